This is an optimization exercise on Yosys and OpenROAD, whose aim is small area, not a production implementation.
The RTL was checked by simulation tests, not by an equivalence proof against the original design.
The runs stand in the order in which they began. Some may have run side by side, so a run need not build on the results above it, and the first need not be the original design.
Not every run is shown, and edits may drop behaviour that the tests do not exercise.

File: config.mk
export PLATFORM = sky130hd
export DESIGN_NAME = fsk_rx
export DESIGN_NICKNAME = fsk_rx
export VERILOG_FILES = /design/flow/design.v
export SDC_FILE = /design/flow/constraint.sdc
export NUM_CORES = 4
export LEC_CHECK = 0
export CAP_MARGIN = 20
export CORE_MARGIN = 2
export CORE_UTILIZATION = 40
export SLEW_MARGIN = 20
File: constraint.sdc
create_clock -name core_clock -period 12.0 [get_ports {clk}]
set_input_delay 2.4000 -clock core_clock [delete_from_list [all_inputs] [get_ports {clk}]]
set_output_delay 2.4000 -clock core_clock [all_outputs]
set_load 0.01 [all_outputs]
File: design.v
module fsk_rx (
    input  wire        clk,
    input  wire        rst,           
    input  wire        in_valid,
    input  wire [15:0] in_i,
    input  wire [15:0] in_q,
    output reg         db_valid,
    output reg  [7:0]  db_level,
    output reg  [31:0] db_maxsq,
    output reg         hit_valid,
    output reg         byte_valid,
    output reg  [7:0]  byte_data,
    output reg         byte_first,
    output reg         byte_last
);
    localparam [31:0] SYNC_WORD = 32'h8E89BED6;
    function [31:0] db_threshold(input [6:0] idx);
        begin
            case (idx)
                7'd0: db_threshold = 32'd1;
                7'd1: db_threshold = 32'd2;
                7'd2: db_threshold = 32'd2;
                7'd3: db_threshold = 32'd2;
                7'd4: db_threshold = 32'd3;
                7'd5: db_threshold = 32'd3;
                7'd6: db_threshold = 32'd4;
                7'd7: db_threshold = 32'd5;
                7'd8: db_threshold = 32'd6;
                7'd9: db_threshold = 32'd7;
                7'd10: db_threshold = 32'd9;
                7'd11: db_threshold = 32'd11;
                7'd12: db_threshold = 32'd14;
                7'd13: db_threshold = 32'd18;
                7'd14: db_threshold = 32'd22;
                7'd15: db_threshold = 32'd27;
                7'd16: db_threshold = 32'd34;
                7'd17: db_threshold = 32'd43;
                7'd18: db_threshold = 32'd54;
                7'd19: db_threshold = 32'd68;
                7'd20: db_threshold = 32'd86;
                7'd21: db_threshold = 32'd108;
                7'd22: db_threshold = 32'd136;
                7'd23: db_threshold = 32'd171;
                7'd24: db_threshold = 32'd215;
                7'd25: db_threshold = 32'd270;
                7'd26: db_threshold = 32'd340;
                7'd27: db_threshold = 32'd428;
                7'd28: db_threshold = 32'd539;
                7'd29: db_threshold = 32'd678;
                7'd30: db_threshold = 32'd853;
                7'd31: db_threshold = 32'd1074;
                7'd32: db_threshold = 32'd1352;
                7'd33: db_threshold = 32'd1702;
                7'd34: db_threshold = 32'd2143;
                7'd35: db_threshold = 32'd2698;
                7'd36: db_threshold = 32'd3396;
                7'd37: db_threshold = 32'd4275;
                7'd38: db_threshold = 32'd5382;
                7'd39: db_threshold = 32'd6775;
                7'd40: db_threshold = 32'd8530;
                7'd41: db_threshold = 32'd10738;
                7'd42: db_threshold = 32'd13518;
                7'd43: db_threshold = 32'd17018;
                7'd44: db_threshold = 32'd21424;
                7'd45: db_threshold = 32'd26972;
                7'd46: db_threshold = 32'd33955;
                7'd47: db_threshold = 32'd42747;
                7'd48: db_threshold = 32'd53815;
                7'd49: db_threshold = 32'd67749;
                7'd50: db_threshold = 32'd85291;
                7'd51: db_threshold = 32'd107375;
                7'd52: db_threshold = 32'd135177;
                7'd53: db_threshold = 32'd170177;
                7'd54: db_threshold = 32'd214240;
                7'd55: db_threshold = 32'd269712;
                7'd56: db_threshold = 32'd339547;
                7'd57: db_threshold = 32'd427465;
                7'd58: db_threshold = 32'd538146;
                7'd59: db_threshold = 32'd677486;
                7'd60: db_threshold = 32'd852904;
                7'd61: db_threshold = 32'd1073742;
                7'd62: db_threshold = 32'd1351761;
                7'd63: db_threshold = 32'd1701767;
                7'd64: db_threshold = 32'd2142397;
                7'd65: db_threshold = 32'd2697118;
                7'd66: db_threshold = 32'd3395470;
                7'd67: db_threshold = 32'd4274644;
                7'd68: db_threshold = 32'd5381457;
                7'd69: db_threshold = 32'd6774853;
                7'd70: db_threshold = 32'd8529035;
                7'd71: db_threshold = 32'd10737419;
                7'd72: db_threshold = 32'd13517609;
                7'd73: db_threshold = 32'd17017662;
                7'd74: db_threshold = 32'd21423966;
                7'd75: db_threshold = 32'd26971176;
                7'd76: db_threshold = 32'd33954698;
                7'd77: db_threshold = 32'd42746432;
                7'd78: db_threshold = 32'd53814570;
                7'd79: db_threshold = 32'd67748529;
                7'd80: db_threshold = 32'd85290345;
                7'd81: db_threshold = 32'd107374183;
                7'd82: db_threshold = 32'd135176087;
                7'd83: db_threshold = 32'd170176611;
                7'd84: db_threshold = 32'd214239660;
                7'd85: db_threshold = 32'd269711752;
                7'd86: db_threshold = 32'd339546979;
                7'd87: db_threshold = 32'd427464320;
                7'd88: db_threshold = 32'd538145695;
                7'd89: db_threshold = 32'd677485290;
                7'd90: db_threshold = 32'd852903448;
                7'd91: db_threshold = 32'd1073741824;
                7'd92: db_threshold = 32'd1351760868;
                7'd93: db_threshold = 32'd1701766108;
                7'd94: db_threshold = 32'd2142396598;
                default: db_threshold = 32'hFFFFFFFF;
            endcase
        end
    endfunction
    reg [10:0] rawcnt;
    always @(posedge clk) begin
        if (rst)
            rawcnt <= 11'd0;
        else if (in_valid)
            rawcnt <= rawcnt + 11'd1;
    end
    wire sym_take = in_valid && (rawcnt[1:0] == 2'b11);
    wire [14:0] in_i_y = in_i[14:0] ^ {15{in_i[15]}};
    wire p1 = in_i_y[0] & in_i_y[1];
    wire p2 = in_i_y[0] & in_i_y[2];
    wire p3 = in_i_y[0] & in_i_y[3];
    wire p4 = in_i_y[0] & in_i_y[4];
    wire p5 = in_i_y[0] & in_i_y[5];
    wire p6 = in_i_y[0] & in_i_y[6];
    wire p7 = in_i_y[0] & in_i_y[7];
    wire p8 = in_i_y[0] & in_i_y[8];
    wire p9 = in_i_y[0] & in_i_y[9];
    wire p10 = in_i_y[0] & in_i_y[10];
    wire p11 = in_i_y[0] & in_i_y[11];
    wire p12 = in_i_y[0] & in_i_y[12];
    wire p13 = in_i_y[0] & in_i_y[13];
    wire p14 = in_i_y[0] & in_i_y[14];
    wire p15 = in_i[15] & in_i_y[0];
    wire p16 = in_i_y[1] & in_i_y[2];
    wire p17 = in_i_y[1] & in_i_y[3];
    wire p18 = in_i_y[1] & in_i_y[4];
    wire p19 = in_i_y[1] & in_i_y[5];
    wire p20 = in_i_y[1] & in_i_y[6];
    wire p21 = in_i_y[1] & in_i_y[7];
    wire p22 = in_i_y[1] & in_i_y[8];
    wire p23 = in_i_y[1] & in_i_y[9];
    wire p24 = in_i_y[1] & in_i_y[10];
    wire p25 = in_i_y[1] & in_i_y[11];
    wire p26 = in_i_y[1] & in_i_y[12];
    wire p27 = in_i_y[1] & in_i_y[13];
    wire p28 = in_i_y[1] & in_i_y[14];
    wire p29 = in_i[15] & in_i_y[1];
    wire p30 = in_i_y[2] & in_i_y[3];
    wire p31 = in_i_y[2] & in_i_y[4];
    wire p32 = in_i_y[2] & in_i_y[5];
    wire p33 = in_i_y[2] & in_i_y[6];
    wire p34 = in_i_y[2] & in_i_y[7];
    wire p35 = in_i_y[2] & in_i_y[8];
    wire p36 = in_i_y[2] & in_i_y[9];
    wire p37 = in_i_y[2] & in_i_y[10];
    wire p38 = in_i_y[2] & in_i_y[11];
    wire p39 = in_i_y[2] & in_i_y[12];
    wire p40 = in_i_y[2] & in_i_y[13];
    wire p41 = in_i_y[2] & in_i_y[14];
    wire p42 = in_i[15] & in_i_y[2];
    wire p43 = in_i_y[3] & in_i_y[4];
    wire p44 = in_i_y[3] & in_i_y[5];
    wire p45 = in_i_y[3] & in_i_y[6];
    wire p46 = in_i_y[3] & in_i_y[7];
    wire p47 = in_i_y[3] & in_i_y[8];
    wire p48 = in_i_y[3] & in_i_y[9];
    wire p49 = in_i_y[3] & in_i_y[10];
    wire p50 = in_i_y[3] & in_i_y[11];
    wire p51 = in_i_y[3] & in_i_y[12];
    wire p52 = in_i_y[3] & in_i_y[13];
    wire p53 = in_i_y[3] & in_i_y[14];
    wire p54 = in_i[15] & in_i_y[3];
    wire p55 = in_i_y[4] & in_i_y[5];
    wire p56 = in_i_y[4] & in_i_y[6];
    wire p57 = in_i_y[4] & in_i_y[7];
    wire p58 = in_i_y[4] & in_i_y[8];
    wire p59 = in_i_y[4] & in_i_y[9];
    wire p60 = in_i_y[4] & in_i_y[10];
    wire p61 = in_i_y[4] & in_i_y[11];
    wire p62 = in_i_y[4] & in_i_y[12];
    wire p63 = in_i_y[4] & in_i_y[13];
    wire p64 = in_i_y[4] & in_i_y[14];
    wire p65 = in_i[15] & in_i_y[4];
    wire p66 = in_i_y[5] & in_i_y[6];
    wire p67 = in_i_y[5] & in_i_y[7];
    wire p68 = in_i_y[5] & in_i_y[8];
    wire p69 = in_i_y[5] & in_i_y[9];
    wire p70 = in_i_y[5] & in_i_y[10];
    wire p71 = in_i_y[5] & in_i_y[11];
    wire p72 = in_i_y[5] & in_i_y[12];
    wire p73 = in_i_y[5] & in_i_y[13];
    wire p74 = in_i_y[5] & in_i_y[14];
    wire p75 = in_i[15] & in_i_y[5];
    wire p76 = in_i_y[6] & in_i_y[7];
    wire p77 = in_i_y[6] & in_i_y[8];
    wire p78 = in_i_y[6] & in_i_y[9];
    wire p79 = in_i_y[6] & in_i_y[10];
    wire p80 = in_i_y[6] & in_i_y[11];
    wire p81 = in_i_y[6] & in_i_y[12];
    wire p82 = in_i_y[6] & in_i_y[13];
    wire p83 = in_i_y[6] & in_i_y[14];
    wire p84 = in_i[15] & in_i_y[6];
    wire p85 = in_i_y[7] & in_i_y[8];
    wire p86 = in_i_y[7] & in_i_y[9];
    wire p87 = in_i_y[7] & in_i_y[10];
    wire p88 = in_i_y[7] & in_i_y[11];
    wire p89 = in_i_y[7] & in_i_y[12];
    wire p90 = in_i_y[7] & in_i_y[13];
    wire p91 = in_i_y[7] & in_i_y[14];
    wire p92 = in_i[15] & in_i_y[7];
    wire p93 = in_i_y[8] & in_i_y[9];
    wire p94 = in_i_y[8] & in_i_y[10];
    wire p95 = in_i_y[8] & in_i_y[11];
    wire p96 = in_i_y[8] & in_i_y[12];
    wire p97 = in_i_y[8] & in_i_y[13];
    wire p98 = in_i_y[8] & in_i_y[14];
    wire p99 = in_i[15] & in_i_y[8];
    wire p100 = in_i_y[9] & in_i_y[10];
    wire p101 = in_i_y[9] & in_i_y[11];
    wire p102 = in_i_y[9] & in_i_y[12];
    wire p103 = in_i_y[9] & in_i_y[13];
    wire p104 = in_i_y[9] & in_i_y[14];
    wire p105 = in_i[15] & in_i_y[9];
    wire p106 = in_i_y[10] & in_i_y[11];
    wire p107 = in_i_y[10] & in_i_y[12];
    wire p108 = in_i_y[10] & in_i_y[13];
    wire p109 = in_i_y[10] & in_i_y[14];
    wire p110 = in_i[15] & in_i_y[10];
    wire p111 = in_i_y[11] & in_i_y[12];
    wire p112 = in_i_y[11] & in_i_y[13];
    wire p113 = in_i_y[11] & in_i_y[14];
    wire p114 = in_i[15] & in_i_y[11];
    wire p115 = in_i_y[12] & in_i_y[13];
    wire p116 = in_i_y[12] & in_i_y[14];
    wire p117 = in_i[15] & in_i_y[12];
    wire p118 = in_i_y[13] & in_i_y[14];
    wire p119 = in_i[15] & in_i_y[13];
    wire p120 = in_i[15] & in_i_y[14];
    wire [14:0] in_q_y = in_q[14:0] ^ {15{in_q[15]}};
    wire p121 = in_q_y[0] & in_q_y[1];
    wire p122 = in_q_y[0] & in_q_y[2];
    wire p123 = in_q_y[0] & in_q_y[3];
    wire p124 = in_q_y[0] & in_q_y[4];
    wire p125 = in_q_y[0] & in_q_y[5];
    wire p126 = in_q_y[0] & in_q_y[6];
    wire p127 = in_q_y[0] & in_q_y[7];
    wire p128 = in_q_y[0] & in_q_y[8];
    wire p129 = in_q_y[0] & in_q_y[9];
    wire p130 = in_q_y[0] & in_q_y[10];
    wire p131 = in_q_y[0] & in_q_y[11];
    wire p132 = in_q_y[0] & in_q_y[12];
    wire p133 = in_q_y[0] & in_q_y[13];
    wire p134 = in_q_y[0] & in_q_y[14];
    wire p135 = in_q[15] & in_q_y[0];
    wire p136 = in_q_y[1] & in_q_y[2];
    wire p137 = in_q_y[1] & in_q_y[3];
    wire p138 = in_q_y[1] & in_q_y[4];
    wire p139 = in_q_y[1] & in_q_y[5];
    wire p140 = in_q_y[1] & in_q_y[6];
    wire p141 = in_q_y[1] & in_q_y[7];
    wire p142 = in_q_y[1] & in_q_y[8];
    wire p143 = in_q_y[1] & in_q_y[9];
    wire p144 = in_q_y[1] & in_q_y[10];
    wire p145 = in_q_y[1] & in_q_y[11];
    wire p146 = in_q_y[1] & in_q_y[12];
    wire p147 = in_q_y[1] & in_q_y[13];
    wire p148 = in_q_y[1] & in_q_y[14];
    wire p149 = in_q[15] & in_q_y[1];
    wire p150 = in_q_y[2] & in_q_y[3];
    wire p151 = in_q_y[2] & in_q_y[4];
    wire p152 = in_q_y[2] & in_q_y[5];
    wire p153 = in_q_y[2] & in_q_y[6];
    wire p154 = in_q_y[2] & in_q_y[7];
    wire p155 = in_q_y[2] & in_q_y[8];
    wire p156 = in_q_y[2] & in_q_y[9];
    wire p157 = in_q_y[2] & in_q_y[10];
    wire p158 = in_q_y[2] & in_q_y[11];
    wire p159 = in_q_y[2] & in_q_y[12];
    wire p160 = in_q_y[2] & in_q_y[13];
    wire p161 = in_q_y[2] & in_q_y[14];
    wire p162 = in_q[15] & in_q_y[2];
    wire p163 = in_q_y[3] & in_q_y[4];
    wire p164 = in_q_y[3] & in_q_y[5];
    wire p165 = in_q_y[3] & in_q_y[6];
    wire p166 = in_q_y[3] & in_q_y[7];
    wire p167 = in_q_y[3] & in_q_y[8];
    wire p168 = in_q_y[3] & in_q_y[9];
    wire p169 = in_q_y[3] & in_q_y[10];
    wire p170 = in_q_y[3] & in_q_y[11];
    wire p171 = in_q_y[3] & in_q_y[12];
    wire p172 = in_q_y[3] & in_q_y[13];
    wire p173 = in_q_y[3] & in_q_y[14];
    wire p174 = in_q[15] & in_q_y[3];
    wire p175 = in_q_y[4] & in_q_y[5];
    wire p176 = in_q_y[4] & in_q_y[6];
    wire p177 = in_q_y[4] & in_q_y[7];
    wire p178 = in_q_y[4] & in_q_y[8];
    wire p179 = in_q_y[4] & in_q_y[9];
    wire p180 = in_q_y[4] & in_q_y[10];
    wire p181 = in_q_y[4] & in_q_y[11];
    wire p182 = in_q_y[4] & in_q_y[12];
    wire p183 = in_q_y[4] & in_q_y[13];
    wire p184 = in_q_y[4] & in_q_y[14];
    wire p185 = in_q[15] & in_q_y[4];
    wire p186 = in_q_y[5] & in_q_y[6];
    wire p187 = in_q_y[5] & in_q_y[7];
    wire p188 = in_q_y[5] & in_q_y[8];
    wire p189 = in_q_y[5] & in_q_y[9];
    wire p190 = in_q_y[5] & in_q_y[10];
    wire p191 = in_q_y[5] & in_q_y[11];
    wire p192 = in_q_y[5] & in_q_y[12];
    wire p193 = in_q_y[5] & in_q_y[13];
    wire p194 = in_q_y[5] & in_q_y[14];
    wire p195 = in_q[15] & in_q_y[5];
    wire p196 = in_q_y[6] & in_q_y[7];
    wire p197 = in_q_y[6] & in_q_y[8];
    wire p198 = in_q_y[6] & in_q_y[9];
    wire p199 = in_q_y[6] & in_q_y[10];
    wire p200 = in_q_y[6] & in_q_y[11];
    wire p201 = in_q_y[6] & in_q_y[12];
    wire p202 = in_q_y[6] & in_q_y[13];
    wire p203 = in_q_y[6] & in_q_y[14];
    wire p204 = in_q[15] & in_q_y[6];
    wire p205 = in_q_y[7] & in_q_y[8];
    wire p206 = in_q_y[7] & in_q_y[9];
    wire p207 = in_q_y[7] & in_q_y[10];
    wire p208 = in_q_y[7] & in_q_y[11];
    wire p209 = in_q_y[7] & in_q_y[12];
    wire p210 = in_q_y[7] & in_q_y[13];
    wire p211 = in_q_y[7] & in_q_y[14];
    wire p212 = in_q[15] & in_q_y[7];
    wire p213 = in_q_y[8] & in_q_y[9];
    wire p214 = in_q_y[8] & in_q_y[10];
    wire p215 = in_q_y[8] & in_q_y[11];
    wire p216 = in_q_y[8] & in_q_y[12];
    wire p217 = in_q_y[8] & in_q_y[13];
    wire p218 = in_q_y[8] & in_q_y[14];
    wire p219 = in_q[15] & in_q_y[8];
    wire p220 = in_q_y[9] & in_q_y[10];
    wire p221 = in_q_y[9] & in_q_y[11];
    wire p222 = in_q_y[9] & in_q_y[12];
    wire p223 = in_q_y[9] & in_q_y[13];
    wire p224 = in_q_y[9] & in_q_y[14];
    wire p225 = in_q[15] & in_q_y[9];
    wire p226 = in_q_y[10] & in_q_y[11];
    wire p227 = in_q_y[10] & in_q_y[12];
    wire p228 = in_q_y[10] & in_q_y[13];
    wire p229 = in_q_y[10] & in_q_y[14];
    wire p230 = in_q[15] & in_q_y[10];
    wire p231 = in_q_y[11] & in_q_y[12];
    wire p232 = in_q_y[11] & in_q_y[13];
    wire p233 = in_q_y[11] & in_q_y[14];
    wire p234 = in_q[15] & in_q_y[11];
    wire p235 = in_q_y[12] & in_q_y[13];
    wire p236 = in_q_y[12] & in_q_y[14];
    wire p237 = in_q[15] & in_q_y[12];
    wire p238 = in_q_y[13] & in_q_y[14];
    wire p239 = in_q[15] & in_q_y[13];
    wire p240 = in_q[15] & in_q_y[14];
    wire s241 = p9 ^ p22;
    wire c242 = p9 & p22;
    wire s243 = p11 ^ p24 ^ p36;
    wire c244 = (p11 & p24) | (p11 & p36) | (p24 & p36);
    wire s245 = p47 ^ p57;
    wire c246 = p47 & p57;
    wire s247 = p12 ^ p25 ^ p37;
    wire c248 = (p12 & p25) | (p12 & p37) | (p25 & p37);
    wire s249 = p48 ^ p58;
    wire c250 = p48 & p58;
    wire s251 = p13 ^ p26 ^ p38;
    wire c252 = (p13 & p26) | (p13 & p38) | (p26 & p38);
    wire s253 = p49 ^ p59 ^ p68;
    wire c254 = (p49 & p59) | (p49 & p68) | (p59 & p68);
    wire s255 = p76 ^ in_i_y[7] ^ p119;
    wire c256 = (p76 & in_i_y[7]) | (p76 & p119) | (in_i_y[7] & p119);
    wire s257 = p133 ^ p146;
    wire c258 = p133 & p146;
    wire s259 = p14 ^ p27 ^ p39;
    wire c260 = (p14 & p27) | (p14 & p39) | (p27 & p39);
    wire s261 = p50 ^ p60 ^ p69;
    wire c262 = (p50 & p60) | (p50 & p69) | (p60 & p69);
    wire s263 = p77 ^ p120 ^ p134;
    wire c264 = (p77 & p120) | (p77 & p134) | (p120 & p134);
    wire s265 = p147 ^ p159;
    wire c266 = p147 & p159;
    wire s267 = p28 ^ p40 ^ p51;
    wire c268 = (p28 & p40) | (p28 & p51) | (p40 & p51);
    wire s269 = p61 ^ p70 ^ p78;
    wire c270 = (p61 & p70) | (p61 & p78) | (p70 & p78);
    wire s271 = p85 ^ in_i_y[8] ^ p148;
    wire c272 = (p85 & in_i_y[8]) | (p85 & p148) | (in_i_y[8] & p148);
    wire s273 = p160 ^ p171;
    wire c274 = p160 & p171;
    wire s275 = p41 ^ p52 ^ p62;
    wire c276 = (p41 & p52) | (p41 & p62) | (p52 & p62);
    wire s277 = p71 ^ p79;
    wire c278 = p71 & p79;
    wire s279 = p53 ^ p63 ^ p72;
    wire c280 = (p53 & p63) | (p53 & p72) | (p63 & p72);
    wire s281 = p80 ^ p87;
    wire c282 = p80 & p87;
    wire s283 = p5 ^ p18;
    wire c284 = p5 & p18;
    wire s285 = p7 ^ p20 ^ p32;
    wire c286 = (p7 & p20) | (p7 & p32) | (p20 & p32);
    wire s287 = p43 ^ in_i_y[4];
    wire c288 = p43 & in_i_y[4];
    wire s289 = p8 ^ p21 ^ p33;
    wire c290 = (p8 & p21) | (p8 & p33) | (p21 & p33);
    wire s291 = p44 ^ p99;
    wire c292 = p44 & p99;
    wire s293 = s241 ^ p34 ^ p45;
    wire c294 = (s241 & p34) | (s241 & p45) | (p34 & p45);
    wire s295 = p55 ^ in_i_y[5] ^ p105;
    wire c296 = (p55 & in_i_y[5]) | (p55 & p105) | (in_i_y[5] & p105);
    wire s297 = p129 ^ p142 ^ p154;
    wire c298 = (p129 & p142) | (p129 & p154) | (p142 & p154);
    wire s299 = p10 ^ p23 ^ p35;
    wire c300 = (p10 & p23) | (p10 & p35) | (p23 & p35);
    wire s301 = p46 ^ p56 ^ p110;
    wire c302 = (p46 & p56) | (p46 & p110) | (p56 & p110);
    wire s303 = p130 ^ p143 ^ p155;
    wire c304 = (p130 & p143) | (p130 & p155) | (p143 & p155);
    wire s305 = p166 ^ p176;
    wire c306 = p166 & p176;
    wire s307 = s243 ^ s245 ^ p66;
    wire c308 = (s243 & s245) | (s243 & p66) | (s245 & p66);
    wire s309 = in_i_y[6] ^ p114 ^ p131;
    wire c310 = (in_i_y[6] & p114) | (in_i_y[6] & p131) | (p114 & p131);
    wire s311 = p144 ^ p156 ^ p167;
    wire c312 = (p144 & p156) | (p144 & p167) | (p156 & p167);
    wire s313 = p177 ^ p186 ^ in_q_y[6];
    wire c314 = (p177 & p186) | (p177 & in_q_y[6]) | (p186 & in_q_y[6]);
    wire s315 = s247 ^ s249 ^ p67;
    wire c316 = (s247 & s249) | (s247 & p67) | (s249 & p67);
    wire s317 = p117 ^ p132 ^ p145;
    wire c318 = (p117 & p132) | (p117 & p145) | (p132 & p145);
    wire s319 = p157 ^ p168 ^ p178;
    wire c320 = (p157 & p168) | (p157 & p178) | (p168 & p178);
    wire s321 = p187 ^ p237 ^ c244;
    wire c322 = (p187 & p237) | (p187 & c244) | (p237 & c244);
    wire s323 = s251 ^ s253 ^ s255;
    wire c324 = (s251 & s253) | (s251 & s255) | (s253 & s255);
    wire s325 = s257 ^ p158 ^ p169;
    wire c326 = (s257 & p158) | (s257 & p169) | (p158 & p169);
    wire s327 = p179 ^ p188 ^ p196;
    wire c328 = (p179 & p188) | (p179 & p196) | (p188 & p196);
    wire s329 = in_q_y[7] ^ p239 ^ c248;
    wire c330 = (in_q_y[7] & p239) | (in_q_y[7] & c248) | (p239 & c248);
    wire s331 = s259 ^ s261 ^ s263;
    wire c332 = (s259 & s261) | (s259 & s263) | (s261 & s263);
    wire s333 = s265 ^ p170 ^ p180;
    wire c334 = (s265 & p170) | (s265 & p180) | (p170 & p180);
    wire s335 = p189 ^ p197 ^ p240;
    wire c336 = (p189 & p197) | (p189 & p240) | (p197 & p240);
    wire s337 = c252 ^ c254 ^ c256;
    wire c338 = (c252 & c254) | (c252 & c256) | (c254 & c256);
    wire s339 = s267 ^ s269 ^ s271;
    wire c340 = (s267 & s269) | (s267 & s271) | (s269 & s271);
    wire s341 = s273 ^ p181 ^ p190;
    wire c342 = (s273 & p181) | (s273 & p190) | (p181 & p190);
    wire s343 = p198 ^ p205 ^ in_q_y[8];
    wire c344 = (p198 & p205) | (p198 & in_q_y[8]) | (p205 & in_q_y[8]);
    wire s345 = c260 ^ c262 ^ c264;
    wire c346 = (c260 & c262) | (c260 & c264) | (c262 & c264);
    wire s347 = s275 ^ s277 ^ p86;
    wire c348 = (s275 & s277) | (s275 & p86) | (s277 & p86);
    wire s349 = p161 ^ p172 ^ p182;
    wire c350 = (p161 & p172) | (p161 & p182) | (p172 & p182);
    wire s351 = p191 ^ p199 ^ p206;
    wire c352 = (p191 & p199) | (p191 & p206) | (p199 & p206);
    wire s353 = c268 ^ c270 ^ c272;
    wire c354 = (c268 & c270) | (c268 & c272) | (c270 & c272);
    wire s355 = s279 ^ s281 ^ p93;
    wire c356 = (s279 & s281) | (s279 & p93) | (s281 & p93);
    wire s357 = in_i_y[9] ^ p173 ^ p183;
    wire c358 = (in_i_y[9] & p173) | (in_i_y[9] & p183) | (p173 & p183);
    wire s359 = p192 ^ p200 ^ p207;
    wire c360 = (p192 & p200) | (p192 & p207) | (p200 & p207);
    wire s361 = p213 ^ in_q_y[9] ^ c276;
    wire c362 = (p213 & in_q_y[9]) | (p213 & c276) | (in_q_y[9] & c276);
    wire s363 = p64 ^ p73 ^ p81;
    wire c364 = (p64 & p73) | (p64 & p81) | (p73 & p81);
    wire s365 = p88 ^ p94 ^ p184;
    wire c366 = (p88 & p94) | (p88 & p184) | (p94 & p184);
    wire s367 = p193 ^ p201 ^ p208;
    wire c368 = (p193 & p201) | (p193 & p208) | (p201 & p208);
    wire s369 = p214 ^ c280;
    wire c370 = p214 & c280;
    wire s371 = p74 ^ p82 ^ p89;
    wire c372 = (p74 & p82) | (p74 & p89) | (p82 & p89);
    wire s373 = p95 ^ p100 ^ in_i_y[10];
    wire c374 = (p95 & p100) | (p95 & in_i_y[10]) | (p100 & in_i_y[10]);
    wire s375 = p194 ^ p202 ^ p209;
    wire c376 = (p194 & p202) | (p194 & p209) | (p202 & p209);
    wire s377 = p215 ^ p220;
    wire c378 = p215 & p220;
    wire s379 = p83 ^ p90 ^ p96;
    wire c380 = (p83 & p90) | (p83 & p96) | (p90 & p96);
    wire s381 = p101 ^ p203;
    wire c382 = p101 & p203;
    wire s383 = p91 ^ p97 ^ p102;
    wire c384 = (p91 & p97) | (p91 & p102) | (p97 & p102);
    wire s385 = p106 ^ in_i_y[11];
    wire c386 = p106 & in_i_y[11];
    wire s387 = p3 ^ p16 ^ in_i_y[2];
    wire c388 = (p3 & p16) | (p3 & in_i_y[2]) | (p16 & in_i_y[2]);
    wire s389 = p4 ^ p17;
    wire c390 = p4 & p17;
    wire s391 = s283 ^ p30 ^ in_i_y[3];
    wire c392 = (s283 & p30) | (s283 & in_i_y[3]) | (p30 & in_i_y[3]);
    wire s393 = p75 ^ p125 ^ p138;
    wire c394 = (p75 & p125) | (p75 & p138) | (p125 & p138);
    wire s395 = p6 ^ p19 ^ p31;
    wire c396 = (p6 & p19) | (p6 & p31) | (p19 & p31);
    wire s397 = p84 ^ p126 ^ p139;
    wire c398 = (p84 & p126) | (p84 & p139) | (p126 & p139);
    wire s399 = p151 ^ p204;
    wire c400 = p151 & p204;
    wire s401 = s285 ^ s287 ^ p92;
    wire c402 = (s285 & s287) | (s285 & p92) | (s287 & p92);
    wire s403 = p127 ^ p140 ^ p152;
    wire c404 = (p127 & p140) | (p127 & p152) | (p140 & p152);
    wire s405 = p163 ^ in_q_y[4] ^ p212;
    wire c406 = (p163 & in_q_y[4]) | (p163 & p212) | (in_q_y[4] & p212);
    wire s407 = s289 ^ s291 ^ p128;
    wire c408 = (s289 & s291) | (s289 & p128) | (s291 & p128);
    wire s409 = p141 ^ p153 ^ p164;
    wire c410 = (p141 & p153) | (p141 & p164) | (p153 & p164);
    wire s411 = p219 ^ c286 ^ c288;
    wire c412 = (p219 & c286) | (p219 & c288) | (c286 & c288);
    wire s413 = s293 ^ s295 ^ s297;
    wire c414 = (s293 & s295) | (s293 & s297) | (s295 & s297);
    wire s415 = p165 ^ p175 ^ in_q_y[5];
    wire c416 = (p165 & p175) | (p165 & in_q_y[5]) | (p175 & in_q_y[5]);
    wire s417 = p225 ^ c290 ^ c292;
    wire c418 = (p225 & c290) | (p225 & c292) | (c290 & c292);
    wire s419 = s299 ^ s301 ^ s303;
    wire c420 = (s299 & s301) | (s299 & s303) | (s301 & s303);
    wire s421 = s305 ^ p230 ^ c242;
    wire c422 = (s305 & p230) | (s305 & c242) | (p230 & c242);
    wire s423 = c294 ^ c296 ^ c298;
    wire c424 = (c294 & c296) | (c294 & c298) | (c296 & c298);
    wire s425 = s307 ^ s309 ^ s311;
    wire c426 = (s307 & s309) | (s307 & s311) | (s309 & s311);
    wire s427 = s313 ^ p234 ^ c300;
    wire c428 = (s313 & p234) | (s313 & c300) | (p234 & c300);
    wire s429 = c302 ^ c304 ^ c306;
    wire c430 = (c302 & c304) | (c302 & c306) | (c304 & c306);
    wire s431 = s315 ^ s317 ^ s319;
    wire c432 = (s315 & s317) | (s315 & s319) | (s317 & s319);
    wire s433 = s321 ^ c246 ^ c308;
    wire c434 = (s321 & c246) | (s321 & c308) | (c246 & c308);
    wire s435 = c310 ^ c312 ^ c314;
    wire c436 = (c310 & c312) | (c310 & c314) | (c312 & c314);
    wire s437 = s323 ^ s325 ^ s327;
    wire c438 = (s323 & s325) | (s323 & s327) | (s325 & s327);
    wire s439 = s329 ^ c250 ^ c316;
    wire c440 = (s329 & c250) | (s329 & c316) | (c250 & c316);
    wire s441 = c318 ^ c320 ^ c322;
    wire c442 = (c318 & c320) | (c318 & c322) | (c320 & c322);
    wire s443 = s331 ^ s333 ^ s335;
    wire c444 = (s331 & s333) | (s331 & s335) | (s333 & s335);
    wire s445 = s337 ^ c258 ^ c324;
    wire c446 = (s337 & c258) | (s337 & c324) | (c258 & c324);
    wire s447 = c326 ^ c328 ^ c330;
    wire c448 = (c326 & c328) | (c326 & c330) | (c328 & c330);
    wire s449 = s339 ^ s341 ^ s343;
    wire c450 = (s339 & s341) | (s339 & s343) | (s341 & s343);
    wire s451 = s345 ^ c266 ^ c332;
    wire c452 = (s345 & c266) | (s345 & c332) | (c266 & c332);
    wire s453 = c334 ^ c336 ^ c338;
    wire c454 = (c334 & c336) | (c334 & c338) | (c336 & c338);
    wire s455 = s347 ^ s349 ^ s351;
    wire c456 = (s347 & s349) | (s347 & s351) | (s349 & s351);
    wire s457 = s353 ^ c274 ^ c340;
    wire c458 = (s353 & c274) | (s353 & c340) | (c274 & c340);
    wire s459 = c342 ^ c344 ^ c346;
    wire c460 = (c342 & c344) | (c342 & c346) | (c344 & c346);
    wire s461 = s355 ^ s357 ^ s359;
    wire c462 = (s355 & s357) | (s355 & s359) | (s357 & s359);
    wire s463 = s361 ^ c278 ^ c348;
    wire c464 = (s361 & c278) | (s361 & c348) | (c278 & c348);
    wire s465 = c350 ^ c352 ^ c354;
    wire c466 = (c350 & c352) | (c350 & c354) | (c352 & c354);
    wire s467 = s363 ^ s365 ^ s367;
    wire c468 = (s363 & s365) | (s363 & s367) | (s365 & s367);
    wire s469 = s369 ^ c282 ^ c356;
    wire c470 = (s369 & c282) | (s369 & c356) | (c282 & c356);
    wire s471 = c358 ^ c360 ^ c362;
    wire c472 = (c358 & c360) | (c358 & c362) | (c360 & c362);
    wire s473 = s371 ^ s373 ^ s375;
    wire c474 = (s371 & s373) | (s371 & s375) | (s373 & s375);
    wire s475 = s377 ^ in_q_y[10] ^ c364;
    wire c476 = (s377 & in_q_y[10]) | (s377 & c364) | (in_q_y[10] & c364);
    wire s477 = c366 ^ c368 ^ c370;
    wire c478 = (c366 & c368) | (c366 & c370) | (c368 & c370);
    wire s479 = s379 ^ s381 ^ p210;
    wire c480 = (s379 & s381) | (s379 & p210) | (s381 & p210);
    wire s481 = p216 ^ p221 ^ c372;
    wire c482 = (p216 & p221) | (p216 & c372) | (p221 & c372);
    wire s483 = c374 ^ c376 ^ c378;
    wire c484 = (c374 & c376) | (c374 & c378) | (c376 & c378);
    wire s485 = s383 ^ s385 ^ p211;
    wire c486 = (s383 & s385) | (s383 & p211) | (s385 & p211);
    wire s487 = p217 ^ p222 ^ p226;
    wire c488 = (p217 & p222) | (p217 & p226) | (p222 & p226);
    wire s489 = in_q_y[11] ^ c380 ^ c382;
    wire c490 = (in_q_y[11] & c380) | (in_q_y[11] & c382) | (c380 & c382);
    wire s491 = p98 ^ p103 ^ p107;
    wire c492 = (p98 & p103) | (p98 & p107) | (p103 & p107);
    wire s493 = p218 ^ p223 ^ p227;
    wire c494 = (p218 & p223) | (p218 & p227) | (p223 & p227);
    wire s495 = c384 ^ c386;
    wire c496 = c384 & c386;
    wire s497 = p104 ^ p108 ^ p111;
    wire c498 = (p104 & p108) | (p104 & p111) | (p108 & p111);
    wire s499 = in_i_y[12] ^ p224 ^ p228;
    wire c500 = (in_i_y[12] & p224) | (in_i_y[12] & p228) | (p224 & p228);
    wire s501 = p231 ^ in_q_y[12];
    wire c502 = p231 & in_q_y[12];
    wire s503 = p109 ^ p112;
    wire c504 = p109 & p112;
    wire s505 = p113 ^ p115;
    wire c506 = p113 & p115;
    wire s507 = p1 ^ in_i_y[1] ^ p29;
    wire c508 = (p1 & in_i_y[1]) | (p1 & p29) | (in_i_y[1] & p29);
    wire s509 = p2 ^ p42;
    wire c510 = p2 & p42;
    wire s511 = s387 ^ p54 ^ p123;
    wire c512 = (s387 & p54) | (s387 & p123) | (p54 & p123);
    wire s513 = p136 ^ in_q_y[2];
    wire c514 = p136 & in_q_y[2];
    wire s515 = s389 ^ p65 ^ p124;
    wire c516 = (s389 & p65) | (s389 & p124) | (p65 & p124);
    wire s517 = p137 ^ p185 ^ c388;
    wire c518 = (p137 & p185) | (p137 & c388) | (p185 & c388);
    wire s519 = s391 ^ s393 ^ p150;
    wire c520 = (s391 & s393) | (s391 & p150) | (s393 & p150);
    wire s521 = in_q_y[3] ^ p195 ^ c390;
    wire c522 = (in_q_y[3] & p195) | (in_q_y[3] & c390) | (p195 & c390);
    wire s523 = s395 ^ s397 ^ s399;
    wire c524 = (s395 & s397) | (s395 & s399) | (s397 & s399);
    wire s525 = c284 ^ c392 ^ c394;
    wire c526 = (c284 & c392) | (c284 & c394) | (c392 & c394);
    wire s527 = s401 ^ s403 ^ s405;
    wire c528 = (s401 & s403) | (s401 & s405) | (s403 & s405);
    wire s529 = c396 ^ c398 ^ c400;
    wire c530 = (c396 & c398) | (c396 & c400) | (c398 & c400);
    wire s531 = s407 ^ s409 ^ s411;
    wire c532 = (s407 & s409) | (s407 & s411) | (s409 & s411);
    wire s533 = c402 ^ c404 ^ c406;
    wire c534 = (c402 & c404) | (c402 & c406) | (c404 & c406);
    wire s535 = s413 ^ s415 ^ s417;
    wire c536 = (s413 & s415) | (s413 & s417) | (s415 & s417);
    wire s537 = c408 ^ c410 ^ c412;
    wire c538 = (c408 & c410) | (c408 & c412) | (c410 & c412);
    wire s539 = s419 ^ s421 ^ s423;
    wire c540 = (s419 & s421) | (s419 & s423) | (s421 & s423);
    wire s541 = c414 ^ c416 ^ c418;
    wire c542 = (c414 & c416) | (c414 & c418) | (c416 & c418);
    wire s543 = s425 ^ s427 ^ s429;
    wire c544 = (s425 & s427) | (s425 & s429) | (s427 & s429);
    wire s545 = c420 ^ c422 ^ c424;
    wire c546 = (c420 & c422) | (c420 & c424) | (c422 & c424);
    wire s547 = s431 ^ s433 ^ s435;
    wire c548 = (s431 & s433) | (s431 & s435) | (s433 & s435);
    wire s549 = c426 ^ c428 ^ c430;
    wire c550 = (c426 & c428) | (c426 & c430) | (c428 & c430);
    wire s551 = s437 ^ s439 ^ s441;
    wire c552 = (s437 & s439) | (s437 & s441) | (s439 & s441);
    wire s553 = c432 ^ c434 ^ c436;
    wire c554 = (c432 & c434) | (c432 & c436) | (c434 & c436);
    wire s555 = s443 ^ s445 ^ s447;
    wire c556 = (s443 & s445) | (s443 & s447) | (s445 & s447);
    wire s557 = c438 ^ c440 ^ c442;
    wire c558 = (c438 & c440) | (c438 & c442) | (c440 & c442);
    wire s559 = s449 ^ s451 ^ s453;
    wire c560 = (s449 & s451) | (s449 & s453) | (s451 & s453);
    wire s561 = c444 ^ c446 ^ c448;
    wire c562 = (c444 & c446) | (c444 & c448) | (c446 & c448);
    wire s563 = s455 ^ s457 ^ s459;
    wire c564 = (s455 & s457) | (s455 & s459) | (s457 & s459);
    wire s565 = c450 ^ c452 ^ c454;
    wire c566 = (c450 & c452) | (c450 & c454) | (c452 & c454);
    wire s567 = s461 ^ s463 ^ s465;
    wire c568 = (s461 & s463) | (s461 & s465) | (s463 & s465);
    wire s569 = c456 ^ c458 ^ c460;
    wire c570 = (c456 & c458) | (c456 & c460) | (c458 & c460);
    wire s571 = s467 ^ s469 ^ s471;
    wire c572 = (s467 & s469) | (s467 & s471) | (s469 & s471);
    wire s573 = c462 ^ c464 ^ c466;
    wire c574 = (c462 & c464) | (c462 & c466) | (c464 & c466);
    wire s575 = s473 ^ s475 ^ s477;
    wire c576 = (s473 & s475) | (s473 & s477) | (s475 & s477);
    wire s577 = c468 ^ c470 ^ c472;
    wire c578 = (c468 & c470) | (c468 & c472) | (c470 & c472);
    wire s579 = s479 ^ s481 ^ s483;
    wire c580 = (s479 & s481) | (s479 & s483) | (s481 & s483);
    wire s581 = c474 ^ c476 ^ c478;
    wire c582 = (c474 & c476) | (c474 & c478) | (c476 & c478);
    wire s583 = s485 ^ s487 ^ s489;
    wire c584 = (s485 & s487) | (s485 & s489) | (s487 & s489);
    wire s585 = c480 ^ c482 ^ c484;
    wire c586 = (c480 & c482) | (c480 & c484) | (c482 & c484);
    wire s587 = s491 ^ s493 ^ s495;
    wire c588 = (s491 & s493) | (s491 & s495) | (s493 & s495);
    wire s589 = c486 ^ c488 ^ c490;
    wire c590 = (c486 & c488) | (c486 & c490) | (c488 & c490);
    wire s591 = s497 ^ s499 ^ s501;
    wire c592 = (s497 & s499) | (s497 & s501) | (s499 & s501);
    wire s593 = c492 ^ c494 ^ c496;
    wire c594 = (c492 & c494) | (c492 & c496) | (c494 & c496);
    wire s595 = s503 ^ p229 ^ p232;
    wire c596 = (s503 & p229) | (s503 & p232) | (p229 & p232);
    wire s597 = c498 ^ c500 ^ c502;
    wire c598 = (c498 & c500) | (c498 & c502) | (c500 & c502);
    wire s599 = s505 ^ in_i_y[13] ^ p233;
    wire c600 = (s505 & in_i_y[13]) | (s505 & p233) | (in_i_y[13] & p233);
    wire s601 = p235 ^ in_q_y[13] ^ c504;
    wire c602 = (p235 & in_q_y[13]) | (p235 & c504) | (in_q_y[13] & c504);
    wire s603 = p116 ^ p236;
    wire c604 = p116 & p236;
    wire s605 = p118 ^ in_i_y[14];
    wire c606 = p118 & in_i_y[14];
    wire s607 = in_i_y[0] ^ in_i[15];
    wire c608 = in_i_y[0] & in_i[15];
    wire s609 = s507 ^ p121;
    wire c610 = s507 & p121;
    wire s611 = s509 ^ p122 ^ p162;
    wire c612 = (s509 & p122) | (s509 & p162) | (p122 & p162);
    wire s613 = s511 ^ s513 ^ p174;
    wire c614 = (s511 & s513) | (s511 & p174) | (s513 & p174);
    wire s615 = s515 ^ s517 ^ c512;
    wire c616 = (s515 & s517) | (s515 & c512) | (s517 & c512);
    wire s617 = s519 ^ s521 ^ c516;
    wire c618 = (s519 & s521) | (s519 & c516) | (s521 & c516);
    wire s619 = s523 ^ s525 ^ c520;
    wire c620 = (s523 & s525) | (s523 & c520) | (s525 & c520);
    wire s621 = s527 ^ s529 ^ c524;
    wire c622 = (s527 & s529) | (s527 & c524) | (s529 & c524);
    wire s623 = s531 ^ s533 ^ c528;
    wire c624 = (s531 & s533) | (s531 & c528) | (s533 & c528);
    wire s625 = s535 ^ s537 ^ c532;
    wire c626 = (s535 & s537) | (s535 & c532) | (s537 & c532);
    wire s627 = s539 ^ s541 ^ c536;
    wire c628 = (s539 & s541) | (s539 & c536) | (s541 & c536);
    wire s629 = s543 ^ s545 ^ c540;
    wire c630 = (s543 & s545) | (s543 & c540) | (s545 & c540);
    wire s631 = s547 ^ s549 ^ c544;
    wire c632 = (s547 & s549) | (s547 & c544) | (s549 & c544);
    wire s633 = s551 ^ s553 ^ c548;
    wire c634 = (s551 & s553) | (s551 & c548) | (s553 & c548);
    wire s635 = s555 ^ s557 ^ c552;
    wire c636 = (s555 & s557) | (s555 & c552) | (s557 & c552);
    wire s637 = s559 ^ s561 ^ c556;
    wire c638 = (s559 & s561) | (s559 & c556) | (s561 & c556);
    wire s639 = s563 ^ s565 ^ c560;
    wire c640 = (s563 & s565) | (s563 & c560) | (s565 & c560);
    wire s641 = s567 ^ s569 ^ c564;
    wire c642 = (s567 & s569) | (s567 & c564) | (s569 & c564);
    wire s643 = s571 ^ s573 ^ c568;
    wire c644 = (s571 & s573) | (s571 & c568) | (s573 & c568);
    wire s645 = s575 ^ s577 ^ c572;
    wire c646 = (s575 & s577) | (s575 & c572) | (s577 & c572);
    wire s647 = s579 ^ s581 ^ c576;
    wire c648 = (s579 & s581) | (s579 & c576) | (s581 & c576);
    wire s649 = s583 ^ s585 ^ c580;
    wire c650 = (s583 & s585) | (s583 & c580) | (s585 & c580);
    wire s651 = s587 ^ s589 ^ c584;
    wire c652 = (s587 & s589) | (s587 & c584) | (s589 & c584);
    wire s653 = s591 ^ s593 ^ c588;
    wire c654 = (s591 & s593) | (s591 & c588) | (s593 & c588);
    wire s655 = s595 ^ s597 ^ c592;
    wire c656 = (s595 & s597) | (s595 & c592) | (s597 & c592);
    wire s657 = s599 ^ s601 ^ c596;
    wire c658 = (s599 & s601) | (s599 & c596) | (s601 & c596);
    wire s659 = s603 ^ c506 ^ c600;
    wire c660 = (s603 & c506) | (s603 & c600) | (c506 & c600);
    wire s661 = s605 ^ p238 ^ in_q_y[14];
    wire c662 = (s605 & p238) | (s605 & in_q_y[14]) | (p238 & in_q_y[14]);
    wire s663 = s607 ^ in_q_y[0];
    wire c664 = s607 & in_q_y[0];
    wire s665 = p15 ^ p135 ^ c608;
    wire c666 = (p15 & p135) | (p15 & c608) | (p135 & c608);
    wire s667 = s609 ^ in_q_y[1] ^ p149;
    wire c668 = (s609 & in_q_y[1]) | (s609 & p149) | (in_q_y[1] & p149);
    wire s669 = s611 ^ c508 ^ c610;
    wire c670 = (s611 & c508) | (s611 & c610) | (c508 & c610);
    wire s671 = s613 ^ c510 ^ c612;
    wire c672 = (s613 & c510) | (s613 & c612) | (c510 & c612);
    wire s673 = s615 ^ c514 ^ c614;
    wire c674 = (s615 & c514) | (s615 & c614) | (c514 & c614);
    wire s675 = s617 ^ c518 ^ c616;
    wire c676 = (s617 & c518) | (s617 & c616) | (c518 & c616);
    wire s677 = s619 ^ c522 ^ c618;
    wire c678 = (s619 & c522) | (s619 & c618) | (c522 & c618);
    wire s679 = s621 ^ c526 ^ c620;
    wire c680 = (s621 & c526) | (s621 & c620) | (c526 & c620);
    wire s681 = s623 ^ c530 ^ c622;
    wire c682 = (s623 & c530) | (s623 & c622) | (c530 & c622);
    wire s683 = s625 ^ c534 ^ c624;
    wire c684 = (s625 & c534) | (s625 & c624) | (c534 & c624);
    wire s685 = s627 ^ c538 ^ c626;
    wire c686 = (s627 & c538) | (s627 & c626) | (c538 & c626);
    wire s687 = s629 ^ c542 ^ c628;
    wire c688 = (s629 & c542) | (s629 & c628) | (c542 & c628);
    wire s689 = s631 ^ c546 ^ c630;
    wire c690 = (s631 & c546) | (s631 & c630) | (c546 & c630);
    wire s691 = s633 ^ c550 ^ c632;
    wire c692 = (s633 & c550) | (s633 & c632) | (c550 & c632);
    wire s693 = s635 ^ c554 ^ c634;
    wire c694 = (s635 & c554) | (s635 & c634) | (c554 & c634);
    wire s695 = s637 ^ c558 ^ c636;
    wire c696 = (s637 & c558) | (s637 & c636) | (c558 & c636);
    wire s697 = s639 ^ c562 ^ c638;
    wire c698 = (s639 & c562) | (s639 & c638) | (c562 & c638);
    wire s699 = s641 ^ c566 ^ c640;
    wire c700 = (s641 & c566) | (s641 & c640) | (c566 & c640);
    wire s701 = s643 ^ c570 ^ c642;
    wire c702 = (s643 & c570) | (s643 & c642) | (c570 & c642);
    wire s703 = s645 ^ c574 ^ c644;
    wire c704 = (s645 & c574) | (s645 & c644) | (c574 & c644);
    wire s705 = s647 ^ c578 ^ c646;
    wire c706 = (s647 & c578) | (s647 & c646) | (c578 & c646);
    wire s707 = s649 ^ c582 ^ c648;
    wire c708 = (s649 & c582) | (s649 & c648) | (c582 & c648);
    wire s709 = s651 ^ c586 ^ c650;
    wire c710 = (s651 & c586) | (s651 & c650) | (c586 & c650);
    wire s711 = s653 ^ c590 ^ c652;
    wire c712 = (s653 & c590) | (s653 & c652) | (c590 & c652);
    wire s713 = s655 ^ c594 ^ c654;
    wire c714 = (s655 & c594) | (s655 & c654) | (c594 & c654);
    wire s715 = s657 ^ c598 ^ c656;
    wire c716 = (s657 & c598) | (s657 & c656) | (c598 & c656);
    wire s717 = s659 ^ c602 ^ c658;
    wire c718 = (s659 & c602) | (s659 & c658) | (c602 & c658);
    wire s719 = s661 ^ c604 ^ c660;
    wire c720 = (s661 & c604) | (s661 & c660) | (c604 & c660);
    wire s721 = c606 ^ c662;
    wire c722 = c606 & c662;
    wire [31:0] sq_a = {1'b0, c722, s721, s719, s717, s715, s713, s711, s709, s707, s705, s703, s701, s699, s697, s695, s693, s691, s689, s687, s685, s683, s681, s679, s677, s675, s673, s671, s669, s667, s665, s663};
    wire [31:0] sq_b = {1'b0, 1'b0, c720, c718, c716, c714, c712, c710, c708, c706, c704, c702, c700, c698, c696, c694, c692, c690, c688, c686, c684, c682, c680, c678, c676, c674, c672, c670, c668, c666, c664, in_q[15]};
    wire [31:0] mag = sq_a + sq_b;
    reg [31:0] curmax;
    always @(posedge clk) begin
        if (in_valid && (rawcnt == 11'd0 || mag > curmax))
            curmax <= mag;
    end
    always @(posedge clk) begin
        if (rst)
            db_valid <= 1'b0;
        else
            db_valid <= in_valid && (rawcnt == 11'd2047);
    end
    reg [94:0] db_reach;
    reg [6:0]  db_index;
    integer    k;
    always @(*) begin
        for (k = 0; k < 95; k = k + 1)
            db_reach[k] = (curmax >= db_threshold(k[6:0]));
        db_index = 7'd0;
        for (k = 0; k < 95; k = k + 1)
            if (k == 94)
                db_index = db_index | ({7{db_reach[k]}} & k[6:0]);
            else
                db_index = db_index | ({7{db_reach[k] & ~db_reach[k+1]}} & k[6:0]);
        if (curmax == 32'd0)
            db_level = 8'h80;
        else
            db_level = {1'b0, db_index} - 8'd91;
        db_maxsq = curmax;
    end
    reg signed [15:0] ci, cq;        
    reg        [15:0] pi, pq;        
    reg               have_prev;
    reg               busy;
    reg        [1:0]  step;
    reg signed [17:0] acc;
    reg               sticky;
    wire        top   = (step == 2'd3);
    wire signed [4:0] pi_c = {top & pi[3], pi[3:0]};
    wire signed [4:0] pq_c = {top & pq[3], pq[3:0]};
    wire signed [21:0] term = cq * pi_c - ci * pq_c;
    wire signed [21:0] usum = acc + term;
    wire        bit_now = ~usum[21] && ((|usum) || sticky);
    wire        bit_valid = busy && top;
    always @(posedge clk) begin
        if (sym_take) begin
            ci <= in_i;
            cq <= in_q;
            pi <= ci;
            pq <= cq;
        end else begin
            pi <= {4'd0, pi[15:4]};
            pq <= {4'd0, pq[15:4]};
        end
    end
    always @(posedge clk) begin
        if (rst) begin
            have_prev <= 1'b0;
            busy      <= 1'b0;
            step      <= 2'd0;
        end else if (sym_take) begin
            have_prev <= 1'b1;
            busy      <= have_prev;
            step      <= 2'd0;
        end else begin
            step <= step + 2'd1;
            if (top)
                busy <= 1'b0;
        end
    end
    always @(posedge clk) begin
        if (sym_take) begin
            acc    <= 18'd0;
            sticky <= 1'b0;
        end else begin
            acc    <= usum[21:4];
            sticky <= sticky | (|usum[3:0]);
        end
    end
    localparam [1:0] S_BEGIN   = 2'd0;
    localparam [1:0] S_HEADER  = 2'd1;
    localparam [1:0] S_PAYLOAD = 2'd2;
    reg [1:0]  state;
    reg [31:0] win;
    reg [11:0] cnt;
    reg        evt;        
    wire [31:0] win_next = {bit_now, win[31:1]};
    wire        cnt_zero = (cnt == 12'd0);
    always @(posedge clk) begin
        if (bit_valid)
            win <= win_next;
    end
    always @(posedge clk) begin
        if (rst) begin
            state <= S_BEGIN;
            cnt   <= 12'd31;
            evt   <= 1'b0;
        end else begin
            evt <= bit_valid;
            if (bit_valid) begin
                case (state)
                    S_BEGIN: begin
                        if (cnt_zero) begin
                            if (win_next == SYNC_WORD) begin
                                state <= S_HEADER;
                                cnt   <= 12'd15;
                            end
                        end else
                            cnt <= cnt - 12'd1;
                    end
                    S_HEADER: begin
                        if (cnt_zero) begin
                            state <= S_PAYLOAD;
                            cnt   <= {win_next[31:24] + 9'd2, 3'b111};
                        end else
                            cnt <= cnt - 12'd1;
                    end
                    default: begin
                        if (cnt_zero) begin
                            state <= S_BEGIN;
                            cnt   <= 12'd31;
                        end else
                            cnt <= cnt - 12'd1;
                    end
                endcase
            end
        end
    end
    always @(*) begin
        hit_valid  = evt && (state == S_HEADER) && (cnt == 12'd15);
        byte_valid = evt && (((state == S_HEADER) && (cnt == 12'd7)) ||
                             ((state == S_PAYLOAD) && (cnt[2:0] == 3'd7)) ||
                             ((state == S_BEGIN) && (cnt == 12'd31)));
        byte_data  = win[31:24];
        byte_first = (state == S_HEADER);
        byte_last  = (state == S_BEGIN);
    end
endmodule
File: run.sh
#!/bin/bash
# synth_recipe.tcl (not shown) runs the flow's synth.tcl, then flattens the netlist and writes it again
# the make line also repeats each setting of config.mk as NAME=value (left out here)
make -C /OpenROAD-flow-scripts/flow DESIGN_CONFIG=/design/flow/config.mk WORK_HOME=/design/flow/orfs CLKGATE_MAP_FILE= SYNTH_SCRIPT=/design/flow/synth_recipe.tcl finish
==> out/results.ini, run 1 <==
[floorplanning]
io_pins=88
die_w_um=264
die_h_um=264
dieArea_um2=69400
rows=95
core_um2=66900
start_util_pct=40.3

[placement]
placed_cell_area_um2=28700
hpwl_mm=78.8
gp_congestion=1.01
port_buffers=87

[drt]
drt_iter0_markers=2464
drc=0
routed_wl_mm=99.9
routedWlPerCell_um=24.8
first_pass_iters=6
final_antenna_net_count=0
routed_via_density=5.91
vias=23800

[setup_path]
timing.critical_path.buf_inv=6
cp_max_fo=22
max_stage_delay_ps=600
path_delay_family=adder cells
worst_ep_arrival_time_ps=11580
cp-start-kind=input pin
crit_top_cell=fa_1
cp_slowest_cell=o311ai_0
cp-end-kind=flop
critPathKind=input pin to flop
critPathRequiredTime_ps=12190

[synth]
syn_avg_cell_area_um2=8.61
yosysWarnings=1
synth_area_um2=26900
synth_seq_cells=177
yosys.area.top_type=fa_1
netlist_top_cells_area=fa_1, edfxtp_1, ha_1
syn-num-nets=3708
synth_enable_flop_cells=95
synthDistinctLibCells=106
async_flop_share_pct=0
netlist.area_leader.share_pct=26.0
syn_inst=3127
yosysSeqAreaShare_pct=16.7
synthFlopType=edfxtp_1

[layout]
stdcell_area_um2=29300
final_common_cell=inv_1
final_cell_mix=inv_1, fa_1, nor2_1
fin_util_pct=43.8
finalNetCount=3723
drive_above_1_share_pct=7.26
synthToLayoutAreaGrowth_pct=8.84
diodes=0

[sta]
tightestPinTransition_ps=1050
finalCritPeriodShare_pct=94.9
hold_violations=0
maxSlewHeadroom_pct=28.1
setup_viol=0
rsz0062_at_grt=false
finalMaxSlewViolations=0
fin_crit_ps=11390
fmax_mhz=87.8
fin_worst_skew_ps=11.4

[run]
max-cap-violations=0

[cts]
ctsLongestPathBuffers=2
cts_hold_buf=0
ctsResizeCount=0
post_cts_buffers=0
cts-root-buf=clkbuf_16
insertion_delay_ps=490
cts_buffers=17
tritoncts=done
path_clk_slew_ps=70
cts_sinks=177
htreeDepth=4

[hold_path]
hold_class=flop to flop

[global_routing]
grt_antenna_before_repair=4
globalRoute.totalOverflow=0
grt_pass1_vias=24300
grt_first_pass_wirelength_mm=153
grt_usage_pct=29.2
grt_max_degree=76

[run_status]
status=complete, no violations

cells by family (layout without fill, tap and decap cells):
logic type | Yosys count | count (layout) | synth area share [%]
multiplexers | 6 | 6 | 0.223
XOR/XNOR | 88 | 88 | 2.86
buffers and inverters | 621 | 649 | 9.16
AO/OA/AOI/OAI | 529 | 529 | 13.8
AND/OR/NAND/NOR | 1160 | 1160 | 22.2
flip-flops | 177 | 177 | 16.7
adder cells (fa/ha/maj) | 546 | 546 | 35.1
state kept, by name (all words and copies together), names as in the netlist, 12 cells and up:
name    count
curmax     32
ci         16
pi         16
pq         16
win        31
cnt        12
acc        18
cq         16
layer usage:
layer / wire length, µm / global-route usage (%) / vias up
met2: 43600 / 44.0 / 1095
li1: - / - / 10600
met4: 4370 / 12.0 / 8
met1: 42600 / 39.8 / 11900
met5: 48 / 0 / -
met3: 9260 / 7.40 / 262
cells in the mapped netlist (all sizes together), types with 11 or more instances:
| library cell | instances |
|---|---|
| nor3 | 69 |
| and2 | 75 |
| a2111oi | 11 |
| inv | 456 |
| buf | 81 |
| clkbuf | 82 |
| o2111ai | 16 |
| nor4bb | 11 |
| and3 | 32 |
| a211oi | 22 |
| xor2 | 28 |
| or4 | 15 |
| a31o | 12 |
| a21o | 34 |
| nand2b | 25 |
| o31ai | 20 |
| nor4 | 38 |
| xnor2 | 60 |
| or3 | 20 |
| nand4 | 51 |
| nor2 | 336 |
| fa | 350 |
| o21ai | 89 |
| o211ai | 19 |
| nor2b | 35 |
| edfxtp | 95 |
| o21a | 25 |
| a211o | 11 |
| a31oi | 40 |
| ha | 196 |
| o21bai | 14 |
| nand2 | 263 |
| a21oi | 103 |
| nand3 | 57 |
| dfxtp | 82 |
| or2 | 77 |
stage by stage:
step / hold WS [ps] / setup slack (ps) / setup TNS (ps) / std cells
final: 423 / 611 / 0 / 4028
after floorplan: 399 / 450 / 0 / 3127
after global routing: 439 / 5.07 / 0 / 4028
after CTS: 426 / 323 / 0 / 4027
after detailed placement: 409 / -168 / -5200 / 3995
after global placement: 404 / 22.7 / 0 / 3995
worst min-delay path, stage by stage (launching register included):
cell,delay [ps]
dfxtp_1,300
nand2_1,50
nand2_1,40
worst paths after layout:
path           start  cells past startpoint         to  slack (ps)
max          in_i[2]                     31  curmax[1]         610
min            pi[6]                      2      pi[2]         420
max reg2reg    pi[3]                     22     cnt[4]        3020
min reg2reg    pi[6]                      2      pi[2]         420
layout make-up:
| type | instances | area, µm² |
|---|---|---|
| fill | 6733 | 37600 |
| multi-input combinational | 2329 | 20000 |
| sequential | 177 | 4490 |
| inverter | 458 | 1720 |
| timing repair buffer | 159 | 1440 |
| tap | 873 | 1090 |
| clock buffer | 21 | 460 |
| clock inverter | 11 | 116 |
Power of run 1 is not shown: default switching activity piles up to over one toggle a cycle in this logic, so the estimate is an artifact.
==> inputs of run 2 (changes only) <==
--- a/design.v
+++ b/design.v
@@ -890,6 +890,401 @@
     wire        top   = (step == 2'd3);
-    wire signed [4:0] pi_c = {top & pi[3], pi[3:0]};
-    wire signed [4:0] pq_c = {top & pq[3], pq[3:0]};
-    wire signed [21:0] term = cq * pi_c - ci * pq_c;
-    wire signed [21:0] usum = acc + term;
+    wire [15:0] cqx = cq ^ {16{top}};
+    wire [15:0] cix = ci ^ {16{~top}};
+    wire x723 = pi[0] & cq[0];
+    wire x724 = pi[0] & cq[1];
+    wire x725 = pi[0] & cq[2];
+    wire x726 = pi[0] & cq[3];
+    wire x727 = pi[0] & cq[4];
+    wire x728 = pi[0] & cq[5];
+    wire x729 = pi[0] & cq[6];
+    wire x730 = pi[0] & cq[7];
+    wire x731 = pi[0] & cq[8];
+    wire x732 = pi[0] & cq[9];
+    wire x733 = pi[0] & cq[10];
+    wire x734 = pi[0] & cq[11];
+    wire x735 = pi[0] & cq[12];
+    wire x736 = pi[0] & cq[13];
+    wire x737 = pi[0] & cq[14];
+    wire x738 = ~(pi[0] & cq[15]);
+    wire x739 = pi[1] & cq[0];
+    wire x740 = pi[1] & cq[1];
+    wire x741 = pi[1] & cq[2];
+    wire x742 = pi[1] & cq[3];
+    wire x743 = pi[1] & cq[4];
+    wire x744 = pi[1] & cq[5];
+    wire x745 = pi[1] & cq[6];
+    wire x746 = pi[1] & cq[7];
+    wire x747 = pi[1] & cq[8];
+    wire x748 = pi[1] & cq[9];
+    wire x749 = pi[1] & cq[10];
+    wire x750 = pi[1] & cq[11];
+    wire x751 = pi[1] & cq[12];
+    wire x752 = pi[1] & cq[13];
+    wire x753 = pi[1] & cq[14];
+    wire x754 = ~(pi[1] & cq[15]);
+    wire x755 = pi[2] & cq[0];
+    wire x756 = pi[2] & cq[1];
+    wire x757 = pi[2] & cq[2];
+    wire x758 = pi[2] & cq[3];
+    wire x759 = pi[2] & cq[4];
+    wire x760 = pi[2] & cq[5];
+    wire x761 = pi[2] & cq[6];
+    wire x762 = pi[2] & cq[7];
+    wire x763 = pi[2] & cq[8];
+    wire x764 = pi[2] & cq[9];
+    wire x765 = pi[2] & cq[10];
+    wire x766 = pi[2] & cq[11];
+    wire x767 = pi[2] & cq[12];
+    wire x768 = pi[2] & cq[13];
+    wire x769 = pi[2] & cq[14];
+    wire x770 = ~(pi[2] & cq[15]);
+    wire x771 = pi[3] & cqx[0];
+    wire x772 = pi[3] & cqx[1];
+    wire x773 = pi[3] & cqx[2];
+    wire x774 = pi[3] & cqx[3];
+    wire x775 = pi[3] & cqx[4];
+    wire x776 = pi[3] & cqx[5];
+    wire x777 = pi[3] & cqx[6];
+    wire x778 = pi[3] & cqx[7];
+    wire x779 = pi[3] & cqx[8];
+    wire x780 = pi[3] & cqx[9];
+    wire x781 = pi[3] & cqx[10];
+    wire x782 = pi[3] & cqx[11];
+    wire x783 = pi[3] & cqx[12];
+    wire x784 = pi[3] & cqx[13];
+    wire x785 = pi[3] & cqx[14];
+    wire x786 = ~(pi[3] & cqx[15]);
+    wire x787 = pi[3] & top;
+    wire x788 = pq[0] & ~ci[0];
+    wire x789 = pq[0] & ~ci[1];
+    wire x790 = pq[0] & ~ci[2];
+    wire x791 = pq[0] & ~ci[3];
+    wire x792 = pq[0] & ~ci[4];
+    wire x793 = pq[0] & ~ci[5];
+    wire x794 = pq[0] & ~ci[6];
+    wire x795 = pq[0] & ~ci[7];
+    wire x796 = pq[0] & ~ci[8];
+    wire x797 = pq[0] & ~ci[9];
+    wire x798 = pq[0] & ~ci[10];
+    wire x799 = pq[0] & ~ci[11];
+    wire x800 = pq[0] & ~ci[12];
+    wire x801 = pq[0] & ~ci[13];
+    wire x802 = pq[0] & ~ci[14];
+    wire x803 = ~(pq[0] & ~ci[15]);
+    wire x804 = pq[1] & ~ci[0];
+    wire x805 = pq[1] & ~ci[1];
+    wire x806 = pq[1] & ~ci[2];
+    wire x807 = pq[1] & ~ci[3];
+    wire x808 = pq[1] & ~ci[4];
+    wire x809 = pq[1] & ~ci[5];
+    wire x810 = pq[1] & ~ci[6];
+    wire x811 = pq[1] & ~ci[7];
+    wire x812 = pq[1] & ~ci[8];
+    wire x813 = pq[1] & ~ci[9];
+    wire x814 = pq[1] & ~ci[10];
+    wire x815 = pq[1] & ~ci[11];
+    wire x816 = pq[1] & ~ci[12];
+    wire x817 = pq[1] & ~ci[13];
+    wire x818 = pq[1] & ~ci[14];
+    wire x819 = ~(pq[1] & ~ci[15]);
+    wire x820 = pq[2] & ~ci[0];
+    wire x821 = pq[2] & ~ci[1];
+    wire x822 = pq[2] & ~ci[2];
+    wire x823 = pq[2] & ~ci[3];
+    wire x824 = pq[2] & ~ci[4];
+    wire x825 = pq[2] & ~ci[5];
+    wire x826 = pq[2] & ~ci[6];
+    wire x827 = pq[2] & ~ci[7];
+    wire x828 = pq[2] & ~ci[8];
+    wire x829 = pq[2] & ~ci[9];
+    wire x830 = pq[2] & ~ci[10];
+    wire x831 = pq[2] & ~ci[11];
+    wire x832 = pq[2] & ~ci[12];
+    wire x833 = pq[2] & ~ci[13];
+    wire x834 = pq[2] & ~ci[14];
+    wire x835 = ~(pq[2] & ~ci[15]);
+    wire x836 = pq[3] & cix[0];
+    wire x837 = pq[3] & cix[1];
+    wire x838 = pq[3] & cix[2];
+    wire x839 = pq[3] & cix[3];
+    wire x840 = pq[3] & cix[4];
+    wire x841 = pq[3] & cix[5];
+    wire x842 = pq[3] & cix[6];
+    wire x843 = pq[3] & cix[7];
+    wire x844 = pq[3] & cix[8];
+    wire x845 = pq[3] & cix[9];
+    wire x846 = pq[3] & cix[10];
+    wire x847 = pq[3] & cix[11];
+    wire x848 = pq[3] & cix[12];
+    wire x849 = pq[3] & cix[13];
+    wire x850 = pq[3] & cix[14];
+    wire x851 = ~(pq[3] & cix[15]);
+    wire x852 = pq[3] & ~top;
+    wire s853 = x726 ^ x741 ^ x756;
+    wire c854 = (x726 & x741) | (x726 & x756) | (x741 & x756);
+    wire s855 = x727 ^ x742;
+    wire c856 = x727 & x742;
+    wire s857 = x728 ^ x743;
+    wire c858 = x728 & x743;
+    wire s859 = x729 ^ x744;
+    wire c860 = x729 & x744;
+    wire s861 = x730 ^ x745;
+    wire c862 = x730 & x745;
+    wire s863 = x731 ^ x746;
+    wire c864 = x731 & x746;
+    wire s865 = x732 ^ x747;
+    wire c866 = x732 & x747;
+    wire s867 = x733 ^ x748;
+    wire c868 = x733 & x748;
+    wire s869 = x734 ^ x749;
+    wire c870 = x734 & x749;
+    wire s871 = x735 ^ x750;
+    wire c872 = x735 & x750;
+    wire s873 = x736 ^ x751;
+    wire c874 = x736 & x751;
+    wire s875 = x737 ^ x752;
+    wire c876 = x737 & x752;
+    wire s877 = x738 ^ x753;
+    wire c878 = x738 & x753;
+    wire s879 = x725 ^ x740 ^ x755;
+    wire c880 = (x725 & x740) | (x725 & x755) | (x740 & x755);
+    wire s881 = s853 ^ x771 ^ x787;
+    wire c882 = (s853 & x771) | (s853 & x787) | (x771 & x787);
+    wire s883 = x791 ^ x806 ^ x821;
+    wire c884 = (x791 & x806) | (x791 & x821) | (x806 & x821);
+    wire s885 = s855 ^ x757 ^ x772;
+    wire c886 = (s855 & x757) | (s855 & x772) | (x757 & x772);
+    wire s887 = x792 ^ x807 ^ x822;
+    wire c888 = (x792 & x807) | (x792 & x822) | (x807 & x822);
+    wire s889 = x837 ^ acc[4];
+    wire c890 = x837 & acc[4];
+    wire s891 = s857 ^ x758 ^ x773;
+    wire c892 = (s857 & x758) | (s857 & x773) | (x758 & x773);
+    wire s893 = x793 ^ x808 ^ x823;
+    wire c894 = (x793 & x808) | (x793 & x823) | (x808 & x823);
+    wire s895 = x838 ^ acc[5] ^ c856;
+    wire c896 = (x838 & acc[5]) | (x838 & c856) | (acc[5] & c856);
+    wire s897 = s859 ^ x759 ^ x774;
+    wire c898 = (s859 & x759) | (s859 & x774) | (x759 & x774);
+    wire s899 = x794 ^ x809 ^ x824;
+    wire c900 = (x794 & x809) | (x794 & x824) | (x809 & x824);
+    wire s901 = x839 ^ acc[6] ^ c858;
+    wire c902 = (x839 & acc[6]) | (x839 & c858) | (acc[6] & c858);
+    wire s903 = s861 ^ x760 ^ x775;
+    wire c904 = (s861 & x760) | (s861 & x775) | (x760 & x775);
+    wire s905 = x795 ^ x810 ^ x825;
+    wire c906 = (x795 & x810) | (x795 & x825) | (x810 & x825);
+    wire s907 = x840 ^ acc[7] ^ c860;
+    wire c908 = (x840 & acc[7]) | (x840 & c860) | (acc[7] & c860);
+    wire s909 = s863 ^ x761 ^ x776;
+    wire c910 = (s863 & x761) | (s863 & x776) | (x761 & x776);
+    wire s911 = x796 ^ x811 ^ x826;
+    wire c912 = (x796 & x811) | (x796 & x826) | (x811 & x826);
+    wire s913 = x841 ^ acc[8] ^ c862;
+    wire c914 = (x841 & acc[8]) | (x841 & c862) | (acc[8] & c862);
+    wire s915 = s865 ^ x762 ^ x777;
+    wire c916 = (s865 & x762) | (s865 & x777) | (x762 & x777);
+    wire s917 = x797 ^ x812 ^ x827;
+    wire c918 = (x797 & x812) | (x797 & x827) | (x812 & x827);
+    wire s919 = x842 ^ acc[9] ^ c864;
+    wire c920 = (x842 & acc[9]) | (x842 & c864) | (acc[9] & c864);
+    wire s921 = s867 ^ x763 ^ x778;
+    wire c922 = (s867 & x763) | (s867 & x778) | (x763 & x778);
+    wire s923 = x798 ^ x813 ^ x828;
+    wire c924 = (x798 & x813) | (x798 & x828) | (x813 & x828);
+    wire s925 = x843 ^ acc[10] ^ c866;
+    wire c926 = (x843 & acc[10]) | (x843 & c866) | (acc[10] & c866);
+    wire s927 = s869 ^ x764 ^ x779;
+    wire c928 = (s869 & x764) | (s869 & x779) | (x764 & x779);
+    wire s929 = x799 ^ x814 ^ x829;
+    wire c930 = (x799 & x814) | (x799 & x829) | (x814 & x829);
+    wire s931 = x844 ^ acc[11] ^ c868;
+    wire c932 = (x844 & acc[11]) | (x844 & c868) | (acc[11] & c868);
+    wire s933 = s871 ^ x765 ^ x780;
+    wire c934 = (s871 & x765) | (s871 & x780) | (x765 & x780);
+    wire s935 = x800 ^ x815 ^ x830;
+    wire c936 = (x800 & x815) | (x800 & x830) | (x815 & x830);
+    wire s937 = x845 ^ acc[12] ^ c870;
+    wire c938 = (x845 & acc[12]) | (x845 & c870) | (acc[12] & c870);
+    wire s939 = s873 ^ x766 ^ x781;
+    wire c940 = (s873 & x766) | (s873 & x781) | (x766 & x781);
+    wire s941 = x801 ^ x816 ^ x831;
+    wire c942 = (x801 & x816) | (x801 & x831) | (x816 & x831);
+    wire s943 = x846 ^ acc[13] ^ c872;
+    wire c944 = (x846 & acc[13]) | (x846 & c872) | (acc[13] & c872);
+    wire s945 = s875 ^ x767 ^ x782;
+    wire c946 = (s875 & x767) | (s875 & x782) | (x767 & x782);
+    wire s947 = x802 ^ x817 ^ x832;
+    wire c948 = (x802 & x817) | (x802 & x832) | (x817 & x832);
+    wire s949 = x847 ^ acc[14] ^ c874;
+    wire c950 = (x847 & acc[14]) | (x847 & c874) | (acc[14] & c874);
+    wire s951 = s877 ^ x768 ^ x783;
+    wire c952 = (s877 & x768) | (s877 & x783) | (x768 & x783);
+    wire s953 = x803 ^ x818 ^ x833;
+    wire c954 = (x803 & x818) | (x803 & x833) | (x818 & x833);
+    wire s955 = x848 ^ acc[15] ^ c876;
+    wire c956 = (x848 & acc[15]) | (x848 & c876) | (acc[15] & c876);
+    wire s957 = x754 ^ x769 ^ x784;
+    wire c958 = (x754 & x769) | (x754 & x784) | (x769 & x784);
+    wire s959 = x819 ^ x834 ^ x849;
+    wire c960 = (x819 & x834) | (x819 & x849) | (x834 & x849);
+    wire s961 = acc[16] ^ 1'b1 ^ c878;
+    wire c962 = (acc[16] & 1'b1) | (acc[16] & c878) | (1'b1 & c878);
+    wire s963 = x770 ^ x785 ^ x835;
+    wire c964 = (x770 & x785) | (x770 & x835) | (x785 & x835);
+    wire s965 = x850 ^ ~acc[17];
+    wire c966 = x850 & ~acc[17];
+    wire s967 = x724 ^ x739 ^ x789;
+    wire c968 = (x724 & x739) | (x724 & x789) | (x739 & x789);
+    wire s969 = s879 ^ x790 ^ x805;
+    wire c970 = (s879 & x790) | (s879 & x805) | (x790 & x805);
+    wire s971 = x820 ^ pq[2];
+    wire c972 = x820 & pq[2];
+    wire s973 = s881 ^ s883 ^ x836;
+    wire c974 = (s881 & s883) | (s881 & x836) | (s883 & x836);
+    wire s975 = x852 ^ acc[3] ^ c880;
+    wire c976 = (x852 & acc[3]) | (x852 & c880) | (acc[3] & c880);
+    wire s977 = s885 ^ s887 ^ s889;
+    wire c978 = (s885 & s887) | (s885 & s889) | (s887 & s889);
+    wire s979 = c854 ^ c882 ^ c884;
+    wire c980 = (c854 & c882) | (c854 & c884) | (c882 & c884);
+    wire s981 = s891 ^ s893 ^ s895;
+    wire c982 = (s891 & s893) | (s891 & s895) | (s893 & s895);
+    wire s983 = c886 ^ c888 ^ c890;
+    wire c984 = (c886 & c888) | (c886 & c890) | (c888 & c890);
+    wire s985 = s897 ^ s899 ^ s901;
+    wire c986 = (s897 & s899) | (s897 & s901) | (s899 & s901);
+    wire s987 = c892 ^ c894 ^ c896;
+    wire c988 = (c892 & c894) | (c892 & c896) | (c894 & c896);
+    wire s989 = s903 ^ s905 ^ s907;
+    wire c990 = (s903 & s905) | (s903 & s907) | (s905 & s907);
+    wire s991 = c898 ^ c900 ^ c902;
+    wire c992 = (c898 & c900) | (c898 & c902) | (c900 & c902);
+    wire s993 = s909 ^ s911 ^ s913;
+    wire c994 = (s909 & s911) | (s909 & s913) | (s911 & s913);
+    wire s995 = c904 ^ c906 ^ c908;
+    wire c996 = (c904 & c906) | (c904 & c908) | (c906 & c908);
+    wire s997 = s915 ^ s917 ^ s919;
+    wire c998 = (s915 & s917) | (s915 & s919) | (s917 & s919);
+    wire s999 = c910 ^ c912 ^ c914;
+    wire c1000 = (c910 & c912) | (c910 & c914) | (c912 & c914);
+    wire s1001 = s921 ^ s923 ^ s925;
+    wire c1002 = (s921 & s923) | (s921 & s925) | (s923 & s925);
+    wire s1003 = c916 ^ c918 ^ c920;
+    wire c1004 = (c916 & c918) | (c916 & c920) | (c918 & c920);
+    wire s1005 = s927 ^ s929 ^ s931;
+    wire c1006 = (s927 & s929) | (s927 & s931) | (s929 & s931);
+    wire s1007 = c922 ^ c924 ^ c926;
+    wire c1008 = (c922 & c924) | (c922 & c926) | (c924 & c926);
+    wire s1009 = s933 ^ s935 ^ s937;
+    wire c1010 = (s933 & s935) | (s933 & s937) | (s935 & s937);
+    wire s1011 = c928 ^ c930 ^ c932;
+    wire c1012 = (c928 & c930) | (c928 & c932) | (c930 & c932);
+    wire s1013 = s939 ^ s941 ^ s943;
+    wire c1014 = (s939 & s941) | (s939 & s943) | (s941 & s943);
+    wire s1015 = c934 ^ c936 ^ c938;
+    wire c1016 = (c934 & c936) | (c934 & c938) | (c936 & c938);
+    wire s1017 = s945 ^ s947 ^ s949;
+    wire c1018 = (s945 & s947) | (s945 & s949) | (s947 & s949);
+    wire s1019 = c940 ^ c942 ^ c944;
+    wire c1020 = (c940 & c942) | (c940 & c944) | (c942 & c944);
+    wire s1021 = s951 ^ s953 ^ s955;
+    wire c1022 = (s951 & s953) | (s951 & s955) | (s953 & s955);
+    wire s1023 = c946 ^ c948 ^ c950;
+    wire c1024 = (c946 & c948) | (c946 & c950) | (c948 & c950);
+    wire s1025 = s957 ^ s959 ^ s961;
+    wire c1026 = (s957 & s959) | (s957 & s961) | (s959 & s961);
+    wire s1027 = c952 ^ c954 ^ c956;
+    wire c1028 = (c952 & c954) | (c952 & c956) | (c954 & c956);
+    wire s1029 = s963 ^ s965 ^ 1'b1;
+    wire c1030 = (s963 & s965) | (s963 & 1'b1) | (s965 & 1'b1);
+    wire s1031 = c958 ^ c960 ^ c962;
+    wire c1032 = (c958 & c960) | (c958 & c962) | (c960 & c962);
+    wire s1033 = x786 ^ x851 ^ 1'b1;
+    wire c1034 = (x786 & x851) | (x786 & 1'b1) | (x851 & 1'b1);
+    wire s1035 = c964 ^ c966;
+    wire c1036 = c964 & c966;
+    wire s1037 = x723 ^ x788;
+    wire c1038 = x723 & x788;
+    wire s1039 = s967 ^ x804 ^ pq[1];
+    wire c1040 = (s967 & x804) | (s967 & pq[1]) | (x804 & pq[1]);
+    wire s1041 = s969 ^ s971 ^ acc[2];
+    wire c1042 = (s969 & s971) | (s969 & acc[2]) | (s971 & acc[2]);
+    wire s1043 = s973 ^ s975 ^ c970;
+    wire c1044 = (s973 & s975) | (s973 & c970) | (s975 & c970);
+    wire s1045 = s977 ^ s979 ^ c974;
+    wire c1046 = (s977 & s979) | (s977 & c974) | (s979 & c974);
+    wire s1047 = s981 ^ s983 ^ c978;
+    wire c1048 = (s981 & s983) | (s981 & c978) | (s983 & c978);
+    wire s1049 = s985 ^ s987 ^ c982;
+    wire c1050 = (s985 & s987) | (s985 & c982) | (s987 & c982);
+    wire s1051 = s989 ^ s991 ^ c986;
+    wire c1052 = (s989 & s991) | (s989 & c986) | (s991 & c986);
+    wire s1053 = s993 ^ s995 ^ c990;
+    wire c1054 = (s993 & s995) | (s993 & c990) | (s995 & c990);
+    wire s1055 = s997 ^ s999 ^ c994;
+    wire c1056 = (s997 & s999) | (s997 & c994) | (s999 & c994);
+    wire s1057 = s1001 ^ s1003 ^ c998;
+    wire c1058 = (s1001 & s1003) | (s1001 & c998) | (s1003 & c998);
+    wire s1059 = s1005 ^ s1007 ^ c1002;
+    wire c1060 = (s1005 & s1007) | (s1005 & c1002) | (s1007 & c1002);
+    wire s1061 = s1009 ^ s1011 ^ c1006;
+    wire c1062 = (s1009 & s1011) | (s1009 & c1006) | (s1011 & c1006);
+    wire s1063 = s1013 ^ s1015 ^ c1010;
+    wire c1064 = (s1013 & s1015) | (s1013 & c1010) | (s1015 & c1010);
+    wire s1065 = s1017 ^ s1019 ^ c1014;
+    wire c1066 = (s1017 & s1019) | (s1017 & c1014) | (s1019 & c1014);
+    wire s1067 = s1021 ^ s1023 ^ c1018;
+    wire c1068 = (s1021 & s1023) | (s1021 & c1018) | (s1023 & c1018);
+    wire s1069 = s1025 ^ s1027 ^ c1022;
+    wire c1070 = (s1025 & s1027) | (s1025 & c1022) | (s1027 & c1022);
+    wire s1071 = s1029 ^ s1031 ^ c1026;
+    wire c1072 = (s1029 & s1031) | (s1029 & c1026) | (s1031 & c1026);
+    wire s1073 = s1033 ^ s1035 ^ c1030;
+    wire c1074 = (s1033 & s1035) | (s1033 & c1030) | (s1035 & c1030);
+    wire s1075 = 1'b1 ^ c1034;
+    wire c1076 = 1'b1 & c1034;
+    wire s1077 = s1037 ^ pq[0];
+    wire c1078 = s1037 & pq[0];
+    wire s1079 = s1039 ^ acc[1] ^ c1038;
+    wire c1080 = (s1039 & acc[1]) | (s1039 & c1038) | (acc[1] & c1038);
+    wire s1081 = s1041 ^ c968 ^ c1040;
+    wire c1082 = (s1041 & c968) | (s1041 & c1040) | (c968 & c1040);
+    wire s1083 = s1043 ^ c972 ^ c1042;
+    wire c1084 = (s1043 & c972) | (s1043 & c1042) | (c972 & c1042);
+    wire s1085 = s1045 ^ c976 ^ c1044;
+    wire c1086 = (s1045 & c976) | (s1045 & c1044) | (c976 & c1044);
+    wire s1087 = s1047 ^ c980 ^ c1046;
+    wire c1088 = (s1047 & c980) | (s1047 & c1046) | (c980 & c1046);
+    wire s1089 = s1049 ^ c984 ^ c1048;
+    wire c1090 = (s1049 & c984) | (s1049 & c1048) | (c984 & c1048);
+    wire s1091 = s1051 ^ c988 ^ c1050;
+    wire c1092 = (s1051 & c988) | (s1051 & c1050) | (c988 & c1050);
+    wire s1093 = s1053 ^ c992 ^ c1052;
+    wire c1094 = (s1053 & c992) | (s1053 & c1052) | (c992 & c1052);
+    wire s1095 = s1055 ^ c996 ^ c1054;
+    wire c1096 = (s1055 & c996) | (s1055 & c1054) | (c996 & c1054);
+    wire s1097 = s1057 ^ c1000 ^ c1056;
+    wire c1098 = (s1057 & c1000) | (s1057 & c1056) | (c1000 & c1056);
+    wire s1099 = s1059 ^ c1004 ^ c1058;
+    wire c1100 = (s1059 & c1004) | (s1059 & c1058) | (c1004 & c1058);
+    wire s1101 = s1061 ^ c1008 ^ c1060;
+    wire c1102 = (s1061 & c1008) | (s1061 & c1060) | (c1008 & c1060);
+    wire s1103 = s1063 ^ c1012 ^ c1062;
+    wire c1104 = (s1063 & c1012) | (s1063 & c1062) | (c1012 & c1062);
+    wire s1105 = s1065 ^ c1016 ^ c1064;
+    wire c1106 = (s1065 & c1016) | (s1065 & c1064) | (c1016 & c1064);
+    wire s1107 = s1067 ^ c1020 ^ c1066;
+    wire c1108 = (s1067 & c1020) | (s1067 & c1066) | (c1020 & c1066);
+    wire s1109 = s1069 ^ c1024 ^ c1068;
+    wire c1110 = (s1069 & c1024) | (s1069 & c1068) | (c1024 & c1068);
+    wire s1111 = s1071 ^ c1028 ^ c1070;
+    wire c1112 = (s1071 & c1028) | (s1071 & c1070) | (c1028 & c1070);
+    wire s1113 = s1073 ^ c1032 ^ c1072;
+    wire c1114 = (s1073 & c1032) | (s1073 & c1072) | (c1032 & c1072);
+    wire s1115 = s1075 ^ c1036 ^ c1074;
+    wire c1116 = (s1075 & c1036) | (s1075 & c1074) | (c1036 & c1074);
+    wire [21:0] xs_a = {1'b1, c1076, s1115, s1113, s1111, s1109, s1107, s1105, s1103, s1101, s1099, s1097, s1095, s1093, s1091, s1089, s1087, s1085, s1083, s1081, s1079, s1077};
+    wire [21:0] xs_b = {1'b0, c1116, c1114, c1112, c1110, c1108, c1106, c1104, c1102, c1100, c1098, c1096, c1094, c1092, c1090, c1088, c1086, c1084, c1082, c1080, c1078, acc[0]};
+    wire        [21:0] usum = xs_a + xs_b;
     wire        bit_now = ~usum[21] && ((|usum) || sticky);
==> run 2 against run 1 <==
Register-to-register slack better by 1700 ps; worst hold slack worse by 8.3 ps; cell area down 5.2%; synthesized cell count down 4.8%; still clean; routed wire length down 3.2%; worst setup slack better by 140 ps; via count down 2.0%.
==> out/results.ini, run 2 <==
[drt]
routed_via_density=6.07  ; +2.7%
vias=23300  ; -2.0%
routed_wl_mm=96.7  ; -3.2%
first_pass_iters=8  ; +2
drc=0  ; unchanged
drt_iter0_markers=2827  ; +15%
final_antenna_net_count=0  ; unchanged
routedWlPerCell_um=25.1  ; +1.4%

[cts]
ctsLongestPathBuffers=2  ; unchanged
cts-root-buf=clkbuf_16
path_clk_slew_ps=80  ; about the same
cts_buffers=17  ; unchanged
post_cts_buffers=0  ; unchanged
cts_sinks=177  ; unchanged
tritoncts=done
cts_hold_buf=0  ; unchanged
htreeDepth=4  ; unchanged
insertion_delay_ps=480  ; about the same
ctsResizeCount=0  ; unchanged

[global_routing]
grt_first_pass_wirelength_mm=147  ; -3.7%
grt_pass1_vias=23500  ; -3.4%
grt_antenna_before_repair=4  ; unchanged
grt_usage_pct=29.3  ; +0.16 points
grt_max_degree=57  ; -25%
globalRoute.totalOverflow=0  ; unchanged

[sta]
finalSetupTns_ps=0  ; unchanged
maxSlewHeadroom_pct=14.1  ; -14 points
tightestPinTransition_ps=1270  ; +221 ps
rsz0062_at_grt=false
finalCritPeriodShare_pct=93.7  ; -1.2 points
setup_viol=0  ; unchanged
fmax_mhz=88.9  ; +1.3%
post-route-worst-setup-slack_ps=756  ; +144 ps
fin_worst_skew_ps=19.0  ; +7.61 ps
fin_crit_ps=11240  ; -144 ps
hold_violations=0  ; unchanged
finalMaxSlewViolations=0  ; unchanged

[setup_path]
r2r-start=pi[2]
critPathRequiredTime_ps=12120  ; -70 ps
crit_top_cell=fa_1
critPathKind=input pin to flop
worst_ep_arrival_time_ps=11360  ; -220 ps
cp_max_fo=32  ; +45%
max_stage_delay_ps=850  ; +250 ps
cp_num_cells=29  ; -6.5%
cp-end-kind=flop
endpoint=curmax[8]
timing.critical_path.buf_inv=4  ; -2
r2r_slack_ps=4720  ; +1700 ps
path_delay_family=adder cells
r2r-end=cnt[8]
r2r_cells=19  ; -14%
cp_slowest_cell=ha_1
cp-start-kind=input pin
crit_start=in_i[15]

[layout]
drive_above_1_share_pct=6.17  ; -1.1 points
final_cell_mix=inv_1, fa_1, nor2_1
finalNetCount=3496  ; -6.1%
synthToLayoutAreaGrowth_pct=9.30
final_common_cell=inv_1
fin_cells=3845  ; -4.5%
reg_top3=curmax (32), win (31), acc (18)
stdcell_area_um2=27800  ; -5.2%
top_register=curmax
largest_reg_flops=32  ; unchanged

[placement]
gp_congestion=1.04  ; +3.0%
placed_cell_area_um2=27200  ; -5.4%
hpwl_mm=75.7  ; -3.9%
port_buffers=87  ; unchanged
dp.cells=3810  ; -4.6%
dp_slack_ps=349  ; +517 ps

[synth]
synthDistinctLibCells=99  ; -6.6%
synthFlopType=edfxtp_1
synth_enable_flop_cells=95  ; unchanged
synth_common_cells=inv_1, fa_1, nor2_1
yosys.area.top_type=fa_1
synth_area_um2=25400  ; -5.6%
syn_avg_cell_area_um2=8.55  ; -0.80%
yosysSeqAreaShare_pct=17.7  ; +0.98 points
syn_inst=2977  ; -4.8%
synth_most_common_cell=inv_1
netlist.area_leader.share_pct=24.0  ; -2.0 points
async_flop_share_pct=0  ; unchanged
yosysWarnings=1  ; unchanged
syn-num-nets=3490  ; -5.9%
netlist_top_cells_area=fa_1, edfxtp_1, ha_1
synth_seq_cells=177  ; unchanged

[hold_path]
worstHoldPathCells=2  ; unchanged
hold_class=flop to flop

[floorplanning]
die_h_um=256  ; -2.8%
start_util_pct=40.4  ; +0.15 points
dieArea_um2=65600  ; -5.5%
rows=92  ; -3.2%
core_um2=63000  ; -5.9%
io_pins=88  ; unchanged
die_w_um=256  ; -2.8%

[run_status]
status=complete, no violations

[run]
max-cap-violations=0  ; unchanged

-- run 2: cell count changes after synthesis, sizes merged, moves of 24 or more --
| cell | delta |
|---|---|
| fa | -45 |
| inv | -80 |
| nand2 | -24 |
| nor2 | -47 |
| nor2b | +37 |
-- run 2: worst reg2reg max path: stages (launching register included) --
cell and delay (ps):
dfxtp_1 740, nand2_1 150, fa_1 490, fa_1 520, fa_1 520, fa_1 540, inv_1 50, fa_1 470
ha_1 350, o21ai_0 160, o21ai_0 270, a211o_1 390, a211oi_1 450, a21oi_1 230, xnor2_1 190, and4b_1 240
a211o_1 330, a31oi_1 620, a31oi_1 180, a311oi_1 300
-- run 2: metal layers --
layer  vias up  wire [µm]  global-route usage, %  share of wire (%)
li1      10200          -                      -                  -
met3       234       8450                   6.57                8.7
met5         -          0                      0                  0
met2      1181      43200                   45.7                 45
met4         0       3850                   11.0                4.0
met1     11700      41100                   39.8                 43
-- run 2: area by class of cell --
cell class	instances	area [µm²]
clock inverter	14	194
multi-input combinational	2253	18800
tap	846	1060
inverter	379	1420
sequential	177	4490
timing repair buffer	155	1380
fill	6218	35200
clock buffer	18	429
antenna	3	7.51
-- run 2: cell families (layout without fill, tap and decap cells) --
family	after synthesis	in the layout	share of synthesized area (%)
AND/OR/NAND/NOR	1126	1126	23.1
AO/OA/AOI/OAI	537	537	14.4
XOR/XNOR	106	106	3.65
buffers and inverters	547	566	8.44
other	0	3	0
multiplexers	5	5	0.207
flip-flops	177	177	17.7
adder cells (fa/ha/maj)	479	479	32.5
-- run 2: how the worst min path moves through the flow --
stage / startpoint / endpoint / slack, ps
2_1_floorplan: pq[4] / pq[0] / 400
3_3_place_gp: pi[7] / pi[3] / 410
3_5_place_dp: pi[7] / pi[3] / 410
4_1_cts: pq[7] / pq[3] / 420
5_1_grt: pi[6] / pi[2] / 450
6_report: pq[7] / pq[3] / 410
-- run 2: stage by stage --
step                      util (%)  hold WS, ps
after global routing          44.2          450
final                         44.2          415
after global placement        43.2          406
after floorplan                  -          399
after detailed placement      43.2          412
after CTS                     44.1          423
Power of run 2 is left out for the same reason.
==> inputs of run 3 (changes only) <==
--- a/design.v
+++ b/design.v
@@ -16,102 +16,52 @@
     localparam [31:0] SYNC_WORD = 32'h8E89BED6;
-    function [31:0] db_threshold(input [6:0] idx);
+    function [7:0] db_level_of(input [31:0] x);
+        reg [4:0] p;
+        reg [7:0] base;
+        reg [31:0] t0;
+        reg [31:0] t1;
+        reg [31:0] t2;
+        integer i;
         begin
-            case (idx)
-                7'd0: db_threshold = 32'd1;
-                7'd1: db_threshold = 32'd2;
-                7'd2: db_threshold = 32'd2;
-                7'd3: db_threshold = 32'd2;
-                7'd4: db_threshold = 32'd3;
-                7'd5: db_threshold = 32'd3;
-                7'd6: db_threshold = 32'd4;
-                7'd7: db_threshold = 32'd5;
-                7'd8: db_threshold = 32'd6;
-                7'd9: db_threshold = 32'd7;
-                7'd10: db_threshold = 32'd9;
-                7'd11: db_threshold = 32'd11;
-                7'd12: db_threshold = 32'd14;
-                7'd13: db_threshold = 32'd18;
-                7'd14: db_threshold = 32'd22;
-                7'd15: db_threshold = 32'd27;
-                7'd16: db_threshold = 32'd34;
-                7'd17: db_threshold = 32'd43;
-                7'd18: db_threshold = 32'd54;
-                7'd19: db_threshold = 32'd68;
-                7'd20: db_threshold = 32'd86;
-                7'd21: db_threshold = 32'd108;
-                7'd22: db_threshold = 32'd136;
-                7'd23: db_threshold = 32'd171;
-                7'd24: db_threshold = 32'd215;
-                7'd25: db_threshold = 32'd270;
-                7'd26: db_threshold = 32'd340;
-                7'd27: db_threshold = 32'd428;
-                7'd28: db_threshold = 32'd539;
-                7'd29: db_threshold = 32'd678;
-                7'd30: db_threshold = 32'd853;
-                7'd31: db_threshold = 32'd1074;
-                7'd32: db_threshold = 32'd1352;
-                7'd33: db_threshold = 32'd1702;
-                7'd34: db_threshold = 32'd2143;
-                7'd35: db_threshold = 32'd2698;
-                7'd36: db_threshold = 32'd3396;
-                7'd37: db_threshold = 32'd4275;
-                7'd38: db_threshold = 32'd5382;
-                7'd39: db_threshold = 32'd6775;
-                7'd40: db_threshold = 32'd8530;
-                7'd41: db_threshold = 32'd10738;
-                7'd42: db_threshold = 32'd13518;
-                7'd43: db_threshold = 32'd17018;
-                7'd44: db_threshold = 32'd21424;
-                7'd45: db_threshold = 32'd26972;
-                7'd46: db_threshold = 32'd33955;
-                7'd47: db_threshold = 32'd42747;
-                7'd48: db_threshold = 32'd53815;
-                7'd49: db_threshold = 32'd67749;
-                7'd50: db_threshold = 32'd85291;
-                7'd51: db_threshold = 32'd107375;
-                7'd52: db_threshold = 32'd135177;
-                7'd53: db_threshold = 32'd170177;
-                7'd54: db_threshold = 32'd214240;
-                7'd55: db_threshold = 32'd269712;
-                7'd56: db_threshold = 32'd339547;
-                7'd57: db_threshold = 32'd427465;
-                7'd58: db_threshold = 32'd538146;
-                7'd59: db_threshold = 32'd677486;
-                7'd60: db_threshold = 32'd852904;
-                7'd61: db_threshold = 32'd1073742;
-                7'd62: db_threshold = 32'd1351761;
-                7'd63: db_threshold = 32'd1701767;
-                7'd64: db_threshold = 32'd2142397;
-                7'd65: db_threshold = 32'd2697118;
-                7'd66: db_threshold = 32'd3395470;
-                7'd67: db_threshold = 32'd4274644;
-                7'd68: db_threshold = 32'd5381457;
-                7'd69: db_threshold = 32'd6774853;
-                7'd70: db_threshold = 32'd8529035;
-                7'd71: db_threshold = 32'd10737419;
-                7'd72: db_threshold = 32'd13517609;
-                7'd73: db_threshold = 32'd17017662;
-                7'd74: db_threshold = 32'd21423966;
-                7'd75: db_threshold = 32'd26971176;
-                7'd76: db_threshold = 32'd33954698;
-                7'd77: db_threshold = 32'd42746432;
-                7'd78: db_threshold = 32'd53814570;
-                7'd79: db_threshold = 32'd67748529;
-                7'd80: db_threshold = 32'd85290345;
-                7'd81: db_threshold = 32'd107374183;
-                7'd82: db_threshold = 32'd135176087;
-                7'd83: db_threshold = 32'd170176611;
-                7'd84: db_threshold = 32'd214239660;
-                7'd85: db_threshold = 32'd269711752;
-                7'd86: db_threshold = 32'd339546979;
-                7'd87: db_threshold = 32'd427464320;
-                7'd88: db_threshold = 32'd538145695;
-                7'd89: db_threshold = 32'd677485290;
-                7'd90: db_threshold = 32'd852903448;
-                7'd91: db_threshold = 32'd1073741824;
-                7'd92: db_threshold = 32'd1351760868;
-                7'd93: db_threshold = 32'd1701766108;
-                7'd94: db_threshold = 32'd2142396598;
-                default: db_threshold = 32'hFFFFFFFF;
+            p = 5'd0;
+            for (i = 1; i < 32; i = i + 1)
+                if (x[i]) p = i[4:0];
+            case (p)
+                5'd0: begin base = 8'd165; t0 = 32'd4294967295; t1 = 32'd4294967295; t2 = 32'd4294967295; end
+                5'd1: begin base = 8'd168; t0 = 32'd3; t1 = 32'd3; t2 = 32'd4294967295; end
+                5'd2: begin base = 8'd171; t0 = 32'd5; t1 = 32'd6; t2 = 32'd7; end
+                5'd3: begin base = 8'd174; t0 = 32'd9; t1 = 32'd11; t2 = 32'd14; end
+                5'd4: begin base = 8'd177; t0 = 32'd18; t1 = 32'd22; t2 = 32'd27; end
+                5'd5: begin base = 8'd180; t0 = 32'd34; t1 = 32'd43; t2 = 32'd54; end
+                5'd6: begin base = 8'd183; t0 = 32'd68; t1 = 32'd86; t2 = 32'd108; end
+                5'd7: begin base = 8'd186; t0 = 32'd136; t1 = 32'd171; t2 = 32'd215; end
+                5'd8: begin base = 8'd189; t0 = 32'd270; t1 = 32'd340; t2 = 32'd428; end
+                5'd9: begin base = 8'd192; t0 = 32'd539; t1 = 32'd678; t2 = 32'd853; end
+                5'd10: begin base = 8'd195; t0 = 32'd1074; t1 = 32'd1352; t2 = 32'd1702; end
+                5'd11: begin base = 8'd198; t0 = 32'd2143; t1 = 32'd2698; t2 = 32'd3396; end
+                5'd12: begin base = 8'd201; t0 = 32'd4275; t1 = 32'd5382; t2 = 32'd6775; end
+                5'd13: begin base = 8'd204; t0 = 32'd8530; t1 = 32'd10738; t2 = 32'd13518; end
+                5'd14: begin base = 8'd207; t0 = 32'd17018; t1 = 32'd21424; t2 = 32'd26972; end
+                5'd15: begin base = 8'd210; t0 = 32'd33955; t1 = 32'd42747; t2 = 32'd53815; end
+                5'd16: begin base = 8'd213; t0 = 32'd67749; t1 = 32'd85291; t2 = 32'd107375; end
+                5'd17: begin base = 8'd216; t0 = 32'd135177; t1 = 32'd170177; t2 = 32'd214240; end
+                5'd18: begin base = 8'd219; t0 = 32'd269712; t1 = 32'd339547; t2 = 32'd427465; end
+                5'd19: begin base = 8'd222; t0 = 32'd538146; t1 = 32'd677486; t2 = 32'd852904; end
+                5'd20: begin base = 8'd225; t0 = 32'd1073742; t1 = 32'd1351761; t2 = 32'd1701767; end
+                5'd21: begin base = 8'd228; t0 = 32'd2142397; t1 = 32'd2697118; t2 = 32'd3395470; end
+                5'd22: begin base = 8'd231; t0 = 32'd4274644; t1 = 32'd5381457; t2 = 32'd6774853; end
+                5'd23: begin base = 8'd234; t0 = 32'd8529035; t1 = 32'd10737419; t2 = 32'd13517609; end
+                5'd24: begin base = 8'd237; t0 = 32'd17017662; t1 = 32'd21423966; t2 = 32'd26971176; end
+                5'd25: begin base = 8'd240; t0 = 32'd33954698; t1 = 32'd42746432; t2 = 32'd53814570; end
+                5'd26: begin base = 8'd243; t0 = 32'd67748529; t1 = 32'd85290345; t2 = 32'd107374183; end
+                5'd27: begin base = 8'd246; t0 = 32'd135176087; t1 = 32'd170176611; t2 = 32'd214239660; end
+                5'd28: begin base = 8'd249; t0 = 32'd269711752; t1 = 32'd339546979; t2 = 32'd427464320; end
+                5'd29: begin base = 8'd252; t0 = 32'd538145695; t1 = 32'd677485290; t2 = 32'd852903448; end
+                5'd30: begin base = 8'd0; t0 = 32'd1351760868; t1 = 32'd1701766108; t2 = 32'd2142396598; end
+                5'd31: begin base = 8'd3; t0 = 32'd4294967295; t1 = 32'd4294967295; t2 = 32'd4294967295; end
+                default: begin base = 8'd0; t0 = 32'd0; t1 = 32'd0; t2 = 32'd0; end
             endcase
+            if (x == 32'd0)
+                db_level_of = 8'h80;
+            else
+                db_level_of = base + {7'd0, x >= t0} + {7'd0, x >= t1} + {7'd0, x >= t2};
         end
@@ -864,18 +814,4 @@
     end
-    reg [94:0] db_reach;
-    reg [6:0]  db_index;
-    integer    k;
     always @(*) begin
-        for (k = 0; k < 95; k = k + 1)
-            db_reach[k] = (curmax >= db_threshold(k[6:0]));
-        db_index = 7'd0;
-        for (k = 0; k < 95; k = k + 1)
-            if (k == 94)
-                db_index = db_index | ({7{db_reach[k]}} & k[6:0]);
-            else
-                db_index = db_index | ({7{db_reach[k] & ~db_reach[k+1]}} & k[6:0]);
-        if (curmax == 32'd0)
-            db_level = 8'h80;
-        else
-            db_level = {1'b0, db_index} - 8'd91;
+        db_level = db_level_of(curmax);
         db_maxsq = curmax;
@@ -884,2 +820,3 @@
     reg        [15:0] pi, pq;        
+    reg               pib, pqb;      
     reg               have_prev;
@@ -890,400 +827,224 @@
     wire        top   = (step == 2'd3);
-    wire [15:0] cqx = cq ^ {16{top}};
-    wire [15:0] cix = ci ^ {16{~top}};
-    wire x723 = pi[0] & cq[0];
-    wire x724 = pi[0] & cq[1];
-    wire x725 = pi[0] & cq[2];
-    wire x726 = pi[0] & cq[3];
-    wire x727 = pi[0] & cq[4];
-    wire x728 = pi[0] & cq[5];
-    wire x729 = pi[0] & cq[6];
-    wire x730 = pi[0] & cq[7];
-    wire x731 = pi[0] & cq[8];
-    wire x732 = pi[0] & cq[9];
-    wire x733 = pi[0] & cq[10];
-    wire x734 = pi[0] & cq[11];
-    wire x735 = pi[0] & cq[12];
-    wire x736 = pi[0] & cq[13];
-    wire x737 = pi[0] & cq[14];
-    wire x738 = ~(pi[0] & cq[15]);
-    wire x739 = pi[1] & cq[0];
-    wire x740 = pi[1] & cq[1];
-    wire x741 = pi[1] & cq[2];
-    wire x742 = pi[1] & cq[3];
-    wire x743 = pi[1] & cq[4];
-    wire x744 = pi[1] & cq[5];
-    wire x745 = pi[1] & cq[6];
-    wire x746 = pi[1] & cq[7];
-    wire x747 = pi[1] & cq[8];
-    wire x748 = pi[1] & cq[9];
-    wire x749 = pi[1] & cq[10];
-    wire x750 = pi[1] & cq[11];
-    wire x751 = pi[1] & cq[12];
-    wire x752 = pi[1] & cq[13];
-    wire x753 = pi[1] & cq[14];
-    wire x754 = ~(pi[1] & cq[15]);
-    wire x755 = pi[2] & cq[0];
-    wire x756 = pi[2] & cq[1];
-    wire x757 = pi[2] & cq[2];
-    wire x758 = pi[2] & cq[3];
-    wire x759 = pi[2] & cq[4];
-    wire x760 = pi[2] & cq[5];
-    wire x761 = pi[2] & cq[6];
-    wire x762 = pi[2] & cq[7];
-    wire x763 = pi[2] & cq[8];
-    wire x764 = pi[2] & cq[9];
-    wire x765 = pi[2] & cq[10];
-    wire x766 = pi[2] & cq[11];
-    wire x767 = pi[2] & cq[12];
-    wire x768 = pi[2] & cq[13];
-    wire x769 = pi[2] & cq[14];
-    wire x770 = ~(pi[2] & cq[15]);
-    wire x771 = pi[3] & cqx[0];
-    wire x772 = pi[3] & cqx[1];
-    wire x773 = pi[3] & cqx[2];
-    wire x774 = pi[3] & cqx[3];
-    wire x775 = pi[3] & cqx[4];
-    wire x776 = pi[3] & cqx[5];
-    wire x777 = pi[3] & cqx[6];
-    wire x778 = pi[3] & cqx[7];
-    wire x779 = pi[3] & cqx[8];
-    wire x780 = pi[3] & cqx[9];
-    wire x781 = pi[3] & cqx[10];
-    wire x782 = pi[3] & cqx[11];
-    wire x783 = pi[3] & cqx[12];
-    wire x784 = pi[3] & cqx[13];
-    wire x785 = pi[3] & cqx[14];
-    wire x786 = ~(pi[3] & cqx[15]);
-    wire x787 = pi[3] & top;
-    wire x788 = pq[0] & ~ci[0];
-    wire x789 = pq[0] & ~ci[1];
-    wire x790 = pq[0] & ~ci[2];
-    wire x791 = pq[0] & ~ci[3];
-    wire x792 = pq[0] & ~ci[4];
-    wire x793 = pq[0] & ~ci[5];
-    wire x794 = pq[0] & ~ci[6];
-    wire x795 = pq[0] & ~ci[7];
-    wire x796 = pq[0] & ~ci[8];
-    wire x797 = pq[0] & ~ci[9];
-    wire x798 = pq[0] & ~ci[10];
-    wire x799 = pq[0] & ~ci[11];
-    wire x800 = pq[0] & ~ci[12];
-    wire x801 = pq[0] & ~ci[13];
-    wire x802 = pq[0] & ~ci[14];
-    wire x803 = ~(pq[0] & ~ci[15]);
-    wire x804 = pq[1] & ~ci[0];
-    wire x805 = pq[1] & ~ci[1];
-    wire x806 = pq[1] & ~ci[2];
-    wire x807 = pq[1] & ~ci[3];
-    wire x808 = pq[1] & ~ci[4];
-    wire x809 = pq[1] & ~ci[5];
-    wire x810 = pq[1] & ~ci[6];
-    wire x811 = pq[1] & ~ci[7];
-    wire x812 = pq[1] & ~ci[8];
-    wire x813 = pq[1] & ~ci[9];
-    wire x814 = pq[1] & ~ci[10];
-    wire x815 = pq[1] & ~ci[11];
-    wire x816 = pq[1] & ~ci[12];
-    wire x817 = pq[1] & ~ci[13];
-    wire x818 = pq[1] & ~ci[14];
-    wire x819 = ~(pq[1] & ~ci[15]);
-    wire x820 = pq[2] & ~ci[0];
-    wire x821 = pq[2] & ~ci[1];
-    wire x822 = pq[2] & ~ci[2];
-    wire x823 = pq[2] & ~ci[3];
-    wire x824 = pq[2] & ~ci[4];
-    wire x825 = pq[2] & ~ci[5];
-    wire x826 = pq[2] & ~ci[6];
-    wire x827 = pq[2] & ~ci[7];
-    wire x828 = pq[2] & ~ci[8];
-    wire x829 = pq[2] & ~ci[9];
-    wire x830 = pq[2] & ~ci[10];
-    wire x831 = pq[2] & ~ci[11];
-    wire x832 = pq[2] & ~ci[12];
-    wire x833 = pq[2] & ~ci[13];
-    wire x834 = pq[2] & ~ci[14];
-    wire x835 = ~(pq[2] & ~ci[15]);
-    wire x836 = pq[3] & cix[0];
-    wire x837 = pq[3] & cix[1];
-    wire x838 = pq[3] & cix[2];
-    wire x839 = pq[3] & cix[3];
-    wire x840 = pq[3] & cix[4];
-    wire x841 = pq[3] & cix[5];
-    wire x842 = pq[3] & cix[6];
-    wire x843 = pq[3] & cix[7];
-    wire x844 = pq[3] & cix[8];
-    wire x845 = pq[3] & cix[9];
-    wire x846 = pq[3] & cix[10];
-    wire x847 = pq[3] & cix[11];
-    wire x848 = pq[3] & cix[12];
-    wire x849 = pq[3] & cix[13];
-    wire x850 = pq[3] & cix[14];
-    wire x851 = ~(pq[3] & cix[15]);
-    wire x852 = pq[3] & ~top;
-    wire s853 = x726 ^ x741 ^ x756;
-    wire c854 = (x726 & x741) | (x726 & x756) | (x741 & x756);
-    wire s855 = x727 ^ x742;
-    wire c856 = x727 & x742;
-    wire s857 = x728 ^ x743;
-    wire c858 = x728 & x743;
-    wire s859 = x729 ^ x744;
-    wire c860 = x729 & x744;
-    wire s861 = x730 ^ x745;
-    wire c862 = x730 & x745;
-    wire s863 = x731 ^ x746;
-    wire c864 = x731 & x746;
-    wire s865 = x732 ^ x747;
-    wire c866 = x732 & x747;
-    wire s867 = x733 ^ x748;
-    wire c868 = x733 & x748;
-    wire s869 = x734 ^ x749;
-    wire c870 = x734 & x749;
-    wire s871 = x735 ^ x750;
-    wire c872 = x735 & x750;
-    wire s873 = x736 ^ x751;
-    wire c874 = x736 & x751;
-    wire s875 = x737 ^ x752;
-    wire c876 = x737 & x752;
-    wire s877 = x738 ^ x753;
-    wire c878 = x738 & x753;
-    wire s879 = x725 ^ x740 ^ x755;
-    wire c880 = (x725 & x740) | (x725 & x755) | (x740 & x755);
-    wire s881 = s853 ^ x771 ^ x787;
-    wire c882 = (s853 & x771) | (s853 & x787) | (x771 & x787);
-    wire s883 = x791 ^ x806 ^ x821;
-    wire c884 = (x791 & x806) | (x791 & x821) | (x806 & x821);
-    wire s885 = s855 ^ x757 ^ x772;
-    wire c886 = (s855 & x757) | (s855 & x772) | (x757 & x772);
-    wire s887 = x792 ^ x807 ^ x822;
-    wire c888 = (x792 & x807) | (x792 & x822) | (x807 & x822);
-    wire s889 = x837 ^ acc[4];
-    wire c890 = x837 & acc[4];
-    wire s891 = s857 ^ x758 ^ x773;
-    wire c892 = (s857 & x758) | (s857 & x773) | (x758 & x773);
-    wire s893 = x793 ^ x808 ^ x823;
-    wire c894 = (x793 & x808) | (x793 & x823) | (x808 & x823);
-    wire s895 = x838 ^ acc[5] ^ c856;
-    wire c896 = (x838 & acc[5]) | (x838 & c856) | (acc[5] & c856);
-    wire s897 = s859 ^ x759 ^ x774;
-    wire c898 = (s859 & x759) | (s859 & x774) | (x759 & x774);
-    wire s899 = x794 ^ x809 ^ x824;
-    wire c900 = (x794 & x809) | (x794 & x824) | (x809 & x824);
-    wire s901 = x839 ^ acc[6] ^ c858;
-    wire c902 = (x839 & acc[6]) | (x839 & c858) | (acc[6] & c858);
-    wire s903 = s861 ^ x760 ^ x775;
-    wire c904 = (s861 & x760) | (s861 & x775) | (x760 & x775);
-    wire s905 = x795 ^ x810 ^ x825;
-    wire c906 = (x795 & x810) | (x795 & x825) | (x810 & x825);
-    wire s907 = x840 ^ acc[7] ^ c860;
-    wire c908 = (x840 & acc[7]) | (x840 & c860) | (acc[7] & c860);
-    wire s909 = s863 ^ x761 ^ x776;
-    wire c910 = (s863 & x761) | (s863 & x776) | (x761 & x776);
-    wire s911 = x796 ^ x811 ^ x826;
-    wire c912 = (x796 & x811) | (x796 & x826) | (x811 & x826);
-    wire s913 = x841 ^ acc[8] ^ c862;
-    wire c914 = (x841 & acc[8]) | (x841 & c862) | (acc[8] & c862);
-    wire s915 = s865 ^ x762 ^ x777;
-    wire c916 = (s865 & x762) | (s865 & x777) | (x762 & x777);
-    wire s917 = x797 ^ x812 ^ x827;
-    wire c918 = (x797 & x812) | (x797 & x827) | (x812 & x827);
-    wire s919 = x842 ^ acc[9] ^ c864;
-    wire c920 = (x842 & acc[9]) | (x842 & c864) | (acc[9] & c864);
-    wire s921 = s867 ^ x763 ^ x778;
-    wire c922 = (s867 & x763) | (s867 & x778) | (x763 & x778);
-    wire s923 = x798 ^ x813 ^ x828;
-    wire c924 = (x798 & x813) | (x798 & x828) | (x813 & x828);
-    wire s925 = x843 ^ acc[10] ^ c866;
-    wire c926 = (x843 & acc[10]) | (x843 & c866) | (acc[10] & c866);
-    wire s927 = s869 ^ x764 ^ x779;
-    wire c928 = (s869 & x764) | (s869 & x779) | (x764 & x779);
-    wire s929 = x799 ^ x814 ^ x829;
-    wire c930 = (x799 & x814) | (x799 & x829) | (x814 & x829);
-    wire s931 = x844 ^ acc[11] ^ c868;
-    wire c932 = (x844 & acc[11]) | (x844 & c868) | (acc[11] & c868);
-    wire s933 = s871 ^ x765 ^ x780;
-    wire c934 = (s871 & x765) | (s871 & x780) | (x765 & x780);
-    wire s935 = x800 ^ x815 ^ x830;
-    wire c936 = (x800 & x815) | (x800 & x830) | (x815 & x830);
-    wire s937 = x845 ^ acc[12] ^ c870;
-    wire c938 = (x845 & acc[12]) | (x845 & c870) | (acc[12] & c870);
-    wire s939 = s873 ^ x766 ^ x781;
-    wire c940 = (s873 & x766) | (s873 & x781) | (x766 & x781);
-    wire s941 = x801 ^ x816 ^ x831;
-    wire c942 = (x801 & x816) | (x801 & x831) | (x816 & x831);
-    wire s943 = x846 ^ acc[13] ^ c872;
-    wire c944 = (x846 & acc[13]) | (x846 & c872) | (acc[13] & c872);
-    wire s945 = s875 ^ x767 ^ x782;
-    wire c946 = (s875 & x767) | (s875 & x782) | (x767 & x782);
-    wire s947 = x802 ^ x817 ^ x832;
-    wire c948 = (x802 & x817) | (x802 & x832) | (x817 & x832);
-    wire s949 = x847 ^ acc[14] ^ c874;
-    wire c950 = (x847 & acc[14]) | (x847 & c874) | (acc[14] & c874);
-    wire s951 = s877 ^ x768 ^ x783;
-    wire c952 = (s877 & x768) | (s877 & x783) | (x768 & x783);
-    wire s953 = x803 ^ x818 ^ x833;
-    wire c954 = (x803 & x818) | (x803 & x833) | (x818 & x833);
-    wire s955 = x848 ^ acc[15] ^ c876;
-    wire c956 = (x848 & acc[15]) | (x848 & c876) | (acc[15] & c876);
-    wire s957 = x754 ^ x769 ^ x784;
-    wire c958 = (x754 & x769) | (x754 & x784) | (x769 & x784);
-    wire s959 = x819 ^ x834 ^ x849;
-    wire c960 = (x819 & x834) | (x819 & x849) | (x834 & x849);
-    wire s961 = acc[16] ^ 1'b1 ^ c878;
-    wire c962 = (acc[16] & 1'b1) | (acc[16] & c878) | (1'b1 & c878);
-    wire s963 = x770 ^ x785 ^ x835;
-    wire c964 = (x770 & x785) | (x770 & x835) | (x785 & x835);
-    wire s965 = x850 ^ ~acc[17];
-    wire c966 = x850 & ~acc[17];
-    wire s967 = x724 ^ x739 ^ x789;
-    wire c968 = (x724 & x739) | (x724 & x789) | (x739 & x789);
-    wire s969 = s879 ^ x790 ^ x805;
-    wire c970 = (s879 & x790) | (s879 & x805) | (x790 & x805);
-    wire s971 = x820 ^ pq[2];
-    wire c972 = x820 & pq[2];
-    wire s973 = s881 ^ s883 ^ x836;
-    wire c974 = (s881 & s883) | (s881 & x836) | (s883 & x836);
-    wire s975 = x852 ^ acc[3] ^ c880;
-    wire c976 = (x852 & acc[3]) | (x852 & c880) | (acc[3] & c880);
-    wire s977 = s885 ^ s887 ^ s889;
-    wire c978 = (s885 & s887) | (s885 & s889) | (s887 & s889);
-    wire s979 = c854 ^ c882 ^ c884;
-    wire c980 = (c854 & c882) | (c854 & c884) | (c882 & c884);
-    wire s981 = s891 ^ s893 ^ s895;
-    wire c982 = (s891 & s893) | (s891 & s895) | (s893 & s895);
-    wire s983 = c886 ^ c888 ^ c890;
-    wire c984 = (c886 & c888) | (c886 & c890) | (c888 & c890);
-    wire s985 = s897 ^ s899 ^ s901;
-    wire c986 = (s897 & s899) | (s897 & s901) | (s899 & s901);
-    wire s987 = c892 ^ c894 ^ c896;
-    wire c988 = (c892 & c894) | (c892 & c896) | (c894 & c896);
-    wire s989 = s903 ^ s905 ^ s907;
-    wire c990 = (s903 & s905) | (s903 & s907) | (s905 & s907);
-    wire s991 = c898 ^ c900 ^ c902;
-    wire c992 = (c898 & c900) | (c898 & c902) | (c900 & c902);
-    wire s993 = s909 ^ s911 ^ s913;
-    wire c994 = (s909 & s911) | (s909 & s913) | (s911 & s913);
-    wire s995 = c904 ^ c906 ^ c908;
-    wire c996 = (c904 & c906) | (c904 & c908) | (c906 & c908);
-    wire s997 = s915 ^ s917 ^ s919;
-    wire c998 = (s915 & s917) | (s915 & s919) | (s917 & s919);
-    wire s999 = c910 ^ c912 ^ c914;
-    wire c1000 = (c910 & c912) | (c910 & c914) | (c912 & c914);
-    wire s1001 = s921 ^ s923 ^ s925;
-    wire c1002 = (s921 & s923) | (s921 & s925) | (s923 & s925);
-    wire s1003 = c916 ^ c918 ^ c920;
-    wire c1004 = (c916 & c918) | (c916 & c920) | (c918 & c920);
-    wire s1005 = s927 ^ s929 ^ s931;
-    wire c1006 = (s927 & s929) | (s927 & s931) | (s929 & s931);
-    wire s1007 = c922 ^ c924 ^ c926;
-    wire c1008 = (c922 & c924) | (c922 & c926) | (c924 & c926);
-    wire s1009 = s933 ^ s935 ^ s937;
-    wire c1010 = (s933 & s935) | (s933 & s937) | (s935 & s937);
-    wire s1011 = c928 ^ c930 ^ c932;
-    wire c1012 = (c928 & c930) | (c928 & c932) | (c930 & c932);
-    wire s1013 = s939 ^ s941 ^ s943;
-    wire c1014 = (s939 & s941) | (s939 & s943) | (s941 & s943);
-    wire s1015 = c934 ^ c936 ^ c938;
-    wire c1016 = (c934 & c936) | (c934 & c938) | (c936 & c938);
-    wire s1017 = s945 ^ s947 ^ s949;
-    wire c1018 = (s945 & s947) | (s945 & s949) | (s947 & s949);
-    wire s1019 = c940 ^ c942 ^ c944;
-    wire c1020 = (c940 & c942) | (c940 & c944) | (c942 & c944);
-    wire s1021 = s951 ^ s953 ^ s955;
-    wire c1022 = (s951 & s953) | (s951 & s955) | (s953 & s955);
-    wire s1023 = c946 ^ c948 ^ c950;
-    wire c1024 = (c946 & c948) | (c946 & c950) | (c948 & c950);
-    wire s1025 = s957 ^ s959 ^ s961;
-    wire c1026 = (s957 & s959) | (s957 & s961) | (s959 & s961);
-    wire s1027 = c952 ^ c954 ^ c956;
-    wire c1028 = (c952 & c954) | (c952 & c956) | (c954 & c956);
-    wire s1029 = s963 ^ s965 ^ 1'b1;
-    wire c1030 = (s963 & s965) | (s963 & 1'b1) | (s965 & 1'b1);
-    wire s1031 = c958 ^ c960 ^ c962;
-    wire c1032 = (c958 & c960) | (c958 & c962) | (c960 & c962);
-    wire s1033 = x786 ^ x851 ^ 1'b1;
-    wire c1034 = (x786 & x851) | (x786 & 1'b1) | (x851 & 1'b1);
-    wire s1035 = c964 ^ c966;
-    wire c1036 = c964 & c966;
-    wire s1037 = x723 ^ x788;
-    wire c1038 = x723 & x788;
-    wire s1039 = s967 ^ x804 ^ pq[1];
-    wire c1040 = (s967 & x804) | (s967 & pq[1]) | (x804 & pq[1]);
-    wire s1041 = s969 ^ s971 ^ acc[2];
-    wire c1042 = (s969 & s971) | (s969 & acc[2]) | (s971 & acc[2]);
-    wire s1043 = s973 ^ s975 ^ c970;
-    wire c1044 = (s973 & s975) | (s973 & c970) | (s975 & c970);
-    wire s1045 = s977 ^ s979 ^ c974;
-    wire c1046 = (s977 & s979) | (s977 & c974) | (s979 & c974);
-    wire s1047 = s981 ^ s983 ^ c978;
-    wire c1048 = (s981 & s983) | (s981 & c978) | (s983 & c978);
-    wire s1049 = s985 ^ s987 ^ c982;
-    wire c1050 = (s985 & s987) | (s985 & c982) | (s987 & c982);
-    wire s1051 = s989 ^ s991 ^ c986;
-    wire c1052 = (s989 & s991) | (s989 & c986) | (s991 & c986);
-    wire s1053 = s993 ^ s995 ^ c990;
-    wire c1054 = (s993 & s995) | (s993 & c990) | (s995 & c990);
-    wire s1055 = s997 ^ s999 ^ c994;
-    wire c1056 = (s997 & s999) | (s997 & c994) | (s999 & c994);
-    wire s1057 = s1001 ^ s1003 ^ c998;
-    wire c1058 = (s1001 & s1003) | (s1001 & c998) | (s1003 & c998);
-    wire s1059 = s1005 ^ s1007 ^ c1002;
-    wire c1060 = (s1005 & s1007) | (s1005 & c1002) | (s1007 & c1002);
-    wire s1061 = s1009 ^ s1011 ^ c1006;
-    wire c1062 = (s1009 & s1011) | (s1009 & c1006) | (s1011 & c1006);
-    wire s1063 = s1013 ^ s1015 ^ c1010;
-    wire c1064 = (s1013 & s1015) | (s1013 & c1010) | (s1015 & c1010);
-    wire s1065 = s1017 ^ s1019 ^ c1014;
-    wire c1066 = (s1017 & s1019) | (s1017 & c1014) | (s1019 & c1014);
-    wire s1067 = s1021 ^ s1023 ^ c1018;
-    wire c1068 = (s1021 & s1023) | (s1021 & c1018) | (s1023 & c1018);
-    wire s1069 = s1025 ^ s1027 ^ c1022;
-    wire c1070 = (s1025 & s1027) | (s1025 & c1022) | (s1027 & c1022);
-    wire s1071 = s1029 ^ s1031 ^ c1026;
-    wire c1072 = (s1029 & s1031) | (s1029 & c1026) | (s1031 & c1026);
-    wire s1073 = s1033 ^ s1035 ^ c1030;
-    wire c1074 = (s1033 & s1035) | (s1033 & c1030) | (s1035 & c1030);
-    wire s1075 = 1'b1 ^ c1034;
-    wire c1076 = 1'b1 & c1034;
-    wire s1077 = s1037 ^ pq[0];
-    wire c1078 = s1037 & pq[0];
-    wire s1079 = s1039 ^ acc[1] ^ c1038;
-    wire c1080 = (s1039 & acc[1]) | (s1039 & c1038) | (acc[1] & c1038);
-    wire s1081 = s1041 ^ c968 ^ c1040;
-    wire c1082 = (s1041 & c968) | (s1041 & c1040) | (c968 & c1040);
-    wire s1083 = s1043 ^ c972 ^ c1042;
-    wire c1084 = (s1043 & c972) | (s1043 & c1042) | (c972 & c1042);
-    wire s1085 = s1045 ^ c976 ^ c1044;
-    wire c1086 = (s1045 & c976) | (s1045 & c1044) | (c976 & c1044);
-    wire s1087 = s1047 ^ c980 ^ c1046;
-    wire c1088 = (s1047 & c980) | (s1047 & c1046) | (c980 & c1046);
-    wire s1089 = s1049 ^ c984 ^ c1048;
-    wire c1090 = (s1049 & c984) | (s1049 & c1048) | (c984 & c1048);
-    wire s1091 = s1051 ^ c988 ^ c1050;
-    wire c1092 = (s1051 & c988) | (s1051 & c1050) | (c988 & c1050);
-    wire s1093 = s1053 ^ c992 ^ c1052;
-    wire c1094 = (s1053 & c992) | (s1053 & c1052) | (c992 & c1052);
-    wire s1095 = s1055 ^ c996 ^ c1054;
-    wire c1096 = (s1055 & c996) | (s1055 & c1054) | (c996 & c1054);
-    wire s1097 = s1057 ^ c1000 ^ c1056;
-    wire c1098 = (s1057 & c1000) | (s1057 & c1056) | (c1000 & c1056);
-    wire s1099 = s1059 ^ c1004 ^ c1058;
-    wire c1100 = (s1059 & c1004) | (s1059 & c1058) | (c1004 & c1058);
-    wire s1101 = s1061 ^ c1008 ^ c1060;
-    wire c1102 = (s1061 & c1008) | (s1061 & c1060) | (c1008 & c1060);
-    wire s1103 = s1063 ^ c1012 ^ c1062;
-    wire c1104 = (s1063 & c1012) | (s1063 & c1062) | (c1012 & c1062);
-    wire s1105 = s1065 ^ c1016 ^ c1064;
-    wire c1106 = (s1065 & c1016) | (s1065 & c1064) | (c1016 & c1064);
-    wire s1107 = s1067 ^ c1020 ^ c1066;
-    wire c1108 = (s1067 & c1020) | (s1067 & c1066) | (c1020 & c1066);
-    wire s1109 = s1069 ^ c1024 ^ c1068;
-    wire c1110 = (s1069 & c1024) | (s1069 & c1068) | (c1024 & c1068);
-    wire s1111 = s1071 ^ c1028 ^ c1070;
-    wire c1112 = (s1071 & c1028) | (s1071 & c1070) | (c1028 & c1070);
-    wire s1113 = s1073 ^ c1032 ^ c1072;
-    wire c1114 = (s1073 & c1032) | (s1073 & c1072) | (c1032 & c1072);
-    wire s1115 = s1075 ^ c1036 ^ c1074;
-    wire c1116 = (s1075 & c1036) | (s1075 & c1074) | (c1036 & c1074);
-    wire [21:0] xs_a = {1'b1, c1076, s1115, s1113, s1111, s1109, s1107, s1105, s1103, s1101, s1099, s1097, s1095, s1093, s1091, s1089, s1087, s1085, s1083, s1081, s1079, s1077};
-    wire [21:0] xs_b = {1'b0, c1116, c1114, c1112, c1110, c1108, c1106, c1104, c1102, c1100, c1098, c1096, c1094, c1092, c1090, c1088, c1086, c1084, c1082, c1080, c1078, acc[0]};
+    wire bo723 = pi[0] ^ pib;
+    wire bt724 = (pi[1] ^ pi[0]) & ~bo723;
+    wire bn725 = pi[1];
+    wire x726 = (bo723 & cq[0]) ^ bn725;
+    wire x727 = ((bo723 & cq[1]) | (bt724 & cq[0])) ^ bn725;
+    wire x728 = ((bo723 & cq[2]) | (bt724 & cq[1])) ^ bn725;
+    wire x729 = ((bo723 & cq[3]) | (bt724 & cq[2])) ^ bn725;
+    wire x730 = ((bo723 & cq[4]) | (bt724 & cq[3])) ^ bn725;
+    wire x731 = ((bo723 & cq[5]) | (bt724 & cq[4])) ^ bn725;
+    wire x732 = ((bo723 & cq[6]) | (bt724 & cq[5])) ^ bn725;
+    wire x733 = ((bo723 & cq[7]) | (bt724 & cq[6])) ^ bn725;
+    wire x734 = ((bo723 & cq[8]) | (bt724 & cq[7])) ^ bn725;
+    wire x735 = ((bo723 & cq[9]) | (bt724 & cq[8])) ^ bn725;
+    wire x736 = ((bo723 & cq[10]) | (bt724 & cq[9])) ^ bn725;
+    wire x737 = ((bo723 & cq[11]) | (bt724 & cq[10])) ^ bn725;
+    wire x738 = ((bo723 & cq[12]) | (bt724 & cq[11])) ^ bn725;
+    wire x739 = ((bo723 & cq[13]) | (bt724 & cq[12])) ^ bn725;
+    wire x740 = ((bo723 & cq[14]) | (bt724 & cq[13])) ^ bn725;
+    wire x741 = ((bo723 & cq[15]) | (bt724 & cq[14])) ^ bn725;
+    wire x742 = ~(((bo723 & cq[15]) | (bt724 & cq[15])) ^ bn725);
+    wire bo743 = pi[2] ^ pi[1];
+    wire bt744 = (pi[3] ^ pi[2]) & ~bo743;
+    wire bn745 = pi[3];
+    wire x746 = (bo743 & cq[0]) ^ bn745;
+    wire x747 = ((bo743 & cq[1]) | (bt744 & cq[0])) ^ bn745;
+    wire x748 = ((bo743 & cq[2]) | (bt744 & cq[1])) ^ bn745;
+    wire x749 = ((bo743 & cq[3]) | (bt744 & cq[2])) ^ bn745;
+    wire x750 = ((bo743 & cq[4]) | (bt744 & cq[3])) ^ bn745;
+    wire x751 = ((bo743 & cq[5]) | (bt744 & cq[4])) ^ bn745;
+    wire x752 = ((bo743 & cq[6]) | (bt744 & cq[5])) ^ bn745;
+    wire x753 = ((bo743 & cq[7]) | (bt744 & cq[6])) ^ bn745;
+    wire x754 = ((bo743 & cq[8]) | (bt744 & cq[7])) ^ bn745;
+    wire x755 = ((bo743 & cq[9]) | (bt744 & cq[8])) ^ bn745;
+    wire x756 = ((bo743 & cq[10]) | (bt744 & cq[9])) ^ bn745;
+    wire x757 = ((bo743 & cq[11]) | (bt744 & cq[10])) ^ bn745;
+    wire x758 = ((bo743 & cq[12]) | (bt744 & cq[11])) ^ bn745;
+    wire x759 = ((bo743 & cq[13]) | (bt744 & cq[12])) ^ bn745;
+    wire x760 = ((bo743 & cq[14]) | (bt744 & cq[13])) ^ bn745;
+    wire x761 = ((bo743 & cq[15]) | (bt744 & cq[14])) ^ bn745;
+    wire x762 = ~(((bo743 & cq[15]) | (bt744 & cq[15])) ^ bn745);
+    wire bo763 = pq[0] ^ pqb;
+    wire bt764 = (pq[1] ^ pq[0]) & ~bo763;
+    wire bn765 = ~pq[1];
+    wire x766 = (bo763 & ci[0]) ^ bn765;
+    wire x767 = ((bo763 & ci[1]) | (bt764 & ci[0])) ^ bn765;
+    wire x768 = ((bo763 & ci[2]) | (bt764 & ci[1])) ^ bn765;
+    wire x769 = ((bo763 & ci[3]) | (bt764 & ci[2])) ^ bn765;
+    wire x770 = ((bo763 & ci[4]) | (bt764 & ci[3])) ^ bn765;
+    wire x771 = ((bo763 & ci[5]) | (bt764 & ci[4])) ^ bn765;
+    wire x772 = ((bo763 & ci[6]) | (bt764 & ci[5])) ^ bn765;
+    wire x773 = ((bo763 & ci[7]) | (bt764 & ci[6])) ^ bn765;
+    wire x774 = ((bo763 & ci[8]) | (bt764 & ci[7])) ^ bn765;
+    wire x775 = ((bo763 & ci[9]) | (bt764 & ci[8])) ^ bn765;
+    wire x776 = ((bo763 & ci[10]) | (bt764 & ci[9])) ^ bn765;
+    wire x777 = ((bo763 & ci[11]) | (bt764 & ci[10])) ^ bn765;
+    wire x778 = ((bo763 & ci[12]) | (bt764 & ci[11])) ^ bn765;
+    wire x779 = ((bo763 & ci[13]) | (bt764 & ci[12])) ^ bn765;
+    wire x780 = ((bo763 & ci[14]) | (bt764 & ci[13])) ^ bn765;
+    wire x781 = ((bo763 & ci[15]) | (bt764 & ci[14])) ^ bn765;
+    wire x782 = ~(((bo763 & ci[15]) | (bt764 & ci[15])) ^ bn765);
+    wire bo783 = pq[2] ^ pq[1];
+    wire bt784 = (pq[3] ^ pq[2]) & ~bo783;
+    wire bn785 = ~pq[3];
+    wire x786 = (bo783 & ci[0]) ^ bn785;
+    wire x787 = ((bo783 & ci[1]) | (bt784 & ci[0])) ^ bn785;
+    wire x788 = ((bo783 & ci[2]) | (bt784 & ci[1])) ^ bn785;
+    wire x789 = ((bo783 & ci[3]) | (bt784 & ci[2])) ^ bn785;
+    wire x790 = ((bo783 & ci[4]) | (bt784 & ci[3])) ^ bn785;
+    wire x791 = ((bo783 & ci[5]) | (bt784 & ci[4])) ^ bn785;
+    wire x792 = ((bo783 & ci[6]) | (bt784 & ci[5])) ^ bn785;
+    wire x793 = ((bo783 & ci[7]) | (bt784 & ci[6])) ^ bn785;
+    wire x794 = ((bo783 & ci[8]) | (bt784 & ci[7])) ^ bn785;
+    wire x795 = ((bo783 & ci[9]) | (bt784 & ci[8])) ^ bn785;
+    wire x796 = ((bo783 & ci[10]) | (bt784 & ci[9])) ^ bn785;
+    wire x797 = ((bo783 & ci[11]) | (bt784 & ci[10])) ^ bn785;
+    wire x798 = ((bo783 & ci[12]) | (bt784 & ci[11])) ^ bn785;
+    wire x799 = ((bo783 & ci[13]) | (bt784 & ci[12])) ^ bn785;
+    wire x800 = ((bo783 & ci[14]) | (bt784 & ci[13])) ^ bn785;
+    wire x801 = ((bo783 & ci[15]) | (bt784 & ci[14])) ^ bn785;
+    wire x802 = ~(((bo783 & ci[15]) | (bt784 & ci[15])) ^ bn785);
+    wire s803 = x728 ^ x746;
+    wire c804 = x728 & x746;
+    wire s805 = x726 ^ bn725;
+    wire c806 = x726 & bn725;
+    wire s807 = s803 ^ bn745 ^ x768;
+    wire c808 = (s803 & bn745) | (s803 & x768) | (bn745 & x768);
+    wire s809 = x729 ^ x747 ^ x769;
+    wire c810 = (x729 & x747) | (x729 & x769) | (x747 & x769);
+    wire s811 = x787 ^ acc[3];
+    wire c812 = x787 & acc[3];
+    wire s813 = x730 ^ x748 ^ x770;
+    wire c814 = (x730 & x748) | (x730 & x770) | (x748 & x770);
+    wire s815 = x788 ^ acc[4];
+    wire c816 = x788 & acc[4];
+    wire s817 = x731 ^ x749 ^ x771;
+    wire c818 = (x731 & x749) | (x731 & x771) | (x749 & x771);
+    wire s819 = x789 ^ acc[5];
+    wire c820 = x789 & acc[5];
+    wire s821 = x732 ^ x750 ^ x772;
+    wire c822 = (x732 & x750) | (x732 & x772) | (x750 & x772);
+    wire s823 = x790 ^ acc[6];
+    wire c824 = x790 & acc[6];
+    wire s825 = x733 ^ x751 ^ x773;
+    wire c826 = (x733 & x751) | (x733 & x773) | (x751 & x773);
+    wire s827 = x791 ^ acc[7];
+    wire c828 = x791 & acc[7];
+    wire s829 = x734 ^ x752 ^ x774;
+    wire c830 = (x734 & x752) | (x734 & x774) | (x752 & x774);
+    wire s831 = x792 ^ acc[8];
+    wire c832 = x792 & acc[8];
+    wire s833 = x735 ^ x753 ^ x775;
+    wire c834 = (x735 & x753) | (x735 & x775) | (x753 & x775);
+    wire s835 = x793 ^ acc[9];
+    wire c836 = x793 & acc[9];
+    wire s837 = x736 ^ x754 ^ x776;
+    wire c838 = (x736 & x754) | (x736 & x776) | (x754 & x776);
+    wire s839 = x794 ^ acc[10];
+    wire c840 = x794 & acc[10];
+    wire s841 = x737 ^ x755 ^ x777;
+    wire c842 = (x737 & x755) | (x737 & x777) | (x755 & x777);
+    wire s843 = x795 ^ acc[11];
+    wire c844 = x795 & acc[11];
+    wire s845 = x738 ^ x756 ^ x778;
+    wire c846 = (x738 & x756) | (x738 & x778) | (x756 & x778);
+    wire s847 = x796 ^ acc[12];
+    wire c848 = x796 & acc[12];
+    wire s849 = x739 ^ x757 ^ x779;
+    wire c850 = (x739 & x757) | (x739 & x779) | (x757 & x779);
+    wire s851 = x797 ^ acc[13];
+    wire c852 = x797 & acc[13];
+    wire s853 = x740 ^ x758 ^ x780;
+    wire c854 = (x740 & x758) | (x740 & x780) | (x758 & x780);
+    wire s855 = x798 ^ acc[14];
+    wire c856 = x798 & acc[14];
+    wire s857 = x741 ^ x759 ^ x781;
+    wire c858 = (x741 & x759) | (x741 & x781) | (x759 & x781);
+    wire s859 = x799 ^ acc[15];
+    wire c860 = x799 & acc[15];
+    wire s861 = x742 ^ x760 ^ x782;
+    wire c862 = (x742 & x760) | (x742 & x782) | (x760 & x782);
+    wire s863 = x800 ^ acc[16];
+    wire c864 = x800 & acc[16];
+    wire s865 = x761 ^ x801;
+    wire c866 = x761 & x801;
+    wire s867 = s805 ^ x766;
+    wire c868 = s805 & x766;
+    wire s869 = x727 ^ x767 ^ acc[1];
+    wire c870 = (x727 & x767) | (x727 & acc[1]) | (x767 & acc[1]);
+    wire s871 = s807 ^ x786 ^ bn785;
+    wire c872 = (s807 & x786) | (s807 & bn785) | (x786 & bn785);
+    wire s873 = s809 ^ s811 ^ c804;
+    wire c874 = (s809 & s811) | (s809 & c804) | (s811 & c804);
+    wire s875 = s813 ^ s815 ^ c810;
+    wire c876 = (s813 & s815) | (s813 & c810) | (s815 & c810);
+    wire s877 = s817 ^ s819 ^ c814;
+    wire c878 = (s817 & s819) | (s817 & c814) | (s819 & c814);
+    wire s879 = s821 ^ s823 ^ c818;
+    wire c880 = (s821 & s823) | (s821 & c818) | (s823 & c818);
+    wire s881 = s825 ^ s827 ^ c822;
+    wire c882 = (s825 & s827) | (s825 & c822) | (s827 & c822);
+    wire s883 = s829 ^ s831 ^ c826;
+    wire c884 = (s829 & s831) | (s829 & c826) | (s831 & c826);
+    wire s885 = s833 ^ s835 ^ c830;
+    wire c886 = (s833 & s835) | (s833 & c830) | (s835 & c830);
+    wire s887 = s837 ^ s839 ^ c834;
+    wire c888 = (s837 & s839) | (s837 & c834) | (s839 & c834);
+    wire s889 = s841 ^ s843 ^ c838;
+    wire c890 = (s841 & s843) | (s841 & c838) | (s843 & c838);
+    wire s891 = s845 ^ s847 ^ c842;
+    wire c892 = (s845 & s847) | (s845 & c842) | (s847 & c842);
+    wire s893 = s849 ^ s851 ^ c846;
+    wire c894 = (s849 & s851) | (s849 & c846) | (s851 & c846);
+    wire s895 = s853 ^ s855 ^ c850;
+    wire c896 = (s853 & s855) | (s853 & c850) | (s855 & c850);
+    wire s897 = s857 ^ s859 ^ c854;
+    wire c898 = (s857 & s859) | (s857 & c854) | (s859 & c854);
+    wire s899 = s861 ^ s863 ^ c858;
+    wire c900 = (s861 & s863) | (s861 & c858) | (s863 & c858);
+    wire s901 = s865 ^ ~acc[17] ^ c862;
+    wire c902 = (s865 & ~acc[17]) | (s865 & c862) | (~acc[17] & c862);
+    wire s903 = x762 ^ x802 ^ 1'b1;
+    wire c904 = (x762 & x802) | (x762 & 1'b1) | (x802 & 1'b1);
+    wire s905 = s867 ^ bn765;
+    wire c906 = s867 & bn765;
+    wire s907 = s869 ^ c806 ^ c868;
+    wire c908 = (s869 & c806) | (s869 & c868) | (c806 & c868);
+    wire s909 = s871 ^ acc[2] ^ c870;
+    wire c910 = (s871 & acc[2]) | (s871 & c870) | (acc[2] & c870);
+    wire s911 = s873 ^ c808 ^ c872;
+    wire c912 = (s873 & c808) | (s873 & c872) | (c808 & c872);
+    wire s913 = s875 ^ c812 ^ c874;
+    wire c914 = (s875 & c812) | (s875 & c874) | (c812 & c874);
+    wire s915 = s877 ^ c816 ^ c876;
+    wire c916 = (s877 & c816) | (s877 & c876) | (c816 & c876);
+    wire s917 = s879 ^ c820 ^ c878;
+    wire c918 = (s879 & c820) | (s879 & c878) | (c820 & c878);
+    wire s919 = s881 ^ c824 ^ c880;
+    wire c920 = (s881 & c824) | (s881 & c880) | (c824 & c880);
+    wire s921 = s883 ^ c828 ^ c882;
+    wire c922 = (s883 & c828) | (s883 & c882) | (c828 & c882);
+    wire s923 = s885 ^ c832 ^ c884;
+    wire c924 = (s885 & c832) | (s885 & c884) | (c832 & c884);
+    wire s925 = s887 ^ c836 ^ c886;
+    wire c926 = (s887 & c836) | (s887 & c886) | (c836 & c886);
+    wire s927 = s889 ^ c840 ^ c888;
+    wire c928 = (s889 & c840) | (s889 & c888) | (c840 & c888);
+    wire s929 = s891 ^ c844 ^ c890;
+    wire c930 = (s891 & c844) | (s891 & c890) | (c844 & c890);
+    wire s931 = s893 ^ c848 ^ c892;
+    wire c932 = (s893 & c848) | (s893 & c892) | (c848 & c892);
+    wire s933 = s895 ^ c852 ^ c894;
+    wire c934 = (s895 & c852) | (s895 & c894) | (c852 & c894);
+    wire s935 = s897 ^ c856 ^ c896;
+    wire c936 = (s897 & c856) | (s897 & c896) | (c856 & c896);
+    wire s937 = s899 ^ c860 ^ c898;
+    wire c938 = (s899 & c860) | (s899 & c898) | (c860 & c898);
+    wire s939 = s901 ^ c864 ^ c900;
+    wire c940 = (s901 & c864) | (s901 & c900) | (c864 & c900);
+    wire s941 = s903 ^ c866 ^ c902;
+    wire c942 = (s903 & c866) | (s903 & c902) | (c866 & c902);
+    wire [21:0] xs_a = {1'b1, 1'b1, c904, s941, s939, s937, s935, s933, s931, s929, s927, s925, s923, s921, s919, s917, s915, s913, s911, s909, s907, s905};
+    wire [21:0] xs_b = {1'b0, 1'b0, c942, c940, c938, c936, c934, c932, c930, c928, c926, c924, c922, c920, c918, c916, c914, c912, c910, c908, c906, acc[0]};
     wire        [21:0] usum = xs_a + xs_b;
@@ -1293,9 +1054,13 @@
         if (sym_take) begin
-            ci <= in_i;
-            cq <= in_q;
-            pi <= ci;
-            pq <= cq;
+            ci  <= in_i;
+            cq  <= in_q;
+            pi  <= ci;
+            pq  <= cq;
+            pib <= 1'b0;
+            pqb <= 1'b0;
         end else begin
-            pi <= {4'd0, pi[15:4]};
-            pq <= {4'd0, pq[15:4]};
+            pi  <= {4'd0, pi[15:4]};
+            pq  <= {4'd0, pq[15:4]};
+            pib <= pi[3];
+            pqb <= pq[3];
         end
@@ -1326,2 +1091,71 @@
     end
+    function [4:0] kmp_next(input [4:0] st, input b);
+        case ({st, b})
+            6'd0: kmp_next = 5'd1;
+            6'd1: kmp_next = 5'd0;
+            6'd2: kmp_next = 5'd1;
+            6'd3: kmp_next = 5'd2;
+            6'd4: kmp_next = 5'd1;
+            6'd5: kmp_next = 5'd3;
+            6'd6: kmp_next = 5'd4;
+            6'd7: kmp_next = 5'd0;
+            6'd8: kmp_next = 5'd1;
+            6'd9: kmp_next = 5'd5;
+            6'd10: kmp_next = 5'd6;
+            6'd11: kmp_next = 5'd3;
+            6'd12: kmp_next = 5'd1;
+            6'd13: kmp_next = 5'd7;
+            6'd14: kmp_next = 5'd1;
+            6'd15: kmp_next = 5'd8;
+            6'd16: kmp_next = 5'd9;
+            6'd17: kmp_next = 5'd0;
+            6'd18: kmp_next = 5'd1;
+            6'd19: kmp_next = 5'd10;
+            6'd20: kmp_next = 5'd6;
+            6'd21: kmp_next = 5'd11;
+            6'd22: kmp_next = 5'd4;
+            6'd23: kmp_next = 5'd12;
+            6'd24: kmp_next = 5'd1;
+            6'd25: kmp_next = 5'd13;
+            6'd26: kmp_next = 5'd1;
+            6'd27: kmp_next = 5'd14;
+            6'd28: kmp_next = 5'd15;
+            6'd29: kmp_next = 5'd0;
+            6'd30: kmp_next = 5'd1;
+            6'd31: kmp_next = 5'd16;
+            6'd32: kmp_next = 5'd1;
+            6'd33: kmp_next = 5'd17;
+            6'd34: kmp_next = 5'd18;
+            6'd35: kmp_next = 5'd0;
+            6'd36: kmp_next = 5'd19;
+            6'd37: kmp_next = 5'd5;
+            6'd38: kmp_next = 5'd1;
+            6'd39: kmp_next = 5'd20;
+            6'd40: kmp_next = 5'd21;
+            6'd41: kmp_next = 5'd3;
+            6'd42: kmp_next = 5'd22;
+            6'd43: kmp_next = 5'd2;
+            6'd44: kmp_next = 5'd23;
+            6'd45: kmp_next = 5'd2;
+            6'd46: kmp_next = 5'd1;
+            6'd47: kmp_next = 5'd24;
+            6'd48: kmp_next = 5'd25;
+            6'd49: kmp_next = 5'd3;
+            6'd50: kmp_next = 5'd1;
+            6'd51: kmp_next = 5'd26;
+            6'd52: kmp_next = 5'd1;
+            6'd53: kmp_next = 5'd27;
+            6'd54: kmp_next = 5'd4;
+            6'd55: kmp_next = 5'd28;
+            6'd56: kmp_next = 5'd29;
+            6'd57: kmp_next = 5'd0;
+            6'd58: kmp_next = 5'd30;
+            6'd59: kmp_next = 5'd2;
+            6'd60: kmp_next = 5'd31;
+            6'd61: kmp_next = 5'd2;
+            6'd62: kmp_next = 5'd1;
+            6'd63: kmp_next = 5'd0;
+            default: kmp_next = 5'd0;
+        endcase
+    endfunction
     localparam [1:0] S_BEGIN   = 2'd0;
@@ -1330,10 +1164,10 @@
     reg [1:0]  state;
-    reg [31:0] win;
+    reg [7:0]  shreg;      
     reg [11:0] cnt;
     reg        evt;        
-    wire [31:0] win_next = {bit_now, win[31:1]};
-    wire        cnt_zero = (cnt == 12'd0);
+    wire [7:0] byte_now = {bit_now, shreg[7:1]};
+    wire       cnt_zero = (cnt == 12'd0);
     always @(posedge clk) begin
         if (bit_valid)
-            win <= win_next;
+            shreg <= byte_now;
     end
@@ -1342,3 +1176,3 @@
             state <= S_BEGIN;
-            cnt   <= 12'd31;
+            cnt   <= 12'd0;
             evt   <= 1'b0;
@@ -1349,9 +1183,7 @@
                     S_BEGIN: begin
-                        if (cnt_zero) begin
-                            if (win_next == SYNC_WORD) begin
-                                state <= S_HEADER;
-                                cnt   <= 12'd15;
-                            end
+                        if (cnt[4:0] == 5'd31 && bit_now == SYNC_WORD[31]) begin
+                            state <= S_HEADER;
+                            cnt   <= 12'd15;
                         end else
-                            cnt <= cnt - 12'd1;
+                            cnt <= {7'd0, kmp_next(cnt[4:0], bit_now)};
                     end
@@ -1360,3 +1192,3 @@
                             state <= S_PAYLOAD;
-                            cnt   <= {win_next[31:24] + 9'd2, 3'b111};
+                            cnt   <= {byte_now + 9'd2, 3'b111};
                         end else
@@ -1367,3 +1199,3 @@
                             state <= S_BEGIN;
-                            cnt   <= 12'd31;
+                            cnt   <= 12'd32;
                         end else
@@ -1379,4 +1211,4 @@
                              ((state == S_PAYLOAD) && (cnt[2:0] == 3'd7)) ||
-                             ((state == S_BEGIN) && (cnt == 12'd31)));
-        byte_data  = win[31:24];
+                             ((state == S_BEGIN) && cnt[5]));
+        byte_data  = shreg;
         byte_first = (state == S_HEADER);
==> run 3 against run 2 <==
Still clean on timing, DRC and antenna; cell area down 2.7%; synthesized cell count up 5.5%; synthesized area is 2.2% lower; routed wire length fell by 18%; global-route usage decreased by 4.4 points; final cell count up 3.0%; core utilization is 0.26 points lower; via count decreased by 2.2%; critical path type is now flop to output port; critical endpoint is now db_level[6].
==> out/results.ini, run 3 <==
[synth]
synthFlopType=dfxtp_1
yosys.area.top_type=fa_1
syn_avg_cell_area_um2=7.92  ; -7.4%
synth_enable_flop_cells=72  ; -24%
yosysWarnings=1  ; unchanged
synth_seq_cells=156  ; -12%
synthDistinctLibCells=79  ; -20%
synth_area_um2=24900  ; -2.2%
netlist.area_leader.share_pct=19.9  ; -4.1 points
synth_most_common_cell=nor2_1
syn-num-nets=3713  ; +6.4%
netlist_top_cells_area=fa_1, ha_1, edfxtp_1
syn_inst=3142  ; +5.5%
async_flop_share_pct=0  ; unchanged
synth_common_cells=nor2_1, inv_1, nand2_1
yosysSeqAreaShare_pct=15.5  ; -2.2 points

[cts]
cts_buffers=17  ; unchanged
htreeDepth=4  ; unchanged
path_clk_slew_ps=70  ; about the same
ctsLongestPathBuffers=2  ; unchanged
cts_sinks=156  ; -12%
tritoncts=done
insertion_delay_ps=490  ; about the same
ctsResizeCount=0  ; unchanged
post_cts_buffers=0  ; unchanged
cts-root-buf=clkbuf_16
cts_hold_buf=0  ; unchanged

[setup_path]
path_delay_family=compound AO/OA/AOI/OAI gates
cp_max_fo=14  ; -56%
worst_ep_arrival_time_ps=9070  ; -2290 ps
critPathKind=flop to output port
crit_top_cell=o311ai_0
cp_slowest_cell=ha_1
timing.critical_path.buf_inv=2  ; -2
cp-end-kind=output port
max_stage_delay_ps=620  ; -230 ps
cp-start-kind=flop
critPathRequiredTime_ps=9600  ; -2520 ps

[layout]
final_common_cell=nor2_1
largest_reg_flops=32  ; unchanged
final_cell_mix=nor2_1, inv_1, nand2_1
nFillCells=6229  ; +0.18%
finalNetCount=3682  ; +5.3%
top_register=curmax
drive_above_1_share_pct=5.06  ; -1.1 points
diodes=0  ; -3
reg_top3=curmax (32), acc (18)
synthToLayoutAreaGrowth_pct=8.74

[floorplanning]
io_pins=88  ; unchanged
dieArea_um2=64200  ; -2.2%
core_um2=61600  ; -2.2%
die_h_um=253  ; -1.1%
die_w_um=253  ; -1.1%
start_util_pct=40.4  ; about the same
rows=91  ; -1.1%

[placement]
gp_congestion=1.02  ; -2.1%
port_buffers=87  ; unchanged
hpwl_mm=60.6  ; -20%

[drt]
drc=0  ; unchanged
routed_wl_mm=79.3  ; -18%
routed_via_density=5.76  ; -5.0%
vias=22800  ; -2.2%
first_pass_iters=7  ; -1
final_antenna_net_count=0  ; unchanged
routedWlPerCell_um=20.0  ; -20%
drt_iter0_markers=2458  ; -13%

[global_routing]
grt_usage_pct=24.9  ; -4.4 points
globalRoute.totalOverflow=0  ; unchanged
grt_first_pass_wirelength_mm=125  ; -15%
grt_antenna_before_repair=1  ; -3
grt_pass1_vias=22200  ; -5.4%
grt_max_degree=58  ; +1.8%

[hold_path]
hold_class=flop to flop

[sta]
finalMaxSlewViolations=0  ; unchanged
hold_violations=0  ; unchanged
fin_worst_skew_ps=21.9  ; +2.87 ps
finalCritPeriodShare_pct=95.6  ; +1.9 points
finalSetupTns_ps=0  ; unchanged
maxSlewHeadroom_pct=31.0  ; +17 points
fmax_mhz=87.2  ; -2.0%
tightestPinTransition_ps=1010  ; -264 ps
setup_viol=0  ; unchanged
rsz0062_at_grt=false
fin_crit_ps=11470  ; +227 ps

[run_status]
status=complete, no violations

[run]
max-cap-violations=0  ; unchanged

## run 3: worst paths after layout
kind	depth (start not counted)	endpoint	startpoint	slack, ps
min	2	pi[11]	pi[15]	420
max	29	db_level[6]	curmax[5]	530
min reg2reg	2	pi[11]	pi[15]	420
max reg2reg	26	cnt[4]	pi[2]	3450
## run 3: cell type report
cell class	instances	area (µm²)	area share [%]
inverter	339	1270	4.71
timing repair buffer	143	1310	4.83
tap	837	1050	3.87
sequential	156	3840	14.2
multi-input combinational	2454	19000	70.4
clock inverter	15	113	0.416
clock buffer	17	425	1.57
## run 3: logic make-up (layout without fill, tap and decap cells)
kind of cell    after synthesis  count (layout)  share of synthesized area, %
flops                       156             156                          15.5
buf+inv                     532             514                          8.06
compound gates              786             786                          19.9
fa+ha+maj                   536             536                          34.4
xor+xnor                     85              85                          2.99
mux                           4               4                         0.216
simple gates               1043            1043                          19.0
## run 3: tightest hold or removal path: cells and delay by family (launching register included)
kind          cells  cell delay [ps]
simple gates      2               90
flops             1              300
## run 3: per-layer routing
| metal | GRT usage [%] | share of wire [%] | vias up | wire length [µm] |
|---|---|---|---|---|
| met4 | 11.4 | 4.9 | 0 | 3860 |
| met1 | 32.7 | 43 | 10900 | 33700 |
| met5 | 0 | 0 | - | 0 |
| met2 | 39.9 | 46 | 965 | 36200 |
| li1 | - | - | 10700 | - |
| met3 | 4.47 | 6.9 | 244 | 5490 |
## run 3: metrics by stage
step           area (µm²)  std cells  hold WS, ps  setup WS [ps]  util (%)
6_report            27000       3961          424            529      43.9
5_1_grt             27000       3961          443           29.1      43.9
4_1_cts             27000       3961          424            669      43.9
3_5_place_dp        26500       3929          409            724      43.0
3_3_place_gp        26500       3928          405            737      43.0
2_1_floorplan       24900       3142          399           1480         -
Power of run 3 is left out for the same reason.
==> inputs of run 4 (changes only) <==
==> design.v (replaced) <==
module fsk_rx (
    input  wire        clk,
    input  wire        rst,           
    input  wire        in_valid,
    input  wire [15:0] in_i,
    input  wire [15:0] in_q,
    output reg         db_valid,
    output reg  [7:0]  db_level,
    output reg  [31:0] db_maxsq,
    output reg         hit_valid,
    output reg         byte_valid,
    output reg  [7:0]  byte_data,
    output reg         byte_first,
    output reg         byte_last
);
    localparam [31:0] SYNC_WORD = 32'h8E89BED6;
    function [7:0] db_level_of(input [31:0] x);
        reg [4:0] p;
        reg [7:0] base;
        reg [31:0] t0;
        reg [31:0] t1;
        reg [31:0] t2;
        integer i;
        begin
            p = 5'd0;
            for (i = 1; i < 32; i = i + 1)
                if (x[i]) p = i[4:0];
            case (p)
                5'd0: begin base = 8'd165; t0 = 32'd4294967295; t1 = 32'd4294967295; t2 = 32'd4294967295; end
                5'd1: begin base = 8'd168; t0 = 32'd3; t1 = 32'd3; t2 = 32'd4294967295; end
                5'd2: begin base = 8'd171; t0 = 32'd5; t1 = 32'd6; t2 = 32'd7; end
                5'd3: begin base = 8'd174; t0 = 32'd9; t1 = 32'd11; t2 = 32'd14; end
                5'd4: begin base = 8'd177; t0 = 32'd18; t1 = 32'd22; t2 = 32'd27; end
                5'd5: begin base = 8'd180; t0 = 32'd34; t1 = 32'd43; t2 = 32'd54; end
                5'd6: begin base = 8'd183; t0 = 32'd68; t1 = 32'd86; t2 = 32'd108; end
                5'd7: begin base = 8'd186; t0 = 32'd136; t1 = 32'd171; t2 = 32'd215; end
                5'd8: begin base = 8'd189; t0 = 32'd270; t1 = 32'd340; t2 = 32'd428; end
                5'd9: begin base = 8'd192; t0 = 32'd539; t1 = 32'd678; t2 = 32'd853; end
                5'd10: begin base = 8'd195; t0 = 32'd1074; t1 = 32'd1352; t2 = 32'd1702; end
                5'd11: begin base = 8'd198; t0 = 32'd2143; t1 = 32'd2698; t2 = 32'd3396; end
                5'd12: begin base = 8'd201; t0 = 32'd4275; t1 = 32'd5382; t2 = 32'd6775; end
                5'd13: begin base = 8'd204; t0 = 32'd8530; t1 = 32'd10738; t2 = 32'd13518; end
                5'd14: begin base = 8'd207; t0 = 32'd17018; t1 = 32'd21424; t2 = 32'd26972; end
                5'd15: begin base = 8'd210; t0 = 32'd33955; t1 = 32'd42747; t2 = 32'd53815; end
                5'd16: begin base = 8'd213; t0 = 32'd67749; t1 = 32'd85291; t2 = 32'd107375; end
                5'd17: begin base = 8'd216; t0 = 32'd135177; t1 = 32'd170177; t2 = 32'd214240; end
                5'd18: begin base = 8'd219; t0 = 32'd269712; t1 = 32'd339547; t2 = 32'd427465; end
                5'd19: begin base = 8'd222; t0 = 32'd538146; t1 = 32'd677486; t2 = 32'd852904; end
                5'd20: begin base = 8'd225; t0 = 32'd1073742; t1 = 32'd1351761; t2 = 32'd1701767; end
                5'd21: begin base = 8'd228; t0 = 32'd2142397; t1 = 32'd2697118; t2 = 32'd3395470; end
                5'd22: begin base = 8'd231; t0 = 32'd4274644; t1 = 32'd5381457; t2 = 32'd6774853; end
                5'd23: begin base = 8'd234; t0 = 32'd8529035; t1 = 32'd10737419; t2 = 32'd13517609; end
                5'd24: begin base = 8'd237; t0 = 32'd17017662; t1 = 32'd21423966; t2 = 32'd26971176; end
                5'd25: begin base = 8'd240; t0 = 32'd33954698; t1 = 32'd42746432; t2 = 32'd53814570; end
                5'd26: begin base = 8'd243; t0 = 32'd67748529; t1 = 32'd85290345; t2 = 32'd107374183; end
                5'd27: begin base = 8'd246; t0 = 32'd135176087; t1 = 32'd170176611; t2 = 32'd214239660; end
                5'd28: begin base = 8'd249; t0 = 32'd269711752; t1 = 32'd339546979; t2 = 32'd427464320; end
                5'd29: begin base = 8'd252; t0 = 32'd538145695; t1 = 32'd677485290; t2 = 32'd852903448; end
                5'd30: begin base = 8'd0; t0 = 32'd1351760868; t1 = 32'd1701766108; t2 = 32'd2142396598; end
                5'd31: begin base = 8'd3; t0 = 32'd4294967295; t1 = 32'd4294967295; t2 = 32'd4294967295; end
                default: begin base = 8'd0; t0 = 32'd0; t1 = 32'd0; t2 = 32'd0; end
            endcase
            if (x == 32'd0)
                db_level_of = 8'h80;
            else
                db_level_of = base + {7'd0, x >= t0} + {7'd0, x >= t1} + {7'd0, x >= t2};
        end
    endfunction
    reg [10:0] rawcnt;
    always @(posedge clk) begin
        if (rst)
            rawcnt <= 11'd0;
        else if (in_valid)
            rawcnt <= rawcnt + 11'd1;
    end
    wire sym_take = in_valid && (rawcnt[1:0] == 2'b11);
    wire p1 = in_i[0] & in_i[1];
    wire p2 = in_i[0] & in_i[2];
    wire p3 = in_i[0] & in_i[3];
    wire p4 = in_i[0] & in_i[4];
    wire p5 = in_i[0] & in_i[5];
    wire p6 = in_i[0] & in_i[6];
    wire p7 = in_i[0] & in_i[7];
    wire p8 = in_i[0] & in_i[8];
    wire p9 = in_i[0] & in_i[9];
    wire p10 = in_i[0] & in_i[10];
    wire p11 = in_i[0] & in_i[11];
    wire p12 = in_i[0] & in_i[12];
    wire p13 = in_i[0] & in_i[13];
    wire p14 = in_i[0] & in_i[14];
    wire p15 = ~(in_i[15] & in_i[0]);
    wire p16 = in_i[1] & in_i[2];
    wire p17 = in_i[1] & in_i[3];
    wire p18 = in_i[1] & in_i[4];
    wire p19 = in_i[1] & in_i[5];
    wire p20 = in_i[1] & in_i[6];
    wire p21 = in_i[1] & in_i[7];
    wire p22 = in_i[1] & in_i[8];
    wire p23 = in_i[1] & in_i[9];
    wire p24 = in_i[1] & in_i[10];
    wire p25 = in_i[1] & in_i[11];
    wire p26 = in_i[1] & in_i[12];
    wire p27 = in_i[1] & in_i[13];
    wire p28 = in_i[1] & in_i[14];
    wire p29 = ~(in_i[15] & in_i[1]);
    wire p30 = in_i[2] & in_i[3];
    wire p31 = in_i[2] & in_i[4];
    wire p32 = in_i[2] & in_i[5];
    wire p33 = in_i[2] & in_i[6];
    wire p34 = in_i[2] & in_i[7];
    wire p35 = in_i[2] & in_i[8];
    wire p36 = in_i[2] & in_i[9];
    wire p37 = in_i[2] & in_i[10];
    wire p38 = in_i[2] & in_i[11];
    wire p39 = in_i[2] & in_i[12];
    wire p40 = in_i[2] & in_i[13];
    wire p41 = in_i[2] & in_i[14];
    wire p42 = ~(in_i[15] & in_i[2]);
    wire p43 = in_i[3] & in_i[4];
    wire p44 = in_i[3] & in_i[5];
    wire p45 = in_i[3] & in_i[6];
    wire p46 = in_i[3] & in_i[7];
    wire p47 = in_i[3] & in_i[8];
    wire p48 = in_i[3] & in_i[9];
    wire p49 = in_i[3] & in_i[10];
    wire p50 = in_i[3] & in_i[11];
    wire p51 = in_i[3] & in_i[12];
    wire p52 = in_i[3] & in_i[13];
    wire p53 = in_i[3] & in_i[14];
    wire p54 = ~(in_i[15] & in_i[3]);
    wire p55 = in_i[4] & in_i[5];
    wire p56 = in_i[4] & in_i[6];
    wire p57 = in_i[4] & in_i[7];
    wire p58 = in_i[4] & in_i[8];
    wire p59 = in_i[4] & in_i[9];
    wire p60 = in_i[4] & in_i[10];
    wire p61 = in_i[4] & in_i[11];
    wire p62 = in_i[4] & in_i[12];
    wire p63 = in_i[4] & in_i[13];
    wire p64 = in_i[4] & in_i[14];
    wire p65 = ~(in_i[15] & in_i[4]);
    wire p66 = in_i[5] & in_i[6];
    wire p67 = in_i[5] & in_i[7];
    wire p68 = in_i[5] & in_i[8];
    wire p69 = in_i[5] & in_i[9];
    wire p70 = in_i[5] & in_i[10];
    wire p71 = in_i[5] & in_i[11];
    wire p72 = in_i[5] & in_i[12];
    wire p73 = in_i[5] & in_i[13];
    wire p74 = in_i[5] & in_i[14];
    wire p75 = ~(in_i[15] & in_i[5]);
    wire p76 = in_i[6] & in_i[7];
    wire p77 = in_i[6] & in_i[8];
    wire p78 = in_i[6] & in_i[9];
    wire p79 = in_i[6] & in_i[10];
    wire p80 = in_i[6] & in_i[11];
    wire p81 = in_i[6] & in_i[12];
    wire p82 = in_i[6] & in_i[13];
    wire p83 = in_i[6] & in_i[14];
    wire p84 = ~(in_i[15] & in_i[6]);
    wire p85 = in_i[7] & in_i[8];
    wire p86 = in_i[7] & in_i[9];
    wire p87 = in_i[7] & in_i[10];
    wire p88 = in_i[7] & in_i[11];
    wire p89 = in_i[7] & in_i[12];
    wire p90 = in_i[7] & in_i[13];
    wire p91 = in_i[7] & in_i[14];
    wire p92 = ~(in_i[15] & in_i[7]);
    wire p93 = in_i[8] & in_i[9];
    wire p94 = in_i[8] & in_i[10];
    wire p95 = in_i[8] & in_i[11];
    wire p96 = in_i[8] & in_i[12];
    wire p97 = in_i[8] & in_i[13];
    wire p98 = in_i[8] & in_i[14];
    wire p99 = ~(in_i[15] & in_i[8]);
    wire p100 = in_i[9] & in_i[10];
    wire p101 = in_i[9] & in_i[11];
    wire p102 = in_i[9] & in_i[12];
    wire p103 = in_i[9] & in_i[13];
    wire p104 = in_i[9] & in_i[14];
    wire p105 = ~(in_i[15] & in_i[9]);
    wire p106 = in_i[10] & in_i[11];
    wire p107 = in_i[10] & in_i[12];
    wire p108 = in_i[10] & in_i[13];
    wire p109 = in_i[10] & in_i[14];
    wire p110 = ~(in_i[15] & in_i[10]);
    wire p111 = in_i[11] & in_i[12];
    wire p112 = in_i[11] & in_i[13];
    wire p113 = in_i[11] & in_i[14];
    wire p114 = ~(in_i[15] & in_i[11]);
    wire p115 = in_i[12] & in_i[13];
    wire p116 = in_i[12] & in_i[14];
    wire p117 = ~(in_i[15] & in_i[12]);
    wire p118 = in_i[13] & in_i[14];
    wire p119 = ~(in_i[15] & in_i[13]);
    wire p120 = ~(in_i[15] & in_i[14]);
    wire p121 = in_q[0] & in_q[1];
    wire p122 = in_q[0] & in_q[2];
    wire p123 = in_q[0] & in_q[3];
    wire p124 = in_q[0] & in_q[4];
    wire p125 = in_q[0] & in_q[5];
    wire p126 = in_q[0] & in_q[6];
    wire p127 = in_q[0] & in_q[7];
    wire p128 = in_q[0] & in_q[8];
    wire p129 = in_q[0] & in_q[9];
    wire p130 = in_q[0] & in_q[10];
    wire p131 = in_q[0] & in_q[11];
    wire p132 = in_q[0] & in_q[12];
    wire p133 = in_q[0] & in_q[13];
    wire p134 = in_q[0] & in_q[14];
    wire p135 = ~(in_q[15] & in_q[0]);
    wire p136 = in_q[1] & in_q[2];
    wire p137 = in_q[1] & in_q[3];
    wire p138 = in_q[1] & in_q[4];
    wire p139 = in_q[1] & in_q[5];
    wire p140 = in_q[1] & in_q[6];
    wire p141 = in_q[1] & in_q[7];
    wire p142 = in_q[1] & in_q[8];
    wire p143 = in_q[1] & in_q[9];
    wire p144 = in_q[1] & in_q[10];
    wire p145 = in_q[1] & in_q[11];
    wire p146 = in_q[1] & in_q[12];
    wire p147 = in_q[1] & in_q[13];
    wire p148 = in_q[1] & in_q[14];
    wire p149 = ~(in_q[15] & in_q[1]);
    wire p150 = in_q[2] & in_q[3];
    wire p151 = in_q[2] & in_q[4];
    wire p152 = in_q[2] & in_q[5];
    wire p153 = in_q[2] & in_q[6];
    wire p154 = in_q[2] & in_q[7];
    wire p155 = in_q[2] & in_q[8];
    wire p156 = in_q[2] & in_q[9];
    wire p157 = in_q[2] & in_q[10];
    wire p158 = in_q[2] & in_q[11];
    wire p159 = in_q[2] & in_q[12];
    wire p160 = in_q[2] & in_q[13];
    wire p161 = in_q[2] & in_q[14];
    wire p162 = ~(in_q[15] & in_q[2]);
    wire p163 = in_q[3] & in_q[4];
    wire p164 = in_q[3] & in_q[5];
    wire p165 = in_q[3] & in_q[6];
    wire p166 = in_q[3] & in_q[7];
    wire p167 = in_q[3] & in_q[8];
    wire p168 = in_q[3] & in_q[9];
    wire p169 = in_q[3] & in_q[10];
    wire p170 = in_q[3] & in_q[11];
    wire p171 = in_q[3] & in_q[12];
    wire p172 = in_q[3] & in_q[13];
    wire p173 = in_q[3] & in_q[14];
    wire p174 = ~(in_q[15] & in_q[3]);
    wire p175 = in_q[4] & in_q[5];
    wire p176 = in_q[4] & in_q[6];
    wire p177 = in_q[4] & in_q[7];
    wire p178 = in_q[4] & in_q[8];
    wire p179 = in_q[4] & in_q[9];
    wire p180 = in_q[4] & in_q[10];
    wire p181 = in_q[4] & in_q[11];
    wire p182 = in_q[4] & in_q[12];
    wire p183 = in_q[4] & in_q[13];
    wire p184 = in_q[4] & in_q[14];
    wire p185 = ~(in_q[15] & in_q[4]);
    wire p186 = in_q[5] & in_q[6];
    wire p187 = in_q[5] & in_q[7];
    wire p188 = in_q[5] & in_q[8];
    wire p189 = in_q[5] & in_q[9];
    wire p190 = in_q[5] & in_q[10];
    wire p191 = in_q[5] & in_q[11];
    wire p192 = in_q[5] & in_q[12];
    wire p193 = in_q[5] & in_q[13];
    wire p194 = in_q[5] & in_q[14];
    wire p195 = ~(in_q[15] & in_q[5]);
    wire p196 = in_q[6] & in_q[7];
    wire p197 = in_q[6] & in_q[8];
    wire p198 = in_q[6] & in_q[9];
    wire p199 = in_q[6] & in_q[10];
    wire p200 = in_q[6] & in_q[11];
    wire p201 = in_q[6] & in_q[12];
    wire p202 = in_q[6] & in_q[13];
    wire p203 = in_q[6] & in_q[14];
    wire p204 = ~(in_q[15] & in_q[6]);
    wire p205 = in_q[7] & in_q[8];
    wire p206 = in_q[7] & in_q[9];
    wire p207 = in_q[7] & in_q[10];
    wire p208 = in_q[7] & in_q[11];
    wire p209 = in_q[7] & in_q[12];
    wire p210 = in_q[7] & in_q[13];
    wire p211 = in_q[7] & in_q[14];
    wire p212 = ~(in_q[15] & in_q[7]);
    wire p213 = in_q[8] & in_q[9];
    wire p214 = in_q[8] & in_q[10];
    wire p215 = in_q[8] & in_q[11];
    wire p216 = in_q[8] & in_q[12];
    wire p217 = in_q[8] & in_q[13];
    wire p218 = in_q[8] & in_q[14];
    wire p219 = ~(in_q[15] & in_q[8]);
    wire p220 = in_q[9] & in_q[10];
    wire p221 = in_q[9] & in_q[11];
    wire p222 = in_q[9] & in_q[12];
    wire p223 = in_q[9] & in_q[13];
    wire p224 = in_q[9] & in_q[14];
    wire p225 = ~(in_q[15] & in_q[9]);
    wire p226 = in_q[10] & in_q[11];
    wire p227 = in_q[10] & in_q[12];
    wire p228 = in_q[10] & in_q[13];
    wire p229 = in_q[10] & in_q[14];
    wire p230 = ~(in_q[15] & in_q[10]);
    wire p231 = in_q[11] & in_q[12];
    wire p232 = in_q[11] & in_q[13];
    wire p233 = in_q[11] & in_q[14];
    wire p234 = ~(in_q[15] & in_q[11]);
    wire p235 = in_q[12] & in_q[13];
    wire p236 = in_q[12] & in_q[14];
    wire p237 = ~(in_q[15] & in_q[12]);
    wire p238 = in_q[13] & in_q[14];
    wire p239 = ~(in_q[15] & in_q[13]);
    wire p240 = ~(in_q[15] & in_q[14]);
    wire s241 = p11 ^ p24;
    wire c242 = p11 & p24;
    wire s243 = p13 ^ p26 ^ p38;
    wire c244 = (p13 & p26) | (p13 & p38) | (p26 & p38);
    wire s245 = p49 ^ p59;
    wire c246 = p49 & p59;
    wire s247 = p14 ^ p27 ^ p39;
    wire c248 = (p14 & p27) | (p14 & p39) | (p27 & p39);
    wire s249 = p50 ^ p60;
    wire c250 = p50 & p60;
    wire s251 = p15 ^ p28 ^ p40;
    wire c252 = (p15 & p28) | (p15 & p40) | (p28 & p40);
    wire s253 = p51 ^ p61 ^ p70;
    wire c254 = (p51 & p61) | (p51 & p70) | (p61 & p70);
    wire s255 = p78 ^ p85 ^ in_i[8];
    wire c256 = (p78 & p85) | (p78 & in_i[8]) | (p85 & in_i[8]);
    wire s257 = p135 ^ p148;
    wire c258 = p135 & p148;
    wire s259 = p29 ^ p41 ^ p52;
    wire c260 = (p29 & p41) | (p29 & p52) | (p41 & p52);
    wire s261 = p62 ^ p71 ^ p79;
    wire c262 = (p62 & p71) | (p62 & p79) | (p71 & p79);
    wire s263 = p86 ^ p149 ^ p161;
    wire c264 = (p86 & p149) | (p86 & p161) | (p149 & p161);
    wire s265 = p42 ^ p53 ^ p63;
    wire c266 = (p42 & p53) | (p42 & p63) | (p53 & p63);
    wire s267 = p72 ^ p80 ^ p87;
    wire c268 = (p72 & p80) | (p72 & p87) | (p80 & p87);
    wire s269 = p93 ^ in_i[9] ^ p162;
    wire c270 = (p93 & in_i[9]) | (p93 & p162) | (in_i[9] & p162);
    wire s271 = p54 ^ p64 ^ p73;
    wire c272 = (p54 & p64) | (p54 & p73) | (p64 & p73);
    wire s273 = p65 ^ p74 ^ p82;
    wire c274 = (p65 & p74) | (p65 & p82) | (p74 & p82);
    wire s275 = p7 ^ p20;
    wire c276 = p7 & p20;
    wire s277 = p9 ^ p22 ^ p34;
    wire c278 = (p9 & p22) | (p9 & p34) | (p22 & p34);
    wire s279 = p45 ^ p55;
    wire c280 = p45 & p55;
    wire s281 = p10 ^ p23 ^ p35;
    wire c282 = (p10 & p23) | (p10 & p35) | (p23 & p35);
    wire s283 = p46 ^ p56;
    wire c284 = p46 & p56;
    wire s285 = s241 ^ p36 ^ p47;
    wire c286 = (s241 & p36) | (s241 & p47) | (p36 & p47);
    wire s287 = p57 ^ p66 ^ in_i[6];
    wire c288 = (p57 & p66) | (p57 & in_i[6]) | (p66 & in_i[6]);
    wire s289 = p131 ^ p144 ^ p156;
    wire c290 = (p131 & p144) | (p131 & p156) | (p144 & p156);
    wire s291 = p12 ^ p25 ^ p37;
    wire c292 = (p12 & p25) | (p12 & p37) | (p25 & p37);
    wire s293 = p48 ^ p58 ^ p67;
    wire c294 = (p48 & p58) | (p48 & p67) | (p58 & p67);
    wire s295 = p132 ^ p145 ^ p157;
    wire c296 = (p132 & p145) | (p132 & p157) | (p145 & p157);
    wire s297 = p168 ^ p178;
    wire c298 = p168 & p178;
    wire s299 = s243 ^ s245 ^ p68;
    wire c300 = (s243 & s245) | (s243 & p68) | (s245 & p68);
    wire s301 = p76 ^ in_i[7] ^ p133;
    wire c302 = (p76 & in_i[7]) | (p76 & p133) | (in_i[7] & p133);
    wire s303 = p146 ^ p158 ^ p169;
    wire c304 = (p146 & p158) | (p146 & p169) | (p158 & p169);
    wire s305 = p179 ^ p188 ^ p196;
    wire c306 = (p179 & p188) | (p179 & p196) | (p188 & p196);
    wire s307 = s247 ^ s249 ^ p69;
    wire c308 = (s247 & s249) | (s247 & p69) | (s249 & p69);
    wire s309 = p77 ^ p134 ^ p147;
    wire c310 = (p77 & p134) | (p77 & p147) | (p134 & p147);
    wire s311 = p159 ^ p170 ^ p180;
    wire c312 = (p159 & p170) | (p159 & p180) | (p170 & p180);
    wire s313 = p189 ^ p197 ^ c244;
    wire c314 = (p189 & p197) | (p189 & c244) | (p197 & c244);
    wire s315 = s251 ^ s253 ^ s255;
    wire c316 = (s251 & s253) | (s251 & s255) | (s253 & s255);
    wire s317 = s257 ^ p160 ^ p171;
    wire c318 = (s257 & p160) | (s257 & p171) | (p160 & p171);
    wire s319 = p181 ^ p190 ^ p198;
    wire c320 = (p181 & p190) | (p181 & p198) | (p190 & p198);
    wire s321 = p205 ^ in_q[8] ^ c248;
    wire c322 = (p205 & in_q[8]) | (p205 & c248) | (in_q[8] & c248);
    wire s323 = s259 ^ s261 ^ s263;
    wire c324 = (s259 & s261) | (s259 & s263) | (s261 & s263);
    wire s325 = p172 ^ p182 ^ p191;
    wire c326 = (p172 & p182) | (p172 & p191) | (p182 & p191);
    wire s327 = p199 ^ p206 ^ 1'b1;
    wire c328 = (p199 & p206) | (p199 & 1'b1) | (p206 & 1'b1);
    wire s329 = c252 ^ c254 ^ c256;
    wire c330 = (c252 & c254) | (c252 & c256) | (c254 & c256);
    wire s331 = s265 ^ s267 ^ s269;
    wire c332 = (s265 & s267) | (s265 & s269) | (s267 & s269);
    wire s333 = p173 ^ p183 ^ p192;
    wire c334 = (p173 & p183) | (p173 & p192) | (p183 & p192);
    wire s335 = p200 ^ p207 ^ p213;
    wire c336 = (p200 & p207) | (p200 & p213) | (p207 & p213);
    wire s337 = in_q[9] ^ c260 ^ c262;
    wire c338 = (in_q[9] & c260) | (in_q[9] & c262) | (c260 & c262);
    wire s339 = s271 ^ p81 ^ p88;
    wire c340 = (s271 & p81) | (s271 & p88) | (p81 & p88);
    wire s341 = p94 ^ p174 ^ p184;
    wire c342 = (p94 & p174) | (p94 & p184) | (p174 & p184);
    wire s343 = p193 ^ p201 ^ p208;
    wire c344 = (p193 & p201) | (p193 & p208) | (p201 & p208);
    wire s345 = p214 ^ c266 ^ c268;
    wire c346 = (p214 & c266) | (p214 & c268) | (c266 & c268);
    wire s347 = s273 ^ p89 ^ p95;
    wire c348 = (s273 & p89) | (s273 & p95) | (p89 & p95);
    wire s349 = p100 ^ in_i[10] ^ p185;
    wire c350 = (p100 & in_i[10]) | (p100 & p185) | (in_i[10] & p185);
    wire s351 = p194 ^ p202 ^ p209;
    wire c352 = (p194 & p202) | (p194 & p209) | (p202 & p209);
    wire s353 = p215 ^ p220 ^ in_q[10];
    wire c354 = (p215 & p220) | (p215 & in_q[10]) | (p220 & in_q[10]);
    wire s355 = p75 ^ p83 ^ p90;
    wire c356 = (p75 & p83) | (p75 & p90) | (p83 & p90);
    wire s357 = p96 ^ p101 ^ p195;
    wire c358 = (p96 & p101) | (p96 & p195) | (p101 & p195);
    wire s359 = p203 ^ p210 ^ p216;
    wire c360 = (p203 & p210) | (p203 & p216) | (p210 & p216);
    wire s361 = p84 ^ p91 ^ p97;
    wire c362 = (p84 & p91) | (p84 & p97) | (p91 & p97);
    wire s363 = p102 ^ p106 ^ in_i[11];
    wire c364 = (p102 & p106) | (p102 & in_i[11]) | (p106 & in_i[11]);
    wire s365 = p204 ^ p211 ^ p217;
    wire c366 = (p204 & p211) | (p204 & p217) | (p211 & p217);
    wire s367 = p92 ^ p98 ^ p103;
    wire c368 = (p92 & p98) | (p92 & p103) | (p98 & p103);
    wire s369 = p99 ^ p104 ^ p108;
    wire c370 = (p99 & p104) | (p99 & p108) | (p104 & p108);
    wire s371 = p5 ^ p18 ^ p30;
    wire c372 = (p5 & p18) | (p5 & p30) | (p18 & p30);
    wire s373 = p6 ^ p19;
    wire c374 = p6 & p19;
    wire s375 = s275 ^ p32 ^ p43;
    wire c376 = (s275 & p32) | (s275 & p43) | (p32 & p43);
    wire s377 = in_i[4] ^ p127 ^ p140;
    wire c378 = (in_i[4] & p127) | (in_i[4] & p140) | (p127 & p140);
    wire s379 = p8 ^ p21 ^ p33;
    wire c380 = (p8 & p21) | (p8 & p33) | (p21 & p33);
    wire s381 = p44 ^ p128 ^ p141;
    wire c382 = (p44 & p128) | (p44 & p141) | (p128 & p141);
    wire s383 = p153 ^ p164;
    wire c384 = p153 & p164;
    wire s385 = s277 ^ s279 ^ in_i[5];
    wire c386 = (s277 & s279) | (s277 & in_i[5]) | (s279 & in_i[5]);
    wire s387 = p129 ^ p142 ^ p154;
    wire c388 = (p129 & p142) | (p129 & p154) | (p142 & p154);
    wire s389 = p165 ^ p175 ^ in_q[5];
    wire c390 = (p165 & p175) | (p165 & in_q[5]) | (p175 & in_q[5]);
    wire s391 = s281 ^ s283 ^ p130;
    wire c392 = (s281 & s283) | (s281 & p130) | (s283 & p130);
    wire s393 = p143 ^ p155 ^ p166;
    wire c394 = (p143 & p155) | (p143 & p166) | (p155 & p166);
    wire s395 = p176 ^ c278 ^ c280;
    wire c396 = (p176 & c278) | (p176 & c280) | (c278 & c280);
    wire s397 = s285 ^ s287 ^ s289;
    wire c398 = (s285 & s287) | (s285 & s289) | (s287 & s289);
    wire s399 = p167 ^ p177 ^ p186;
    wire c400 = (p167 & p177) | (p167 & p186) | (p177 & p186);
    wire s401 = in_q[6] ^ c282 ^ c284;
    wire c402 = (in_q[6] & c282) | (in_q[6] & c284) | (c282 & c284);
    wire s403 = s291 ^ s293 ^ s295;
    wire c404 = (s291 & s293) | (s291 & s295) | (s293 & s295);
    wire s405 = s297 ^ p187 ^ c242;
    wire c406 = (s297 & p187) | (s297 & c242) | (p187 & c242);
    wire s407 = c286 ^ c288 ^ c290;
    wire c408 = (c286 & c288) | (c286 & c290) | (c288 & c290);
    wire s409 = s299 ^ s301 ^ s303;
    wire c410 = (s299 & s301) | (s299 & s303) | (s301 & s303);
    wire s411 = s305 ^ in_q[7] ^ c292;
    wire c412 = (s305 & in_q[7]) | (s305 & c292) | (in_q[7] & c292);
    wire s413 = c294 ^ c296 ^ c298;
    wire c414 = (c294 & c296) | (c294 & c298) | (c296 & c298);
    wire s415 = s307 ^ s309 ^ s311;
    wire c416 = (s307 & s309) | (s307 & s311) | (s309 & s311);
    wire s417 = s313 ^ c246 ^ c300;
    wire c418 = (s313 & c246) | (s313 & c300) | (c246 & c300);
    wire s419 = c302 ^ c304 ^ c306;
    wire c420 = (c302 & c304) | (c302 & c306) | (c304 & c306);
    wire s421 = s315 ^ s317 ^ s319;
    wire c422 = (s315 & s317) | (s315 & s319) | (s317 & s319);
    wire s423 = s321 ^ c250 ^ c308;
    wire c424 = (s321 & c250) | (s321 & c308) | (c250 & c308);
    wire s425 = c310 ^ c312 ^ c314;
    wire c426 = (c310 & c312) | (c310 & c314) | (c312 & c314);
    wire s427 = s323 ^ s325 ^ s327;
    wire c428 = (s323 & s325) | (s323 & s327) | (s325 & s327);
    wire s429 = s329 ^ c258 ^ c316;
    wire c430 = (s329 & c258) | (s329 & c316) | (c258 & c316);
    wire s431 = c318 ^ c320 ^ c322;
    wire c432 = (c318 & c320) | (c318 & c322) | (c320 & c322);
    wire s433 = s331 ^ s333 ^ s335;
    wire c434 = (s331 & s333) | (s331 & s335) | (s333 & s335);
    wire s435 = s337 ^ c264 ^ c324;
    wire c436 = (s337 & c264) | (s337 & c324) | (c264 & c324);
    wire s437 = c326 ^ c328 ^ c330;
    wire c438 = (c326 & c328) | (c326 & c330) | (c328 & c330);
    wire s439 = s339 ^ s341 ^ s343;
    wire c440 = (s339 & s341) | (s339 & s343) | (s341 & s343);
    wire s441 = s345 ^ c270 ^ c332;
    wire c442 = (s345 & c270) | (s345 & c332) | (c270 & c332);
    wire s443 = c334 ^ c336 ^ c338;
    wire c444 = (c334 & c336) | (c334 & c338) | (c336 & c338);
    wire s445 = s347 ^ s349 ^ s351;
    wire c446 = (s347 & s349) | (s347 & s351) | (s349 & s351);
    wire s447 = s353 ^ c272 ^ c340;
    wire c448 = (s353 & c272) | (s353 & c340) | (c272 & c340);
    wire s449 = c342 ^ c344 ^ c346;
    wire c450 = (c342 & c344) | (c342 & c346) | (c344 & c346);
    wire s451 = s355 ^ s357 ^ s359;
    wire c452 = (s355 & s357) | (s355 & s359) | (s357 & s359);
    wire s453 = p221 ^ c274 ^ c348;
    wire c454 = (p221 & c274) | (p221 & c348) | (c274 & c348);
    wire s455 = c350 ^ c352 ^ c354;
    wire c456 = (c350 & c352) | (c350 & c354) | (c352 & c354);
    wire s457 = s361 ^ s363 ^ s365;
    wire c458 = (s361 & s363) | (s361 & s365) | (s363 & s365);
    wire s459 = p222 ^ p226 ^ in_q[11];
    wire c460 = (p222 & p226) | (p222 & in_q[11]) | (p226 & in_q[11]);
    wire s461 = c356 ^ c358 ^ c360;
    wire c462 = (c356 & c358) | (c356 & c360) | (c358 & c360);
    wire s463 = s367 ^ p107 ^ p212;
    wire c464 = (s367 & p107) | (s367 & p212) | (p107 & p212);
    wire s465 = p218 ^ p223 ^ p227;
    wire c466 = (p218 & p223) | (p218 & p227) | (p223 & p227);
    wire s467 = c362 ^ c364 ^ c366;
    wire c468 = (c362 & c364) | (c362 & c366) | (c364 & c366);
    wire s469 = s369 ^ p111 ^ in_i[12];
    wire c470 = (s369 & p111) | (s369 & in_i[12]) | (p111 & in_i[12]);
    wire s471 = p219 ^ p224 ^ p228;
    wire c472 = (p219 & p224) | (p219 & p228) | (p224 & p228);
    wire s473 = p231 ^ in_q[12] ^ c368;
    wire c474 = (p231 & in_q[12]) | (p231 & c368) | (in_q[12] & c368);
    wire s475 = p105 ^ p109 ^ p112;
    wire c476 = (p105 & p109) | (p105 & p112) | (p109 & p112);
    wire s477 = p225 ^ p229 ^ p232;
    wire c478 = (p225 & p229) | (p225 & p232) | (p229 & p232);
    wire s479 = p110 ^ p113 ^ p115;
    wire c480 = (p110 & p113) | (p110 & p115) | (p113 & p115);
    wire s481 = in_i[13] ^ p230 ^ p233;
    wire c482 = (in_i[13] & p230) | (in_i[13] & p233) | (p230 & p233);
    wire s483 = p3 ^ p16 ^ in_i[2];
    wire c484 = (p3 & p16) | (p3 & in_i[2]) | (p16 & in_i[2]);
    wire s485 = p4 ^ p17;
    wire c486 = p4 & p17;
    wire s487 = s371 ^ in_i[3] ^ p125;
    wire c488 = (s371 & in_i[3]) | (s371 & p125) | (in_i[3] & p125);
    wire s489 = p138 ^ p150;
    wire c490 = p138 & p150;
    wire s491 = s373 ^ p31 ^ p126;
    wire c492 = (s373 & p31) | (s373 & p126) | (p31 & p126);
    wire s493 = p139 ^ p151 ^ c372;
    wire c494 = (p139 & p151) | (p139 & c372) | (p151 & c372);
    wire s495 = s375 ^ s377 ^ p152;
    wire c496 = (s375 & s377) | (s375 & p152) | (s377 & p152);
    wire s497 = p163 ^ in_q[4] ^ c374;
    wire c498 = (p163 & in_q[4]) | (p163 & c374) | (in_q[4] & c374);
    wire s499 = s379 ^ s381 ^ s383;
    wire c500 = (s379 & s381) | (s379 & s383) | (s381 & s383);
    wire s501 = c276 ^ c376 ^ c378;
    wire c502 = (c276 & c376) | (c276 & c378) | (c376 & c378);
    wire s503 = s385 ^ s387 ^ s389;
    wire c504 = (s385 & s387) | (s385 & s389) | (s387 & s389);
    wire s505 = c380 ^ c382 ^ c384;
    wire c506 = (c380 & c382) | (c380 & c384) | (c382 & c384);
    wire s507 = s391 ^ s393 ^ s395;
    wire c508 = (s391 & s393) | (s391 & s395) | (s393 & s395);
    wire s509 = c386 ^ c388 ^ c390;
    wire c510 = (c386 & c388) | (c386 & c390) | (c388 & c390);
    wire s511 = s397 ^ s399 ^ s401;
    wire c512 = (s397 & s399) | (s397 & s401) | (s399 & s401);
    wire s513 = c392 ^ c394 ^ c396;
    wire c514 = (c392 & c394) | (c392 & c396) | (c394 & c396);
    wire s515 = s403 ^ s405 ^ s407;
    wire c516 = (s403 & s405) | (s403 & s407) | (s405 & s407);
    wire s517 = c398 ^ c400 ^ c402;
    wire c518 = (c398 & c400) | (c398 & c402) | (c400 & c402);
    wire s519 = s409 ^ s411 ^ s413;
    wire c520 = (s409 & s411) | (s409 & s413) | (s411 & s413);
    wire s521 = c404 ^ c406 ^ c408;
    wire c522 = (c404 & c406) | (c404 & c408) | (c406 & c408);
    wire s523 = s415 ^ s417 ^ s419;
    wire c524 = (s415 & s417) | (s415 & s419) | (s417 & s419);
    wire s525 = c410 ^ c412 ^ c414;
    wire c526 = (c410 & c412) | (c410 & c414) | (c412 & c414);
    wire s527 = s421 ^ s423 ^ s425;
    wire c528 = (s421 & s423) | (s421 & s425) | (s423 & s425);
    wire s529 = c416 ^ c418 ^ c420;
    wire c530 = (c416 & c418) | (c416 & c420) | (c418 & c420);
    wire s531 = s427 ^ s429 ^ s431;
    wire c532 = (s427 & s429) | (s427 & s431) | (s429 & s431);
    wire s533 = c422 ^ c424 ^ c426;
    wire c534 = (c422 & c424) | (c422 & c426) | (c424 & c426);
    wire s535 = s433 ^ s435 ^ s437;
    wire c536 = (s433 & s435) | (s433 & s437) | (s435 & s437);
    wire s537 = c428 ^ c430 ^ c432;
    wire c538 = (c428 & c430) | (c428 & c432) | (c430 & c432);
    wire s539 = s439 ^ s441 ^ s443;
    wire c540 = (s439 & s441) | (s439 & s443) | (s441 & s443);
    wire s541 = c434 ^ c436 ^ c438;
    wire c542 = (c434 & c436) | (c434 & c438) | (c436 & c438);
    wire s543 = s445 ^ s447 ^ s449;
    wire c544 = (s445 & s447) | (s445 & s449) | (s447 & s449);
    wire s545 = c440 ^ c442 ^ c444;
    wire c546 = (c440 & c442) | (c440 & c444) | (c442 & c444);
    wire s547 = s451 ^ s453 ^ s455;
    wire c548 = (s451 & s453) | (s451 & s455) | (s453 & s455);
    wire s549 = c446 ^ c448 ^ c450;
    wire c550 = (c446 & c448) | (c446 & c450) | (c448 & c450);
    wire s551 = s457 ^ s459 ^ s461;
    wire c552 = (s457 & s459) | (s457 & s461) | (s459 & s461);
    wire s553 = c452 ^ c454 ^ c456;
    wire c554 = (c452 & c454) | (c452 & c456) | (c454 & c456);
    wire s555 = s463 ^ s465 ^ s467;
    wire c556 = (s463 & s465) | (s463 & s467) | (s465 & s467);
    wire s557 = c458 ^ c460 ^ c462;
    wire c558 = (c458 & c460) | (c458 & c462) | (c460 & c462);
    wire s559 = s469 ^ s471 ^ s473;
    wire c560 = (s469 & s471) | (s469 & s473) | (s471 & s473);
    wire s561 = c464 ^ c466 ^ c468;
    wire c562 = (c464 & c466) | (c464 & c468) | (c466 & c468);
    wire s563 = s475 ^ s477 ^ c370;
    wire c564 = (s475 & s477) | (s475 & c370) | (s477 & c370);
    wire s565 = c470 ^ c472 ^ c474;
    wire c566 = (c470 & c472) | (c470 & c474) | (c472 & c474);
    wire s567 = s479 ^ s481 ^ p235;
    wire c568 = (s479 & s481) | (s479 & p235) | (s481 & p235);
    wire s569 = in_q[13] ^ c476 ^ c478;
    wire c570 = (in_q[13] & c476) | (in_q[13] & c478) | (c476 & c478);
    wire s571 = p114 ^ p116 ^ p234;
    wire c572 = (p114 & p116) | (p114 & p234) | (p116 & p234);
    wire s573 = p236 ^ c480 ^ c482;
    wire c574 = (p236 & c480) | (p236 & c482) | (c480 & c482);
    wire s575 = p117 ^ p118 ^ in_i[14];
    wire c576 = (p117 & p118) | (p117 & in_i[14]) | (p118 & in_i[14]);
    wire s577 = p237 ^ p238 ^ in_q[14];
    wire c578 = (p237 & p238) | (p237 & in_q[14]) | (p238 & in_q[14]);
    wire s579 = p1 ^ in_i[1];
    wire c580 = p1 & in_i[1];
    wire s581 = s483 ^ p123;
    wire c582 = s483 & p123;
    wire s583 = s485 ^ p124 ^ p137;
    wire c584 = (s485 & p124) | (s485 & p137) | (p124 & p137);
    wire s585 = s487 ^ s489 ^ in_q[3];
    wire c586 = (s487 & s489) | (s487 & in_q[3]) | (s489 & in_q[3]);
    wire s587 = s491 ^ s493 ^ c488;
    wire c588 = (s491 & s493) | (s491 & c488) | (s493 & c488);
    wire s589 = s495 ^ s497 ^ c492;
    wire c590 = (s495 & s497) | (s495 & c492) | (s497 & c492);
    wire s591 = s499 ^ s501 ^ c496;
    wire c592 = (s499 & s501) | (s499 & c496) | (s501 & c496);
    wire s593 = s503 ^ s505 ^ c500;
    wire c594 = (s503 & s505) | (s503 & c500) | (s505 & c500);
    wire s595 = s507 ^ s509 ^ c504;
    wire c596 = (s507 & s509) | (s507 & c504) | (s509 & c504);
    wire s597 = s511 ^ s513 ^ c508;
    wire c598 = (s511 & s513) | (s511 & c508) | (s513 & c508);
    wire s599 = s515 ^ s517 ^ c512;
    wire c600 = (s515 & s517) | (s515 & c512) | (s517 & c512);
    wire s601 = s519 ^ s521 ^ c516;
    wire c602 = (s519 & s521) | (s519 & c516) | (s521 & c516);
    wire s603 = s523 ^ s525 ^ c520;
    wire c604 = (s523 & s525) | (s523 & c520) | (s525 & c520);
    wire s605 = s527 ^ s529 ^ c524;
    wire c606 = (s527 & s529) | (s527 & c524) | (s529 & c524);
    wire s607 = s531 ^ s533 ^ c528;
    wire c608 = (s531 & s533) | (s531 & c528) | (s533 & c528);
    wire s609 = s535 ^ s537 ^ c532;
    wire c610 = (s535 & s537) | (s535 & c532) | (s537 & c532);
    wire s611 = s539 ^ s541 ^ c536;
    wire c612 = (s539 & s541) | (s539 & c536) | (s541 & c536);
    wire s613 = s543 ^ s545 ^ c540;
    wire c614 = (s543 & s545) | (s543 & c540) | (s545 & c540);
    wire s615 = s547 ^ s549 ^ c544;
    wire c616 = (s547 & s549) | (s547 & c544) | (s549 & c544);
    wire s617 = s551 ^ s553 ^ c548;
    wire c618 = (s551 & s553) | (s551 & c548) | (s553 & c548);
    wire s619 = s555 ^ s557 ^ c552;
    wire c620 = (s555 & s557) | (s555 & c552) | (s557 & c552);
    wire s621 = s559 ^ s561 ^ c556;
    wire c622 = (s559 & s561) | (s559 & c556) | (s561 & c556);
    wire s623 = s563 ^ s565 ^ c560;
    wire c624 = (s563 & s565) | (s563 & c560) | (s565 & c560);
    wire s625 = s567 ^ s569 ^ c564;
    wire c626 = (s567 & s569) | (s567 & c564) | (s569 & c564);
    wire s627 = s571 ^ s573 ^ c568;
    wire c628 = (s571 & s573) | (s571 & c568) | (s573 & c568);
    wire s629 = s575 ^ s577 ^ c572;
    wire c630 = (s575 & s577) | (s575 & c572) | (s577 & c572);
    wire s631 = p119 ^ p239 ^ c576;
    wire c632 = (p119 & p239) | (p119 & c576) | (p239 & c576);
    wire s633 = p120 ^ in_i[15] ^ p240;
    wire c634 = (p120 & in_i[15]) | (p120 & p240) | (in_i[15] & p240);
    wire s635 = s579 ^ p121;
    wire c636 = s579 & p121;
    wire s637 = p2 ^ p122 ^ c580;
    wire c638 = (p2 & p122) | (p2 & c580) | (p122 & c580);
    wire s639 = s581 ^ p136 ^ in_q[2];
    wire c640 = (s581 & p136) | (s581 & in_q[2]) | (p136 & in_q[2]);
    wire s641 = s583 ^ c484 ^ c582;
    wire c642 = (s583 & c484) | (s583 & c582) | (c484 & c582);
    wire s643 = s585 ^ c486 ^ c584;
    wire c644 = (s585 & c486) | (s585 & c584) | (c486 & c584);
    wire s645 = s587 ^ c490 ^ c586;
    wire c646 = (s587 & c490) | (s587 & c586) | (c490 & c586);
    wire s647 = s589 ^ c494 ^ c588;
    wire c648 = (s589 & c494) | (s589 & c588) | (c494 & c588);
    wire s649 = s591 ^ c498 ^ c590;
    wire c650 = (s591 & c498) | (s591 & c590) | (c498 & c590);
    wire s651 = s593 ^ c502 ^ c592;
    wire c652 = (s593 & c502) | (s593 & c592) | (c502 & c592);
    wire s653 = s595 ^ c506 ^ c594;
    wire c654 = (s595 & c506) | (s595 & c594) | (c506 & c594);
    wire s655 = s597 ^ c510 ^ c596;
    wire c656 = (s597 & c510) | (s597 & c596) | (c510 & c596);
    wire s657 = s599 ^ c514 ^ c598;
    wire c658 = (s599 & c514) | (s599 & c598) | (c514 & c598);
    wire s659 = s601 ^ c518 ^ c600;
    wire c660 = (s601 & c518) | (s601 & c600) | (c518 & c600);
    wire s661 = s603 ^ c522 ^ c602;
    wire c662 = (s603 & c522) | (s603 & c602) | (c522 & c602);
    wire s663 = s605 ^ c526 ^ c604;
    wire c664 = (s605 & c526) | (s605 & c604) | (c526 & c604);
    wire s665 = s607 ^ c530 ^ c606;
    wire c666 = (s607 & c530) | (s607 & c606) | (c530 & c606);
    wire s667 = s609 ^ c534 ^ c608;
    wire c668 = (s609 & c534) | (s609 & c608) | (c534 & c608);
    wire s669 = s611 ^ c538 ^ c610;
    wire c670 = (s611 & c538) | (s611 & c610) | (c538 & c610);
    wire s671 = s613 ^ c542 ^ c612;
    wire c672 = (s613 & c542) | (s613 & c612) | (c542 & c612);
    wire s673 = s615 ^ c546 ^ c614;
    wire c674 = (s615 & c546) | (s615 & c614) | (c546 & c614);
    wire s675 = s617 ^ c550 ^ c616;
    wire c676 = (s617 & c550) | (s617 & c616) | (c550 & c616);
    wire s677 = s619 ^ c554 ^ c618;
    wire c678 = (s619 & c554) | (s619 & c618) | (c554 & c618);
    wire s679 = s621 ^ c558 ^ c620;
    wire c680 = (s621 & c558) | (s621 & c620) | (c558 & c620);
    wire s681 = s623 ^ c562 ^ c622;
    wire c682 = (s623 & c562) | (s623 & c622) | (c562 & c622);
    wire s683 = s625 ^ c566 ^ c624;
    wire c684 = (s625 & c566) | (s625 & c624) | (c566 & c624);
    wire s685 = s627 ^ c570 ^ c626;
    wire c686 = (s627 & c570) | (s627 & c626) | (c570 & c626);
    wire s687 = s629 ^ c574 ^ c628;
    wire c688 = (s629 & c574) | (s629 & c628) | (c574 & c628);
    wire s689 = s631 ^ c578 ^ c630;
    wire c690 = (s631 & c578) | (s631 & c630) | (c578 & c630);
    wire s691 = s633 ^ in_q[15] ^ c632;
    wire c692 = (s633 & in_q[15]) | (s633 & c632) | (in_q[15] & c632);
    wire [31:0] sq_a = {c634, s691, s689, s687, s685, s683, s681, s679, s677, s675, s673, s671, s669, s667, s665, s663, s661, s659, s657, s655, s653, s651, s649, s647, s645, s643, s641, s639, s637, s635, 1'b0, in_i[0]};
    wire [31:0] sq_b = {c692, c690, c688, c686, c684, c682, c680, c678, c676, c674, c672, c670, c668, c666, c664, c662, c660, c658, c656, c654, c652, c650, c648, c646, c644, c642, c640, c638, c636, in_q[1], 1'b0, in_q[0]};
    wire g693 = in_i[0] & in_q[0];
    wire t694 = in_i[0] ^ in_q[0];
    wire g695 = 1'b0 & 1'b0;
    wire t696 = 1'b0 ^ 1'b0;
    wire g697 = s635 & in_q[1];
    wire t698 = s635 ^ in_q[1];
    wire g699 = s637 & c636;
    wire t700 = s637 ^ c636;
    wire g701 = s639 & c638;
    wire t702 = s639 ^ c638;
    wire g703 = s641 & c640;
    wire t704 = s641 ^ c640;
    wire g705 = s643 & c642;
    wire t706 = s643 ^ c642;
    wire g707 = s645 & c644;
    wire t708 = s645 ^ c644;
    wire g709 = s647 & c646;
    wire t710 = s647 ^ c646;
    wire g711 = s649 & c648;
    wire t712 = s649 ^ c648;
    wire g713 = s651 & c650;
    wire t714 = s651 ^ c650;
    wire g715 = s653 & c652;
    wire t716 = s653 ^ c652;
    wire g717 = s655 & c654;
    wire t718 = s655 ^ c654;
    wire g719 = s657 & c656;
    wire t720 = s657 ^ c656;
    wire g721 = s659 & c658;
    wire t722 = s659 ^ c658;
    wire g723 = s661 & c660;
    wire t724 = s661 ^ c660;
    wire g725 = s663 & c662;
    wire t726 = s663 ^ c662;
    wire g727 = s665 & c664;
    wire t728 = s665 ^ c664;
    wire g729 = s667 & c666;
    wire t730 = s667 ^ c666;
    wire g731 = s669 & c668;
    wire t732 = s669 ^ c668;
    wire g733 = s671 & c670;
    wire t734 = s671 ^ c670;
    wire g735 = s673 & c672;
    wire t736 = s673 ^ c672;
    wire g737 = s675 & c674;
    wire t738 = s675 ^ c674;
    wire g739 = s677 & c676;
    wire t740 = s677 ^ c676;
    wire g741 = s679 & c678;
    wire t742 = s679 ^ c678;
    wire g743 = s681 & c680;
    wire t744 = s681 ^ c680;
    wire g745 = s683 & c682;
    wire t746 = s683 ^ c682;
    wire g747 = s685 & c684;
    wire t748 = s685 ^ c684;
    wire g749 = s687 & c686;
    wire t750 = s687 ^ c686;
    wire g751 = s689 & c688;
    wire t752 = s689 ^ c688;
    wire g753 = s691 & c690;
    wire t754 = s691 ^ c690;
    wire g755 = c634 & c692;
    wire t756 = c634 ^ c692;
    wire g757 = g695 | (t696 & g693);
    wire t758 = t696 & t694;
    wire g759 = g699 | (t700 & g697);
    wire t760 = t700 & t698;
    wire g761 = g703 | (t704 & g701);
    wire t762 = t704 & t702;
    wire g763 = g707 | (t708 & g705);
    wire t764 = t708 & t706;
    wire g765 = g711 | (t712 & g709);
    wire t766 = t712 & t710;
    wire g767 = g715 | (t716 & g713);
    wire t768 = t716 & t714;
    wire g769 = g719 | (t720 & g717);
    wire t770 = t720 & t718;
    wire g771 = g723 | (t724 & g721);
    wire t772 = t724 & t722;
    wire g773 = g727 | (t728 & g725);
    wire t774 = t728 & t726;
    wire g775 = g731 | (t732 & g729);
    wire t776 = t732 & t730;
    wire g777 = g735 | (t736 & g733);
    wire t778 = t736 & t734;
    wire g779 = g739 | (t740 & g737);
    wire t780 = t740 & t738;
    wire g781 = g743 | (t744 & g741);
    wire t782 = t744 & t742;
    wire g783 = g747 | (t748 & g745);
    wire t784 = t748 & t746;
    wire g785 = g751 | (t752 & g749);
    wire t786 = t752 & t750;
    wire g787 = g755 | (t756 & g753);
    wire t788 = t756 & t754;
    wire g789 = g759 | (t760 & g757);
    wire t790 = t760 & t758;
    wire g791 = g763 | (t764 & g761);
    wire t792 = t764 & t762;
    wire g793 = g767 | (t768 & g765);
    wire t794 = t768 & t766;
    wire g795 = g771 | (t772 & g769);
    wire t796 = t772 & t770;
    wire g797 = g775 | (t776 & g773);
    wire t798 = t776 & t774;
    wire g799 = g779 | (t780 & g777);
    wire t800 = t780 & t778;
    wire g801 = g783 | (t784 & g781);
    wire t802 = t784 & t782;
    wire g803 = g787 | (t788 & g785);
    wire t804 = t788 & t786;
    wire g805 = g791 | (t792 & g789);
    wire t806 = t792 & t790;
    wire g807 = g795 | (t796 & g793);
    wire t808 = t796 & t794;
    wire g809 = g799 | (t800 & g797);
    wire t810 = t800 & t798;
    wire g811 = g803 | (t804 & g801);
    wire t812 = t804 & t802;
    wire g813 = g807 | (t808 & g805);
    wire t814 = t808 & t806;
    wire g815 = g811 | (t812 & g809);
    wire t816 = t812 & t810;
    wire g817 = g815 | (t816 & g813);
    wire t818 = t816 & t814;
    wire g819 = g809 | (t810 & g813);
    wire t820 = t810 & t814;
    wire g821 = g793 | (t794 & g805);
    wire t822 = t794 & t806;
    wire g823 = g797 | (t798 & g813);
    wire t824 = t798 & t814;
    wire g825 = g801 | (t802 & g819);
    wire t826 = t802 & t820;
    wire g827 = g761 | (t762 & g789);
    wire t828 = t762 & t790;
    wire g829 = g765 | (t766 & g805);
    wire t830 = t766 & t806;
    wire g831 = g769 | (t770 & g821);
    wire t832 = t770 & t822;
    wire g833 = g773 | (t774 & g813);
    wire t834 = t774 & t814;
    wire g835 = g777 | (t778 & g823);
    wire t836 = t778 & t824;
    wire g837 = g781 | (t782 & g819);
    wire t838 = t782 & t820;
    wire g839 = g785 | (t786 & g825);
    wire t840 = t786 & t826;
    wire g841 = g697 | (t698 & g757);
    wire t842 = t698 & t758;
    wire g843 = g701 | (t702 & g789);
    wire t844 = t702 & t790;
    wire g845 = g705 | (t706 & g827);
    wire t846 = t706 & t828;
    wire g847 = g709 | (t710 & g805);
    wire t848 = t710 & t806;
    wire g849 = g713 | (t714 & g829);
    wire t850 = t714 & t830;
    wire g851 = g717 | (t718 & g821);
    wire t852 = t718 & t822;
    wire g853 = g721 | (t722 & g831);
    wire t854 = t722 & t832;
    wire g855 = g725 | (t726 & g813);
    wire t856 = t726 & t814;
    wire g857 = g729 | (t730 & g833);
    wire t858 = t730 & t834;
    wire g859 = g733 | (t734 & g823);
    wire t860 = t734 & t824;
    wire g861 = g737 | (t738 & g835);
    wire t862 = t738 & t836;
    wire g863 = g741 | (t742 & g819);
    wire t864 = t742 & t820;
    wire g865 = g745 | (t746 & g837);
    wire t866 = t746 & t838;
    wire g867 = g749 | (t750 & g825);
    wire t868 = t750 & t826;
    wire g869 = g753 | (t754 & g839);
    wire t870 = t754 & t840;
    wire [31:0] mag = {(t756 ^ g869), (t754 ^ g839), (t752 ^ g867), (t750 ^ g825), (t748 ^ g865), (t746 ^ g837), (t744 ^ g863), (t742 ^ g819), (t740 ^ g861), (t738 ^ g835), (t736 ^ g859), (t734 ^ g823), (t732 ^ g857), (t730 ^ g833), (t728 ^ g855), (t726 ^ g813), (t724 ^ g853), (t722 ^ g831), (t720 ^ g851), (t718 ^ g821), (t716 ^ g849), (t714 ^ g829), (t712 ^ g847), (t710 ^ g805), (t708 ^ g845), (t706 ^ g827), (t704 ^ g843), (t702 ^ g789), (t700 ^ g841), (t698 ^ g757), (t696 ^ g693), (t694)};
    reg [31:0] curmax;
    always @(posedge clk) begin
        if (in_valid && (rawcnt == 11'd0 || mag > curmax))
            curmax <= mag;
    end
    always @(posedge clk) begin
        if (rst)
            db_valid <= 1'b0;
        else
            db_valid <= in_valid && (rawcnt == 11'd2047);
    end
    always @(*) begin
        db_level = db_level_of(curmax);
        db_maxsq = curmax;
    end
    reg signed [15:0] ci, cq;        
    reg        [15:0] pi, pq;        
    reg               pib, pqb;      
    reg               have_prev;
    reg               busy;
    reg        [1:0]  step;
    reg signed [17:0] acc;
    reg               sticky;
    wire        top   = (step == 2'd3);
    wire bo871 = pi[0] ^ pib;
    wire bt872 = (pi[1] ^ pi[0]) & ~bo871;
    wire bn873 = pi[1];
    wire x874 = (bo871 & cq[0]) ^ bn873;
    wire x875 = ((bo871 & cq[1]) | (bt872 & cq[0])) ^ bn873;
    wire x876 = ((bo871 & cq[2]) | (bt872 & cq[1])) ^ bn873;
    wire x877 = ((bo871 & cq[3]) | (bt872 & cq[2])) ^ bn873;
    wire x878 = ((bo871 & cq[4]) | (bt872 & cq[3])) ^ bn873;
    wire x879 = ((bo871 & cq[5]) | (bt872 & cq[4])) ^ bn873;
    wire x880 = ((bo871 & cq[6]) | (bt872 & cq[5])) ^ bn873;
    wire x881 = ((bo871 & cq[7]) | (bt872 & cq[6])) ^ bn873;
    wire x882 = ((bo871 & cq[8]) | (bt872 & cq[7])) ^ bn873;
    wire x883 = ((bo871 & cq[9]) | (bt872 & cq[8])) ^ bn873;
    wire x884 = ((bo871 & cq[10]) | (bt872 & cq[9])) ^ bn873;
    wire x885 = ((bo871 & cq[11]) | (bt872 & cq[10])) ^ bn873;
    wire x886 = ((bo871 & cq[12]) | (bt872 & cq[11])) ^ bn873;
    wire x887 = ((bo871 & cq[13]) | (bt872 & cq[12])) ^ bn873;
    wire x888 = ((bo871 & cq[14]) | (bt872 & cq[13])) ^ bn873;
    wire x889 = ((bo871 & cq[15]) | (bt872 & cq[14])) ^ bn873;
    wire x890 = ~(((bo871 & cq[15]) | (bt872 & cq[15])) ^ bn873);
    wire bo891 = pi[2] ^ pi[1];
    wire bt892 = (pi[3] ^ pi[2]) & ~bo891;
    wire bn893 = pi[3];
    wire x894 = (bo891 & cq[0]) ^ bn893;
    wire x895 = ((bo891 & cq[1]) | (bt892 & cq[0])) ^ bn893;
    wire x896 = ((bo891 & cq[2]) | (bt892 & cq[1])) ^ bn893;
    wire x897 = ((bo891 & cq[3]) | (bt892 & cq[2])) ^ bn893;
    wire x898 = ((bo891 & cq[4]) | (bt892 & cq[3])) ^ bn893;
    wire x899 = ((bo891 & cq[5]) | (bt892 & cq[4])) ^ bn893;
    wire x900 = ((bo891 & cq[6]) | (bt892 & cq[5])) ^ bn893;
    wire x901 = ((bo891 & cq[7]) | (bt892 & cq[6])) ^ bn893;
    wire x902 = ((bo891 & cq[8]) | (bt892 & cq[7])) ^ bn893;
    wire x903 = ((bo891 & cq[9]) | (bt892 & cq[8])) ^ bn893;
    wire x904 = ((bo891 & cq[10]) | (bt892 & cq[9])) ^ bn893;
    wire x905 = ((bo891 & cq[11]) | (bt892 & cq[10])) ^ bn893;
    wire x906 = ((bo891 & cq[12]) | (bt892 & cq[11])) ^ bn893;
    wire x907 = ((bo891 & cq[13]) | (bt892 & cq[12])) ^ bn893;
    wire x908 = ((bo891 & cq[14]) | (bt892 & cq[13])) ^ bn893;
    wire x909 = ((bo891 & cq[15]) | (bt892 & cq[14])) ^ bn893;
    wire x910 = ~(((bo891 & cq[15]) | (bt892 & cq[15])) ^ bn893);
    wire bo911 = pq[0] ^ pqb;
    wire bt912 = (pq[1] ^ pq[0]) & ~bo911;
    wire bn913 = ~pq[1];
    wire x914 = (bo911 & ci[0]) ^ bn913;
    wire x915 = ((bo911 & ci[1]) | (bt912 & ci[0])) ^ bn913;
    wire x916 = ((bo911 & ci[2]) | (bt912 & ci[1])) ^ bn913;
    wire x917 = ((bo911 & ci[3]) | (bt912 & ci[2])) ^ bn913;
    wire x918 = ((bo911 & ci[4]) | (bt912 & ci[3])) ^ bn913;
    wire x919 = ((bo911 & ci[5]) | (bt912 & ci[4])) ^ bn913;
    wire x920 = ((bo911 & ci[6]) | (bt912 & ci[5])) ^ bn913;
    wire x921 = ((bo911 & ci[7]) | (bt912 & ci[6])) ^ bn913;
    wire x922 = ((bo911 & ci[8]) | (bt912 & ci[7])) ^ bn913;
    wire x923 = ((bo911 & ci[9]) | (bt912 & ci[8])) ^ bn913;
    wire x924 = ((bo911 & ci[10]) | (bt912 & ci[9])) ^ bn913;
    wire x925 = ((bo911 & ci[11]) | (bt912 & ci[10])) ^ bn913;
    wire x926 = ((bo911 & ci[12]) | (bt912 & ci[11])) ^ bn913;
    wire x927 = ((bo911 & ci[13]) | (bt912 & ci[12])) ^ bn913;
    wire x928 = ((bo911 & ci[14]) | (bt912 & ci[13])) ^ bn913;
    wire x929 = ((bo911 & ci[15]) | (bt912 & ci[14])) ^ bn913;
    wire x930 = ~(((bo911 & ci[15]) | (bt912 & ci[15])) ^ bn913);
    wire bo931 = pq[2] ^ pq[1];
    wire bt932 = (pq[3] ^ pq[2]) & ~bo931;
    wire bn933 = ~pq[3];
    wire x934 = (bo931 & ci[0]) ^ bn933;
    wire x935 = ((bo931 & ci[1]) | (bt932 & ci[0])) ^ bn933;
    wire x936 = ((bo931 & ci[2]) | (bt932 & ci[1])) ^ bn933;
    wire x937 = ((bo931 & ci[3]) | (bt932 & ci[2])) ^ bn933;
    wire x938 = ((bo931 & ci[4]) | (bt932 & ci[3])) ^ bn933;
    wire x939 = ((bo931 & ci[5]) | (bt932 & ci[4])) ^ bn933;
    wire x940 = ((bo931 & ci[6]) | (bt932 & ci[5])) ^ bn933;
    wire x941 = ((bo931 & ci[7]) | (bt932 & ci[6])) ^ bn933;
    wire x942 = ((bo931 & ci[8]) | (bt932 & ci[7])) ^ bn933;
    wire x943 = ((bo931 & ci[9]) | (bt932 & ci[8])) ^ bn933;
    wire x944 = ((bo931 & ci[10]) | (bt932 & ci[9])) ^ bn933;
    wire x945 = ((bo931 & ci[11]) | (bt932 & ci[10])) ^ bn933;
    wire x946 = ((bo931 & ci[12]) | (bt932 & ci[11])) ^ bn933;
    wire x947 = ((bo931 & ci[13]) | (bt932 & ci[12])) ^ bn933;
    wire x948 = ((bo931 & ci[14]) | (bt932 & ci[13])) ^ bn933;
    wire x949 = ((bo931 & ci[15]) | (bt932 & ci[14])) ^ bn933;
    wire x950 = ~(((bo931 & ci[15]) | (bt932 & ci[15])) ^ bn933);
    wire s951 = x876 ^ x894;
    wire c952 = x876 & x894;
    wire s953 = x874 ^ bn873;
    wire c954 = x874 & bn873;
    wire s955 = s951 ^ bn893 ^ x916;
    wire c956 = (s951 & bn893) | (s951 & x916) | (bn893 & x916);
    wire s957 = x877 ^ x895 ^ x917;
    wire c958 = (x877 & x895) | (x877 & x917) | (x895 & x917);
    wire s959 = x935 ^ acc[3];
    wire c960 = x935 & acc[3];
    wire s961 = x878 ^ x896 ^ x918;
    wire c962 = (x878 & x896) | (x878 & x918) | (x896 & x918);
    wire s963 = x936 ^ acc[4];
    wire c964 = x936 & acc[4];
    wire s965 = x879 ^ x897 ^ x919;
    wire c966 = (x879 & x897) | (x879 & x919) | (x897 & x919);
    wire s967 = x937 ^ acc[5];
    wire c968 = x937 & acc[5];
    wire s969 = x880 ^ x898 ^ x920;
    wire c970 = (x880 & x898) | (x880 & x920) | (x898 & x920);
    wire s971 = x938 ^ acc[6];
    wire c972 = x938 & acc[6];
    wire s973 = x881 ^ x899 ^ x921;
    wire c974 = (x881 & x899) | (x881 & x921) | (x899 & x921);
    wire s975 = x939 ^ acc[7];
    wire c976 = x939 & acc[7];
    wire s977 = x882 ^ x900 ^ x922;
    wire c978 = (x882 & x900) | (x882 & x922) | (x900 & x922);
    wire s979 = x940 ^ acc[8];
    wire c980 = x940 & acc[8];
    wire s981 = x883 ^ x901 ^ x923;
    wire c982 = (x883 & x901) | (x883 & x923) | (x901 & x923);
    wire s983 = x941 ^ acc[9];
    wire c984 = x941 & acc[9];
    wire s985 = x884 ^ x902 ^ x924;
    wire c986 = (x884 & x902) | (x884 & x924) | (x902 & x924);
    wire s987 = x942 ^ acc[10];
    wire c988 = x942 & acc[10];
    wire s989 = x885 ^ x903 ^ x925;
    wire c990 = (x885 & x903) | (x885 & x925) | (x903 & x925);
    wire s991 = x943 ^ acc[11];
    wire c992 = x943 & acc[11];
    wire s993 = x886 ^ x904 ^ x926;
    wire c994 = (x886 & x904) | (x886 & x926) | (x904 & x926);
    wire s995 = x944 ^ acc[12];
    wire c996 = x944 & acc[12];
    wire s997 = x887 ^ x905 ^ x927;
    wire c998 = (x887 & x905) | (x887 & x927) | (x905 & x927);
    wire s999 = x945 ^ acc[13];
    wire c1000 = x945 & acc[13];
    wire s1001 = x888 ^ x906 ^ x928;
    wire c1002 = (x888 & x906) | (x888 & x928) | (x906 & x928);
    wire s1003 = x946 ^ acc[14];
    wire c1004 = x946 & acc[14];
    wire s1005 = x889 ^ x907 ^ x929;
    wire c1006 = (x889 & x907) | (x889 & x929) | (x907 & x929);
    wire s1007 = x947 ^ acc[15];
    wire c1008 = x947 & acc[15];
    wire s1009 = x890 ^ x908 ^ x930;
    wire c1010 = (x890 & x908) | (x890 & x930) | (x908 & x930);
    wire s1011 = x948 ^ acc[16];
    wire c1012 = x948 & acc[16];
    wire s1013 = x909 ^ x949;
    wire c1014 = x909 & x949;
    wire s1015 = s953 ^ x914;
    wire c1016 = s953 & x914;
    wire s1017 = x875 ^ x915 ^ acc[1];
    wire c1018 = (x875 & x915) | (x875 & acc[1]) | (x915 & acc[1]);
    wire s1019 = s955 ^ x934 ^ bn933;
    wire c1020 = (s955 & x934) | (s955 & bn933) | (x934 & bn933);
    wire s1021 = s957 ^ s959 ^ c952;
    wire c1022 = (s957 & s959) | (s957 & c952) | (s959 & c952);
    wire s1023 = s961 ^ s963 ^ c958;
    wire c1024 = (s961 & s963) | (s961 & c958) | (s963 & c958);
    wire s1025 = s965 ^ s967 ^ c962;
    wire c1026 = (s965 & s967) | (s965 & c962) | (s967 & c962);
    wire s1027 = s969 ^ s971 ^ c966;
    wire c1028 = (s969 & s971) | (s969 & c966) | (s971 & c966);
    wire s1029 = s973 ^ s975 ^ c970;
    wire c1030 = (s973 & s975) | (s973 & c970) | (s975 & c970);
    wire s1031 = s977 ^ s979 ^ c974;
    wire c1032 = (s977 & s979) | (s977 & c974) | (s979 & c974);
    wire s1033 = s981 ^ s983 ^ c978;
    wire c1034 = (s981 & s983) | (s981 & c978) | (s983 & c978);
    wire s1035 = s985 ^ s987 ^ c982;
    wire c1036 = (s985 & s987) | (s985 & c982) | (s987 & c982);
    wire s1037 = s989 ^ s991 ^ c986;
    wire c1038 = (s989 & s991) | (s989 & c986) | (s991 & c986);
    wire s1039 = s993 ^ s995 ^ c990;
    wire c1040 = (s993 & s995) | (s993 & c990) | (s995 & c990);
    wire s1041 = s997 ^ s999 ^ c994;
    wire c1042 = (s997 & s999) | (s997 & c994) | (s999 & c994);
    wire s1043 = s1001 ^ s1003 ^ c998;
    wire c1044 = (s1001 & s1003) | (s1001 & c998) | (s1003 & c998);
    wire s1045 = s1005 ^ s1007 ^ c1002;
    wire c1046 = (s1005 & s1007) | (s1005 & c1002) | (s1007 & c1002);
    wire s1047 = s1009 ^ s1011 ^ c1006;
    wire c1048 = (s1009 & s1011) | (s1009 & c1006) | (s1011 & c1006);
    wire s1049 = s1013 ^ ~acc[17] ^ c1010;
    wire c1050 = (s1013 & ~acc[17]) | (s1013 & c1010) | (~acc[17] & c1010);
    wire s1051 = x910 ^ x950 ^ 1'b1;
    wire c1052 = (x910 & x950) | (x910 & 1'b1) | (x950 & 1'b1);
    wire s1053 = s1015 ^ bn913;
    wire c1054 = s1015 & bn913;
    wire s1055 = s1017 ^ c954 ^ c1016;
    wire c1056 = (s1017 & c954) | (s1017 & c1016) | (c954 & c1016);
    wire s1057 = s1019 ^ acc[2] ^ c1018;
    wire c1058 = (s1019 & acc[2]) | (s1019 & c1018) | (acc[2] & c1018);
    wire s1059 = s1021 ^ c956 ^ c1020;
    wire c1060 = (s1021 & c956) | (s1021 & c1020) | (c956 & c1020);
    wire s1061 = s1023 ^ c960 ^ c1022;
    wire c1062 = (s1023 & c960) | (s1023 & c1022) | (c960 & c1022);
    wire s1063 = s1025 ^ c964 ^ c1024;
    wire c1064 = (s1025 & c964) | (s1025 & c1024) | (c964 & c1024);
    wire s1065 = s1027 ^ c968 ^ c1026;
    wire c1066 = (s1027 & c968) | (s1027 & c1026) | (c968 & c1026);
    wire s1067 = s1029 ^ c972 ^ c1028;
    wire c1068 = (s1029 & c972) | (s1029 & c1028) | (c972 & c1028);
    wire s1069 = s1031 ^ c976 ^ c1030;
    wire c1070 = (s1031 & c976) | (s1031 & c1030) | (c976 & c1030);
    wire s1071 = s1033 ^ c980 ^ c1032;
    wire c1072 = (s1033 & c980) | (s1033 & c1032) | (c980 & c1032);
    wire s1073 = s1035 ^ c984 ^ c1034;
    wire c1074 = (s1035 & c984) | (s1035 & c1034) | (c984 & c1034);
    wire s1075 = s1037 ^ c988 ^ c1036;
    wire c1076 = (s1037 & c988) | (s1037 & c1036) | (c988 & c1036);
    wire s1077 = s1039 ^ c992 ^ c1038;
    wire c1078 = (s1039 & c992) | (s1039 & c1038) | (c992 & c1038);
    wire s1079 = s1041 ^ c996 ^ c1040;
    wire c1080 = (s1041 & c996) | (s1041 & c1040) | (c996 & c1040);
    wire s1081 = s1043 ^ c1000 ^ c1042;
    wire c1082 = (s1043 & c1000) | (s1043 & c1042) | (c1000 & c1042);
    wire s1083 = s1045 ^ c1004 ^ c1044;
    wire c1084 = (s1045 & c1004) | (s1045 & c1044) | (c1004 & c1044);
    wire s1085 = s1047 ^ c1008 ^ c1046;
    wire c1086 = (s1047 & c1008) | (s1047 & c1046) | (c1008 & c1046);
    wire s1087 = s1049 ^ c1012 ^ c1048;
    wire c1088 = (s1049 & c1012) | (s1049 & c1048) | (c1012 & c1048);
    wire s1089 = s1051 ^ c1014 ^ c1050;
    wire c1090 = (s1051 & c1014) | (s1051 & c1050) | (c1014 & c1050);
    wire [21:0] xs_a = {1'b1, 1'b1, c1052, s1089, s1087, s1085, s1083, s1081, s1079, s1077, s1075, s1073, s1071, s1069, s1067, s1065, s1063, s1061, s1059, s1057, s1055, s1053};
    wire [21:0] xs_b = {1'b0, 1'b0, c1090, c1088, c1086, c1084, c1082, c1080, c1078, c1076, c1074, c1072, c1070, c1068, c1066, c1064, c1062, c1060, c1058, c1056, c1054, acc[0]};
    wire g1091 = s1053 & acc[0];
    wire t1092 = s1053 ^ acc[0];
    wire g1093 = s1055 & c1054;
    wire t1094 = s1055 ^ c1054;
    wire g1095 = s1057 & c1056;
    wire t1096 = s1057 ^ c1056;
    wire g1097 = s1059 & c1058;
    wire t1098 = s1059 ^ c1058;
    wire g1099 = s1061 & c1060;
    wire t1100 = s1061 ^ c1060;
    wire g1101 = s1063 & c1062;
    wire t1102 = s1063 ^ c1062;
    wire g1103 = s1065 & c1064;
    wire t1104 = s1065 ^ c1064;
    wire g1105 = s1067 & c1066;
    wire t1106 = s1067 ^ c1066;
    wire g1107 = s1069 & c1068;
    wire t1108 = s1069 ^ c1068;
    wire g1109 = s1071 & c1070;
    wire t1110 = s1071 ^ c1070;
    wire g1111 = s1073 & c1072;
    wire t1112 = s1073 ^ c1072;
    wire g1113 = s1075 & c1074;
    wire t1114 = s1075 ^ c1074;
    wire g1115 = s1077 & c1076;
    wire t1116 = s1077 ^ c1076;
    wire g1117 = s1079 & c1078;
    wire t1118 = s1079 ^ c1078;
    wire g1119 = s1081 & c1080;
    wire t1120 = s1081 ^ c1080;
    wire g1121 = s1083 & c1082;
    wire t1122 = s1083 ^ c1082;
    wire g1123 = s1085 & c1084;
    wire t1124 = s1085 ^ c1084;
    wire g1125 = s1087 & c1086;
    wire t1126 = s1087 ^ c1086;
    wire g1127 = s1089 & c1088;
    wire t1128 = s1089 ^ c1088;
    wire g1129 = c1052 & c1090;
    wire t1130 = c1052 ^ c1090;
    wire g1131 = 1'b1 & 1'b0;
    wire t1132 = 1'b1 ^ 1'b0;
    wire g1133 = 1'b1 & 1'b0;
    wire t1134 = 1'b1 ^ 1'b0;
    wire g1135 = g1093 | (t1094 & g1091);
    wire t1136 = t1094 & t1092;
    wire g1137 = g1097 | (t1098 & g1095);
    wire t1138 = t1098 & t1096;
    wire g1139 = g1101 | (t1102 & g1099);
    wire t1140 = t1102 & t1100;
    wire g1141 = g1105 | (t1106 & g1103);
    wire t1142 = t1106 & t1104;
    wire g1143 = g1109 | (t1110 & g1107);
    wire t1144 = t1110 & t1108;
    wire g1145 = g1113 | (t1114 & g1111);
    wire t1146 = t1114 & t1112;
    wire g1147 = g1117 | (t1118 & g1115);
    wire t1148 = t1118 & t1116;
    wire g1149 = g1121 | (t1122 & g1119);
    wire t1150 = t1122 & t1120;
    wire g1151 = g1125 | (t1126 & g1123);
    wire t1152 = t1126 & t1124;
    wire g1153 = g1129 | (t1130 & g1127);
    wire t1154 = t1130 & t1128;
    wire g1155 = g1133 | (t1134 & g1131);
    wire t1156 = t1134 & t1132;
    wire g1157 = g1137 | (t1138 & g1135);
    wire t1158 = t1138 & t1136;
    wire g1159 = g1141 | (t1142 & g1139);
    wire t1160 = t1142 & t1140;
    wire g1161 = g1145 | (t1146 & g1143);
    wire t1162 = t1146 & t1144;
    wire g1163 = g1149 | (t1150 & g1147);
    wire t1164 = t1150 & t1148;
    wire g1165 = g1153 | (t1154 & g1151);
    wire t1166 = t1154 & t1152;
    wire g1167 = g1159 | (t1160 & g1157);
    wire t1168 = t1160 & t1158;
    wire g1169 = g1163 | (t1164 & g1161);
    wire t1170 = t1164 & t1162;
    wire g1171 = g1169 | (t1170 & g1167);
    wire t1172 = t1170 & t1168;
    wire g1173 = g1161 | (t1162 & g1167);
    wire t1174 = t1162 & t1168;
    wire g1175 = g1165 | (t1166 & g1171);
    wire t1176 = t1166 & t1172;
    wire g1177 = g1139 | (t1140 & g1157);
    wire t1178 = t1140 & t1158;
    wire g1179 = g1143 | (t1144 & g1167);
    wire t1180 = t1144 & t1168;
    wire g1181 = g1147 | (t1148 & g1173);
    wire t1182 = t1148 & t1174;
    wire g1183 = g1151 | (t1152 & g1171);
    wire t1184 = t1152 & t1172;
    wire g1185 = g1155 | (t1156 & g1175);
    wire t1186 = t1156 & t1176;
    wire g1187 = g1095 | (t1096 & g1135);
    wire t1188 = t1096 & t1136;
    wire g1189 = g1099 | (t1100 & g1157);
    wire t1190 = t1100 & t1158;
    wire g1191 = g1103 | (t1104 & g1177);
    wire t1192 = t1104 & t1178;
    wire g1193 = g1107 | (t1108 & g1167);
    wire t1194 = t1108 & t1168;
    wire g1195 = g1111 | (t1112 & g1179);
    wire t1196 = t1112 & t1180;
    wire g1197 = g1115 | (t1116 & g1173);
    wire t1198 = t1116 & t1174;
    wire g1199 = g1119 | (t1120 & g1181);
    wire t1200 = t1120 & t1182;
    wire g1201 = g1123 | (t1124 & g1171);
    wire t1202 = t1124 & t1172;
    wire g1203 = g1127 | (t1128 & g1183);
    wire t1204 = t1128 & t1184;
    wire g1205 = g1131 | (t1132 & g1175);
    wire t1206 = t1132 & t1176;
    wire [21:0] usum = {(t1134 ^ g1205), (t1132 ^ g1175), (t1130 ^ g1203), (t1128 ^ g1183), (t1126 ^ g1201), (t1124 ^ g1171), (t1122 ^ g1199), (t1120 ^ g1181), (t1118 ^ g1197), (t1116 ^ g1173), (t1114 ^ g1195), (t1112 ^ g1179), (t1110 ^ g1193), (t1108 ^ g1167), (t1106 ^ g1191), (t1104 ^ g1177), (t1102 ^ g1189), (t1100 ^ g1157), (t1098 ^ g1187), (t1096 ^ g1135), (t1094 ^ g1091), (t1092)};
    wire        bit_now = ~usum[21] && ((|usum) || sticky);
    wire        bit_valid = busy && top;
    always @(posedge clk) begin
        if (sym_take) begin
            ci  <= in_i;
            cq  <= in_q;
            pi  <= ci;
            pq  <= cq;
            pib <= 1'b0;
            pqb <= 1'b0;
        end else begin
            pi  <= {4'd0, pi[15:4]};
            pq  <= {4'd0, pq[15:4]};
            pib <= pi[3];
            pqb <= pq[3];
        end
    end
    always @(posedge clk) begin
        if (rst) begin
            have_prev <= 1'b0;
            busy      <= 1'b0;
            step      <= 2'd0;
        end else if (sym_take) begin
            have_prev <= 1'b1;
            busy      <= have_prev;
            step      <= 2'd0;
        end else begin
            step <= step + 2'd1;
            if (top)
                busy <= 1'b0;
        end
    end
    always @(posedge clk) begin
        if (sym_take) begin
            acc    <= 18'd0;
            sticky <= 1'b0;
        end else begin
            acc    <= usum[21:4];
            sticky <= sticky | (|usum[3:0]);
        end
    end
    function [4:0] kmp_next(input [4:0] st, input b);
        case ({st, b})
            6'd0: kmp_next = 5'd1;
            6'd1: kmp_next = 5'd0;
            6'd2: kmp_next = 5'd1;
            6'd3: kmp_next = 5'd2;
            6'd4: kmp_next = 5'd1;
            6'd5: kmp_next = 5'd3;
            6'd6: kmp_next = 5'd4;
            6'd7: kmp_next = 5'd0;
            6'd8: kmp_next = 5'd1;
            6'd9: kmp_next = 5'd5;
            6'd10: kmp_next = 5'd6;
            6'd11: kmp_next = 5'd3;
            6'd12: kmp_next = 5'd1;
            6'd13: kmp_next = 5'd7;
            6'd14: kmp_next = 5'd1;
            6'd15: kmp_next = 5'd8;
            6'd16: kmp_next = 5'd9;
            6'd17: kmp_next = 5'd0;
            6'd18: kmp_next = 5'd1;
            6'd19: kmp_next = 5'd10;
            6'd20: kmp_next = 5'd6;
            6'd21: kmp_next = 5'd11;
            6'd22: kmp_next = 5'd4;
            6'd23: kmp_next = 5'd12;
            6'd24: kmp_next = 5'd1;
            6'd25: kmp_next = 5'd13;
            6'd26: kmp_next = 5'd1;
            6'd27: kmp_next = 5'd14;
            6'd28: kmp_next = 5'd15;
            6'd29: kmp_next = 5'd0;
            6'd30: kmp_next = 5'd1;
            6'd31: kmp_next = 5'd16;
            6'd32: kmp_next = 5'd1;
            6'd33: kmp_next = 5'd17;
            6'd34: kmp_next = 5'd18;
            6'd35: kmp_next = 5'd0;
            6'd36: kmp_next = 5'd19;
            6'd37: kmp_next = 5'd5;
            6'd38: kmp_next = 5'd1;
            6'd39: kmp_next = 5'd20;
            6'd40: kmp_next = 5'd21;
            6'd41: kmp_next = 5'd3;
            6'd42: kmp_next = 5'd22;
            6'd43: kmp_next = 5'd2;
            6'd44: kmp_next = 5'd23;
            6'd45: kmp_next = 5'd2;
            6'd46: kmp_next = 5'd1;
            6'd47: kmp_next = 5'd24;
            6'd48: kmp_next = 5'd25;
            6'd49: kmp_next = 5'd3;
            6'd50: kmp_next = 5'd1;
            6'd51: kmp_next = 5'd26;
            6'd52: kmp_next = 5'd1;
            6'd53: kmp_next = 5'd27;
            6'd54: kmp_next = 5'd4;
            6'd55: kmp_next = 5'd28;
            6'd56: kmp_next = 5'd29;
            6'd57: kmp_next = 5'd0;
            6'd58: kmp_next = 5'd30;
            6'd59: kmp_next = 5'd2;
            6'd60: kmp_next = 5'd31;
            6'd61: kmp_next = 5'd2;
            6'd62: kmp_next = 5'd1;
            6'd63: kmp_next = 5'd0;
            default: kmp_next = 5'd0;
        endcase
    endfunction
    localparam [1:0] S_BEGIN   = 2'd0;
    localparam [1:0] S_HEADER  = 2'd1;
    localparam [1:0] S_PAYLOAD = 2'd2;
    reg [1:0]  state;
    reg [7:0]  shreg;      
    reg [11:0] cnt;
    reg        evt;        
    wire [7:0] byte_now = {bit_now, shreg[7:1]};
    wire       cnt_zero = (cnt == 12'd0);
    always @(posedge clk) begin
        if (bit_valid)
            shreg <= byte_now;
    end
    always @(posedge clk) begin
        if (rst) begin
            state <= S_BEGIN;
            cnt   <= 12'd0;
            evt   <= 1'b0;
        end else begin
            evt <= bit_valid;
            if (bit_valid) begin
                case (state)
                    S_BEGIN: begin
                        if (cnt[4:0] == 5'd31 && bit_now == SYNC_WORD[31]) begin
                            state <= S_HEADER;
                            cnt   <= 12'd15;
                        end else
                            cnt <= {7'd0, kmp_next(cnt[4:0], bit_now)};
                    end
                    S_HEADER: begin
                        if (cnt_zero) begin
                            state <= S_PAYLOAD;
                            cnt   <= {byte_now + 9'd2, 3'b111};
                        end else
                            cnt <= cnt - 12'd1;
                    end
                    default: begin
                        if (cnt_zero) begin
                            state <= S_BEGIN;
                            cnt   <= 12'd32;
                        end else
                            cnt <= cnt - 12'd1;
                    end
                endcase
            end
        end
    end
    always @(*) begin
        hit_valid  = evt && (state == S_HEADER) && (cnt == 12'd15);
        byte_valid = evt && (((state == S_HEADER) && (cnt == 12'd7)) ||
                             ((state == S_PAYLOAD) && (cnt[2:0] == 3'd7)) ||
                             ((state == S_BEGIN) && cnt[5]));
        byte_data  = shreg;
        byte_first = (state == S_HEADER);
        byte_last  = (state == S_BEGIN);
    end
endmodule
==> flow/run.sh (new file) <==
#!/bin/bash
# Standard layout, with two changes:
#  - after the standard synthesis, flow/polarity.py removes the inverters
#    Yosys leaves between full adders (same function, same registers);
#  - ports are buffered with sky130_fd_sc_hd__buf_1.
set -euo pipefail
RES=$(sed -n 's/.*WORK_HOME=\([^ ]*\).*/\1/p' standard.sh | head -1)/results/$FLOW_PLATFORM/fsk_rx/base
LIB=$FLOW_HOME/platforms/$FLOW_PLATFORM/lib/sky130_fd_sc_hd__tt_025C_1v80.lib
bash standard.sh synth > synth.log 2>&1
cp "$RES/1_2_yosys.v" yosys_standard.v
python3 flow/polarity.py "$LIB" yosys_standard.v yosys_polarity.v > polarity.log 2>&1
cp yosys_polarity.v "$RES/1_2_yosys.v"
rm -f "$RES/1_synth.odb" "$RES/1_synth.sdc"
bash standard.sh "BUFFER_PORTS_ARGS=-buffer_cell sky130_fd_sc_hd__buf_1" finish > layout.log 2>&1
==> flow/polarity.py (new file) <==
#!/usr/bin/env python3
"""Polarity clean-up of a flat sky130 gate netlist written by Yosys.

Yosys's full-adder extraction leaves many inverters between adder cells.
This pass removes every inverter and then picks, per cell, a polarity:

  - fa_1 and maj3 cells are self-dual (all inputs and outputs inverted give
    the same function), so each may be used in inverted polarity;
  - a single-output gate may be swapped for the library cell computing the
    complement of its function on the same pins (and2 <-> nand2, ...);

and finally adds back one inverter per net whose loads still need the
complement.  Registers, ports and their names are unchanged, and the
result computes the same function on every register input and output port.

usage: polarity.py lib in.v out.v
"""
import re
import sys
import random
import itertools
from collections import defaultdict

LIB, IN, OUT = sys.argv[1], sys.argv[2], sys.argv[3]
P = "sky130_fd_sc_hd__"
INV_AREA = 3.7536

# ---------------------------------------------------------------- library
lib = open(LIB).read()
libcells = {}
for m in re.finditer(r'cell \("(' + P + r'\w+)"\)\s*\{', lib):
    name = m.group(1)
    end = lib.find('\n    cell ("', m.end())
    body = lib[m.end(): end if end > 0 else len(lib)]
    am = re.search(r"area\s*:\s*([0-9.]+)", body)
    pins, outs = [], {}
    for pm in re.finditer(r'pin \("(\w+)"\)\s*\{(.*?)\n        \}', body, re.S):
        dm = re.search(r'direction\s*:\s*"?(\w+)', pm.group(2))
        fm = re.search(r'function\s*:\s*"([^"]*)"', pm.group(2))
        if fm:
            outs[pm.group(1)] = fm.group(1)
        elif dm and dm.group(1) == "input":
            pins.append(pm.group(1))
    seq = re.search(r"\b(ff|latch|ff_bank|statetable)\s*\(", body) is not None
    libcells[name] = dict(area=float(am.group(1)) if am else 0.0, ins=sorted(pins),
                          outs=outs, seq=seq)


def truth(cell):
    c = libcells[cell]
    if c["seq"] or len(c["outs"]) != 1 or not c["ins"] or len(c["ins"]) > 6:
        return None
    (op, expr), = c["outs"].items()
    e = expr.replace("!", " not ").replace("*", " and ").replace("+", " or ")
    e = e.replace("^", " != ").replace("&", " and ").replace("|", " or ")
    e = re.sub(r"\b([A-Z]\w*)\b", r"v['\1']", e)
    tt = []
    for bits in itertools.product((0, 1), repeat=len(c["ins"])):
        v = dict(zip(c["ins"], [bool(b) for b in bits]))
        tt.append(bool(eval(e)))
    return op, tuple(tt)


bad_names = ("lpflow", "probe", "clkinv", "clkbuf", "dlygate", "dlymetal", "clkdly")
tts = {}
for name in libcells:
    if any(b in name for b in bad_names):
        continue
    t = truth(name)
    if t:
        tts[name] = t


def complement_cell(cell):
    """smallest library cell with the same input pins computing ~f."""
    if cell not in tts:
        return None
    op, tt = tts[cell]
    want = tuple(not x for x in tt)
    best = None
    for name, (op2, tt2) in tts.items():
        if libcells[name]["ins"] == libcells[cell]["ins"] and tt2 == want:
            if best is None or libcells[name]["area"] < libcells[best]["area"]:
                best = name
    return best


SELF_DUAL = {P + "fa_1", P + "fa_2", P + "maj3_1", P + "maj3_2"}
INV_CELLS = {P + "inv_1", P + "clkinv_1"}

# ---------------------------------------------------------------- netlist
src = open(IN).read()
cell_re = re.compile(r"^(\s*)(" + P + r"\w+)\s+(\S+)\s*\((.*?)\);\n", re.S | re.M)
pin_re = re.compile(r"\.(\w+)\(\s*(.*?)\s*\)\s*(?:,|$)", re.S)
cells = []          # [type, name, {pin: net}, span]
for m in cell_re.finditer(src):
    pins = dict((p, n.strip()) for p, n in pin_re.findall(m.group(4)))
    cells.append([m.group(2), m.group(3), pins, m.span()])
rest_text = []
last = 0
for c in cells:
    rest_text.append(src[last:c[3][0]])
    last = c[3][1]
rest_text.append(src[last:])
rest_text = "".join(rest_text)
assert "assign" not in rest_text, "assign statements not supported"


def is_out_pin(typ, p):
    return p in libcells[typ]["outs"] or p in ("Q", "Q_N")


drv = {}
for i, (typ, name, pins, _) in enumerate(cells):
    for p, n in pins.items():
        if is_out_pin(typ, p):
            drv[n] = i

inv_idx = set(i for i, c in enumerate(cells) if c[0] in INV_CELLS)


def base_of(net):
    inv = 0
    while net in drv and drv[net] in inv_idx:
        net = cells[drv[net]][2]["A"]
        inv ^= 1
    return net, inv


out_names = set()
for m in re.finditer(r"^\s*output\s+(\[\d+:\d+\]\s*)?(\S+?)\s*;", rest_text, re.M):
    out_names.add(m.group(2))


def is_port(n):
    return n.split("[")[0].strip() in out_names


# loads per base net
loads = defaultdict(list)   # base -> [(cell idx, pin, inversion)]
for i, (typ, name, pins, _) in enumerate(cells):
    if i in inv_idx:
        continue
    for p, n in pins.items():
        if not is_out_pin(typ, p):
            b, v = base_of(n)
            loads[b].append((i, p, v))
# output ports: nets that are ports keep their logical value
port_req = defaultdict(list)   # base -> [(port net, inversion)]
for i in inv_idx:
    y = cells[i][2]["Y"]
    if is_port(y):
        b, v = base_of(y)
        port_req[b].append((y, v))
for n in list(drv):
    if is_port(n) and drv[n] not in inv_idx:
        port_req[n].append((n, 0))

# polarity variables
flip = defaultdict(int)
kind = {}                   # cell idx -> "dual" | "swap"
swap_to, swap_delta = {}, {}
src_of = {}                 # base net -> cell idx with a variable
for i, (typ, name, pins, _) in enumerate(cells):
    if typ in SELF_DUAL:
        kind[i] = "dual"
        for p in libcells[typ]["outs"]:
            if p in pins:
                src_of[pins[p]] = i
    elif i not in inv_idx and typ in tts:
        comp = complement_cell(typ)
        op = tts[typ][0]
        if comp and op in pins and not is_port(pins[op]):
            kind[i] = "swap"
            swap_to[i] = comp
            swap_delta[i] = libcells[comp]["area"] - libcells[typ]["area"]
            src_of[pins[op]] = i


def need_inv(b):
    xb = flip[src_of[b]] if b in src_of else 0
    for (ci, p, v) in loads[b]:
        xg = flip[ci] if kind.get(ci) == "dual" else 0
        if v ^ xg ^ xb:
            return 1
    for (y, v) in port_req[b]:
        if v ^ xb:
            return 1
    return 0


touch = defaultdict(set)
for i, k in kind.items():
    typ, name, pins, _ = cells[i]
    for p, n in pins.items():
        if is_out_pin(typ, p):
            touch[i].add(n)
        elif k == "dual":
            touch[i].add(base_of(n)[0])


def local_cost(i):
    c = sum(need_inv(b) for b in touch[i]) * INV_AREA
    if kind[i] == "swap" and flip[i]:
        c += swap_delta[i]
    return c


all_bases = set(loads) | set(port_req) | set(src_of)


def total_cost():
    c = sum(need_inv(b) for b in all_bases) * INV_AREA
    return c + sum(swap_delta[i] for i in kind if kind[i] == "swap" and flip[i])


cost0 = total_cost()
best_cost, best_flip = cost0, dict(flip)
random.seed(1)
vars_ = sorted(kind)
for restart in range(6):
    for rnd in range(60):
        improved = False
        random.shuffle(vars_)
        for i in vars_:
            before = local_cost(i)
            flip[i] ^= 1
            after = local_cost(i)
            if after < before - 1e-9:
                improved = True
            elif after > before + 1e-9 or random.random() < 0.7:
                flip[i] ^= 1
        if not improved and rnd > 5:
            break
    c = total_cost()
    if c < best_cost - 1e-9:
        best_cost, best_flip = c, dict(flip)
    # perturb from the best
    flip = defaultdict(int, best_flip)
    for i in random.sample(vars_, max(1, len(vars_) // 20)):
        flip[i] ^= 1
flip = defaultdict(int, best_flip)
cost1 = total_cost()

# ---------------------------------------------------------------- rebuild
odd_inv_nets = defaultdict(list)
for i in inv_idx:
    y = cells[i][2]["Y"]
    b, v = base_of(y)
    if v:
        odd_inv_nets[b].append(y)

new_cells, new_wires = [], []
phys = {}       # base -> (net carrying b ^ xb, net carrying its complement)
ctr = [0]


def fresh():
    ctr[0] += 1
    n = "_pol%d_" % ctr[0]
    new_wires.append(n)
    return n


for b in sorted(all_bases):
    xb = flip[src_of[b]] if b in src_of else 0
    direct = b
    if xb and is_port(b):
        # the source now gives ~b: drive it on a fresh net, the port via an
        # inverter below
        direct = fresh()
        i = src_of[b]
        for p, n in list(cells[i][2].items()):
            if n == b and is_out_pin(cells[i][0], p):
                cells[i][2][p] = direct
    comp = None
    if need_inv(b):
        if xb and is_port(b):
            comp = b
        elif not xb and odd_inv_nets[b]:
            comp = odd_inv_nets[b][0]
        else:
            comp = fresh()
        new_cells.append([P + "inv_1", "_polc%d_" % len(new_cells), {"A": direct, "Y": comp}])
    phys[b] = (direct, comp)

for b in all_bases:
    xb = flip[src_of[b]] if b in src_of else 0
    direct, comp = phys[b]
    for (ci, p, v) in loads[b]:
        xg = flip[ci] if kind.get(ci) == "dual" else 0
        cells[ci][2][p] = comp if (v ^ xg ^ xb) else direct
    for (y, v) in port_req[b]:
        want_comp = v ^ xb
        have = comp if want_comp else direct
        if have != y:
            if want_comp:
                new_cells.append([P + "inv_1", "_polp%d_" % len(new_cells), {"A": direct, "Y": y}])
            else:
                new_cells.append([P + "buf_1", "_polp%d_" % len(new_cells), {"A": direct, "X": y}])

# swapped cells
for i in kind:
    if kind[i] == "swap" and flip[i]:
        typ = cells[i][0]
        op = tts[typ][0]
        nop = tts[swap_to[i]][0]
        pins = cells[i][2]
        if op != nop:
            pins[nop] = pins.pop(op)
        cells[i][0] = swap_to[i]


def esc(n):
    return n + " " if n.startswith("\\") else n


def cell_text(typ, name, pins):
    body = ",\n".join("    .%s(%s)" % (p, esc(n)) for p, n in pins.items())
    return "  %s %s (\n%s\n  );\n" % (typ, name, body)


out = []
last = 0
for i, (typ, name, pins, span) in enumerate(cells):
    out.append(src[last:span[0]])
    last = span[1]
    if i in inv_idx:
        continue
    out.append(cell_text(typ, name, pins))
tail = src[last:]
k = tail.rfind("endmodule")
tail = tail[:k] + "".join(cell_text(*c) for c in new_cells) + tail[k:]
text = "".join(out) + tail
m = re.search(r"^\s*wire\s", text, re.M)
text = text[:m.start()] + "\n" + "".join("  wire %s;\n" % n for n in new_wires) + text[m.start():]
open(OUT, "w").write(text)
nswap = sum(1 for i in kind if kind[i] == "swap" and flip[i])
ndual = sum(1 for i in kind if kind[i] == "dual" and flip[i])
sys.stderr.write("polarity: inverters %d -> %d, %d self-dual cells and %d gates flipped, "
                 "cost %.1f -> %.1f um2\n" % (len(inv_idx), len(new_cells), ndual, nswap,
                                             cost0, cost1))
==> standard.sh (new file) <==
#!/bin/bash
# synth_recipe.tcl (not shown) runs the flow's synth.tcl, then flattens the netlist and writes it again
# the make line also repeats each setting of config.mk as NAME=value (left out here)
make -C /OpenROAD-flow-scripts/flow DESIGN_CONFIG=/design/flow/config.mk WORK_HOME=/design/flow/orfs CLKGATE_MAP_FILE= SYNTH_SCRIPT=/design/flow/synth_recipe.tcl "${@:-finish}"
removed: run.sh
==> run 4 against run 3 <==
Global-route usage rose by 1.5 points; worst setup slack better by 290 ps; synthesized cell count decreased by 7.8%; cell area fell by 3.3%; critical path depth grew 6; final cell count fell by 7.3%; via count shrank 2.5%; routed wire length up 4.7%; clock skew decreased by 8.0 ps; synthesized area shrank 1.9%; flip-flop and latch count shrank 1; critical path type unchanged; critical endpoint unchanged; largest cell class unchanged.
==> out/results.ini, run 4 <==
[sta]
fin_crit_ps=11180  ; -290 ps
rsz0062_at_grt=false
fmax_mhz=89.4  ; +2.6%
hold_ws_ps=420  ; -3.48 ps
setup_viol=0  ; unchanged
finalSetupTns_ps=0  ; unchanged
tightestPinTransition_ps=1130  ; +118 ps
fin_worst_skew_ps=13.9  ; -8.00 ps
finalCritPeriodShare_pct=93.2  ; -2.4 points
finalMaxSlewViolations=0  ; unchanged
hold_violations=0  ; unchanged
maxSlewHeadroom_pct=24.6  ; -6.4 points

[drt]
routed_via_density=6.06  ; +5.2%
routed_wl_mm=83.0  ; +4.7%
vias=22300  ; -2.5%
drt_iter0_markers=1762  ; -28%
drc=0  ; unchanged
routedWlPerCell_um=22.6  ; +13%
final_antenna_net_count=0  ; unchanged
first_pass_iters=6  ; -1

[cts]
cts-root-buf=clkbuf_16
cts_buffers=17  ; unchanged
htreeDepth=4  ; unchanged
insertion_delay_ps=470  ; -20 ps
cts_sinks=155  ; -0.64%
post_cts_buffers=0  ; unchanged
cts_hold_buf=0  ; unchanged
tritoncts=done
ctsLongestPathBuffers=2  ; unchanged
ctsResizeCount=0  ; unchanged
path_clk_slew_ps=80  ; about the same

[floorplanning]
io_pins=88  ; unchanged
dieArea_um2=63000  ; -1.9%
die_h_um=251  ; -0.93%
start_util_pct=40.4  ; +0.052 points
core_um2=60400  ; -2.0%
die_w_um=251  ; -0.93%
rows=90  ; -1.1%

[synth]
syn-num-nets=3450  ; -7.1%
yosysWarnings=1  ; unchanged
syn_avg_cell_area_um2=8.42  ; +6.4%
syn_inst=2897  ; -7.8%
synth_area_um2=24400  ; -1.9%

[setup_path]
cp-end-kind=output port
worst_ep_arrival_time_ps=8780  ; -290 ps
critPathRequiredTime_ps=9600  ; about the same
max_stage_delay_ps=790  ; +170 ps
cp_max_fo=19  ; +5
crit_top_cell=inv_1
r2r_slack_ps=2450  ; -1000 ps
r2r_cells=30  ; +15%
cp-start-kind=flop
cp_slowest_cell=nor4_1
critPathKind=flop to output port

[layout]
nFillCells=6057  ; -2.8%
top_register=curmax
final_common_cell=nand2_1
fin_util_pct=43.3  ; -0.59 points
final_cell_mix=nand2_1, fa_1, ha_1
reg_top3=curmax (32), acc (17)
finalNetCount=3431  ; -6.8%
drive_above_1_share_pct=4.70  ; -0.35 points
diodes=0  ; unchanged
synthToLayoutAreaGrowth_pct=7.14
largest_reg_flops=32  ; unchanged

[global_routing]
grt_first_pass_wirelength_mm=130  ; +3.8%
grt_pass1_vias=22400  ; +1.2%
globalRoute.totalOverflow=0  ; unchanged
grt_max_degree=76  ; +31%
grt_antenna_before_repair=1  ; unchanged
grt_usage_pct=26.5  ; +1.5 points

[run]
max-cap-violations=0  ; unchanged

[run_status]
status=complete, no violations

[hold_path]
hold_class=flop to flop
worstHoldPathCells=2  ; unchanged

[placement]
port_buffers=87  ; unchanged
gp_congestion=1.01  ; -1.0%
hpwl_mm=63.1  ; +4.1%

-- run 4: cell type report --
| class | count | area (µm²) | area share (%) |
|---|---|---|---|
| multi-input combinational | 2363 | 19200 | 73.3 |
| timing repair buffer | 164 | 905 | 3.46 |
| clock buffer | 17 | 425 | 1.63 |
| clock inverter | 15 | 179 | 0.684 |
| sequential | 155 | 3830 | 14.6 |
| inverter | 177 | 667 | 2.55 |
| tap | 782 | 978 | 3.74 |
-- run 4: critical path: cells and delay by family (launching register included) --
kind | cells | cell delay, ps
DFF | 1 | 600
AOI/OAI and AO/OA | 9 | 2480
adders and majority gates | 5 | 1580
and+or+nand+nor | 6 | 1930
xor gates and xnor gates | 1 | 110
buffers and inverters | 14 | 1620
-- run 4: final timing paths --
path                       to       start
setup / recovery  db_level[6]  curmax[14]
setup reg to reg       cnt[0]       pq[0]
hold reg to reg         pi[1]       pi[5]
hold / removal          pi[1]       pi[5]
-- run 4: routing by layer --
| metal | vias to the layer above | share of wire, % | track usage (%) |
|---|---|---|---|
| met5 | - | 0.016 | 0 |
| met4 | 2 | 3.9 | 10.4 |
| met3 | 199 | 7.1 | 4.95 |
| met2 | 940 | 47 | 43.2 |
| met1 | 11000 | 42 | 34.7 |
| li1 | 10100 | - | - |
-- run 4: per-stage QoR --
| stage | worst slack (ps) | area (µm²) | cells |
|---|---|---|---|
| after floorplan | 987 | 24400 | 2897 |
| after global placement | 1130 | 25500 | 3641 |
| after detailed placement | 945 | 25500 | 3641 |
| after CTS | 935 | 26100 | 3673 |
| after global routing | 461 | 26100 | 3673 |
| final | 819 | 26100 | 3673 |
Power of run 4 is not shown: the default activity estimate is doubtful for this run.
==> inputs of run 5 (changes only) <==
==> run.sh (new file) <==
#!/bin/bash
# synth_recipe.tcl (not shown) runs the flow's synth.tcl, then flattens the netlist and writes it again
# the make line also repeats each setting of config.mk as NAME=value (left out here)
make -C /OpenROAD-flow-scripts/flow DESIGN_CONFIG=/design/flow/config.mk WORK_HOME=/design/flow/orfs CLKGATE_MAP_FILE= SYNTH_SCRIPT=/design/flow/synth_recipe.tcl finish
removed: flow/run.sh
removed: flow/polarity.py
removed: standard.sh
==> run 5 against run 4 <==
First-iteration DRC count up 27%; register-to-register slack improved by 250 ps; core utilization rose by 0.89 points; critical path depth decreased by 8; worst hold slack got worse by 2.1 ps; worst setup slack got worse by 160 ps; final cell count rose by 5.9%; critical path type unchanged; critical endpoint unchanged.
==> out/results.ini, run 5 <==
[floorplanning]
dieArea_um2=64900  ; +3.0%
die_w_um=255  ; +1.5%
rows=91  ; +1.1%
die_h_um=255  ; +1.5%
start_util_pct=40.6  ; +0.15 points
io_pins=88  ; unchanged
core_um2=61900  ; +2.6%

[global_routing]
grt_antenna_before_repair=4  ; +3
grt_usage_pct=25.2  ; -1.2 points
globalRoute.totalOverflow=0  ; unchanged
grt_pass1_vias=22600  ; +0.52%
grt_max_degree=76  ; unchanged
grt_first_pass_wirelength_mm=127  ; -1.9%

[layout]
fin_util_pct=44.2  ; +0.89 points
synthToLayoutAreaGrowth_pct=8.93
reg_top3=curmax (32), acc (17)
fin_cells=3889  ; +5.9%
final_common_cell=nand2_1
largest_reg_flops=32  ; unchanged
finalNetCount=3589  ; +4.6%
top_register=curmax
drive_above_1_share_pct=4.76  ; +0.051 points
final_cell_mix=nand2_1, inv_1, fa_1
nFillCells=6161  ; +1.7%

[drt]
vias=22600  ; +1.4%
final_antenna_net_count=0  ; unchanged
wl_met3_mm=6.33  ; +8.0%
routedWlPerCell_um=20.8  ; -8.0%
highest_layer=met5
routed_via_density=5.80  ; -4.2%
routed_wl_mm=80.8  ; -2.6%
drc=0  ; unchanged
met2_length_mm=36.9  ; -5.8%
first_pass_iters=7  ; +1
drt_iter0_markers=2233  ; +27%
wl_met1_mm=35.1  ; +1.3%

[setup_path]
max_stage_delay_ps=790  ; about the same
worst_ep_arrival_time_ps=8940  ; +160 ps
cp_slowest_cell=a2111oi_0
cp_max_fo=14  ; -5
cp-start-kind=flop
critPathKind=flop to output port
critPathRequiredTime_ps=9600  ; about the same
cp-end-kind=output port

[synth]
synth_common_cells=nand2_1, inv_1, fa_1
yosys.area.top_type=fa_1
async_flop_share_pct=0
synth_most_common_cell=nand2_1
synthFlopType=dfxtp_1
yosysSeqAreaShare_pct=15.2
netlist.area_leader.share_pct=21.3
synth_area_um2=25100  ; +3.0%
syn_avg_cell_area_um2=8.19  ; -2.7%
netlist_top_cells_area=fa_1, ha_1, edfxtp_1
synth_enable_flop_cells=72
synthDistinctLibCells=97
synth_seq_cells=155
yosysWarnings=1  ; unchanged
syn_inst=3068  ; +5.9%
syn-num-nets=3621  ; +5.0%

[cts]
tritoncts=done
htreeDepth=4  ; unchanged
ctsResizeCount=0  ; unchanged
insertion_delay_ps=470  ; about the same
cts_sinks=155  ; unchanged
cts_hold_buf=0  ; unchanged
ctsLongestPathBuffers=2  ; unchanged
post_cts_buffers=0  ; unchanged
cts-root-buf=clkbuf_16
cts_buffers=17  ; unchanged
path_clk_slew_ps=80  ; about the same

[sta]
tightestPinTransition_ps=1170  ; +42.7 ps
hold_violations=0  ; unchanged
finalCritPeriodShare_pct=94.5  ; +1.3 points
finalSetupTns_ps=0  ; unchanged
fin_worst_skew_ps=17.0  ; +3.08 ps
fmax_mhz=88.2  ; -1.4%
setup_viol=0  ; unchanged
rsz0062_at_grt=false
fin_crit_ps=11340  ; +161 ps
finalMaxSlewViolations=0  ; unchanged
maxSlewHeadroom_pct=21.4  ; -3.2 points

[run]
max-cap-violations=0  ; unchanged

[placement]
port_buffers=87  ; unchanged
gp_congestion=0.974  ; -3.3%
dp.cells=3854  ; +5.9%
hpwl_mm=61.8  ; -1.9%

[hold_path]
hold_class=flop to flop

[run_status]
status=complete, no violations

==> run 5: cell count changes in the layout (fill, tap and decap cells not counted), moves of 19 or more <==
cell,previous run,this run
buf_1,87,0
clkdlybuf4s50_1,0,87
nand2_1,316,335
inv_1,174,333
and2_0,25,1
==> run 5: worst paths after layout <==
kind	start	endpoint	slack, ps	cells past startpoint
worst min-delay path	pq[6]	pq[2]	420	2
worst max-delay path	curmax[2]	db_level[6]	660	27
worst max register to register	pq[0]	cnt[0]	2700	32
worst min register to register	pq[6]	pq[2]	420	2
==> run 5: stage by stage <==
stage          worst slack (ps)  area, µm²  hold WS [ps]
2_1_floorplan               829      25100           399
3_3_place_gp                778      26800           405
3_5_place_dp                482      26800           411
4_1_cts                     876      27400           424
5_1_grt                     344      27400           443
6_report                    658      27400           418
==> run 5: final cells by class <==
| type | instances | area, µm² | share of cell area (%) |
|---|---|---|---|
| well taps | 837 | 1050 | 3.82 |
| clock inverters | 15 | 144 | 0.526 |
| inverters | 340 | 1280 | 4.67 |
| flip-flops and latches | 155 | 3830 | 14.0 |
| clock buffers | 17 | 425 | 1.55 |
| multi-input cells | 2363 | 19200 | 70.2 |
| diodes | 3 | 7.51 | 0.0274 |
| repair buffers | 159 | 1440 | 5.27 |
==> run 5: layer usage <==
metal  track usage, %  vias up
met5                0        -
met4             8.60        2
met3             5.09      150
met2             40.0      907
met1             34.3    11100
li1                 -    10400
==> run 5: cell families after synthesis <==
| kind of cell | share of synthesized area, % |
|---|---|
| XOR/XNOR | 2.68 |
| adder cells (fa/ha/maj) | 35.0 |
| multiplexers | 0.338 |
| buffers and inverters | 8.47 |
| AO/OA/AOI/OAI | 19.7 |
| flip-flops | 15.2 |
| AND/OR/NAND/NOR | 18.7 |
==> run 5: critical path, delay by kind of cell (launching register included) <==
family / cells / cell delay, ps
AO/OA/AOI/OAI: 13 / 3940
adder cells (fa/ha/maj): 5 / 1830
AND/OR/NAND/NOR: 6 / 1100
buffers and inverters: 2 / 880
flip-flops: 1 / 540
XOR/XNOR: 1 / 180
Power of run 5 is not shown: the default activity estimate is doubtful for this run.
==> inputs of run 6 (changes only) <==
==> flow/run.sh (new file) <==
#!/bin/bash
# Standard layout, with two changes:
#  - after the standard synthesis, flow/polarity.py removes the inverters
#    Yosys leaves between full adders (same function, same registers);
#  - ports are buffered with sky130_fd_sc_hd__buf_1.
set -euo pipefail
RES=$(sed -n 's/.*WORK_HOME=\([^ ]*\).*/\1/p' standard.sh | head -1)/results/$FLOW_PLATFORM/fsk_rx/base
LIB=$FLOW_HOME/platforms/$FLOW_PLATFORM/lib/sky130_fd_sc_hd__tt_025C_1v80.lib
bash standard.sh synth > synth.log 2>&1
cp "$RES/1_2_yosys.v" yosys_standard.v
python3 flow/polarity.py "$LIB" yosys_standard.v yosys_polarity.v > polarity.log 2>&1
cp yosys_polarity.v "$RES/1_2_yosys.v"
rm -f "$RES/1_synth.odb" "$RES/1_synth.sdc"
bash standard.sh "BUFFER_PORTS_ARGS=-buffer_cell sky130_fd_sc_hd__buf_1" \
  "CTS_ARGS=-sink_clustering_enable -repair_clock_nets -dont_use_dummy_load -buf_list sky130_fd_sc_hd__clkbuf_8" \
  finish > layout.log 2>&1
==> flow/polarity.py: back to that of run 4 <==
==> standard.sh (new file) <==
#!/bin/bash
# synth_recipe.tcl (not shown) runs the flow's synth.tcl, then flattens the netlist and writes it again
# the make line also repeats each setting of config.mk as NAME=value (left out here)
make -C /OpenROAD-flow-scripts/flow DESIGN_CONFIG=/design/flow/config.mk WORK_HOME=/design/flow/orfs CLKGATE_MAP_FILE= SYNTH_SCRIPT=/design/flow/synth_recipe.tcl "${@:-finish}"
--- a/config.mk
+++ b/config.mk
@@ -9,3 +9,3 @@
 export CORE_MARGIN = 2
-export CORE_UTILIZATION = 40
+export CORE_UTILIZATION = 60
 export SLEW_MARGIN = 20
removed: run.sh
==> run 6 against run 5 <==
Largest cell class unchanged; worst hold slack improved by 2.4 ps; highest routed layer is now met4; core utilization rose by 19 points; die area fell by 35%; maximum frequency rose by 3.8%; via count fell by 1.5%; critical path depth did not move; non-clock buffer count fell by 2; clock skew rose by 31 ps.
==> out/results.ini, run 6 <==
[sta]
fin_crit_ps=10930  ; -412 ps
rsz0062_at_grt=false
hold_ws_ps=421  ; +2.40 ps
finalMaxSlewViolations=0  ; unchanged
setup_viol=0  ; unchanged
fin_worst_skew_ps=47.5  ; +30.5 ps
fmax_mhz=91.5  ; +3.8%
finalSetupTns_ps=0  ; unchanged
post-route-worst-setup-slack_ps=1070  ; +412 ps
maxSlewHeadroom_pct=23.1  ; +1.7 points
finalCritPeriodShare_pct=91.1  ; -3.4 points
tightestPinTransition_ps=1140  ; -25.5 ps
hold_violations=0  ; unchanged

[synth]
synth_area_um2=24400  ; -2.9%
syn-num-nets=3450  ; -4.7%
yosysWarnings=1  ; unchanged
syn_avg_cell_area_um2=8.42  ; +2.8%
syn_inst=2897  ; -5.6%

[setup_path]
cp-start-kind=flop
worst_ep_arrival_time_ps=8530  ; -410 ps
cp_max_fo=10  ; -4
critPathKind=flop to output port
cp-end-kind=output port
critPathRequiredTime_ps=9600  ; about the same

[drt]
routed_wl_mm=78.4  ; -3.0%
drt_iter0_markers=2350  ; +5.2%
routed_via_density=6.55  ; +13%
first_pass_iters=6  ; -1
vias=22200  ; -1.5%
routedWlPerCell_um=23.1  ; +11%
final_antenna_net_count=0  ; unchanged
drc=0  ; unchanged

[floorplanning]
rows=73  ; -20%
start_util_pct=61.1  ; +21 points
io_pins=88  ; unchanged
dieArea_um2=42300  ; -35%
die_h_um=206  ; -19%
core_um2=39900  ; -36%
die_w_um=206  ; -19%

[layout]
reg_top3=curmax (32), acc (17)
finalNetCount=3424  ; -4.6%
multi_input_area_um2=19200  ; -0.26%
top_register=curmax
drive_above_1_share_pct=3.97  ; -0.78 points
seqCellArea_um2=3830  ; about the same
synthToLayoutAreaGrowth_pct=4.09
nFillCells=3417  ; -45%
stdcell_area_um2=25400  ; -7.2%
final_common_cell=nand2_1
largest_reg_flops=32  ; unchanged
final_cell_mix=nand2_1, fa_1, ha_1

[global_routing]
grt_max_degree=76  ; unchanged
globalRoute.totalOverflow=0  ; unchanged
grt_pass1_vias=22100  ; -2.2%
grt_usage_pct=37.7  ; +12 points
grt_antenna_before_repair=3  ; -1
grt_first_pass_wirelength_mm=123  ; -3.5%

[placement]
hpwl_mm=59.3  ; -4.2%
gp_congestion=1.05  ; +7.9%
placed_cell_area_um2=25200  ; -6.1%
dp_slack_ps=947  ; +465 ps
port_buffers=87  ; unchanged

[cts]
tritoncts=done
ctsResizeCount=0  ; unchanged
post_cts_buffers=0  ; unchanged
htreeDepth=4  ; unchanged
cts_hold_buf=0  ; unchanged
cts-root-buf=clkbuf_8
ctsLongestPathBuffers=2  ; unchanged
cts_sinks=155  ; unchanged
cts_buffers=17  ; unchanged
path_clk_slew_ps=80  ; about the same
insertion_delay_ps=500  ; +30 ps

[hold_path]
hold_class=flop to flop

[run]
max-cap-violations=0  ; unchanged

[run_status]
status=complete, no violations

==> run 6: routing by layer <==
metal	GRT usage, %	vias to the layer above	routed length, µm
li1	-	10100	-
met5	0	-	0
met1	48.1	10900	31400
met4	16.7	0	3630
met2	61.1	1057	36600
met3	8.93	237	6870
==> run 6: layout make-up <==
class,count,area share [%]
Sequential cell,155,15.1
Multi-Input combinational cell,2363,75.4
Tap cell,525,2.59
Clock buffer,17,0.921
Timing Repair Buffer,157,3.35
Inverter,177,2.63
Antenna cell,1,0.00985
==> run 6: path summary, 6_finish.rpt <==
check                           startpoint           to  slack (ps)  cells after the start
worst max-delay path             curmax[4]  db_level[6]        1070                     27
worst min-delay path                 pi[9]        pi[5]         420                      2
worst max register to register       pi[0]       cnt[0]        2490                     31
worst min register to register       pi[9]        pi[5]         420                      2
==> run 6: worst max-delay path, cell delays in order, from the launching register on <==
cell and delay, ps:
edfxtp_1 600, o311ai_1 380, a31oi_1 230, o31a_1 410, o21ai_1 730, inv_2 290, ha_1 260, inv_1 50
inv_1 190, nand2_1 150, nand2_1 220, o22ai_1 340, ha_1 310, a21o_1 160, a21o_1 160, a21o_1 160
a2111oi_0 560, nand2_1 140, a21oi_1 370, o21ai_0 280, fa_1 620, ha_1 180, fa_1 210, nand2_1 100
or4_1 550, inv_1 80, xnor2_1 110, buf_1 160
==> run 6: stage by stage <==
step / cells / util, %
2_1_floorplan: 2897 / -
3_3_place_gp: 3377 / 63.0
3_5_place_dp: 3377 / 63.0
4_1_cts: 3394 / 63.6
5_1_grt: 3394 / 63.6
6_report: 3395 / 63.6
Power of run 6 is not shown: the default activity estimate is doubtful for this run.
==> inputs of run 7 (changes only) <==
--- a/config.mk
+++ b/config.mk
@@ -9,3 +9,3 @@
 export CORE_MARGIN = 2
-export CORE_UTILIZATION = 60
+export CORE_UTILIZATION = 40
 export SLEW_MARGIN = 20
==> run 7 against run 6 <==
Maximum frequency fell by 3.6%; count of clock-buffer cells in the layout did not move; via count fell by 0.13%; cell area up 1.5%; highest routed layer unchanged; largest cell class unchanged; final cell count up 7.8%; non-clock buffer count increased by 7; core utilization down 21 points; synthesized cell count stayed put; register-to-register slack hardly changed.
==> out/results.ini, run 7 <==
[run_status]
status=complete, no violations

[floorplanning]
core_um2=60400  ; +51%
die_h_um=251  ; +22%
start_util_pct=40.4  ; -21 points
rows=90  ; +23%
dieArea_um2=63000  ; +49%
die_w_um=251  ; +22%
io_pins=88  ; unchanged

[setup_path]
max_stage_delay_ps=790  ; +60 ps
cp-end-kind=output port
worst_ep_arrival_time_ps=8930  ; +400 ps
crit_start=curmax[4]
cp-start-kind=flop
r2r-start=pq[0]
crit_top_cell=nand2_1
critPathRequiredTime_ps=9600  ; about the same
cp_max_fo=14  ; +4
critPathKind=flop to output port
cp_slowest_cell=o21ai_2

[drt]
drc=0  ; unchanged
routedWlPerCell_um=22.7  ; -1.8%
vias=22200  ; -0.13%
final_antenna_net_count=0  ; unchanged
drt_iter0_markers=1760  ; -25%
routed_via_density=6.07  ; -7.4%
routed_wl_mm=83.0  ; +5.8%
first_pass_iters=5  ; -1

[cts]
path_clk_slew_ps=90  ; about the same
post_cts_buffers=0  ; unchanged
ctsLongestPathBuffers=2  ; unchanged
cts-root-buf=clkbuf_8
tritoncts=done
insertion_delay_ps=530  ; +30 ps
htreeDepth=4  ; unchanged
ctsResizeCount=0  ; unchanged
cts_buffers=17  ; unchanged
cts_hold_buf=0  ; unchanged
cts_sinks=155  ; unchanged

[sta]
fmax_mhz=88.2  ; -3.6%
maxSlewHeadroom_pct=24.5  ; +1.4 points
fin_crit_ps=11330  ; +403 ps
hold_violations=0  ; unchanged
rsz0062_at_grt=false
tightestPinTransition_ps=1130  ; -15.6 ps
setup_viol=0  ; unchanged
finalMaxSlewViolations=0  ; unchanged
finalSetupTns_ps=0  ; unchanged
fin_worst_skew_ps=37.5  ; -9.99 ps
finalCritPeriodShare_pct=94.4  ; +3.4 points

[layout]
multi_input_area_um2=19200  ; about the same
synthToLayoutAreaGrowth_pct=5.65
nFillCells=6087  ; +78%
final_common_cell=nand2_1
largest_reg_flops=32  ; unchanged
reg_top3=curmax (32), acc (17)
drive_above_1_share_pct=4.24  ; +0.27 points
seqCellArea_um2=3830  ; unchanged
fin_util_pct=42.7  ; -21 points
finalNetCount=3431  ; +0.20%
top_register=curmax
final_cell_mix=nand2_1, fa_1, ha_1

[placement]
hpwl_mm=63.1  ; +6.4%
gp_congestion=1.01  ; -4.2%
port_buffers=87  ; unchanged

[synth]
syn_avg_cell_area_um2=8.42  ; unchanged
yosysWarnings=1  ; unchanged
synth_area_um2=24400  ; unchanged
syn_inst=2897  ; unchanged
syn-num-nets=3450  ; unchanged

[global_routing]
globalRoute.totalOverflow=0  ; unchanged
grt_first_pass_wirelength_mm=130  ; +5.6%
grt_max_degree=76  ; unchanged
grt_usage_pct=26.4  ; -11 points
grt_pass1_vias=22400  ; +1.6%
grt_antenna_before_repair=1  ; -2

[run]
max-cap-violations=0  ; unchanged

[hold_path]
hold_class=flop to flop
worstHoldStart=pi[9]

## run 7: final timing paths
| path | to | slack [ps] | depth (start not counted) |
|---|---|---|---|
| max | db_level[6] | 670 | 27 |
| min | pi[5] | 410 | 2 |
| max reg2reg | cnt[0] | 2480 | 30 |
| min reg2reg | pi[5] | 410 | 2 |
## run 7: cell type report
type | instances | share of cell area [%]
multi-input combinational | 2363 | 74.3
sequential | 155 | 14.9
tap | 782 | 3.80
antenna | 2 | 0.0194
clock buffer | 17 | 0.908
timing repair buffer | 164 | 3.51
inverter | 177 | 2.59
## run 7: critical path, delay by kind of cell (launching register included)
kind                       cells  cell delay [ps]
AOI/OAI and AO/OA             11             4210
DFF                            1              590
adders and majority gates      5             1670
buffers and inverters          5              760
xor gates and xnor gates       1              110
and+or+nand+nor                5             1070
## run 7: metrics by stage
stage          hold WS (ps)  setup WS, ps  instances  instance area, µm²
3_5_place_dp            409           945       3641               25500
4_1_cts                 411           885       3658               25800
3_3_place_gp            403          1130       3641               25500
5_1_grt                 436           389       3659               25800
2_1_floorplan           399           987       2897               24400
6_report                409           668       3660               25800
## run 7: routing by layer
layer	track usage [%]	up-vias	share of wire, %
li1	-	10100	-
met1	34.8	11000	42
met2	43.3	934	47
met3	4.63	199	6.7
met4	10.3	0	3.8
met5	0	-	0
Power of run 7 is not shown: the default activity estimate is doubtful for this run.
==> inputs of run 8 (changes only) <==
==> flow/run.sh (replaced) <==
#!/bin/bash
# Standard layout, with these changes:
#  - the standard synthesis's netlist is improved before floorplanning:
#    flow/polarity.py removes the inverters Yosys leaves between full adders,
#    flow/remap.sh re-maps the logic between registers and adder cells with
#    ABC's area mapper, and polarity.py runs again on the result.  The
#    registers, their names and cell types are unchanged; flow/simcheck.py
#    compares each result with the standard netlist on random patterns, and
#    the flow falls back to the last good netlist if anything differs;
#  - ports are buffered with sky130_fd_sc_hd__buf_1;
#  - the clock tree uses sky130_fd_sc_hd__clkbuf_8 and no dummy loads.
set -uo pipefail
RES=$(sed -n 's/.*WORK_HOME=\([^ ]*\).*/\1/p' standard.sh | head -1)/results/$FLOW_PLATFORM/fsk_rx/base
LIB=$FLOW_HOME/platforms/$FLOW_PLATFORM/lib/sky130_fd_sc_hd__tt_025C_1v80.lib
export SIMCHECK_LIB=$LIB
bash standard.sh synth > synth.log 2>&1 || exit 1
cp "$RES/1_2_yosys.v" yosys_standard.v

flops() { grep -E "^\s*sky130_fd_sc_hd__(dfxtp|edfxtp|dfrtp|dfstp|sdf|dfbb|dfxbp|dfrbp|dlx|dlr)" "$1" | awk '{print $1, $2}' | sort | md5sum; }
good() {  # good NEW: same registers and same function as the standard netlist
  [[ -s "$1" ]] && [[ "$(flops "$1")" == "$(flops yosys_standard.v)" ]] &&
    python3 flow/simcheck.py yosys_standard.v "$1" 4096 >> simcheck.log 2>&1
}
best=yosys_standard.v
python3 flow/polarity.py "$LIB" yosys_standard.v yosys_pol1.v > polarity1.log 2>&1 &&
  good yosys_pol1.v && best=yosys_pol1.v
bash flow/remap.sh "$LIB" "$best" yosys_remap.v remap > remap.log 2>&1 &&
  good yosys_remap.v &&
  python3 flow/polarity.py "$LIB" yosys_remap.v yosys_pol2.v > polarity2.log 2>&1 &&
  good yosys_pol2.v && best=yosys_pol2.v
echo "netlist used: $best" | tee netlist_used.log
cp "$best" "$RES/1_2_yosys.v"
rm -f "$RES/1_synth.odb" "$RES/1_synth.sdc"
bash standard.sh "BUFFER_PORTS_ARGS=-buffer_cell sky130_fd_sc_hd__buf_1" \
  "CTS_ARGS=-sink_clustering_enable -repair_clock_nets -dont_use_dummy_load -buf_list sky130_fd_sc_hd__clkbuf_8" \
  finish > layout.log 2>&1
==> flow/cellmap.py (new file) <==
import re,sys
LIB=sys.argv[1]; used=set(re.findall(r'^\s*(sky130_fd_sc_hd__\w+)\s', open(sys.argv[2]).read(), re.M))
lib=open(LIB).read()
skip=('fa_','ha_','df','edf','sdf','dl','conb','tap','fill','decap')
out=[]
for m in re.finditer(r'cell \("(sky130_fd_sc_hd__\w+)"\)\s*\{', lib):
    name=m.group(1)
    if name not in used or any(name.startswith('sky130_fd_sc_hd__'+s) for s in skip): continue
    end=lib.find('\n    cell ("', m.end()); body=lib[m.end():end]
    ins=[]; outs={}
    for pm in re.finditer(r'pin \("(\w+)"\)\s*\{(.*?)\n        \}', body, re.S):
        fm=re.search(r'function\s*:\s*"([^"]*)"', pm.group(2))
        dm=re.search(r'direction\s*:\s*"?(\w+)', pm.group(2))
        if fm: outs[pm.group(1)]=fm.group(1)
        elif dm and dm.group(1)=='input': ins.append(pm.group(1))
    if len(outs)!=1: continue
    (o,f),=outs.items()
    e=f.replace('!','~').replace('*','&').replace('+','|')
    out.append("module %s(%s);\n%s\n  output %s;\n  assign %s = %s;\nendmodule\n"%(name, ", ".join(ins+[o]), "\n".join("  input %s;"%i for i in ins), o, o, e))
open(sys.argv[3],'w').write("".join(out))
--- a/flow/polarity.py
+++ b/flow/polarity.py
@@ -258,4 +258,7 @@
 def fresh():
-    ctr[0] += 1
-    n = "_pol%d_" % ctr[0]
+    while True:
+        ctr[0] += 1
+        n = "_pol%d_" % ctr[0]
+        if n not in src:
+            break
     new_wires.append(n)
@@ -264,2 +267,10 @@
 
+def cname(prefix):
+    while True:
+        ctr[0] += 1
+        n = "%s%d_" % (prefix, ctr[0])
+        if n not in src:
+            return n
+
+
 for b in sorted(all_bases):
@@ -283,3 +294,3 @@
             comp = fresh()
-        new_cells.append([P + "inv_1", "_polc%d_" % len(new_cells), {"A": direct, "Y": comp}])
+        new_cells.append([P + "inv_1", cname("_polc"), {"A": direct, "Y": comp}])
     phys[b] = (direct, comp)
@@ -297,5 +308,5 @@
             if want_comp:
-                new_cells.append([P + "inv_1", "_polp%d_" % len(new_cells), {"A": direct, "Y": y}])
+                new_cells.append([P + "inv_1", cname("_polp"), {"A": direct, "Y": y}])
             else:
-                new_cells.append([P + "buf_1", "_polp%d_" % len(new_cells), {"A": direct, "X": y}])
+                new_cells.append([P + "buf_1", cname("_polp"), {"A": direct, "X": y}])
 
==> flow/remap.sh (new file) <==
#!/bin/bash
# usage: remap.sh lib in.v out.v workdir
# Re-maps the combinational logic of a mapped netlist with ABC's area
# mapper.  Flip-flops, full and half adders and tie cells are kept as they
# are (same instances, same names); every other cell is turned back into
# its logic function first.
set -euo pipefail
LIB=$1; IN=$2; OUT=$3; W=$4
mkdir -p "$W"
python3 "$(dirname "$0")/cellmap.py" "$LIB" "$IN" "$W/cellmap.v"
DU=""
PLAT_CFG=${FLOW_HOME:-/OpenROAD-flow-scripts/flow}/platforms/${FLOW_PLATFORM:-sky130hd}/config.mk
DONT_USE_LIST=$(sed -n '/DONT_USE_CELLS/,/^$/p' "$PLAT_CFG" | grep -o 'sky130_fd_sc_hd__[A-Za-z0-9_]*' | tr '\n' ' ')
for c in $DONT_USE_LIST; do DU="$DU -dont_use $c"; done
cat > "$W/remap.ys" <<EOS
read_liberty -lib $LIB
read_verilog $IN
read_verilog -overwrite $W/cellmap.v
hierarchy -top ${FLOW_TOP:-fsk_rx}
flatten
techmap
opt -fast
abc -liberty $LIB $DU -D $(python3 -c "print(int(float('${FLOW_PERIOD_NS:-12}')*1000))") -script +strash;dch;amap;topo;stime,-c;dnsize,-c
setundef -zero
hilomap -singleton -hicell sky130_fd_sc_hd__conb_1 HI -locell sky130_fd_sc_hd__conb_1 LO
splitnets
opt_clean -purge
insbuf -buf sky130_fd_sc_hd__buf_4 A X
stat -liberty $LIB
write_verilog -noattr -nohex -nodec $OUT
EOS
yosys -q -l "$W/remap.log" -p "script $W/remap.ys" > /dev/null
==> flow/simcheck.py (new file) <==
#!/usr/bin/env python3
"""Random-pattern equivalence check of two flat sky130 gate netlists with the
same registers: flop outputs and inputs are free, compare flop D/DE pins and
output ports.  usage: simcheck.py a.v b.v [npatterns]"""
import re
import sys
import random

LIB = __import__("os").environ.get("SIMCHECK_LIB", "/OpenROAD-flow-scripts/flow/platforms/sky130hd/lib/sky130_fd_sc_hd__tt_025C_1v80.lib")
lib = open(LIB).read()
funcs = {}
for m in re.finditer(r'cell \("(sky130_fd_sc_hd__\w+)"\)\s*\{', lib):
    name = m.group(1)
    end = lib.find('\n    cell ("', m.end())
    body = lib[m.end(): end if end > 0 else len(lib)]
    f = {}
    for pm in re.finditer(r'pin \("(\w+)"\)\s*\{(.*?)\n        \}', body, re.S):
        fm = re.search(r'function\s*:\s*"([^"]*)"', pm.group(2))
        if fm:
            f[pm.group(1)] = fm.group(1)
    funcs[name] = f

MASK = None


def to_py(expr):
    e = expr.replace("!", " ~").replace("*", " & ").replace("+", " | ")
    e = re.sub(r"\b([A-Z]\w*)\b", r"v['\1']", e)
    return e


cell_re = re.compile(r"^\s*(sky130_fd_sc_hd__\w+)\s+(\S+)\s*\((.*?)\);\n", re.S | re.M)
pin_re = re.compile(r"\.(\w+)\(\s*(.*?)\s*\)\s*(?:,|$)", re.S)
SEQ = ("dfxtp", "edfxtp", "dfrtp", "dfstp", "dfxbp", "dfrbp", "dfbbp", "sdf", "dlx", "dlr")


def load(fn):
    src = open(fn).read()
    cells = []
    for m in cell_re.finditer(src):
        pins = dict((p, n.strip()) for p, n in pin_re.findall(m.group(3)))
        cells.append((m.group(1), m.group(2), pins))
    outs = []
    for m in re.finditer(r"^\s*output\s+(?:\[(\d+):(\d+)\]\s*)?(\S+?)\s*;", src, re.M):
        if m.group(1):
            for i in range(int(m.group(2)), int(m.group(1)) + 1):
                outs.append("%s[%d]" % (m.group(3), i))
        else:
            outs.append(m.group(3))
    return cells, outs


def simulate(cells, outs, stim, nbits):
    mask = (1 << nbits) - 1
    val = dict(stim)
    val["1'h0"] = 0
    val["1'h1"] = mask
    seq_out = {}
    comb = []
    for typ, name, pins in cells:
        short = typ.replace("sky130_fd_sc_hd__", "")
        if short.startswith(SEQ):
            q = pins.get("Q")
            key = name
            if q is not None:
                val[q] = stim["FF:" + key]
            if "Q_N" in pins:
                val[pins["Q_N"]] = mask ^ val[q]
            seq_out[key] = pins
        else:
            comb.append((typ, name, pins))
    # evaluate in dependency order
    pending = comb
    progress = True
    while pending and progress:
        progress = False
        rest = []
        for typ, name, pins in pending:
            f = funcs[typ]
            ins = [n for p, n in pins.items() if p not in f]
            if all(n in val for n in ins):
                v = dict((p, val[n]) for p, n in pins.items() if p not in f)
                for op, expr in f.items():
                    if op in pins:
                        val[pins[op]] = eval(to_py(expr)) & mask
                progress = True
            else:
                rest.append((typ, name, pins))
        pending = rest
    assert not pending, "combinational loop or undriven: %s" % (pending[:3],)
    res = {}
    for key, pins in seq_out.items():
        for p, n in pins.items():
            if p not in ("Q", "Q_N", "CLK"):
                res["%s.%s" % (key, p)] = val.get(n)
    for o in outs:
        res["out:" + o] = val.get(o)
    return res


def main():
    a = load(sys.argv[1])
    b = load(sys.argv[2])
    n = int(sys.argv[3]) if len(sys.argv) > 3 else 4096
    random.seed(7)
    inputs = set()
    for cells, _ in (a, b):
        for typ, name, pins in cells:
            for p, net in pins.items():
                inputs.add(net)
    stim = {}
    for net in inputs:
        stim[net] = random.getrandbits(n)
    # only primary inputs should be free: drop nets that are driven
    driven = set()
    for cells, _ in (a, b):
        for typ, name, pins in cells:
            f = funcs[typ]
            for p, net in pins.items():
                if p in f or p in ("Q", "Q_N"):
                    driven.add(net)
    stim = dict((k, v) for k, v in stim.items() if k not in driven)
    for cells, _ in (a, b):
        for typ, name, pins in cells:
            if typ.replace("sky130_fd_sc_hd__", "").startswith(SEQ):
                stim.setdefault("FF:" + name, random.getrandbits(n))
    ra = simulate(a[0], a[1], dict(stim), n)
    rb = simulate(b[0], b[1], dict(stim), n)
    bad = [k for k in ra if ra[k] != rb.get(k)]
    print("compared %d points, %d patterns: %d differ" % (len(ra), n, len(bad)))
    for k in bad[:10]:
        print("  ", k)
    sys.exit(1 if bad or set(ra) != set(rb) else 0)


main()
==> run 8 against run 7 <==
Still clean on timing, DRC and antenna; non-clock buffer count grew 30; via count shrank 3.0%; synthesized area shrank 8.2%; register-to-register slack gained 640 ps; critical path depth grew 14; maximum frequency shrank 0.38%; worst setup slack lost 43 ps; core utilization grew 1.6 points; cell area shrank 5.1%; flip-flop and latch count is the same; sequential share of layout area grew 0.78 points.
==> out/results.ini, run 8 <==
[cts]
ctsLongestPathBuffers=2  ; unchanged
cts_sinks=155  ; unchanged
insertion_delay_ps=540  ; about the same
cts-root-buf=clkbuf_8
cts_hold_buf=0  ; unchanged
ctsResizeCount=0  ; unchanged
path_clk_slew_ps=80  ; about the same
post_cts_buffers=0  ; unchanged
tritoncts=done
cts_buffers=17  ; unchanged
htreeDepth=4  ; unchanged

[sta]
maxSlewHeadroom_pct=31.3  ; +6.8 points
finalCritPeriodShare_pct=94.8  ; +0.36 points
tightestPinTransition_ps=1020  ; -111 ps
finalMaxSlewViolations=0  ; unchanged
fin_worst_skew_ps=40.5  ; +2.99 ps
fin_crit_ps=11380  ; +43.0 ps
setup_viol=0  ; unchanged
hold_violations=0  ; unchanged
fmax_mhz=87.9  ; -0.38%

[setup_path]
cp_slowest_cell=edfxtp_1
max_stage_delay_ps=560  ; -230 ps
cp-end-kind=output port
worst_ep_arrival_time_ps=8980  ; +50 ps
path_delay_family=simple AND/OR/NAND/NOR gates
timing.critical_path.buf_inv=10  ; +5
cp_max_fo=10  ; -4
critPathKind=flop to output port
cp-start-kind=flop
critPathRequiredTime_ps=9600  ; about the same

[drt]
routed_via_density=5.92  ; -2.4%
routed_wl_mm=87.4  ; +5.3%
vias=21500  ; -3.0%
final_antenna_net_count=0  ; unchanged
routedWlPerCell_um=24.0  ; +5.9%
drt_iter0_markers=2161  ; +23%
drc=0  ; unchanged
first_pass_iters=7  ; +2

[layout]
top_register=curmax
final_cell_mix=nor2_1, inv_1, fa_1
nFillCells=5584  ; -8.3%
finalNetCount=3445  ; +0.41%
final_common_cell=nor2_1
seqCellArea_um2=3820  ; -0.13%
drive_above_1_share_pct=4.64  ; +0.39 points
synthToLayoutAreaGrowth_pct=9.20
reg_top3=curmax (32), acc (17)
multi_input_area_um2=17200  ; -10%
fin_cells=3639  ; -0.57%
largest_reg_flops=32  ; unchanged

[global_routing]
globalRoute.totalOverflow=0  ; unchanged
grt_usage_pct=30.6  ; +4.1 points
grt_antenna_before_repair=2  ; +1
grt_max_degree=61  ; -20%
grt_first_pass_wirelength_mm=132  ; +1.9%
grt_pass1_vias=21700  ; -3.2%

[floorplanning]
die_w_um=241  ; -4.1%
die_h_um=241  ; -4.1%
dieArea_um2=57900  ; -8.1%
rows=86  ; -4.4%
start_util_pct=40.6  ; +0.16 points
core_um2=55200  ; -8.5%
io_pins=88  ; unchanged

[placement]
port_buffers=87  ; unchanged
gp_congestion=0.998  ; -0.92%
hpwl_mm=69.8  ; +11%
dp.cells=3621  ; -0.55%

[run_status]
status=complete, no violations

[synth]
yosysWarnings=1  ; unchanged
syn_avg_cell_area_um2=8.24  ; -2.1%
syn-num-nets=3271  ; -5.2%
syn_inst=2718  ; -6.2%
synth_area_um2=22400  ; -8.2%

[hold_path]
hold_class=flop to flop

[run]
max-cap-violations=0  ; unchanged

[run 8: worst paths after layout]
| check | start | to | slack (ps) | cells after the start |
|---|---|---|---|---|
| worst max-delay path | curmax[23] | db_level[4] | 620 | 41 |
| worst min-delay path | step[0] | step[0] | 430 | 1 |
| worst max register to register | pi[0] | cnt[2] | 3120 | 32 |
| worst min register to register | step[0] | step[0] | 430 | 1 |
[run 8: area by class of cell]
class                      instances  area share, %
antenna                            1         0.0102
clock buffer                      17          0.956
inverter                         311           4.77
multi-input combinational       2213           70.1
sequential                       155           15.6
tap                              748           3.83
timing repair buffer             194           4.67
[run 8: layer usage]
| layer | vias up | wire (µm) | track usage (%) |
|---|---|---|---|
| met4 | 0 | 4920 | 16.5 |
| met2 | 1035 | 40000 | 48.6 |
| li1 | 9855 | - | - |
| met5 | - | 0 | 0 |
| met3 | 241 | 6540 | 6.24 |
| met1 | 10400 | 35900 | 39.1 |
[run 8: stage by stage]
step	cell area [µm²]	setup TNS, ps	util [%]	setup WS, ps	hold WS [ps]
after global routing	24500	-34.0	44.3	-34.0	465
after detailed placement	24200	0	43.9	415	412
after global placement	24200	0	43.9	636	407
final	24500	0	44.3	625	430
after floorplan	22400	0	-	533	398
after CTS	24400	0	44.3	366	433
Power of run 8 is not shown: the default activity estimate is doubtful for this run.
==> inputs of run 9 (changes only) <==
==> flow/run.sh (replaced) <==
#!/bin/bash
# Standard layout, with two changes:
#  - after the standard synthesis, flow/polarity.py removes the inverters
#    Yosys leaves between full adders (same function, same registers);
#  - ports are buffered with sky130_fd_sc_hd__buf_1.
set -euo pipefail
RES=$(sed -n 's/.*WORK_HOME=\([^ ]*\).*/\1/p' standard.sh | head -1)/results/$FLOW_PLATFORM/fsk_rx/base
LIB=$FLOW_HOME/platforms/$FLOW_PLATFORM/lib/sky130_fd_sc_hd__tt_025C_1v80.lib
bash standard.sh synth > synth.log 2>&1
cp "$RES/1_2_yosys.v" yosys_standard.v
python3 flow/polarity.py "$LIB" yosys_standard.v yosys_polarity.v > polarity.log 2>&1
cp yosys_polarity.v "$RES/1_2_yosys.v"
rm -f "$RES/1_synth.odb" "$RES/1_synth.sdc"
bash standard.sh "BUFFER_PORTS_ARGS=-buffer_cell sky130_fd_sc_hd__buf_1" \
  "CTS_ARGS=-sink_clustering_enable -repair_clock_nets -dont_use_dummy_load -buf_list sky130_fd_sc_hd__clkbuf_8" \
  finish > layout.log 2>&1
--- a/flow/polarity.py
+++ b/flow/polarity.py
@@ -258,7 +258,4 @@
 def fresh():
-    while True:
-        ctr[0] += 1
-        n = "_pol%d_" % ctr[0]
-        if n not in src:
-            break
+    ctr[0] += 1
+    n = "_pol%d_" % ctr[0]
     new_wires.append(n)
@@ -267,10 +264,2 @@
 
-def cname(prefix):
-    while True:
-        ctr[0] += 1
-        n = "%s%d_" % (prefix, ctr[0])
-        if n not in src:
-            return n
-
-
 for b in sorted(all_bases):
@@ -294,3 +283,3 @@
             comp = fresh()
-        new_cells.append([P + "inv_1", cname("_polc"), {"A": direct, "Y": comp}])
+        new_cells.append([P + "inv_1", "_polc%d_" % len(new_cells), {"A": direct, "Y": comp}])
     phys[b] = (direct, comp)
@@ -308,5 +297,5 @@
             if want_comp:
-                new_cells.append([P + "inv_1", cname("_polp"), {"A": direct, "Y": y}])
+                new_cells.append([P + "inv_1", "_polp%d_" % len(new_cells), {"A": direct, "Y": y}])
             else:
-                new_cells.append([P + "buf_1", cname("_polp"), {"A": direct, "X": y}])
+                new_cells.append([P + "buf_1", "_polp%d_" % len(new_cells), {"A": direct, "X": y}])
 
--- a/config.mk
+++ b/config.mk
@@ -7,5 +7,5 @@
 export LEC_CHECK = 0
-export CAP_MARGIN = 20
+export CAP_MARGIN = 0
 export CORE_MARGIN = 2
 export CORE_UTILIZATION = 40
-export SLEW_MARGIN = 20
+export SLEW_MARGIN = 0
removed: flow/cellmap.py
removed: flow/remap.sh
removed: flow/simcheck.py
==> run 9 against run 8 <==
Count of clock-buffer cells in the layout is the same; maximum frequency grew 0.42%; register-to-register slack lost 620 ps; final cell count grew 0.58%; worst hold slack lost 21 ps; routed wire length shrank 5.1%; global-route usage shrank 4.1 points; first-iteration DRC count shrank 18%; flip-flop and latch count is the same; highest routed layer unchanged.
==> out/results.ini, run 9 <==
[run_status]
status=complete, no violations

[layout]
fin_util_pct=42.7  ; -1.6 points
final_common_cell=nand2_1
fin_cells=3660  ; +0.58%
drive_above_1_share_pct=4.17  ; -0.46 points
synthToLayoutAreaGrowth_pct=5.61
largest_reg_flops=32  ; unchanged
reg_top3=curmax (32), acc (17)
final_cell_mix=nand2_1, fa_1, ha_1
top_register=curmax
finalNetCount=3431  ; -0.41%

[cts]
insertion_delay_ps=530  ; about the same
cts_buffers=17  ; unchanged
tritoncts=done
path_clk_slew_ps=90  ; about the same
htreeDepth=4  ; unchanged
ctsResizeCount=0  ; unchanged
ctsLongestPathBuffers=2  ; unchanged
cts_sinks=155  ; unchanged
cts-root-buf=clkbuf_8
cts_hold_buf=0  ; unchanged
post_cts_buffers=0  ; unchanged

[floorplanning]
core_um2=60400  ; +9.3%
dieArea_um2=63000  ; +8.8%
die_h_um=251  ; +4.3%
die_w_um=251  ; +4.3%
rows=90  ; +4.7%
io_pins=88  ; unchanged
start_util_pct=40.4  ; -0.16 points

[global_routing]
grt_usage_pct=26.4  ; -4.1 points
grt_first_pass_wirelength_mm=130  ; -1.8%
grt_pass1_vias=22400  ; +3.3%
grt_max_degree=76  ; +25%
globalRoute.totalOverflow=0  ; unchanged
grt_antenna_before_repair=1  ; -1

[drt]
first_pass_iters=5  ; -2
drc=0  ; unchanged
final_antenna_net_count=0  ; unchanged
routed_wl_mm=83.0  ; -5.1%
routedWlPerCell_um=22.7  ; -5.6%
vias=22200  ; +3.0%
drt_iter0_markers=1774  ; -18%
routed_via_density=6.06  ; +2.4%

[setup_path]
worst_ep_arrival_time_ps=8930  ; -50 ps
crit_start=curmax[4]
cp_max_fo=14  ; +4
r2r-start=pq[0]
critPathRequiredTime_ps=9600  ; about the same
cp-end-kind=output port
cp-start-kind=flop
critPathKind=flop to output port

[synth]
syn_avg_cell_area_um2=8.42  ; +2.2%
synth_area_um2=24400  ; +8.9%
syn-num-nets=3450  ; +5.5%
syn_inst=2897  ; +6.6%
yosysWarnings=1  ; unchanged

[sta]
finalSetupTns_ps=0  ; unchanged
fin_worst_skew_ps=36.7  ; -3.84 ps
maxSlewHeadroom_pct=17.3  ; -14 points
post-route-worst-setup-slack_ps=673  ; +47.9 ps
finalCritPeriodShare_pct=94.4  ; -0.40 points
rsz0062_at_grt=false
tightestPinTransition_ps=1240  ; +219 ps
fin_crit_ps=11330  ; -47.9 ps
setup_viol=0  ; unchanged
fmax_mhz=88.3  ; +0.42%
hold_violations=0  ; unchanged
finalMaxSlewViolations=0  ; unchanged

[run]
max-cap-violations=0  ; unchanged

[placement]
dp_slack_ps=945  ; +530 ps
port_buffers=87  ; unchanged
hpwl_mm=63.1  ; -9.7%
gp_congestion=1.01  ; +0.93%
dp.cells=3641  ; +0.55%

[hold_path]
hold_class=flop to flop
worstHoldStart=pi[9]

==> run 9: routing by layer <==
layer | wire [µm] | share of wire, % | track usage, % | vias to the layer above
li1 | - | - | - | 10100
met1 | 34900 | 42 | 34.8 | 11000
met2 | 39100 | 47 | 43.3 | 936
met3 | 5710 | 6.9 | 4.63 | 200
met4 | 3190 | 3.8 | 10.3 | 0
met5 | 0 | 0 | 0 | -
==> run 9: area by class of cell <==
class                      count  area [µm²]
antenna                        2        5.00
tap                          782         978
clock buffer                  17         234
multi-input combinational   2363       19200
fill                        6085       34600
timing repair buffer         164         905
sequential                   155        3830
inverter                     177         667
==> run 9: worst max-delay path: stages, from the launching register on <==
cell and delay (ps):
edfxtp_1 590, o311ai_1 440, a31oi_1 250, o31a_1 420, o21ai_2 790, inv_2 370
ha_1 300, inv_1 50, inv_1 100, nand2_1 100, nand2_1 240, o22ai_1 410
ha_1 330, a21o_1 160, a21o_1 170, a21o_1 160, a2111oi_0 710, nand2_1 90
a21oi_1 350, o21ai_0 350, fa_1 620, ha_1 180, fa_1 230, nand2_1 100
or4_1 540, inv_1 80, xnor2_1 110, buf_1 160
==> run 9: worst paths after layout <==
path | to | slack (ps) | cells after the start
hold / removal | pi[5] | 410 | 2
hold reg to reg | pi[5] | 410 | 2
setup reg to reg | cnt[0] | 2500 | 30
setup / recovery | db_level[6] | 670 | 27
==> run 9: metrics by stage <==
step | hold slack, ps | instance area, µm²
2_1_floorplan | 399 | 24400
3_3_place_gp | 403 | 25500
3_5_place_dp | 409 | 25500
4_1_cts | 411 | 25800
5_1_grt | 436 | 25800
6_report | 409 | 25800
Power of run 9 is not shown: the default activity estimate is doubtful for this run.
==> inputs of run 10 (changes only) <==
==> flow/run.sh (replaced) <==
#!/bin/bash
# Standard layout, with these changes:
#  - the standard synthesis's netlist is improved before floorplanning:
#    flow/polarity.py removes the inverters Yosys leaves between full adders,
#    flow/remap.sh re-maps the logic between registers and adder cells with
#    ABC's area mapper, and polarity.py runs again on the result.  The
#    registers, their names and cell types are unchanged; flow/simcheck.py
#    compares each result with the standard netlist on random patterns, and
#    the flow falls back to the last good netlist if anything differs;
#    flow/unbuf.py then drops the buffers synthesis put in front of output
#    ports (the layout's own port buffers replace them);
#  - ports are buffered with sky130_fd_sc_hd__buf_1;
#  - the clock tree uses sky130_fd_sc_hd__clkbuf_8 and no dummy loads.
set -uo pipefail
RES=$(sed -n 's/.*WORK_HOME=\([^ ]*\).*/\1/p' standard.sh | head -1)/results/$FLOW_PLATFORM/fsk_rx/base
LIB=$FLOW_HOME/platforms/$FLOW_PLATFORM/lib/sky130_fd_sc_hd__tt_025C_1v80.lib
export SIMCHECK_LIB=$LIB
bash standard.sh synth > synth.log 2>&1 || exit 1
cp "$RES/1_2_yosys.v" yosys_standard.v

flops() { grep -E "^\s*sky130_fd_sc_hd__(dfxtp|edfxtp|dfrtp|dfstp|sdf|dfbb|dfxbp|dfrbp|dlx|dlr)" "$1" | awk '{print $1, $2}' | sort | md5sum; }
good() {  # good NEW: same registers and same function as the standard netlist
  [[ -s "$1" ]] && [[ "$(flops "$1")" == "$(flops yosys_standard.v)" ]] &&
    python3 flow/simcheck.py yosys_standard.v "$1" 4096 >> simcheck.log 2>&1
}
best=yosys_standard.v
python3 flow/polarity.py "$LIB" yosys_standard.v yosys_pol1.v > polarity1.log 2>&1 &&
  good yosys_pol1.v && best=yosys_pol1.v
bash flow/remap.sh "$LIB" "$best" yosys_remap.v remap > remap.log 2>&1 &&
  good yosys_remap.v &&
  python3 flow/polarity.py "$LIB" yosys_remap.v yosys_pol2.v > polarity2.log 2>&1 &&
  good yosys_pol2.v && best=yosys_pol2.v
python3 flow/unbuf.py "$best" yosys_unbuf.v > unbuf.log 2>&1 &&
  good yosys_unbuf.v && best=yosys_unbuf.v
echo "netlist used: $best" | tee netlist_used.log
cp "$best" "$RES/1_2_yosys.v"
rm -f "$RES/1_synth.odb" "$RES/1_synth.sdc"
bash standard.sh "BUFFER_PORTS_ARGS=-buffer_cell sky130_fd_sc_hd__buf_1" \
  "CTS_ARGS=-sink_clustering_enable -repair_clock_nets -dont_use_dummy_load -buf_list sky130_fd_sc_hd__clkbuf_8" \
  finish > layout.log 2>&1
==> flow/cellmap.py (new file) <==
import re,sys
LIB=sys.argv[1]; used=set(re.findall(r'^\s*(sky130_fd_sc_hd__\w+)\s', open(sys.argv[2]).read(), re.M))
lib=open(LIB).read()
import os
skip=tuple(os.environ.get('REMAP_KEEP','fa_').split())+('df','edf','sdf','dl','conb','tap','fill','decap')
out=[]
for m in re.finditer(r'cell \("(sky130_fd_sc_hd__\w+)"\)\s*\{', lib):
    name=m.group(1)
    if name not in used or any(name.startswith('sky130_fd_sc_hd__'+s) for s in skip): continue
    end=lib.find('\n    cell ("', m.end()); body=lib[m.end():end]
    ins=[]; outs={}
    for pm in re.finditer(r'pin \("(\w+)"\)\s*\{(.*?)\n        \}', body, re.S):
        fm=re.search(r'function\s*:\s*"([^"]*)"', pm.group(2))
        dm=re.search(r'direction\s*:\s*"?(\w+)', pm.group(2))
        if fm: outs[pm.group(1)]=fm.group(1)
        elif dm and dm.group(1)=='input': ins.append(pm.group(1))
    if not outs: continue
    os_=sorted(outs)
    body="".join("  output %s;\n  assign %s = %s;\n"%(o,o,outs[o].replace('!','~').replace('*','&').replace('+','|')) for o in os_)
    out.append("module %s(%s);\n%s\n%sendmodule\n"%(name, ", ".join(ins+os_), "\n".join("  input %s;"%i for i in ins), body))
open(sys.argv[3],'w').write("".join(out))
--- a/flow/polarity.py
+++ b/flow/polarity.py
@@ -258,4 +258,7 @@
 def fresh():
-    ctr[0] += 1
-    n = "_pol%d_" % ctr[0]
+    while True:
+        ctr[0] += 1
+        n = "_pol%d_" % ctr[0]
+        if n not in src:
+            break
     new_wires.append(n)
@@ -264,2 +267,10 @@
 
+def cname(prefix):
+    while True:
+        ctr[0] += 1
+        n = "%s%d_" % (prefix, ctr[0])
+        if n not in src:
+            return n
+
+
 for b in sorted(all_bases):
@@ -283,3 +294,3 @@
             comp = fresh()
-        new_cells.append([P + "inv_1", "_polc%d_" % len(new_cells), {"A": direct, "Y": comp}])
+        new_cells.append([P + "inv_1", cname("_polc"), {"A": direct, "Y": comp}])
     phys[b] = (direct, comp)
@@ -297,5 +308,5 @@
             if want_comp:
-                new_cells.append([P + "inv_1", "_polp%d_" % len(new_cells), {"A": direct, "Y": y}])
+                new_cells.append([P + "inv_1", cname("_polp"), {"A": direct, "Y": y}])
             else:
-                new_cells.append([P + "buf_1", "_polp%d_" % len(new_cells), {"A": direct, "X": y}])
+                new_cells.append([P + "buf_1", cname("_polp"), {"A": direct, "X": y}])
 
==> flow/remap.sh (new file) <==
#!/bin/bash
# usage: remap.sh lib in.v out.v workdir
# Re-maps the combinational logic of a mapped netlist with ABC's area
# mapper (three rounds).  Flip-flops, full adders and tie cells are kept as they
# are (same instances, same names); every other cell is turned back into
# its logic function first.
set -euo pipefail
LIB=$1; IN=$2; OUT=$3; W=$4
mkdir -p "$W"
python3 "$(dirname "$0")/cellmap.py" "$LIB" "$IN" "$W/cellmap.v"
DU=""
PLAT_CFG=${FLOW_HOME:-/OpenROAD-flow-scripts/flow}/platforms/${FLOW_PLATFORM:-sky130hd}/config.mk
DONT_USE_LIST=$(sed -n '/DONT_USE_CELLS/,/^$/p' "$PLAT_CFG" | grep -o 'sky130_fd_sc_hd__[A-Za-z0-9_]*' | tr '\n' ' ')
for c in $DONT_USE_LIST; do DU="$DU -dont_use $c"; done
cat > "$W/remap.ys" <<EOS
read_liberty -lib $LIB
read_verilog $IN
read_verilog -overwrite $W/cellmap.v
hierarchy -top ${FLOW_TOP:-fsk_rx}
flatten
techmap
opt -fast
abc -liberty $LIB $DU -D $(python3 -c "print(int(float('${FLOW_PERIOD_NS:-12}')*1000))") -script +${REMAP_SCRIPT:-strash;dch;amap;strash;dch;amap;strash;dch;amap;topo;dnsize,-c}
setundef -zero
hilomap -singleton -hicell sky130_fd_sc_hd__conb_1 HI -locell sky130_fd_sc_hd__conb_1 LO
splitnets
opt_clean -purge
insbuf -buf sky130_fd_sc_hd__buf_4 A X
stat -liberty $LIB
write_verilog -noattr -nohex -nodec $OUT
EOS
yosys -q -l "$W/remap.log" -p "script $W/remap.ys" > /dev/null
==> flow/simcheck.py: back to that of run 8 <==
==> flow/unbuf.py (new file) <==
#!/usr/bin/env python3
"""Drop the buffers Yosys's insbuf put between a cell output and an output
port: the driving cell then drives the port net directly (the port still
gets its own buffer from the layout flow's buffer_ports).

usage: unbuf.py in.v out.v
"""
import re
import sys

src = open(sys.argv[1]).read()
cell_re = re.compile(r"^(\s*)(sky130_fd_sc_hd__\w+)\s+(\S+)\s*\((.*?)\);\n", re.S | re.M)
pin_re = re.compile(r"\.(\w+)\(\s*(.*?)\s*\)\s*(?:,|$)", re.S)

outs, ins = set(), set()
for m in re.finditer(r"^\s*(input|output)\s+(\[\d+:\d+\]\s*)?(\S+?)\s*;", src, re.M):
    (outs if m.group(1) == "output" else ins).add(m.group(3))


def port_of(n):
    return n.split("[")[0].strip()


cells = []
for m in cell_re.finditer(src):
    pins = dict((p, n.strip()) for p, n in pin_re.findall(m.group(4)))
    cells.append([m.group(2), m.group(3), pins, m.span()])

uses = {}
for c in cells:
    for n in c[2].values():
        uses[n] = uses.get(n, 0) + 1

rename = {}
drop = set()
for i, (typ, name, pins, _) in enumerate(cells):
    if re.match(r"sky130_fd_sc_hd__buf_\d+$", typ) and set(pins) == {"A", "X"}:
        a, x = pins["A"], pins["X"]
        if port_of(x) in outs and port_of(a) not in outs and port_of(a) not in ins \
                and a not in rename and not a.startswith("1'"):
            rename[a] = x
            drop.add(i)


def esc(n):
    return n + " " if n.startswith("\\") else n


out = []
last = 0
for i, (typ, name, pins, span) in enumerate(cells):
    out.append(src[last:span[0]])
    last = span[1]
    if i in drop:
        continue
    body = ",\n".join("    .%s(%s)" % (p, esc(rename.get(n, n))) for p, n in pins.items())
    out.append("  %s %s (\n%s\n  );\n" % (typ, name, body))
out.append(src[last:])
open(sys.argv[2], "w").write("".join(out))
sys.stderr.write("unbuf: %d port buffers dropped\n" % len(drop))
--- a/config.mk
+++ b/config.mk
@@ -7,5 +7,6 @@
 export LEC_CHECK = 0
-export CAP_MARGIN = 0
+export CAP_MARGIN = 20
 export CORE_MARGIN = 2
 export CORE_UTILIZATION = 40
-export SLEW_MARGIN = 0
+export GPL_TIMING_DRIVEN = 0
+export SLEW_MARGIN = 20
==> run 10 against run 9 <==
Worst hold slack improved by 8.9 ps; clock skew increased by 8.4 ps; non-clock buffer count is 14 lower; flip-flop and latch count unchanged; still clean; global-route usage grew 5.6 points; worst setup slack worse by 280 ps; register-to-register slack worse by 1600 ps; first-iteration DRC count rose by 44%; core utilization increased by 2.7 points; routed wire length down 0.88%; cell area down 14%; sequential share of layout area increased by 2.3 points.
==> out/results.ini, run 10 <==
[layout]
fin_cells=3445  ; -5.9%
nFillCells=5018  ; -18%
multi_input_area_um2=15300  ; -20%
diodes=0  ; -2
final_common_cell=nor2_1
drive_above_1_share_pct=6.51  ; +2.3 points
final_cell_mix=nor2_1, inv_1, fa_1
finalNetCount=3086  ; -10%
synthToLayoutAreaGrowth_pct=12.3
top_register=curmax
largest_reg_flops=32  ; unchanged
seqCellArea_um2=3820  ; about the same
stdcell_area_um2=22200  ; -14%
reg_top3=curmax (32), acc (17)

[setup_path]
r2r_slack_ps=920  ; -1580 ps
critPathRequiredTime_ps=12170  ; +2570 ps
cp_slowest_cell=fa_1
max_stage_delay_ps=590  ; -200 ps
r2r-start=pi[0]
cp-end-kind=flop
crit_top_cell=fa_1
cp-start-kind=input pin
r2r_cells=40  ; +33%
critPathKind=input pin to flop
worst_ep_arrival_time_ps=11770  ; +2840 ps
r2r-end=cnt[0]
cp_max_fo=9  ; -5

[sta]
fin_worst_skew_ps=45.1  ; +8.41 ps
setup_viol=0  ; unchanged
fin_crit_ps=11600  ; +276 ps
rsz0062_at_grt=false
fmax_mhz=86.2  ; -2.4%
finalCritPeriodShare_pct=96.7  ; +2.3 points
hold_ws_ps=418  ; +8.87 ps
finalMaxSlewViolations=0  ; unchanged
tightestPinTransition_ps=1130  ; -104 ps
hold_violations=0  ; unchanged
finalSetupTns_ps=0  ; unchanged
maxSlewHeadroom_pct=24.3  ; +7.0 points

[drt]
routed_via_density=6.14  ; +1.4%
vias=21200  ; -4.6%
routed_wl_mm=82.2  ; -0.88%
routedWlPerCell_um=23.9  ; +5.3%
drc=0  ; unchanged
final_antenna_net_count=0  ; unchanged
first_pass_iters=9  ; +4
drt_iter0_markers=2547  ; +44%

[synth]
syn-num-nets=2912  ; -16%
synth_area_um2=19800  ; -19%
syn_inst=2609  ; -9.9%
yosysWarnings=1  ; unchanged
syn_avg_cell_area_um2=7.59  ; -9.9%

[cts]
cts_sinks=155  ; unchanged
cts_buffers=17  ; unchanged
ctsLongestPathBuffers=2  ; unchanged
insertion_delay_ps=500  ; -30 ps
cts_hold_buf=0  ; unchanged
htreeDepth=4  ; unchanged
tritoncts=done
cts-root-buf=clkbuf_8
path_clk_slew_ps=100  ; about the same

[hold_path]
worstHoldStart=step[0]
min_to=step[0]
worstHoldPathCells=1  ; -1
hold_class=flop to flop

[floorplanning]
dieArea_um2=51300  ; -19%
die_h_um=227  ; -9.7%
rows=81  ; -10%
die_w_um=227  ; -9.7%
io_pins=88  ; unchanged
core_um2=49000  ; -19%
start_util_pct=40.5  ; +0.043 points

[global_routing]
grt_antenna_before_repair=0  ; -1
grt_max_degree=58  ; -24%
grt_usage_pct=32.0  ; +5.6 points
grt_first_pass_wirelength_mm=124  ; -4.6%
grt_pass1_vias=20700  ; -7.6%
globalRoute.totalOverflow=0  ; unchanged

[run_status]
status=complete, no violations

[placement]
hpwl_mm=63.0  ; about the same
dp.cells=3368  ; -7.5%
gp_congestion=1.05  ; +4.1%
placed_cell_area_um2=21100  ; -17%
port_buffers=87  ; unchanged

[run]
max-cap-violations=0  ; unchanged

[run 10: critical path: cells and delay by family]
family / cells / cell delay [ps]
AOI/OAI and AO/OA: 17 / 2890
adders and majority gates: 7 / 3120
buffers and inverters: 5 / 880
and+or+nand+nor: 14 / 2430
[run 10: metrics by stage]
step,worst slack (ps),utilization (%)
2_1_floorplan,611,-
3_3_place_gp,-4270,42.8
3_5_place_dp,-1600,43.2
4_1_cts,3.56,44.4
5_1_grt,9.68,45.4
6_report,397,45.4
[run 10: cell type report]
class / count / share of cell area (%)
timing repair inverter: 2 / 0.0450
timing repair buffer: 150 / 4.08
clock buffer: 17 / 1.05
inverter: 292 / 5.28
tap: 664 / 3.73
multi-input combinational: 2165 / 68.6
sequential: 155 / 17.2
[run 10: what timing repair did]
item	in CTS	in global routing
gates cloned	3	2
endpoints found under the setup margin	40	43
gates resized for setup	47	64
setup buffers	20	35
pin swaps	0	10
[run 10: metal layers]
metal / up-vias / routed length (µm) / track usage [%]
met2: 1104 / 38000 / 51.8
met1: 10400 / 33400 / 42.1
met5: - / 0 / 0
met4: 0 / 3350 / 12.5
met3: 210 / 7500 / 6.65
li1: 9447 / - / -
[run 10: worst max path at each step]
| stage | depth (start not counted) | startpoint | slack, ps | to |
|---|---|---|---|---|
| 6_report | 43 | in_i[10] | 400 | curmax[24] |
| 5_1_grt | 47 | curmax[6] | 10 | db_level[4] |
| 4_1_cts | 49 | curmax[2] | 4 | db_level[4] |
| 3_5_place_dp | 40 | in_i[11] | -1600 | curmax[30] |
| 3_3_place_gp | 36 | curmax[30] | -4270 | db_level[4] |
| 2_1_floorplan | 39 | in_i[0] | 610 | curmax[0] |
Power of run 10 is not shown: the default activity estimate is doubtful for this run.
==> inputs of run 11 (changes only) <==
--- a/flow/run.sh
+++ b/flow/run.sh
@@ -9,4 +9,2 @@
 #    the flow falls back to the last good netlist if anything differs;
-#    flow/unbuf.py then drops the buffers synthesis put in front of output
-#    ports (the layout's own port buffers replace them);
 #  - ports are buffered with sky130_fd_sc_hd__buf_1;
@@ -32,4 +30,2 @@
   good yosys_pol2.v && best=yosys_pol2.v
-python3 flow/unbuf.py "$best" yosys_unbuf.v > unbuf.log 2>&1 &&
-  good yosys_unbuf.v && best=yosys_unbuf.v
 echo "netlist used: $best" | tee netlist_used.log
--- a/config.mk
+++ b/config.mk
@@ -10,3 +10,2 @@
 export CORE_UTILIZATION = 40
-export GPL_TIMING_DRIVEN = 0
 export SLEW_MARGIN = 20
removed: flow/unbuf.py
==> run 11 against run 10 <==
Register-to-register slack gained 690 ps; cell area grew 0.12%; worst hold slack lost 23 ps; sequential share of layout area is essentially flat; critical path depth grew 10; synthesized area grew 1.5%; flip-flop and latch count is the same; die area grew 1.4%.
==> out/results.ini, run 11 <==
[setup_path]
r2r-end=cnt[0]
cp-end-kind=output port
cp_max_fo=10  ; +1
worst_ep_arrival_time_ps=8770  ; -3000 ps
max_stage_delay_ps=530  ; -60 ps
cp_slowest_cell=fa_1
r2r_slack_ps=1610  ; +690 ps
crit_top_cell=nor2_1
r2r_cells=44  ; +10%
critPathKind=flop to output port
cp-start-kind=flop
critPathRequiredTime_ps=9600  ; -2570 ps
r2r-start=pi[0]

[drt]
routed_via_density=6.03  ; -1.9%
routed_wl_mm=83.7  ; +1.8%
drc=0  ; unchanged
routedWlPerCell_um=23.8  ; -0.48%
first_pass_iters=7  ; -2
vias=21300  ; +0.40%
drt_iter0_markers=2548  ; +0.039%
final_antenna_net_count=0  ; unchanged

[cts]
ctsResizeCount=0  ; -100%
htreeDepth=4  ; unchanged
cts-root-buf=clkbuf_8
post_cts_buffers=0  ; -100%
tritoncts=done
cts_sinks=155  ; unchanged
ctsLongestPathBuffers=2  ; unchanged
cts_hold_buf=0  ; unchanged
insertion_delay_ps=490  ; about the same
cts_buffers=17  ; unchanged
path_clk_slew_ps=80  ; -20 ps

[hold_path]
hold_class=flop to flop
min_to=pq[8]
worstHoldPathCells=2  ; +1
worstHoldStart=pq[12]

[layout]
drive_above_1_share_pct=5.72  ; -0.79 points
final_common_cell=nor2_1
largest_reg_flops=32  ; unchanged
nFillCells=5156  ; +2.8%
reg_top3=curmax (32), acc (17)
final_cell_mix=nor2_1, inv_1, fa_1
top_register=curmax
synthToLayoutAreaGrowth_pct=10.8
finalNetCount=3155  ; +2.2%

[global_routing]
grt_first_pass_wirelength_mm=127  ; +3.1%
grt_pass1_vias=21300  ; +2.7%
grt_antenna_before_repair=4  ; +4
globalRoute.totalOverflow=0  ; unchanged
grt_max_degree=60  ; +3.4%
grt_usage_pct=32.1  ; +0.078 points

[placement]
port_buffers=87  ; unchanged
gp_congestion=1.04  ; -0.76%
hpwl_mm=67.4  ; +6.9%

[synth]
syn_avg_cell_area_um2=7.59  ; about the same
syn_inst=2648  ; +1.5%
synth_area_um2=20100  ; +1.5%
syn-num-nets=2951  ; +1.3%
yosysWarnings=1  ; unchanged

[floorplanning]
io_pins=88  ; unchanged
start_util_pct=40.3  ; -0.15 points
die_h_um=228  ; +0.72%
dieArea_um2=52100  ; +1.4%
die_w_um=228  ; +0.72%
core_um2=49900  ; +1.9%
rows=82  ; +1.2%

[sta]
rsz0062_at_grt=false
fin_worst_skew_ps=42.0  ; -3.07 ps
fin_crit_ps=11170  ; -430 ps
maxSlewHeadroom_pct=25.0  ; +0.68 points
finalMaxSlewViolations=0  ; unchanged
tightestPinTransition_ps=1120  ; -16.3 ps
finalCritPeriodShare_pct=93.1  ; -3.6 points
hold_ws_ps=395  ; -23.1 ps
hold_violations=0  ; unchanged
setup_viol=0  ; unchanged
finalSetupTns_ps=0  ; unchanged
fmax_mhz=89.5  ; +3.8%

[run]
max-cap-violations=0  ; unchanged

[run_status]
status=complete, no violations

==> run 11: layout make-up <==
cell class / instances / area [µm²] / area share (%)
multi-input combinational: 2162 / 14900 / 67.0
sequential: 155 / 3820 / 17.2
timing repair buffer: 224 / 1360 / 6.08
inverter: 292 / 1100 / 4.94
tap: 672 / 841 / 3.78
clock buffer: 17 / 234 / 1.05
antenna: 2 / 5.00 / 0.0225
==> run 11: layer usage <==
layer	global-route usage (%)	part of all wire [%]	up-vias	wire [µm]
met5	0	0.012	-	10
met1	41.1	40	10300	33400
met3	7.35	9.6	252	8040
met2	50.6	45	1187	37400
li1	-	-	9555	-
met4	17.2	5.8	2	4820
==> run 11: worst max-delay path by stage <==
stage,cells past startpoint,startpoint,endpoint,slack (ps)
after floorplan,39,in_i[0],curmax[0],610
after global placement,41,in_i[11],curmax[2],360
after detailed placement,42,in_i[2],curmax[3],250
after CTS,54,curmax[2],db_level[5],600
after global routing,42,in_i[2],curmax[10],30
final,53,curmax[2],db_level[5],830
==> run 11: stage by stage <==
stage / area (µm²) / worst slack, ps / instances / utilization, %
detailed placement: 22000 / 253 / 3505 / 44.1
global route: 22300 / 30.6 / 3523 / 44.7
finish: 22300 / 827 / 3524 / 44.7
global placement: 22000 / 361 / 3505 / 44.1
floorplan: 20100 / 611 / 2648 / -
CTS: 22200 / 602 / 3522 / 44.6
==> run 11: critical path, delay by kind of cell, from the launching register on <==
kind                     cells  cell delay [ps]
AO/OA/AOI/OAI               15             2670
AND/OR/NAND/NOR             29             3340
adder cells (fa/ha/maj)      1              530
flip-flops                   1              520
buffers and inverters        8             1270
Power of run 11 is not shown: the default activity estimate is doubtful for this run.
==> inputs of run 12 (changes only) <==
--- a/flow/run.sh
+++ b/flow/run.sh
@@ -9,2 +9,4 @@
 #    the flow falls back to the last good netlist if anything differs;
+#    flow/unbuf.py then drops the buffers synthesis put in front of output
+#    ports (the layout's own port buffers replace them);
 #  - ports are buffered with sky130_fd_sc_hd__buf_1;
@@ -30,2 +32,4 @@
   good yosys_pol2.v && best=yosys_pol2.v
+python3 flow/unbuf.py "$best" yosys_unbuf.v > unbuf.log 2>&1 &&
+  good yosys_unbuf.v && best=yosys_unbuf.v
 echo "netlist used: $best" | tee netlist_used.log
--- a/flow/remap.sh
+++ b/flow/remap.sh
@@ -3,3 +3,3 @@
 # Re-maps the combinational logic of a mapped netlist with ABC's area
-# mapper (three rounds).  Flip-flops, full adders and tie cells are kept as they
+# mapper (four rounds).  Flip-flops, full adders and tie cells are kept as they
 # are (same instances, same names); every other cell is turned back into
@@ -22,3 +22,3 @@
 opt -fast
-abc -liberty $LIB $DU -D $(python3 -c "print(int(float('${FLOW_PERIOD_NS:-12}')*1000))") -script +${REMAP_SCRIPT:-strash;dch;amap;strash;dch;amap;strash;dch;amap;topo;dnsize,-c}
+abc -liberty $LIB $DU -D $(python3 -c "print(int(float('${FLOW_PERIOD_NS:-12}')*1000))") -script +${REMAP_SCRIPT:-strash;dch;amap;strash;dch;amap;strash;dch;amap;strash;dch;amap;topo;dnsize,-c}
 setundef -zero
==> flow/unbuf.py (new file) <==
#!/usr/bin/env python3
"""Drop the buffers Yosys's insbuf put between a cell output and an output
port: the driving cell then drives the port net directly (the port still
gets its own buffer from the layout flow's buffer_ports).

usage: unbuf.py in.v out.v
"""
import re
import sys

src = open(sys.argv[1]).read()
cell_re = re.compile(r"^(\s*)(sky130_fd_sc_hd__\w+)\s+(\S+)\s*\((.*?)\);\n", re.S | re.M)
pin_re = re.compile(r"\.(\w+)\(\s*(.*?)\s*\)\s*(?:,|$)", re.S)

outs, ins = set(), set()
for m in re.finditer(r"^\s*(input|output)\s+(\[\d+:\d+\]\s*)?(\S+?)\s*;", src, re.M):
    (outs if m.group(1) == "output" else ins).add(m.group(3))


def port_of(n):
    return n.split("[")[0].strip()


cells = []
for m in cell_re.finditer(src):
    pins = dict((p, n.strip()) for p, n in pin_re.findall(m.group(4)))
    cells.append([m.group(2), m.group(3), pins, m.span()])

uses = {}
for c in cells:
    for n in c[2].values():
        uses[n] = uses.get(n, 0) + 1

rename = {}
drop = set()
for i, (typ, name, pins, _) in enumerate(cells):
    if re.match(r"sky130_fd_sc_hd__buf_\d+$", typ) and set(pins) == {"A", "X"}:
        a, x = pins["A"], pins["X"]
        if port_of(x) in outs and port_of(a) not in outs and port_of(a) not in ins \
                and a not in rename and not a.startswith("1'"):
            rename[a] = x
            drop.add(i)


def esc(n):
    return n + " " if n.startswith("\\") else n


out = []
last = 0
for i, (typ, name, pins, span) in enumerate(cells):
    out.append(src[last:span[0]])
    last = span[1]
    if i in drop:
        continue
    body = ",\n".join("    .%s(%s)" % (p, esc(rename.get(n, n))) for p, n in pins.items())
    out.append("  %s %s (\n%s\n  );\n" % (typ, name, body))
out.append(src[last:])
open(sys.argv[2], "w").write("".join(out))
sys.stderr.write("unbuf: %d port buffers dropped\n" % len(drop))
==> run 12 against run 11 <==
Critical path type unchanged; global-route usage grew 1.8 points; non-clock buffer count up 22; still clean; final cell count fell by 0.34%.
==> out/results.ini, run 12 <==
[run_status]
status=complete, no violations

[floorplanning]
start_util_pct=40.3  ; about the same
core_um2=48700  ; -2.2%
die_h_um=226  ; -1.1%
io_pins=88  ; unchanged
dieArea_um2=50900  ; -2.2%
die_w_um=226  ; -1.1%
rows=81  ; -1.2%

[sta]
setup_viol=0  ; unchanged
rsz0062_at_grt=false
hold_violations=0  ; unchanged
maxSlewHeadroom_pct=31.3  ; +6.4 points
finalCritPeriodShare_pct=95.1  ; +2.0 points
fmax_mhz=87.6  ; -2.1%
fin_worst_skew_ps=47.9  ; +5.91 ps
tightestPinTransition_ps=1020  ; -93.2 ps
hold_ws_ps=408  ; +13.6 ps
fin_crit_ps=11410  ; +236 ps
finalMaxSlewViolations=0  ; unchanged

[drt]
drc=0  ; unchanged
final_antenna_net_count=0  ; unchanged
vias=21300  ; +0.17%
routed_via_density=6.06  ; +0.51%
drt_iter0_markers=2413  ; -5.3%
routedWlPerCell_um=24.1  ; +1.5%
routed_wl_mm=84.7  ; +1.2%
first_pass_iters=7  ; unchanged

[synth]
yosysWarnings=1  ; unchanged
syn_inst=2584  ; -2.4%
synth_area_um2=19700  ; -2.2%
syn_avg_cell_area_um2=7.61  ; +0.17%
syn-num-nets=2887  ; -2.2%

[layout]
drive_above_1_share_pct=6.78  ; +1.1 points
reg_top3=curmax (32), acc (17)
largest_reg_flops=32  ; unchanged
finalNetCount=3152  ; -0.095%
final_cell_mix=nor2_1, inv_1, fa_1
final_common_cell=nor2_1
synthToLayoutAreaGrowth_pct=13.8
fin_util_pct=45.9  ; +1.2 points
top_register=curmax

[global_routing]
grt_pass1_vias=20800  ; -2.1%
globalRoute.totalOverflow=0  ; unchanged
grt_usage_pct=33.9  ; +1.8 points
grt_first_pass_wirelength_mm=129  ; +1.1%
grt_max_degree=59  ; -1.7%
grt_antenna_before_repair=1  ; -3

[cts]
ctsLongestPathBuffers=2  ; unchanged
cts_buffers=17  ; unchanged
cts-root-buf=clkbuf_8
insertion_delay_ps=560  ; +70 ps
path_clk_slew_ps=100  ; +20 ps
htreeDepth=4  ; unchanged
tritoncts=done
cts_sinks=155  ; unchanged

[setup_path]
cp-end-kind=output port
critPathRequiredTime_ps=9600  ; about the same
cp_max_fo=9  ; -1
crit_top_cell=nor2_1
cp_slowest_cell=edfxtp_1
critPathKind=flop to output port
max_stage_delay_ps=530  ; about the same
worst_ep_arrival_time_ps=9010  ; +240 ps
cp-start-kind=flop

[placement]
port_buffers=87  ; unchanged
gp_congestion=1.03  ; -1.1%
hpwl_mm=68.7  ; +2.0%

[run]
max-cap-violations=0  ; unchanged

[hold_path]
hold_class=flop to flop

-- run 12: final timing paths --
| check | startpoint | cells after the start | slack, ps | to |
|---|---|---|---|---|
| setup / recovery | curmax[1] | 54 | 590 | db_level[4] |
| hold / removal | pi[9] | 2 | 410 | pi[5] |
| setup reg to reg | pi[0] | 42 | 880 | cnt[4] |
| hold reg to reg | pi[9] | 2 | 410 | pi[5] |
-- run 12: metrics by stage --
step           worst slack, ps  area [µm²]  instances  setup TNS, ps
5_1_grt                   2.12       22400       3511              0
3_3_place_gp              36.1       22000       3489              0
6_report                   591       22400       3512              0
4_1_cts                   6.45       22300       3506              0
3_5_place_dp              -148       22000       3489          -4630
2_1_floorplan             41.3       19700       2584              0
-- run 12: final cells by class --
cell class | count | area (µm²)
Antenna cell | 1 | 2.50
Clock buffer | 17 | 234
Fill cell | 4999 | 26400
Inverter | 292 | 1100
Multi-Input combinational cell | 2137 | 14800
Sequential cell | 155 | 3820
Tap cell | 664 | 831
Timing Repair Buffer | 246 | 1560
-- run 12: timing repair --
action / 4_1_cts / 5_1_grt
setup endpoints to repair: 1 / 40
setup buffers: 0 / 5
resized for setup: 1 / 18
endpoints found under the hold margin: 0 / 0
pin swaps: 0 / 2
hold buffers: 0 / 0
-- run 12: worst max-delay path, delay by kind of cell (launching register included) --
family | cells | cell delay, ps
simple gates | 26 | 2670
fa+ha+maj | 2 | 890
flops | 1 | 530
compound gates | 21 | 3340
buf+inv | 5 | 1040
-- run 12: metal layers --
metal | track usage (%) | share of wire (%)
met4 | 13.6 | 4.2
met3 | 6.54 | 9.0
met2 | 52.7 | 45
met5 | 0 | 0
met1 | 46.6 | 42
Power of run 12 is not shown: the default activity estimate is doubtful for this run.
==> inputs of run 13 (changes only) <==
--- a/flow/run.sh
+++ b/flow/run.sh
@@ -2,11 +2,2 @@
 # Standard layout, with these changes:
-#  - the standard synthesis's netlist is improved before floorplanning:
-#    flow/polarity.py removes the inverters Yosys leaves between full adders,
-#    flow/remap.sh re-maps the logic between registers and adder cells with
-#    ABC's area mapper, and polarity.py runs again on the result.  The
-#    registers, their names and cell types are unchanged; flow/simcheck.py
-#    compares each result with the standard netlist on random patterns, and
-#    the flow falls back to the last good netlist if anything differs;
-#    flow/unbuf.py then drops the buffers synthesis put in front of output
-#    ports (the layout's own port buffers replace them);
 #  - ports are buffered with sky130_fd_sc_hd__buf_1;
@@ -34,2 +25,4 @@
   good yosys_unbuf.v && best=yosys_unbuf.v
+python3 flow/sizeup.py "$LIB" "$best" yosys_sizeup.v > sizeup.log 2>&1 &&
+  good yosys_sizeup.v && best=yosys_sizeup.v
 echo "netlist used: $best" | tee netlist_used.log
==> flow/sizeup.py (new file) <==
#!/usr/bin/env python3
"""Free drive-strength changes in a mapped sky130 netlist: every
combinational cell whose stronger variant has the same area is swapped for
it (inv_1 -> inv_2, or2_1 -> or2_2, ...), and inverters driving many loads
get inv_4 (two-input nand/nor the _2 size), which is smaller than the
buffer the layout flow would otherwise add.  Registers are not touched.

usage: sizeup.py lib in.v out.v
"""
import re
import sys
from collections import Counter

LIB, IN, OUT = sys.argv[1:4]
P = "sky130_fd_sc_hd__"
lib = open(LIB).read()
area = {}
for m in re.finditer(r'cell \("' + P + r'(\w+)"\)\s*\{', lib):
    am = re.search(r"area\s*:\s*([0-9.]+)", lib[m.end():m.end() + 2000])
    if am:
        area[m.group(1)] = float(am.group(1))
SEQ = ("df", "edf", "sdf", "dl", "conb", "tap", "fill", "decap", "lpflow", "clkdly", "probe")
free = {}
for k in area:
    m = re.match(r"(.*)_(\d+)$", k)
    if not m or k.startswith(SEQ):
        continue
    base, s = m.group(1), int(m.group(2))
    for s2 in (2, 4):
        k2 = "%s_%d" % (base, s2)
        if s2 > s and k2 in area and area[k2] <= area[k] + 1e-6 and k not in free:
            free[k] = k2

src = open(IN).read()
cell_re = re.compile(r"^(\s*)" + P + r"(\w+)(\s+)(\S+)(\s*\()(.*?)\);\n", re.S | re.M)
pin_re = re.compile(r"\.(\w+)\(\s*(.*?)\s*\)\s*(?:,|$)", re.S)
fanout = Counter()
for m in cell_re.finditer(src):
    for p, n in pin_re.findall(m.group(6)):
        if p not in ("X", "Y", "Q", "Q_N", "SUM", "COUT", "HI", "LO"):
            fanout[n.strip()] += 1

changed = Counter()


def repl(m):
    typ = m.group(2)
    new = free.get(typ, typ)
    if typ in ("inv_1", "inv_2", "nor2_1", "nand2_1"):
        pins = dict((p, n.strip()) for p, n in pin_re.findall(m.group(6)))
        if fanout[pins.get("Y")] >= 10:
            new = {"inv_1": "inv_4", "inv_2": "inv_4"}.get(typ, typ[:-1] + "2")
    if new != typ:
        changed[typ + "->" + new] += 1
    return m.group(1) + P + new + m.group(3) + m.group(4) + m.group(5) + m.group(6) + ");\n"


open(OUT, "w").write(cell_re.sub(repl, src))
sys.stderr.write("sizeup: %s\n" % dict(changed))
==> run 13 against run 12 <==
Highest routed layer is now met5; register-to-register slack improved by 780 ps; routed wire length decreased by 1.8%; non-clock buffer count decreased by 42; cell area decreased by 0.71%.
==> out/results.ini, run 13 <==
[run_status]
status=complete, no violations

[cts]
cts-root-buf=clkbuf_8
htreeDepth=4  ; unchanged
cts_sinks=155  ; unchanged
insertion_delay_ps=500  ; -60 ps
ctsLongestPathBuffers=2  ; unchanged
tritoncts=done
path_clk_slew_ps=100  ; about the same
cts_buffers=17  ; unchanged

[floorplanning]
dieArea_um2=51300  ; +0.76%
die_w_um=227  ; +0.38%
start_util_pct=40.5  ; +0.14 points
io_pins=88  ; unchanged
core_um2=49000  ; +0.42%
rows=81  ; unchanged
die_h_um=227  ; +0.38%

[placement]
hpwl_mm=66.4  ; -3.4%
dp_slack_ps=-69.4  ; +78.6 ps
gp_congestion=1.04  ; +1.5%
port_buffers=87  ; unchanged

[setup_path]
cp_max_fo=11  ; +2
worst_ep_arrival_time_ps=9040  ; +30 ps
endpoint=db_level[4]
cp-end-kind=output port
r2r-end=cnt[4]
crit_top_cell=nor2_1
r2r_cells=40  ; -4.8%
crit_start=curmax[4]
cp_slowest_cell=fa_1
r2r-start=pq[0]
max_stage_delay_ps=520  ; about the same
critPathKind=flop to output port
r2r_slack_ps=1660  ; +780 ps
critPathRequiredTime_ps=9600  ; about the same
cp-start-kind=flop

[sta]
fin_crit_ps=11440  ; +27.6 ps
fmax_mhz=87.4  ; -0.24%
finalCritPeriodShare_pct=95.3  ; +0.23 points
finalMaxSlewViolations=0  ; unchanged
tightestPinTransition_ps=1200  ; +174 ps
fin_worst_skew_ps=43.0  ; -4.91 ps
post-route-worst-setup-slack_ps=563  ; -27.6 ps
hold_violations=0  ; unchanged
setup_viol=0  ; unchanged
maxSlewHeadroom_pct=19.4  ; -12 points

[synth]
syn_inst=2584  ; unchanged
synth_area_um2=19800  ; +0.78%
syn-num-nets=2887  ; unchanged
syn_avg_cell_area_um2=7.66  ; +0.78%
yosysWarnings=1  ; unchanged

[drt]
first_pass_iters=7  ; unchanged
routedWlPerCell_um=24.0  ; -0.66%
drc=0  ; unchanged
vias=21400  ; +0.33%
routed_via_density=6.16  ; +1.5%
drt_iter0_markers=2396  ; -0.70%
routed_wl_mm=83.1  ; -1.8%
final_antenna_net_count=0  ; unchanged

[layout]
final_cell_mix=nor2_1, fa_1, inv_2
synthToLayoutAreaGrowth_pct=12.1
finalNetCount=3110  ; -1.3%
largest_reg_flops=32  ; unchanged
final_common_cell=nor2_1
drive_above_1_share_pct=16.6  ; +9.8 points
reg_top3=curmax (32), acc (17)
top_register=curmax

[hold_path]
hold_class=flop to flop

[global_routing]
grt_usage_pct=32.8  ; -1.1 points
grt_antenna_before_repair=1  ; unchanged
grt_first_pass_wirelength_mm=126  ; -2.4%
grt_max_degree=59  ; unchanged
globalRoute.totalOverflow=0  ; unchanged
grt_pass1_vias=20400  ; -2.1%

[run]
max-cap-violations=0  ; unchanged

run 13: what timing repair did:
item,in CTS,in global routing
endpoints found under the setup margin,0,39
gates resized for setup,0,19
hold buffers,0,0
setup buffers,0,6
endpoints found under the hold margin,0,0
run 13: worst min-delay path by stage:
stage	from	to	slack [ps]	depth (start not counted)
after global placement	pq[12]	pq[8]	410	2
after floorplan	pi[4]	pi[0]	400	2
after detailed placement	pi[8]	pi[4]	420	2
after CTS	pi[12]	pi[8]	420	2
after global routing	pi[15]	pi[11]	430	2
final	pi[15]	pi[11]	430	2
run 13: layout make-up:
type | count | area (µm²)
diodes | 1 | 2.50
clock buffers | 17 | 234
repair buffers | 204 | 1230
multi-input cells | 2137 | 14900
flip-flops and latches | 155 | 3820
fillers | 5018 | 26800
inverters | 292 | 1210
well taps | 664 | 831
run 13: per-layer routing:
metal  global-route usage, %  wire (µm)  up-vias
met1                    44.9      34800    10400
met2                    51.6      37000     1272
li1                        -          -     9469
met3                    7.13       8280      220
met4                    10.7       2930        4
met5                       0         23        -
run 13: through the flow:
stage | setup TNS, ps | hold WS, ps | instance area (µm²) | util (%) | cells
2_1_floorplan | 0 | 401 | 19800 | - | 2584
3_3_place_gp | 0 | 407 | 21800 | 44.6 | 3446
3_5_place_dp | -1920 | 420 | 21800 | 44.6 | 3446
4_1_cts | 0 | 424 | 22100 | 45.1 | 3463
5_1_grt | -10.8 | 431 | 22200 | 45.3 | 3469
6_report | 0 | 433 | 22200 | 45.4 | 3470
run 13: worst max-delay path, delay by kind of cell, from the launching register on:
| kind | cells | cell delay, ps |
|---|---|---|
| compound gates | 23 | 3900 |
| fa+ha+maj | 2 | 910 |
| buf+inv | 4 | 850 |
| flops | 1 | 440 |
| simple gates | 16 | 2410 |
Power of run 13 is not shown: the default activity estimate is doubtful for this run.

## re-timing with driven ports
How much do the figures lean on ideal ports? The routed layouts below were timed once more, with nothing changed but the port constraints. Step 1: set_driving_cell puts a clkbuf_16 on clk and a buf_2 on each other input, an assumption about the parent block. Step 2 times the ports against the registers' clock, not the clock port: input delays grow and output delays shrink by t, the midpoint of the rising clock arrivals with the driver on. Slacks: no drivers / after step 1 / after step 2; pairs: no drivers / after step 1.
run | shift t [ns] | setup WS [ns] | worst setup path after step 2 | clock arrival spread, ns
run 1 | 0.541 | 0.611 / 0.645 / 0.104 | input to register | 0.011 / 0.012
run 2 | 0.530 | 0.756 / 0.780 / 0.250 | input to register | 0.021 / 0.021
run 3 | 0.530 | 0.529 / 0.476 / 0.628 | input to register | 0.022 / 0.022
run 4 | 0.523 | 0.819 / 0.762 / 0.840 | input to register | 0.014 / 0.014
run 5 | 0.516 | 0.658 / 0.604 / 0.442 | input to register | 0.018 / 0.018
run 6 | 0.542 | 1.071 / 1.010 / 0.875 | input to register | 0.051 / 0.051
run 7 | 0.562 | 0.668 / 0.617 / 0.860 | input to register | 0.038 / 0.038
run 8 | 0.585 | 0.625 / 0.563 / 0.297 | input to register | 0.041 / 0.041
run 9 | 0.561 | 0.673 / 0.622 / 0.859 | input to register | 0.036 / 0.036
run 10 | 0.540 | 0.397 / 0.438 / -0.102 | input to register | 0.047 / 0.047
run 11 | 0.532 | 0.827 / 0.771 / 0.291 | input to register | 0.051 / 0.051
run 12 | 0.587 | 0.591 / 0.538 / 0.197 | input to register | 0.049 / 0.049
run 13 | 0.532 | 0.563 / 0.514 / 0.217 | input to register | 0.043 / 0.043
With both steps, setup timing fails in run 10, where it was met with ideal ports. The setup slack of run 11, which loses most, moves by -0.056 ns with the drivers and by -0.536 ns with both steps.
